Background: an optimization exercise with open tools, aiming at small area, a short achievable clock period and few clock cycles. Do not read the settings as production practice.
RTL that was checked went through simulation tests only; none was proved equivalent to the original.
The runs stand in the order in which they began. Some may have run side by side, so a run need not build on the results above it, and the first need not be the original design.
Not every run is shown, and edits may drop behaviour that the tests do not exercise.
The RTL of runs 1, 3 to 8, 13, 14 and 16 was laid out without a check of its function.

$ cat flow/run.sh
#!/bin/bash
# synth_recipe.tcl (not shown) runs the flow's synth.tcl, then flattens the netlist and writes it again
# the make line also repeats each setting of config.mk as NAME=value (left out here)
make -C /OpenROAD-flow-scripts/flow DESIGN_CONFIG=/design/flow/config.mk WORK_HOME=/design/flow/orfs CLKGATE_MAP_FILE= SYNTH_SCRIPT=/design/flow/synth_recipe.tcl finish
$ cat flow/config.mk
export PLATFORM = sky130hd
export DESIGN_NAME = zc_demod
export DESIGN_NICKNAME = zc_demod
export VERILOG_FILES = /design/flow/design.v
export SDC_FILE = /design/flow/constraint.sdc
export NUM_CORES = 4
export LEC_CHECK = 0
export CAP_MARGIN = 20
export CORE_MARGIN = 2
export CORE_UTILIZATION = 40
export PLACE_DENSITY = 0.6
export SLEW_MARGIN = 20
$ cat flow/constraint.sdc
create_clock -name core_clock -period 15.0 [get_ports {clk}]
set_input_delay 3.0000 -clock core_clock [delete_from_list [all_inputs] [get_ports {clk}]]
set_output_delay 3.0000 -clock core_clock [all_outputs]
set_load 0.01 [all_outputs]
$ cat flow/design.v
module zc_demod (
    input  wire        clk,
    input  wire        rst,
    input  wire        cmd_valid,
    input  wire [31:0] cmd_data,
    output wire        cmd_ready,
    output reg         out_valid,
    output reg  [31:0] out_data,
    output wire [8:0]  status,
    output wire [63:0] sample_count
);
    localparam integer NE = 8;               
    localparam integer K  = 3;               
    localparam [63:0]  SR = 64'd48000;
    localparam [63:0]  MAX_SAMPLES = 64'd100000;
    localparam [1:0] FSM_SEARCH = 2'd0, FSM_LOCKED = 2'd1, FSM_CAPT = 2'd2;
    localparam [2:0] CAUSE_EOS = 3'd1, CAUSE_LIMIT = 3'd2, CAUSE_IOFAIL = 3'd3;
    function automatic [15:0] ch_baud(input [1:0] k);
        case (k)
            2'd0:    ch_baud = 16'd4800;
            2'd1:    ch_baud = 16'd2400;
            default: ch_baud = 16'd1200;
        endcase
    endfunction
    function automatic [6:0] ch_hlen(input [1:0] k);
        case (k)
            2'd0:    ch_hlen = 7'd48;
            2'd1:    ch_hlen = 7'd64;
            default: ch_hlen = 7'd40;
        endcase
    endfunction
    function automatic [1:0] cat_ch(input [2:0] e);
        case (e)
            3'd0: cat_ch = 2'd0;  3'd1: cat_ch = 2'd1;
            3'd2: cat_ch = 2'd2;  3'd3: cat_ch = 2'd0;
            3'd4: cat_ch = 2'd1;  3'd5: cat_ch = 2'd2;
            3'd6: cat_ch = 2'd2;  default: cat_ch = 2'd0;
        endcase
    endfunction
    function automatic cat_corr(input [2:0] e);
        case (e)
            3'd2, 3'd4, 3'd7: cat_corr = 1'b0;
            default:          cat_corr = 1'b1;
        endcase
    endfunction
    function automatic [6:0] cat_m(input [2:0] e);
        case (e)
            3'd0: cat_m = 7'd48;  3'd1: cat_m = 7'd64;
            3'd3: cat_m = 7'd32;  3'd5: cat_m = 7'd40;
            3'd6: cat_m = 7'd40;  default: cat_m = 7'd0;
        endcase
    endfunction
    function automatic [63:0] cat_pat(input [2:0] e);
        case (e)
            3'd0: cat_pat = 64'h0000_6969_6969_6910;
            3'd1: cat_pat = 64'hA5F0_3C96_E14B_7D28;
            3'd3: cat_pat = 64'h0000_0000_B34F_0A5C;
            3'd5: cat_pat = 64'h0000_00E8_1D4B_2796;
            3'd6: cat_pat = 64'h0000_0017_E2B4_D869;
            default: cat_pat = 64'h0;
        endcase
    endfunction
    function automatic [7:0] cat_thr(input [2:0] e);
        case (e)
            3'd2: cat_thr = 8'd2;
            3'd4: cat_thr = 8'd4;
            3'd7: cat_thr = 8'd6;
            default: cat_thr = 8'd0;
        endcase
    endfunction
    function automatic [7:0] cat_id(input [2:0] e);
        case (e)
            3'd0: cat_id = 8'h21;  3'd1: cat_id = 8'h12;
            3'd2: cat_id = 8'h07;  3'd3: cat_id = 8'h33;
            3'd4: cat_id = 8'h44;  3'd5: cat_id = 8'h55;
            3'd6: cat_id = 8'h66;  default: cat_id = 8'h77;
        endcase
    endfunction
    function automatic [7:0] cat_flen(input [2:0] e);
        case (e)
            3'd0: cat_flen = 8'd204;  3'd1: cat_flen = 8'd24;
            3'd2: cat_flen = 8'd20;   3'd3: cat_flen = 8'd18;
            3'd4: cat_flen = 8'd40;   3'd5: cat_flen = 8'd64;
            3'd6: cat_flen = 8'd30;   default: cat_flen = 8'd50;
        endcase
    endfunction
    function automatic [7:0] cat_minl(input [2:0] e);
        case (e)
            3'd0: cat_minl = 8'd20;  3'd1: cat_minl = 8'd8;
            3'd2: cat_minl = 8'd3;   3'd3: cat_minl = 8'd4;
            3'd4: cat_minl = 8'd5;   3'd5: cat_minl = 8'd10;
            3'd6: cat_minl = 8'd2;   default: cat_minl = 8'd6;
        endcase
    endfunction
    function automatic cat_msb(input [2:0] e);
        case (e)
            3'd1, 3'd3, 3'd6, 3'd7: cat_msb = 1'b0;
            default:                cat_msb = 1'b1;
        endcase
    endfunction
    function automatic cat_coal_en(input [2:0] e);
        case (e)
            3'd0, 3'd2, 3'd3, 3'd4: cat_coal_en = 1'b1;
            default:                cat_coal_en = 1'b0;
        endcase
    endfunction
    function automatic [7:0] cat_coal(input [2:0] e);
        case (e)
            3'd0: cat_coal = 8'h10;  3'd2: cat_coal = 8'h7E;
            3'd3: cat_coal = 8'h7E;  3'd4: cat_coal = 8'h10;
            default: cat_coal = 8'h00;
        endcase
    endfunction
    localparam [2:0] S_IDLE = 3'd0, S_CH = 3'd1, S_EMIT = 3'd2,
                     S_ADV  = 3'd3, S_FIN = 3'd4;
    localparam PA_DONE = 1'b0, PA_LOCK = 1'b1;
    reg [2:0]  state;
    reg [1:0]  ch;               
    reg        ctrl_inv, ctrl_raw;
    reg [1:0]  fsm;
    reg        halt;
    reg [2:0]  cause;
    reg        ill;
    reg [63:0] idx;
    reg [1:0]  et_phase;         
    reg        et_prev;
    reg        run_pol;
    reg [31:0] run_len;
    reg [63:0] run_start;
    reg [31:0] p_len;
    reg [63:0] p_ps, p_pe;
    reg [63:0] hist    [0:K-1];
    reg [6:0]  fill    [0:K-1];
    reg [31:0] carry   [0:K-1];
    reg        carry_v [0:K-1];
    reg [7:0]  marks   [0:K-1];
    reg [2:0]    lk_e;
    reg [1:0]    lk_ch;
    reg          lk_inv;
    reg [1631:0] fbuf;           
    reg [7:0]    flen;
    reg [7:0]    byte_sr;
    reg [2:0]    bit_cnt;
    reg          dle_pend;
    reg [63:0]   fr_start, fr_end;
    reg [5:0]  widx;
    reg        post;             
    reg [2:0]  pend_e;
    reg        pend_inv;
    integer i;
    assign cmd_ready    = (state == S_IDLE);
    assign status       = {ctrl_raw, ctrl_inv, ill, cause, halt, fsm};
    assign sample_count = idx;
    wire c_nop    = (cmd_data == 32'h0000_0000);
    wire c_sample = (cmd_data[31:16] == 16'h1000);
    wire c_setinv = (cmd_data[31:1] == 31'h1000_0000);
    wire c_setraw = (cmd_data[31:1] == 31'h1800_0000);
    wire c_eos    = (cmd_data == 32'h4000_0000);
    wire c_iofail = (cmd_data == 32'h5000_0000);
    wire c_reset  = (cmd_data == 32'hF000_0000);
    wire c_ill    = !(c_nop | c_sample | c_setinv | c_setraw | c_eos | c_iofail | c_reset);
    wire accept = cmd_valid && (state == S_IDLE);
    wire signed [16:0] s_val = {cmd_data[15], cmd_data[15:0]};
    wire signed [16:0] v_val = ctrl_inv ? -s_val : s_val;
    wire        s_pol  = (v_val >= 0);
    wire [63:0] idx_next  = idx + 64'd1;
    wire [32:0] run_inc   = {1'b0, run_len} + 33'd1;
    wire [31:0] run_len_p = run_inc[32] ? 32'hFFFF_FFFF : run_inc[31:0];
    wire        pulse_end = (et_phase == 2'd2) && (s_pol != run_pol);
    wire        merged  = carry_v[ch];
    wire [32:0] csum    = {1'b0, carry[ch]} + {1'b0, p_len};
    wire [31:0] eff     = merged ? (csum[32] ? 32'hFFFF_FFFF : csum[31:0]) : p_len;
    wire [63:0] lnum    = 64'd4 * {32'd0, eff} * {48'd0, ch_baud(ch)} + SR;
    wire        r_hold   = (lnum <  4 * SR);
    wire        r_bit    = !r_hold && (lnum < 6 * SR);
    wire        r_marker = (lnum >= 8 * SR) && (lnum < 10 * SR);
    wire        bit_val  = !merged;
    wire [63:0] new_hist = {hist[ch][62:0], bit_val};
    wire [6:0]  new_fill = (fill[ch] == ch_hlen(ch)) ? fill[ch] : fill[ch] + 7'd1;
    reg        hit;
    reg [2:0]  hit_e;
    reg        hit_inv;
    reg [63:0] mmask;
    integer    e;
    always @* begin
        hit = 1'b0;
        hit_e = 3'd0;
        hit_inv = 1'b0;
        for (e = 0; e < NE; e = e + 1) begin
            mmask = (64'd1 << cat_m(e)) - 64'd1;
            if (cat_m(e) == 7'd64) mmask = {64{1'b1}};
            if (!hit && cat_corr(e) && cat_ch(e) == ch && new_fill >= cat_m(e) &&
                (new_hist & mmask) == cat_pat(e)) begin
                hit = 1'b1;
                hit_e = e;
                hit_inv = 1'b0;
            end
        end
        for (e = 0; e < NE; e = e + 1) begin
            mmask = (64'd1 << cat_m(e)) - 64'd1;
            if (cat_m(e) == 7'd64) mmask = {64{1'b1}};
            if (!hit && cat_corr(e) && cat_ch(e) == ch && new_fill >= cat_m(e) &&
                (~new_hist & mmask) == cat_pat(e)) begin
                hit = 1'b1;
                hit_e = e;
                hit_inv = 1'b1;
            end
        end
    end
    wire [7:0] new_marks = (marks[ch] == 8'd255) ? 8'd255 : marks[ch] + 8'd1;
    reg        mhit;
    reg [2:0]  mhit_e;
    always @* begin
        mhit = 1'b0;
        mhit_e = 3'd0;
        for (e = 0; e < NE; e = e + 1) begin
            if (!mhit && !cat_corr(e) && cat_ch(e) == ch &&
                {1'b0, new_marks} == {1'b0, cat_thr(e)} + 9'd1) begin
                mhit = 1'b1;
                mhit_e = e;
            end
        end
    end
    wire       lock_req = (r_bit && hit) || (r_marker && mhit);
    wire [2:0] lock_e   = r_bit ? hit_e : mhit_e;
    wire       lock_inv = r_bit ? hit_inv : 1'b0;
    wire       lock_emit = (fsm == FSM_CAPT) && (flen > cat_minl(lk_e));
    wire       capture   = r_bit && !hit && (fsm == FSM_LOCKED || fsm == FSM_CAPT) && (ch == lk_ch);
    wire       cap_bit   = bit_val ^ lk_inv;
    wire [7:0] sr_new    = cat_msb(lk_e) ? {byte_sr[6:0], cap_bit} : {cap_bit, byte_sr[7:1]};
    wire       byte_done = (bit_cnt == 3'd7);
    wire       coal_hit  = cat_coal_en(lk_e) && (sr_new == cat_coal(lk_e));
    wire       byte_drop = coal_hit && dle_pend;
    wire       frame_full = byte_done && !byte_drop && (flen + 8'd1 == cat_flen(lk_e));
    wire [7:0] proto  = lk_inv ? (8'd0 - cat_id(lk_e)) : cat_id(lk_e);
    wire [5:0] nwords = 6'd5 + ((flen + 8'd3) >> 2);
    reg [31:0] rec_word;
    always @* begin
        case (widx)
            6'd0: rec_word = {4'h8, 3'b000, ctrl_raw, proto, 8'h00, flen};
            6'd1: rec_word = fr_start[31:0];
            6'd2: rec_word = fr_start[63:32];
            6'd3: rec_word = fr_end[31:0];
            6'd4: rec_word = fr_end[63:32];
            default: rec_word = fbuf[32 * (widx - 6'd5) +: 32];
        endcase
    end
    task clear_frame;
        begin
            fbuf     <= {1632{1'b0}};
            flen     <= 8'd0;
            byte_sr  <= 8'd0;
            bit_cnt  <= 3'd0;
            dle_pend <= 1'b0;
            lk_e     <= 3'd0;
            lk_ch    <= 2'd0;
            lk_inv   <= 1'b0;
            fr_start <= 64'd0;
            fr_end   <= 64'd0;
        end
    endtask
    task do_lock(input [2:0] le, input li);
        begin
            lk_e     <= le;
            lk_ch    <= ch;
            lk_inv   <= li;
            fsm      <= FSM_LOCKED;
            fr_start <= p_ps;
            fr_end   <= p_pe;
        end
    endtask
    task do_halt(input [2:0] why);
        begin
            clear_frame;
            fsm       <= FSM_SEARCH;
            et_phase  <= 2'd0;
            et_prev   <= 1'b0;
            run_pol   <= 1'b0;
            run_len   <= 32'd0;
            run_start <= 64'd0;
            for (i = 0; i < K; i = i + 1) begin
                carry[i]   <= 32'd0;
                carry_v[i] <= 1'b0;
            end
            halt      <= 1'b1;
            cause     <= why;
            out_valid <= 1'b1;
            out_data  <= {4'h9, 25'd0, why};
        end
    endtask
    task reset_all;
        begin
            clear_frame;
            state     <= S_IDLE;
            ch        <= 2'd0;
            ctrl_inv  <= 1'b0;
            ctrl_raw  <= 1'b0;
            fsm       <= FSM_SEARCH;
            halt      <= 1'b0;
            cause     <= 3'd0;
            ill       <= 1'b0;
            idx       <= 64'd0;
            et_phase  <= 2'd0;
            et_prev   <= 1'b0;
            run_pol   <= 1'b0;
            run_len   <= 32'd0;
            run_start <= 64'd0;
            p_len     <= 32'd0;
            p_ps      <= 64'd0;
            p_pe      <= 64'd0;
            widx      <= 6'd0;
            post      <= PA_DONE;
            pend_e    <= 3'd0;
            pend_inv  <= 1'b0;
            for (i = 0; i < K; i = i + 1) begin
                hist[i]    <= 64'd0;
                fill[i]    <= 7'd0;
                carry[i]   <= 32'd0;
                carry_v[i] <= 1'b0;
                marks[i]   <= 8'd0;
            end
        end
    endtask
    task next_channel;
        begin
            if (ch == K - 1) state <= S_FIN;
            else             ch <= ch + 2'd1;
        end
    endtask
    always @(posedge clk) begin
        out_valid <= 1'b0;
        if (rst) begin
            reset_all;
        end else begin
            case (state)
            S_IDLE: if (accept) begin
                if (c_reset) begin
                    reset_all;
                end else if (c_ill) begin
                    ill <= 1'b1;
                end else if (!halt) begin
                    if (c_sample) begin
                        idx <= idx_next;
                        case (et_phase)
                        2'd0: begin
                            et_prev  <= s_pol;
                            et_phase <= 2'd1;
                        end
                        2'd1: begin
                            if (!et_prev && s_pol) begin
                                et_phase  <= 2'd2;
                                run_pol   <= 1'b1;
                                run_len   <= 32'd1;
                                run_start <= idx;
                            end else begin
                                et_prev <= s_pol;
                            end
                        end
                        default: begin
                            if (!pulse_end) begin
                                run_len <= run_len_p;
                            end else begin
                                p_len     <= run_len;
                                p_ps      <= run_start;
                                p_pe      <= idx - 64'd1;
                                run_pol   <= s_pol;
                                run_len   <= 32'd1;
                                run_start <= idx;
                                ch        <= 2'd0;
                                state     <= S_CH;
                            end
                        end
                        endcase
                        if (!pulse_end && MAX_SAMPLES != 64'd0 && idx_next == MAX_SAMPLES)
                            do_halt(CAUSE_LIMIT);
                    end else if (c_setinv) begin
                        ctrl_inv <= cmd_data[0];
                    end else if (c_setraw) begin
                        ctrl_raw <= cmd_data[0];
                    end else if (c_eos) begin
                        do_halt(CAUSE_EOS);
                    end else if (c_iofail) begin
                        do_halt(CAUSE_IOFAIL);
                    end
                end
            end
            S_CH: begin
                if (r_hold) begin
                    carry[ch]   <= eff;
                    carry_v[ch] <= 1'b1;
                end else begin
                    carry[ch]   <= 32'd0;
                    carry_v[ch] <= 1'b0;
                end
                if (r_bit) begin
                    marks[ch] <= 8'd0;
                    hist[ch]  <= new_hist;
                    fill[ch]  <= new_fill;
                end
                if (r_marker)
                    marks[ch] <= new_marks;
                if (lock_req) begin
                    if (lock_emit) begin
                        pend_e   <= lock_e;
                        pend_inv <= lock_inv;
                        post     <= PA_LOCK;
                        widx     <= 6'd0;
                        state    <= S_EMIT;
                    end else begin
                        clear_frame;
                        do_lock(lock_e, lock_inv);
                        next_channel;
                    end
                end else if (capture) begin
                    fr_end <= p_pe;
                    if (fsm == FSM_LOCKED) fsm <= FSM_CAPT;
                    if (!byte_done) begin
                        byte_sr <= sr_new;
                        bit_cnt <= bit_cnt + 3'd1;
                        next_channel;
                    end else begin
                        byte_sr <= 8'd0;
                        bit_cnt <= 3'd0;
                        if (byte_drop) begin
                            dle_pend <= 1'b0;
                        end else begin
                            fbuf[8 * flen +: 8] <= sr_new;
                            flen     <= flen + 8'd1;
                            dle_pend <= coal_hit;
                        end
                        if (frame_full) begin
                            post  <= PA_DONE;
                            widx  <= 6'd0;
                            state <= S_EMIT;
                        end else begin
                            next_channel;
                        end
                    end
                end else begin
                    next_channel;
                end
            end
            S_EMIT: begin
                out_valid <= 1'b1;
                out_data  <= rec_word;
                if (widx == nwords - 6'd1) begin
                    clear_frame;
                    if (post == PA_LOCK) do_lock(pend_e, pend_inv);
                    else                 fsm <= FSM_SEARCH;
                    state <= S_ADV;
                end else begin
                    widx <= widx + 6'd1;
                end
            end
            S_ADV: begin
                if (ch == K - 1) begin
                    state <= S_FIN;
                end else begin
                    ch    <= ch + 2'd1;
                    state <= S_CH;
                end
            end
            default: begin  
                if (MAX_SAMPLES != 64'd0 && idx == MAX_SAMPLES && !halt)
                    do_halt(CAUSE_LIMIT);
                state <= S_IDLE;
            end
            endcase
        end
    end
endmodule
==> results.ini, run 1 <==
[grt]
antenna_found_initial=22
grt_pass1_vias=98100
grt_max_degree=205
overflow=0
grt_pass1_wl_microns=653000
grtUsageTotal_pct=26.9

[critical_path]
critical_path_required_ps=15810
path_common_cell=fa_1
critical_path.endpoint_type=register
worst-path-max-fanout=34
crit_arrival_ps=15010
critPathKind=reg2reg
cpPeakStageDelay_ps=690
slowest_stage=o22ai_1
worstSetupStartpointType=register

[logic_synthesis]
postSynthCellCount=11500
synth_flop_cell=dfxtp_1
seq_area_frac_synth_pct=45.7
yosysWarnings=1
synth_area_leaders=dfxtp_1 (34%), edfxtp_1 (11%), a22o_1 (10%)
synth-seq-cells=2613
synth.distinct_cells=102
syn_area_per_cell_sq_um=10.9
async_flop_share_pct=0
synth_edf_count=476
syn_area_sq_um=125000
synthTopCellsByCount=dfxtp_1 (2,137), a22o_1 (1,460), nor2_1 (1,029)
synth_top_cell_by_area=dfxtp_1
yosys.area.top_type_share_pct=34.3
yosysMostFrequentCell=dfxtp_1

[cts]
cts-hold-fix-buffers=0
cts_buffers=287
h-tree-depth=5
path_clk_slew_ps=60
cts.sinks=2613
clkLatencyLatePin_ps=940
tritoncts=done
clock-root-buffer=clkbuf_16
clockBufferDepth=4
cts_setup_buffers=0

[route]
routed_via_density=6.44
drt_iter0_markers=11900
num_vias=101000
wire_per_inst_microns=28.1
first_pass_iters=9
drc=0
wl_microns=439000
final_antenna_net_count=0

[sta]
hold_viol_final=0
worst_hold_slack_ps=427
slew_headroom_pct=18.9
rsz0062_at_grt=false
clock.fmax_mhz=70.4
finalSetupTns_ps=0
tightest_slew_ps=1210
fin_crit_sh_pct=94.7
skew_ps=103
setup_viol=0
slew_violations=0
fin_crit_ps=14200

[finish]
largest_reg_flops=1632
area_delta_synth_final_pct=12.9
multi_input_area_sq_um=63400
fin_nets=11700
reg_top3=fbuf (1632), hist (252), carry (128)
seqCellArea_sq_um=57100
nFillCells=28200
drive_gt1_share_pct=14.2
stdcell_count=15600
top_register=fbuf

[die]
placeableCoreArea_sq_um=311000
start_util_pct=40.1
dieArea_sq_um=317000
die_h_microns=563
die_w_microns=563
num_rows=205
io_pins=142

[placement]
place_inst=15100
io_buffers=140
dp_hpwl_microns=294000
gp_congestion=0.927

[job]
max_cap_viol_count=0

[status]
status=complete, no violations

[min_path]
hold_path.class=reg2reg

==> stage by stage <==
step | util [%] | setup slack [ps] | instance area, sq um
floorplan | - | 229 | 125000
global placement | 42.1 | 171 | 131000
detailed placement | 42.1 | 253 | 131000
CTS | 45.2 | 204 | 141000
global route | 45.3 | 12.9 | 141000
finish | 45.3 | 798 | 141000
==> layer usage <==
metal	global-route usage, %	share of wire (%)	vias to the layer above
met5	0	0.018	-
met4	11.4	4.5	12
met3	6.52	11	1001
met2	40.4	43	5642
met1	36.9	41	50700
li1	-	-	43300
==> path summary, 6_finish.rpt <==
| check | start | to | slack [ps] | depth (start not counted) |
|---|---|---|---|---|
| worst min-delay path | p_ps[11] | fr_start[11] | 430 | 2 |
| worst max register to register | register | fbuf[582] | 800 | 43 |
| worst max-delay path | register | fbuf[582] | 800 | 43 |
| worst min register to register | p_ps[11] | fr_start[11] | 430 | 2 |
==> final cells by class <==
class / instances / share of cell area (%)
flip-flops and latches: 2613 / 40.5
multi-input cells: 7678 / 45.0
clock buffers: 398 / 5.88
inverters: 234 / 0.632
repair buffers: 451 / 3.24
diodes: 7 / 0.0124
clock inverters: 112 / 1.05
well taps: 4140 / 3.68
==> layout by cell type, fill, tap and decap left out, types with 45 or more instances in the layout <==
master           instances
o211a_1                 82
or3_1                   55
nand2_1                781
a31oi_1                 97
fa_1                   213
dfxtp_1               2134
a32oi_1                101
clkinv_2                45
a22oi_1                 60
a22o_1                1460
and2_1                 232
clkbuf_1                49
edfxtp_1               476
clkdlybuf4s50_1        139
buf_12                  65
xor2_1                  75
and3_1                  64
a21oi_1                421
nor2_1                1008
xnor2_1                103
o22ai_2                119
mux4_2                 558
o21ai_0                176
clkbuf_16              294
nand2b_1                55
nor4_1                  87
ha_1                   162
clkbuf_8                54
nand3_1                302
nor3_1                 252
mux2i_1                 94
buf_4                  241
inv_1                  230
nand4_1                 57
a41o_1                  68
o21ai_1                 99
a32o_1                 129
==> worst max-delay path: cells and delay by family, from the launching register on <==
kind	cells	cell delay (ps)
AOI/OAI and AO/OA	18	4780
and+or+nand+nor	11	3350
adders and majority gates	8	3340
buffers and inverters	4	1040
muxes	2	940
DFF	1	610
==> cells by family after synthesis <==
| kind of cell | share of synthesized area (%) |
|---|---|
| AO/OA/AOI/OAI | 20.9 |
| other | 0.00300 |
| XOR/XNOR | 1.33 |
| AND/OR/NAND/NOR | 12.2 |
| flip-flops | 45.7 |
| adder cells (fa/ha/maj) | 5.08 |
| multiplexers | 10.9 |
| buffers and inverters | 3.91 |
==> what timing repair did <==
item,CTS,global route
endpoints found under the hold margin,0,0
setup endpoints to repair,0,2450
gates resized for setup,0,13
Power of run 1 is not shown: the default activity estimate is doubtful for this run.
==> run 2, diff against run 1 <==
==> flow/design.v (replaced) <==
module zc_demod (
    input  wire        clk,
    input  wire        rst,
    input  wire        cmd_valid,
    input  wire [31:0] cmd_data,
    output wire        cmd_ready,
    output reg         out_valid,
    output reg  [31:0] out_data,
    output wire [8:0]  status,
    output wire [63:0] sample_count
);
    localparam [16:0] LAST_IDX = 17'd99999;    
    localparam [1:0] FSM_SEARCH = 2'd0, FSM_LOCKED = 2'd1, FSM_CAPT = 2'd2;
    localparam [1:0] S_IDLE = 2'd0, S_HDR = 2'd1, S_DATA = 2'd2, S_END = 2'd3;
    localparam [1:0] PH_START = 2'd0, PH_ALIGN = 2'd1, PH_RUN = 2'd2;
    localparam [47:0] PAT0 = 48'h6969_6969_6910;
    localparam [63:0] PAT1 = 64'hA5F0_3C96_E14B_7D28;
    localparam [31:0] PAT3 = 32'hB34F_0A5C;
    localparam [39:0] PAT5 = 40'hE8_1D4B_2796;
    localparam [39:0] PAT6 = 40'h17_E2B4_D869;
    function automatic [7:0] cat_id(input [2:0] e);
        case (e)
            3'd0: cat_id = 8'h21;  3'd1: cat_id = 8'h12;
            3'd2: cat_id = 8'h07;  3'd3: cat_id = 8'h33;
            3'd4: cat_id = 8'h44;  3'd5: cat_id = 8'h55;
            3'd6: cat_id = 8'h66;  default: cat_id = 8'h77;
        endcase
    endfunction
    function automatic [7:0] cat_flen(input [2:0] e);
        case (e)
            3'd0: cat_flen = 8'd204;  3'd1: cat_flen = 8'd24;
            3'd2: cat_flen = 8'd20;   3'd3: cat_flen = 8'd18;
            3'd4: cat_flen = 8'd40;   3'd5: cat_flen = 8'd64;
            3'd6: cat_flen = 8'd30;   default: cat_flen = 8'd50;
        endcase
    endfunction
    function automatic [7:0] cat_minl(input [2:0] e);
        case (e)
            3'd0: cat_minl = 8'd20;  3'd1: cat_minl = 8'd8;
            3'd2: cat_minl = 8'd3;   3'd3: cat_minl = 8'd4;
            3'd4: cat_minl = 8'd5;   3'd5: cat_minl = 8'd10;
            3'd6: cat_minl = 8'd2;   default: cat_minl = 8'd6;
        endcase
    endfunction
    function automatic cat_msb(input [2:0] e);
        case (e)
            3'd1, 3'd3, 3'd6, 3'd7: cat_msb = 1'b0;
            default:                cat_msb = 1'b1;
        endcase
    endfunction
    function automatic cat_coal_en(input [2:0] e);
        case (e)
            3'd0, 3'd2, 3'd3, 3'd4: cat_coal_en = 1'b1;
            default:                cat_coal_en = 1'b0;
        endcase
    endfunction
    function automatic [7:0] cat_coal(input [2:0] e);
        case (e)
            3'd0, 3'd4: cat_coal = 8'h10;
            default:    cat_coal = 8'h7E;
        endcase
    endfunction
    reg [1:0]  st;
    reg        ctrl_inv, ctrl_raw, ill, halt;
    reg [2:0]  cause;
    reg [1:0]  fsm;
    reg [16:0] idx;
    reg [1:0]  phase;
    reg        pol;
    reg [7:0]  run_len;          
    reg [16:0] run_start;
    reg [46:0] hist0;
    reg [62:0] hist1;
    reg [38:0] hist2;
    reg [5:0]  fill0, fill1, fill2;    
    reg [2:0]  carry0;
    reg [3:0]  carry1;
    reg [4:0]  carry2;
    reg        cv0, cv1, cv2;
    reg [2:0]  marks0;                 
    reg [2:0]  marks1;                 
    reg [1:0]  marks2;                 
    reg [2:0]  lk_e;
    reg [1:0]  lk_ch;
    reg        lk_inv;
    reg [7:0]  flen;
    reg [7:0]  byte_sr;
    reg [2:0]  bit_cnt;
    reg        dle_pend;
    reg [16:0] fr_start;
    reg [16:0] fr_end1;          
    reg [31:0] ring [0:50];
    reg [5:0]  ptr;              
    reg [31:0] stage;            
    reg        pend;             
    reg [5:0]  pend_w;
    reg [2:0]  widx;
    reg [5:0]  wj;
    reg        post_lock;
    reg [2:0]  post_e;
    reg [1:0]  post_ch;
    reg        post_inv;
    integer i;
    assign cmd_ready    = (st == S_IDLE);
    assign status       = {ctrl_raw, ctrl_inv, ill, cause, halt, fsm};
    assign sample_count = {47'd0, idx};
    wire c_nop    = (cmd_data == 32'h0000_0000);
    wire c_sample = (cmd_data[31:16] == 16'h1000);
    wire c_setinv = (cmd_data[31:1] == 31'h1000_0000);
    wire c_setraw = (cmd_data[31:1] == 31'h1800_0000);
    wire c_eos    = (cmd_data == 32'h4000_0000);
    wire c_iofail = (cmd_data == 32'h5000_0000);
    wire c_reset  = (cmd_data == 32'hF000_0000);
    wire c_ill    = !(c_nop | c_sample | c_setinv | c_setraw | c_eos | c_iofail | c_reset);
    wire accept = cmd_valid && (st == S_IDLE);
    wire s_zero = (cmd_data[15:0] == 16'd0);
    wire s_pol  = ctrl_inv ? (cmd_data[15] | s_zero) : !cmd_data[15];
    wire pulse_end = (phase == PH_RUN) && (s_pol != pol);
    wire [16:0] idx_inc = idx + 17'd1;
    wire        at_last = (idx == LAST_IDX);
    wire       big  = run_len[7];
    wire [7:0] eff0 = cv0 ? ({1'b0, run_len[6:0]} + {5'd0, carry0}) : {1'b0, run_len[6:0]};
    wire [7:0] eff1 = cv1 ? ({1'b0, run_len[6:0]} + {4'd0, carry1}) : {1'b0, run_len[6:0]};
    wire [7:0] eff2 = cv2 ? ({1'b0, run_len[6:0]} + {3'd0, carry2}) : {1'b0, run_len[6:0]};
    wire hold0 = !big && (eff0 <= 8'd7);
    wire bit0  = !big && (eff0 >= 8'd8)  && (eff0 <= 8'd12);
    wire mk0   = !big && (eff0 >= 8'd18) && (eff0 <= 8'd22);
    wire hold1 = !big && (eff1 <= 8'd14);
    wire bit1  = !big && (eff1 >= 8'd15) && (eff1 <= 8'd24);
    wire mk1   = !big && (eff1 >= 8'd35) && (eff1 <= 8'd44);
    wire hold2 = !big && (eff2 <= 8'd29);
    wire bit2  = !big && (eff2 >= 8'd30) && (eff2 <= 8'd49);
    wire mk2   = !big && (eff2 >= 8'd70) && (eff2 <= 8'd89);
    wire b0 = !cv0, b1 = !cv1, b2 = !cv2;
    wire f0_48 = (fill0 >= 6'd47);
    wire f0_32 = (fill0 >= 6'd31);
    wire f1_64 = (fill1 >= 6'd63);
    wire f2_40 = (fill2 >= 6'd39);
    wire a0n = f0_48 && (hist0[46:0] ==  PAT0[47:1]);
    wire a0i = f0_48 && (hist0[46:0] == ~PAT0[47:1]);
    wire a3n = f0_32 && (hist0[30:0] ==  PAT3[31:1]);
    wire a3i = f0_32 && (hist0[30:0] == ~PAT3[31:1]);
    wire a1n = f1_64 && (hist1[62:0] ==  PAT1[63:1]);
    wire a1i = f1_64 && (hist1[62:0] == ~PAT1[63:1]);
    wire a5n = f2_40 && (hist2[38:0] ==  PAT5[39:1]);
    wire a5i = f2_40 && (hist2[38:0] == ~PAT5[39:1]);
    wire a6n = f2_40 && (hist2[38:0] ==  PAT6[39:1]);
    wire a6i = f2_40 && (hist2[38:0] == ~PAT6[39:1]);
    wire       hit0  = b0 ? (a0i | a3i) : (a0n | a3n);
    wire [2:0] hte0  = b0 ? (a0i ? 3'd0 : 3'd3) : (a0n ? 3'd0 : 3'd3);
    wire       hit1  = b1 ? a1i : a1n;
    wire       hit2  = b2 ? (a6n | a5i) : (a5n | a6i);
    wire [2:0] hte2  = b2 ? (a6n ? 3'd6 : 3'd5) : (a5n ? 3'd5 : 3'd6);
    wire       hti2  = b2 ? !a6n : !a5n;
    wire mh0 = (marks0 == 3'd6);
    wire mh1 = (marks1 == 3'd4);
    wire mh2 = (marks2 == 2'd2);
    wire lock0 = (bit0 && hit0) || (mk0 && mh0);
    wire lock1 = (bit1 && hit1) || (mk1 && mh1);
    wire lock2 = (bit2 && hit2) || (mk2 && mh2);
    wire [2:0] le0 = bit0 ? hte0 : 3'd7;
    wire       li0 = bit0 && b0;
    wire [2:0] le1 = bit1 ? 3'd1 : 3'd4;
    wire       li1 = bit1 && b1;
    wire [2:0] le2 = bit2 ? hte2 : 3'd2;
    wire       li2 = bit2 && hti2;
    wire any_lock = lock0 | lock1 | lock2;
    wire [2:0] g_e   = lock2 ? le2 : lock1 ? le1 : le0;
    wire [1:0] g_ch  = lock2 ? 2'd2 : lock1 ? 2'd1 : 2'd0;
    wire       g_inv = lock2 ? li2 : lock1 ? li1 : li0;
    wire active = (fsm != FSM_SEARCH);
    wire cap0 = bit0 && !hit0;
    wire cap1 = bit1 && !hit1 && !lock0;
    wire cap2 = bit2 && !hit2 && !lock0 && !lock1;
    wire cap  = active && (lk_ch == 2'd0 ? cap0 : lk_ch == 2'd1 ? cap1 : cap2);
    wire       cb_raw   = (lk_ch == 2'd0) ? b0 : (lk_ch == 2'd1) ? b1 : b2;
    wire       cbit     = cb_raw ^ lk_inv;
    wire [7:0] sr_new   = cat_msb(lk_e) ? {byte_sr[6:0], cbit} : {cbit, byte_sr[7:1]};
    wire       byte_done = (bit_cnt == 3'd7);
    wire       coal_hit = cat_coal_en(lk_e) && (sr_new == cat_coal(lk_e));
    wire       byte_drop = coal_hit && dle_pend;
    wire       app      = byte_done && !byte_drop;
    wire       full_if  = (flen + 8'd1 == cat_flen(lk_e));
    wire       gt_min0  = (flen > cat_minl(lk_e));
    wire       gt_min1  = (flen >= cat_minl(lk_e));
    wire cap_full = cap && app && full_if;
    wire lock_emit = any_lock &&
                     (cap ? (app ? gt_min1 : gt_min0) : (fsm == FSM_CAPT && gt_min0));
    wire emit = cap_full || lock_emit;
    wire [7:0]  proto  = lk_inv ? (8'd0 - cat_id(lk_e)) : cat_id(lk_e);
    wire [5:0]  nfull  = flen[7:2];
    wire        part   = (flen[1:0] != 2'd0);
    wire        ring_wr = pend && (ptr == pend_w);
    wire [31:0] ring_rd = ring_wr ? stage : ring[0];
    wire [31:0] stage_m = {8'd0,
                           flen[1:0] == 2'd3 ? stage[23:16] : 8'd0,
                           flen[1]           ? stage[15:8]  : 8'd0,
                           stage[7:0]};
    wire [16:0] fr_end = fr_end1 - 17'd1;
    reg [31:0] hdr_word;
    always @* begin
        case (widx)
            3'd0:    hdr_word = {4'h8, 3'b000, ctrl_raw, proto, 8'h00, flen};
            3'd1:    hdr_word = {15'd0, fr_start};
            3'd3:    hdr_word = {15'd0, fr_end};
            default: hdr_word = 32'd0;
        endcase
    end
    wire data_now  = (wj != nfull) && (ptr == wj);
    wire data_last = (wj == nfull) || (!part && (wj == nfull - 6'd1) && (ptr == wj));
    always @(posedge clk) begin
        for (i = 0; i < 50; i = i + 1)
            ring[i] <= ring[i + 1];
        ring[50] <= ring_rd;
    end
    task clear_frame;
        begin
            flen     <= 8'd0;
            bit_cnt  <= 3'd0;
            dle_pend <= 1'b0;
            pend     <= 1'b0;
        end
    endtask
    task do_capture;
        begin
            fr_end1 <= idx;
            fsm     <= FSM_CAPT;
            byte_sr <= sr_new;
            bit_cnt <= bit_cnt + 3'd1;
            if (byte_done) begin
                if (byte_drop) begin
                    dle_pend <= 1'b0;
                end else begin
                    case (flen[1:0])
                        2'd0: stage[7:0]   <= sr_new;
                        2'd1: stage[15:8]  <= sr_new;
                        2'd2: stage[23:16] <= sr_new;
                        default: stage[31:24] <= sr_new;
                    endcase
                    if (flen[1:0] == 2'd3) begin
                        pend   <= 1'b1;
                        pend_w <= flen[7:2];
                    end
                    flen     <= flen + 8'd1;
                    dle_pend <= coal_hit;
                end
            end
        end
    endtask
    task do_lock(input [2:0] e, input [1:0] k, input inv);
        begin
            clear_frame;
            lk_e     <= e;
            lk_ch    <= k;
            lk_inv   <= inv;
            fsm      <= FSM_LOCKED;
            fr_start <= run_start;
            fr_end1  <= idx;
        end
    endtask
    task do_halt(input [2:0] why);
        begin
            clear_frame;
            fsm       <= FSM_SEARCH;
            phase     <= PH_START;
            cv0       <= 1'b0;
            cv1       <= 1'b0;
            cv2       <= 1'b0;
            halt      <= 1'b1;
            cause     <= why;
            out_valid <= 1'b1;
            out_data  <= {4'h9, 25'd0, why};
        end
    endtask
    task reset_all;
        begin
            clear_frame;
            st       <= S_IDLE;
            ctrl_inv <= 1'b0;
            ctrl_raw <= 1'b0;
            ill      <= 1'b0;
            halt     <= 1'b0;
            cause    <= 3'd0;
            fsm      <= FSM_SEARCH;
            idx      <= 17'd0;
            phase    <= PH_START;
            fill0    <= 6'd0;
            fill1    <= 6'd0;
            fill2    <= 6'd0;
            cv0      <= 1'b0;
            cv1      <= 1'b0;
            cv2      <= 1'b0;
            marks0   <= 3'd0;
            marks1   <= 3'd0;
            marks2   <= 2'd0;
            ptr      <= 6'd0;
        end
    endtask
    always @(posedge clk) begin
        out_valid <= 1'b0;
        out_data  <= ring_rd;
        ptr       <= (ptr == 6'd50) ? 6'd0 : ptr + 6'd1;
        if (ring_wr) pend <= 1'b0;
        if (rst) begin
            reset_all;
        end else begin
            case (st)
            S_IDLE: if (accept) begin
                if (c_reset) begin
                    reset_all;
                end else if (c_ill) begin
                    ill <= 1'b1;
                end else if (!halt) begin
                    if (c_sample) begin
                        pol <= s_pol;
                        if (phase == PH_START) begin
                            phase <= PH_ALIGN;
                        end else if (phase == PH_ALIGN) begin
                            if (!pol && s_pol) begin
                                phase     <= PH_RUN;
                                run_len   <= 8'd1;
                                run_start <= idx;
                            end
                        end else if (!pulse_end) begin
                            if (!big) run_len <= run_len + 8'd1;
                        end
                        if (pulse_end) begin
                            run_len <= 8'd1;
                            if (hold0) begin carry0 <= eff0[2:0]; cv0 <= 1'b1; end
                            else cv0 <= 1'b0;
                            if (bit0) begin
                                marks0 <= 3'd0;
                                hist0  <= {hist0[45:0], b0};
                                if (fill0 != 6'd47) fill0 <= fill0 + 6'd1;
                            end
                            if (mk0 && marks0 != 3'd7) marks0 <= marks0 + 3'd1;
                            if (hold1) begin carry1 <= eff1[3:0]; cv1 <= 1'b1; end
                            else cv1 <= 1'b0;
                            if (bit1) begin
                                marks1 <= 3'd0;
                                hist1  <= {hist1[61:0], b1};
                                if (fill1 != 6'd63) fill1 <= fill1 + 6'd1;
                            end
                            if (mk1 && marks1 != 3'd5) marks1 <= marks1 + 3'd1;
                            if (hold2) begin carry2 <= eff2[4:0]; cv2 <= 1'b1; end
                            else cv2 <= 1'b0;
                            if (bit2) begin
                                marks2 <= 2'd0;
                                hist2  <= {hist2[37:0], b2};
                                if (fill2 != 6'd39) fill2 <= fill2 + 6'd1;
                            end
                            if (mk2 && marks2 != 2'd3) marks2 <= marks2 + 2'd1;
                            if (emit) begin
                                if (cap) do_capture;
                                post_lock <= any_lock;
                                post_e    <= g_e;
                                post_ch   <= g_ch;
                                post_inv  <= g_inv;
                                widx      <= 3'd0;
                                st        <= S_HDR;
                            end else begin
                                idx       <= idx_inc;
                                run_start <= idx;
                                if (any_lock)  do_lock(g_e, g_ch, g_inv);
                                else if (cap)  do_capture;
                                if (at_last) do_halt(3'd2);
                            end
                        end else begin
                            idx <= idx_inc;
                            if (at_last) do_halt(3'd2);
                        end
                    end else if (c_setinv) begin
                        ctrl_inv <= cmd_data[0];
                    end else if (c_setraw) begin
                        ctrl_raw <= cmd_data[0];
                    end else if (c_eos) begin
                        do_halt(3'd1);
                    end else if (c_iofail) begin
                        do_halt(3'd3);
                    end
                end
            end
            S_HDR: begin
                out_valid <= 1'b1;
                out_data  <= hdr_word;
                widx      <= widx + 3'd1;
                wj        <= 6'd0;
                if (widx == 3'd4) st <= S_DATA;
            end
            S_DATA: begin
                if (wj == nfull) begin
                    out_valid <= 1'b1;
                    out_data  <= stage_m;
                end else if (ptr == wj) begin
                    out_valid <= 1'b1;
                    wj        <= wj + 6'd1;
                end
                if (data_last) begin
                    idx       <= idx_inc;
                    run_start <= idx;
                    if (post_lock) begin
                        do_lock(post_e, post_ch, post_inv);
                    end else begin
                        clear_frame;
                        fsm <= FSM_SEARCH;
                    end
                    st <= at_last ? S_END : S_IDLE;
                end
            end
            default: begin  
                do_halt(3'd2);
                st <= S_IDLE;
            end
            endcase
        end
    end
endmodule
==> run 2 against run 1 <==
  * Synthesized cell count shrank 69%
  * Wire length decreased by 79%
  * Global-route usage is 14 points lower
  * Maximum frequency up 110%
  * Worst hold slack worse by 130 ps
==> results.ini, run 2 <==
[cts]
cts_buffers=180  ; was 287
cts_resized=0  ; unchanged
cts_setup_buffers=0  ; unchanged
h-tree-depth=4  ; was 5
clockBufferDepth=3  ; was 4
clkLatencyLatePin_ps=810  ; was 940 ps
cts.sinks=2031  ; was 2,613
tritoncts=done  ; unchanged
clock-root-buffer=clkbuf_16  ; unchanged
path_clk_slew_ps=60  ; about the same
cts-hold-fix-buffers=0  ; unchanged

[sta]
finalSetupTns_ps=0  ; unchanged
tightest_slew_ps=1110  ; was 1210 ps
slew_headroom_pct=26.3  ; was 18.9%
skew_ps=50.0  ; was 103 ps
fin_crit_sh_pct=45.6  ; was 94.7%
fin_crit_ps=6840  ; was 14,200 ps
rsz0062_at_grt=false  ; unchanged
setup_viol=0  ; unchanged
slew_violations=0  ; unchanged
hold_viol_final=0  ; unchanged
clock.fmax_mhz=146  ; was 70.4 MHz
setup_ws_ps=8160  ; was 798 ps

[grt]
overflow=0  ; unchanged
grt_pass1_vias=25200  ; was 98.1k
antenna_found_initial=6  ; was 22
grt_max_degree=64  ; was 205
grtUsageTotal_pct=13.3  ; was 26.9%
grt_pass1_wl_microns=142000  ; was 653,000 microns

[die]
placeableCoreArea_sq_um=133000  ; was 311,000 sq um
num_rows=134  ; was 205
die_h_microns=370  ; was 563 microns
die_w_microns=370  ; was 563 microns
start_util_pct=40.2  ; was 40.1%
io_pins=142  ; unchanged
dieArea_sq_um=137000  ; was 317,000 sq um

[finish]
final_common_cell=dfxtp_1  ; unchanged
area_delta_synth_final_pct=16.9  ; was 12.9%
reg_top3=ring (1632), hist1 (63), hist0 (47)  ; was fbuf (1632), hist (252), carry (128)
drive_gt1_share_pct=10.8  ; was 14.2%
top_register=ring  ; was fbuf
fin_nets=3872  ; was 11.7k
layout_common_cells=dfxtp_1 (1,742), edfxtp_1 (289), clkbuf_16 (187), nor2_1 (177), nand2_1 (150)  ; was dfxtp_1 (2,134), a22o_1 (1,460), nor2_1 (1,008), nand2_1 (781), mux4_2 (558)
largest_reg_flops=1632  ; unchanged

[route]
drc=0  ; unchanged
routed_via_density=4.55  ; was 6.44
num_vias=25900  ; was 101k
wire_per_inst_microns=15.9  ; was 28.1 microns
drt_iter0_markers=1753  ; was 11.9k
final_antenna_net_count=0  ; unchanged
wl_microns=90600  ; was 439,000 microns
first_pass_iters=5  ; was 9

[placement]
post-place-ws_ps=7140  ; was 253 ps
gp_congestion=0.847  ; was 0.927
io_buffers=93  ; was 140
dp_hpwl_microns=57300  ; was 294,000 microns

[logic_synthesis]
yosys.area.top_type_share_pct=65.1  ; was 34.3%
syn_area_per_cell_sq_um=15.1  ; was 10.9 sq um
synth.distinct_cells=100  ; was 102
async_flop_share_pct=0  ; unchanged
synthTopCellsByCount=dfxtp_1 (1,742), edfxtp_1 (289), nor2_1 (179)  ; was dfxtp_1 (2,137), a22o_1 (1,460), nor2_1 (1,029)
yosysMostFrequentCell=dfxtp_1  ; unchanged
synth_flop_cell=dfxtp_1  ; unchanged
synth-seq-cells=2031  ; was 2,613
seq_area_frac_synth_pct=81.3  ; was 45.7%
syn_area_sq_um=53600  ; was 125,000 sq um
synth_top_cell_by_area=dfxtp_1  ; unchanged
synth_edf_count=289  ; was 476
yosysWarnings=2  ; was 1
postSynthCellCount=3558  ; was 11.5k
synth_area_leaders=dfxtp_1 (65%), edfxtp_1 (16%), ha_1 (1.3%)  ; was dfxtp_1 (34%), edfxtp_1 (11%), a22o_1 (10%)

[critical_path]
worst-path-max-fanout=10  ; was 34
crit_arrival_ps=7290  ; was 15,010 ps
critPathKind=in2reg  ; was reg2reg
critical_path_required_ps=15450  ; was 15,810 ps
regToRegStartpoint=run_len[0]
critical_path.endpoint_type=register  ; unchanged
startpoint=cmd_data[9]
worstSetupStartpointType=input port  ; was register

[min_path]
hold_path.class=reg2reg  ; unchanged
min_from=ring[39][0]  ; was p_ps[11]

[job]
max_cap_viol_count=0  ; unchanged

[status]
status=complete, no violations  ; unchanged

## run 2: routing by layer
metal | vias to the layer above | global-route usage (%) | routed length [microns]
met2 | 657 | 18.7 | 37200
met4 | 0 | 5.32 | 2500
met1 | 12400 | 19.1 | 45300
met5 | - | 0 | 0
met3 | 194 | 3.85 | 5710
li1 | 12600 | - | -
## run 2: worst max-delay path, stage by stage
cell and delay (ps):
clkdlybuf4s50_1 420, nor4_1 570, a21oi_1 140, mux2i_1 320
ha_1 310, nor3_1 690, nand2_1 470, nor3b_1 380
buf_4 260, nor2b_1 270, and3_1 460
## run 2: cells by family (layout without fill, tap and decap cells)
logic type / count (synthesis) / in the layout / share of synthesized area, %
flops: 2031 / 2031 / 81.3
xor+xnor: 95 / 95 / 1.58
other cells: 1 / 52 / 0.00700
compound gates: 343 / 343 / 4.44
fa+ha+maj: 60 / 60 / 1.44
mux: 104 / 104 / 2.09
buf+inv: 205 / 527 / 1.87
simple gates: 719 / 719 / 7.30
## run 2: final cells by class
type | count | area, sq um
flip-flops and latches | 2031 | 43600
inverters | 79 | 297
clock inverters | 92 | 1080
clock buffers | 240 | 5150
multi-input cells | 1369 | 9260
repair buffers | 116 | 1100
well taps | 1768 | 2210
fillers | 11500 | 70600
diodes | 4 | 10.0
## run 2: metrics by stage
stage / instances / instance area (sq um) / util [%] / hold WS [ps]
5_1_grt: 5695 / 62700 / 47.0 / 307
4_1_cts: 5695 / 62600 / 47.0 / 300
3_3_place_gp: 5363 / 56400 / 42.3 / 310
2_1_floorplan: 3605 / 53800 / - / 310
6_report: 5699 / 62700 / 47.0 / 298
3_5_place_dp: 5363 / 56400 / 42.3 / 312
## run 2: path summary, 6_finish.rpt
check	endpoint	slack [ps]	cells after the start
min reg2reg	ring[38][0]	300	0
max	stage[31]	8160	11
min	ring[38][0]	300	0
max reg2reg	stage[31]	9530	15
Testbench counts for the RTL of run 2, summed over its fixed seeds: cycles 390,921.
Power of run 2 is not shown: the default activity estimate is doubtful for this run.
==> run 3, diff against run 2 <==
--- a/flow/design.v
+++ b/flow/design.v
@@ -62,4 +62,5 @@
     endfunction
     reg [1:0]  st;
+    reg        rdy;              
     reg        ctrl_inv, ctrl_raw, ill, halt;
     reg [2:0]  cause;
@@ -68,5 +69,4 @@
     reg [1:0]  phase;
     reg        pol;
-    reg [7:0]  run_len;          
     reg [16:0] run_start;
     reg [46:0] hist0;
@@ -74,7 +74,5 @@
     reg [38:0] hist2;
     reg [5:0]  fill0, fill1, fill2;    
-    reg [2:0]  carry0;
-    reg [3:0]  carry1;
-    reg [4:0]  carry2;
+    reg [6:0]  eff0, eff1, eff2;       
     reg        cv0, cv1, cv2;
     reg [2:0]  marks0;                 
@@ -102,5 +100,5 @@
     reg        post_inv;
     integer i;
-    assign cmd_ready    = (st == S_IDLE);
+    assign cmd_ready    = rdy;
     assign status       = {ctrl_raw, ctrl_inv, ill, cause, halt, fsm};
     assign sample_count = {47'd0, idx};
@@ -113,23 +111,21 @@
     wire c_reset  = (cmd_data == 32'hF000_0000);
     wire c_ill    = !(c_nop | c_sample | c_setinv | c_setraw | c_eos | c_iofail | c_reset);
-    wire accept = cmd_valid && (st == S_IDLE);
+    wire accept = cmd_valid && rdy;
     wire s_zero = (cmd_data[15:0] == 16'd0);
     wire s_pol  = ctrl_inv ? (cmd_data[15] | s_zero) : !cmd_data[15];
-    wire pulse_end = (phase == PH_RUN) && (s_pol != pol);
+    wire pe_if1    = (phase == PH_RUN) && !pol;
+    wire pe_if0    = (phase == PH_RUN) && pol;
+    wire pulse_end = s_pol ? pe_if1 : pe_if0;
     wire [16:0] idx_inc = idx + 17'd1;
     wire        at_last = (idx == LAST_IDX);
-    wire       big  = run_len[7];
-    wire [7:0] eff0 = cv0 ? ({1'b0, run_len[6:0]} + {5'd0, carry0}) : {1'b0, run_len[6:0]};
-    wire [7:0] eff1 = cv1 ? ({1'b0, run_len[6:0]} + {4'd0, carry1}) : {1'b0, run_len[6:0]};
-    wire [7:0] eff2 = cv2 ? ({1'b0, run_len[6:0]} + {3'd0, carry2}) : {1'b0, run_len[6:0]};
-    wire hold0 = !big && (eff0 <= 8'd7);
-    wire bit0  = !big && (eff0 >= 8'd8)  && (eff0 <= 8'd12);
-    wire mk0   = !big && (eff0 >= 8'd18) && (eff0 <= 8'd22);
-    wire hold1 = !big && (eff1 <= 8'd14);
-    wire bit1  = !big && (eff1 >= 8'd15) && (eff1 <= 8'd24);
-    wire mk1   = !big && (eff1 >= 8'd35) && (eff1 <= 8'd44);
-    wire hold2 = !big && (eff2 <= 8'd29);
-    wire bit2  = !big && (eff2 >= 8'd30) && (eff2 <= 8'd49);
-    wire mk2   = !big && (eff2 >= 8'd70) && (eff2 <= 8'd89);
+    wire hold0 = (eff0 <= 7'd7);
+    wire bit0  = (eff0 >= 7'd8)  && (eff0 <= 7'd12);
+    wire mk0   = (eff0 >= 7'd18) && (eff0 <= 7'd22);
+    wire hold1 = (eff1 <= 7'd14);
+    wire bit1  = (eff1 >= 7'd15) && (eff1 <= 7'd24);
+    wire mk1   = (eff1 >= 7'd35) && (eff1 <= 7'd44);
+    wire hold2 = (eff2 <= 7'd29);
+    wire bit2  = (eff2 >= 7'd30) && (eff2 <= 7'd49);
+    wire mk2   = (eff2 >= 7'd70) && (eff2 <= 7'd89);
     wire b0 = !cv0, b1 = !cv1, b2 = !cv2;
     wire f0_48 = (fill0 >= 6'd47);
@@ -277,4 +273,5 @@
             clear_frame;
             st       <= S_IDLE;
+            rdy      <= 1'b1;
             ctrl_inv <= 1'b0;
             ctrl_raw <= 1'b0;
@@ -319,14 +316,17 @@
                             if (!pol && s_pol) begin
                                 phase     <= PH_RUN;
-                                run_len   <= 8'd1;
+                                eff0      <= 7'd1;
+                                eff1      <= 7'd1;
+                                eff2      <= 7'd1;
                                 run_start <= idx;
                             end
                         end else if (!pulse_end) begin
-                            if (!big) run_len <= run_len + 8'd1;
+                            if (eff0 != 7'd127) eff0 <= eff0 + 7'd1;
+                            if (eff1 != 7'd127) eff1 <= eff1 + 7'd1;
+                            if (eff2 != 7'd127) eff2 <= eff2 + 7'd1;
                         end
                         if (pulse_end) begin
-                            run_len <= 8'd1;
-                            if (hold0) begin carry0 <= eff0[2:0]; cv0 <= 1'b1; end
-                            else cv0 <= 1'b0;
+                            cv0  <= hold0;
+                            eff0 <= hold0 ? eff0 + 7'd1 : 7'd1;
                             if (bit0) begin
                                 marks0 <= 3'd0;
@@ -335,6 +335,6 @@
                             end
                             if (mk0 && marks0 != 3'd7) marks0 <= marks0 + 3'd1;
-                            if (hold1) begin carry1 <= eff1[3:0]; cv1 <= 1'b1; end
-                            else cv1 <= 1'b0;
+                            cv1  <= hold1;
+                            eff1 <= hold1 ? eff1 + 7'd1 : 7'd1;
                             if (bit1) begin
                                 marks1 <= 3'd0;
@@ -343,6 +343,6 @@
                             end
                             if (mk1 && marks1 != 3'd5) marks1 <= marks1 + 3'd1;
-                            if (hold2) begin carry2 <= eff2[4:0]; cv2 <= 1'b1; end
-                            else cv2 <= 1'b0;
+                            cv2  <= hold2;
+                            eff2 <= hold2 ? eff2 + 7'd1 : 7'd1;
                             if (bit2) begin
                                 marks2 <= 2'd0;
@@ -359,4 +359,5 @@
                                 widx      <= 3'd0;
                                 st        <= S_HDR;
+                                rdy       <= 1'b0;
                             end else begin
                                 idx       <= idx_inc;
@@ -405,10 +406,12 @@
                         fsm <= FSM_SEARCH;
                     end
-                    st <= at_last ? S_END : S_IDLE;
+                    st  <= at_last ? S_END : S_IDLE;
+                    rdy <= !at_last;
                 end
             end
             default: begin  
                 do_halt(3'd2);
-                st <= S_IDLE;
+                st  <= S_IDLE;
+                rdy <= 1'b1;
             end
             endcase
--- a/flow/config.mk
+++ b/flow/config.mk
@@ -6,4 +6,5 @@
 export NUM_CORES = 4
 export LEC_CHECK = 0
+export ABC_CLOCK_PERIOD_IN_PS = 4000
 export CAP_MARGIN = 20
 export CORE_MARGIN = 2
==> run 3 against run 2 <==
  * Global-route usage shrank 0.52 points
  * Synthesized cell count shrank 3.3%
  * Synthesized area shrank 1.5%
  * Clock skew shrank 2.5 ps
  * Sequential share of layout area is 1.2 points higher
  * Highest routed layer unchanged
==> results.ini, run 3 <==
[sta]
slew_headroom_pct=24.6  ; was 26.3%
skew_ps=47.5  ; was 50.0 ps
rsz0062_at_grt=false  ; unchanged
fin_crit_sh_pct=42.6  ; was 45.6%
clock.fmax_mhz=157  ; was 146 MHz
finalSetupTns_ps=0  ; unchanged
slew_violations=0  ; unchanged
tightest_slew_ps=1120  ; was 1110 ps
fin_crit_ps=6390  ; was 6840 ps
setup_viol=0  ; unchanged
hold_viol_final=0  ; unchanged

[logic_synthesis]
synth_top_cell_by_area=dfxtp_1  ; unchanged
synth.distinct_cells=95  ; was 100
yosysWarnings=2  ; unchanged
synth_edf_count=290  ; was 289
syn_area_sq_um=52800  ; was 53,600 sq um
synth-seq-cells=2033  ; was 2,031
yosys.area.top_type_share_pct=66.1  ; was 65.1%
async_flop_share_pct=0  ; unchanged
yosysMostFrequentCell=dfxtp_1  ; unchanged
synthTopCellsByCount=dfxtp_1 (1,743), edfxtp_1 (290), nor2_1 (164)  ; was dfxtp_1 (1,742), edfxtp_1 (289), nor2_1 (179)
synth_area_leaders=dfxtp_1 (66%), edfxtp_1 (16%), mux2_2 (1.3%)  ; was dfxtp_1 (65%), edfxtp_1 (16%), ha_1 (1.3%)
syn_area_per_cell_sq_um=15.3  ; was 15.1 sq um
synth_flop_cell=dfxtp_1  ; unchanged
seq_area_frac_synth_pct=82.6  ; was 81.3%
postSynthCellCount=3441  ; was 3,558

[die]
dieArea_sq_um=135000  ; was 137,000 sq um
io_pins=142  ; unchanged
start_util_pct=40.2  ; about the same
num_rows=133  ; was 134
placeableCoreArea_sq_um=131000  ; was 133,000 sq um
die_w_microns=367  ; was 370 microns
die_h_microns=367  ; was 370 microns

[cts]
clock-root-buffer=clkbuf_16  ; unchanged
cts_resized=0  ; unchanged
cts-hold-fix-buffers=0  ; unchanged
h-tree-depth=4  ; unchanged
path_clk_slew_ps=60  ; about the same
clockBufferDepth=3  ; unchanged
cts_setup_buffers=0  ; unchanged
tritoncts=done  ; unchanged
cts_buffers=176  ; was 180
cts.sinks=2033  ; was 2,031
clkLatencyLatePin_ps=790  ; was 810 ps

[grt]
grtUsageTotal_pct=12.8  ; was 13.3%
grt_pass1_vias=24400  ; was 25.2k
grt_max_degree=64  ; unchanged
overflow=0  ; unchanged
grt_pass1_wl_microns=137000  ; was 142,000 microns
antenna_found_initial=7  ; was 6

[critical_path]
crit_arrival_ps=7090  ; was 7290 ps
critical_path.endpoint_type=register  ; unchanged
startpoint=cmd_data[15]  ; was cmd_data[9]
rrSetupSlack_ps=10000  ; was 9530 ps
critical_path_required_ps=15700  ; was 15,450 ps
worst-path-max-fanout=10  ; unchanged
worstSetupStartpointType=input port  ; unchanged
regToRegStartpoint=lk_e[0]  ; was run_len[0]
critPathKind=in2reg  ; unchanged

[finish]
fin_nets=3743  ; was 3,872
reg_top3=ring (1632), hist1 (63), hist0 (47)  ; unchanged
area_delta_synth_final_pct=16.8  ; was 16.9%
final_common_cell=dfxtp_1  ; unchanged
largest_reg_flops=1632  ; unchanged
drive_gt1_share_pct=10.7  ; was 10.8%
top_register=ring  ; unchanged
diodes=0  ; was 4
layout_common_cells=dfxtp_1 (1,743), edfxtp_1 (290), clkbuf_16 (188), nor2_1 (162), nand2_1 (134)  ; was dfxtp_1 (1,742), edfxtp_1 (289), clkbuf_16 (187), nor2_1 (177), nand2_1 (150)

[route]
num_vias=24900  ; was 25.9k
drc=0  ; unchanged
drt_iter0_markers=1637  ; was 1,753
wire_per_inst_microns=15.4  ; was 15.9 microns
first_pass_iters=6  ; was 5
routed_via_density=4.49  ; was 4.55
wl_microns=85700  ; was 90,600 microns
final_antenna_net_count=0  ; unchanged

[placement]
dp_hpwl_microns=53100  ; was 57,300 microns
gp_congestion=0.832  ; was 0.847
io_buffers=93  ; unchanged

[min_path]
hold_path.class=reg2reg  ; unchanged
min_from=ring[38][24]  ; was ring[39][0]

[status]
status=complete, no violations  ; unchanged

[job]
max_cap_viol_count=0  ; unchanged

==> run 3: cell count changes in the layout (fill, tap and decap cells not counted), moves of 10 or more <==
cell	before	now
mux2i_1	43	23
a211oi_1	22	7
nand2_1	150	134
a31oi_1	11	30
inv_1	77	65
nor2_1	177	162
clkinv_2	37	27
a21oi_1	74	86
==> run 3: through the flow <==
step | hold WS [ps] | util, % | instance area (sq um) | cells | worst slack, ps
finish | 307 | 47.0 | 61700 | 5553 | 8610
global route | 312 | 47.0 | 61700 | 5553 | 8420
CTS | 306 | 47.0 | 61700 | 5553 | 8720
detailed placement | 312 | 42.3 | 55600 | 5233 | 7890
global placement | 310 | 42.3 | 55600 | 5233 | 7930
floorplan | 310 | - | 53000 | 3488 | 6700
==> run 3: per-layer routing <==
| layer | global-route usage [%] | vias to the layer above | share of wire [%] |
|---|---|---|---|
| li1 | - | 12100 | - |
| met1 | 18.9 | 12000 | 51 |
| met2 | 17.9 | 679 | 41 |
| met3 | 3.36 | 165 | 6.3 |
| met4 | 4.56 | 0 | 2.4 |
| met5 | 0 | - | 0 |
==> run 3: logic make-up after synthesis <==
group	after synthesis	share of synthesized area, %
adder cells (fa/ha/maj)	52	1.23
other	1	0.00710
buffers and inverters	186	1.78
XOR/XNOR	89	1.51
flip-flops	2033	82.6
AND/OR/NAND/NOR	664	6.89
multiplexers	85	1.78
AO/OA/AOI/OAI	331	4.20
==> run 3: final timing paths <==
path                                      end  cells after the start
worst min-delay path             ring[37][24]                      0
worst max register to register  run_start[11]                     14
worst min register to register   ring[37][24]                      0
worst max-delay path                 fill2[5]                     13
==> run 3: final cells by class <==
class / count / area (sq um)
Timing Repair Buffer: 111 / 1060
Clock inverter: 62 / 787
Tap cell: 1755 / 2200
Inverter: 65 / 244
Multi-Input combinational cell: 1269 / 8450
Sequential cell: 2033 / 43600
Clock buffer: 258 / 5320
Fill cell: 11300 / 69600
==> run 3: worst max-delay path: stages <==
cell	delay, ps
clkdlybuf4s50_1	450
nor4_1	350
and4_1	290
a21oi_1	80
mux2i_1	260
ha_1	300
or3_1	530
nor3_1	370
o21ai_1	270
a21oi_1	460
nand4_1	220
or3_1	380
a21oi_1	140
Power of run 3 is not shown: the default activity estimate is doubtful for this run.
==> run 4, diff against run 3 <==
--- a/flow/config.mk
+++ b/flow/config.mk
@@ -6,5 +6,4 @@
 export NUM_CORES = 4
 export LEC_CHECK = 0
-export ABC_CLOCK_PERIOD_IN_PS = 4000
 export CAP_MARGIN = 20
 export CORE_MARGIN = 2
==> run 4 against run 3 <==
  * Still clean on timing, DRC and antenna
  * First-iteration DRC count did not move
  * Cell area unchanged
  * Worst setup slack unchanged
  * Highest routed layer unchanged
  * Largest cell class unchanged
  * Synthesized cell count unchanged
==> results.ini, run 4 <==
[route]
routed_via_density=4.49  ; unchanged
first_pass_iters=6  ; unchanged
drc=0  ; unchanged
wire_per_inst_microns=15.4  ; unchanged
drt_iter0_markers=1637  ; unchanged
final_antenna_net_count=0  ; unchanged
num_vias=24900  ; unchanged
wl_microns=85700  ; unchanged

[cts]
cts_setup_buffers=0  ; unchanged
cts.sinks=2033  ; unchanged
path_clk_slew_ps=60  ; about the same
clock-root-buffer=clkbuf_16  ; unchanged
cts_resized=0  ; unchanged
cts-hold-fix-buffers=0  ; unchanged
cts_buffers=176  ; unchanged
clockBufferDepth=3  ; unchanged
h-tree-depth=4  ; unchanged
clkLatencyLatePin_ps=790  ; about the same
tritoncts=done  ; unchanged

[grt]
overflow=0  ; unchanged
grt_pass1_wl_microns=137000  ; unchanged
grt_max_degree=64  ; unchanged
grt_pass1_vias=24400  ; unchanged
grtUsageTotal_pct=12.8  ; unchanged
antenna_found_initial=7  ; unchanged

[placement]
dp_hpwl_microns=53100  ; unchanged
gp_congestion=0.832  ; unchanged
io_buffers=93  ; unchanged

[logic_synthesis]
synth_edf_count=290  ; unchanged
syn_area_per_cell_sq_um=15.3  ; unchanged
synthTopCellsByCount=dfxtp_1 (1,743), edfxtp_1 (290), nor2_1 (164)  ; unchanged
synth.distinct_cells=95  ; unchanged
synth-seq-cells=2033  ; unchanged
yosysWarnings=2  ; unchanged
seq_area_frac_synth_pct=82.6  ; unchanged
synth_area_leaders=dfxtp_1 (66%), edfxtp_1 (16%), mux2_2 (1.3%)  ; unchanged
yosys.area.top_type_share_pct=66.1  ; unchanged
syn_area_sq_um=52800  ; unchanged
postSynthCellCount=3441  ; unchanged
async_flop_share_pct=0  ; unchanged
yosysMostFrequentCell=dfxtp_1  ; unchanged
synth_flop_cell=dfxtp_1  ; unchanged
synth_top_cell_by_area=dfxtp_1  ; unchanged

[die]
placeableCoreArea_sq_um=131000  ; unchanged
die_w_microns=367  ; unchanged
dieArea_sq_um=135000  ; unchanged
start_util_pct=40.2  ; unchanged
io_pins=142  ; unchanged
die_h_microns=367  ; unchanged
num_rows=133  ; unchanged

[critical_path]
cpPeakStageDelay_ps=530  ; about the same
critical_path.cell_chain=clkdlybuf4s50_1 -> nor4_1 -> and4_1 -> a21oi_1 -> mux2i_1 -> ha_1 -> or3_1 -> nor3_1 -> o21ai_1 -> a21oi_1 -> nand4_1 -> or3_1 -> a21oi_1  ; unchanged
crit_buf_inv=1  ; unchanged
slowest_stage=or3_1  ; unchanged
critPathKind=in2reg  ; unchanged
path_common_cell=a21oi_1  ; unchanged
worst-path-max-fanout=10  ; unchanged
worstSetupStartpointType=input port  ; unchanged
critPathTopFamily=simple AND/OR/NAND/NOR gates  ; unchanged
crit_arrival_ps=7090  ; about the same
critical_path.endpoint_type=register  ; unchanged
critical_path_required_ps=15700  ; about the same

[sta]
clock.fmax_mhz=157  ; unchanged
fin_crit_ps=6390  ; unchanged
hold_viol_final=0  ; unchanged
slew_violations=0  ; unchanged
finalSetupTns_ps=0  ; unchanged
fin_crit_sh_pct=42.6  ; unchanged
rsz0062_at_grt=false  ; unchanged
tightest_slew_ps=1120  ; unchanged
slew_headroom_pct=24.6  ; unchanged
skew_ps=47.5  ; unchanged
setup_viol=0  ; unchanged

[finish]
reg_top3=ring (1632), hist1 (63), hist0 (47)  ; unchanged
area_delta_synth_final_pct=16.8  ; unchanged
drive_gt1_share_pct=10.7  ; unchanged
top_register=ring  ; unchanged
layout_common_cells=dfxtp_1 (1,743), edfxtp_1 (290), clkbuf_16 (188), nor2_1 (162), nand2_1 (134)  ; unchanged
seqCellArea_sq_um=43600  ; unchanged
diodes=0  ; unchanged
final_common_cell=dfxtp_1  ; unchanged
multi_input_area_sq_um=8450  ; unchanged
nFillCells=11300  ; unchanged
largest_reg_flops=1632  ; unchanged
fin_nets=3743  ; unchanged

[job]
max_cap_viol_count=0  ; unchanged

[status]
status=complete, no violations  ; unchanged

[min_path]
hold_path.class=reg2reg  ; unchanged

## run 4: kinds of logic after synthesis
logic type / synth area share (%)
AOI/OAI and AO/OA: 4.20
xor gates and xnor gates: 1.51
adders and majority gates: 1.23
buffers and inverters: 1.78
DFF: 82.6
muxes: 1.78
other: 0.00710
and+or+nand+nor: 6.89
## run 4: path summary, 6_finish.rpt
path / cells after the start / from / to / slack (ps)
max: 13 / cmd_data[15] / fill2[5] / 8610
min: 0 / ring[38][24] / ring[37][24] / 310
max reg2reg: 14 / lk_e[0] / run_start[11] / 10000
min reg2reg: 0 / ring[38][24] / ring[37][24] / 310
## run 4: metrics by stage
stage | setup slack [ps] | instance area (sq um) | util [%] | hold WS [ps] | cells
after global placement | 7930 | 55600 | 42.3 | 310 | 5233
after global routing | 8420 | 61700 | 47.0 | 312 | 5553
final | 8610 | 61700 | 47.0 | 307 | 5553
after CTS | 8720 | 61700 | 47.0 | 306 | 5553
after detailed placement | 7890 | 55600 | 42.3 | 312 | 5233
after floorplan | 6700 | 53000 | - | 310 | 3488
## run 4: area by class of cell
type	count	area share [%]
flip-flops and latches	2033	70.7
multi-input cells	1269	13.7
clock buffers	258	8.62
well taps	1755	3.56
repair buffers	111	1.72
clock inverters	62	1.28
inverters	65	0.396
## run 4: layer usage
layer / track usage (%) / vias up / part of all wire (%)
li1: - / 12100 / -
met1: 18.9 / 12000 / 51
met2: 17.9 / 679 / 41
met3: 3.36 / 165 / 6.3
met4: 4.56 / 0 / 2.4
met5: 0 / - / 0
Power of run 4 is not shown: the default activity estimate is doubtful for this run.
==> run 5, diff against run 4 <==
==> flow/design.v (replaced) <==
module zc_demod (
    input  wire        clk,
    input  wire        rst,
    input  wire        cmd_valid,
    input  wire [31:0] cmd_data,
    output wire        cmd_ready,
    output reg         out_valid,
    output reg  [31:0] out_data,
    output wire [8:0]  status,
    output wire [63:0] sample_count
);
    localparam [16:0] LAST_IDX = 17'd99999;    
    localparam [1:0] FSM_SEARCH = 2'd0, FSM_LOCKED = 2'd1, FSM_CAPT = 2'd2;
    localparam [1:0] S_IDLE = 2'd0, S_HDR = 2'd1, S_DATA = 2'd2, S_END = 2'd3;
    localparam [1:0] PH_START = 2'd0, PH_ALIGN = 2'd1, PH_RUN = 2'd2;
    function automatic [7:0] cat_id(input [2:0] e);
        case (e)
            3'd0: cat_id = 8'h21;  3'd1: cat_id = 8'h12;
            3'd2: cat_id = 8'h07;  3'd3: cat_id = 8'h33;
            3'd4: cat_id = 8'h44;  3'd5: cat_id = 8'h55;
            3'd6: cat_id = 8'h66;  default: cat_id = 8'h77;
        endcase
    endfunction
    reg [1:0]  st;
    reg        rdy;              
    reg        ctrl_inv, ctrl_raw, ill, halt;
    reg [2:0]  cause;
    reg [1:0]  fsm;
    reg [16:0] idx;
    reg [1:0]  phase;
    reg        pol;
    reg [16:0] run_start;
    reg [46:0] hist0;
    reg [62:0] hist1;
    reg [38:0] hist2;
    reg [5:0]  fill0, fill1, fill2;    
    reg [6:0]  eff0, eff1, eff2;       
    reg        cv0, cv1, cv2;
    reg [2:0]  marks0;                 
    reg [2:0]  marks1;                 
    reg [1:0]  marks2;                 
    reg [2:0]  lk_e;
    reg [1:0]  lk_ch;
    reg        lk_inv;
    reg [7:0]  flen;
    reg [7:0]  byte_sr;
    reg [2:0]  bit_cnt;
    reg        dle_pend;
    reg [16:0] fr_start;
    reg [16:0] fr_end1;          
    reg [31:0] ring [0:50];
    reg [5:0]  ptr;              
    reg [7:0]  pbyte;            
    reg        pend;
    reg [5:0]  pend_w;           
    reg [1:0]  pend_l;           
    reg [2:0]  widx;
    reg [5:0]  wj;
    reg        post_lock;
    reg [2:0]  post_e;
    reg [1:0]  post_ch;
    reg        post_inv;
    integer i;
    assign cmd_ready    = rdy;
    assign status       = {ctrl_raw, ctrl_inv, ill, cause, halt, fsm};
    assign sample_count = {47'd0, idx};
    wire ev_reset, ev_ill, ev_pe, ev_start, ev_align, ev_run, ev_smp;
    wire ev_inv, ev_raw, ev_eos, ev_iof, s_pol;
    zc_dec u_dec (
        .cmd_valid(cmd_valid), .cmd_data(cmd_data), .rdy(rdy), .halt(halt),
        .ctrl_inv(ctrl_inv), .phase(phase), .pol(pol),
        .ev_reset(ev_reset), .ev_ill(ev_ill), .ev_pe(ev_pe), .ev_start(ev_start),
        .ev_align(ev_align), .ev_run(ev_run), .ev_smp(ev_smp), .ev_inv(ev_inv),
        .ev_raw(ev_raw), .ev_eos(ev_eos), .ev_iof(ev_iof), .s_pol(s_pol)
    );
    wire [16:0] idx_inc = idx + 17'd1;
    wire        at_last = (idx == LAST_IDX);
    wire hold0, bit0, mk0, hold1, bit1, mk1, hold2, bit2, mk2;
    wire b0, b1, b2;
    wire any_lock, g_inv, cap, emit;
    wire [2:0] g_e;
    wire [1:0] g_ch;
    wire [7:0] sr_new;
    wire byte_done, byte_drop, coal_hit;
    zc_pp u_pp (
        .eff0(eff0), .eff1(eff1), .eff2(eff2), .cv0(cv0), .cv1(cv1), .cv2(cv2),
        .hist0(hist0), .hist1(hist1), .hist2(hist2),
        .fill0(fill0), .fill1(fill1), .fill2(fill2),
        .marks0(marks0), .marks1(marks1), .marks2(marks2),
        .fsm(fsm), .lk_e(lk_e), .lk_ch(lk_ch), .lk_inv(lk_inv),
        .byte_sr(byte_sr), .bit_cnt(bit_cnt), .dle_pend(dle_pend), .flen(flen),
        .hold0(hold0), .bit0(bit0), .mk0(mk0), .hold1(hold1), .bit1(bit1), .mk1(mk1),
        .hold2(hold2), .bit2(bit2), .mk2(mk2), .b0(b0), .b1(b1), .b2(b2),
        .any_lock(any_lock), .g_e(g_e), .g_ch(g_ch), .g_inv(g_inv), .cap(cap), .emit(emit),
        .sr_new(sr_new), .byte_done(byte_done), .byte_drop(byte_drop), .coal_hit(coal_hit)
    );
    wire [7:0]  proto  = lk_inv ? (8'd0 - cat_id(lk_e)) : cat_id(lk_e);
    wire [5:0]  nfull  = flen[7:2];
    wire [5:0]  nwd    = nfull + {5'd0, flen[1:0] != 2'd0};
    wire        ring_wr = pend && (ptr == pend_w);
    wire [31:0] ring_in;
    assign ring_in[7:0]   = (ring_wr && pend_l == 2'd0) ? pbyte : ring[0][7:0];
    assign ring_in[15:8]  = (ring_wr && pend_l == 2'd1) ? pbyte : ring[0][15:8];
    assign ring_in[23:16] = (ring_wr && pend_l == 2'd2) ? pbyte : ring[0][23:16];
    assign ring_in[31:24] = (ring_wr && pend_l == 2'd3) ? pbyte : ring[0][31:24];
    wire        wpart  = (wj == nfull);
    wire [31:0] ring_rd = {wpart                           ? 8'd0 : ring_in[31:24],
                           (wpart && flen[1:0] != 2'd3)    ? 8'd0 : ring_in[23:16],
                           (wpart && !flen[1])             ? 8'd0 : ring_in[15:8],
                           ring_in[7:0]};
    wire [16:0] fr_end = fr_end1 - 17'd1;
    reg [31:0] hdr_word;
    always @* begin
        case (widx)
            3'd0:    hdr_word = {4'h8, 3'b000, ctrl_raw, proto, 8'h00, flen};
            3'd1:    hdr_word = {15'd0, fr_start};
            3'd3:    hdr_word = {15'd0, fr_end};
            default: hdr_word = 32'd0;
        endcase
    end
    wire data_last = (ptr == wj) && (wj == nwd - 6'd1);
    always @(posedge clk) begin
        for (i = 0; i < 50; i = i + 1)
            ring[i] <= ring[i + 1];
        ring[50] <= ring_in;
    end
    task clear_frame;
        begin
            flen     <= 8'd0;
            bit_cnt  <= 3'd0;
            dle_pend <= 1'b0;
            pend     <= 1'b0;
        end
    endtask
    task do_capture;
        begin
            fr_end1 <= idx;
            fsm     <= FSM_CAPT;
            byte_sr <= sr_new;
            bit_cnt <= bit_cnt + 3'd1;
            if (byte_done) begin
                if (byte_drop) begin
                    dle_pend <= 1'b0;
                end else begin
                    pbyte  <= sr_new;
                    pend   <= 1'b1;
                    pend_w <= flen[7:2];
                    pend_l <= flen[1:0];
                    flen     <= flen + 8'd1;
                    dle_pend <= coal_hit;
                end
            end
        end
    endtask
    task do_lock(input [2:0] e, input [1:0] k, input inv);
        begin
            clear_frame;
            lk_e     <= e;
            lk_ch    <= k;
            lk_inv   <= inv;
            fsm      <= FSM_LOCKED;
            fr_start <= run_start;
            fr_end1  <= idx;
        end
    endtask
    task do_halt(input [2:0] why);
        begin
            clear_frame;
            fsm       <= FSM_SEARCH;
            phase     <= PH_START;
            cv0       <= 1'b0;
            cv1       <= 1'b0;
            cv2       <= 1'b0;
            halt      <= 1'b1;
            cause     <= why;
            out_valid <= 1'b1;
            out_data  <= {4'h9, 25'd0, why};
        end
    endtask
    task reset_all;
        begin
            clear_frame;
            st       <= S_IDLE;
            rdy      <= 1'b1;
            ctrl_inv <= 1'b0;
            ctrl_raw <= 1'b0;
            ill      <= 1'b0;
            halt     <= 1'b0;
            cause    <= 3'd0;
            fsm      <= FSM_SEARCH;
            idx      <= 17'd0;
            phase    <= PH_START;
            fill0    <= 6'd0;
            fill1    <= 6'd0;
            fill2    <= 6'd0;
            cv0      <= 1'b0;
            cv1      <= 1'b0;
            cv2      <= 1'b0;
            marks0   <= 3'd0;
            marks1   <= 3'd0;
            marks2   <= 2'd0;
            ptr      <= 6'd0;
        end
    endtask
    always @(posedge clk) begin
        out_valid <= 1'b0;
        out_data  <= ring_rd;
        ptr       <= (ptr == 6'd50) ? 6'd0 : ptr + 6'd1;
        if (ring_wr) pend <= 1'b0;
        if (rst || ev_reset) begin
            reset_all;
        end else begin
            case (st)
            S_IDLE: begin
                if (ev_ill) ill <= 1'b1;
                if (ev_inv) ctrl_inv <= cmd_data[0];
                if (ev_raw) ctrl_raw <= cmd_data[0];
                if (ev_eos) do_halt(3'd1);
                if (ev_iof) do_halt(3'd3);
                if (ev_start) phase <= PH_ALIGN;
                if (ev_start || ev_smp || ev_pe) pol <= s_pol;
                if (ev_align) begin
                    phase     <= PH_RUN;
                    eff0      <= 7'd1;
                    eff1      <= 7'd1;
                    eff2      <= 7'd1;
                    run_start <= idx;
                end
                if (ev_run) begin
                    if (eff0 != 7'd127) eff0 <= eff0 + 7'd1;
                    if (eff1 != 7'd127) eff1 <= eff1 + 7'd1;
                    if (eff2 != 7'd127) eff2 <= eff2 + 7'd1;
                end
                if (ev_smp) begin
                    idx <= idx_inc;
                    if (at_last) do_halt(3'd2);
                end
                if (ev_pe) begin
                    cv0  <= hold0;
                    eff0 <= hold0 ? eff0 + 7'd1 : 7'd1;
                    if (bit0) begin
                        marks0 <= 3'd0;
                        hist0  <= {hist0[45:0], b0};
                        if (fill0 != 6'd47) fill0 <= fill0 + 6'd1;
                    end
                    if (mk0 && marks0 != 3'd7) marks0 <= marks0 + 3'd1;
                    cv1  <= hold1;
                    eff1 <= hold1 ? eff1 + 7'd1 : 7'd1;
                    if (bit1) begin
                        marks1 <= 3'd0;
                        hist1  <= {hist1[61:0], b1};
                        if (fill1 != 6'd63) fill1 <= fill1 + 6'd1;
                    end
                    if (mk1 && marks1 != 3'd5) marks1 <= marks1 + 3'd1;
                    cv2  <= hold2;
                    eff2 <= hold2 ? eff2 + 7'd1 : 7'd1;
                    if (bit2) begin
                        marks2 <= 2'd0;
                        hist2  <= {hist2[37:0], b2};
                        if (fill2 != 6'd39) fill2 <= fill2 + 6'd1;
                    end
                    if (mk2 && marks2 != 2'd3) marks2 <= marks2 + 2'd1;
                    if (emit) begin
                        if (cap) do_capture;
                        post_lock <= any_lock;
                        post_e    <= g_e;
                        post_ch   <= g_ch;
                        post_inv  <= g_inv;
                        widx      <= 3'd0;
                        st        <= S_HDR;
                        rdy       <= 1'b0;
                    end else begin
                        idx       <= idx_inc;
                        run_start <= idx;
                        if (any_lock)  do_lock(g_e, g_ch, g_inv);
                        else if (cap)  do_capture;
                        if (at_last) do_halt(3'd2);
                    end
                end
            end
            S_HDR: begin
                out_valid <= 1'b1;
                out_data  <= hdr_word;
                widx      <= widx + 3'd1;
                wj        <= 6'd0;
                if (widx == 3'd4) st <= S_DATA;
            end
            S_DATA: begin
                if (ptr == wj) begin
                    out_valid <= 1'b1;
                    wj        <= wj + 6'd1;
                end
                if (data_last) begin
                    idx       <= idx_inc;
                    run_start <= idx;
                    if (post_lock) begin
                        do_lock(post_e, post_ch, post_inv);
                    end else begin
                        clear_frame;
                        fsm <= FSM_SEARCH;
                    end
                    st  <= at_last ? S_END : S_IDLE;
                    rdy <= !at_last;
                end
            end
            default: begin  
                do_halt(3'd2);
                st  <= S_IDLE;
                rdy <= 1'b1;
            end
            endcase
        end
    end
endmodule
module zc_dec (
    input  wire        cmd_valid,
    input  wire [31:0] cmd_data,
    input  wire        rdy,
    input  wire        halt,
    input  wire        ctrl_inv,
    input  wire [1:0]  phase,
    input  wire        pol,
    output wire        ev_reset,     
    output wire        ev_ill,       
    output wire        ev_pe,        
    output wire        ev_start,     
    output wire        ev_align,     
    output wire        ev_run,       
    output wire        ev_smp,       
    output wire        ev_inv,
    output wire        ev_raw,
    output wire        ev_eos,
    output wire        ev_iof,
    output wire        s_pol
);
    localparam [1:0] PH_START = 2'd0, PH_ALIGN = 2'd1, PH_RUN = 2'd2;
    wire c_nop    = (cmd_data == 32'h0000_0000);
    wire c_sample = (cmd_data[31:16] == 16'h1000);
    wire c_setinv = (cmd_data[31:1] == 31'h1000_0000);
    wire c_setraw = (cmd_data[31:1] == 31'h1800_0000);
    wire c_eos    = (cmd_data == 32'h4000_0000);
    wire c_iofail = (cmd_data == 32'h5000_0000);
    wire c_reset  = (cmd_data == 32'hF000_0000);
    wire c_ill    = !(c_nop | c_sample | c_setinv | c_setraw | c_eos | c_iofail | c_reset);
    wire accept = cmd_valid && rdy;
    wire run    = accept && !halt;
    wire s_zero = (cmd_data[15:0] == 16'd0);
    assign s_pol = ctrl_inv ? (cmd_data[15] | s_zero) : !cmd_data[15];
    wire pe_if1    = (phase == PH_RUN) && !pol;
    wire pe_if0    = (phase == PH_RUN) && pol;
    wire pulse_end = s_pol ? pe_if1 : pe_if0;
    assign ev_reset = accept && c_reset;
    assign ev_ill   = accept && c_ill;
    assign ev_pe    = run && c_sample && pulse_end;
    assign ev_smp   = run && c_sample && !pulse_end;
    assign ev_start = run && c_sample && (phase == PH_START);
    assign ev_align = run && c_sample && (phase == PH_ALIGN) && !pol && s_pol;
    assign ev_run   = run && c_sample && (phase == PH_RUN) && !pulse_end;
    assign ev_inv   = run && c_setinv;
    assign ev_raw   = run && c_setraw;
    assign ev_eos   = run && c_eos;
    assign ev_iof   = run && c_iofail;
endmodule
module zc_pp (
    input  wire [6:0]  eff0, eff1, eff2,
    input  wire        cv0, cv1, cv2,
    input  wire [46:0] hist0,
    input  wire [62:0] hist1,
    input  wire [38:0] hist2,
    input  wire [5:0]  fill0, fill1, fill2,
    input  wire [2:0]  marks0,
    input  wire [2:0]  marks1,
    input  wire [1:0]  marks2,
    input  wire [1:0]  fsm,
    input  wire [2:0]  lk_e,
    input  wire [1:0]  lk_ch,
    input  wire        lk_inv,
    input  wire [7:0]  byte_sr,
    input  wire [2:0]  bit_cnt,
    input  wire        dle_pend,
    input  wire [7:0]  flen,
    output wire        hold0, bit0, mk0, hold1, bit1, mk1, hold2, bit2, mk2,
    output wire        b0, b1, b2,
    output wire        any_lock,
    output wire [2:0]  g_e,
    output wire [1:0]  g_ch,
    output wire        g_inv,
    output wire        cap,
    output wire        emit,
    output wire [7:0]  sr_new,
    output wire        byte_done,
    output wire        byte_drop,
    output wire        coal_hit
);
    localparam [1:0] FSM_SEARCH = 2'd0, FSM_LOCKED = 2'd1, FSM_CAPT = 2'd2;
    localparam [47:0] PAT0 = 48'h6969_6969_6910;
    localparam [63:0] PAT1 = 64'hA5F0_3C96_E14B_7D28;
    localparam [31:0] PAT3 = 32'hB34F_0A5C;
    localparam [39:0] PAT5 = 40'hE8_1D4B_2796;
    localparam [39:0] PAT6 = 40'h17_E2B4_D869;
    function automatic [7:0] cat_flen(input [2:0] e);
        case (e)
            3'd0: cat_flen = 8'd204;  3'd1: cat_flen = 8'd24;
            3'd2: cat_flen = 8'd20;   3'd3: cat_flen = 8'd18;
            3'd4: cat_flen = 8'd40;   3'd5: cat_flen = 8'd64;
            3'd6: cat_flen = 8'd30;   default: cat_flen = 8'd50;
        endcase
    endfunction
    function automatic [7:0] cat_minl(input [2:0] e);
        case (e)
            3'd0: cat_minl = 8'd20;  3'd1: cat_minl = 8'd8;
            3'd2: cat_minl = 8'd3;   3'd3: cat_minl = 8'd4;
            3'd4: cat_minl = 8'd5;   3'd5: cat_minl = 8'd10;
            3'd6: cat_minl = 8'd2;   default: cat_minl = 8'd6;
        endcase
    endfunction
    function automatic cat_msb(input [2:0] e);
        case (e)
            3'd1, 3'd3, 3'd6, 3'd7: cat_msb = 1'b0;
            default:                cat_msb = 1'b1;
        endcase
    endfunction
    function automatic cat_coal_en(input [2:0] e);
        case (e)
            3'd0, 3'd2, 3'd3, 3'd4: cat_coal_en = 1'b1;
            default:                cat_coal_en = 1'b0;
        endcase
    endfunction
    function automatic [7:0] cat_coal(input [2:0] e);
        case (e)
            3'd0, 3'd4: cat_coal = 8'h10;
            default:    cat_coal = 8'h7E;
        endcase
    endfunction
    assign hold0 = (eff0 <= 7'd7);
    assign bit0  = (eff0 >= 7'd8)  && (eff0 <= 7'd12);
    assign mk0   = (eff0 >= 7'd18) && (eff0 <= 7'd22);
    assign hold1 = (eff1 <= 7'd14);
    assign bit1  = (eff1 >= 7'd15) && (eff1 <= 7'd24);
    assign mk1   = (eff1 >= 7'd35) && (eff1 <= 7'd44);
    assign hold2 = (eff2 <= 7'd29);
    assign bit2  = (eff2 >= 7'd30) && (eff2 <= 7'd49);
    assign mk2   = (eff2 >= 7'd70) && (eff2 <= 7'd89);
    assign b0 = !cv0;
    assign b1 = !cv1;
    assign b2 = !cv2;
    wire f0_48 = (fill0 >= 6'd47);
    wire f0_32 = (fill0 >= 6'd31);
    wire f1_64 = (fill1 >= 6'd63);
    wire f2_40 = (fill2 >= 6'd39);
    wire a0n = f0_48 && (hist0[46:0] ==  PAT0[47:1]);
    wire a0i = f0_48 && (hist0[46:0] == ~PAT0[47:1]);
    wire a3n = f0_32 && (hist0[30:0] ==  PAT3[31:1]);
    wire a3i = f0_32 && (hist0[30:0] == ~PAT3[31:1]);
    wire a1n = f1_64 && (hist1[62:0] ==  PAT1[63:1]);
    wire a1i = f1_64 && (hist1[62:0] == ~PAT1[63:1]);
    wire a5n = f2_40 && (hist2[38:0] ==  PAT5[39:1]);
    wire a5i = f2_40 && (hist2[38:0] == ~PAT5[39:1]);
    wire a6n = f2_40 && (hist2[38:0] ==  PAT6[39:1]);
    wire a6i = f2_40 && (hist2[38:0] == ~PAT6[39:1]);
    wire       hit0  = b0 ? (a0i | a3i) : (a0n | a3n);
    wire [2:0] hte0  = b0 ? (a0i ? 3'd0 : 3'd3) : (a0n ? 3'd0 : 3'd3);
    wire       hit1  = b1 ? a1i : a1n;
    wire       hit2  = b2 ? (a6n | a5i) : (a5n | a6i);
    wire [2:0] hte2  = b2 ? (a6n ? 3'd6 : 3'd5) : (a5n ? 3'd5 : 3'd6);
    wire       hti2  = b2 ? !a6n : !a5n;
    wire mh0 = (marks0 == 3'd6);
    wire mh1 = (marks1 == 3'd4);
    wire mh2 = (marks2 == 2'd2);
    wire lock0 = (bit0 && hit0) || (mk0 && mh0);
    wire lock1 = (bit1 && hit1) || (mk1 && mh1);
    wire lock2 = (bit2 && hit2) || (mk2 && mh2);
    wire [2:0] le0 = bit0 ? hte0 : 3'd7;
    wire       li0 = bit0 && b0;
    wire [2:0] le1 = bit1 ? 3'd1 : 3'd4;
    wire       li1 = bit1 && b1;
    wire [2:0] le2 = bit2 ? hte2 : 3'd2;
    wire       li2 = bit2 && hti2;
    assign any_lock = lock0 | lock1 | lock2;
    assign     g_e   = lock2 ? le2 : lock1 ? le1 : le0;
    assign     g_ch  = lock2 ? 2'd2 : lock1 ? 2'd1 : 2'd0;
    assign       g_inv = lock2 ? li2 : lock1 ? li1 : li0;
    wire active = (fsm != FSM_SEARCH);
    wire cap0 = bit0 && !hit0;
    wire cap1 = bit1 && !hit1 && !lock0;
    wire cap2 = bit2 && !hit2 && !lock0 && !lock1;
    assign cap  = active && (lk_ch == 2'd0 ? cap0 : lk_ch == 2'd1 ? cap1 : cap2);
    wire       cb_raw   = (lk_ch == 2'd0) ? b0 : (lk_ch == 2'd1) ? b1 : b2;
    wire       cbit     = cb_raw ^ lk_inv;
    assign     sr_new   = cat_msb(lk_e) ? {byte_sr[6:0], cbit} : {cbit, byte_sr[7:1]};
    assign       byte_done = (bit_cnt == 3'd7);
    assign       coal_hit = cat_coal_en(lk_e) && (sr_new == cat_coal(lk_e));
    assign       byte_drop = coal_hit && dle_pend;
    wire       app      = byte_done && !byte_drop;
    wire       full_if  = (flen + 8'd1 == cat_flen(lk_e));
    wire       gt_min0  = (flen > cat_minl(lk_e));
    wire       gt_min1  = (flen >= cat_minl(lk_e));
    wire cap_full = cap && app && full_if;
    wire lock_emit = any_lock &&
                     (cap ? (app ? gt_min1 : gt_min0) : (fsm == FSM_CAPT && gt_min0));
    assign emit = cap_full || lock_emit;
endmodule
--- a/flow/config.mk
+++ b/flow/config.mk
@@ -11,2 +11,3 @@
 export PLACE_DENSITY = 0.6
 export SLEW_MARGIN = 20
+export SYNTH_HIERARCHICAL = 1
==> run 5 against run 4 <==
  * Sequential cell count decreased by 21
  * Worst hold slack got worse by 23 ps
  * Worst setup slack improved by 43 ps
  * Synthesized area decreased by 2.6%
  * Via count decreased by 5.0%
  * Utilization increased by 0.25 points
  * Critical endpoint is now fr_start[5]
  * Register-to-register slack got worse by 450 ps
  * Die area decreased by 2.5%
  * Cell area decreased by 2.3%
  * Count of clock-buffer cells in the layout decreased by 4
  * Non-clock buffer count decreased by 3
  * Global-route usage decreased by 0.47 points
  * Still clean
==> results.ini, run 5 <==
[finish]
top_register=ring  ; unchanged
stdcell_count=5318  ; was 5,553
fin_nets=3577  ; was 3,743
drive_gt1_share_pct=10.9  ; was 10.7%
layout_common_cells=dfxtp_1 (1,744), edfxtp_1 (268), clkbuf_16 (182), nor2_1 (120), nand2_1 (115)  ; was dfxtp_1 (1,743), edfxtp_1 (290), clkbuf_16 (188), nor2_1 (162), nand2_1 (134)
final_common_cell=dfxtp_1  ; unchanged
largest_reg_flops=1632  ; unchanged
area_delta_synth_final_pct=17.1  ; was 16.8%
reg_top3=ring (1632), hist1 (63), hist0 (47)  ; unchanged

[sta]
clock.fmax_mhz=158  ; was 157 MHz
rsz0062_at_grt=false  ; unchanged
setup_viol=0  ; unchanged
fin_crit_ps=6340  ; was 6390 ps
skew_ps=59.2  ; was 47.5 ps
worst_hold_slack_ps=284  ; was 307 ps
finalSetupTns_ps=0  ; unchanged
tightest_slew_ps=999  ; was 1120 ps
slew_headroom_pct=31.5  ; was 24.6%
slew_violations=0  ; unchanged
hold_viol_final=0  ; unchanged
fin_crit_sh_pct=42.3  ; was 42.6%

[placement]
gp_congestion=0.821  ; was 0.832
place_inst=4989  ; was 5,233
dp_hpwl_microns=48500  ; was 53,100 microns
io_buffers=94  ; was 93

[min_path]
min_from=ring[33][23]  ; was ring[38][24]
hold_path.class=reg2reg  ; unchanged

[logic_synthesis]
synthTopCellsByCount=dfxtp_1 (1,744), edfxtp_1 (268), nor2_1 (123)  ; was dfxtp_1 (1,743), edfxtp_1 (290), nor2_1 (164)
synth_area_leaders=dfxtp_1 (68%), edfxtp_1 (16%), mux2_2 (1.3%)  ; was dfxtp_1 (66%), edfxtp_1 (16%), mux2_2 (1.3%)
muxShareOfSynthArea_pct=1.93  ; was 1.78%
synth.distinct_cells=93  ; was 95
synth_edf_count=268  ; was 290
synth_xor_area_share_pct=1.50  ; was 1.51%
yosysMostFrequentCell=dfxtp_1  ; unchanged
synthAdderAreaFrac_pct=0.876  ; was 1.23%
synth-seq-cells=2012  ; was 2,033
synth_flop_cell=dfxtp_1  ; unchanged
yosys.area.top_type_share_pct=67.9  ; was 66.1%
syn_area_sq_um=51400  ; was 52,800 sq um
async_flop_share_pct=0  ; unchanged
syn_area_per_cell_sq_um=15.7  ; was 15.3 sq um
seq_area_frac_synth_pct=83.5  ; was 82.6%
yosysWarnings=9  ; was 2
yosys.area_share.simple_pct=6.59  ; was 6.89%
postSynthCellCount=3284  ; was 3,441
synth_compound_area_share_pct=3.86  ; was 4.20%
synth_top_cell_by_area=dfxtp_1  ; unchanged
synth_comb_area_leader=simple AND/OR/NAND/NOR gates  ; unchanged

[route]
wire_per_inst_microns=15.1  ; was 15.4 microns
final_antenna_net_count=0  ; unchanged
top_layer=met4  ; unchanged
wl_microns=80300  ; was 85,700 microns
num_vias=23700  ; was 24.9k
wl_met3_microns=3980  ; was 5380 microns
routed_via_density=4.46  ; was 4.49
drt_iter0_markers=1344  ; was 1,637
drc=0  ; unchanged
first_pass_iters=5  ; was 6
wl_met1_microns=40900  ; was 43,400 microns
wl_met2_microns=32900  ; was 34,900 microns

[critical_path]
critPathKind=in2reg  ; unchanged
critical_path.endpoint_type=register  ; unchanged
critical_path_required_ps=15430  ; was 15,700 ps
startpoint=cmd_data[19]  ; was cmd_data[15]
crit_arrival_ps=6780  ; was 7090 ps
regToRegStartpoint=lk_e[1]  ; was lk_e[0]
worstSetupStartpointType=input port  ; unchanged
worst-path-max-fanout=31  ; was 10

[grt]
grtUsageTotal_pct=12.3  ; was 12.8%
grt_pass1_wl_microns=128000  ; was 137,000 microns
antenna_found_initial=4  ; was 7
grt_max_degree=64  ; unchanged
grt_pass1_vias=23200  ; was 24.4k
overflow=0  ; unchanged

[cts]
clock-root-buffer=clkbuf_16  ; unchanged
tritoncts=done  ; unchanged
cts.sinks=2012  ; was 2,033
path_clk_slew_ps=60  ; about the same
cts_setup_buffers=0  ; unchanged
cts_resized=0  ; unchanged
clockBufferDepth=3  ; unchanged
clkLatencyLatePin_ps=790  ; about the same
cts-hold-fix-buffers=0  ; unchanged
cts_buffers=177  ; was 176
h-tree-depth=4  ; unchanged

[die]
num_rows=131  ; was 133
placeableCoreArea_sq_um=128000  ; was 131,000 sq um
start_util_pct=40.3  ; was 40.2%
dieArea_sq_um=131000  ; was 135,000 sq um
io_pins=142  ; unchanged
die_w_microns=363  ; was 367 microns
die_h_microns=363  ; was 367 microns

[status]
status=complete, no violations  ; unchanged

[job]
max_cap_viol_count=0  ; unchanged

==> run 5: logic make-up (layout without fill, tap and decap cells) <==
logic type / after synthesis / after routing
AOI/OAI and AO/OA: 297 / 297
xor gates and xnor gates: 88 / 88
adders and majority gates: 36 / 36
buffers and inverters: 170 / 494
DFF: 2012 / 2012
muxes: 91 / 91
other: 1 / 49
and+or+nand+nor: 589 / 589
==> run 5: per-stage QoR <==
stage	util, %	worst slack (ps)	area, sq um
2_1_floorplan	-	7200	51600
3_3_place_gp	42.4	7920	54100
3_5_place_dp	42.4	7830	54100
4_1_cts	47.2	8660	60200
5_1_grt	47.2	8330	60200
6_report	47.2	8660	60200
==> run 5: final cells by class <==
class | count | area, sq um
well taps | 1662 | 2080
clock buffers | 254 | 5160
repair buffers | 108 | 1050
flip-flops and latches | 2012 | 43000
diodes | 2 | 5.00
clock inverters | 73 | 933
inverters | 59 | 221
multi-input cells | 1148 | 7800
fillers | 10900 | 67300
==> run 5: worst paths after layout <==
path                  end  slack (ps)  cells past startpoint
min          ring[32][23]         280                      0
max reg2reg  out_data[20]        9550                     14
max           fr_start[5]        8660                     12
min reg2reg  ring[32][23]         280                      0
==> run 5: modules after synthesis (local to each module, per instance) <==
module | cells | flip-flops and latches
zc_demod | 2950 | 2012
zc_pp | 294 | 0
zc_dec | 40 | 0
==> run 5: routing by layer <==
layer / vias up / global-route usage, %
met5: - / 0
met4: 0 / 5.29
met3: 191 / 3.03
met2: 483 / 17.3
met1: 11400 / 17.9
li1: 11600 / -
==> run 5: worst max-delay path, stage by stage <==
cell and delay, ps:
clkdlybuf4s50_1 400, nor4_1 280, nand3_1 230, nor3_2 280, nand2b_1 220, nor4b_4 250, buf_4 360, nor2_1 110
nor2_1 100, o2111a_1 780, a21boi_2 380, buf_4 340
Power of run 5 is not shown: the default activity estimate is doubtful for this run.
==> run 6, diff against run 5 <==
==> flow/flow/run.sh (new file) <==
#!/bin/bash
# Standard layout, with repair_timing asked for more setup slack than the
# clock period needs, so that it shortens the critical paths.
set -euo pipefail
bash standard.sh finish SETUP_SLACK_MARGIN=10 > make_finish.log 2>&1
==> flow/standard.sh (new file) <==
#!/bin/bash
# synth_recipe.tcl (not shown) runs the flow's synth.tcl, then flattens the netlist and writes it again
# the make line also repeats each setting of config.mk as NAME=value (left out here)
make -C /OpenROAD-flow-scripts/flow DESIGN_CONFIG=/design/flow/config.mk WORK_HOME=/design/flow/orfs CLKGATE_MAP_FILE= SYNTH_SCRIPT=/design/flow/synth_recipe.tcl "${@:-finish}"
--- a/flow/config.mk
+++ b/flow/config.mk
@@ -9,4 +9,6 @@
 export CORE_MARGIN = 2
 export CORE_UTILIZATION = 40
+export CTS_CLUSTER_DIAMETER = 70
+export CTS_CLUSTER_SIZE = 24
 export PLACE_DENSITY = 0.6
 export SLEW_MARGIN = 20
removed: flow/run.sh
==> run 6 against run 5 <==
  * Register-to-register slack gained 680 ps
  * Highest routed layer unchanged
  * Synthesized area is the same
  * Worst hold slack gained 28 ps
  * Cell area shrank 2.6%
  * Non-clock buffer count grew 77
  * Sequential share of layout area grew 1.9 points
  * Final cell count shrank 2.1%
  * Worst setup slack gained 1200 ps
  * Wire length grew 1.9%
  * Critical path depth shrank 2
  * Largest cell class unchanged
  * Critical path type unchanged
  * Sequential cell count is the same
  * Die area is the same
  * Still clean
==> results.ini, run 6 <==
[finish]
reg_top3=ring (1632), hist1 (63), hist0 (47)  ; unchanged
fin_nets=3583  ; was 3,577
top_register=ring  ; unchanged
design_area_sq_um=58700  ; was 60,200 sq um
area_delta_synth_final_pct=14.0  ; was 17.1%
largest_reg_flops=1632  ; unchanged
stdcell_count=5207  ; was 5,318
multi_input_area_sq_um=8530  ; was 7800 sq um
drive_gt1_share_pct=12.0  ; was 10.9%
layout_common_cells=dfxtp_1 (1,742), edfxtp_1 (268), nor2_1 (109), clkbuf_16 (107), nand2_1 (105)  ; was dfxtp_1 (1,744), edfxtp_1 (268), clkbuf_16 (182), nor2_1 (120), nand2_1 (115)
final_common_cell=dfxtp_1  ; unchanged
nFillCells=11000  ; was 10.9k
seqCellArea_sq_um=43000  ; about the same

[route]
drc=0  ; unchanged
wl_met2_microns=33600  ; was 32,900 microns
num_vias=23600  ; was 23.7k
wire_per_inst_microns=15.7  ; was 15.1 microns
final_antenna_net_count=0  ; unchanged
wl_microns=81900  ; was 80,300 microns
drt_iter0_markers=1610  ; was 1,344
wl_met1_microns=41500  ; was 40,900 microns
wl_met3_microns=4490  ; was 3980 microns
routed_via_density=4.54  ; was 4.46
top_layer=met4  ; unchanged
first_pass_iters=6  ; was 5

[cts]
cts_buffers=100  ; was 177
clkLatencyLatePin_ps=710  ; was 790 ps
cts.sinks=2012  ; unchanged
clockBufferDepth=3  ; unchanged
path_clk_slew_ps=90  ; was 60 ps
cts-hold-fix-buffers=0  ; unchanged
tritoncts=done  ; unchanged
h-tree-depth=3  ; was 4
clock-root-buffer=clkbuf_16  ; unchanged

[status]
status=complete, no violations  ; unchanged

[critical_path]
worstSetupStartpointType=input port  ; unchanged
r2r-end=fr_end1[4]  ; was out_data[20]
critPathKind=in2reg  ; unchanged
critical_path_required_ps=15590  ; was 15,430 ps
critical_path.endpoint_type=register  ; unchanged
crit_arrival_ps=5720  ; was 6780 ps
regToRegStartpoint=lk_e[2]  ; was lk_e[1]
rrSetupSlack_ps=10230  ; was 9550 ps
worst-path-max-fanout=7  ; was 31
worstRegToRegCells=10  ; was 14

[die]
die_h_microns=363  ; unchanged
num_rows=131  ; unchanged
start_util_pct=40.3  ; unchanged
dieArea_sq_um=131000  ; unchanged
io_pins=142  ; unchanged
die_w_microns=363  ; unchanged
placeableCoreArea_sq_um=128000  ; unchanged

[sta]
slew_headroom_pct=21.3  ; was 31.5%
fin_crit_sh_pct=34.2  ; was 42.3%
rsz0062_at_grt=true  ; was false
slew_violations=0  ; unchanged
fin_crit_ps=5120  ; was 6340 ps
hold_viol_final=0  ; unchanged
worst_hold_slack_ps=312  ; was 284 ps
setup_viol=0  ; unchanged
tightest_slew_ps=1180  ; was 999 ps
finalSetupTns_ps=0  ; unchanged
skew_ps=37.5  ; was 59.2 ps
clock.fmax_mhz=195  ; was 158 MHz

[min_path]
min_to=ring[15][8]  ; was ring[32][23]
whs_path_depth=0  ; unchanged
hold_path.class=reg2reg  ; unchanged
min_from=ring[16][8]  ; was ring[33][23]

[logic_synthesis]
synth_flop_cell=dfxtp_1  ; unchanged
postSynthCellCount=3284  ; unchanged
synth.distinct_cells=93  ; unchanged
syn_area_per_cell_sq_um=15.7  ; unchanged
yosys.area.top_type_share_pct=67.9  ; unchanged
synth_area_leaders=dfxtp_1 (68%), edfxtp_1 (16%), mux2_2 (1.3%)  ; unchanged
synth-seq-cells=2012  ; unchanged
yosysWarnings=9  ; unchanged
synthTopCellsByCount=dfxtp_1 (1,744), edfxtp_1 (268), nor2_1 (123)  ; unchanged
synth_edf_count=268  ; unchanged
seq_area_frac_synth_pct=83.5  ; unchanged
yosysMostFrequentCell=dfxtp_1  ; unchanged
async_flop_share_pct=0  ; unchanged
syn_area_sq_um=51400  ; unchanged
synth_top_cell_by_area=dfxtp_1  ; unchanged

[placement]
dp_hpwl_microns=48800  ; was 48,500 microns
place_area_sq_um=54300  ; was 54,100 sq um
gp_congestion=0.806  ; was 0.821
place_inst=4988  ; was 4,989
io_buffers=94  ; unchanged

[grt]
grtUsageTotal_pct=12.1  ; was 12.3%
grt_max_degree=64  ; unchanged
grt_pass1_wl_microns=126000  ; was 128,000 microns
overflow=0  ; unchanged
grt_pass1_vias=22500  ; was 23.2k
antenna_found_initial=4  ; unchanged

[job]
max_cap_viol_count=0  ; unchanged

-- run 6: worst max-delay path by stage --
stage,start,to,slack (ps),cells past startpoint
5_1_grt,cmd_data[21],cv2,9810,15
2_1_floorplan,cmd_data[11],hist1[0],9170,9
4_1_cts,cmd_data[7],idx[14],10010,12
6_report,cmd_data[28],idx[13],9880,10
3_5_place_dp,cmd_data[11],hist2[34],7930,10
3_3_place_gp,cmd_data[3],hist0[36],7900,10
-- run 6: cell type report --
class / count / area share [%]
timing repair inverter: 1 / 0.0128
sequential: 2012 / 73.3
clock buffer: 111 / 4.41
antenna: 1 / 0.00427
clock inverter: 23 / 0.567
inverter: 59 / 0.384
multi-input combinational: 1153 / 14.5
timing repair buffer: 185 / 3.27
tap: 1662 / 3.55
-- run 6: cell families (layout without fill, tap and decap cells) --
group | after synthesis | after routing | share of synthesized area, %
other | 1 | 48 | 0.00729
buffers and inverters | 170 | 379 | 1.71
XOR/XNOR | 88 | 88 | 1.50
flip-flops | 2012 | 2012 | 83.5
AND/OR/NAND/NOR | 589 | 591 | 6.59
adder cells (fa/ha/maj) | 36 | 36 | 0.876
multiplexers | 91 | 91 | 1.93
AO/OA/AOI/OAI | 297 | 300 | 3.86
-- run 6: worst max-delay path, stage by stage --
cell and delay [ps]:
clkdlybuf4s50_1 630, nand3b_1 170, nand2b_4 200, a31oi_1 580, nor2_4 210, buf_6 180, o32a_4 260, buf_12 160
o31ai_2 220, a21oi_1 100
-- run 6: per-stage QoR --
stage                     utilization [%]  setup WS, ps
after floorplan                         -          9170
after global placement               42.6          7900
after detailed placement             42.6          7930
after CTS                            45.3         10010
after global routing                 46.0          9810
final                                46.0          9880
-- run 6: per-module statistics from Yosys (local to each module, per instance) --
| module | copies in the design | cells |
|---|---|---|
| zc_demod | 1 | 2950 |
| zc_pp | 1 | 294 |
| zc_dec | 1 | 40 |
-- run 6: what timing repair did --
| action | in CTS | in global routing |
|---|---|---|
| setup buffers | 37 | 35 |
| gates resized for setup | 118 | 107 |
| gates cloned | 7 | 5 |
| endpoints found under the hold margin | 0 | 0 |
| endpoints found under the setup margin | 410 | 359 |
| pin swaps | 36 | 47 |
-- run 6: metal layers --
| layer | up-vias | global-route usage, % |
|---|---|---|
| li1 | 11600 | - |
| met1 | 11400 | 18.2 |
| met2 | 521 | 17.2 |
| met3 | 135 | 2.48 |
| met4 | 0 | 4.56 |
| met5 | - | 0 |
Power of run 6 is not shown: the default activity estimate is doubtful for this run.
==> run 7, diff against run 6 <==
--- a/flow/config.mk
+++ b/flow/config.mk
@@ -9,6 +9,6 @@
 export CORE_MARGIN = 2
 export CORE_UTILIZATION = 40
-export CTS_CLUSTER_DIAMETER = 70
-export CTS_CLUSTER_SIZE = 24
+export CTS_CLUSTER_DIAMETER = 100
+export CTS_CLUSTER_SIZE = 30
 export PLACE_DENSITY = 0.6
 export SLEW_MARGIN = 20
==> run 7 against run 6 <==
  * Sequential share of layout area is 0.93 points higher
  * Register-to-register slack is essentially flat
  * Maximum frequency grew 0.13%
  * Highest routed layer unchanged
  * First-iteration DRC count is 5.7% higher
  * Count of clock-buffer cells in the layout fell by 18
  * Still clean
  * Non-clock buffer count shrank 9
  * Utilization fell by 0.58 points
  * Via count is 0.69% lower
  * Synthesized area is the same
==> results.ini, run 7 <==
[cts]
h-tree-depth=3  ; unchanged
cts.sinks=2012  ; unchanged
path_clk_slew_ps=110  ; was 90 ps
clockBufferDepth=3  ; unchanged
cts-hold-fix-buffers=0  ; unchanged
tritoncts=done  ; unchanged
cts_buffers=78  ; was 100
clkLatencyLatePin_ps=700  ; was 710 ps
clock-root-buffer=clkbuf_16  ; unchanged

[die]
io_pins=142  ; unchanged
placeableCoreArea_sq_um=128000  ; unchanged
die_h_microns=363  ; unchanged
die_w_microns=363  ; unchanged
num_rows=131  ; unchanged
dieArea_sq_um=131000  ; unchanged
start_util_pct=40.3  ; unchanged

[logic_synthesis]
synth_area_leaders=dfxtp_1 (68%), edfxtp_1 (16%), mux2_2 (1.3%)  ; unchanged
yosys.area.top_type_share_pct=67.9  ; unchanged
async_flop_share_pct=0  ; unchanged
synth_top_cell_by_area=dfxtp_1  ; unchanged
synth.distinct_cells=93  ; unchanged
syn_area_sq_um=51400  ; unchanged
synth_flop_cell=dfxtp_1  ; unchanged
synthTopCellsByCount=dfxtp_1 (1,744), edfxtp_1 (268), nor2_1 (123)  ; unchanged
synth_edf_count=268  ; unchanged
seq_area_frac_synth_pct=83.5  ; unchanged
synth-seq-cells=2012  ; unchanged
syn_area_per_cell_sq_um=15.7  ; unchanged
yosysMostFrequentCell=dfxtp_1  ; unchanged
postSynthCellCount=3284  ; unchanged
yosysWarnings=9  ; unchanged

[sta]
hold_viol_final=0  ; unchanged
slew_violations=0  ; unchanged
fin_crit_ps=5120  ; about the same
slew_headroom_pct=29.5  ; was 21.3%
clock.fmax_mhz=195  ; about the same
fin_crit_sh_pct=34.1  ; was 34.2%
skew_ps=39.9  ; was 37.5 ps
rsz0062_at_grt=true  ; unchanged
worst_hold_slack_ps=309  ; was 312 ps
finalSetupTns_ps=0  ; unchanged
tightest_slew_ps=1050  ; was 1180 ps
setup_viol=0  ; unchanged

[finish]
fin_nets=3555  ; was 3,583
top_register=ring  ; unchanged
layout_common_cells=dfxtp_1 (1,742), edfxtp_1 (268), nor2_1 (108), nand2_1 (107), clkbuf_16 (85)  ; was dfxtp_1 (1,742), edfxtp_1 (268), nor2_1 (109), clkbuf_16 (107), nand2_1 (105)
reg_top3=ring (1632), hist1 (63), hist0 (47)  ; unchanged
seqCellArea_sq_um=43000  ; unchanged
nFillCells=11100  ; was 11.0k
largest_reg_flops=1632  ; unchanged
final_common_cell=dfxtp_1  ; unchanged
drive_gt1_share_pct=11.0  ; was 12.0%
area_delta_synth_final_pct=12.6  ; was 14.0%
multi_input_area_sq_um=8560  ; was 8530 sq um

[grt]
grt_pass1_wl_microns=125000  ; was 126,000 microns
grt_max_degree=64  ; unchanged
antenna_found_initial=3  ; was 4
grtUsageTotal_pct=12.1  ; about the same
overflow=0  ; unchanged
grt_pass1_vias=22300  ; was 22.5k

[critical_path]
critPathTopFamily=simple AND/OR/NAND/NOR gates  ; was compound AO/OA/AOI/OAI gates
crit_buf_inv=2  ; was 3
rrSetupSlack_ps=10230  ; about the same
critical_path_required_ps=15630  ; was 15,590 ps
r2r-end=fr_end1[9]  ; was fr_end1[4]
critical_path.endpoint_type=register  ; unchanged
crit_arrival_ps=5750  ; was 5720 ps
worst-path-max-fanout=8  ; was 7
worstSetupStartpointType=input port  ; unchanged
cpPeakStageDelay_ps=490  ; was 630 ps
regToRegStartpoint=lk_e[0]  ; was lk_e[2]
critPathKind=in2reg  ; unchanged
worstRegToRegCells=10  ; unchanged
slowest_stage=or4_1  ; was clkdlybuf4s50_1
critical_path.cell_chain=buf_2 -> nor4_4 -> nand4_4 -> o21ai_4 -> xor2_2 -> nor4b_4 -> buf_12 -> nor2b_4 -> nor2_4 -> o32a_4 -> or4_1 -> a21oi_1  ; was clkdlybuf4s50_1 -> nand3b_1 -> nand2b_4 -> a31oi_1 -> nor2_4 -> buf_6 -> o32a_4 -> buf_12 -> o31ai_2 -> a21oi_1

[route]
first_pass_iters=6  ; unchanged
wl_met2_microns=33500  ; was 33,600 microns
drt_iter0_markers=1701  ; was 1,610
final_antenna_net_count=0  ; unchanged
routed_via_density=4.54  ; about the same
wire_per_inst_microns=15.7  ; about the same
top_layer=met4  ; unchanged
num_vias=23500  ; was 23.6k
wl_met1_microns=41800  ; was 41,500 microns
wl_met3_microns=4160  ; was 4490 microns
wl_microns=81400  ; was 81,900 microns
drc=0  ; unchanged

[min_path]
hold_path.class=reg2reg  ; unchanged
min_from=ring[26][26]  ; was ring[16][8]
whs_path_depth=0  ; unchanged
min_to=ring[25][26]  ; was ring[15][8]

[placement]
dp_hpwl_microns=48800  ; unchanged
io_buffers=94  ; unchanged
gp_congestion=0.806  ; unchanged

[job]
max_cap_viol_count=0  ; unchanged

[status]
status=complete, no violations  ; unchanged

==> run 7: cell families (layout without fill, tap and decap cells) <==
logic type / after synthesis / in the layout / synth area share (%)
AO/OA/AOI/OAI: 297 / 301 / 3.86
XOR/XNOR: 88 / 88 / 1.50
adder cells (fa/ha/maj): 36 / 36 / 0.876
buffers and inverters: 170 / 339 / 1.71
flip-flops: 2012 / 2012 / 83.5
multiplexers: 91 / 91 / 1.93
other: 1 / 48 / 0.00729
AND/OR/NAND/NOR: 589 / 593 / 6.59
==> run 7: metal layers <==
| metal | track usage (%) | vias up |
|---|---|---|
| met5 | 0 | - |
| met4 | 4.09 | 0 |
| met3 | 2.35 | 122 |
| met2 | 17.3 | 492 |
| met1 | 18.1 | 11400 |
| li1 | - | 11500 |
==> run 7: final cells by class <==
| class | count | area share (%) |
|---|---|---|
| repair buffers | 176 | 3.17 |
| clock inverters | 10 | 0.296 |
| clock buffers | 93 | 3.58 |
| multi-input cells | 1156 | 14.8 |
| well taps | 1662 | 3.59 |
| diodes | 1 | 0.00432 |
| repair inverters | 1 | 0.00864 |
| inverters | 59 | 0.389 |
| flip-flops and latches | 2012 | 74.2 |
==> run 7: modules after synthesis, one instance, submodules excluded <==
module	flops+latches	area, sq um	copies in the design
zc_pp	0	2100	1
zc_demod	2012	49000	1
zc_dec	0	302	1
==> run 7: worst max-delay path by stage <==
stage | from | endpoint | slack (ps) | cells after the start
finish | cmd_data[10] | idx[10] | 9880 | 12
global route | cmd_data[21] | out_data[14] | 9810 | 14
CTS | cmd_data[8] | idx[14] | 9990 | 12
detailed placement | cmd_data[11] | hist2[34] | 7930 | 10
global placement | cmd_data[3] | hist0[36] | 7900 | 10
floorplan | cmd_data[11] | hist1[0] | 9170 | 9
==> run 7: metrics by stage <==
step	utilization (%)	std cells	setup slack, ps	cell area [sq um]
after CTS	44.8	5135	9990	57100
after detailed placement	42.6	4988	7930	54300
after global placement	42.6	4987	7900	54300
after global routing	45.4	5169	9810	57900
final	45.4	5170	9880	57900
after floorplan	-	3330	9170	51900
==> run 7: worst reg2reg max path, cell delays in order, from the launching register on <==
cell and delay, ps:
edfxtp_1 710, mux2i_4 500, mux2_2 440, o32a_1 420
nor4b_2 540, o211ai_1 190, a31o_1 240, a22o_1 330
nand2b_1 420, nand2_4 370, mux2_2 400
==> run 7: timing repair <==
| item | 4_1_cts | 5_1_grt |
|---|---|---|
| setup buffers | 36 | 28 |
| gates cloned | 8 | 6 |
| setup endpoints to repair | 411 | 333 |
| resized for setup | 122 | 101 |
| pin swaps | 38 | 35 |
Power of run 7 is not shown: the default activity estimate is doubtful for this run.
==> run 8, diff against run 7 <==
--- a/flow/design.v
+++ b/flow/design.v
@@ -22,4 +22,38 @@
         endcase
     endfunction
+    function automatic [7:0] cat_flen(input [2:0] e);
+        case (e)
+            3'd0: cat_flen = 8'd204;  3'd1: cat_flen = 8'd24;
+            3'd2: cat_flen = 8'd20;   3'd3: cat_flen = 8'd18;
+            3'd4: cat_flen = 8'd40;   3'd5: cat_flen = 8'd64;
+            3'd6: cat_flen = 8'd30;   default: cat_flen = 8'd50;
+        endcase
+    endfunction
+    function automatic [7:0] cat_minl(input [2:0] e);
+        case (e)
+            3'd0: cat_minl = 8'd20;  3'd1: cat_minl = 8'd8;
+            3'd2: cat_minl = 8'd3;   3'd3: cat_minl = 8'd4;
+            3'd4: cat_minl = 8'd5;   3'd5: cat_minl = 8'd10;
+            3'd6: cat_minl = 8'd2;   default: cat_minl = 8'd6;
+        endcase
+    endfunction
+    function automatic cat_msb(input [2:0] e);
+        case (e)
+            3'd1, 3'd3, 3'd6, 3'd7: cat_msb = 1'b0;
+            default:                cat_msb = 1'b1;
+        endcase
+    endfunction
+    function automatic cat_coal_en(input [2:0] e);
+        case (e)
+            3'd0, 3'd2, 3'd3, 3'd4: cat_coal_en = 1'b1;
+            default:                cat_coal_en = 1'b0;
+        endcase
+    endfunction
+    function automatic [7:0] cat_coal(input [2:0] e);
+        case (e)
+            3'd0, 3'd4: cat_coal = 8'h10;
+            default:    cat_coal = 8'h7E;
+        endcase
+    endfunction
     reg [1:0]  st;
     reg        rdy;              
@@ -44,4 +78,7 @@
     reg        lk_inv;
     reg [7:0]  flen;
+    reg        a_msb, a_cen, a_c7e;      
+    reg        f_full;                   
+    reg        f_gt0, f_gt1;             
     reg [7:0]  byte_sr;
     reg [2:0]  bit_cnt;
@@ -88,6 +125,7 @@
         .fill0(fill0), .fill1(fill1), .fill2(fill2),
         .marks0(marks0), .marks1(marks1), .marks2(marks2),
-        .fsm(fsm), .lk_e(lk_e), .lk_ch(lk_ch), .lk_inv(lk_inv),
-        .byte_sr(byte_sr), .bit_cnt(bit_cnt), .dle_pend(dle_pend), .flen(flen),
+        .fsm(fsm), .lk_ch(lk_ch), .lk_inv(lk_inv),
+        .a_msb(a_msb), .a_cen(a_cen), .a_c7e(a_c7e), .f_full(f_full), .f_gt0(f_gt0), .f_gt1(f_gt1),
+        .byte_sr(byte_sr), .bit_cnt(bit_cnt), .dle_pend(dle_pend),
         .hold0(hold0), .bit0(bit0), .mk0(mk0), .hold1(hold1), .bit1(bit1), .mk1(mk1),
         .hold2(hold2), .bit2(bit2), .mk2(mk2), .b0(b0), .b1(b1), .b2(b2),
@@ -128,4 +166,7 @@
         begin
             flen     <= 8'd0;
+            f_full   <= 1'b0;
+            f_gt0    <= 1'b0;
+            f_gt1    <= 1'b0;
             bit_cnt  <= 3'd0;
             dle_pend <= 1'b0;
@@ -148,4 +189,7 @@
                     pend_l <= flen[1:0];
                     flen     <= flen + 8'd1;
+                    f_full   <= (flen + 8'd2 == cat_flen(lk_e));
+                    f_gt0    <= f_gt1;
+                    f_gt1    <= (flen + 8'd1 >= cat_minl(lk_e));
                     dle_pend <= coal_hit;
                 end
@@ -157,4 +201,7 @@
             clear_frame;
             lk_e     <= e;
+            a_msb    <= cat_msb(e);
+            a_cen    <= cat_coal_en(e);
+            a_c7e    <= (cat_coal(e) == 8'h7E);
             lk_ch    <= k;
             lk_inv   <= inv;
@@ -373,5 +420,6 @@
     input  wire [1:0]  marks2,
     input  wire [1:0]  fsm,
-    input  wire [2:0]  lk_e,
+    input  wire        a_msb, a_cen, a_c7e,
+    input  wire        f_full, f_gt0, f_gt1,
     input  wire [1:0]  lk_ch,
     input  wire        lk_inv,
@@ -379,5 +427,4 @@
     input  wire [2:0]  bit_cnt,
     input  wire        dle_pend,
-    input  wire [7:0]  flen,
     output wire        hold0, bit0, mk0, hold1, bit1, mk1, hold2, bit2, mk2,
     output wire        b0, b1, b2,
@@ -399,38 +446,4 @@
     localparam [39:0] PAT5 = 40'hE8_1D4B_2796;
     localparam [39:0] PAT6 = 40'h17_E2B4_D869;
-    function automatic [7:0] cat_flen(input [2:0] e);
-        case (e)
-            3'd0: cat_flen = 8'd204;  3'd1: cat_flen = 8'd24;
-            3'd2: cat_flen = 8'd20;   3'd3: cat_flen = 8'd18;
-            3'd4: cat_flen = 8'd40;   3'd5: cat_flen = 8'd64;
-            3'd6: cat_flen = 8'd30;   default: cat_flen = 8'd50;
-        endcase
-    endfunction
-    function automatic [7:0] cat_minl(input [2:0] e);
-        case (e)
-            3'd0: cat_minl = 8'd20;  3'd1: cat_minl = 8'd8;
-            3'd2: cat_minl = 8'd3;   3'd3: cat_minl = 8'd4;
-            3'd4: cat_minl = 8'd5;   3'd5: cat_minl = 8'd10;
-            3'd6: cat_minl = 8'd2;   default: cat_minl = 8'd6;
-        endcase
-    endfunction
-    function automatic cat_msb(input [2:0] e);
-        case (e)
-            3'd1, 3'd3, 3'd6, 3'd7: cat_msb = 1'b0;
-            default:                cat_msb = 1'b1;
-        endcase
-    endfunction
-    function automatic cat_coal_en(input [2:0] e);
-        case (e)
-            3'd0, 3'd2, 3'd3, 3'd4: cat_coal_en = 1'b1;
-            default:                cat_coal_en = 1'b0;
-        endcase
-    endfunction
-    function automatic [7:0] cat_coal(input [2:0] e);
-        case (e)
-            3'd0, 3'd4: cat_coal = 8'h10;
-            default:    cat_coal = 8'h7E;
-        endcase
-    endfunction
     assign hold0 = (eff0 <= 7'd7);
     assign bit0  = (eff0 >= 7'd8)  && (eff0 <= 7'd12);
@@ -488,12 +501,12 @@
     wire       cb_raw   = (lk_ch == 2'd0) ? b0 : (lk_ch == 2'd1) ? b1 : b2;
     wire       cbit     = cb_raw ^ lk_inv;
-    assign     sr_new   = cat_msb(lk_e) ? {byte_sr[6:0], cbit} : {cbit, byte_sr[7:1]};
+    assign     sr_new   = a_msb ? {byte_sr[6:0], cbit} : {cbit, byte_sr[7:1]};
     assign       byte_done = (bit_cnt == 3'd7);
-    assign       coal_hit = cat_coal_en(lk_e) && (sr_new == cat_coal(lk_e));
+    assign       coal_hit = a_cen && (sr_new == (a_c7e ? 8'h7E : 8'h10));
     assign       byte_drop = coal_hit && dle_pend;
     wire       app      = byte_done && !byte_drop;
-    wire       full_if  = (flen + 8'd1 == cat_flen(lk_e));
-    wire       gt_min0  = (flen > cat_minl(lk_e));
-    wire       gt_min1  = (flen >= cat_minl(lk_e));
+    wire       full_if  = f_full;
+    wire       gt_min0  = f_gt0;
+    wire       gt_min1  = f_gt1;
     wire cap_full = cap && app && full_if;
     wire lock_emit = any_lock &&
==> flow/flow/run.sh (replaced) <==
#!/bin/bash
# Standard layout (standard synthesis, floorplan, place, CTS, route), with
# repair_timing asked for more setup slack than the clock period needs, so
# that it shortens the critical paths, and port buffers that it can size.
set -euo pipefail
bash standard.sh finish SETUP_SLACK_MARGIN=10.5 "BUFFER_PORTS_ARGS=-buffer_cell sky130_fd_sc_hd__buf_2" > make_finish.log 2>&1
--- a/flow/config.mk
+++ b/flow/config.mk
@@ -9,6 +9,6 @@
 export CORE_MARGIN = 2
 export CORE_UTILIZATION = 40
-export CTS_CLUSTER_DIAMETER = 100
-export CTS_CLUSTER_SIZE = 30
+export CTS_CLUSTER_DIAMETER = 70
+export CTS_CLUSTER_SIZE = 24
 export PLACE_DENSITY = 0.6
 export SLEW_MARGIN = 20
==> run 8 against run 7 <==
  * Wire length increased by 7.7%
  * Final cell count grew 1.8%
  * Die area is 0.33% higher
  * Critical path type unchanged
==> results.ini, run 8 <==
[grt]
grtUsageTotal_pct=12.9  ; was 12.1%
overflow=0  ; unchanged
grt_pass1_vias=23400  ; was 22.3k
met1_usage_pct=18.3  ; was 18.1%
gr-usage-met2_pct=18.8  ; was 17.3%
antenna_found_initial=1  ; was 3
grt_max_degree=28  ; was 64
grt_pass1_wl_microns=134000  ; was 125,000 microns
met3_usage_pct=3.71  ; was 2.35%
grt-busiest-layer=met2  ; was met1

[route]
drt_iter0_markers=1758  ; was 1,701
routed_via_density=4.61  ; was 4.54
first_pass_iters=5  ; was 6
wl_microns=87700  ; was 81,400 microns
num_vias=24300  ; was 23.5k
final_antenna_net_count=0  ; unchanged
drc=0  ; unchanged
wire_per_inst_microns=16.7  ; was 15.7 microns

[logic_synthesis]
synth_comb_area_leader=simple AND/OR/NAND/NOR gates  ; unchanged
yosys.area.top_type_share_pct=67.8  ; was 67.9%
muxShareOfSynthArea_pct=1.98  ; was 1.93%
synth_xor_area_share_pct=1.34  ; was 1.50%
syn_area_sq_um=51600  ; was 51,400 sq um
synth_area_leaders=dfxtp_1 (68%), edfxtp_1 (16%), mux2_2 (1.5%)  ; was dfxtp_1 (68%), edfxtp_1 (16%), mux2_2 (1.3%)
syn_area_per_cell_sq_um=15.7  ; about the same
synth_flop_cell=dfxtp_1  ; unchanged
postSynthCellCount=3277  ; was 3,284
synth.distinct_cells=98  ; was 93
synth_edf_count=271  ; was 268
synthAdderAreaFrac_pct=0.873  ; was 0.876%
yosysMostFrequentCell=dfxtp_1  ; unchanged
yosys.area_share.simple_pct=6.55  ; was 6.59%
async_flop_share_pct=0  ; unchanged
synth_compound_area_share_pct=3.97  ; was 3.86%
synth_top_cell_by_area=dfxtp_1  ; unchanged
yosysWarnings=8  ; was 9
synth-seq-cells=2018  ; was 2,012
seq_area_frac_synth_pct=83.5  ; about the same
synthTopCellsByCount=dfxtp_1 (1,747), edfxtp_1 (271), nor2_1 (116)  ; was dfxtp_1 (1,744), edfxtp_1 (268), nor2_1 (123)

[sta]
hold_viol_final=0  ; unchanged
fin_crit_sh_pct=35.2  ; was 34.1%
slew_headroom_pct=24.6  ; was 29.5%
finalSetupTns_ps=0  ; unchanged
skew_ps=25.0  ; was 39.9 ps
clock.fmax_mhz=189  ; was 195 MHz
rsz0062_at_grt=true  ; unchanged
fin_crit_ps=5280  ; was 5120 ps
slew_violations=0  ; unchanged
tightest_slew_ps=1120  ; was 1050 ps
setup_viol=0  ; unchanged

[cts]
cts_buffers=96  ; was 78
clockBufferDepth=3  ; unchanged
path_clk_slew_ps=90  ; was 110 ps
tritoncts=done  ; unchanged
h-tree-depth=3  ; unchanged
clkLatencyLatePin_ps=700  ; about the same
clock-root-buffer=clkbuf_16  ; unchanged
cts.sinks=2018  ; was 2,012

[die]
num_rows=131  ; unchanged
die_h_microns=363  ; about the same
io_pins=142  ; unchanged
dieArea_sq_um=132000  ; was 131,000 sq um
placeableCoreArea_sq_um=128000  ; about the same
start_util_pct=40.4  ; was 40.3%
die_w_microns=363  ; about the same

[finish]
diodes=0  ; was 1
top_register=ring  ; unchanged
area_delta_synth_final_pct=15.1  ; was 12.6%
final_common_cell=dfxtp_1  ; unchanged
layout_common_cells=dfxtp_1 (1,731), edfxtp_1 (271), nor2_1 (104), clkbuf_16 (99), buf_2 (90)  ; was dfxtp_1 (1,742), edfxtp_1 (268), nor2_1 (108), nand2_1 (107), clkbuf_16 (85)
drive_gt1_share_pct=17.3  ; was 11.0%
largest_reg_flops=1632  ; unchanged
fin_nets=3639  ; was 3,555
reg_top3=ring (1632), hist1 (63), hist0 (47)  ; unchanged

[status]
status=complete, no violations  ; unchanged

[critical_path]
worst-path-max-fanout=6  ; was 8
crit_arrival_ps=5870  ; was 5750 ps
critical_path.endpoint_type=register  ; unchanged
critPathKind=in2reg  ; unchanged
critical_path_required_ps=15590  ; was 15,630 ps
worstSetupStartpointType=input port  ; unchanged

[placement]
dp_hpwl_microns=50700  ; was 48,800 microns
io_buffers=94  ; unchanged
gp_congestion=0.838  ; was 0.806

[job]
max_cap_viol_count=0  ; unchanged

[min_path]
hold_path.class=reg2reg  ; unchanged

## run 8: cell types whose count changed in the layout (fill, tap and decap cells not counted), sizes merged, moves of 11 or more
cell	previous run	this run
buf	90	228
clkdlybuf4s50	66	0
o21ai	73	100
and3	16	40
clkbuf	99	117
nand2	115	97
nand3	53	42
nor4	21	32
## run 8: layer usage
metal	wire, microns	vias up
li1	-	11800
met5	13	-
met2	37100	589
met3	6130	194
met1	41700	11700
met4	2730	2
## run 8: per-module statistics from Yosys (local to each module, per instance)
module	cells inside	flops+latches	times used
zc_demod	3008	2018	1
zc_pp	229	0	1
zc_dec	40	0	1
## run 8: through the flow
stage	setup WS (ps)	area (sq um)	hold slack [ps]	utilization (%)	cells
floorplan	9300	52100	310	-	3323
global placement	8340	54000	310	42.2	4974
detailed placement	8210	54000	312	42.2	4974
CTS	9840	58600	305	45.9	5223
global route	9680	59400	310	46.5	5265
finish	9720	59400	315	46.5	5265
## run 8: final timing paths
kind	start	to	depth (start not counted)	slack, ps
hold reg to reg	ring[2][9]	ring[1][9]	0	320
setup / recovery	cmd_data[10]	out_data[19]	15	9720
hold / removal	ring[2][9]	ring[1][9]	0	320
setup reg to reg	flen[1]	fr_start[14]	13	10560
## run 8: logic make-up (layout without fill, tap and decap cells)
kind of cell / count (synthesis) / in the layout
AND/OR/NAND/NOR: 573 / 596
buffers and inverters: 171 / 422
adder cells (fa/ha/maj): 36 / 36
flip-flops: 2018 / 2018
XOR/XNOR: 79 / 79
AO/OA/AOI/OAI: 306 / 310
multiplexers: 93 / 95
other: 1 / 47
## run 8: layout make-up
class                           count  area, sq um
Clock buffer                      116         2520
Clock inverter                     17          219
Fill cell                       11000        68400
Inverter                           56          214
Multi-Input combinational cell   1163         9070
Sequential cell                  2018        43100
Tap cell                         1662         2080
Timing Repair Buffer              232         2170
Timing Repair inverter              1         7.51
## run 8: timing repair
| item | CTS | global route |
|---|---|---|
| gates cloned | 41 | 3 |
| resized for setup | 197 | 106 |
| setup buffers | 75 | 39 |
| pin swaps | 71 | 46 |
| hold buffers | 0 | 0 |
| setup endpoints to repair | 446 | 445 |
## run 8: critical path: stages
cell	delay (ps)
buf_6	90
nor4_4	450
nand4_2	220
o21ai_4	230
xor2_2	200
nor4b_4	260
buf_4	200
nor2b_4	190
nor2_4	70
o211ai_1	170
buf_4	180
a21boi_4	60
buf_12	160
buf_12	130
a32o_1	230
Power of run 8 is not shown: the default activity estimate is doubtful for this run.
==> run 9, diff against run 8 <==
--- a/flow/design.v
+++ b/flow/design.v
@@ -94,4 +94,5 @@
     reg [2:0]  widx;
     reg [5:0]  wj;
+    reg [5:0]  lastw;            
     reg        post_lock;
     reg [2:0]  post_e;
@@ -157,5 +158,5 @@
         endcase
     end
-    wire data_last = (ptr == wj) && (wj == nwd - 6'd1);
+    wire data_last = (ptr == wj) && (wj == lastw);
     always @(posedge clk) begin
         for (i = 0; i < 50; i = i + 1)
@@ -222,5 +223,4 @@
             cause     <= why;
             out_valid <= 1'b1;
-            out_data  <= {4'h9, 25'd0, why};
         end
     endtask
@@ -252,5 +252,10 @@
     always @(posedge clk) begin
         out_valid <= 1'b0;
-        out_data  <= ring_rd;
+        case (st)
+            S_IDLE:  out_data <= {4'h9, 26'd0, cmd_data[30] ? {cmd_data[28], 1'b1} : 2'b10};
+            S_HDR:   out_data <= hdr_word;
+            S_DATA:  out_data <= ring_rd;
+            default: out_data <= {4'h9, 25'd0, 3'd2};
+        endcase
         ptr       <= (ptr == 6'd50) ? 6'd0 : ptr + 6'd1;
         if (ring_wr) pend <= 1'b0;
@@ -328,5 +333,5 @@
             S_HDR: begin
                 out_valid <= 1'b1;
-                out_data  <= hdr_word;
+                lastw     <= nwd - 6'd1;
                 widx      <= widx + 3'd1;
                 wj        <= 6'd0;
==> run 9 against run 8 <==
  * Still clean
  * Worst hold slack barely moved
  * Non-clock buffer count fell by 11
  * Worst setup slack improved by 210 ps
  * Utilization rose by 0.44 points
  * First-iteration DRC count fell by 15%
  * Maximum frequency rose by 4.2%
  * Critical endpoint is now flen[0]
==> results.ini, run 9 <==
[critical_path]
worst-path-max-fanout=6  ; unchanged
critPathKind=in2reg  ; unchanged
crit_buf_inv=5  ; unchanged
crit_arrival_ps=5670  ; was 5870 ps
cpPeakStageDelay_ps=310  ; was 450 ps
critical_path_required_ps=15600  ; was 15,590 ps
critical_path.endpoint_type=register  ; unchanged
slowest_stage=or2_4  ; was nor4_4
worstSetupStartpointType=input port  ; unchanged
path_common_cell=buf_6
critical_path.cell_chain=buf_6 -> nor4_4 -> nand4_2 -> o21ai_4 -> xor2_2 -> nor4b_4 -> buf_12 -> buf_6 -> buf_6 -> buf_6 -> nand2_8 -> or2_4 -> nand2_2 -> or3_4 -> a21oi_4 -> mux2_4  ; was buf_6 -> nor4_4 -> nand4_2 -> o21ai_4 -> xor2_2 -> nor4b_4 -> buf_4 -> nor2b_4 -> nor2_4 -> o211ai_1 -> buf_4 -> a21boi_4 -> buf_12 -> buf_12 -> a32o_1
critPathTopFamily=simple AND/OR/NAND/NOR gates  ; unchanged

[cts]
clockBufferDepth=3  ; unchanged
cts_buffers=107  ; was 96
clkLatencyLatePin_ps=720  ; was 700 ps
cts.sinks=2024  ; was 2,018
h-tree-depth=3  ; unchanged
tritoncts=done  ; unchanged
cts-hold-fix-buffers=0  ; unchanged
path_clk_slew_ps=90  ; about the same
clock-root-buffer=clkbuf_16  ; unchanged

[logic_synthesis]
synthTopCellsByCount=dfxtp_1 (1,747), edfxtp_1 (277), nor2_1 (118)  ; was dfxtp_1 (1,747), edfxtp_1 (271), nor2_1 (116)
seq_area_frac_synth_pct=83.7  ; was 83.5%
synth_top_cell_by_area=dfxtp_1  ; unchanged
synth-seq-cells=2024  ; was 2,018
synth.distinct_cells=98  ; unchanged
syn_area_per_cell_sq_um=15.8  ; was 15.7 sq um
yosysWarnings=8  ; unchanged
yosysMostFrequentCell=dfxtp_1  ; unchanged
synth_area_leaders=dfxtp_1 (68%), edfxtp_1 (16%), mux2_2 (1.4%)  ; was dfxtp_1 (68%), edfxtp_1 (16%), mux2_2 (1.5%)
synth_edf_count=277  ; was 271
synth_flop_cell=dfxtp_1  ; unchanged
postSynthCellCount=3277  ; unchanged
syn_area_sq_um=51700  ; was 51,600 sq um
yosys.area.top_type_share_pct=67.6  ; was 67.8%
async_flop_share_pct=0  ; unchanged

[job]
max_cap_viol_count=0  ; unchanged

[grt]
met3_usage_pct=2.79  ; was 3.71%
met1_usage_pct=18.1  ; was 18.3%
antenna_found_initial=4  ; was 1
grt_pass1_wl_microns=133000  ; was 134,000 microns
grt_pass1_vias=23100  ; was 23.4k
grt_max_degree=30  ; was 28
grt-busiest-layer=met2  ; unchanged
grtUsageTotal_pct=12.9  ; about the same
gr-usage-met2_pct=19.1  ; was 18.8%
overflow=0  ; unchanged

[route]
routed_via_density=4.47  ; was 4.61
wire_per_inst_microns=16.3  ; was 16.7 microns
drc=0  ; unchanged
first_pass_iters=5  ; unchanged
num_vias=23900  ; was 24.3k
drt_iter0_markers=1495  ; was 1,758
wl_microns=87400  ; was 87,700 microns
final_antenna_net_count=0  ; unchanged

[die]
placeableCoreArea_sq_um=128000  ; about the same
die_w_microns=364  ; was 363 microns
num_rows=131  ; unchanged
io_pins=142  ; unchanged
dieArea_sq_um=132000  ; about the same
start_util_pct=40.4  ; about the same
die_h_microns=364  ; was 363 microns

[sta]
skew_ps=28.7  ; was 25.0 ps
tightest_slew_ps=1160  ; was 1120 ps
slew_headroom_pct=21.9  ; was 24.6%
setup_viol=0  ; unchanged
fin_crit_sh_pct=33.8  ; was 35.2%
finalSetupTns_ps=0  ; unchanged
fin_crit_ps=5070  ; was 5280 ps
slew_violations=0  ; unchanged
rsz0062_at_grt=true  ; unchanged
clock.fmax_mhz=197  ; was 189 MHz
hold_viol_final=0  ; unchanged

[finish]
area_delta_synth_final_pct=16.1  ; was 15.1%
drive_gt1_share_pct=17.8  ; was 17.3%
final_common_cell=dfxtp_1  ; unchanged
fin_nets=3640  ; was 3,639
reg_top3=ring (1632), hist1 (63), hist0 (47)  ; unchanged
layout_common_cells=dfxtp_1 (1,730), edfxtp_1 (277), clkbuf_16 (113), nor2_1 (101), nand2_1 (97)  ; was dfxtp_1 (1,731), edfxtp_1 (271), nor2_1 (104), clkbuf_16 (99), buf_2 (90)
top_register=ring  ; unchanged
largest_reg_flops=1632  ; unchanged

[placement]
io_buffers=94  ; unchanged
dp_hpwl_microns=50800  ; was 50,700 microns
gp_congestion=0.819  ; was 0.838

[status]
status=complete, no violations  ; unchanged

[min_path]
hold_path.class=reg2reg  ; unchanged

run 9: cell count changes after synthesis, sizes merged, moves of 7 or more:
| cell | previous run | this run |
|---|---|---|
| nor3 | 39 | 29 |
| buf | 70 | 63 |
| xnor2 | 33 | 52 |
| mux2i | 22 | 34 |
| nand2 | 97 | 113 |
| o21ai | 100 | 72 |
run 9: area by class of cell:
class                   count  area, sq um
repair inverters            1         7.51
flip-flops and latches   2024        43300
multi-input cells        1158         9070
repair buffers            221         1990
fillers                 10900        68000
clock inverters            36          498
diodes                      2         5.00
inverters                  56          214
clock buffers             118         2790
well taps                1729         2160
run 9: worst paths after layout:
path	endpoint	slack, ps	cells past startpoint	from
hold reg to reg	ring[44][18]	320	0	ring[45][18]
setup reg to reg	run_start[13]	10490	11	hist1[51]
hold / removal	ring[44][18]	320	0	ring[45][18]
setup / recovery	flen[0]	9930	16	cmd_data[8]
run 9: logic make-up after synthesis:
logic type	count (synthesis)	synth area share (%)
AOI/OAI and AO/OA	267	3.48
other	1	0.00725
muxes	101	2.12
and+or+nand+nor	584	6.57
DFF	2024	83.7
buffers and inverters	167	1.62
adders and majority gates	36	0.871
xor gates and xnor gates	97	1.64
run 9: worst register-to-register path, delay by kind of cell, from the launching register on:
family,cells,cell delay (ps)
muxes,2,880
DFF,1,410
and+or+nand+nor,6,2020
AOI/OAI and AO/OA,3,950
run 9: timing repair:
item	4_1_cts	5_1_grt
gates cloned	25	9
resized for setup	157	93
pin swaps	48	54
setup buffers	67	43
endpoints found under the setup margin	428	414
run 9: routing by layer:
layer | share of wire, % | vias to the layer above
li1 | - | 11700
met1 | 48 | 11600
met2 | 43 | 413
met3 | 4.9 | 148
met4 | 3.5 | 4
met5 | 0.027 | -
run 9: stage by stage:
step / instance area [sq um] / worst slack [ps] / utilization [%] / instances / hold WS [ps]
2_1_floorplan: 52400 / 9330 / - / 3323 / 310
3_3_place_gp: 54400 / 8390 / 42.5 / 5045 / 310
3_5_place_dp: 54400 / 8310 / 42.5 / 5045 / 312
4_1_cts: 59200 / 10050 / 46.2 / 5291 / 320
5_1_grt: 60100 / 9850 / 46.9 / 5343 / 328
6_report: 60100 / 9930 / 46.9 / 5345 / 316
run 9: Yosys stat by module, one instance, submodules excluded:
module	times used	flip-flops and latches	cell area, sq um	cells inside
zc_dec	1	0	302	40
zc_demod	1	2024	49800	3001
zc_pp	1	0	1680	236
Testbench counts for the RTL of run 9, summed over its fixed seeds: cycles 390,972.
Power of run 9 is not shown: the default activity estimate is doubtful for this run.
==> run 10, diff against run 9 <==
==> flow/flow/run.sh (replaced) <==
#!/bin/bash
# Standard layout (standard synthesis, floorplan, place, CTS, route), with
# repair_timing asked for more setup slack than the clock period needs, so
# that it shortens the critical paths, and port buffers that it can size.
set -euo pipefail
bash standard.sh finish SETUP_SLACK_MARGIN=10 "BUFFER_PORTS_ARGS=-buffer_cell sky130_fd_sc_hd__buf_2" > make_finish.log 2>&1
==> run 10 against run 9 <==
  * Die area unchanged
  * Still clean
  * Non-clock buffer count fell by 68
  * Sequential cell count unchanged
  * Synthesized area is the same
  * Maximum frequency grew 1.4%
  * First-iteration DRC count rose by 1.5%
  * Worst setup slack improved by 69 ps
==> results.ini, run 10 <==
[sta]
clock.fmax_mhz=200  ; was 197 MHz
fin_crit_ps=5000  ; was 5070 ps
slew_violations=0  ; unchanged
rsz0062_at_grt=true  ; unchanged
setup_viol=0  ; unchanged
setup_ws_ps=10000  ; was 9930 ps
fin_crit_sh_pct=33.4  ; was 33.8%
hold_viol_final=0  ; unchanged
tightest_slew_ps=1090  ; was 1160 ps
finalSetupTns_ps=0  ; unchanged
skew_ps=31.7  ; was 28.7 ps
slew_headroom_pct=27.0  ; was 21.9%

[cts]
clock-root-buffer=clkbuf_16  ; unchanged
cts-hold-fix-buffers=0  ; unchanged
h-tree-depth=3  ; unchanged
cts.sinks=2024  ; unchanged
tritoncts=done  ; unchanged
clockBufferDepth=3  ; unchanged
path_clk_slew_ps=90  ; about the same
clkLatencyLatePin_ps=710  ; was 720 ps
cts_buffers=104  ; was 107

[placement]
dp_hpwl_microns=49800  ; was 50,800 microns
io_buffers=94  ; unchanged
post-place-ws_ps=8290  ; was 8310 ps
gp_congestion=0.806  ; was 0.819

[route]
drt_iter0_markers=1518  ; was 1,495
num_vias=23400  ; was 23.9k
wire_per_inst_microns=15.6  ; was 16.3 microns
first_pass_iters=5  ; unchanged
final_antenna_net_count=0  ; unchanged
wl_microns=81900  ; was 87,400 microns
drc=0  ; unchanged
routed_via_density=4.46  ; was 4.47

[finish]
final_common_cell=dfxtp_1  ; unchanged
reg_top3=ring (1632), hist1 (63), hist0 (47)  ; unchanged
drive_gt1_share_pct=13.4  ; was 17.8%
layout_common_cells=dfxtp_1 (1,746), edfxtp_1 (277), nor2_1 (111), nand2_1 (106), clkbuf_16 (106)  ; was dfxtp_1 (1,730), edfxtp_1 (277), clkbuf_16 (113), nor2_1 (101), nand2_1 (97)
nFillCells=11100  ; was 10.9k
post-route-util_pct=45.5  ; was 46.9%
fin_nets=3550  ; was 3,640
seqCellArea_sq_um=43300  ; about the same
area_delta_synth_final_pct=12.7  ; was 16.1%
multi_input_area_sq_um=8420  ; was 9070 sq um
top_register=ring  ; unchanged
largest_reg_flops=1632  ; unchanged

[die]
start_util_pct=40.4  ; unchanged
dieArea_sq_um=132000  ; unchanged
placeableCoreArea_sq_um=128000  ; unchanged
die_w_microns=364  ; unchanged
num_rows=131  ; unchanged
io_pins=142  ; unchanged
die_h_microns=364  ; unchanged

[critical_path]
worstRegToRegCells=11  ; unchanged
critical_path_required_ps=15620  ; was 15,600 ps
regToRegStartpoint=hist1[51]  ; unchanged
worst-path-max-fanout=8  ; was 6
critical_path.endpoint_type=register  ; unchanged
slowest_stage=or4_1  ; was or2_4
crit_arrival_ps=5630  ; was 5670 ps
critPathKind=in2reg  ; unchanged
path_common_cell=nor2_4  ; was buf_6
crit_buf_inv=3  ; was 5
critPathTopFamily=simple AND/OR/NAND/NOR gates  ; unchanged
rrSetupSlack_ps=10240  ; was 10,490 ps
r2r-end=fr_end1[15]  ; was run_start[13]
critical_path.cell_chain=buf_2 -> nor4_4 -> nand4_2 -> o21ai_4 -> xor2_2 -> nor4b_4 -> buf_12 -> nor2b_4 -> nor2_4 -> nor2_4 -> a21oi_4 -> buf_6 -> or4_1 -> a21oi_1  ; was buf_6 -> nor4_4 -> nand4_2 -> o21ai_4 -> xor2_2 -> nor4b_4 -> buf_12 -> buf_6 -> buf_6 -> buf_6 -> nand2_8 -> or2_4 -> nand2_2 -> or3_4 -> a21oi_4 -> mux2_4
cpPeakStageDelay_ps=390  ; was 310 ps
worstSetupStartpointType=input port  ; unchanged

[logic_synthesis]
synth_area_leaders=dfxtp_1 (68%), edfxtp_1 (16%), mux2_2 (1.4%)  ; unchanged
yosys.area.top_type_share_pct=67.6  ; unchanged
yosysMostFrequentCell=dfxtp_1  ; unchanged
yosysWarnings=8  ; unchanged
synth.distinct_cells=98  ; unchanged
synth_top_cell_by_area=dfxtp_1  ; unchanged
async_flop_share_pct=0  ; unchanged
synthTopCellsByCount=dfxtp_1 (1,747), edfxtp_1 (277), nor2_1 (118)  ; unchanged
postSynthCellCount=3277  ; unchanged
syn_area_per_cell_sq_um=15.8  ; unchanged
seq_area_frac_synth_pct=83.7  ; unchanged
synth_flop_cell=dfxtp_1  ; unchanged
synth-seq-cells=2024  ; unchanged
syn_area_sq_um=51700  ; unchanged
synth_edf_count=277  ; unchanged

[grt]
grt_pass1_wl_microns=128000  ; was 133,000 microns
grtUsageTotal_pct=12.2  ; was 12.9%
antenna_found_initial=3  ; was 4
grt_max_degree=33  ; was 30
overflow=0  ; unchanged
grt_pass1_vias=22400  ; was 23.1k

[min_path]
whs_path_depth=0  ; unchanged
min_from=ring[17][27]  ; was ring[45][18]
min_to=ring[16][27]  ; was ring[44][18]
hold_path.class=reg2reg  ; unchanged

[status]
status=complete, no violations  ; unchanged

[job]
max_cap_viol_count=0  ; unchanged

==> run 10: cell counts after synthesis <==
No cell type changed its count.
==> run 10: modules after synthesis, one instance, submodules excluded <==
module / times used / cells / flops+latches
zc_demod: 1 / 3001 / 2024
zc_pp: 1 / 236 / 0
zc_dec: 1 / 40 / 0
==> run 10: repair_timing <==
item	CTS	global route
setup endpoints to repair	338	329
gates cloned	6	3
hold endpoints to repair	0	0
resized for setup	21	44
pin swaps	11	18
setup buffers	26	21
==> run 10: kinds of logic after synthesis <==
kind of cell    Yosys count  synth area share, %
flops                  2024                 83.7
mux                     101                 2.12
other cells               1              0.00725
simple gates            584                 6.57
compound gates          267                 3.48
buf+inv                 167                 1.62
fa+ha+maj                36                0.871
xor+xnor                 97                 1.64
==> run 10: final cells by class <==
cell class              count  area share [%]
well taps                1729            3.71
repair buffers            153            1.74
flip-flops and latches   2024            74.3
diodes                      1         0.00429
clock buffers             117            4.66
repair inverters            1         0.00859
inverters                  56           0.376
multi-input cells        1139            14.5
clock inverters            28           0.760
==> run 10: layer usage <==
layer / track usage, % / wire length (microns) / up-vias
met2: 17.6 / 34200 / 480
met5: 0 / 0 / -
met4: 3.95 / 2230 / 0
met3: 2.39 / 3870 / 160
li1: - / - / 11500
met1: 18.5 / 41700 / 11300
==> run 10: worst max-delay path by stage <==
stage	to	start	cells past startpoint
detailed placement	fr_start[14]	cmd_data[11]	10
CTS	fr_start[13]	cmd_data[3]	9
floorplan	a_c7e	cmd_data[11]	8
global placement	fr_start[12]	cmd_data[3]	10
global route	idx[7]	cmd_data[3]	14
finish	idx[7]	cmd_data[3]	14
==> run 10: stage by stage <==
step | cell area (sq um) | hold slack (ps) | cells
2_1_floorplan | 52400 | 310 | 3323
3_3_place_gp | 54300 | 310 | 5046
3_5_place_dp | 54400 | 312 | 5046
4_1_cts | 57900 | 314 | 5223
5_1_grt | 58300 | 317 | 5247
6_report | 58300 | 316 | 5248
Power of run 10 is not shown: the default activity estimate is doubtful for this run.
==> run 11, diff against run 10 <==
--- a/flow/config.mk
+++ b/flow/config.mk
@@ -8,8 +8,8 @@
 export CAP_MARGIN = 20
 export CORE_MARGIN = 2
-export CORE_UTILIZATION = 40
+export CORE_UTILIZATION = 60
 export CTS_CLUSTER_DIAMETER = 70
 export CTS_CLUSTER_SIZE = 24
-export PLACE_DENSITY = 0.6
+export PLACE_DENSITY = 0.75
 export SLEW_MARGIN = 20
 export SYNTH_HIERARCHICAL = 1
==> run 11 against run 10 <==
  * Die area decreased by 33%
  * Worst setup slack worse by 110 ps
  * Final cell count shrank 11%
  * Synthesized cell count stayed put
  * Register-to-register slack lost 100 ps
  * Utilization rose by 22 points
  * Still clean on timing, DRC and antenna
  * Critical path type unchanged
  * Sequential share of layout area increased by 1.2 points
  * Clock skew rose by 1.4 ps
  * Synthesized area unchanged
  * Critical path depth is 2 higher
==> results.ini, run 11 <==
[cts]
clock-root-buffer=clkbuf_16  ; unchanged
cts_buffers=98  ; was 104
cts.sinks=2024  ; unchanged
tritoncts=done  ; unchanged
path_clk_slew_ps=90  ; about the same
h-tree-depth=3  ; unchanged
clockBufferDepth=3  ; unchanged
cts-hold-fix-buffers=0  ; unchanged
clkLatencyLatePin_ps=690  ; was 710 ps

[die]
io_pins=142  ; unchanged
dieArea_sq_um=88600  ; was 132,000 sq um
placeableCoreArea_sq_um=85300  ; was 128,000 sq um
die_h_microns=298  ; was 364 microns
start_util_pct=60.7  ; was 40.4%
die_w_microns=298  ; was 364 microns
num_rows=107  ; was 131

[grt]
grt_max_degree=52  ; was 33
antenna_found_initial=0  ; was 3
grt_pass1_vias=23100  ; was 22.4k
grtUsageTotal_pct=18.3  ; was 12.2%
overflow=0  ; unchanged
grt_pass1_wl_microns=129000  ; was 128,000 microns

[logic_synthesis]
yosysMostFrequentCell=dfxtp_1  ; unchanged
synth_edf_count=277  ; unchanged
synth_top_cell_by_area=dfxtp_1  ; unchanged
synth_area_leaders=dfxtp_1 (68%), edfxtp_1 (16%), mux2_2 (1.4%)  ; unchanged
synthTopCellsByCount=dfxtp_1 (1,747), edfxtp_1 (277), nor2_1 (118)  ; unchanged
seq_area_frac_synth_pct=83.7  ; unchanged
yosysWarnings=8  ; unchanged
synth_flop_cell=dfxtp_1  ; unchanged
async_flop_share_pct=0  ; unchanged
syn_area_sq_um=51700  ; unchanged
synth-seq-cells=2024  ; unchanged
synth.distinct_cells=98  ; unchanged
postSynthCellCount=3277  ; unchanged
syn_area_per_cell_sq_um=15.8  ; unchanged
yosys.area.top_type_share_pct=67.6  ; unchanged

[finish]
final_common_cell=dfxtp_1  ; unchanged
area_delta_synth_final_pct=10.9  ; was 12.7%
largest_reg_flops=1632  ; unchanged
layout_common_cells=dfxtp_1 (1,747), edfxtp_1 (277), nor2_1 (111), nand2_1 (106), clkbuf_16 (100)  ; was dfxtp_1 (1,746), edfxtp_1 (277), nor2_1 (111), nand2_1 (106), clkbuf_16 (106)
top_register=ring  ; unchanged
drive_gt1_share_pct=13.1  ; was 13.4%
reg_top3=ring (1632), hist1 (63), hist0 (47)  ; unchanged
fin_nets=3546  ; was 3,550
nFillCells=5640  ; was 11.1k
diodes=0  ; was 1

[route]
first_pass_iters=8  ; was 5
wire_per_inst_microns=17.7  ; was 15.6 microns
wl_microns=82500  ; was 81,900 microns
drt_iter0_markers=1744  ; was 1,518
final_antenna_net_count=0  ; unchanged
routed_via_density=5.06  ; was 4.46
drc=0  ; unchanged
num_vias=23600  ; was 23.4k

[critical_path]
critical_path.cell_chain=buf_2 -> nor4_4 -> nand4_2 -> o21ai_4 -> xor2_2 -> nor4b_4 -> buf_12 -> buf_4 -> buf_8 -> nand2_8 -> nor2_4 -> nand2_2 -> nor4_4 -> buf_4 -> a32oi_1 -> nand2_1  ; was buf_2 -> nor4_4 -> nand4_2 -> o21ai_4 -> xor2_2 -> nor4b_4 -> buf_12 -> nor2b_4 -> nor2_4 -> nor2_4 -> a21oi_4 -> buf_6 -> or4_1 -> a21oi_1
critPathTopFamily=simple AND/OR/NAND/NOR gates  ; unchanged
worst-path-max-fanout=7  ; was 8
cpPeakStageDelay_ps=370  ; was 390 ps
slowest_stage=nor4_4  ; was or4_1
critical_path.endpoint_type=register  ; unchanged
worstSetupStartpointType=input port  ; unchanged
crit_buf_inv=5  ; was 3
critPathKind=in2reg  ; unchanged
crit_arrival_ps=5730  ; was 5630 ps
critical_path_required_ps=15620  ; about the same

[sta]
fin_crit_ps=5110  ; was 5000 ps
hold_viol_final=0  ; unchanged
slew_violations=0  ; unchanged
tightest_slew_ps=1240  ; was 1090 ps
skew_ps=33.1  ; was 31.7 ps
rsz0062_at_grt=true  ; unchanged
fin_crit_sh_pct=34.1  ; was 33.4%
slew_headroom_pct=16.6  ; was 27.0%
finalSetupTns_ps=0  ; unchanged
clock.fmax_mhz=196  ; was 200 MHz
setup_viol=0  ; unchanged

[placement]
dp_hpwl_microns=48000  ; was 49,800 microns
gp_congestion=0.841  ; was 0.806
io_buffers=94  ; unchanged

[job]
max_cap_viol_count=0  ; unchanged

[min_path]
hold_path.class=reg2reg  ; unchanged

[status]
status=complete, no violations  ; unchanged

run 11: changes by cell type in the layout (fill, tap and decap cells not counted), sizes merged:
cell    previous run  this run
clkbuf           117       120
and3              26        28
diode              1         0
bufinv             2         1
or2                4         3
o21a               7         9
buf              152       150
clkinv            11         8
and2              16        15
inv               70        64
a21oi             54        55
run 11: worst register-to-register path: cells and delay by family (launching register included):
kind / cells / cell delay [ps]
AND/OR/NAND/NOR: 6 / 2320
multiplexers: 2 / 1000
AO/OA/AOI/OAI: 3 / 890
flip-flops: 1 / 420
run 11: modules after synthesis, one instance, submodules excluded:
module | cell area (sq um) | cells | times used
zc_dec | 302 | 40 | 1
zc_demod | 49800 | 3001 | 1
zc_pp | 1680 | 236 | 1
run 11: logic make-up (layout without fill, tap and decap cells):
logic type	after synthesis	after routing	synth area share, %
muxes	101	101	2.12
AOI/OAI and AO/OA	267	272	3.48
buffers and inverters	167	346	1.62
DFF	2024	2024	83.7
adders and majority gates	36	36	0.871
other	1	47	0.00725
and+or+nand+nor	584	589	6.57
xor gates and xnor gates	97	97	1.64
run 11: final cells by class:
type | count | area, sq um | share of cell area, %
multi-input combinational | 1142 | 8520 | 14.8
timing repair buffer | 152 | 1070 | 1.86
sequential | 2024 | 43300 | 75.5
clock buffer | 119 | 2550 | 4.45
timing repair inverter | 1 | 7.51 | 0.0131
clock inverter | 18 | 287 | 0.499
tap | 1144 | 1430 | 2.49
inverter | 56 | 221 | 0.386
run 11: final timing paths:
check,depth (start not counted),slack (ps),startpoint,endpoint
worst max-delay path,16,9890,cmd_data[7],dle_pend
worst min-delay path,0,310,ring[34][0],ring[33][0]
worst min register to register,0,310,ring[34][0],ring[33][0]
worst max register to register,11,10140,hist1[28],fr_end1[3]
run 11: timing repair:
item | 4_1_cts | 5_1_grt
setup endpoints to repair | 352 | 270
setup buffers | 17 | 28
pin swaps | 12 | 25
gates resized for setup | 23 | 58
gates cloned | 6 | 7
run 11: per-stage QoR:
| stage | hold slack (ps) | util, % | cells | area [sq um] | worst slack, ps |
|---|---|---|---|---|---|
| after floorplan | 310 | - | 3323 | 52400 | 9330 |
| after global placement | 310 | 62.9 | 4461 | 53600 | 8460 |
| after detailed placement | 312 | 62.9 | 4461 | 53600 | 8370 |
| after CTS | 308 | 66.6 | 4621 | 56800 | 9960 |
| after global routing | 311 | 67.3 | 4656 | 57400 | 9780 |
| final | 307 | 67.3 | 4656 | 57400 | 9890 |
run 11: layer usage:
layer  vias to the layer above  wire length [microns]  global-route usage (%)
met5                         -                      0                       0
met4                         0                   2320                    5.89
met3                       150                   4120                    2.43
met2                       584                  37600                    28.9
met1                     11400                  38500                    26.4
li1                      11500                      -                       -
Power of run 11 is not shown: the default activity estimate is doubtful for this run.
==> run 12, diff against run 11 <==
--- a/flow/config.mk
+++ b/flow/config.mk
@@ -8,8 +8,8 @@
 export CAP_MARGIN = 20
 export CORE_MARGIN = 2
-export CORE_UTILIZATION = 60
-export CTS_CLUSTER_DIAMETER = 70
-export CTS_CLUSTER_SIZE = 24
-export PLACE_DENSITY = 0.75
+export CORE_UTILIZATION = 40
+export CTS_CLUSTER_DIAMETER = 85
+export CTS_CLUSTER_SIZE = 27
+export PLACE_DENSITY = 0.6
 export SLEW_MARGIN = 20
 export SYNTH_HIERARCHICAL = 1
==> run 12 against run 11 <==
  * Die area rose by 49%
  * Sequential share of layout area fell by 0.32 points
  * Synthesized cell count did not move
  * Count of clock-buffer cells in the layout fell by 18
  * Cell area rose by 0.43%
  * Worst setup slack got worse by 23 ps
  * Clock skew fell by 6.9 ps
  * Global-route usage fell by 6.2 points
  * Largest cell class unchanged
==> results.ini, run 12 <==
[logic_synthesis]
synth_top_cell_by_area=dfxtp_1  ; unchanged
async_flop_share_pct=0  ; unchanged
synth-seq-cells=2024  ; unchanged
syn_area_per_cell_sq_um=15.8  ; unchanged
synthTopCellsByCount=dfxtp_1 (1,747), edfxtp_1 (277), nor2_1 (118)  ; unchanged
yosysWarnings=8  ; unchanged
seq_area_frac_synth_pct=83.7  ; unchanged
synth.distinct_cells=98  ; unchanged
yosysMostFrequentCell=dfxtp_1  ; unchanged
syn_area_sq_um=51700  ; unchanged
synth_area_leaders=dfxtp_1 (68%), edfxtp_1 (16%), mux2_2 (1.4%)  ; unchanged
synth_flop_cell=dfxtp_1  ; unchanged
yosys.area.top_type_share_pct=67.6  ; unchanged
synth_edf_count=277  ; unchanged
postSynthCellCount=3277  ; unchanged

[finish]
drive_gt1_share_pct=12.6  ; was 13.1%
layout_common_cells=dfxtp_1 (1,746), edfxtp_1 (277), nor2_1 (111), nand2_1 (107), buf_2 (92)  ; was dfxtp_1 (1,747), edfxtp_1 (277), nor2_1 (111), nand2_1 (106), clkbuf_16 (100)
largest_reg_flops=1632  ; unchanged
top_register=ring  ; unchanged
stdcell_count=5224  ; was 4,656
area_delta_synth_final_pct=11.4  ; was 10.9%
final_common_cell=dfxtp_1  ; unchanged
reg_top3=ring (1632), hist1 (63), hist0 (47)  ; unchanged
fin_nets=3537  ; was 3,546

[cts]
path_clk_slew_ps=100  ; was 90 ps
tritoncts=done  ; unchanged
cts_buffers=87  ; was 98
cts.sinks=2024  ; unchanged
cts-hold-fix-buffers=0  ; unchanged
clockBufferDepth=3  ; unchanged
clock-root-buffer=clkbuf_16  ; unchanged
h-tree-depth=3  ; unchanged
clkLatencyLatePin_ps=690  ; about the same

[route]
routed_via_density=4.45  ; was 5.06
drt_iter0_markers=1523  ; was 1,744
wire_per_inst_microns=15.6  ; was 17.7 microns
num_vias=23200  ; was 23.6k
drc=0  ; unchanged
first_pass_iters=5  ; was 8
final_antenna_net_count=0  ; unchanged
wl_microns=81300  ; was 82,500 microns

[critical_path]
critical_path_required_ps=15620  ; about the same
regToRegStartpoint=hist1[51]  ; was hist1[28]
critPathTopFamily=simple AND/OR/NAND/NOR gates  ; unchanged
cpPeakStageDelay_ps=550  ; was 370 ps
path_common_cell=nor2_4
slowest_stage=or4b_1  ; was nor4_4
crit_arrival_ps=5760  ; was 5730 ps
worst-path-max-fanout=5  ; was 7
startpoint=cmd_data[3]  ; was cmd_data[7]
crit_buf_inv=3  ; was 5
critPathKind=in2reg  ; unchanged
critical_path.cell_chain=buf_2 -> nor4_4 -> nand4_2 -> o21ai_4 -> xor2_2 -> nor4b_4 -> buf_12 -> nor2b_4 -> nor2_4 -> nor2_4 -> buf_6 -> a21oi_4 -> or4b_1 -> a21oi_1  ; was buf_2 -> nor4_4 -> nand4_2 -> o21ai_4 -> xor2_2 -> nor4b_4 -> buf_12 -> buf_4 -> buf_8 -> nand2_8 -> nor2_4 -> nand2_2 -> nor4_4 -> buf_4 -> a32oi_1 -> nand2_1
rrSetupSlack_ps=10320  ; was 10,140 ps
critical_path.endpoint_type=register  ; unchanged
worstSetupStartpointType=input port  ; unchanged

[min_path]
hold_path.class=reg2reg  ; unchanged
min_from=ring[17][27]  ; was ring[34][0]

[sta]
fin_crit_ps=5140  ; was 5110 ps
clock.fmax_mhz=195  ; was 196 MHz
fin_crit_sh_pct=34.2  ; was 34.1%
slew_headroom_pct=20.3  ; was 16.6%
slew_violations=0  ; unchanged
tightest_slew_ps=1190  ; was 1240 ps
rsz0062_at_grt=true  ; unchanged
finalSetupTns_ps=0  ; unchanged
setup_viol=0  ; unchanged
skew_ps=26.3  ; was 33.1 ps
hold_viol_final=0  ; unchanged

[grt]
grt_max_degree=40  ; was 52
grtUsageTotal_pct=12.1  ; was 18.3%
overflow=0  ; unchanged
antenna_found_initial=4  ; was 0
grt_pass1_wl_microns=126000  ; was 129,000 microns
grt_pass1_vias=22100  ; was 23.1k

[die]
num_rows=131  ; was 107
start_util_pct=40.4  ; was 60.7%
dieArea_sq_um=132000  ; was 88,600 sq um
die_h_microns=364  ; was 298 microns
die_w_microns=364  ; was 298 microns
io_pins=142  ; unchanged
placeableCoreArea_sq_um=128000  ; was 85,300 sq um

[job]
max_cap_viol_count=0  ; unchanged

[placement]
dp_hpwl_microns=49800  ; was 48,000 microns
gp_congestion=0.806  ; was 0.841
io_buffers=94  ; unchanged
place_inst=5046  ; was 4,461

[status]
status=complete, no violations  ; unchanged

[run 12: cell counts after synthesis]
Identical to the previous run, type by type.
[run 12: repair_timing]
action	4_1_cts	5_1_grt
setup buffers	14	37
gates cloned	5	4
resized for setup	19	48
setup endpoints to repair	342	331
pin swaps	13	23
[run 12: kinds of logic (layout without fill, tap and decap cells)]
family                     Yosys count  after routing  synth area share, %
muxes                              101            101                 2.12
DFF                               2024           2024                 83.7
buffers and inverters              167            331                 1.62
AOI/OAI and AO/OA                  267            269                 3.48
other                                1             48              0.00725
adders and majority gates           36             36                0.871
xor gates and xnor gates            97             97                 1.64
and+or+nand+nor                    584            589                 6.57
[run 12: routing by layer]
metal / global-route usage, % / up-vias / part of all wire (%)
met4: 3.84 / 0 / 2.8
li1: - / 11400 / -
met5: 0 / - / 0
met1: 18.3 / 11200 / 51
met2: 17.4 / 466 / 41
met3: 2.23 / 138 / 4.7
[run 12: metrics by stage]
stage	instance area [sq um]	setup WS [ps]	utilization [%]	hold slack, ps
5_1_grt	57600	9790	45.0	320
3_3_place_gp	54300	8430	42.5	310
3_5_place_dp	54400	8290	42.5	312
6_report	57600	9860	45.0	313
2_1_floorplan	52400	9330	-	310
4_1_cts	57100	9960	44.6	312
[run 12: final cells by class]
class	instances	area (sq um)
flip-flops and latches	2024	43300
clock inverters	16	255
diodes	1	2.50
clock buffers	101	2230
well taps	1729	2160
multi-input cells	1139	8390
repair buffers	157	1060
fillers	11200	70400
inverters	56	221
repair inverters	1	7.51
[run 12: per-module statistics from Yosys (local to each module, per instance)]
module	cell area, sq um	copies in the design	cells inside
zc_demod	49800	1	3001
zc_dec	302	1	40
zc_pp	1680	1	236
[run 12: worst register-to-register path: cells and delay by family, from the launching register on]
| family | cells | cell delay (ps) |
|---|---|---|
| and+or+nand+nor | 6 | 2100 |
| muxes | 2 | 980 |
| AOI/OAI and AO/OA | 3 | 940 |
| DFF | 1 | 420 |
[run 12: final timing paths]
check                           depth (start not counted)            end
worst max register to register                         11  run_start[10]
worst max-delay path                                   14        idx[11]
worst min-delay path                                    0   ring[16][27]
worst min register to register                          0   ring[16][27]
Power of run 12 is not shown: the default activity estimate is doubtful for this run.
==> run 13, diff against run 12 <==
--- a/flow/design.v
+++ b/flow/design.v
@@ -112,6 +112,4 @@
         .ev_raw(ev_raw), .ev_eos(ev_eos), .ev_iof(ev_iof), .s_pol(s_pol)
     );
-    wire [16:0] idx_inc = idx + 17'd1;
-    wire        at_last = (idx == LAST_IDX);
     wire hold0, bit0, mk0, hold1, bit1, mk1, hold2, bit2, mk2;
     wire b0, b1, b2;
@@ -134,4 +132,27 @@
         .sr_new(sr_new), .byte_done(byte_done), .byte_drop(byte_drop), .coal_hit(coal_hit)
     );
+    wire [16:0] idx_inc;
+    wire        at_last;
+    wire [6:0]  eff0_run, eff1_run, eff2_run, eff0_pe, eff1_pe, eff2_pe;
+    wire [5:0]  fill0_nx, fill1_nx, fill2_nx;
+    wire [2:0]  marks0_nx, marks1_nx;
+    wire [1:0]  marks2_nx;
+    wire [7:0]  flen_inc;
+    wire        f_full_nx, f_gt1_nx;
+    wire [2:0]  bit_cnt_inc;
+    zc_nx u_nx (
+        .idx(idx), .eff0(eff0), .eff1(eff1), .eff2(eff2),
+        .hold0(hold0), .hold1(hold1), .hold2(hold2),
+        .fill0(fill0), .fill1(fill1), .fill2(fill2),
+        .marks0(marks0), .marks1(marks1), .marks2(marks2),
+        .flen(flen), .lk_e(lk_e), .bit_cnt(bit_cnt),
+        .idx_inc(idx_inc), .at_last(at_last),
+        .eff0_run(eff0_run), .eff1_run(eff1_run), .eff2_run(eff2_run),
+        .eff0_pe(eff0_pe), .eff1_pe(eff1_pe), .eff2_pe(eff2_pe),
+        .fill0_nx(fill0_nx), .fill1_nx(fill1_nx), .fill2_nx(fill2_nx),
+        .marks0_nx(marks0_nx), .marks1_nx(marks1_nx), .marks2_nx(marks2_nx),
+        .flen_inc(flen_inc), .f_full_nx(f_full_nx), .f_gt1_nx(f_gt1_nx),
+        .bit_cnt_inc(bit_cnt_inc)
+    );
     wire [7:0]  proto  = lk_inv ? (8'd0 - cat_id(lk_e)) : cat_id(lk_e);
     wire [5:0]  nfull  = flen[7:2];
@@ -180,5 +201,5 @@
             fsm     <= FSM_CAPT;
             byte_sr <= sr_new;
-            bit_cnt <= bit_cnt + 3'd1;
+            bit_cnt <= bit_cnt_inc;
             if (byte_done) begin
                 if (byte_drop) begin
@@ -189,8 +210,8 @@
                     pend_w <= flen[7:2];
                     pend_l <= flen[1:0];
-                    flen     <= flen + 8'd1;
-                    f_full   <= (flen + 8'd2 == cat_flen(lk_e));
+                    flen     <= flen_inc;
+                    f_full   <= f_full_nx;
                     f_gt0    <= f_gt1;
-                    f_gt1    <= (flen + 8'd1 >= cat_minl(lk_e));
+                    f_gt1    <= f_gt1_nx;
                     dle_pend <= coal_hit;
                 end
@@ -280,7 +301,7 @@
                 end
                 if (ev_run) begin
-                    if (eff0 != 7'd127) eff0 <= eff0 + 7'd1;
-                    if (eff1 != 7'd127) eff1 <= eff1 + 7'd1;
-                    if (eff2 != 7'd127) eff2 <= eff2 + 7'd1;
+                    eff0 <= eff0_run;
+                    eff1 <= eff1_run;
+                    eff2 <= eff2_run;
                 end
                 if (ev_smp) begin
@@ -290,27 +311,27 @@
                 if (ev_pe) begin
                     cv0  <= hold0;
-                    eff0 <= hold0 ? eff0 + 7'd1 : 7'd1;
+                    eff0 <= eff0_pe;
                     if (bit0) begin
                         marks0 <= 3'd0;
                         hist0  <= {hist0[45:0], b0};
-                        if (fill0 != 6'd47) fill0 <= fill0 + 6'd1;
+                        fill0 <= fill0_nx;
                     end
-                    if (mk0 && marks0 != 3'd7) marks0 <= marks0 + 3'd1;
+                    if (mk0) marks0 <= marks0_nx;
                     cv1  <= hold1;
-                    eff1 <= hold1 ? eff1 + 7'd1 : 7'd1;
+                    eff1 <= eff1_pe;
                     if (bit1) begin
                         marks1 <= 3'd0;
                         hist1  <= {hist1[61:0], b1};
-                        if (fill1 != 6'd63) fill1 <= fill1 + 6'd1;
+                        fill1 <= fill1_nx;
                     end
-                    if (mk1 && marks1 != 3'd5) marks1 <= marks1 + 3'd1;
+                    if (mk1) marks1 <= marks1_nx;
                     cv2  <= hold2;
-                    eff2 <= hold2 ? eff2 + 7'd1 : 7'd1;
+                    eff2 <= eff2_pe;
                     if (bit2) begin
                         marks2 <= 2'd0;
                         hist2  <= {hist2[37:0], b2};
-                        if (fill2 != 6'd39) fill2 <= fill2 + 6'd1;
+                        fill2 <= fill2_nx;
                     end
-                    if (mk2 && marks2 != 2'd3) marks2 <= marks2 + 2'd1;
+                    if (mk2) marks2 <= marks2_nx;
                     if (emit) begin
                         if (cap) do_capture;
@@ -519,2 +540,58 @@
     assign emit = cap_full || lock_emit;
 endmodule
+module zc_nx (
+    input  wire [16:0] idx,
+    input  wire [6:0]  eff0, eff1, eff2,
+    input  wire        hold0, hold1, hold2,
+    input  wire [5:0]  fill0, fill1, fill2,
+    input  wire [2:0]  marks0, marks1,
+    input  wire [1:0]  marks2,
+    input  wire [7:0]  flen,
+    input  wire [2:0]  lk_e,
+    input  wire [2:0]  bit_cnt,
+    output wire [16:0] idx_inc,
+    output wire        at_last,
+    output wire [6:0]  eff0_run, eff1_run, eff2_run, eff0_pe, eff1_pe, eff2_pe,
+    output wire [5:0]  fill0_nx, fill1_nx, fill2_nx,
+    output wire [2:0]  marks0_nx, marks1_nx,
+    output wire [1:0]  marks2_nx,
+    output wire [7:0]  flen_inc,
+    output wire        f_full_nx, f_gt1_nx,
+    output wire [2:0]  bit_cnt_inc
+);
+    localparam [16:0] LAST_IDX = 17'd99999;    
+    function automatic [7:0] cat_flen(input [2:0] e);
+        case (e)
+            3'd0: cat_flen = 8'd204;  3'd1: cat_flen = 8'd24;
+            3'd2: cat_flen = 8'd20;   3'd3: cat_flen = 8'd18;
+            3'd4: cat_flen = 8'd40;   3'd5: cat_flen = 8'd64;
+            3'd6: cat_flen = 8'd30;   default: cat_flen = 8'd50;
+        endcase
+    endfunction
+    function automatic [7:0] cat_minl(input [2:0] e);
+        case (e)
+            3'd0: cat_minl = 8'd20;  3'd1: cat_minl = 8'd8;
+            3'd2: cat_minl = 8'd3;   3'd3: cat_minl = 8'd4;
+            3'd4: cat_minl = 8'd5;   3'd5: cat_minl = 8'd10;
+            3'd6: cat_minl = 8'd2;   default: cat_minl = 8'd6;
+        endcase
+    endfunction
+    assign idx_inc  = idx + 17'd1;
+    assign at_last  = (idx == LAST_IDX);
+    assign eff0_run = (eff0 == 7'd127) ? eff0 : eff0 + 7'd1;
+    assign eff1_run = (eff1 == 7'd127) ? eff1 : eff1 + 7'd1;
+    assign eff2_run = (eff2 == 7'd127) ? eff2 : eff2 + 7'd1;
+    assign eff0_pe  = hold0 ? eff0 + 7'd1 : 7'd1;
+    assign eff1_pe  = hold1 ? eff1 + 7'd1 : 7'd1;
+    assign eff2_pe  = hold2 ? eff2 + 7'd1 : 7'd1;
+    assign fill0_nx = (fill0 == 6'd47) ? fill0 : fill0 + 6'd1;
+    assign fill1_nx = (fill1 == 6'd63) ? fill1 : fill1 + 6'd1;
+    assign fill2_nx = (fill2 == 6'd39) ? fill2 : fill2 + 6'd1;
+    assign marks0_nx = (marks0 == 3'd7) ? marks0 : marks0 + 3'd1;
+    assign marks1_nx = (marks1 == 3'd5) ? marks1 : marks1 + 3'd1;
+    assign marks2_nx = (marks2 == 2'd3) ? marks2 : marks2 + 2'd1;
+    assign flen_inc    = flen + 8'd1;
+    assign f_full_nx   = (flen + 8'd2 == cat_flen(lk_e));
+    assign f_gt1_nx    = (flen + 8'd1 >= cat_minl(lk_e));
+    assign bit_cnt_inc = bit_cnt + 3'd1;
+endmodule
--- a/flow/config.mk
+++ b/flow/config.mk
@@ -9,6 +9,6 @@
 export CORE_MARGIN = 2
 export CORE_UTILIZATION = 40
-export CTS_CLUSTER_DIAMETER = 85
-export CTS_CLUSTER_SIZE = 27
+export CTS_CLUSTER_DIAMETER = 70
+export CTS_CLUSTER_SIZE = 24
 export PLACE_DENSITY = 0.6
 export SLEW_MARGIN = 20
==> run 13 against run 12 <==
  * Worst hold slack got worse by 7.2 ps
  * Synthesized cell count is 3.7% higher
  * Via count grew 1.8%
  * Count of clock-buffer cells in the layout is 13 higher
  * Utilization up 0.086 points
  * Final cell count increased by 2.5%
  * Sequential share of layout area down 1.2 points
  * Clock skew up 34 ps
  * Worst setup slack improved by 130 ps
  * Register-to-register slack better by 190 ps
  * Critical path depth is 2 lower
  * Cell area increased by 1.6%
==> results.ini, run 13 <==
[cts]
cts.sinks=2024  ; unchanged
clock-root-buffer=clkbuf_16  ; unchanged
path_clk_slew_ps=90  ; was 100 ps
clkLatencyLatePin_ps=720  ; was 690 ps
cts_buffers=101  ; was 87
clockBufferDepth=3  ; unchanged
tritoncts=done  ; unchanged
h-tree-depth=3  ; unchanged

[critical_path]
cpPeakStageDelay_ps=380  ; was 550 ps
crit_buf_inv=4  ; was 3
critical_path_required_ps=15410  ; was 15,620 ps
slowest_stage=or3_4  ; was or4b_1
path_common_cell=buf_6  ; was nor2_4
worstRegToRegCells=12  ; was 11
critical_path.endpoint_type=register  ; unchanged
worstSetupStartpointType=input port  ; unchanged
worst-path-max-fanout=6  ; was 5
critPathKind=in2reg  ; unchanged
critical_path.cell_chain=buf_2 -> nor4_4 -> nand4_2 -> o21ai_4 -> xor2_2 -> nor4b_4 -> buf_12 -> nor2b_4 -> or3_4 -> a221oi_4 -> buf_6 -> buf_6  ; was buf_2 -> nor4_4 -> nand4_2 -> o21ai_4 -> xor2_2 -> nor4b_4 -> buf_12 -> nor2b_4 -> nor2_4 -> nor2_4 -> buf_6 -> a21oi_4 -> or4b_1 -> a21oi_1
critPathTopFamily=simple AND/OR/NAND/NOR gates  ; unchanged
path_depth=12  ; was 14
crit_arrival_ps=5410  ; was 5760 ps

[route]
first_pass_iters=5  ; unchanged
drt_iter0_markers=1660  ; was 1,523
routed_via_density=4.42  ; was 4.45
wl_microns=79400  ; was 81,300 microns
num_vias=23700  ; was 23.2k
final_antenna_net_count=0  ; unchanged
wire_per_inst_microns=14.8  ; was 15.6 microns
drc=0  ; unchanged

[die]
start_util_pct=40.4  ; about the same
die_w_microns=366  ; was 364 microns
placeableCoreArea_sq_um=130000  ; was 128,000 sq um
dieArea_sq_um=134000  ; was 132,000 sq um
io_pins=142  ; unchanged
num_rows=132  ; was 131
die_h_microns=366  ; was 364 microns

[grt]
gr-usage-met2_pct=16.4  ; was 17.4%
grt-busiest-layer=met1  ; unchanged
met3_usage_pct=1.94  ; was 2.23%
met1_usage_pct=17.8  ; was 18.3%
grt_pass1_wl_microns=125000  ; was 126,000 microns
antenna_found_initial=3  ; was 4
grtUsageTotal_pct=11.5  ; was 12.1%
grt_pass1_vias=22600  ; was 22.1k
overflow=0  ; unchanged
grt_max_degree=64  ; was 40

[sta]
finalSetupTns_ps=0  ; unchanged
slew_headroom_pct=34.9  ; was 20.3%
hold_viol_final=0  ; unchanged
fin_crit_ps=5000  ; was 5140 ps
tightest_slew_ps=969  ; was 1190 ps
setup_ws_ps=10000  ; was 9860 ps
fin_crit_sh_pct=33.3  ; was 34.2%
rsz0062_at_grt=true  ; unchanged
slew_violations=0  ; unchanged
clock.fmax_mhz=200  ; was 195 MHz
setup_viol=0  ; unchanged
worst_hold_slack_ps=306  ; was 313 ps
skew_ps=59.9  ; was 26.3 ps

[finish]
reg_top3=ring (1632), hist1 (63), hist0 (47)  ; unchanged
layout_common_cells=dfxtp_1 (1,747), edfxtp_1 (277), nand2_1 (163), clkbuf_16 (108), nor2_1 (94)  ; was dfxtp_1 (1,746), edfxtp_1 (277), nor2_1 (111), nand2_1 (107), buf_2 (92)
drive_gt1_share_pct=11.8  ; was 12.6%
area_delta_synth_final_pct=11.5  ; was 11.4%
largest_reg_flops=1632  ; unchanged
diodes=0  ; was 1
final_common_cell=dfxtp_1  ; unchanged
top_register=ring  ; unchanged
post-route-util_pct=45.1  ; was 45.0%
fin_nets=3645  ; was 3,537

[logic_synthesis]
synthTopCellsByCount=dfxtp_1 (1,747), edfxtp_1 (277), nand2_1 (168)  ; was dfxtp_1 (1,747), edfxtp_1 (277), nor2_1 (118)
yosysMostFrequentCell=dfxtp_1  ; unchanged
synth_flop_cell=dfxtp_1  ; unchanged
synth_top_cell_by_area=dfxtp_1  ; unchanged
async_flop_share_pct=0  ; unchanged
postSynthCellCount=3399  ; was 3,277
yosys.area.top_type_share_pct=66.6  ; was 67.6%
synth_area_leaders=dfxtp_1 (67%), edfxtp_1 (16%), mux2_2 (1.3%)  ; was dfxtp_1 (68%), edfxtp_1 (16%), mux2_2 (1.4%)
syn_area_sq_um=52500  ; was 51,700 sq um
seq_area_frac_synth_pct=82.5  ; was 83.7%
synth.distinct_cells=100  ; was 98
syn_area_per_cell_sq_um=15.4  ; was 15.8 sq um
synth_edf_count=277  ; unchanged
yosysWarnings=9  ; was 8
synth-seq-cells=2024  ; unchanged

[job]
max_cap_viol_count=0  ; unchanged

[min_path]
whs_path_depth=0  ; unchanged
hold_path.class=reg2reg  ; unchanged

[status]
status=complete, no violations  ; unchanged

[placement]
post-place-ws_ps=8520  ; was 8290 ps
dp_hpwl_microns=48300  ; was 49,800 microns
io_buffers=94  ; unchanged
gp_congestion=0.769  ; was 0.806

run 13: cell count changes after synthesis, sizes merged, moves of 19 or more:
cell	before	now
nand2	113	168
nand3	44	78
a22o	6	27
xor2	45	65
nor2	119	100
o21ai	72	53
run 13: layout make-up:
| class | count | area [sq um] |
|---|---|---|
| sequential | 2024 | 43300 |
| timing repair buffer | 146 | 1110 |
| fill | 11500 | 71300 |
| inverter | 60 | 225 |
| tap | 1742 | 2180 |
| multi-input combinational | 1244 | 8680 |
| clock inverter | 26 | 400 |
| clock buffer | 114 | 2650 |
run 13: path summary, 6_finish.rpt:
path	start	end	slack (ps)
min	ring[35][27]	ring[34][27]	310
max reg2reg	eff2[2]	fr_end1[11]	10510
max	cmd_data[10]	lk_ch[1]	10000
min reg2reg	ring[35][27]	ring[34][27]	310
run 13: cell families (layout without fill, tap and decap cells):
kind of cell               after synthesis  count (layout)  synth area share, %
DFF                                   2024            2024                 82.5
and+or+nand+nor                        677             680                 7.30
AOI/OAI and AO/OA                      274             274                 3.64
buffers and inverters                  180             346                 1.86
xor gates and xnor gates               113             113                 1.93
adders and majority gates               34              34                0.808
other                                    1              47              0.00714
muxes                                   96              96                 1.98
run 13: through the flow:
stage | std cells | cell area, sq um
finish | 5356 | 58500
global placement | 5175 | 54800
detailed placement | 5176 | 54900
floorplan | 3445 | 52900
global route | 5356 | 58500
CTS | 5343 | 58300
run 13: metal layers:
| metal | routed length [microns] | part of all wire, % | vias to the layer above |
|---|---|---|---|
| met5 | 0 | 0 | - |
| met4 | 1510 | 1.9 | 0 |
| met3 | 3560 | 4.5 | 100 |
| met2 | 32300 | 41 | 451 |
| met1 | 42100 | 53 | 11300 |
| li1 | - | - | 11800 |
run 13: modules after synthesis, one instance, submodules excluded:
module | cells inside | cell area (sq um) | times used
zc_pp | 239 | 1680 | 1
zc_demod | 2851 | 48600 | 1
zc_dec | 40 | 302 | 1
zc_nx | 269 | 1860 | 1
run 13: repair_timing:
item | in CTS | in global routing
hold buffers | 0 | 0
pin swaps | 9 | 11
cloned | 6 | 5
setup endpoints to repair | 264 | 217
setup buffers | 21 | 8
resized for setup | 25 | 17
Power of run 13 is not shown: the default activity estimate is doubtful for this run.
==> run 14, diff against run 13 <==
==> flow/flow/run.sh (replaced) <==
#!/bin/bash
# Standard layout (standard synthesis, floorplan, place, CTS, route), with
# repair_timing asked for more setup slack than the clock period needs, so
# that it shortens the critical paths, and port buffers that it can size.
set -euo pipefail
bash standard.sh finish SETUP_SLACK_MARGIN=10.3 "BUFFER_PORTS_ARGS=-buffer_cell sky130_fd_sc_hd__buf_2" > make_finish.log 2>&1
==> run 14 against run 13 <==
  * Maximum frequency grew 0.91%
  * Non-clock buffer count grew 42
  * Cell area grew 1.5%
  * Worst setup slack gained 45 ps
  * Sequential cell count is the same
  * Register-to-register slack gained 240 ps
  * Final cell count grew 0.90%
  * Via count grew 1.5%
  * Critical endpoint is now fr_start[11]
  * Worst hold slack gained 6.0 ps
  * Utilization grew 0.70 points
  * Global-route usage grew 0.33 points
==> results.ini, run 14 <==
[status]
status=complete, no violations  ; unchanged

[cts]
clkLatencyLatePin_ps=720  ; about the same
tritoncts=done  ; unchanged
path_clk_slew_ps=90  ; about the same
cts.sinks=2024  ; unchanged
clockBufferDepth=3  ; unchanged
cts_buffers=103  ; was 101
clock-root-buffer=clkbuf_16  ; unchanged
cts-hold-fix-buffers=0  ; unchanged
h-tree-depth=3  ; unchanged

[route]
num_vias=24000  ; was 23.7k
routed_via_density=4.44  ; was 4.42
wl_microns=80700  ; was 79,400 microns
drc=0  ; unchanged
final_antenna_net_count=0  ; unchanged
first_pass_iters=5  ; unchanged
drt_iter0_markers=1649  ; was 1,660
wire_per_inst_microns=14.9  ; was 14.8 microns

[sta]
hold_viol_final=0  ; unchanged
tightest_slew_ps=1080  ; was 969 ps
clock.fmax_mhz=202  ; was 200 MHz
fin_crit_ps=4960  ; was 5000 ps
rsz0062_at_grt=true  ; unchanged
setup_viol=0  ; unchanged
slew_violations=0  ; unchanged
skew_ps=40.6  ; was 59.9 ps
fin_crit_sh_pct=33.0  ; was 33.3%
slew_headroom_pct=27.5  ; was 34.9%
finalSetupTns_ps=0  ; unchanged

[critical_path]
regToRegStartpoint=eff2[1]  ; was eff2[2]
cpPeakStageDelay_ps=340  ; was 380 ps
worstSetupStartpointType=input port  ; unchanged
startpoint=cmd_data[10]  ; unchanged
critPathKind=in2reg  ; unchanged
critical_path.cell_chain=buf_2 -> nor4_4 -> nand4_2 -> o21ai_4 -> xor2_2 -> nor4b_4 -> buf_12 -> nor2b_4 -> or3_4 -> a221oi_4 -> buf_12 -> clkbuf_16  ; was buf_2 -> nor4_4 -> nand4_2 -> o21ai_4 -> xor2_2 -> nor4b_4 -> buf_12 -> nor2b_4 -> or3_4 -> a221oi_4 -> buf_6 -> buf_6
path_common_cell=buf_12  ; was buf_6
slowest_stage=or3_4  ; unchanged
critical_path_required_ps=15430  ; was 15,410 ps
worst-path-max-fanout=6  ; unchanged
crit_buf_inv=4  ; unchanged
crit_arrival_ps=5390  ; was 5410 ps
critPathTopFamily=simple AND/OR/NAND/NOR gates  ; unchanged
critical_path.endpoint_type=register  ; unchanged

[die]
io_pins=142  ; unchanged
num_rows=132  ; unchanged
die_h_microns=366  ; unchanged
dieArea_sq_um=134000  ; unchanged
start_util_pct=40.4  ; unchanged
die_w_microns=366  ; unchanged
placeableCoreArea_sq_um=130000  ; unchanged

[logic_synthesis]
postSynthCellCount=3399  ; unchanged
yosys.area.top_type_share_pct=66.6  ; unchanged
synth_top_cell_by_area=dfxtp_1  ; unchanged
yosysWarnings=9  ; unchanged
seq_area_frac_synth_pct=82.5  ; unchanged
syn_area_per_cell_sq_um=15.4  ; unchanged
synth_area_leaders=dfxtp_1 (67%), edfxtp_1 (16%), mux2_2 (1.3%)  ; unchanged
yosysMostFrequentCell=dfxtp_1  ; unchanged
async_flop_share_pct=0  ; unchanged
synth-seq-cells=2024  ; unchanged
synth_flop_cell=dfxtp_1  ; unchanged
syn_area_sq_um=52500  ; unchanged
synth.distinct_cells=100  ; unchanged
synthTopCellsByCount=dfxtp_1 (1,747), edfxtp_1 (277), nand2_1 (168)  ; unchanged
synth_edf_count=277  ; unchanged

[finish]
area_delta_synth_final_pct=13.3  ; was 11.5%
nFillCells=11300  ; was 11.5k
reg_top3=ring (1632), hist1 (63), hist0 (47)  ; unchanged
post-route-util_pct=45.8  ; was 45.1%
top_register=ring  ; unchanged
fin_nets=3690  ; was 3,645
largest_reg_flops=1632  ; unchanged
drive_gt1_share_pct=13.9  ; was 11.8%
layout_common_cells=dfxtp_1 (1,746), edfxtp_1 (277), nand2_1 (157), clkbuf_16 (108), nor2_1 (91)  ; was dfxtp_1 (1,747), edfxtp_1 (277), nand2_1 (163), clkbuf_16 (108), nor2_1 (94)
final_common_cell=dfxtp_1  ; unchanged

[job]
max_cap_viol_count=0  ; unchanged

[placement]
io_buffers=94  ; unchanged
gp_congestion=0.769  ; about the same
dp_hpwl_microns=48200  ; was 48,300 microns

[grt]
antenna_found_initial=3  ; unchanged
grt_pass1_wl_microns=128000  ; was 125,000 microns
overflow=0  ; unchanged
grt_pass1_vias=23100  ; was 22.6k
grt_max_degree=43  ; was 64
grtUsageTotal_pct=11.9  ; was 11.5%

[min_path]
min_from=ring[42][2]  ; was ring[35][27]
hold_path.class=reg2reg  ; unchanged

[run 14: cell counts after synthesis]
Identical to the previous run, type by type.
[run 14: worst paths after layout]
kind                        to  slack [ps]  cells past startpoint
hold reg to reg    ring[41][2]         310                      0
setup / recovery  fr_start[11]       10040                     12
hold / removal     ring[41][2]         310                      0
setup reg to reg     pend_l[1]       10750                     13
[run 14: per-layer routing]
layer | GRT usage (%) | up-vias | wire length, microns | share of wire [%]
met2 | 16.7 | 449 | 32800 | 41
met3 | 2.46 | 142 | 3920 | 4.9
met5 | 0 | - | 0 | 0
li1 | - | 11900 | - | -
met1 | 17.9 | 11500 | 41600 | 52
met4 | 4.17 | 0 | 2400 | 3.0
[run 14: cell families after synthesis]
group	after synthesis	synth area share, %
buffers and inverters	180	1.86
AND/OR/NAND/NOR	677	7.30
XOR/XNOR	113	1.93
multiplexers	96	1.98
other	1	0.00714
adder cells (fa/ha/maj)	34	0.808
AO/OA/AOI/OAI	274	3.64
flip-flops	2024	82.5
[run 14: layout make-up]
class	count	area, sq um	share of cell area (%)
clock inverter	31	410	0.690
clock buffer	113	2670	4.49
timing repair buffer	188	1790	3.01
multi-input combinational	1245	8880	14.9
tap	1742	2180	3.67
antenna	1	2.50	0.00421
inverter	60	225	0.379
sequential	2024	43300	72.8
[run 14: modules after synthesis, one instance, submodules excluded]
module    cells  flip-flops and latches  cell area [sq um]  copies in the design
zc_demod   2851                    2024              48600                     1
zc_nx       269                       0               1860                     1
zc_pp       239                       0               1680                     1
zc_dec       40                       0                302                     1
[run 14: worst reg2reg max path, delay by kind of cell (launching register included)]
family,cells,cell delay [ps]
and+or+nand+nor,8,2030
AOI/OAI and AO/OA,4,1200
DFF,1,510
buffers and inverters,1,230
[run 14: per-stage QoR]
step	hold WS, ps	area (sq um)	setup slack, ps	cells
global route	310	59400	9990	5403
global placement	310	54900	8070	5172
CTS	314	59000	10170	5380
finish	312	59400	10040	5404
floorplan	310	53000	9070	3445
detailed placement	312	54900	8120	5173
[run 14: what timing repair did]
item / CTS / global route
pin swaps: 19 / 24
setup endpoints to repair: 376 / 394
resized for setup: 58 / 54
cloned: 16 / 4
hold endpoints to repair: 0 / 0
setup buffers: 47 / 19
Power of run 14 is not shown: the default activity estimate is doubtful for this run.
==> run 15, diff against run 14 <==
==> flow/design.v: back to that of run 9 <==
==> flow/flow/run.sh (replaced) <==
#!/bin/bash
# Standard layout (standard synthesis, floorplan, place, CTS, route), with
# repair_timing asked for more setup slack than the clock period needs, so
# that it shortens the critical paths, and port buffers that it can size.
set -euo pipefail
bash standard.sh finish SETUP_SLACK_MARGIN=10 "BUFFER_PORTS_ARGS=-buffer_cell sky130_fd_sc_hd__buf_2" > make_finish.log 2>&1
--- a/flow/config.mk
+++ b/flow/config.mk
@@ -6,4 +6,5 @@
 export NUM_CORES = 4
 export LEC_CHECK = 0
+export ABC_AREA = 1
 export CAP_MARGIN = 20
 export CORE_MARGIN = 2
==> run 15 against run 14 <==
  * Final cell count is 13% higher
  * Utilization down 1.4 points
  * Sequential share of layout area increased by 0.54 points
  * Register-to-register slack better by 110 ps
  * Cell area down 0.74%
  * Non-clock buffer count decreased by 73
  * Count of clock-buffer cells in the layout stayed put
  * Worst hold slack worse by 9.6 ps
  * Global-route usage is 0.45 points higher
  * Synthesized cell count increased by 21%
  * Sequential cell count unchanged
  * Worst setup slack better by 130 ps
  * Critical path type unchanged
==> results.ini, run 15 <==
[cts]
clkLatencyLatePin_ps=710  ; was 720 ps
clockBufferDepth=3  ; unchanged
cts-hold-fix-buffers=0  ; unchanged
h-tree-depth=3  ; unchanged
tritoncts=done  ; unchanged
cts_buffers=102  ; was 103
cts.sinks=2024  ; unchanged
clock-root-buffer=clkbuf_16  ; unchanged
path_clk_slew_ps=90  ; about the same

[placement]
gp_congestion=0.835  ; was 0.769
dp_hpwl_microns=54800  ; was 48,200 microns
place_inst=5954  ; was 5,173
io_buffers=94  ; unchanged
place_area_sq_um=55800  ; was 54,900 sq um

[sta]
fin_crit_ps=4830  ; was 4960 ps
rsz0062_at_grt=false  ; was true
setup_viol=0  ; unchanged
finalSetupTns_ps=0  ; unchanged
fin_crit_sh_pct=32.2  ; was 33.0%
tightest_slew_ps=1090  ; was 1080 ps
slew_headroom_pct=26.9  ; was 27.5%
slew_violations=0  ; unchanged
skew_ps=43.7  ; was 40.6 ps
hold_viol_final=0  ; unchanged
clock.fmax_mhz=207  ; was 202 MHz

[logic_synthesis]
synth_area_leaders=dfxtp_1 (66%), edfxtp_1 (16%), nand2_1 (4.4%)  ; was dfxtp_1 (67%), edfxtp_1 (16%), mux2_2 (1.3%)
syn_area_sq_um=53400  ; was 52,500 sq um
synth_compound_area_share_pct=3.22  ; was 3.64%
synth-seq-cells=2024  ; unchanged
syn_area_per_cell_sq_um=12.9  ; was 15.4 sq um
async_flop_share_pct=0  ; unchanged
synth_xor_area_share_pct=0.378  ; was 1.93%
synthTopCellsByCount=dfxtp_1 (1,747), nand2_1 (626), nor2_1 (335)  ; was dfxtp_1 (1,747), edfxtp_1 (277), nand2_1 (168)
synthAdderAreaFrac_pct=0.844  ; was 0.808%
seq_area_frac_synth_pct=81.1  ; was 82.5%
synth_top_cell_by_area=dfxtp_1  ; unchanged
yosysWarnings=8  ; was 9
yosysMostFrequentCell=dfxtp_1  ; unchanged
synth_flop_cell=dfxtp_1  ; unchanged
muxShareOfSynthArea_pct=0.0633  ; was 1.98%
yosys.area_share.simple_pct=10.9  ; was 7.30%
synth.distinct_cells=67  ; was 100
synth_comb_area_leader=simple AND/OR/NAND/NOR gates  ; unchanged
postSynthCellCount=4128  ; was 3,399
yosys.area.top_type_share_pct=65.5  ; was 66.6%
synth_edf_count=277  ; unchanged

[critical_path]
worst-path-max-fanout=46  ; was 6
slowest_stage=buf_4  ; was or3_4
worstSetupStartpointType=input port  ; unchanged
critPathTopFamily=simple AND/OR/NAND/NOR gates  ; unchanged
critPathKind=in2reg  ; unchanged
critical_path.cell_chain=buf_2 -> nor2_1 -> nand2_1 -> nor2_2 -> nand2_1 -> nor4_2 -> nor2_4 -> buf_4 -> clkinv_1 -> buf_4 -> nor2_4 -> nand2_1 -> nand2_1  ; was buf_2 -> nor4_4 -> nand4_2 -> o21ai_4 -> xor2_2 -> nor4b_4 -> buf_12 -> nor2b_4 -> or3_4 -> a221oi_4 -> buf_12 -> clkbuf_16
cpPeakStageDelay_ps=380  ; was 340 ps
critical_path_required_ps=15410  ; was 15,430 ps
critical_path.endpoint_type=register  ; unchanged
path_common_cell=nand2_1  ; was buf_12
crit_buf_inv=4  ; unchanged
crit_arrival_ps=5230  ; was 5390 ps

[finish]
fin_nets=4370  ; was 3,690
diodes=0  ; was 1
drive_gt1_share_pct=8.19  ; was 13.9%
reg_top3=ring (1632), hist1 (63), hist0 (47)  ; unchanged
nFillCells=11900  ; was 11.3k
largest_reg_flops=1632  ; unchanged
final_common_cell=dfxtp_1  ; unchanged
top_register=ring  ; unchanged
area_delta_synth_final_pct=10.6  ; was 13.3%
design_area_sq_um=59000  ; was 59,400 sq um
layout_common_cells=dfxtp_1 (1,747), nand2_1 (623), nor2_1 (326), inv_1 (309), edfxtp_1 (277)  ; was dfxtp_1 (1,746), edfxtp_1 (277), nand2_1 (157), clkbuf_16 (108), nor2_1 (91)
stdcell_count=6103  ; was 5,404

[route]
num_vias=26400  ; was 24.0k
routed_via_density=4.33  ; was 4.44
drc=0  ; unchanged
drt_iter0_markers=2026  ; was 1,649
wl_met1_microns=44100  ; was 41,600 microns
wire_per_inst_microns=13.8  ; was 14.9 microns
first_pass_iters=7  ; was 5
wl_met2_microns=33900  ; was 32,800 microns
top_layer=met4  ; unchanged
wl_microns=84300  ; was 80,700 microns
final_antenna_net_count=0  ; unchanged
wl_met3_microns=3870  ; was 3920 microns

[job]
max_cap_viol_count=0  ; unchanged

[grt]
grt_max_degree=64  ; was 43
grt_pass1_vias=24800  ; was 23.1k
grt_pass1_wl_microns=135000  ; was 128,000 microns
antenna_found_initial=3  ; unchanged
overflow=0  ; unchanged
grtUsageTotal_pct=12.3  ; was 11.9%

[die]
placeableCoreArea_sq_um=133000  ; was 130,000 sq um
start_util_pct=40.1  ; was 40.4%
num_rows=134  ; was 132
die_w_microns=369  ; was 366 microns
io_pins=142  ; unchanged
dieArea_sq_um=136000  ; was 134,000 sq um
die_h_microns=369  ; was 366 microns

[min_path]
hold_path.class=reg2reg  ; unchanged

[status]
status=complete, no violations  ; unchanged

[run 15: changes by cell type in the layout (fill, tap and decap cells not counted), moves of 30 or more]
| cell | delta |
|---|---|
| nand2_1 | +466 |
| inv_1 | +253 |
| nor2_1 | +235 |
| nand3_1 | +75 |
| o21ai_0 | +72 |
| mux2_2 | -58 |
| xor2_1 | -44 |
| a21oi_1 | +42 |
| xnor2_1 | -42 |
| mux2i_1 | -34 |
| nand4_1 | +30 |
[run 15: cell families (layout without fill, tap and decap cells)]
kind of cell	count (synthesis)	after routing
AOI/OAI and AO/OA	297	297
xor gates and xnor gates	23	23
adders and majority gates	36	36
buffers and inverters	424	585
DFF	2024	2024
muxes	3	3
other	1	47
and+or+nand+nor	1320	1320
[run 15: area by class of cell]
type | instances | area [sq um] | share of cell area (%)
Inverter | 330 | 1240 | 2.11
Clock inverter | 27 | 405 | 0.687
Clock buffer | 113 | 2660 | 4.50
Timing Repair Buffer | 115 | 657 | 1.11
Tap cell | 1768 | 2210 | 3.75
Multi-Input combinational cell | 1726 | 8540 | 14.5
Sequential cell | 2024 | 43300 | 73.4
[run 15: layer usage]
layer	global-route usage, %	vias to the layer above
met5	0	-
met4	4.13	0
met3	2.18	142
met2	17.4	537
met1	18.8	12200
li1	-	13500
[run 15: metrics by stage]
step / utilization (%) / hold WS [ps] / worst slack (ps)
after CTS: 44.3 / 298 / 10000
final: 44.4 / 302 / 10170
after detailed placement: 42.0 / 312 / 8740
after global placement: 42.0 / 310 / 8830
after global routing: 44.4 / 303 / 9930
after floorplan: - / 310 / 9550
[run 15: per-module statistics from Yosys (local to each module, per instance)]
module,cell area (sq um),times used,flops+latches,cells
zc_demod,50400,1,2024,3467
zc_pp,2600,1,0,578
zc_dec,399,1,0,83
[run 15: final timing paths]
| check | from | end | slack [ps] | depth (start not counted) |
|---|---|---|---|---|
| worst max-delay path | cmd_data[23] | wj[5] | 10170 | 13 |
| worst min-delay path | ring[22][7] | ring[21][7] | 300 | 0 |
| worst max register to register | cv1 | fr_end1[8] | 10860 | 17 |
| worst min register to register | ring[22][7] | ring[21][7] | 300 | 0 |
[run 15: worst reg2reg max path, cell delays in order (launching register included)]
cell and delay (ps):
dfxtp_1 710, inv_2 310, nand2_1 180, nand4_1 130, nand3_1 130, o21ai_0 230
nor2_2 210, nand3_2 110, nand3_1 90, nand2_1 60, inv_1 70, nand3_2 80
nand3_2 90, nand2_2 110, nor2_1 390, nor2_1 70, nand2_1 670, o21ai_0 190
[run 15: what timing repair did]
item,4_1_cts,5_1_grt
pin swaps,2,3
setup endpoints to repair,251,199
resized for setup,3,7
setup buffers,5,4
Testbench counts for the RTL of run 15, summed over its fixed seeds: cycles 390,972.
Power of run 15 is not shown: the default activity estimate is doubtful for this run.
==> run 16, diff against run 15 <==
==> flow/design.v: back to that of run 13 <==
==> run 16 against run 15 <==
  * Still clean
  * Count of clock-buffer cells in the layout unchanged
  * Largest cell class unchanged
  * Critical endpoint is now run_start[15]
  * Sequential share of layout area down 1.1 points
  * Synthesized area up 1.6%
  * Worst setup slack worse by 68 ps
==> results.ini, run 16 <==
[sta]
rsz0062_at_grt=true  ; was false
fin_crit_ps=4890  ; was 4830 ps
setup_viol=0  ; unchanged
hold_viol_final=0  ; unchanged
slew_headroom_pct=37.9  ; was 26.9%
tightest_slew_ps=924  ; was 1090 ps
slew_violations=0  ; unchanged
skew_ps=30.3  ; was 43.7 ps
finalSetupTns_ps=0  ; unchanged
fin_crit_sh_pct=32.6  ; was 32.2%
clock.fmax_mhz=204  ; was 207 MHz

[critical_path]
r2r-end=f_gt0  ; was fr_end1[8]
critPathKind=in2reg  ; unchanged
worstSetupStartpointType=input port  ; unchanged
critical_path_required_ps=15450  ; was 15,410 ps
worst-path-max-fanout=38  ; was 46
worstRegToRegCells=17  ; unchanged
critical_path.endpoint_type=register  ; unchanged
rrSetupSlack_ps=10360  ; was 10,860 ps
crit_arrival_ps=5340  ; was 5230 ps
regToRegStartpoint=eff1[0]  ; was cv1

[cts]
h-tree-depth=3  ; unchanged
cts-hold-fix-buffers=0  ; unchanged
path_clk_slew_ps=80  ; was 90 ps
clkLatencyLatePin_ps=710  ; about the same
clockBufferDepth=3  ; unchanged
cts.sinks=2024  ; unchanged
tritoncts=done  ; unchanged
clock-root-buffer=clkbuf_16  ; unchanged
cts_buffers=104  ; was 102

[placement]
dp_hpwl_microns=54000  ; was 54,800 microns
io_buffers=94  ; unchanged
gp_congestion=0.834  ; was 0.835

[logic_synthesis]
postSynthCellCount=4295  ; was 4,128
syn_area_sq_um=54200  ; was 53,400 sq um
yosysMostFrequentCell=dfxtp_1  ; unchanged
yosysWarnings=9  ; was 8
async_flop_share_pct=0  ; unchanged
synth_area_leaders=dfxtp_1 (65%), edfxtp_1 (15%), nand2_1 (4.8%)  ; was dfxtp_1 (66%), edfxtp_1 (16%), nand2_1 (4.4%)
yosys.area.top_type_share_pct=64.5  ; was 65.5%
synth.distinct_cells=63  ; was 67
synth_flop_cell=dfxtp_1  ; unchanged
syn_area_per_cell_sq_um=12.6  ; was 12.9 sq um
synth_edf_count=277  ; unchanged
synth-seq-cells=2024  ; unchanged
synthTopCellsByCount=dfxtp_1 (1,747), nand2_1 (690), nor2_1 (326)  ; was dfxtp_1 (1,747), nand2_1 (626), nor2_1 (335)
seq_area_frac_synth_pct=79.9  ; was 81.1%
synth_top_cell_by_area=dfxtp_1  ; unchanged

[route]
routed_via_density=4.35  ; was 4.33
wire_per_inst_microns=13.6  ; was 13.8 microns
final_antenna_net_count=0  ; unchanged
drt_iter0_markers=1879  ; was 2,026
drc=0  ; unchanged
first_pass_iters=7  ; unchanged
wl_microns=85100  ; was 84,300 microns
num_vias=27300  ; was 26.4k

[grt]
antenna_found_initial=2  ; was 3
grt_pass1_vias=25600  ; was 24.8k
grt_pass1_wl_microns=136000  ; was 135,000 microns
grtUsageTotal_pct=12.2  ; was 12.3%
overflow=0  ; unchanged
grt_max_degree=64  ; unchanged

[die]
num_rows=135  ; was 134
placeableCoreArea_sq_um=135000  ; was 133,000 sq um
die_w_microns=372  ; was 369 microns
io_pins=142  ; unchanged
die_h_microns=372  ; was 369 microns
start_util_pct=40.2  ; was 40.1%
dieArea_sq_um=138000  ; was 136,000 sq um

[finish]
layout_common_cells=dfxtp_1 (1,747), nand2_1 (683), nor2_1 (318), inv_1 (306), edfxtp_1 (277)  ; was dfxtp_1 (1,747), nand2_1 (623), nor2_1 (326), inv_1 (309), edfxtp_1 (277)
top_register=ring  ; unchanged
area_delta_synth_final_pct=10.5  ; was 10.6%
largest_reg_flops=1632  ; unchanged
drive_gt1_share_pct=8.29  ; was 8.19%
fin_nets=4519  ; was 4,370
final_common_cell=dfxtp_1  ; unchanged
reg_top3=ring (1632), hist1 (63), hist0 (47)  ; unchanged
diodes=0  ; unchanged

[min_path]
whs_path_depth=0  ; unchanged
hold_path.class=reg2reg  ; unchanged
min_from=ring[10][20]  ; was ring[22][7]
min_to=ring[9][20]  ; was ring[21][7]

[job]
max_cap_viol_count=0  ; unchanged

[status]
status=complete, no violations  ; unchanged

-- run 16: cell types whose count changed after synthesis, moves of 13 or more --
cell	before	now
nand2_1	626	690
clkbuf_1	20	44
nor4_1	24	8
mux2i_1	0	17
o21ai_1	11	24
o21ai_0	114	127
xor2_1	18	46
a21oi_1	100	124
a22o_1	0	18
-- run 16: routing by layer --
layer	global-route usage (%)	wire length, microns
met5	0	0
met4	3.82	2260
met3	2.18	3590
met2	17.7	35300
met1	18.3	43900
-- run 16: per-stage QoR --
| stage | worst slack (ps) | std cells | hold slack, ps | area, sq um | util (%) |
|---|---|---|---|---|---|
| 4_1_cts | 9930 | 6256 | 314 | 59700 | 44.3 |
| 6_report | 10110 | 6269 | 312 | 59900 | 44.4 |
| 3_5_place_dp | 8840 | 6108 | 312 | 56600 | 41.9 |
| 2_1_floorplan | 9530 | 4341 | 310 | 54500 | - |
| 3_3_place_gp | 8900 | 6108 | 310 | 56600 | 41.9 |
| 5_1_grt | 9930 | 6269 | 318 | 59900 | 44.4 |
-- run 16: timing repair --
item,CTS,global route
setup buffers,4,9
resized for setup,11,25
setup endpoints to repair,255,297
pin swaps,3,4
gates cloned,1,4
endpoints found under the hold margin,0,0
-- run 16: modules after synthesis (local to each module, per instance) --
module | cells | times used | flops+latches | area (sq um)
zc_demod | 3303 | 1 | 2024 | 49400
zc_pp | 552 | 1 | 0 | 2420
zc_nx | 357 | 1 | 0 | 1970
zc_dec | 83 | 1 | 0 | 399
-- run 16: logic make-up after synthesis --
kind of cell / share of synthesized area, %
AO/OA/AOI/OAI: 3.67
XOR/XNOR: 0.969
adder cells (fa/ha/maj): 0.762
buffers and inverters: 3.61
flip-flops: 79.9
multiplexers: 0.376
other: 0.00692
AND/OR/NAND/NOR: 10.7
-- run 16: cell type report --
type / instances / area [sq um]
clock buffers: 113 / 2690
clock inverters: 30 / 404
fillers: 12100 / 75000
inverters: 332 / 1270
multi-input cells: 1868 / 9300
flip-flops and latches: 2024 / 43300
well taps: 1781 / 2230
repair buffers: 120 / 729
repair inverters: 1 / 7.51
-- run 16: worst max-delay path: stages --
cell,delay (ps)
buf_2,130
nor2_1,100
nand2_1,60
nor2_2,110
nand2_2,100
nand2_2,90
nand2_2,60
nand2_2,80
nand3_2,80
nor2_2,180
buf_12,210
clkinvlp_4,180
buf_8,210
o211ai_1,210
buf_4,170
clkbuf_4,240
a21oi_1,90
-- run 16: worst max-delay path by stage --
stage                       startpoint            end  slack [ps]
after detailed placement  cmd_data[15]       hist2[4]        8840
after floorplan            cmd_data[2]       hist1[0]        9530
final                     cmd_data[15]  run_start[15]       10110
after global routing      cmd_data[15]   run_start[8]        9930
after CTS                 cmd_data[15]      hist2[10]        9930
after global placement    cmd_data[25]   fr_start[14]        8900
Power of run 16 is not shown: the default activity estimate is doubtful for this run.
==> run 17, diff against run 16 <==
==> flow/design.v: back to that of run 9 <==
--- a/flow/config.mk
+++ b/flow/config.mk
@@ -10,6 +10,6 @@
 export CORE_MARGIN = 2
 export CORE_UTILIZATION = 40
-export CTS_CLUSTER_DIAMETER = 70
-export CTS_CLUSTER_SIZE = 24
+export CTS_CLUSTER_DIAMETER = 85
+export CTS_CLUSTER_SIZE = 27
 export PLACE_DENSITY = 0.6
 export SLEW_MARGIN = 20
==> run 17 against run 16 <==
  * Sequential share of layout area is 1.8 points higher
  * Synthesized cell count decreased by 3.9%
  * Die area decreased by 1.6%
  * Critical path depth down 6
  * Worst hold slack improved by 7.8 ps
  * Non-clock buffer count down 5
  * Still clean on timing, DRC and antenna
  * Worst setup slack got worse by 5.0 ps
  * Wire length fell by 1.3%
  * Sequential cell count is the same
  * Register-to-register slack gained 480 ps
  * Global-route usage is essentially flat
==> results.ini, run 17 <==
[sta]
slew_violations=0  ; unchanged
finalSetupTns_ps=0  ; unchanged
fin_crit_sh_pct=32.7  ; was 32.6%
clock.fmax_mhz=204  ; about the same
skew_ps=23.8  ; was 30.3 ps
setup_viol=0  ; unchanged
hold_viol_final=0  ; unchanged
fin_crit_ps=4900  ; was 4890 ps
slew_headroom_pct=28.8  ; was 37.9%
tightest_slew_ps=1060  ; was 924 ps
rsz0062_at_grt=true  ; unchanged

[logic_synthesis]
syn_area_per_cell_sq_um=12.9  ; was 12.6 sq um
async_flop_share_pct=0  ; unchanged
yosys.area.top_type_share_pct=65.5  ; was 64.5%
syn_area_sq_um=53400  ; was 54,200 sq um
synthTopCellsByCount=dfxtp_1 (1,747), nand2_1 (626), nor2_1 (335)  ; was dfxtp_1 (1,747), nand2_1 (690), nor2_1 (326)
synth_area_leaders=dfxtp_1 (66%), edfxtp_1 (16%), nand2_1 (4.4%)  ; was dfxtp_1 (65%), edfxtp_1 (15%), nand2_1 (4.8%)
synth_edf_count=277  ; unchanged
postSynthCellCount=4128  ; was 4,295
yosysMostFrequentCell=dfxtp_1  ; unchanged
yosysWarnings=8  ; was 9
synth_top_cell_by_area=dfxtp_1  ; unchanged
synth.distinct_cells=67  ; was 63
synth-seq-cells=2024  ; unchanged
synth_flop_cell=dfxtp_1  ; unchanged
seq_area_frac_synth_pct=81.1  ; was 79.9%

[finish]
nFillCells=12000  ; was 12.1k
multi_input_area_sq_um=8550  ; was 9300 sq um
drive_gt1_share_pct=7.70  ; was 8.29%
largest_reg_flops=1632  ; unchanged
final_common_cell=dfxtp_1  ; unchanged
fin_nets=4355  ; was 4,519
area_delta_synth_final_pct=9.52  ; was 10.5%
layout_common_cells=dfxtp_1 (1,747), nand2_1 (622), nor2_1 (326), inv_1 (308), edfxtp_1 (277)  ; was dfxtp_1 (1,747), nand2_1 (683), nor2_1 (318), inv_1 (306), edfxtp_1 (277)
reg_top3=ring (1632), hist1 (63), hist0 (47)  ; unchanged
top_register=ring  ; unchanged
stdcell_count=6079  ; was 6,269
seqCellArea_sq_um=43300  ; unchanged

[placement]
io_buffers=94  ; unchanged
gp_congestion=0.835  ; was 0.834
dp_hpwl_microns=54800  ; was 54,000 microns
place_inst=5954  ; was 6,108

[die]
io_pins=142  ; unchanged
die_h_microns=369  ; was 372 microns
placeableCoreArea_sq_um=133000  ; was 135,000 sq um
dieArea_sq_um=136000  ; was 138,000 sq um
num_rows=134  ; was 135
die_w_microns=369  ; was 372 microns
start_util_pct=40.1  ; was 40.2%

[critical_path]
critPathTopFamily=simple AND/OR/NAND/NOR gates  ; was buffers and inverters
slowest_stage=nor4_2  ; was clkbuf_4
r2r-end=fr_end1[13]  ; was f_gt0
worst-path-max-fanout=46  ; was 38
cpPeakStageDelay_ps=680  ; was 240 ps
path_depth=11  ; was 17
worstSetupStartpointType=input port  ; unchanged
critical_path_required_ps=15320  ; was 15,450 ps
crit_arrival_ps=5220  ; was 5340 ps
critical_path.cell_chain=buf_2 -> nor2_1 -> nand2_1 -> nor2_2 -> nand2_1 -> nor4_2 -> nor2_4 -> buf_4 -> clkinv_1 -> buf_4 -> nor4_2  ; was buf_2 -> nor2_1 -> nand2_1 -> nor2_2 -> nand2_2 -> nand2_2 -> nand2_2 -> nand2_2 -> nand3_2 -> nor2_2 -> buf_12 -> clkinvlp_4 -> buf_8 -> o211ai_1 -> buf_4 -> clkbuf_4 -> a21oi_1
critPathKind=in2reg  ; unchanged
crit_buf_inv=4  ; was 6
regToRegStartpoint=cv1  ; was eff1[0]
critical_path.endpoint_type=register  ; unchanged
rrSetupSlack_ps=10840  ; was 10,360 ps
worstSetupEndpoint=post_e[1]  ; was run_start[15]
startpoint=cmd_data[16]  ; was cmd_data[15]
worstRegToRegCells=17  ; unchanged

[grt]
grtUsageTotal_pct=12.2  ; about the same
antenna_found_initial=3  ; was 2
overflow=0  ; unchanged
grt_pass1_vias=24700  ; was 25.6k
grt_max_degree=64  ; unchanged
grt_pass1_wl_microns=135000  ; was 136,000 microns

[cts]
clockBufferDepth=3  ; unchanged
cts_buffers=87  ; was 104
clkLatencyLatePin_ps=690  ; was 710 ps
tritoncts=done  ; unchanged
clock-root-buffer=clkbuf_16  ; unchanged
cts-hold-fix-buffers=0  ; unchanged
cts.sinks=2024  ; unchanged
path_clk_slew_ps=100  ; was 80 ps
h-tree-depth=3  ; unchanged

[status]
status=complete, no violations  ; unchanged

[min_path]
hold_path.class=reg2reg  ; unchanged

[route]
wire_per_inst_microns=13.8  ; was 13.6 microns
num_vias=26300  ; was 27.3k
drc=0  ; unchanged
drt_iter0_markers=2058  ; was 1,879
wl_microns=84000  ; was 85,100 microns
routed_via_density=4.33  ; was 4.35
final_antenna_net_count=0  ; unchanged
first_pass_iters=7  ; unchanged

[job]
max_cap_viol_count=0  ; unchanged

## run 17: changes by cell type in the layout (fill, tap and decap cells not counted), sizes merged, moves of 9 or more
cell	delta
nand2	-62
xor2	-28
a21oi	-25
o21ai	-23
a22o	-18
mux2i	-17
clkbuf	-15
nor3	+15
nor4	+15
inv	-12
xnor2	-9
## run 17: worst min path at each step
stage	from	slack [ps]	depth (start not counted)	to
floorplan	ring[1][0]	310	0	ring[0][0]
global placement	ring[50][2]	310	0	ring[49][2]
detailed placement	ring[12][18]	310	0	ring[11][18]
CTS	ring[46][3]	320	0	ring[45][3]
global route	ring[30][0]	320	0	ring[29][0]
finish	ring[30][20]	320	0	ring[29][20]
## run 17: cells by family after synthesis
logic type                 count (synthesis)  synth area share [%]
DFF                                     2024                  81.1
buffers and inverters                    424                  3.49
xor gates and xnor gates                  23                 0.378
muxes                                      3                0.0633
adders and majority gates                 36                 0.844
and+or+nand+nor                         1320                  10.9
other                                      1               0.00703
AOI/OAI and AO/OA                        297                  3.22
## run 17: modules after synthesis (local to each module, per instance)
module | cell area [sq um] | copies in the design | flip-flops and latches | cells inside
zc_demod | 50400 | 1 | 2024 | 3467
zc_dec | 399 | 1 | 0 | 83
zc_pp | 2600 | 1 | 0 | 578
## run 17: per-layer routing
metal  share of wire, %  global-route usage [%]  vias to the layer above
met5              0.014                       0                        -
met1                 53                    18.7                    12200
li1                   -                       -                    13400
met3                4.8                    2.32                      158
met4                2.9                    3.98                        2
met2                 40                    17.3                      533
## run 17: layout make-up
cell class	instances	share of cell area [%]
clock buffers	101	3.96
well taps	1768	3.79
diodes	1	0.00428
repair buffers	115	1.11
multi-input cells	1726	14.6
inverters	330	2.13
flip-flops and latches	2024	74.1
clock inverters	14	0.308
## run 17: repair_timing
action	4_1_cts	5_1_grt
gates resized for setup	3	12
endpoints found under the setup margin	254	197
pin swaps	2	2
setup buffers	4	5
endpoints found under the hold margin	0	0
## run 17: through the flow
stage               hold WS, ps  setup WS [ps]  cell area, sq um  utilization [%]
floorplan                   310           9550             53700                -
global placement            310           8830             55800             42.0
detailed placement          312           8740             55800             42.0
CTS                         323          10000             58300             43.9
global route                324           9900             58400             44.0
finish                      320          10100             58400             44.0
## run 17: worst reg2reg max path, delay by kind of cell, from the launching register on
| family | cells | cell delay (ps) |
|---|---|---|
| AND/OR/NAND/NOR | 13 | 2310 |
| flip-flops | 1 | 750 |
| AO/OA/AOI/OAI | 2 | 430 |
| buffers and inverters | 2 | 390 |
Testbench counts for the RTL of run 17, summed over its fixed seeds: cycles 390,972.
Power of run 17 is not shown: the default activity estimate is doubtful for this run.
==> run 18, diff against run 17 <==
==> flow/flow/run.sh (replaced) <==
#!/bin/bash
# Standard layout (standard synthesis, floorplan, place, CTS, route), with
# repair_timing asked for more setup slack than the clock period needs, so
# that it shortens the critical paths, and port buffers that it can size.
set -euo pipefail
bash standard.sh finish SETUP_SLACK_MARGIN=10.9 "BUFFER_PORTS_ARGS=-buffer_cell sky130_fd_sc_hd__buf_2" > make_finish.log 2>&1
--- a/flow/config.mk
+++ b/flow/config.mk
@@ -10,6 +10,6 @@
 export CORE_MARGIN = 2
 export CORE_UTILIZATION = 40
-export CTS_CLUSTER_DIAMETER = 85
-export CTS_CLUSTER_SIZE = 27
+export CTS_CLUSTER_DIAMETER = 70
+export CTS_CLUSTER_SIZE = 24
 export PLACE_DENSITY = 0.6
 export SLEW_MARGIN = 20
==> run 18 against run 17 <==
  * Critical path depth grew 6
  * Synthesized cell count unchanged
  * First-iteration DRC count is 7.0% higher
  * Non-clock buffer count rose by 146
  * Worst hold slack lost 29 ps
  * Clock skew grew 47 ps
  * Wire length is 11% higher
  * Highest routed layer is now met4
  * Register-to-register slack better by 420 ps
==> results.ini, run 18 <==
[status]
status=complete, no violations  ; unchanged

[logic_synthesis]
yosys.area.top_type_share_pct=65.5  ; unchanged
synth_edf_count=277  ; unchanged
synth.distinct_cells=67  ; unchanged
syn_area_per_cell_sq_um=12.9  ; unchanged
synth_flop_cell=dfxtp_1  ; unchanged
async_flop_share_pct=0  ; unchanged
yosysMostFrequentCell=dfxtp_1  ; unchanged
synth_top_cell_by_area=dfxtp_1  ; unchanged
synthTopCellsByCount=dfxtp_1 (1,747), nand2_1 (626), nor2_1 (335)  ; unchanged
synth_area_leaders=dfxtp_1 (66%), edfxtp_1 (16%), nand2_1 (4.4%)  ; unchanged
seq_area_frac_synth_pct=81.1  ; unchanged
synth-seq-cells=2024  ; unchanged
yosysWarnings=8  ; unchanged
postSynthCellCount=4128  ; unchanged
syn_area_sq_um=53400  ; unchanged

[finish]
top_register=ring  ; unchanged
drive_gt1_share_pct=16.9  ; was 7.70%
fin_nets=4525  ; was 4,355
area_delta_synth_final_pct=17.8  ; was 9.52%
layout_common_cells=dfxtp_1 (1,690), nand2_1 (583), inv_1 (290), edfxtp_1 (277), nor2_1 (273)  ; was dfxtp_1 (1,747), nand2_1 (622), nor2_1 (326), inv_1 (308), edfxtp_1 (277)
reg_top3=ring (1632), hist1 (63), hist0 (47)  ; unchanged
final_common_cell=dfxtp_1  ; unchanged
largest_reg_flops=1632  ; unchanged

[route]
first_pass_iters=6  ; was 7
routed_via_density=4.41  ; was 4.33
wl_met2_microns=38800  ; was 33,400 microns
top_layer=met4  ; was met5
wl_met3_microns=4920  ; was 4010 microns
final_antenna_net_count=0  ; unchanged
num_vias=27600  ; was 26.3k
drt_iter0_markers=2202  ; was 2,058
wl_microns=92900  ; was 84,000 microns
drc=0  ; unchanged
wire_per_inst_microns=14.8  ; was 13.8 microns
wl_met1_microns=46500  ; was 44,100 microns

[sta]
slew_violations=0  ; unchanged
rsz0062_at_grt=true  ; unchanged
slew_headroom_pct=36.2  ; was 28.8%
fin_crit_ps=4580  ; was 4900 ps
fin_crit_sh_pct=30.6  ; was 32.7%
finalSetupTns_ps=0  ; unchanged
setup_viol=0  ; unchanged
hold_viol_final=0  ; unchanged
tightest_slew_ps=948  ; was 1060 ps
skew_ps=70.7  ; was 23.8 ps
clock.fmax_mhz=218  ; was 204 MHz

[cts]
clkLatencyLatePin_ps=720  ; was 690 ps
clockBufferDepth=3  ; unchanged
tritoncts=done  ; unchanged
cts-hold-fix-buffers=0  ; unchanged
cts_buffers=107  ; was 87
path_clk_slew_ps=90  ; was 100 ps
clock-root-buffer=clkbuf_16  ; unchanged
cts.sinks=2024  ; unchanged
h-tree-depth=3  ; unchanged

[grt]
grt_pass1_wl_microns=144000  ; was 135,000 microns
grt_max_degree=35  ; was 64
grtUsageTotal_pct=13.2  ; was 12.2%
grt_pass1_vias=26000  ; was 24.7k
overflow=0  ; unchanged
antenna_found_initial=3  ; unchanged

[critical_path]
cpPeakStageDelay_ps=270  ; was 680 ps
worst-path-max-fanout=7  ; was 46
critPathKind=in2reg  ; unchanged
critical_path.cell_chain=buf_6 -> nor2_4 -> nand2_2 -> nor2_4 -> nand2_2 -> nand2_2 -> nand2_2 -> nand2_2 -> nand3_4 -> nor2_4 -> buf_6 -> buf_6 -> nand2_8 -> buf_6 -> nor3_4 -> buf_6 -> buf_16  ; was buf_2 -> nor2_1 -> nand2_1 -> nor2_2 -> nand2_1 -> nor4_2 -> nor2_4 -> buf_4 -> clkinv_1 -> buf_4 -> nor4_2
critical_path.endpoint_type=register  ; unchanged
slowest_stage=nor3_4  ; was nor4_2
critPathTopFamily=simple AND/OR/NAND/NOR gates  ; unchanged
worstSetupStartpointType=input port  ; unchanged
critical_path_required_ps=15430  ; was 15,320 ps
crit_arrival_ps=5010  ; was 5220 ps
crit_buf_inv=6  ; was 4

[die]
start_util_pct=40.1  ; unchanged
num_rows=134  ; unchanged
placeableCoreArea_sq_um=133000  ; unchanged
die_h_microns=369  ; unchanged
io_pins=142  ; unchanged
dieArea_sq_um=136000  ; unchanged
die_w_microns=369  ; unchanged

[placement]
dp_hpwl_microns=55600  ; was 54,800 microns
io_buffers=94  ; unchanged
gp_congestion=0.844  ; was 0.835

[min_path]
hold_path.class=reg2reg  ; unchanged

[job]
max_cap_viol_count=0  ; unchanged

run 18: cell counts after synthesis:
No cell type changed its count.
run 18: modules after synthesis (local to each module, per instance):
module	times used	flops+latches
zc_pp	1	0
zc_demod	1	2024
zc_dec	1	0
run 18: path summary, 6_finish.rpt:
check	start	end	slack [ps]	cells after the start
worst min register to register	ring[24][15]	ring[23][15]	290	0
worst max-delay path	cmd_data[9]	hist2[34]	10420	17
worst min-delay path	ring[24][15]	ring[23][15]	290	0
worst max register to register	eff1[2]	fr_start[10]	11260	18
run 18: logic make-up (layout without fill, tap and decap cells):
| kind of cell | Yosys count | in the layout | share of synthesized area, % |
|---|---|---|---|
| and+or+nand+nor | 1320 | 1324 | 10.9 |
| xor gates and xnor gates | 23 | 23 | 0.378 |
| DFF | 2024 | 2024 | 81.1 |
| adders and majority gates | 36 | 36 | 0.844 |
| buffers and inverters | 424 | 742 | 3.49 |
| AOI/OAI and AO/OA | 297 | 297 | 3.22 |
| muxes | 3 | 3 | 0.0633 |
| other | 1 | 48 | 0.00703 |
run 18: area by class of cell:
cell class	instances	area, sq um
timing repair buffer	261	3160
tap	1768	2210
inverter	330	1280
clock buffer	113	2700
clock inverter	38	468
antenna	1	2.50
fill	11600	70100
sequential	2024	43400
multi-input combinational	1730	9610
run 18: what timing repair did:
item	CTS	global route
setup buffers	94	32
endpoints found under the setup margin	460	475
resized for setup	322	254
pin swaps	71	75
gates cloned	23	13
run 18: metal layers:
| layer | track usage [%] | up-vias |
|---|---|---|
| met4 | 4.00 | 0 |
| li1 | - | 13800 |
| met3 | 2.47 | 180 |
| met1 | 19.9 | 12900 |
| met2 | 19.1 | 678 |
| met5 | 0 | - |
run 18: through the flow:
step / utilization [%] / worst slack, ps / std cells / area [sq um] / hold slack [ps]
after floorplan: - / 9560 / 4174 / 53800 / 310
final: 47.3 / 10420 / 6265 / 62800 / 291
after global placement: 42.0 / 8800 / 5951 / 55900 / 310
after global routing: 47.3 / 10390 / 6264 / 62800 / 294
after detailed placement: 42.0 / 8720 / 5951 / 55900 / 312
after CTS: 46.2 / 10560 / 6219 / 61400 / 283
Power of run 18 is not shown: the default activity estimate is doubtful for this run.
==> run 19, diff against run 18 <==
==> flow/flow/run.sh (replaced) <==
#!/bin/bash
# Standard layout (standard synthesis, floorplan, place, CTS, route), with
# repair_timing asked for more setup slack than the clock period needs, so
# that it shortens the critical paths, and port buffers that it can size.
set -euo pipefail
bash standard.sh finish SETUP_SLACK_MARGIN=10.6 "BUFFER_PORTS_ARGS=-buffer_cell sky130_fd_sc_hd__buf_2" > make_finish.log 2>&1
==> run 19 against run 18 <==
  * Via count down 1.8%
  * Die area unchanged
  * Maximum frequency up 0.56%
  * Final cell count down 1.0%
  * Clock skew down 29 ps
  * Still clean
  * Critical endpoint is now run_start[1]
  * Sequential share of layout area up 1.7 points
  * Worst hold slack better by 24 ps
  * Cell area down 2.7%
  * Count of clock-buffer cells in the layout up 2
  * Largest cell class unchanged
  * Critical path depth down 1
  * Utilization down 1.3 points
  * Synthesized cell count unchanged
==> results.ini, run 19 <==
[status]
status=complete, no violations  ; unchanged

[logic_synthesis]
synth_flop_cell=dfxtp_1  ; unchanged
syn_area_sq_um=53400  ; unchanged
synth_area_leaders=dfxtp_1 (66%), edfxtp_1 (16%), nand2_1 (4.4%)  ; unchanged
synthTopCellsByCount=dfxtp_1 (1,747), nand2_1 (626), nor2_1 (335)  ; unchanged
postSynthCellCount=4128  ; unchanged
async_flop_share_pct=0  ; unchanged
synth-seq-cells=2024  ; unchanged
yosysMostFrequentCell=dfxtp_1  ; unchanged
syn_area_per_cell_sq_um=12.9  ; unchanged
seq_area_frac_synth_pct=81.1  ; unchanged
synth_top_cell_by_area=dfxtp_1  ; unchanged
synth_edf_count=277  ; unchanged
synth.distinct_cells=67  ; unchanged
yosys.area.top_type_share_pct=65.5  ; unchanged
yosysWarnings=8  ; unchanged

[sta]
setup_ws_ps=10440  ; was 10,420 ps
slew_headroom_pct=35.4  ; was 36.2%
fin_crit_ps=4560  ; was 4580 ps
finalSetupTns_ps=0  ; unchanged
rsz0062_at_grt=true  ; unchanged
fin_crit_sh_pct=30.4  ; was 30.6%
hold_viol_final=0  ; unchanged
slew_violations=0  ; unchanged
clock.fmax_mhz=219  ; was 218 MHz
tightest_slew_ps=970  ; was 948 ps
skew_ps=42.0  ; was 70.7 ps
setup_viol=0  ; unchanged

[grt]
antenna_found_initial=4  ; was 3
grt_max_degree=64  ; was 35
overflow=0  ; unchanged
grtUsageTotal_pct=12.8  ; was 13.2%
grt_pass1_wl_microns=139000  ; was 144,000 microns
grt_pass1_vias=25500  ; was 26.0k

[placement]
dp_hpwl_microns=56200  ; was 55,600 microns
io_buffers=94  ; unchanged
gp_congestion=0.848  ; was 0.844
place_inst=5952  ; was 5,951
post-place-ws_ps=8770  ; was 8720 ps

[route]
wl_met1_microns=45100  ; was 46,500 microns
drc=0  ; unchanged
final_antenna_net_count=0  ; unchanged
routed_via_density=4.37  ; was 4.41
wl_met3_microns=5210  ; was 4920 microns
drt_iter0_markers=1882  ; was 2,202
top_layer=met5  ; was met4
wire_per_inst_microns=14.6  ; was 14.8 microns
wl_met2_microns=37600  ; was 38,800 microns
num_vias=27100  ; was 27.6k
first_pass_iters=5  ; was 6
wl_microns=90800  ; was 92,900 microns

[finish]
stdcell_count=6202  ; was 6,265
area_delta_synth_final_pct=14.6  ; was 17.8%
seqCellArea_sq_um=43300  ; was 43,400 sq um
layout_common_cells=dfxtp_1 (1,726), nand2_1 (603), inv_1 (295), nor2_1 (294), edfxtp_1 (277)  ; was dfxtp_1 (1,690), nand2_1 (583), inv_1 (290), edfxtp_1 (277), nor2_1 (273)
drive_gt1_share_pct=12.9  ; was 16.9%
nFillCells=11700  ; was 11.6k
fin_nets=4463  ; was 4,525
final_common_cell=dfxtp_1  ; unchanged
post-route-util_pct=46.0  ; was 47.3%
reg_top3=ring (1632), hist1 (63), hist0 (47)  ; unchanged
multi_input_area_sq_um=9170  ; was 9610 sq um
top_register=ring  ; unchanged
largest_reg_flops=1632  ; unchanged

[critical_path]
cpPeakStageDelay_ps=300  ; was 270 ps
critical_path.cell_chain=buf_6 -> nor2_4 -> nand2_2 -> nor2_4 -> nand2_4 -> nand2_4 -> nand2_4 -> nand2_4 -> nand3_4 -> nor2_4 -> buf_12 -> clkinvlp_4 -> o211ai_1 -> buf_4 -> buf_6 -> mux2_4  ; was buf_6 -> nor2_4 -> nand2_2 -> nor2_4 -> nand2_2 -> nand2_2 -> nand2_2 -> nand2_2 -> nand3_4 -> nor2_4 -> buf_6 -> buf_6 -> nand2_8 -> buf_6 -> nor3_4 -> buf_6 -> buf_16
critPathTopFamily=simple AND/OR/NAND/NOR gates  ; unchanged
worstSetupStartpointType=input port  ; unchanged
path_common_cell=nand2_4
crit_arrival_ps=5000  ; was 5010 ps
slowest_stage=mux2_4  ; was nor3_4
crit_buf_inv=5  ; was 6
critical_path_required_ps=15440  ; was 15,430 ps
critical_path.endpoint_type=register  ; unchanged
critPathKind=in2reg  ; unchanged
worst-path-max-fanout=5  ; was 7

[cts]
clock-root-buffer=clkbuf_16  ; unchanged
h-tree-depth=3  ; unchanged
tritoncts=done  ; unchanged
cts.sinks=2024  ; unchanged
clkLatencyLatePin_ps=710  ; was 720 ps
cts-hold-fix-buffers=0  ; unchanged
cts_buffers=103  ; was 107
clockBufferDepth=3  ; unchanged
path_clk_slew_ps=90  ; about the same

[job]
max_cap_viol_count=0  ; unchanged

[die]
placeableCoreArea_sq_um=133000  ; unchanged
num_rows=134  ; unchanged
die_h_microns=369  ; unchanged
dieArea_sq_um=136000  ; unchanged
start_util_pct=40.1  ; unchanged
io_pins=142  ; unchanged
die_w_microns=369  ; unchanged

[min_path]
hold_path.class=reg2reg  ; unchanged

[run 19: cell counts after synthesis]
Identical to the previous run, type by type.
[run 19: modules after synthesis (local to each module, per instance)]
module | flip-flops and latches | area, sq um | times used | cells inside
zc_demod | 2024 | 50400 | 1 | 3467
zc_pp | 0 | 2600 | 1 | 578
zc_dec | 0 | 399 | 1 | 83
[run 19: kinds of logic (layout without fill, tap and decap cells)]
kind of cell | count (synthesis) | after routing | share of synthesized area, %
AOI/OAI and AO/OA | 297 | 297 | 3.22
xor gates and xnor gates | 23 | 23 | 0.378
adders and majority gates | 36 | 36 | 0.844
buffers and inverters | 424 | 678 | 3.49
DFF | 2024 | 2024 | 81.1
muxes | 3 | 3 | 0.0633
other | 1 | 51 | 0.00703
and+or+nand+nor | 1320 | 1322 | 10.9
[run 19: metrics by stage]
step	cell area, sq um	hold WS (ps)
after global placement	55900	310
after detailed placement	55900	312
after CTS	59900	310
after global routing	61200	314
final	61200	315
after floorplan	53800	310
[run 19: path summary, 6_finish.rpt]
path | slack [ps] | startpoint | to | depth (start not counted)
setup / recovery | 10440 | cmd_data[12] | run_start[1] | 16
hold / removal | 320 | ring[29][10] | ring[28][10] | 0
setup reg to reg | 11000 | cv1 | a_c7e | 17
hold reg to reg | 320 | ring[29][10] | ring[28][10] | 0
[run 19: metal layers]
layer / vias to the layer above / track usage (%)
li1: 13700 / -
met1: 12600 / 19.1
met2: 652 / 18.4
met3: 167 / 2.72
met4: 2 / 4.40
met5: - / 0
[run 19: what timing repair did]
action / CTS / global route
endpoints found under the setup margin: 412 / 396
setup buffers: 52 / 25
cloned: 6 / 20
hold endpoints to repair: 0 / 0
pin swaps: 38 / 61
resized for setup: 111 / 173
[run 19: cell type report]
| class | instances | share of cell area, % |
|---|---|---|
| repair buffers | 205 | 3.37 |
| inverters | 330 | 2.07 |
| clock buffers | 115 | 4.36 |
| diodes | 4 | 0.0164 |
| flip-flops and latches | 2024 | 70.8 |
| well taps | 1768 | 3.62 |
| multi-input cells | 1728 | 15.0 |
| clock inverters | 28 | 0.743 |
Power of run 19 is not shown: the default activity estimate is doubtful for this run.
==> run 20, diff against run 19 <==
==> flow/flow/run.sh (replaced) <==
#!/bin/bash
# Standard layout (standard synthesis, floorplan, place, CTS, route), with
# repair_timing asked for more setup slack than the clock period needs, so
# that it shortens the critical paths, and port buffers that it can size.
set -euo pipefail
bash standard.sh finish SETUP_SLACK_MARGIN=10.3 "BUFFER_PORTS_ARGS=-buffer_cell sky130_fd_sc_hd__buf_2" > make_finish.log 2>&1
==> run 20 against run 19 <==
  * Maximum frequency decreased by 2.2%
  * Critical path depth stayed put
  * Die area unchanged
  * First-iteration DRC count is 4.9% higher
  * Utilization decreased by 1.3 points
  * Wire length decreased by 6.2%
  * Non-clock buffer count shrank 83
  * Register-to-register slack got worse by 210 ps
  * Critical endpoint is now run_start[6]
  * Highest routed layer is now met4
==> results.ini, run 20 <==
[route]
final_antenna_net_count=0  ; unchanged
wl_microns=85200  ; was 90,800 microns
first_pass_iters=6  ; was 5
num_vias=26500  ; was 27.1k
drt_iter0_markers=1975  ; was 1,882
drc=0  ; unchanged
wire_per_inst_microns=13.9  ; was 14.6 microns
routed_via_density=4.32  ; was 4.37

[logic_synthesis]
yosysWarnings=8  ; unchanged
synthTopCellsByCount=dfxtp_1 (1,747), nand2_1 (626), nor2_1 (335)  ; unchanged
seq_area_frac_synth_pct=81.1  ; unchanged
syn_area_sq_um=53400  ; unchanged
syn_area_per_cell_sq_um=12.9  ; unchanged
yosys.area.top_type_share_pct=65.5  ; unchanged
async_flop_share_pct=0  ; unchanged
synth.distinct_cells=67  ; unchanged
synth_top_cell_by_area=dfxtp_1  ; unchanged
synth_area_leaders=dfxtp_1 (66%), edfxtp_1 (16%), nand2_1 (4.4%)  ; unchanged
synth_flop_cell=dfxtp_1  ; unchanged
postSynthCellCount=4128  ; unchanged
yosysMostFrequentCell=dfxtp_1  ; unchanged
synth_edf_count=277  ; unchanged
synth-seq-cells=2024  ; unchanged

[placement]
io_buffers=94  ; unchanged
gp_congestion=0.826  ; was 0.848
place_inst=5951  ; was 5,952
dp_hpwl_microns=55000  ; was 56,200 microns
place_area_sq_um=55800  ; was 55,900 sq um

[critical_path]
cpPeakStageDelay_ps=290  ; was 300 ps
critical_path.cell_chain=buf_2 -> nor2_1 -> nand2_1 -> nor2_2 -> nand2_4 -> nand2_2 -> nand2_2 -> nand2_2 -> nand3_2 -> nor2_4 -> buf_12 -> clkinvlp_4 -> o211ai_1 -> buf_4 -> buf_2 -> a21oi_1  ; was buf_6 -> nor2_4 -> nand2_2 -> nor2_4 -> nand2_4 -> nand2_4 -> nand2_4 -> nand2_4 -> nand3_4 -> nor2_4 -> buf_12 -> clkinvlp_4 -> o211ai_1 -> buf_4 -> buf_6 -> mux2_4
path_common_cell=nand2_2  ; was nand2_4
crit_arrival_ps=5080  ; was 5000 ps
critPathTopFamily=simple AND/OR/NAND/NOR gates  ; unchanged
regToRegStartpoint=cv1  ; unchanged
critPathKind=in2reg  ; unchanged
critical_path_required_ps=15420  ; was 15,440 ps
r2r-end=fr_end1[7]  ; was a_c7e
worst-path-max-fanout=15  ; was 5
worstSetupStartpointType=input port  ; unchanged
crit_buf_inv=5  ; unchanged
critical_path.endpoint_type=register  ; unchanged
rrSetupSlack_ps=10790  ; was 11,000 ps
worstRegToRegCells=19  ; was 17
slowest_stage=o211ai_1  ; was mux2_4

[grt]
antenna_found_initial=5  ; was 4
grt_pass1_wl_microns=136000  ; was 139,000 microns
grt_max_degree=64  ; unchanged
grtUsageTotal_pct=12.4  ; was 12.8%
overflow=0  ; unchanged
grt_pass1_vias=24900  ; was 25.5k

[finish]
reg_top3=ring (1632), hist1 (63), hist0 (47)  ; unchanged
fin_nets=4384  ; was 4,463
nFillCells=11900  ; was 11.7k
largest_reg_flops=1632  ; unchanged
top_register=ring  ; unchanged
drive_gt1_share_pct=9.07  ; was 12.9%
area_delta_synth_final_pct=11.4  ; was 14.6%
stdcell_count=6125  ; was 6,202
final_common_cell=dfxtp_1  ; unchanged
design_area_sq_um=59400  ; was 61,200 sq um
layout_common_cells=dfxtp_1 (1,747), nand2_1 (621), nor2_1 (320), inv_1 (305), edfxtp_1 (277)  ; was dfxtp_1 (1,726), nand2_1 (603), inv_1 (295), nor2_1 (294), edfxtp_1 (277)

[sta]
slew_headroom_pct=26.0  ; was 35.4%
slew_violations=0  ; unchanged
rsz0062_at_grt=true  ; unchanged
worst_hold_slack_ps=293  ; was 315 ps
finalSetupTns_ps=0  ; unchanged
skew_ps=48.2  ; was 42.0 ps
fin_crit_sh_pct=31.1  ; was 30.4%
hold_viol_final=0  ; unchanged
tightest_slew_ps=1110  ; was 970 ps
clock.fmax_mhz=215  ; was 219 MHz
setup_viol=0  ; unchanged
fin_crit_ps=4660  ; was 4560 ps

[die]
io_pins=142  ; unchanged
die_h_microns=369  ; unchanged
die_w_microns=369  ; unchanged
dieArea_sq_um=136000  ; unchanged
num_rows=134  ; unchanged
start_util_pct=40.1  ; unchanged
placeableCoreArea_sq_um=133000  ; unchanged

[cts]
clock-root-buffer=clkbuf_16  ; unchanged
cts_buffers=107  ; was 103
clkLatencyLatePin_ps=710  ; about the same
cts-hold-fix-buffers=0  ; unchanged
cts.sinks=2024  ; unchanged
clockBufferDepth=3  ; unchanged
h-tree-depth=3  ; unchanged
tritoncts=done  ; unchanged
path_clk_slew_ps=80  ; was 90 ps

[min_path]
min_to=ring[22][12]  ; was ring[28][10]
min_from=ring[23][12]  ; was ring[29][10]
hold_path.class=reg2reg  ; unchanged
whs_path_depth=0  ; unchanged

[status]
status=complete, no violations  ; unchanged

[job]
max_cap_viol_count=0  ; unchanged

-- run 20: logic make-up (layout without fill, tap and decap cells) --
family / after synthesis / in the layout / share of synthesized area, %
muxes: 3 / 3 / 0.0633
xor gates and xnor gates: 23 / 23 / 0.378
other: 1 / 49 / 0.00703
buffers and inverters: 424 / 603 / 3.49
adders and majority gates: 36 / 36 / 0.844
and+or+nand+nor: 1320 / 1322 / 10.9
AOI/OAI and AO/OA: 297 / 297 / 3.22
DFF: 2024 / 2024 / 81.1
-- run 20: per-layer routing --
layer  GRT usage [%]  vias up  wire [microns]
li1                -    13500               -
met1            18.7    12300           44100
met2            18.0      547           35300
met3            2.36      124            4020
met4            3.23        0            1720
met5               0        -               0
-- run 20: cell type report --
cell class / count / area (sq um) / share of cell area (%)
clock buffers: 114 / 2740 / 4.60
well taps: 1768 / 2210 / 3.72
clock inverters: 37 / 526 / 0.884
multi-input cells: 1728 / 8650 / 14.6
flip-flops and latches: 2024 / 43300 / 72.8
inverters: 330 / 1250 / 2.10
repair buffers: 122 / 776 / 1.30
diodes: 2 / 5.00 / 0.00842
-- run 20: worst max path at each step --
stage,start,to,slack (ps),depth (start not counted)
6_report,cmd_data[15],run_start[6],10340,16
5_1_grt,cmd_data[10],run_start[2],10200,16
4_1_cts,cmd_data[30],run_start[9],10310,11
3_5_place_dp,cmd_data[16],fr_start[13],8790,12
3_3_place_gp,cmd_data[16],fr_start[11],8850,12
2_1_floorplan,cmd_data[2],hist1[0],9550,14
-- run 20: timing repair --
item | CTS | global route
endpoints found under the setup margin | 359 | 251
setup buffers | 6 | 11
gates resized for setup | 13 | 28
pin swaps | 5 | 8
gates cloned | 1 | 3
-- run 20: stage by stage --
| stage | worst slack [ps] | util (%) |
|---|---|---|
| 4_1_cts | 10310 | 44.5 |
| 3_5_place_dp | 8790 | 42.0 |
| 2_1_floorplan | 9550 | - |
| 5_1_grt | 10200 | 44.7 |
| 3_3_place_gp | 8850 | 42.0 |
| 6_report | 10340 | 44.7 |
-- run 20: modules after synthesis, one instance, submodules excluded --
module    times used  flops+latches
zc_pp              1              0
zc_demod           1           2024
zc_dec             1              0
Power of run 20 is not shown: the default activity estimate is doubtful for this run.
==> run 21, diff against run 20 <==
--- a/flow/design.v
+++ b/flow/design.v
@@ -69,5 +69,7 @@
     reg [38:0] hist2;
     reg [5:0]  fill0, fill1, fill2;    
-    reg [6:0]  eff0, eff1, eff2;       
+    reg [4:0]  eff0;
+    reg [5:0]  eff1;
+    reg [6:0]  eff2;
     reg        cv0, cv1, cv2;
     reg [2:0]  marks0;                 
@@ -274,12 +276,12 @@
                 if (ev_align) begin
                     phase     <= PH_RUN;
-                    eff0      <= 7'd1;
-                    eff1      <= 7'd1;
+                    eff0      <= 5'd1;
+                    eff1      <= 6'd1;
                     eff2      <= 7'd1;
                     run_start <= idx;
                 end
                 if (ev_run) begin
-                    if (eff0 != 7'd127) eff0 <= eff0 + 7'd1;
-                    if (eff1 != 7'd127) eff1 <= eff1 + 7'd1;
+                    if (eff0 != 5'd31) eff0 <= eff0 + 5'd1;
+                    if (eff1 != 6'd63) eff1 <= eff1 + 6'd1;
                     if (eff2 != 7'd127) eff2 <= eff2 + 7'd1;
                 end
@@ -290,5 +292,5 @@
                 if (ev_pe) begin
                     cv0  <= hold0;
-                    eff0 <= hold0 ? eff0 + 7'd1 : 7'd1;
+                    eff0 <= hold0 ? eff0 + 5'd1 : 5'd1;
                     if (bit0) begin
                         marks0 <= 3'd0;
@@ -298,5 +300,5 @@
                     if (mk0 && marks0 != 3'd7) marks0 <= marks0 + 3'd1;
                     cv1  <= hold1;
-                    eff1 <= hold1 ? eff1 + 7'd1 : 7'd1;
+                    eff1 <= hold1 ? eff1 + 6'd1 : 6'd1;
                     if (bit1) begin
                         marks1 <= 3'd0;
@@ -415,5 +417,7 @@
 endmodule
 module zc_pp (
-    input  wire [6:0]  eff0, eff1, eff2,
+    input  wire [4:0]  eff0,
+    input  wire [5:0]  eff1,
+    input  wire [6:0]  eff2,
     input  wire        cv0, cv1, cv2,
     input  wire [46:0] hist0,
@@ -451,10 +455,10 @@
     localparam [39:0] PAT5 = 40'hE8_1D4B_2796;
     localparam [39:0] PAT6 = 40'h17_E2B4_D869;
-    assign hold0 = (eff0 <= 7'd7);
-    assign bit0  = (eff0 >= 7'd8)  && (eff0 <= 7'd12);
-    assign mk0   = (eff0 >= 7'd18) && (eff0 <= 7'd22);
-    assign hold1 = (eff1 <= 7'd14);
-    assign bit1  = (eff1 >= 7'd15) && (eff1 <= 7'd24);
-    assign mk1   = (eff1 >= 7'd35) && (eff1 <= 7'd44);
+    assign hold0 = (eff0 <= 5'd7);
+    assign bit0  = (eff0 >= 5'd8)  && (eff0 <= 5'd12);
+    assign mk0   = (eff0 >= 5'd18) && (eff0 <= 5'd22);
+    assign hold1 = (eff1 <= 6'd14);
+    assign bit1  = (eff1 >= 6'd15) && (eff1 <= 6'd24);
+    assign mk1   = (eff1 >= 6'd35) && (eff1 <= 6'd44);
     assign hold2 = (eff2 <= 7'd29);
     assign bit2  = (eff2 >= 7'd30) && (eff2 <= 7'd49);
--- a/flow/config.mk
+++ b/flow/config.mk
@@ -10,6 +10,6 @@
 export CORE_MARGIN = 2
 export CORE_UTILIZATION = 40
-export CTS_CLUSTER_DIAMETER = 70
-export CTS_CLUSTER_SIZE = 24
+export CTS_CLUSTER_DIAMETER = 85
+export CTS_CLUSTER_SIZE = 27
 export PLACE_DENSITY = 0.6
 export SLEW_MARGIN = 20
==> run 21 against run 20 <==
  * Still clean
  * Utilization decreased by 0.20 points
  * Global-route usage is 0.29 points lower
  * Count of clock-buffer cells in the layout shrank 9
  * Final cell count is 1.3% lower
  * Die area decreased by 0.65%
  * Maximum frequency fell by 0.73%
  * Critical endpoint is now hist1[6]
==> results.ini, run 21 <==
[status]
status=complete, no violations  ; unchanged

[cts]
path_clk_slew_ps=100  ; was 80 ps
clock-root-buffer=clkbuf_16  ; unchanged
clkLatencyLatePin_ps=710  ; about the same
cts-hold-fix-buffers=0  ; unchanged
tritoncts=done  ; unchanged
cts.sinks=2021  ; was 2,024
cts_buffers=87  ; was 107
h-tree-depth=3  ; unchanged
clockBufferDepth=3  ; unchanged

[die]
dieArea_sq_um=135000  ; was 136,000 sq um
placeableCoreArea_sq_um=131000  ; was 133,000 sq um
die_w_microns=368  ; was 369 microns
start_util_pct=40.3  ; was 40.1%
io_pins=142  ; unchanged
num_rows=133  ; was 134
die_h_microns=368  ; was 369 microns

[sta]
rsz0062_at_grt=true  ; unchanged
fin_crit_sh_pct=31.3  ; was 31.1%
slew_violations=0  ; unchanged
hold_viol_final=0  ; unchanged
setup_ws_ps=10310  ; was 10,340 ps
tightest_slew_ps=994  ; was 1110 ps
clock.fmax_mhz=213  ; was 215 MHz
finalSetupTns_ps=0  ; unchanged
setup_viol=0  ; unchanged
fin_crit_ps=4690  ; was 4660 ps
slew_headroom_pct=33.7  ; was 26.0%
skew_ps=43.7  ; was 48.2 ps
worst_hold_slack_ps=313  ; was 293 ps

[critical_path]
critical_path.cell_chain=buf_2 -> nor2_2 -> nand2_1 -> nor2_2 -> nand2_4 -> nand2_4 -> nand2_4 -> nand2_4 -> nand3_4 -> nor2_4 -> buf_12 -> buf_12 -> nand2_4 -> inv_1 -> nand2_2 -> nor2_4 -> buf_12  ; was buf_2 -> nor2_1 -> nand2_1 -> nor2_2 -> nand2_4 -> nand2_2 -> nand2_2 -> nand2_2 -> nand3_2 -> nor2_4 -> buf_12 -> clkinvlp_4 -> o211ai_1 -> buf_4 -> buf_2 -> a21oi_1
critical_path_required_ps=15350  ; was 15,420 ps
crit_arrival_ps=5040  ; was 5080 ps
slowest_stage=buf_12  ; was o211ai_1
critPathKind=in2reg  ; unchanged
rrSetupSlack_ps=10770  ; was 10,790 ps
critical_path.endpoint_type=register  ; unchanged
worstSetupStartpointType=input port  ; unchanged
worstRegToRegCells=23  ; was 19
path_common_cell=nand2_4  ; was nand2_2
worst-path-max-fanout=63  ; was 15
r2r-end=dle_pend  ; was fr_end1[7]
regToRegStartpoint=cv1  ; unchanged
cpPeakStageDelay_ps=290  ; about the same

[route]
drc=0  ; unchanged
first_pass_iters=6  ; unchanged
routed_via_density=4.34  ; was 4.32
wl_microns=83100  ; was 85,200 microns
top_layer=met4  ; unchanged
final_antenna_net_count=0  ; unchanged
wl_met2_microns=33700  ; was 35,300 microns
drt_iter0_markers=1844  ; was 1,975
wire_per_inst_microns=13.7  ; was 13.9 microns
wl_met1_microns=42900  ; was 44,100 microns
num_vias=26200  ; was 26.5k
wl_met3_microns=4260  ; was 4020 microns

[placement]
gp_congestion=0.837  ; was 0.826
dp_hpwl_microns=53100  ; was 55,000 microns
post-place-ws_ps=8940  ; was 8790 ps
io_buffers=94  ; unchanged

[logic_synthesis]
synth_edf_count=274  ; was 277
synth_flop_cell=dfxtp_1  ; unchanged
syn_area_sq_um=53000  ; was 53,400 sq um
synth_area_leaders=dfxtp_1 (66%), edfxtp_1 (16%), nand2_1 (4.2%)  ; was dfxtp_1 (66%), edfxtp_1 (16%), nand2_1 (4.4%)
yosys.area.top_type_share_pct=66.0  ; was 65.5%
yosysMostFrequentCell=dfxtp_1  ; unchanged
synth_top_cell_by_area=dfxtp_1  ; unchanged
synth-seq-cells=2021  ; was 2,024
synthTopCellsByCount=dfxtp_1 (1,747), nand2_1 (588), nor2_1 (364)  ; was dfxtp_1 (1,747), nand2_1 (626), nor2_1 (335)
seq_area_frac_synth_pct=81.5  ; was 81.1%
postSynthCellCount=4089  ; was 4,128
yosysWarnings=8  ; unchanged
syn_area_per_cell_sq_um=13.0  ; was 12.9 sq um
synth.distinct_cells=62  ; was 67
async_flop_share_pct=0  ; unchanged

[finish]
nFillCells=11900  ; about the same
drive_gt1_share_pct=8.42  ; was 9.07%
final_common_cell=dfxtp_1  ; unchanged
fin_nets=4328  ; was 4,384
top_register=ring  ; unchanged
largest_reg_flops=1632  ; unchanged
layout_common_cells=dfxtp_1 (1,747), nand2_1 (581), nor2_1 (348), inv_1 (285), edfxtp_1 (274)  ; was dfxtp_1 (1,747), nand2_1 (621), nor2_1 (320), inv_1 (305), edfxtp_1 (277)
reg_top3=ring (1632), hist1 (63), hist0 (47)  ; unchanged
area_delta_synth_final_pct=10.4  ; was 11.4%

[min_path]
min_from=ring[49][5]  ; was ring[23][12]
min_to=ring[48][5]  ; was ring[22][12]
whs_path_depth=0  ; unchanged
hold_path.class=reg2reg  ; unchanged

[grt]
grt_pass1_vias=24700  ; was 24.9k
grtUsageTotal_pct=12.1  ; was 12.4%
overflow=0  ; unchanged
antenna_found_initial=2  ; was 5
grt_pass1_wl_microns=132000  ; was 136,000 microns
grt_max_degree=64  ; unchanged

[job]
max_cap_viol_count=0  ; unchanged

## run 21: cell count changes in the layout (fill, tap and decap cells not counted), sizes merged, moves of 4 or more
cell | previous run | this run
nand2 | 643 | 606
o21ai | 134 | 159
clkbuf | 116 | 107
clkinv | 21 | 16
nor4 | 24 | 13
a21oi | 102 | 112
inv | 342 | 305
o211ai | 17 | 11
nor2 | 356 | 381
buf | 120 | 124
nand4 | 53 | 41
a31oi | 8 | 4
## run 21: logic make-up (layout without fill, tap and decap cells)
logic type | after synthesis | after routing | share of synthesized area (%)
AOI/OAI and AO/OA | 318 | 318 | 3.37
xor gates and xnor gates | 22 | 22 | 0.364
adders and majority gates | 37 | 37 | 0.873
buffers and inverters | 405 | 554 | 3.40
DFF | 2021 | 2021 | 81.5
muxes | 3 | 3 | 0.0637
other | 1 | 48 | 0.00707
and+or+nand+nor | 1282 | 1285 | 10.4
## run 21: stage by stage
stage	cell area, sq um	cells	utilization, %
floorplan	53400	4135	-
global placement	55400	5896	42.2
detailed placement	55400	5896	42.2
CTS	58200	6023	44.2
global route	58500	6042	44.5
finish	58500	6043	44.5
## run 21: routing by layer
metal	vias up	track usage (%)
met1	12200	18.2
li1	13300	-
met3	128	2.24
met5	-	0
met4	0	4.27
met2	560	17.2
## run 21: worst max-delay path by stage
stage	startpoint	slack, ps	to
2_1_floorplan	cmd_data[3]	9510	hist0[0]
3_3_place_gp	cmd_data[15]	9020	pend_w[1]
3_5_place_dp	cmd_data[15]	8940	pend_w[3]
4_1_cts	cmd_data[15]	10290	hist1[44]
5_1_grt	cmd_data[0]	10270	hist1[6]
6_report	cmd_data[0]	10310	hist1[6]
## run 21: timing repair
| item | 4_1_cts | 5_1_grt |
|---|---|---|
| setup endpoints to repair | 318 | 205 |
| resized for setup | 15 | 40 |
| cloned | 1 | 4 |
| setup buffers | 6 | 15 |
| pin swaps | 4 | 17 |
## run 21: final cells by class
class                           count  area, sq um  area share, %
Antenna cell                        1         2.50        0.00428
Clock buffer                      105         2310           3.95
Clock inverter                     15          284          0.485
Inverter                          308         1180           2.01
Multi-Input combinational cell   1712         8530           14.6
Sequential cell                  2021        43200           73.8
Tap cell                         1755         2200           3.75
Timing Repair Buffer              126          811           1.39
## run 21: per-module statistics from Yosys, one instance, submodules excluded
module	cells inside	times used
zc_demod	3448	1
zc_pp	558	1
zc_dec	83	1
## run 21: worst max-delay path, delay by kind of cell
family	cells	cell delay (ps)
buffers and inverters	5	770
and+or+nand+nor	12	1190
Testbench counts for the RTL of run 21, summed over its fixed seeds: cycles 390,972.
Power of run 21 is not shown: the default activity estimate is doubtful for this run.
==> run 22, diff against run 21 <==
==> flow/design.v: back to that of run 9 <==
==> run 22 against run 21 <==
  * Critical endpoint is now run_start[9]
  * Final cell count up 0.91%
  * Via count increased by 1.1%
  * Maximum frequency up 1.3%
  * Critical path depth fell by 2
  * Utilization shrank 0.26 points
  * Cell area up 0.55%
  * Largest cell class unchanged
  * Still clean
==> results.ini, run 22 <==
[grt]
overflow=0  ; unchanged
grt_max_degree=64  ; unchanged
grt_pass1_vias=24600  ; was 24.7k
grtUsageTotal_pct=12.3  ; was 12.1%
antenna_found_initial=4  ; was 2
grt_pass1_wl_microns=135000  ; was 132,000 microns

[placement]
dp_hpwl_microns=55000  ; was 53,100 microns
post-place-ws_ps=8790  ; was 8940 ps
io_buffers=94  ; unchanged
gp_congestion=0.826  ; was 0.837

[finish]
nFillCells=12000  ; was 11.9k
final_common_cell=dfxtp_1  ; unchanged
largest_reg_flops=1632  ; unchanged
fin_nets=4371  ; was 4,328
area_delta_synth_final_pct=10.3  ; was 10.4%
seqCellArea_sq_um=43300  ; was 43,200 sq um
reg_top3=ring (1632), hist1 (63), hist0 (47)  ; unchanged
layout_common_cells=dfxtp_1 (1,747), nand2_1 (621), nor2_1 (320), inv_1 (305), edfxtp_1 (277)  ; was dfxtp_1 (1,747), nand2_1 (581), nor2_1 (348), inv_1 (285), edfxtp_1 (274)
top_register=ring  ; unchanged
multi_input_area_sq_um=8660  ; was 8530 sq um
drive_gt1_share_pct=8.41  ; was 8.42%

[critical_path]
critPathTopFamily=simple AND/OR/NAND/NOR gates  ; unchanged
critPathKind=in2reg  ; unchanged
worst-path-max-fanout=7  ; was 63
slowest_stage=mux2_2  ; was buf_12
cpPeakStageDelay_ps=320  ; was 290 ps
crit_buf_inv=4  ; was 5
critical_path.cell_chain=buf_2 -> nor2_1 -> nand2_1 -> nor2_2 -> nand2_4 -> nand2_2 -> nand2_2 -> nand2_2 -> nand3_2 -> nor2_4 -> buf_12 -> clkinvlp_4 -> o211ai_1 -> clkbuf_8 -> mux2_2  ; was buf_2 -> nor2_2 -> nand2_1 -> nor2_2 -> nand2_4 -> nand2_4 -> nand2_4 -> nand2_4 -> nand3_4 -> nor2_4 -> buf_12 -> buf_12 -> nand2_4 -> inv_1 -> nand2_2 -> nor2_4 -> buf_12
crit_arrival_ps=5060  ; was 5040 ps
path_common_cell=nand2_2  ; was nand2_4
worstSetupStartpointType=input port  ; unchanged
critical_path.endpoint_type=register  ; unchanged
critical_path_required_ps=15420  ; was 15,350 ps

[logic_synthesis]
synth.distinct_cells=67  ; was 62
syn_area_per_cell_sq_um=12.9  ; was 13.0 sq um
synth_edf_count=277  ; was 274
yosys.area.top_type_share_pct=65.5  ; was 66.0%
synth_area_leaders=dfxtp_1 (66%), edfxtp_1 (16%), nand2_1 (4.4%)  ; was dfxtp_1 (66%), edfxtp_1 (16%), nand2_1 (4.2%)
synth_top_cell_by_area=dfxtp_1  ; unchanged
postSynthCellCount=4128  ; was 4,089
yosysWarnings=8  ; unchanged
synthTopCellsByCount=dfxtp_1 (1,747), nand2_1 (626), nor2_1 (335)  ; was dfxtp_1 (1,747), nand2_1 (588), nor2_1 (364)
synth_flop_cell=dfxtp_1  ; unchanged
synth-seq-cells=2024  ; was 2,021
syn_area_sq_um=53400  ; was 53,000 sq um
yosysMostFrequentCell=dfxtp_1  ; unchanged
seq_area_frac_synth_pct=81.1  ; was 81.5%
async_flop_share_pct=0  ; unchanged

[cts]
cts_buffers=89  ; was 87
clockBufferDepth=3  ; unchanged
clkLatencyLatePin_ps=700  ; was 710 ps
h-tree-depth=3  ; unchanged
tritoncts=done  ; unchanged
cts-hold-fix-buffers=0  ; unchanged
clock-root-buffer=clkbuf_16  ; unchanged
path_clk_slew_ps=110  ; was 100 ps
cts.sinks=2024  ; was 2,021

[sta]
setup_ws_ps=10370  ; was 10,310 ps
slew_headroom_pct=29.0  ; was 33.7%
finalSetupTns_ps=0  ; unchanged
fin_crit_sh_pct=30.9  ; was 31.3%
fin_crit_ps=4630  ; was 4690 ps
setup_viol=0  ; unchanged
rsz0062_at_grt=true  ; unchanged
skew_ps=38.2  ; was 43.7 ps
clock.fmax_mhz=216  ; was 213 MHz
slew_violations=0  ; unchanged
hold_viol_final=0  ; unchanged
tightest_slew_ps=1060  ; was 994 ps
worst_hold_slack_ps=307  ; was 313 ps

[die]
placeableCoreArea_sq_um=133000  ; was 131,000 sq um
die_h_microns=369  ; was 368 microns
io_pins=142  ; unchanged
die_w_microns=369  ; was 368 microns
start_util_pct=40.1  ; was 40.3%
dieArea_sq_um=136000  ; was 135,000 sq um
num_rows=134  ; was 133

[route]
drt_iter0_markers=1957  ; was 1,844
drc=0  ; unchanged
first_pass_iters=5  ; was 6
routed_via_density=4.35  ; was 4.34
final_antenna_net_count=0  ; unchanged
num_vias=26500  ; was 26.2k
wl_microns=84800  ; was 83,100 microns
wire_per_inst_microns=13.9  ; was 13.7 microns

[job]
max_cap_viol_count=0  ; unchanged

[min_path]
hold_path.class=reg2reg  ; unchanged

[status]
status=complete, no violations  ; unchanged

==> run 22: changes by cell type after synthesis, moves of 6 or more <==
cell      before  now
o21ai_0      128  114
inv_1        292  312
a21oi_1      110  100
nor2_1       364  335
nand4_1       41   53
o211ai_1      11   17
o21ai_1       18   11
nor4_1        13   24
nand2_1      588  626
==> run 22: final cells by class <==
class | instances | share of cell area [%]
antenna | 1 | 0.00425
clock buffer | 98 | 3.84
clock inverter | 22 | 0.587
inverter | 330 | 2.12
multi-input combinational | 1728 | 14.7
sequential | 2024 | 73.6
tap | 1768 | 3.76
timing repair buffer | 127 | 1.38
==> run 22: what timing repair did <==
| action | 4_1_cts | 5_1_grt |
|---|---|---|
| pin swaps | 5 | 9 |
| setup buffers | 6 | 16 |
| cloned | 1 | 3 |
| setup endpoints to repair | 359 | 251 |
| gates resized for setup | 14 | 28 |
==> run 22: layer usage <==
layer  share of wire [%]  track usage (%)  vias up
li1                    -                -    13500
met1                  52             18.8    12300
met2                  42             17.9      547
met3                 4.5             2.05      123
met4                 2.3             3.33        0
met5                   0                0        -
==> run 22: cells by family after synthesis <==
| group | synth area share (%) |
|---|---|
| xor+xnor | 0.378 |
| buf+inv | 3.49 |
| mux | 0.0633 |
| fa+ha+maj | 0.844 |
| other cells | 0.00703 |
| flops | 81.1 |
| simple gates | 10.9 |
| compound gates | 3.22 |
==> run 22: path summary, 6_finish.rpt <==
path,start,to,slack [ps],cells past startpoint
max,cmd_data[14],run_start[9],10370,15
min,ring[1][7],ring[0][7],310,0
max reg2reg,cv1,fr_end1[13],10780,19
min reg2reg,ring[1][7],ring[0][7],310,0
==> run 22: worst register-to-register path, stage by stage, from the launching register on <==
cell	delay [ps]
dfxtp_1	720
inv_2	320
nor2_1	170
nand3_1	90
nand2_1	110
nand2_1	60
nor2_1	120
nand3_1	150
nand2_1	140
nor2_1	60
nor2_1	110
nand2_2	90
nand2_1	120
nor2_1	50
nand2_1	80
nand2_2	130
nor2_1	450
nor2_1	80
nand2_1	670
o21ai_0	190
==> run 22: per-module statistics from Yosys, one instance, submodules excluded <==
| module | cells | times used | cell area (sq um) | flip-flops and latches |
|---|---|---|---|---|
| zc_demod | 3467 | 1 | 50400 | 2024 |
| zc_pp | 578 | 1 | 2600 | 0 |
| zc_dec | 83 | 1 | 399 | 0 |
==> run 22: per-stage QoR <==
step / util [%] / cell area (sq um) / std cells
floorplan: - / 53700 / 4174
global placement: 42.0 / 55800 / 5951
detailed placement: 42.0 / 55800 / 5951
CTS: 44.0 / 58500 / 6078
global route: 44.3 / 58800 / 6097
finish: 44.3 / 58800 / 6098
Testbench counts for the RTL of run 22, summed over its fixed seeds: cycles 390,972.
Power of run 22 is not shown: the default activity estimate is doubtful for this run.
==> run 23, diff against run 22 <==
==> flow/design.v: back to that of run 21 <==
==> flow/flow/run.sh (replaced) <==
#!/bin/bash
# Standard layout (standard synthesis, floorplan, place, CTS, route), with
# repair_timing asked for more setup slack than the clock period needs, so
# that it shortens the critical paths, and port buffers that it can size.
set -euo pipefail
bash standard.sh finish SETUP_SLACK_MARGIN=10.6 "BUFFER_PORTS_ARGS=-buffer_cell sky130_fd_sc_hd__buf_2" > make_finish.log 2>&1
==> run 23 against run 22 <==
  * Worst hold slack gained 10 ps
  * Maximum frequency grew 0.64%
  * Sequential cell count shrank 3
  * Wire length grew 1.6%
  * Via count grew 0.97%
  * Register-to-register slack gained 380 ps
  * Critical path depth grew 1
  * Highest routed layer unchanged
  * Count of clock-buffer cells in the layout grew 5
==> results.ini, run 23 <==
[status]
status=complete, no violations  ; unchanged

[critical_path]
path_common_cell=nand2_4  ; was nand2_2
crit_buf_inv=4  ; unchanged
slowest_stage=and3b_2  ; was mux2_2
regToRegStartpoint=cv1  ; unchanged
r2r-end=fr_start[7]  ; was fr_end1[13]
crit_arrival_ps=5000  ; was 5060 ps
worstRegToRegCells=21  ; was 19
critical_path.endpoint_type=register  ; unchanged
critical_path_required_ps=15400  ; was 15,420 ps
worstSetupStartpointType=input port  ; unchanged
critical_path.cell_chain=buf_2 -> nor2_4 -> nand2_2 -> nor2_4 -> nand2_4 -> nand2_4 -> nand2_4 -> nand2_4 -> nand3_4 -> nor2_4 -> buf_12 -> buf_12 -> nand2_8 -> nor4_4 -> buf_4 -> and3b_2  ; was buf_2 -> nor2_1 -> nand2_1 -> nor2_2 -> nand2_4 -> nand2_2 -> nand2_2 -> nand2_2 -> nand3_2 -> nor2_4 -> buf_12 -> clkinvlp_4 -> o211ai_1 -> clkbuf_8 -> mux2_2
critPathTopFamily=simple AND/OR/NAND/NOR gates  ; unchanged
worst-path-max-fanout=8  ; was 7
critPathKind=in2reg  ; unchanged
cpPeakStageDelay_ps=320  ; about the same
rrSetupSlack_ps=11160  ; was 10,780 ps

[min_path]
min_to=ring[26][9]  ; was ring[0][7]
whs_path_depth=0  ; unchanged
min_from=ring[27][9]  ; was ring[1][7]
hold_path.class=reg2reg  ; unchanged

[cts]
clkLatencyLatePin_ps=700  ; about the same
clockBufferDepth=3  ; unchanged
tritoncts=done  ; unchanged
clock-root-buffer=clkbuf_16  ; unchanged
path_clk_slew_ps=100  ; was 110 ps
cts_buffers=88  ; was 89
h-tree-depth=3  ; unchanged
cts.sinks=2021  ; was 2,024

[sta]
fin_crit_sh_pct=30.7  ; was 30.9%
clock.fmax_mhz=217  ; was 216 MHz
slew_violations=0  ; unchanged
slew_headroom_pct=33.2  ; was 29.0%
rsz0062_at_grt=true  ; unchanged
setup_viol=0  ; unchanged
finalSetupTns_ps=0  ; unchanged
fin_crit_ps=4610  ; was 4630 ps
tightest_slew_ps=996  ; was 1060 ps
skew_ps=47.6  ; was 38.2 ps
hold_viol_final=0  ; unchanged

[placement]
dp_hpwl_microns=53500  ; was 55,000 microns
io_buffers=94  ; unchanged
gp_congestion=0.815  ; was 0.826

[logic_synthesis]
synth-seq-cells=2021  ; was 2,024
synth_top_cell_by_area=dfxtp_1  ; unchanged
synth_flop_cell=dfxtp_1  ; unchanged
synth_area_leaders=dfxtp_1 (66%), edfxtp_1 (16%), nand2_1 (4.2%)  ; was dfxtp_1 (66%), edfxtp_1 (16%), nand2_1 (4.4%)
yosysWarnings=8  ; unchanged
postSynthCellCount=4089  ; was 4,128
synth.distinct_cells=62  ; was 67
async_flop_share_pct=0  ; unchanged
synth_edf_count=274  ; was 277
seq_area_frac_synth_pct=81.5  ; was 81.1%
syn_area_sq_um=53000  ; was 53,400 sq um
syn_area_per_cell_sq_um=13.0  ; was 12.9 sq um
synthTopCellsByCount=dfxtp_1 (1,747), nand2_1 (588), nor2_1 (364)  ; was dfxtp_1 (1,747), nand2_1 (626), nor2_1 (335)
yosysMostFrequentCell=dfxtp_1  ; unchanged
yosys.area.top_type_share_pct=66.0  ; was 65.5%

[die]
num_rows=133  ; was 134
placeableCoreArea_sq_um=131000  ; was 133,000 sq um
die_h_microns=368  ; was 369 microns
die_w_microns=368  ; was 369 microns
io_pins=142  ; unchanged
start_util_pct=40.3  ; was 40.1%
dieArea_sq_um=135000  ; was 136,000 sq um

[grt]
grtUsageTotal_pct=12.5  ; was 12.3%
antenna_found_initial=5  ; was 4
grt_pass1_vias=25000  ; was 24.6k
overflow=0  ; unchanged
grt_pass1_wl_microns=136000  ; was 135,000 microns
grt_max_degree=48  ; was 64

[route]
first_pass_iters=6  ; was 5
wl_microns=86100  ; was 84,800 microns
drt_iter0_markers=1822  ; was 1,957
num_vias=26800  ; was 26.5k
routed_via_density=4.36  ; was 4.35
final_antenna_net_count=0  ; unchanged
wire_per_inst_microns=14.0  ; was 13.9 microns
drc=0  ; unchanged

[job]
max_cap_viol_count=0  ; unchanged

[finish]
drive_gt1_share_pct=12.7  ; was 8.41%
fin_nets=4415  ; was 4,371
reg_top3=ring (1632), hist1 (63), hist0 (47)  ; unchanged
largest_reg_flops=1632  ; unchanged
area_delta_synth_final_pct=13.8  ; was 10.3%
layout_common_cells=dfxtp_1 (1,729), nand2_1 (567), nor2_1 (320), inv_1 (277), edfxtp_1 (274)  ; was dfxtp_1 (1,747), nand2_1 (621), nor2_1 (320), inv_1 (305), edfxtp_1 (277)
top_register=ring  ; unchanged
nFillCells=11700  ; was 12.0k
final_common_cell=dfxtp_1  ; unchanged

-- run 23: changes by cell type in the layout (fill, tap and decap cells not counted), sizes merged, moves of 4 or more --
cell	delta
buf	+79
a21oi	+10
nand2	-36
inv	-23
a31oi	-4
nor4	-11
clkbuf	+6
o211ai	-6
nor2	+25
o21ai	+25
nand4	-12
-- run 23: cell type report --
cell class / instances / area [sq um] / area share [%]
antenna: 3 / 7.51 / 0.0124
clock buffer: 103 / 2320 / 3.85
clock inverter: 17 / 250 / 0.415
inverter: 308 / 1220 / 2.02
multi-input combinational: 1714 / 9070 / 15.0
sequential: 2021 / 43200 / 71.6
tap: 1755 / 2200 / 3.64
timing repair buffer: 210 / 2050 / 3.40
-- run 23: cell families after synthesis --
| group | synth area share [%] |
|---|---|
| AO/OA/AOI/OAI | 3.37 |
| multiplexers | 0.0637 |
| adder cells (fa/ha/maj) | 0.873 |
| XOR/XNOR | 0.364 |
| buffers and inverters | 3.40 |
| other | 0.00707 |
| AND/OR/NAND/NOR | 10.4 |
| flip-flops | 81.5 |
-- run 23: metal layers --
| metal | share of wire (%) | vias to the layer above | track usage (%) |
|---|---|---|---|
| met3 | 5.3 | 129 | 2.16 |
| met1 | 51 | 12600 | 18.9 |
| met4 | 2.4 | 0 | 3.98 |
| li1 | - | 13500 | - |
| met5 | 0 | - | 0 |
| met2 | 41 | 547 | 18.1 |
-- run 23: worst max path at each step --
stage,from,to,depth (start not counted)
finish,cmd_data[11],pend_l[0],16
global route,cmd_data[11],f_gt1,23
CTS,cmd_data[9],pend_l[0],16
detailed placement,cmd_data[16],hist1[35],12
global placement,cmd_data[16],hist1[38],12
floorplan,cmd_data[3],hist0[0],11
-- run 23: stage by stage --
step           hold slack [ps]  instance area, sq um  utilization [%]  std cells  setup slack (ps)
2_1_floorplan              310                 53600                -       4135              9510
3_3_place_gp               310                 55600             42.3       5896              9030
3_5_place_dp               312                 55600             42.3       5896              8970
4_1_cts                    318                 59300             45.1       6083             10490
5_1_grt                    316                 60300             45.9       6128             10320
6_report                   318                 60300             45.9       6131             10390
-- run 23: Yosys stat by module, one instance, submodules excluded --
module,area (sq um),cells inside,copies in the design,flops+latches
zc_demod,50100,3448,1,2021
zc_pp,2490,558,1,0
zc_dec,399,83,1,0
-- run 23: timing repair --
action / in CTS / in global routing
pin swaps: 29 / 66
gates resized for setup: 105 / 147
endpoints found under the setup margin: 380 / 335
cloned: 15 / 8
hold buffers: 0 / 0
setup buffers: 52 / 37
Testbench counts for the RTL of run 23, summed over its fixed seeds: cycles 390,972.
Power of run 23 is not shown: the default activity estimate is doubtful for this run.
==> run 24, diff against run 23 <==
==> flow/flow/run.sh (replaced) <==
#!/bin/bash
# Standard layout (standard synthesis, floorplan, place, CTS, route), with
# repair_timing asked for more setup slack than the clock period needs, so
# that it shortens the critical paths, and port buffers that it can size.
set -euo pipefail
bash standard.sh finish SETUP_SLACK_MARGIN=10.45 "BUFFER_PORTS_ARGS=-buffer_cell sky130_fd_sc_hd__buf_2" > make_finish.log 2>&1
==> run 24 against run 23 <==
  * Register-to-register slack worse by 220 ps
  * Die area stayed put
  * Cell area is 2.5% lower
  * Critical path type unchanged
==> results.ini, run 24 <==
[route]
wl_microns=83900  ; was 86,100 microns
first_pass_iters=6  ; unchanged
num_vias=26400  ; was 26.8k
wire_per_inst_microns=13.8  ; was 14.0 microns
final_antenna_net_count=0  ; unchanged
drc=0  ; unchanged
drt_iter0_markers=1685  ; was 1,822
routed_via_density=4.35  ; was 4.36

[logic_synthesis]
syn_area_per_cell_sq_um=13.0  ; unchanged
yosysMostFrequentCell=dfxtp_1  ; unchanged
synth_edf_count=274  ; unchanged
yosysWarnings=8  ; unchanged
synth-seq-cells=2021  ; unchanged
synth_top_cell_by_area=dfxtp_1  ; unchanged
syn_area_sq_um=53000  ; unchanged
yosys.area.top_type_share_pct=66.0  ; unchanged
synthTopCellsByCount=dfxtp_1 (1,747), nand2_1 (588), nor2_1 (364)  ; unchanged
synth_area_leaders=dfxtp_1 (66%), edfxtp_1 (16%), nand2_1 (4.2%)  ; unchanged
synth.distinct_cells=62  ; unchanged
synth_flop_cell=dfxtp_1  ; unchanged
postSynthCellCount=4089  ; unchanged
async_flop_share_pct=0  ; unchanged
seq_area_frac_synth_pct=81.5  ; unchanged

[critical_path]
critical_path_required_ps=15420  ; was 15,400 ps
critPathKind=in2reg  ; unchanged
worstRegToRegCells=19  ; was 21
worst-path-max-fanout=9  ; was 8
critical_path.endpoint_type=register  ; unchanged
crit_arrival_ps=4980  ; was 5000 ps
worstSetupStartpointType=input port  ; unchanged

[sta]
fin_crit_sh_pct=30.4  ; was 30.7%
finalSetupTns_ps=0  ; unchanged
skew_ps=37.7  ; was 47.6 ps
rsz0062_at_grt=true  ; unchanged
fin_crit_ps=4560  ; was 4610 ps
slew_headroom_pct=42.0  ; was 33.2%
clock.fmax_mhz=219  ; was 217 MHz
slew_violations=0  ; unchanged
setup_ws_ps=10440  ; was 10,390 ps
setup_viol=0  ; unchanged
tightest_slew_ps=865  ; was 996 ps
hold_viol_final=0  ; unchanged

[cts]
cts_buffers=87  ; was 88
cts.sinks=2021  ; unchanged
clkLatencyLatePin_ps=700  ; about the same
clock-root-buffer=clkbuf_16  ; unchanged
h-tree-depth=3  ; unchanged
clockBufferDepth=3  ; unchanged
cts-hold-fix-buffers=0  ; unchanged
path_clk_slew_ps=100  ; about the same
tritoncts=done  ; unchanged

[min_path]
whs_path_depth=0  ; unchanged
hold_path.class=reg2reg  ; unchanged

[die]
io_pins=142  ; unchanged
placeableCoreArea_sq_um=131000  ; unchanged
num_rows=133  ; unchanged
die_h_microns=368  ; unchanged
dieArea_sq_um=135000  ; unchanged
start_util_pct=40.3  ; unchanged
die_w_microns=368  ; unchanged

[finish]
area_delta_synth_final_pct=11.0  ; was 13.8%
fin_nets=4343  ; was 4,415
drive_gt1_share_pct=9.42  ; was 12.7%
top_register=ring  ; unchanged
layout_common_cells=dfxtp_1 (1,745), nand2_1 (577), nor2_1 (335), inv_1 (284), edfxtp_1 (274)  ; was dfxtp_1 (1,729), nand2_1 (567), nor2_1 (320), inv_1 (277), edfxtp_1 (274)
reg_top3=ring (1632), hist1 (63), hist0 (47)  ; unchanged
post-route-util_pct=44.8  ; was 45.9%
largest_reg_flops=1632  ; unchanged
nFillCells=11900  ; was 11.7k
final_common_cell=dfxtp_1  ; unchanged

[job]
max_cap_viol_count=0  ; unchanged

[status]
status=complete, no violations  ; unchanged

[placement]
dp_hpwl_microns=53300  ; was 53,500 microns
gp_congestion=0.816  ; was 0.815
io_buffers=94  ; unchanged
post-place-ws_ps=8740  ; was 8970 ps

[grt]
grt_pass1_vias=24900  ; was 25.0k
grtUsageTotal_pct=12.1  ; was 12.5%
grt_pass1_wl_microns=134000  ; was 136,000 microns
antenna_found_initial=6  ; was 5
grt_max_degree=64  ; was 48
overflow=0  ; unchanged

run 24: changes by cell type in the layout (fill, tap and decap cells not counted), sizes merged:
cell	previous run	this run
clkinv	13	16
clkbuf	108	103
nand2	607	606
inv	311	308
bufinv	0	1
bufbuf	3	1
nand3	158	157
buf	202	136
run 24: path summary, 6_finish.rpt:
| path | from | end | slack [ps] |
|---|---|---|---|
| hold / removal | ring[24][3] | ring[23][3] | 330 |
| hold reg to reg | ring[24][3] | ring[23][3] | 330 |
| setup / recovery | cmd_data[2] | hist1[5] | 10440 |
| setup reg to reg | cv1 | fr_end1[13] | 10940 |
run 24: logic make-up (layout without fill, tap and decap cells):
kind of cell	after synthesis	count (layout)	share of synthesized area, %
AO/OA/AOI/OAI	318	318	3.37
XOR/XNOR	22	22	0.364
adder cells (fa/ha/maj)	37	37	0.873
buffers and inverters	405	566	3.40
flip-flops	2021	2021	81.5
multiplexers	3	3	0.0637
other	1	50	0.00707
AND/OR/NAND/NOR	1282	1285	10.4
run 24: metrics by stage:
| step | cell area, sq um | cells | hold WS [ps] |
|---|---|---|---|
| 6_report | 58800 | 6057 | 326 |
| 5_1_grt | 58800 | 6054 | 328 |
| 4_1_cts | 58300 | 6026 | 325 |
| 3_5_place_dp | 55500 | 5895 | 312 |
| 3_3_place_gp | 55500 | 5895 | 310 |
| 2_1_floorplan | 53500 | 4135 | 310 |
run 24: cell type report:
| type | instances | area (sq um) | share of cell area, % |
|---|---|---|---|
| Clock inverter | 18 | 265 | 0.451 |
| Tap cell | 1755 | 2200 | 3.73 |
| Antenna cell | 3 | 7.51 | 0.0128 |
| Multi-Input combinational cell | 1712 | 8660 | 14.7 |
| Clock buffer | 99 | 2240 | 3.81 |
| Timing Repair Buffer | 141 | 1100 | 1.86 |
| Inverter | 308 | 1170 | 2.00 |
| Sequential cell | 2021 | 43200 | 73.4 |
run 24: modules after synthesis (local to each module, per instance):
module	flip-flops and latches	cells
zc_dec	0	83
zc_demod	2021	3448
zc_pp	0	558
run 24: critical path: stages:
cell     delay (ps)
buf_2           120
nor2_4           70
nand2_2          70
nor2_4          110
nand2_2          70
nand2_2          70
nand2_2          70
nand2_2         100
nand3_4          80
nor2_4          190
buf_4           190
nand2_8         100
inv_1            90
nand2_2         100
nor2_4          250
buf_12          150
buf_6           130
run 24: repair_timing:
item | in CTS | in global routing
setup endpoints to repair | 334 | 269
setup buffers | 11 | 21
cloned | 3 | 7
gates resized for setup | 33 | 54
pin swaps | 8 | 33
run 24: routing by layer:
| metal | vias to the layer above | share of wire [%] | wire [microns] | GRT usage [%] |
|---|---|---|---|---|
| li1 | 13300 | - | - | - |
| met1 | 12400 | 52 | 43500 | 18.6 |
| met2 | 524 | 41 | 34500 | 17.7 |
| met3 | 122 | 4.9 | 4100 | 2.07 |
| met4 | 0 | 2.1 | 1780 | 3.09 |
| met5 | - | 0 | 0 | 0 |
Power of run 24 is not shown: the default activity estimate is doubtful for this run.
==> run 25, diff against run 24 <==
--- a/flow/config.mk
+++ b/flow/config.mk
@@ -9,8 +9,8 @@
 export CAP_MARGIN = 20
 export CORE_MARGIN = 2
-export CORE_UTILIZATION = 40
+export CORE_UTILIZATION = 30
 export CTS_CLUSTER_DIAMETER = 85
 export CTS_CLUSTER_SIZE = 27
-export PLACE_DENSITY = 0.6
+export PLACE_DENSITY = 0.5
 export SLEW_MARGIN = 20
 export SYNTH_HIERARCHICAL = 1
==> run 25 against run 24 <==
  * Critical path depth is 4 lower
  * First-iteration DRC count is 3.4% lower
  * Utilization is 11 points lower
  * Final cell count is 9.8% higher
  * Highest routed layer is now met5
  * Clock skew is 8.0 ps lower
  * Register-to-register slack better by 130 ps
==> results.ini, run 25 <==
[sta]
clock.fmax_mhz=218  ; was 219 MHz
slew_violations=0  ; unchanged
finalSetupTns_ps=0  ; unchanged
rsz0062_at_grt=true  ; unchanged
slew_headroom_pct=32.6  ; was 42.0%
fin_crit_sh_pct=30.6  ; was 30.4%
skew_ps=29.7  ; was 37.7 ps
hold_viol_final=0  ; unchanged
fin_crit_ps=4590  ; was 4560 ps
tightest_slew_ps=1000  ; was 865 ps
setup_viol=0  ; unchanged

[logic_synthesis]
synth_flop_cell=dfxtp_1  ; unchanged
syn_area_per_cell_sq_um=13.0  ; unchanged
seq_area_frac_synth_pct=81.5  ; unchanged
synth_edf_count=274  ; unchanged
postSynthCellCount=4089  ; unchanged
yosysWarnings=8  ; unchanged
synth_area_leaders=dfxtp_1 (66%), edfxtp_1 (16%), nand2_1 (4.2%)  ; unchanged
yosysMostFrequentCell=dfxtp_1  ; unchanged
synthTopCellsByCount=dfxtp_1 (1,747), nand2_1 (588), nor2_1 (364)  ; unchanged
async_flop_share_pct=0  ; unchanged
synth_top_cell_by_area=dfxtp_1  ; unchanged
synth.distinct_cells=62  ; unchanged
yosys.area.top_type_share_pct=66.0  ; unchanged
syn_area_sq_um=53000  ; unchanged
synth-seq-cells=2021  ; unchanged

[finish]
nFillCells=17100  ; was 11.9k
drive_gt1_share_pct=9.89  ; was 9.42%
reg_top3=ring (1632), hist1 (63), hist0 (47)  ; unchanged
final_common_cell=dfxtp_1  ; unchanged
largest_reg_flops=1632  ; unchanged
top_register=ring  ; unchanged
post-route-util_pct=33.9  ; was 44.8%
area_delta_synth_final_pct=12.4  ; was 11.0%
layout_common_cells=dfxtp_1 (1,725), nand2_1 (577), nor2_1 (336), inv_1 (285), edfxtp_1 (274)  ; was dfxtp_1 (1,745), nand2_1 (577), nor2_1 (335), inv_1 (284), edfxtp_1 (274)
fin_nets=4352  ; was 4,343

[job]
max_cap_viol_count=0  ; unchanged

[cts]
cts_buffers=86  ; was 87
path_clk_slew_ps=100  ; about the same
clkLatencyLatePin_ps=720  ; was 700 ps
cts.sinks=2021  ; unchanged
tritoncts=done  ; unchanged
clockBufferDepth=3  ; unchanged
h-tree-depth=3  ; unchanged
clock-root-buffer=clkbuf_16  ; unchanged

[grt]
grt_pass1_vias=24800  ; was 24.9k
grtUsageTotal_pct=9.79  ; was 12.1%
grt_pass1_wl_microns=140000  ; was 134,000 microns
antenna_found_initial=1  ; was 6
grt_max_degree=64  ; unchanged
overflow=0  ; unchanged

[placement]
gp_congestion=0.805  ; was 0.816
dp_hpwl_microns=58000  ; was 53,300 microns
io_buffers=94  ; unchanged

[route]
final_antenna_net_count=0  ; unchanged
wl_microns=90500  ; was 83,900 microns
routed_via_density=3.94  ; was 4.35
drt_iter0_markers=1628  ; was 1,685
wire_per_inst_microns=13.6  ; was 13.8 microns
first_pass_iters=5  ; was 6
num_vias=26200  ; was 26.4k
drc=0  ; unchanged

[critical_path]
critical_path.cell_chain=buf_2 -> nor2_2 -> nand2_1 -> nor2_2 -> nand2_2 -> nor4_2 -> nor2_1 -> nand2_1 -> nand2_1 -> nand2_1 -> o21ai_0 -> nand2_1 -> nor2_1  ; was buf_2 -> nor2_4 -> nand2_2 -> nor2_4 -> nand2_2 -> nand2_2 -> nand2_2 -> nand2_2 -> nand3_4 -> nor2_4 -> buf_4 -> nand2_8 -> inv_1 -> nand2_2 -> nor2_4 -> buf_12 -> buf_6
path_common_cell=nand2_1  ; was nand2_2
critical_path_required_ps=15610  ; was 15,420 ps
critical_path.endpoint_type=register  ; unchanged
worstSetupStartpointType=input port  ; unchanged
slowest_stage=nor4_2  ; was nor2_4
crit_buf_inv=1  ; was 5
crit_arrival_ps=5200  ; was 4980 ps
worst-path-max-fanout=7  ; was 9
rrSetupSlack_ps=11070  ; was 10,940 ps
critPathTopFamily=simple AND/OR/NAND/NOR gates  ; unchanged
critPathKind=in2reg  ; unchanged
cpPeakStageDelay_ps=550  ; was 250 ps

[status]
status=complete, no violations  ; unchanged

[die]
placeableCoreArea_sq_um=176000  ; was 131,000 sq um
die_h_microns=424  ; was 368 microns
num_rows=154  ; was 133
die_w_microns=424  ; was 368 microns
start_util_pct=30.1  ; was 40.3%
dieArea_sq_um=180000  ; was 135,000 sq um
io_pins=142  ; unchanged

[min_path]
hold_path.class=reg2reg  ; unchanged

## run 25: cell counts after synthesis
No cell type changed its count.
## run 25: worst paths after layout
kind                  end          from  cells past startpoint
max reg2reg  fr_start[13]           cv1                     20
min           ring[14][6]   ring[15][6]                      0
min reg2reg   ring[14][6]   ring[15][6]                      0
max               flen[4]  cmd_data[18]                     13
## run 25: kinds of logic after synthesis
group	synth area share [%]
other cells	0.00707
buf+inv	3.40
compound gates	3.37
fa+ha+maj	0.873
simple gates	10.4
xor+xnor	0.364
flops	81.5
mux	0.0637
## run 25: cell type report
type,count,area [sq um],area share (%)
Timing Repair Buffer,150,1130,1.90
Sequential cell,2021,43200,72.6
Tap cell,2340,2930,4.91
Clock inverter,12,214,0.359
Clock buffer,105,2250,3.78
Multi-Input combinational cell,1713,8640,14.5
Inverter,308,1170,1.97
Antenna cell,1,2.50,0.00420
## run 25: through the flow
stage / cells / instance area, sq um / hold slack [ps] / setup WS (ps)
after CTS: 6614 / 59000 / 317 / 10440
after detailed placement: 6482 / 56300 / 312 / 8930
after global routing: 6649 / 59600 / 321 / 10290
after global placement: 6482 / 56300 / 310 / 8980
final: 6650 / 59600 / 319 / 10410
after floorplan: 4135 / 53500 / 310 / 9510
## run 25: per-layer routing
layer	vias to the layer above	GRT usage, %	routed length, microns
met3	147	2.13	3990
met1	12300	13.7	44200
met2	411	15.0	39500
li1	13400	-	-
met4	2	3.26	2760
met5	-	0	11
## run 25: repair_timing
| action | 4_1_cts | 5_1_grt |
|---|---|---|
| gates resized for setup | 45 | 49 |
| endpoints found under the hold margin | 0 | 0 |
| gates cloned | 2 | 13 |
| hold buffers | 0 | 0 |
| pin swaps | 8 | 10 |
| endpoints found under the setup margin | 379 | 294 |
| setup buffers | 13 | 22 |
## run 25: per-module statistics from Yosys (local to each module, per instance)
module | flops+latches | area, sq um | copies in the design
zc_dec | 0 | 399 | 1
zc_demod | 2021 | 50100 | 1
zc_pp | 0 | 2490 | 1
Power of run 25 is not shown: the default activity estimate is doubtful for this run.
==> run 26, diff against run 25 <==
--- a/flow/config.mk
+++ b/flow/config.mk
@@ -9,8 +9,8 @@
 export CAP_MARGIN = 20
 export CORE_MARGIN = 2
-export CORE_UTILIZATION = 30
+export CORE_UTILIZATION = 50
 export CTS_CLUSTER_DIAMETER = 85
 export CTS_CLUSTER_SIZE = 27
-export PLACE_DENSITY = 0.5
+export PLACE_DENSITY = 0.7
 export SLEW_MARGIN = 20
 export SYNTH_HIERARCHICAL = 1
==> run 26 against run 25 <==
  * First-iteration DRC count increased by 14%
  * Register-to-register slack lost 210 ps
  * Utilization rose by 21 points
  * Sequential share of layout area is 1.6 points higher
  * Sequential cell count unchanged
  * Synthesized cell count is the same
  * Worst hold slack better by 1.3 ps
  * Synthesized area stayed put
  * Critical endpoint is now pend_l[1]
  * Cell area is 2.2% lower
  * Critical path type unchanged
==> results.ini, run 26 <==
[critical_path]
slowest_stage=and3b_2  ; was nor4_2
critPathKind=in2reg  ; unchanged
startpoint=cmd_data[0]  ; was cmd_data[18]
crit_arrival_ps=5020  ; was 5200 ps
critical_path.cell_chain=buf_4 -> nor2_4 -> nand2_2 -> nor2_4 -> nand2_4 -> buf_4 -> buf_4 -> nor4_4 -> nor2_4 -> buf_12 -> inv_6 -> buf_12 -> nor4_4 -> buf_4 -> and3b_2  ; was buf_2 -> nor2_2 -> nand2_1 -> nor2_2 -> nand2_2 -> nor4_2 -> nor2_1 -> nand2_1 -> nand2_1 -> nand2_1 -> o21ai_0 -> nand2_1 -> nor2_1
worst-path-max-fanout=47  ; was 7
worstSetupStartpointType=input port  ; unchanged
path_common_cell=buf_4  ; was nand2_1
cpPeakStageDelay_ps=260  ; was 550 ps
critPathTopFamily=buffers and inverters  ; was simple AND/OR/NAND/NOR gates
regToRegStartpoint=a_msb  ; was cv1
critical_path_required_ps=15460  ; was 15,610 ps
critical_path.endpoint_type=register  ; unchanged
crit_buf_inv=7  ; was 1

[grt]
antenna_found_initial=5  ; was 1
overflow=0  ; unchanged
grt_pass1_wl_microns=133000  ; was 140,000 microns
grtUsageTotal_pct=15.3  ; was 9.79%
grt_pass1_vias=25000  ; was 24.8k
grt_max_degree=64  ; unchanged

[sta]
skew_ps=37.9  ; was 29.7 ps
slew_violations=0  ; unchanged
clock.fmax_mhz=219  ; was 218 MHz
hold_viol_final=0  ; unchanged
fin_crit_ps=4560  ; was 4590 ps
slew_headroom_pct=40.2  ; was 32.6%
fin_crit_sh_pct=30.4  ; was 30.6%
finalSetupTns_ps=0  ; unchanged
rsz0062_at_grt=true  ; unchanged
tightest_slew_ps=892  ; was 1000 ps
setup_viol=0  ; unchanged

[logic_synthesis]
synth_area_leaders=dfxtp_1 (66%), edfxtp_1 (16%), nand2_1 (4.2%)  ; unchanged
synth-seq-cells=2021  ; unchanged
async_flop_share_pct=0  ; unchanged
yosysMostFrequentCell=dfxtp_1  ; unchanged
synthTopCellsByCount=dfxtp_1 (1,747), nand2_1 (588), nor2_1 (364)  ; unchanged
syn_area_sq_um=53000  ; unchanged
yosysWarnings=8  ; unchanged
yosys.area.top_type_share_pct=66.0  ; unchanged
synth_top_cell_by_area=dfxtp_1  ; unchanged
postSynthCellCount=4089  ; unchanged
syn_area_per_cell_sq_um=13.0  ; unchanged
synth_flop_cell=dfxtp_1  ; unchanged
seq_area_frac_synth_pct=81.5  ; unchanged
synth_edf_count=274  ; unchanged
synth.distinct_cells=62  ; unchanged

[cts]
tritoncts=done  ; unchanged
cts_buffers=86  ; unchanged
h-tree-depth=3  ; unchanged
cts.sinks=2021  ; unchanged
path_clk_slew_ps=110  ; was 100 ps
clock-root-buffer=clkbuf_16  ; unchanged
clkLatencyLatePin_ps=700  ; was 720 ps
clockBufferDepth=3  ; unchanged

[finish]
largest_reg_flops=1632  ; unchanged
fin_nets=4336  ; was 4,352
final_common_cell=dfxtp_1  ; unchanged
stdcell_count=5681  ; was 6,650
top_register=ring  ; unchanged
drive_gt1_share_pct=9.18  ; was 9.89%
layout_common_cells=dfxtp_1 (1,742), nand2_1 (578), nor2_1 (335), inv_1 (284), edfxtp_1 (274)  ; was dfxtp_1 (1,725), nand2_1 (577), nor2_1 (336), inv_1 (285), edfxtp_1 (274)
reg_top3=ring (1632), hist1 (63), hist0 (47)  ; unchanged
area_delta_synth_final_pct=9.88  ; was 12.4%
diodes=0  ; was 1

[route]
drc=0  ; unchanged
first_pass_iters=6  ; was 5
num_vias=26500  ; was 26.2k
wl_microns=84200  ; was 90,500 microns
wire_per_inst_microns=14.8  ; was 13.6 microns
final_antenna_net_count=0  ; unchanged
routed_via_density=4.67  ; was 3.94
drt_iter0_markers=1862  ; was 1,628

[placement]
io_buffers=94  ; unchanged
dp_hpwl_microns=53100  ; was 58,000 microns
gp_congestion=0.853  ; was 0.805
place_inst=5532  ; was 6,482

[job]
max_cap_viol_count=0  ; unchanged

[min_path]
hold_path.class=reg2reg  ; unchanged
min_from=ring[38][14]  ; was ring[15][6]

[die]
die_w_microns=330  ; was 424 microns
die_h_microns=330  ; was 424 microns
dieArea_sq_um=109000  ; was 180,000 sq um
num_rows=119  ; was 154
placeableCoreArea_sq_um=105000  ; was 176,000 sq um
start_util_pct=50.4  ; was 30.1%
io_pins=142  ; unchanged

[status]
status=complete, no violations  ; unchanged

run 26: cell count changes in the layout (fill, tap and decap cells not counted), sizes merged:
cell	delta
clkinv	-1
diode	-1
buf	-11
clkinvlp	-1
clkbuf	-9
inv	+2
nand3	-1
bufinv	+1
bufbuf	+1
run 26: Yosys stat by module (local to each module, per instance):
module	area [sq um]	cells inside	copies in the design
zc_demod	50100	3448	1
zc_pp	2490	558	1
zc_dec	399	83	1
run 26: routing by layer:
layer	GRT usage, %	wire (microns)	up-vias
li1	-	-	13300
met2	22.3	35500	672
met3	2.58	4530	159
met4	4.71	2230	0
met1	23.3	41900	12400
met5	0	0	-
run 26: cell type report:
cell class                      count  area [sq um]
Clock buffer                      101          2220
Clock inverter                     13           239
Fill cell                        8345         47000
Inverter                          308          1180
Multi-Input combinational cell   1712          8680
Sequential cell                  2021         43200
Tap cell                         1391          1740
Timing Repair Buffer              135           967
run 26: final timing paths:
kind                        to  slack (ps)  cells after the start
setup / recovery     pend_l[1]       10440                     15
hold / removal    ring[37][14]         320                      0
setup reg to reg    fr_end1[1]       10860                     18
hold reg to reg   ring[37][14]         320                      0
run 26: cells by family after synthesis:
kind of cell | Yosys count | synth area share (%)
buffers and inverters | 405 | 3.40
other | 1 | 0.00707
multiplexers | 3 | 0.0637
adder cells (fa/ha/maj) | 37 | 0.873
AND/OR/NAND/NOR | 1282 | 10.4
XOR/XNOR | 22 | 0.364
AO/OA/AOI/OAI | 318 | 3.37
flip-flops | 2021 | 81.5
run 26: per-stage QoR:
stage               util, %  instance area, sq um  setup WS [ps]  hold slack [ps]
floorplan                 -                 53500           9510              310
global placement       52.3                 55100           9060              310
detailed placement     52.3                 55100           8990              312
CTS                    54.9                 57800          10370              315
global route           55.3                 58200          10370              325
finish                 55.3                 58200          10440              321
run 26: repair_timing:
item	CTS	global route
setup endpoints to repair	339	267
setup buffers	12	17
gates cloned	3	3
hold buffers	0	0
pin swaps	7	24
gates resized for setup	26	62
Power of run 26 is not shown: the default activity estimate is doubtful for this run.

-- what the ideal ports hide --
The flow's constraints put no driver on any port. The routed layouts listed below were extracted and timed again, unchanged, in two steps.
Step 1, drivers: a clkbuf_16 drives clk and a buf_2 each remaining input, both assumed.
Step 2 adds t to the input delays and takes it off the output delays; t is the mean of the earliest and latest rising clock arrival at the registers after step 1. Input paths then give back, and output paths get back, about the clock's delay inside the block.
a / b / c = ideal / step 1 / step 2; a / b = the first two.
run | shift t [ns] | slack for setup (ns) | worst setup path after step 2 | pins driven straight from the clock port
run 1 | 0.978 | 0.798 / 0.798 / 0.798 | register to register | 1
run 2 | 0.859 | 8.160 / 8.203 / 7.344 | input to register | 1
run 3 | 0.845 | 8.613 / 8.665 / 7.820 | input to register | 1
run 4 | 0.845 | 8.613 / 8.665 / 7.820 | input to register | 1
run 5 | 0.835 | 8.656 / 8.700 / 7.865 | input to register | 1
run 6 | 0.757 | 9.875 / 9.910 / 9.153 | input to register | 1
run 7 | 0.741 | 9.882 / 9.920 / 9.179 | input to register | 1
run 8 | 0.760 | 9.717 / 9.753 / 8.993 | input to register | 1
run 9 | 0.772 | 9.928 / 9.962 / 9.190 | input to register | 1
run 10 | 0.764 | 9.997 / 10.043 / 9.279 | input to register | 1
run 11 | 0.743 | 9.888 / 9.929 / 9.186 | input to register | 1
run 12 | 0.740 | 9.864 / 9.903 / 9.162 | input to register | 1
run 13 | 0.760 | 9.998 / 10.036 / 9.276 | input to register | 1
run 14 | 0.776 | 10.044 / 10.094 / 9.317 | input to register | 1
run 15 | 0.754 | 10.173 / 10.220 / 9.466 | input to register | 1
run 16 | 0.757 | 10.106 / 10.155 / 9.398 | input to register | 1
run 17 | 0.748 | 10.101 / 10.150 / 9.402 | input to register | 1
run 18 | 0.758 | 10.417 / 10.445 / 9.687 | input to register | 1
run 19 | 0.764 | 10.442 / 10.485 / 9.722 | input to register | 1
run 20 | 0.757 | 10.341 / 10.388 / 9.631 | input to register | 1
run 21 | 0.764 | 10.307 / 10.364 / 9.600 | input to register | 1
run 22 | 0.745 | 10.366 / 10.416 / 9.671 | input to register | 1
run 23 | 0.750 | 10.395 / 10.428 / 9.678 | input to register | 1
run 24 | 0.756 | 10.438 / 10.465 / 9.721 | input to register | 1
run 25 | 0.776 | 10.409 / 10.462 / 9.685 | input to register | 1
run 26 | 0.750 | 10.438 / 10.484 / 9.734 | input to register | 1
After both steps setup and hold are still met in every run listed. The setup slack of run 2, which loses most, moves by +0.043 ns with the drivers and by -0.816 ns with both steps.
